This design comes from an exercise in tuning for small area and a short achievable clock period on the open sky130 flow, not from production work. Where RTL was checked, it was by simulation tests only, not by an equivalence proof against the original. The runs stand in the order in which they began. Some may have run side by side, so a run need not build on the results above it, and the first need not be the original design. Not every run is shown, and edits may drop behaviour that the tests do not exercise. The RTL of runs 6 to 8, 15, 22, 23, 25, 30 and 31 was laid out without a check of its function. Power is estimated from default activity; no workload was simulated.

==> flow/run.sh <==
#!/bin/bash
# synth_recipe.tcl (not shown) runs the flow's synth.tcl, then flattens the netlist and writes it again
# the make line also repeats each setting of config.mk as NAME=value (left out here)
make -C /OpenROAD-flow-scripts/flow DESIGN_CONFIG=/design/flow/config.mk WORK_HOME=/design/flow/orfs CLKGATE_MAP_FILE= SYNTH_SCRIPT=/design/flow/synth_recipe.tcl finish
==> flow/config.mk <==
export PLATFORM = sky130hd
export DESIGN_NAME = intron_rx_framer
export DESIGN_NICKNAME = intron_rx_framer
export VERILOG_FILES = /design/flow/design.v
export SDC_FILE = /design/flow/constraint.sdc
export NUM_CORES = 4
export LEC_CHECK = 0
export CAP_MARGIN = 20
export CORE_MARGIN = 2
export CORE_UTILIZATION = 40
export PLACE_DENSITY = 0.6
export SLEW_MARGIN = 20
==> flow/constraint.sdc <==
create_clock -name core_clock -period 8.0 [get_ports {clk}]
set_input_delay 1.6000 -clock core_clock [delete_from_list [all_inputs] [get_ports {clk}]]
set_output_delay 1.6000 -clock core_clock [all_outputs]
set_load 0.01 [all_outputs]
==> flow/design.v <==
module rxf_crc32_byte (
    input  wire [31:0] crc_in,
    input  wire [7:0]  data,
    output reg  [31:0] crc_out
);
    integer i;
    always @* begin
        crc_out = crc_in ^ {24'd0, data};
        for (i = 0; i < 8; i = i + 1) begin
            if (crc_out[0])
                crc_out = (crc_out >> 1) ^ 32'hEDB88320;
            else
                crc_out = crc_out >> 1;
        end
    end
endmodule
module intron_rx_framer (
    input  wire         clk,
    input  wire         rst,             
    input  wire         soft_reset,      
    input  wire [47:0]  intron_sess,     
    input  wire         rx_valid,
    input  wire [7:0]   rx_data,
    input  wire         alloc_ok,        
    input  wire         cas_valid,
    input  wire [3:0]   cas_old,
    input  wire [3:0]   cas_new,
    input  wire         activity_clr,    
    input  wire         query_valid,     
    input  wire [7:0]   query_idx,
    input  wire         ap_take,         
    output reg  [3:0]   mode,
    output reg          cas_ok,
    output reg          associated,
    output reg          activity,
    output reg          mac_valid,
    output reg  [47:0]  mac,
    output reg  [7:0]   ap_count,
    output reg          ap_valid,
    output reg  [7:0]   ap_index,
    output reg  [127:0] ap_info,
    output reg          pkt_start,
    output reg  [15:0]  pkt_len,
    output reg          pkt_wr,
    output reg  [7:0]   pkt_data,
    output reg          pkt_end,
    output reg          pkt_good,
    output reg          evt_valid,
    output reg  [2:0]   evt_code,
    output reg  [7:0]   evt_type,
    output reg  [15:0]  evt_size
);
    localparam [7:0]  INTRON0     = 8'h55;
    localparam [7:0]  INTRON1     = 8'h4E;
    localparam [7:0]  SUPPORTED_VERSION = 8'h0B;
    localparam [15:0] DEVICE_INFO_LEN = 16'd6;
    localparam [15:0] AP_COUNT_LEN    = 16'd1;
    localparam [15:0] AP_INFO_LEN     = 16'd16;
    localparam [7:0] T_DEVICE_INFO   = 8'h00;
    localparam [7:0] T_PACKET        = 8'h02;
    localparam [7:0] T_SCAN_AP_COUNT = 8'h06;
    localparam [7:0] T_SCAN_AP_INFO  = 8'h07;
    localparam [7:0] T_INVALID       = 8'h08;
    localparam [3:0] M_WAIT_INIT      = 4'd1;
    localparam [3:0] M_NEED_AP        = 4'd2;
    localparam [3:0] M_CONNECTING_AP  = 4'd3;
    localparam [3:0] M_RUNNING        = 4'd4;
    localparam [3:0] M_WRONG_FIRMWARE = 4'd6;
    localparam [2:0] E_CRC_MISMATCH   = 3'd1;
    localparam [2:0] E_OUT_OF_SYNC    = 3'd2;
    localparam [2:0] E_LENGTH_ERROR   = 3'd3;
    localparam [2:0] E_UNKNOWN_TYPE   = 3'd4;
    localparam [2:0] E_PROTOCOL_ERROR = 3'd5;
    localparam [2:0] S_SEEK   = 3'd0;
    localparam [2:0] S_HEADER = 3'd1;
    localparam [2:0] S_FIXED  = 3'd2;
    localparam [2:0] S_STREAM = 3'd3;
    localparam [2:0] S_DISCARD = 3'd4;
    reg [2:0]   pstate;
    reg [2:0]   ipos;
    reg [2:0]   hpos;
    reg [4:0]   fpos;
    reg [15:0]  remain;
    reg [15:0]  skipped;
    reg [31:0]  crc;
    reg [63:0]  hbuf;        
    reg [127:0] fbuf;        
    reg [7:0]   rtype;
    reg [7:0]   rvar;
    reg [15:0]  rsize;
    reg [31:0]  rcrc;
    reg         lq_valid;
    reg [7:0]   lq_idx;
    reg [2:0]   pstate_n;
    reg [2:0]   ipos_n;
    reg [2:0]   hpos_n;
    reg [4:0]   fpos_n;
    reg [15:0]  remain_n;
    reg [15:0]  skipped_n;
    reg [31:0]  crc_n;
    reg [63:0]  hbuf_n;
    reg [127:0] fbuf_n;
    reg [7:0]   rtype_n;
    reg [7:0]   rvar_n;
    reg [15:0]  rsize_n;
    reg [31:0]  rcrc_n;
    reg [3:0]   mode_n;
    reg         cas_ok_n;
    reg         associated_n;
    reg         activity_n;
    reg         mac_valid_n;
    reg [47:0]  mac_n;
    reg [7:0]   ap_count_n;
    reg         ap_valid_n;
    reg [7:0]   ap_index_n;
    reg [127:0] ap_info_n;
    reg         lq_valid_n;
    reg [7:0]   lq_idx_n;
    reg         pkt_start_n;
    reg [15:0]  pkt_len_n;
    reg         pkt_wr_n;
    reg [7:0]   pkt_data_n;
    reg         pkt_end_n;
    reg         pkt_good_n;
    reg         evt_valid_n;
    reg [2:0]   evt_code_n;
    reg [7:0]   evt_type_n;
    reg [15:0]  evt_size_n;
    wire [63:0] intron_all = {intron_sess, INTRON1, INTRON0};
    wire [7:0]  intron_exp = intron_all[8*ipos +: 8];
    wire        intron_hit = (rx_data == intron_exp);
    wire        crc_restart = (pstate == S_SEEK) && ((ipos == 3'd0) || !intron_hit);
    wire [31:0] crc_in = crc_restart ? 32'hFFFFFFFF : crc;
    wire [31:0] crc_step;
    rxf_crc32_byte u_crc (
        .crc_in  (crc_in),
        .data    (rx_data),
        .crc_out (crc_step)
    );
    wire [7:0]  h_type = hbuf[7:0];
    wire [7:0]  h_var  = hbuf[15:8];
    wire [15:0] h_size = {hbuf[23:16], hbuf[31:24]};
    wire [31:0] h_crc  = {hbuf[39:32], hbuf[47:40], hbuf[55:48], rx_data};
    wire [16:0] skipped_sum = {1'b0, skipped} + {14'd0, ipos} + {16'd0, (rx_data != INTRON0)};
    reg [127:0] payload;
    reg [3:0]   mode_c;
    reg         frame_ok;
    always @* begin
        pstate_n     = pstate;
        ipos_n       = ipos;
        hpos_n       = hpos;
        fpos_n       = fpos;
        remain_n     = remain;
        skipped_n    = skipped;
        crc_n        = crc;
        hbuf_n       = hbuf;
        fbuf_n       = fbuf;
        rtype_n      = rtype;
        rvar_n       = rvar;
        rsize_n      = rsize;
        rcrc_n       = rcrc;
        associated_n = associated;
        mac_valid_n  = mac_valid;
        mac_n        = mac;
        ap_count_n   = ap_count;
        ap_valid_n   = ap_valid;
        ap_index_n   = ap_index;
        ap_info_n    = ap_info;
        lq_valid_n   = lq_valid;
        lq_idx_n     = lq_idx;
        pkt_start_n  = 1'b0;
        pkt_len_n    = pkt_len;
        pkt_wr_n     = 1'b0;
        pkt_data_n   = pkt_data;
        pkt_end_n    = 1'b0;
        pkt_good_n   = pkt_good;
        evt_valid_n  = 1'b0;
        evt_code_n   = evt_code;
        evt_type_n   = evt_type;
        evt_size_n   = evt_size;
        payload      = fbuf;
        frame_ok     = 1'b0;
        activity_n = activity_clr ? 1'b0 : activity;
        if (ap_take)
            ap_valid_n = 1'b0;
        if (query_valid) begin
            lq_valid_n = 1'b1;
            lq_idx_n   = query_idx;
        end
        mode_c   = mode;
        cas_ok_n = 1'b0;
        if (cas_valid && !soft_reset && (mode == cas_old)) begin
            cas_ok_n = 1'b1;
            mode_c   = cas_new;
        end
        mode_n = mode_c;
        if (soft_reset) begin
            mode_n       = M_WAIT_INIT;
            associated_n = 1'b0;
            pstate_n     = S_SEEK;
            ipos_n       = 3'd0;
            hpos_n       = 3'd0;
            fpos_n       = 5'd0;
            remain_n     = 16'd0;
            skipped_n    = 16'd0;
            if (pstate == S_STREAM) begin
                pkt_end_n  = 1'b1;
                pkt_good_n = 1'b0;
            end
        end else if (rx_valid) begin
            case (pstate)
                S_SEEK: begin
                    if (intron_hit) begin
                        crc_n  = crc_step;
                        ipos_n = ipos + 3'd1;
                        if (ipos == 3'd7) begin
                            if (skipped != 16'd0) begin
                                evt_valid_n = 1'b1;
                                evt_code_n  = E_OUT_OF_SYNC;
                                evt_size_n  = skipped;
                            end
                            skipped_n = 16'd0;
                            ipos_n    = 3'd0;
                            hpos_n    = 3'd0;
                            pstate_n  = S_HEADER;
                        end
                    end else begin
                        skipped_n = skipped_sum[16] ? 16'hFFFF : skipped_sum[15:0];
                        if (rx_data == INTRON0) begin
                            crc_n  = crc_step;
                            ipos_n = 3'd1;
                        end else begin
                            ipos_n = 3'd0;
                        end
                    end
                end
                S_HEADER: begin
                    hbuf_n[8*hpos +: 8] = rx_data;
                    hpos_n = hpos + 3'd1;
                    if (hpos < 3'd4)
                        crc_n = crc_step;
                    if (hpos == 3'd7) begin
                        hpos_n  = 3'd0;
                        rtype_n = h_type;
                        rvar_n  = h_var;
                        rsize_n = h_size;
                        rcrc_n  = h_crc;
                        pstate_n = S_SEEK;       
                        ipos_n   = 3'd0;
                        fpos_n   = 5'd0;
                        remain_n = 16'd0;
                        case (h_type)
                            T_INVALID: begin
                                evt_valid_n = 1'b1;
                                evt_code_n  = E_PROTOCOL_ERROR;
                                evt_size_n  = h_size;
                                if (h_size != 16'd0) begin
                                    remain_n = h_size;
                                    pstate_n = S_DISCARD;
                                end
                            end
                            T_PACKET: begin
                                if (h_size == 16'd0) begin
                                    if (~crc == h_crc) begin
                                        activity_n   = 1'b1;
                                        associated_n = (h_var != 8'd0);
                                        if ((h_var != 8'd0) &&
                                            (mode_c == M_NEED_AP || mode_c == M_CONNECTING_AP))
                                            mode_n = M_RUNNING;
                                    end else begin
                                        evt_valid_n = 1'b1;
                                        evt_code_n  = E_CRC_MISMATCH;
                                        evt_type_n  = h_type;
                                    end
                                end else if (alloc_ok) begin
                                    pkt_start_n = 1'b1;
                                    pkt_len_n   = h_size;
                                    remain_n    = h_size;
                                    pstate_n    = S_STREAM;
                                end else begin
                                    remain_n = h_size;
                                    pstate_n = S_DISCARD;
                                end
                            end
                            T_DEVICE_INFO, T_SCAN_AP_COUNT, T_SCAN_AP_INFO: begin
                                if ((h_type == T_DEVICE_INFO   && h_size != DEVICE_INFO_LEN) ||
                                    (h_type == T_SCAN_AP_COUNT && h_size != AP_COUNT_LEN) ||
                                    (h_type == T_SCAN_AP_INFO  && h_size != AP_INFO_LEN)) begin
                                    evt_valid_n = 1'b1;
                                    evt_code_n  = E_LENGTH_ERROR;
                                    evt_type_n  = h_type;
                                    evt_size_n  = h_size;
                                    if (h_size != 16'd0) begin
                                        remain_n = h_size;
                                        pstate_n = S_DISCARD;
                                    end
                                end else begin
                                    remain_n = h_size;
                                    pstate_n = S_FIXED;
                                end
                            end
                            default: begin
                                evt_valid_n = 1'b1;
                                evt_code_n  = E_UNKNOWN_TYPE;
                                evt_type_n  = h_type;
                                if (h_size != 16'd0) begin
                                    remain_n = h_size;
                                    pstate_n = S_DISCARD;
                                end
                            end
                        endcase
                    end
                end
                S_FIXED: begin
                    fbuf_n[8*fpos +: 8] = rx_data;
                    fpos_n   = fpos + 5'd1;
                    remain_n = remain - 16'd1;
                    crc_n    = crc_step;
                    if (remain == 16'd1) begin
                        payload  = fbuf_n;
                        frame_ok = (~crc_step == rcrc);
                        pstate_n = S_SEEK;
                        ipos_n   = 3'd0;
                        fpos_n   = 5'd0;
                        if (!frame_ok) begin
                            evt_valid_n = 1'b1;
                            evt_code_n  = E_CRC_MISMATCH;
                            evt_type_n  = rtype;
                        end else begin
                            case (rtype)
                                T_DEVICE_INFO: begin
                                    if (rvar == SUPPORTED_VERSION) begin
                                        mac_valid_n = 1'b1;
                                        mac_n = {payload[7:0], payload[15:8], payload[23:16],
                                                 payload[31:24], payload[39:32], payload[47:40]};
                                        if (mode_c == M_WAIT_INIT)
                                            mode_n = M_NEED_AP;
                                    end else begin
                                        if (mode_c == M_WAIT_INIT)
                                            mode_n = M_WRONG_FIRMWARE;
                                    end
                                end
                                T_SCAN_AP_COUNT: begin
                                    ap_count_n = payload[7:0];
                                end
                                default: begin   
                                    if (lq_valid && (rvar == lq_idx)) begin
                                        ap_valid_n = 1'b1;
                                        ap_index_n = rvar;
                                        ap_info_n  = {payload[7:0],     payload[15:8],
                                                      payload[23:16],   payload[31:24],
                                                      payload[39:32],   payload[47:40],
                                                      payload[55:48],   payload[63:56],
                                                      payload[71:64],   payload[79:72],
                                                      payload[87:80],   payload[95:88],
                                                      payload[103:96],  payload[111:104],
                                                      payload[119:112], payload[127:120]};
                                    end
                                end
                            endcase
                        end
                    end
                end
                S_STREAM: begin
                    pkt_wr_n   = 1'b1;
                    pkt_data_n = rx_data;
                    remain_n   = remain - 16'd1;
                    crc_n      = crc_step;
                    if (remain == 16'd1) begin
                        frame_ok   = (~crc_step == rcrc);
                        pkt_end_n  = 1'b1;
                        pkt_good_n = frame_ok;
                        pstate_n   = S_SEEK;
                        ipos_n     = 3'd0;
                        if (frame_ok) begin
                            activity_n   = 1'b1;
                            associated_n = (rvar != 8'd0);
                            if ((rvar != 8'd0) &&
                                (mode_c == M_NEED_AP || mode_c == M_CONNECTING_AP))
                                mode_n = M_RUNNING;
                        end else begin
                            evt_valid_n = 1'b1;
                            evt_code_n  = E_CRC_MISMATCH;
                            evt_type_n  = rtype;
                        end
                    end
                end
                S_DISCARD: begin
                    remain_n = remain - 16'd1;
                    if (remain == 16'd1) begin
                        pstate_n = S_SEEK;
                        ipos_n   = 3'd0;
                    end
                end
                default: begin
                    pstate_n = S_SEEK;
                    ipos_n   = 3'd0;
                end
            endcase
        end
    end
    always @(posedge clk) begin
        if (rst) begin
            pstate     <= S_SEEK;
            ipos       <= 3'd0;
            hpos       <= 3'd0;
            fpos       <= 5'd0;
            remain     <= 16'd0;
            skipped    <= 16'd0;
            mode       <= M_WAIT_INIT;
            cas_ok     <= 1'b0;
            associated <= 1'b0;
            activity   <= 1'b0;
            mac_valid  <= 1'b0;
            ap_count   <= 8'd0;
            ap_valid   <= 1'b0;
            lq_valid   <= 1'b0;
            pkt_start  <= 1'b0;
            pkt_wr     <= 1'b0;
            pkt_end    <= 1'b0;
            evt_valid  <= 1'b0;
        end else begin
            pstate     <= pstate_n;
            ipos       <= ipos_n;
            hpos       <= hpos_n;
            fpos       <= fpos_n;
            remain     <= remain_n;
            skipped    <= skipped_n;
            mode       <= mode_n;
            cas_ok     <= cas_ok_n;
            associated <= associated_n;
            activity   <= activity_n;
            mac_valid  <= mac_valid_n;
            ap_count   <= ap_count_n;
            ap_valid   <= ap_valid_n;
            lq_valid   <= lq_valid_n;
            pkt_start  <= pkt_start_n;
            pkt_wr     <= pkt_wr_n;
            pkt_end    <= pkt_end_n;
            evt_valid  <= evt_valid_n;
        end
    end
    always @(posedge clk) begin
        crc      <= crc_n;
        hbuf     <= hbuf_n;
        fbuf     <= fbuf_n;
        rtype    <= rtype_n;
        rvar     <= rvar_n;
        rsize    <= rsize_n;
        rcrc     <= rcrc_n;
        mac      <= mac_n;
        ap_index <= ap_index_n;
        ap_info  <= ap_info_n;
        lq_idx   <= lq_idx_n;
        pkt_len  <= pkt_len_n;
        pkt_data <= pkt_data_n;
        pkt_good <= pkt_good_n;
        evt_code <= evt_code_n;
        evt_type <= evt_type_n;
        evt_size <= evt_size_n;
    end
endmodule
==> results of run 1 <==
worst max-delay path by stage:
stage,endpoint,from,slack (ns)
after global placement,ap_info[125],intron_sess[47],0.40
after floorplan,ap_index[0],intron_sess[47],-0.99
after CTS,ap_info[8],intron_sess[47],0.99
after global routing,ap_info[15],intron_sess[39],0.78
final,ap_info[15],intron_sess[31],1.06
after detailed placement,ap_info[125],intron_sess[47],0.35
cell usage in the layout, fill, tap and decap left out, types with 11 or more instances in the layout:
master	n
inv_1	27
o21ai_0	88
nand4_1	27
buf_4	47
xor2_1	91
clkdlybuf4s50_1	329
a31oi_1	11
a32o_1	99
a22o_1	34
o21ai_1	11
o211ai_1	11
and3_1	17
mux2_2	51
nor4_1	22
nor2_1	127
dfxtp_1	68
edfxtp_1	508
nand3_1	32
clkbuf_16	58
nand2b_1	16
xnor2_1	111
nor2b_1	20
mux2i_1	24
nand2_1	132
nor3_1	40
ha_1	18
a21oi_1	77
cells in the mapped netlist (6+ instances only):
library cell / number / share of area, %
nor3b_1: 6 / 0.17
or4_1: 8 / 0.23
mux2i_1: 24 / 0.93
a22o_1: 34 / 1.2
nand4_1: 27 / 0.65
nor2_1: 130 / 1.9
o21ai_0: 88 / 1.7
buf_2: 8 / 0.16
o22ai_1: 6 / 0.15
nand2b_1: 16 / 0.39
ha_1: 18 / 0.87
nor2b_1: 23 / 0.56
clkbuf_1: 88 / 1.3
o211ai_1: 11 / 0.32
a31oi_1: 11 / 0.27
and3_1: 17 / 0.41
xor2_1: 91 / 3.1
nor4_1: 22 / 0.53
edfxtp_1: 508 / 59
nand3_1: 32 / 0.62
a32o_1: 99 / 3.8
o21ai_1: 11 / 0.21
o21a_1: 6 / 0.17
inv_1: 28 / 0.41
nand2_1: 132 / 1.9
a22oi_1: 8 / 0.23
a2111oi_0: 7 / 0.24
xnor2_1: 111 / 3.8
nor3_1: 47 / 0.91
or3_1: 11 / 0.27
mux2_2: 51 / 2.2
a21oi_1: 77 / 1.5
dfxtp_1: 68 / 5.3
a211oi_1: 7 / 0.20
buf_1: 10 / 0.15
power by group through the flow:
stage | sequential, mW | clock, mW | combinational (mW)
final | 3.24 | 2.86 | 0.288
after global routing | 3.24 | 3.03 | 0.307
after CTS | 3.24 | 2.92 | 0.288
after detailed placement | 3.31 | 0 | 0.286
after global placement | 3.31 | 0 | 0.285
after floorplan | 3.31 | 0 | 0.174
critical path, delay by kind of cell:
| kind | cells | cell delay, ns |
|---|---|---|
| buffers and inverters | 3 | 1.05 |
| xor gates and xnor gates | 2 | 0.41 |
| and+or+nand+nor | 5 | 2.23 |
| muxes | 2 | 0.63 |
| AOI/OAI and AO/OA | 4 | 1.29 |
cells by family (layout without fill, tap and decap cells):
kind of cell / after synthesis / count (layout) / synth area share, %
buffers and inverters: 140 / 525 / 2.16
muxes: 78 / 78 / 3.42
xor gates and xnor gates: 211 / 211 / 7.65
and+or+nand+nor: 495 / 495 / 9.37
AOI/OAI and AO/OA: 417 / 417 / 12.0
DFF: 576 / 576 / 64.4
adders and majority gates: 20 / 20 / 1.03
metrics by stage:
step,instances,TNS (ns)
after global routing,3177,0
final,3177,0
after CTS,3177,0
after floorplan,1937,-135.46
after detailed placement,3071,0
after global placement,3071,0
layout make-up:
| type | count | area (um2) |
|---|---|---|
| fillers | 5476 | 31800 |
| flip-flops and latches | 576 | 16600 |
| multi-input cells | 1221 | 8730 |
| repair buffers | 388 | 3770 |
| clock buffers | 67 | 1520 |
| well taps | 855 | 1070 |
| clock inverters | 39 | 478 |
| inverters | 31 | 120 |
flip-flops by register name, indices dropped and copies added, names as in the netlist, 3 cells and up:
register / cells
pkt_data: 8
hpos: 3
mac: 48
remain: 16
rcrc: 32
ipos: 3
rtype: 8
evt_code: 3
hbuf: 56
pstate: 3
evt_size: 16
pkt_len: 16
ap_info: 128
lq_idx: 8
fbuf: 128
rvar: 8
ap_index: 8
mode: 4
ap_count: 8
evt_type: 8
fpos: 5
crc: 32
skipped: 16
metal layers:
metal,share of wire (%),vias up,track usage [%],wire (um)
li1,-,8116,-,-
met1,42,8996,29.5,31500
met3,7.5,117,4.45,5670
met4,2.9,0,7.48,2210
met2,48,728,36.5,36300
met5,0,-,0,0
==> flow_summary.toml, run 1 <==
[cts]
numCtsBuffers = 58
postCtsHoldBufs = 0
clock-sinks = 576
ctsResizeCount = 0
clk_path_buf_depth = 3
cts.clk_slew.worst_paths_ns = 0.06
root_buffer = "clkbuf_16"
cts_tree = "built"
h-tree-depth = 2
cts_setup_buffers = 0
insertion_delay_ns = 0.65

[timing]
rsz0062_at_grt = "false"
skew_ns = 0.0431
setup_violations = 0
slew_headroom_pct = 21.3
setup_ws_ns = 1.06
period_minus_slack_ns = 6.94
fmax_ghz = 0.144
worst_slew_pin_slew_ns = 1.16
period_share_pct = 86.8
hold_ws_ns = 0.482
final-hold-violation-count = 0
report.final.slew_viol_count = 0

[global_routing]
antenna_found_initial = 0
grt_max_degree = 67
grt_first_pass_wirelength_um = 112000
grt_pass1_vias = 17800
grt_usage_pct = 22.2
grt-ovfl-total = 0

[critical_path]
cp_slowest_cell = "nor3_4"
reg2reg_to = "ap_info[15]"
arrival_ns = 7.25
cpMostUsedCell = "nor3_4"
path_cells = "clkdlybuf4s50_1 > mux4_2 > xnor2_1 > a2111oi_1 > a21oi_1 > or3_1 > nor3_4 > o311ai_1 > xor2_1 > or4b_1 > mux2i_1 > o2111ai_1 > or3_4 > nor3_4 > buf_12 > buf_4"
r2r_slack_ns = 1.83
crit_path_end_kind = "flip-flop"
required_ns = 8.30
path_class = "in2reg"
max_stage_delay_ns = 0.54
crit_fanout = 33
startpoint_type = "primary input"
ff2ff_path_depth = 16
r2r_start = "ipos[1]"

[route]
drt_iter0_drc = 1609
wirelength_um = 75700
vias_per_cell = 5.65
drcViolationCount = 0
final_antenna_net_count = 0
firstDrtPassIters = 5
wl_per_cell_um = 23.8
num_vias = 18000

[floorplan]
start_util_pct = 40.3
rows = 93
fp.dieW_um = 258
core_um2 = 64100
io-pin-count = 338
dieArea_um2 = 66600
die_y_um = 258

[run_status]
status = "timing/DRC/antenna clean"

[power_and_ir_drop]
p_leak_nw = 10.3
ir_drop_mv = 0.157
seq_power_share_pct = 50.7
p_sw_share_pct = 21.5
power.internal_mw = 5.02
power.total_mw = 6.39
power.switching_mw = 1.37
combinationalPowerShare_pct = 4.5
pwr-share-clk_pct = 44.7
p_per_area_nw_per_um2 = 198

[min_path]
min_path_type = "reg2reg"
min_to = "lq_valid"
min_path_cells = 2
worstHoldStart = "lq_valid"

[logic_synthesis]
async_flop_share_pct = 0
synth-edff-count = 508
ys_seq_elements = 576
syn_inst = 1937
synth_cell_types = 85
yosysSeqAreaShare_pct = 64.4
synthFlopType = "edfxtp_1"
yosys_warnings = 2
synth_area_per_cell_um2 = 13.3
syn-cell-area_um2 = 25800

[finish]
final_nets = 2377
final_core_util_pct = 50.4
final_layout_size_suffix_gt1_share_pct = 10.5
final_cell_area_um2 = 32300
n_antenna_cell = 0
synthToLayoutAreaGrowth_pct = 25.2

[placed_design]
dpl_cell_area_um2 = 30300
dp_worst_setup_slack_ns = 0.346
port_buffers = 337
dp_hpwl_um = 50800
gp_congestion = 0.875

[run]
drv_cap = 0
==> inputs of run 2 (changes only) <==
==> flow/design.v (replaced) <==
module rxf_crc32_byte (
    input  wire [31:0] crc_in,
    input  wire [7:0]  data,
    output reg  [31:0] crc_out
);
    integer i;
    always @* begin
        crc_out = crc_in ^ {24'd0, data};
        for (i = 0; i < 8; i = i + 1) begin
            if (crc_out[0])
                crc_out = (crc_out >> 1) ^ 32'hEDB88320;
            else
                crc_out = crc_out >> 1;
        end
    end
endmodule
module intron_rx_framer (
    input  wire         clk,
    input  wire         rst,             
    input  wire         soft_reset,      
    input  wire [47:0]  intron_sess,     
    input  wire         rx_valid,
    input  wire [7:0]   rx_data,
    input  wire         alloc_ok,        
    input  wire         cas_valid,
    input  wire [3:0]   cas_old,
    input  wire [3:0]   cas_new,
    input  wire         activity_clr,    
    input  wire         query_valid,     
    input  wire [7:0]   query_idx,
    input  wire         ap_take,         
    output reg  [3:0]   mode,
    output reg          cas_ok,
    output reg          associated,
    output reg          activity,
    output reg          mac_valid,
    output reg  [47:0]  mac,
    output reg  [7:0]   ap_count,
    output reg          ap_valid,
    output reg  [7:0]   ap_index,
    output reg  [127:0] ap_info,
    output reg          pkt_start,
    output wire [15:0]  pkt_len,
    output reg          pkt_wr,
    output wire [7:0]   pkt_data,
    output reg          pkt_end,
    output reg          pkt_good,
    output reg          evt_valid,
    output reg  [2:0]   evt_code,
    output wire [7:0]   evt_type,
    output wire [15:0]  evt_size
);
    localparam [7:0]  INTRON0 = 8'h55;
    localparam [7:0]  INTRON1 = 8'h4E;
    localparam [7:0]  SUPPORTED_VERSION = 8'h0B;
    localparam [7:0] T_DEVICE_INFO   = 8'h00;
    localparam [7:0] T_PACKET        = 8'h02;
    localparam [7:0] T_SCAN_AP_COUNT = 8'h06;
    localparam [7:0] T_SCAN_AP_INFO  = 8'h07;
    localparam [7:0] T_INVALID       = 8'h08;
    localparam [3:0] M_WAIT_INIT      = 4'd1;
    localparam [3:0] M_NEED_AP        = 4'd2;
    localparam [3:0] M_CONNECTING_AP  = 4'd3;
    localparam [3:0] M_RUNNING        = 4'd4;
    localparam [3:0] M_WRONG_FIRMWARE = 4'd6;
    localparam [2:0] E_CRC_MISMATCH   = 3'd1;
    localparam [2:0] E_OUT_OF_SYNC    = 3'd2;
    localparam [2:0] E_LENGTH_ERROR   = 3'd3;
    localparam [2:0] E_UNKNOWN_TYPE   = 3'd4;
    localparam [2:0] E_PROTOCOL_ERROR = 3'd5;
    localparam [31:0] CRC_55 = 32'h36FCB509;
    reg  [3:0]   pos;        
    reg          pay;        
    reg          fixd;       
    reg          strm;       
    reg  [15:0]  cnt;        
    reg  [31:0]  crc;
    reg  [31:0]  rcrc;       
    reg  [7:0]   rtype;
    reg  [7:0]   rvar;
    reg  [119:0] fbuf;       
    reg          lq_valid;
    reg  [7:0]   lq_idx;
    assign pkt_len  = cnt;
    assign evt_size = cnt;
    assign evt_type = rtype;
    assign pkt_data = fbuf[7:0];
    wire take = rx_valid & ~soft_reset;
    wire seek = ~pay & ~pos[3];
    wire hdr  = ~pay &  pos[3];
    reg  [7:0] iexp;
    always @* begin
        case (pos[2:0])
            3'd0: iexp = INTRON0;
            3'd1: iexp = INTRON1;
            3'd2: iexp = intron_sess[7:0];
            3'd3: iexp = intron_sess[15:8];
            3'd4: iexp = intron_sess[23:16];
            3'd5: iexp = intron_sess[31:24];
            3'd6: iexp = intron_sess[39:32];
            default: iexp = intron_sess[47:40];
        endcase
    end
    wire hit    = (rx_data == iexp);
    wire is55   = (rx_data == INTRON0);
    wire [16:0] sk0 = {1'b0, cnt} + {14'd0, pos[2:0]};
    wire [16:0] sk1 = {1'b0, cnt} + {14'd0, pos[2:0]} + 17'd1;
    wire [15:0] sk0s = sk0[16] ? 16'hFFFF : sk0[15:0];
    wire [15:0] sk1s = sk1[16] ? 16'hFFFF : sk1[15:0];
    wire [31:0] crc_step;
    rxf_crc32_byte u_crc (
        .crc_in  (crc),
        .data    (rx_data),
        .crc_out (crc_step)
    );
    function [7:0] tinv;
        input [7:0] a;
        begin
            tinv[0] = a[0] ^ a[1] ^ a[3] ^ a[5] ^ a[7];
            tinv[1] = a[1] ^ a[2] ^ a[4] ^ a[6];
            tinv[2] = a[2] ^ a[3] ^ a[5] ^ a[7];
            tinv[3] = a[3] ^ a[4] ^ a[6];
            tinv[4] = a[4] ^ a[5] ^ a[7];
            tinv[5] = a[5] ^ a[6];
            tinv[6] = a[0] ^ a[1] ^ a[3] ^ a[5] ^ a[6];
            tinv[7] = a[1] ^ a[2] ^ a[4] ^ a[6] ^ a[7];
        end
    endfunction
    function [31:0] ctab;
        input [7:0] i;
        integer k;
        begin
            ctab = {24'd0, i};
            for (k = 0; k < 8; k = k + 1)
                ctab = ctab[0] ? ((ctab >> 1) ^ 32'hEDB88320) : (ctab >> 1);
        end
    endfunction
    wire [7:0]  ck_idx  = tinv(~rcrc[31:24]);
    wire [31:0] ck_tab  = ctab(ck_idx);
    wire [7:0]  ck_byte = ck_idx ^ crc[7:0];
    wire        ck_rest = ((crc[31:8] ^ ck_tab[23:0]) == ~rcrc[23:0]);
    wire        frame_ok = ck_rest & (rx_data == ck_byte);
    wire        ka_rest = (rcrc[23:0] == ~crc[31:8]);
    wire        ka_ok   = ka_rest & (rx_data == ~crc[7:0]);
    wire hend      = hdr & (pos[2:0] == 3'd7);
    wire size_zero = (cnt == 16'd0);
    wire t_dev  = (rtype == T_DEVICE_INFO);
    wire t_pkt  = (rtype == T_PACKET);
    wire t_cnt  = (rtype == T_SCAN_AP_COUNT);
    wire t_info = (rtype == T_SCAN_AP_INFO);
    wire t_inv  = (rtype == T_INVALID);
    wire t_fix  = t_dev | t_cnt | t_info;
    wire len_ok = (t_dev  & (cnt == 16'd6)) |
                  (t_cnt  & (cnt == 16'd1)) |
                  (t_info & (cnt == 16'd16));
    wire plast  = (cnt == 16'd1);
    wire v_nz   = (rvar != 8'd0);
    wire ka_end   = take & hend & t_pkt & size_zero;
    wire pkt_fin  = take & pay & strm & plast;
    wire fix_fin  = take & pay & fixd & plast;
    wire link_ok  = (ka_end & ka_ok) | (pkt_fin & frame_ok);
    wire dev_ok   = fix_fin & frame_ok & t_dev;
    wire fill     = fix_fin & frame_ok & t_info & lq_valid & (rvar == lq_idx);
    wire cnt_ok   = fix_fin & frame_ok & t_cnt;
    wire       cas_hit = cas_valid & ~soft_reset & (mode == cas_old);
    wire [3:0] mode_c  = cas_hit ? cas_new : mode;
    reg  [3:0] mode_n;
    always @* begin
        mode_n = mode_c;
        if (soft_reset)
            mode_n = M_WAIT_INIT;
        else if (dev_ok) begin
            if (mode_c == M_WAIT_INIT)
                mode_n = (rvar == SUPPORTED_VERSION) ? M_NEED_AP : M_WRONG_FIRMWARE;
        end else if (link_ok & v_nz &
                     ((mode_c == M_NEED_AP) | (mode_c == M_CONNECTING_AP)))
            mode_n = M_RUNNING;
    end
    wire evt_n = take & (
        (seek & hit & (pos[2:0] == 3'd7) & ~size_zero) |
        (hend & (t_inv | (t_pkt & size_zero & ~ka_ok) | (t_fix & ~len_ok) |
                 ~(t_pkt | t_fix))) |
        (pay & (strm | fixd) & plast & ~frame_ok));
    wire [2:0] evt_code_n =
        seek  ? E_OUT_OF_SYNC :
        ~hend ? E_CRC_MISMATCH :
        t_inv ? E_PROTOCOL_ERROR :
        t_pkt ? E_CRC_MISMATCH :
        t_fix ? E_LENGTH_ERROR : E_UNKNOWN_TYPE;
    always @(posedge clk) begin
        if (rst | soft_reset) begin
            pos <= 4'd0;
            pay <= 1'b0;
            cnt <= 16'd0;
        end else if (rx_valid) begin
            if (seek) begin
                if (hit)
                    pos <= pos + 4'd1;
                else begin
                    pos <= {3'd0, is55};
                    cnt <= is55 ? sk0s : sk1s;
                end
            end else if (hdr) begin
                pos <= pos + 4'd1;
                if (pos[2:1] == 2'b01)
                    cnt <= {cnt[7:0], rx_data};
                if (pos[2:0] == 3'd7) begin
                    pay <= ~size_zero;
                end
            end else begin
                cnt <= cnt - 16'd1;
                if (plast)
                    pay <= 1'b0;
            end
        end
    end
    always @(posedge clk) begin
        if (rx_valid & hend) begin
            fixd <= t_fix & len_ok;
            strm <= t_pkt & alloc_ok;
        end
    end
    always @(posedge clk) begin
        if (take & hdr) begin
            if (pos[2:0] == 3'd0) rtype <= rx_data;
            if (pos[2:0] == 3'd1) rvar  <= rx_data;
            if (pos[2])           rcrc  <= {rcrc[23:0], rx_data};
        end
        if (take) begin
            if (seek)
                crc <= (hit & (pos[2:0] != 3'd0)) ? crc_step : CRC_55;
            else if (pay | ~pos[2])
                crc <= crc_step;
        end
    end
    always @(posedge clk) begin
        if (rx_valid)
            fbuf <= {fbuf[111:0], rx_data};
    end
    always @(posedge clk) begin
        if (rst) begin
            mode       <= M_WAIT_INIT;
            cas_ok     <= 1'b0;
            associated <= 1'b0;
            activity   <= 1'b0;
            mac_valid  <= 1'b0;
            ap_count   <= 8'd0;
            ap_valid   <= 1'b0;
            lq_valid   <= 1'b0;
            pkt_start  <= 1'b0;
            pkt_wr     <= 1'b0;
            pkt_end    <= 1'b0;
            evt_valid  <= 1'b0;
        end else begin
            mode       <= mode_n;
            cas_ok     <= cas_hit;
            if (soft_reset)
                associated <= 1'b0;
            else if (link_ok)
                associated <= v_nz;
            activity   <= (activity & ~activity_clr) | link_ok;
            if (dev_ok & (rvar == SUPPORTED_VERSION))
                mac_valid <= 1'b1;
            if (cnt_ok)
                ap_count <= rx_data;
            ap_valid   <= fill | (ap_valid & ~ap_take);
            if (query_valid)
                lq_valid <= 1'b1;
            pkt_start  <= take & hend & t_pkt & ~size_zero & alloc_ok;
            pkt_wr     <= take & pay & strm;
            pkt_end    <= (soft_reset & pay & strm) | pkt_fin;
            evt_valid  <= evt_n;
        end
    end
    always @(posedge clk) begin
        if (query_valid)
            lq_idx <= query_idx;
        if (dev_ok & (rvar == SUPPORTED_VERSION))
            mac <= {fbuf[39:0], rx_data};
        if (fill) begin
            ap_index <= rvar;
            ap_info  <= {fbuf[119:0], rx_data};
        end
        pkt_good <= ~soft_reset & frame_ok;
        evt_code <= evt_code_n;
    end
endmodule
==> run 2 against run 1 <==
Net effect: still clean on timing, DRC and antenna; die area fell by 28%; setup slack gained 1.5 ns; area after synthesis down 28%.
==> flow_summary.toml, run 2 <==
[timing]
worst_slew_pin_slew_ns = 1.12
fmax_ghz = 0.184
period_minus_slack_ns = 5.44
final-hold-violation-count = 0
setup_tns_ns = 0
period_share_pct = 68.0
slew_headroom_pct = 25.0
report.final.slew_viol_count = 0
skew_ns = 0.0227
rsz0062_at_grt = "false"
setup_violations = 0

[logic_synthesis]
synth_top_area_share_pct = 63.7
synth_comb_area_leader = "XOR/XNOR gates"
synth_compound_area_share_pct = 6.74
synth_top_area_cell = "edfxtp_1"
synth_area_per_cell_um2 = 14.8
synth-edff-count = 394
synthTopCellsByCount = "edfxtp_1, xnor2_1, nor2_1"
synth.top_cells.by_area = "edfxtp_1, xnor2_1, dfxtp_1"
synth_mux_area_share_pct = 1.60
ys_seq_elements = 441
yosys_warnings = 2
yosysSeqAreaShare_pct = 68.8
synthFlopType = "edfxtp_1"
synthXorXnorAreaFrac_pct = 9.94
synthSimpleGateAreaFrac_pct = 9.05
synth_most_common_cell = "edfxtp_1"
synth-adder-area-share_pct = 1.19
syn_inst = 1258
syn-cell-area_um2 = 18600
synth_cell_types = 78
async_flop_share_pct = 0

[cts]
clock-sinks = 441
cts_setup_buffers = 0
postCtsHoldBufs = 0
root_buffer = "clkbuf_16"
ctsResizeCount = 0
insertion_delay_ns = 0.58
clk_path_buf_depth = 3
cts.clk_slew.worst_paths_ns = 0.06
numCtsBuffers = 46
h-tree-depth = 2
cts_tree = "built"

[placed_design]
dpl_cell_area_um2 = 22500
gp_congestion = 0.908
port_buffers = 337
dp_hpwl_um = 35100

[floorplan]
io-pin-count = 338
fp.dieW_um = 219
die_y_um = 219
core_um2 = 45600
dieArea_um2 = 48100
rows = 78
start_util_pct = 40.7

[finish]
fill_cells = 3849
top_register = "ap_info"
final_nets = 1686
final_core_util_pct = 52.7
layout_common_cells = "edfxtp_1, clkdlybuf4s50_1, xnor2_1"
largest_reg_flops = 128
reg_top3 = "ap_info (128), fbuf (120), mac (48)"
synthToLayoutAreaGrowth_pct = 29.3
layout_commonest_cell = "edfxtp_1"
final_layout_size_suffix_gt1_share_pct = 7.58
final_cell_area_um2 = 24000

[power_and_ir_drop]
seq_power_share_pct = 51.5
power.internal_mw = 3.98
p_per_area_nw_per_um2 = 210
power.switching_mw = 1.06
p_sw_share_pct = 21.0
pwr-share-clk_pct = 42.9
p_leak_nw = 8.13
ir_drop_mv = 0.146
combinationalPowerShare_pct = 5.6

[route]
wirelength_um = 49400
wl_per_cell_um = 22.2
vias_per_cell = 5.29
dr_wl_met2_um = 22800
drt_iter0_drc = 1158
drcViolationCount = 0
dr_wl_met3_um = 3880
dr.max_layer_used = "met4"
firstDrtPassIters = 6
num_vias = 11800
drt-met1-wl_um = 21600
final_antenna_net_count = 0

[run]
drv_cap = 0

[critical_path]
r2r_slack_ns = 3.18
r2r_start = "cnt[1]"
startpoint_type = "primary input"
crit_fanout = 34
arrival_ns = 5.66
startpoint = "rx_data[3]"
required_ns = 8.21
crit_path_end_kind = "flip-flop"
path_class = "in2reg"

[global_routing]
grt_first_pass_wirelength_um = 72500
grt-ovfl-total = 0
grt_pass1_vias = 11400
grt_usage_pct = 20.3
grt_max_degree = 78
antenna_found_initial = 2

[run_status]
status = "timing/DRC/antenna clean"

[min_path]
worstHoldStart = "fbuf[116]"
min_path_type = "reg2reg"
run 2: changes by cell type after synthesis, sizes merged, moves of 21 or more:
cell / before / now
nor2: 130 / 70
nor3: 49 / 24
edfxtp: 508 / 394
a221oi: 2 / 24
clkbuf: 88 / 38
a22o: 34 / 2
a32o: 99 / 1
a21oi: 78 / 30
xor2: 92 / 42
mux2: 51 / 6
dfxtp: 68 / 47
o21ai: 99 / 19
nand2: 132 / 66
run 2: cell type report:
| type | count | area, um2 | area share, % |
|---|---|---|---|
| Tap cell | 600 | 751 | 3.13 |
| Timing Repair Buffer | 358 | 3530 | 14.7 |
| Clock buffer | 51 | 1180 | 4.92 |
| Multi-Input combinational cell | 716 | 5320 | 22.2 |
| Sequential cell | 441 | 12800 | 53.2 |
| Inverter | 25 | 93.8 | 0.391 |
| Clock inverter | 31 | 352 | 1.46 |
| Antenna cell | 1 | 2.50 | 0.0104 |
run 2: critical path, stage by stage:
cell	delay, ns
clkdlybuf4s50_1	0.81
xor2_1	0.81
nand3_1	0.15
a22oi_1	0.23
o2111ai_1	0.21
nor4_1	0.48
nand3_1	0.20
nor2_4	0.57
buf_4	0.54
run 2: cells by family (layout without fill, tap and decap cells):
kind of cell / after synthesis / after routing
compound gates: 171 / 171
xor+xnor: 182 / 182
fa+ha+maj: 17 / 17
buf+inv: 101 / 465
flops: 441 / 441
mux: 29 / 29
other cells: 0 / 1
simple gates: 317 / 317
run 2: path summary, 6_finish.rpt:
check,to,cells past startpoint
max,mac[17],9
min,ap_info[124],0
max reg2reg,cnt[3],10
min reg2reg,ap_info[124],0
run 2: per-layer routing:
metal,vias up,global-route usage [%]
li1,5405,-
met1,5788,28.8
met2,495,31.6
met3,75,4.44
met4,0,5.25
met5,-,0
run 2: power by group through the flow:
| stage | Clock (mW) | Combinational (mW) | Sequential, mW |
|---|---|---|---|
| finish | 2.16 | 0.281 | 2.59 |
| global route | 2.30 | 0.304 | 2.60 |
| CTS | 2.21 | 0.282 | 2.59 |
| detailed placement | 0 | 0.280 | 2.64 |
| global placement | 0 | 0.280 | 2.64 |
| floorplan | 0 | 0.165 | 2.62 |
run 2: stage by stage:
step	hold slack, ns	total power [mW]	instances	setup slack, ns
2_1_floorplan	0.400	2.79	1258	0.0412
6_report	0.420	5.04	2223	2.56
3_3_place_gp	0.403	2.92	2140	2.04
5_1_grt	0.434	5.21	2222	2.17
3_5_place_dp	0.405	2.92	2140	1.86
4_1_cts	0.420	5.08	2222	2.50
==> inputs of run 3 (changes only) <==
--- a/flow/config.mk
+++ b/flow/config.mk
@@ -7,6 +7,9 @@
 export LEC_CHECK = 0
+export ABC_CLOCK_PERIOD_IN_PS = 2500
 export CAP_MARGIN = 20
 export CORE_MARGIN = 2
-export CORE_UTILIZATION = 40
-export PLACE_DENSITY = 0.6
+export CORE_UTILIZATION = 60
+export CTS_BUF_LIST = sky130_fd_sc_hd__clkbuf_4 sky130_fd_sc_hd__clkbuf_8
+export PLACE_DENSITY = 0.7
+export SETUP_SLACK_MARGIN = 5
 export SLEW_MARGIN = 20
==> run 3 against run 2 <==
Net effect: clock skew rose by 0.027 ns; flip-flop and latch count did not move; maximum frequency rose by 37%; sequential share of layout area fell by 3.6 points; register-to-register slack improved by 0.90 ns; cell count fell by 1.5%; area after synthesis did not move; critical path type unchanged; critical endpoint is now mode[2]; largest cell class unchanged; highest routed layer is now met5.
==> flow_summary.toml, run 3 <==
[logic_synthesis]
synth_top_area_cell = "edfxtp_1"
yosys_warnings = 2
async_flop_share_pct = 0
syn_inst = 1258
ys_seq_elements = 441
synthTopCellsByCount = "edfxtp_1, xnor2_1, nor2_1"
synth.top_cells.by_area = "edfxtp_1, xnor2_1, dfxtp_1"
synth_most_common_cell = "edfxtp_1"
yosysSeqAreaShare_pct = 68.8
synth_cell_types = 78
synth-edff-count = 394
syn-cell-area_um2 = 18600
synthFlopType = "edfxtp_1"
synth_top_area_share_pct = 63.7
synth_area_per_cell_um2 = 14.8

[timing]
final-hold-violation-count = 0
rsz0062_at_grt = "true"
report.final.slew_viol_count = 0
worst_slew_pin_slew_ns = 0.817
fmax_ghz = 0.252
slew_headroom_pct = 45.0
setup_violations = 0
setup_tns_ns = 0
period_minus_slack_ns = 3.97
period_share_pct = 49.6
setup_ws_ns = 4.03
skew_ns = 0.0500

[critical_path]
path_class = "in2reg"
critPathBufInv = 2
required_ns = 8.51
max_stage_delay_ns = 0.54
crit_path_end_kind = "flip-flop"
path_depth = 11
crit_fanout = 2
crit_family = "simple AND/OR/NAND/NOR gates"
path_cells = "buf_6 > buf_12 > xnor2_4 > nor2_2 > nand4bb_1 > or4b_1 > or4b_4 > a2111oi_4 > a32oi_2 > or4b_4 > a31oi_1"
ff2ff_path_depth = 9
cp_slowest_cell = "or4b_4"
startpoint_type = "primary input"
cpMostUsedCell = "or4b_4"
arrival_ns = 4.48

[run_status]
status = "timing/DRC/antenna clean"

[finish]
synthToLayoutAreaGrowth_pct = 39.5
top_register = "ap_info"
fill_cells = 1534
ff_latch_area_um2 = 12800
multi_input_area_um2 = 6270
n_antenna_cell = 0
final_layout_size_suffix_gt1_share_pct = 25.3
layout_common_cells = "edfxtp_1, dlygate4sd2_1, xnor2_1"
final_nets = 1838
largest_reg_flops = 128
layout_commonest_cell = "edfxtp_1"
reg_top3 = "ap_info (128), fbuf (120), mac (48)"
final_core_util_pct = 84.9
final_cells = 2189

[route]
num_vias = 13300
wl_per_cell_um = 26.1
drcViolationCount = 0
vias_per_cell = 6.09
firstDrtPassIters = 6
drt_iter0_drc = 1685
wirelength_um = 57100
final_antenna_net_count = 0

[cts]
cts_tree = "built"
insertion_delay_ns = 0.62
root_buffer = "clkbuf_8"
numCtsBuffers = 69
clock-sinks = 441
h-tree-depth = 3
cts.clk_slew.worst_paths_ns = 0.07
clk_path_buf_depth = 3

[global_routing]
grt_usage_pct = 32.5
grt_pass1_vias = 12800
grt_first_pass_wirelength_um = 79200
antenna_found_initial = 2
grt-ovfl-total = 0
grt_max_degree = 78

[floorplan]
core_um2 = 30500
dieArea_um2 = 32400
fp.dieW_um = 180
io-pin-count = 338
rows = 64
start_util_pct = 60.8
die_y_um = 180

[placed_design]
port_buffers = 337
gp_congestion = 0.876
dp_hpwl_um = 33700
dp_worst_setup_slack_ns = 2.11
dp_cells = 1933

[min_path]
min_path_type = "reg2reg"
min_path_cells = 0

[power_and_ir_drop]
ir_drop_mv = 0.161
p_sw_share_pct = 23.1
seq_power_share_pct = 51.9
power.internal_mw = 3.84
p_per_area_nw_per_um2 = 193
pwr-share-clk_pct = 41.2
combinationalPowerShare_pct = 6.9
p_leak_nw = 9.89
power.switching_mw = 1.16

[run]
drv_cap = 0
[run 3: cell counts after synthesis]
Identical to the previous run, type by type.
[run 3: timing repair]
item	in CTS	in global routing
gates cloned	9	10
setup endpoints to repair	574	361
resized for setup	466	106
endpoints found under the hold margin	0	0
hold buffers	0	0
pin swaps	63	38
setup buffers	72	41
[run 3: cells by family (layout without fill, tap and decap cells)]
family | after synthesis | in the layout | share of synthesized area (%)
muxes | 29 | 29 | 1.60
DFF | 441 | 441 | 68.8
buffers and inverters | 101 | 631 | 2.67
and+or+nand+nor | 317 | 320 | 9.05
AOI/OAI and AO/OA | 171 | 173 | 6.74
xor gates and xnor gates | 182 | 182 | 9.94
adders and majority gates | 17 | 17 | 1.19
[run 3: final timing paths]
kind | startpoint | end | slack, ns
max | rx_data[7] | mode[2] | 4.03
min reg2reg | fbuf[112] | ap_info[120] | 0.42
min | fbuf[112] | ap_info[120] | 0.42
max reg2reg | rcrc[31] | mode[2] | 4.08
[run 3: area by class of cell]
class | count | area share [%]
clock buffer | 92 | 4.41
clock inverter | 32 | 1.29
multi-input combinational | 721 | 24.2
inverter | 25 | 0.416
tap | 396 | 1.91
timing repair buffer | 482 | 18.2
sequential | 441 | 49.6
[run 3: layer usage]
layer / routed length (um) / share of wire [%] / vias to the layer above / GRT usage (%)
li1: - / - / 5730 / -
met1: 20900 / 37 / 6551 / 42.4
met2: 28600 / 50 / 902 / 53.9
met3: 5710 / 10 / 138 / 7.46
met4: 1890 / 3.3 / 2 / 11.5
met5: 13 / 0.023 / - / 0
[run 3: metrics by stage]
| stage | hold slack (ns) | total power [mW] | area, um2 |
|---|---|---|---|
| floorplan | 0.400 | 2.80 | 18900 |
| detailed placement | 0.405 | 2.93 | 22500 |
| global route | 0.428 | 5.13 | 25900 |
| finish | 0.420 | 5.00 | 25900 |
| global placement | 0.402 | 2.92 | 22500 |
| CTS | 0.411 | 4.95 | 24900 |
[run 3: power by group through the flow]
| stage | Combinational [mW] | Sequential (mW) | Clock, mW |
|---|---|---|---|
| after floorplan | 0.172 | 2.62 | 0 |
| after global placement | 0.279 | 2.64 | 0 |
| after detailed placement | 0.281 | 2.64 | 0 |
| after CTS | 0.314 | 2.59 | 2.05 |
| after global routing | 0.363 | 2.60 | 2.17 |
| final | 0.345 | 2.59 | 2.06 |
==> inputs of run 4 (changes only) <==
--- a/flow/config.mk
+++ b/flow/config.mk
@@ -7,3 +7,2 @@
 export LEC_CHECK = 0
-export ABC_CLOCK_PERIOD_IN_PS = 2500
 export CAP_MARGIN = 20
@@ -11,3 +10,2 @@
 export CORE_UTILIZATION = 60
-export CTS_BUF_LIST = sky130_fd_sc_hd__clkbuf_4 sky130_fd_sc_hd__clkbuf_8
 export PLACE_DENSITY = 0.7
==> run 4 against run 3 <==
Net effect: still clean on timing, DRC and antenna; power increased by 3.3%; design area grew 1.6%; non-clock buffer count grew 9; clock-buffer cell count down 39; synthesized cell count stayed put; combinational power up 1%; setup slack lost 0.045 ns; highest routed layer is now met4.
==> flow_summary.toml, run 4 <==
[run_status]
status = "timing/DRC/antenna clean"

[critical_path]
crit_fanout = 2
startpoint_type = "primary input"
path_cells = "clkdlybuf4s15_1 > buf_8 > xnor2_4 > xnor2_2 > or4b_1 > or4b_4 > a2111oi_4 > a32oi_2 > or4b_4 > o211a_1"
max_stage_delay_ns = 0.55
critPathBufInv = 2
crit_path_end_kind = "flip-flop"
cpMostUsedCell = "or4b_4"
crit_family = "simple AND/OR/NAND/NOR gates"
required_ns = 8.45
cp_slowest_cell = "or4b_4"
path_class = "in2reg"
arrival_ns = 4.46

[timing]
final-hold-violation-count = 0
slew_headroom_pct = 44.9
worst_slew_pin_slew_ns = 0.823
rsz0062_at_grt = "true"
setup_violations = 0
setup_tns_ns = 0
skew_ns = 0.0292
period_share_pct = 50.1
report.final.slew_viol_count = 0
fmax_ghz = 0.249
period_minus_slack_ns = 4.01

[cts]
root_buffer = "clkbuf_16"
cts_tree = "built"
h-tree-depth = 2
numCtsBuffers = 44
postCtsHoldBufs = 0
cts.clk_slew.worst_paths_ns = 0.07
clk_path_buf_depth = 3
clock-sinks = 441
insertion_delay_ns = 0.57

[logic_synthesis]
synth-edff-count = 394
synth_mux_area_share_pct = 1.60
yosys_warnings = 2
synthSimpleGateAreaFrac_pct = 9.05
synth_area_per_cell_um2 = 14.8
synthXorXnorAreaFrac_pct = 9.94
synth_comb_area_leader = "XOR/XNOR gates"
synthTopCellsByCount = "edfxtp_1, xnor2_1, nor2_1"
synth.top_cells.by_area = "edfxtp_1, xnor2_1, dfxtp_1"
synth-adder-area-share_pct = 1.19
synth_cell_types = 78
async_flop_share_pct = 0
syn-cell-area_um2 = 18600
synth_top_area_share_pct = 63.7
ys_seq_elements = 441
yosysSeqAreaShare_pct = 68.8
synth_top_area_cell = "edfxtp_1"
synthFlopType = "edfxtp_1"
synth_most_common_cell = "edfxtp_1"
synth_compound_area_share_pct = 6.74
syn_inst = 1258

[power_and_ir_drop]
power.switching_mw = 1.21
power.internal_mw = 3.96
seq_power_share_pct = 50.2
ir_drop_mv = 0.259
combinationalPowerShare_pct = 6.8
power.total_mw = 5.17
pwr-share-clk_pct = 43.0
p_sw_share_pct = 23.4
p_per_area_nw_per_um2 = 196
p_leak_nw = 10.0

[run]
drv_cap = 0

[finish]
final_cell_area_um2 = 26300
layout_common_cells = "edfxtp_1, dlygate4sd2_1, xnor2_1"
largest_reg_flops = 128
reg_top3 = "ap_info (128), fbuf (120), mac (48)"
synthToLayoutAreaGrowth_pct = 41.8
layout_commonest_cell = "edfxtp_1"
final_layout_size_suffix_gt1_share_pct = 23.5
final_nets = 1822
top_register = "ap_info"

[floorplan]
io-pin-count = 338
core_um2 = 30500
rows = 64
dieArea_um2 = 32400
start_util_pct = 60.8
die_y_um = 180
fp.dieW_um = 180

[route]
vias_per_cell = 6.48
wl_per_cell_um = 30.0
final_antenna_net_count = 0
wirelength_um = 64700
drt_iter0_drc = 2041
drcViolationCount = 0
firstDrtPassIters = 5
num_vias = 14000

[global_routing]
grt_first_pass_wirelength_um = 89800
antenna_found_initial = 1
grt-ovfl-total = 0
grt_pass1_vias = 13500
grt_usage_pct = 37.2
grt_max_degree = 78

[placed_design]
gp_congestion = 0.876
port_buffers = 337
dpl_cell_area_um2 = 22500
dp_hpwl_um = 33700

[min_path]
min_path_type = "reg2reg"
run 4: cell families after synthesis:
kind of cell,after synthesis
XOR/XNOR,182
flip-flops,441
AO/OA/AOI/OAI,171
buffers and inverters,101
adder cells (fa/ha/maj),17
AND/OR/NAND/NOR,317
multiplexers,29
run 4: final cells by class:
type | count | area (um2)
antenna | 2 | 5.00
tap | 396 | 495
inverter | 25 | 98.8
multi-input combinational | 721 | 6260
fill | 1331 | 4200
clock buffer | 53 | 1170
clock inverter | 29 | 352
timing repair buffer | 491 | 5110
sequential | 441 | 12800
run 4: worst reg2reg max path: cells and delay by family, from the launching register on:
family,cells,cell delay [ns]
and+or+nand+nor,4,0.86
DFF,1,0.54
buffers and inverters,5,0.73
xor gates and xnor gates,1,0.67
muxes,1,0.42
AOI/OAI and AO/OA,2,0.46
run 4: repair_timing:
| item | CTS | global route |
|---|---|---|
| gates cloned | 24 | 7 |
| gates resized for setup | 509 | 62 |
| setup buffers | 87 | 23 |
| setup endpoints to repair | 650 | 329 |
| pin swaps | 61 | 26 |
run 4: power groups by stage:
stage                     combinational [mW]  clock (mW)  sequential, mW
after global routing                   0.366        2.30            2.60
after floorplan                        0.172           0            2.62
after CTS                              0.323        2.17            2.59
after global placement                 0.279           0            2.64
final                                  0.349        2.22            2.60
after detailed placement               0.281           0            2.64
run 4: final timing paths:
kind | startpoint | to | slack (ns) | cells after the start
worst min register to register | fbuf[113] | ap_info[121] | 0.42 | 0
worst max-delay path | rx_data[1] | mode[1] | 3.99 | 10
worst min-delay path | fbuf[113] | ap_info[121] | 0.42 | 0
worst max register to register | crc[25] | ap_info[42] | 4.03 | 13
run 4: metrics by stage:
step,setup WS (ns),utilization [%],hold slack (ns),instances
2_1_floorplan,0.358,-,0.400,1258
3_3_place_gp,2.25,73.7,0.402,1933
3_5_place_dp,2.11,73.7,0.405,1933
4_1_cts,3.83,84.1,0.418,2126
5_1_grt,3.90,86.2,0.442,2157
6_report,3.99,86.2,0.423,2158
run 4: layer usage:
metal | GRT usage [%] | share of wire [%] | up-vias
met1 | 47.4 | 35 | 6924
met5 | 0 | 0 | -
met2 | 63.1 | 50 | 1153
met4 | 14.4 | 4.6 | 0
met3 | 7.66 | 10 | 201
li1 | - | - | 5708
==> inputs of run 5 (changes only) <==
==> flow/flow/run.sh (new file) <==
#!/bin/bash
# Standard layout, with the smallest buffer on every port.
set -euo pipefail
bash standard.sh "BUFFER_PORTS_ARGS=-buffer_cell sky130_fd_sc_hd__buf_1" finish > standard.log 2>&1
==> flow/standard.sh (new file) <==
#!/bin/bash
# synth_recipe.tcl (not shown) runs the flow's synth.tcl, then flattens the netlist and writes it again
# the make line also repeats each setting of config.mk as NAME=value (left out here)
make -C /OpenROAD-flow-scripts/flow DESIGN_CONFIG=/design/flow/config.mk WORK_HOME=/design/flow/orfs CLKGATE_MAP_FILE= SYNTH_SCRIPT=/design/flow/synth_recipe.tcl "${@:-finish}"
removed: flow/run.sh
==> run 5 against run 4 <==
Net effect: first-iteration DRC count is 15% lower; clock-buffer cell count stayed put; utilization is 6.6 points lower; combinational power is 13% lower; critical path depth is 4 higher; hold slack better by 0.00089 ns; area after synthesis stayed put; die area stayed put; routed wire length is 9.4% lower.
==> flow_summary.toml, run 5 <==
[critical_path]
r2r_start = "rcrc[27]"
critPathBufInv = 6
startpoint = "rcrc[27]"
path_cells = "xor3_2 > xnor3_1 > xnor2_1 > nor4b_4 > a2bb2oi_2 > nor4_4 > nand4_1 > nor4_4 > buf_6 > buf_12 > buf_12 > buf_8 > buf_12 > buf_16"
crit_fanout = 8
path_class = "reg2reg"
startpoint_type = "flip-flop"
max_stage_delay_ns = 0.55
crit_path_end_kind = "flip-flop"
required_ns = 8.26
cp_slowest_cell = "xor3_2"
arrival_ns = 4.32
cpMostUsedCell = "buf_12"
crit_family = "XOR/XNOR gates"

[cts]
clock-sinks = 441
cts.clk_slew.worst_paths_ns = 0.06
postCtsHoldBufs = 0
root_buffer = "clkbuf_16"
insertion_delay_ns = 0.55
numCtsBuffers = 43
cts_tree = "built"
clk_path_buf_depth = 3
h-tree-depth = 2

[route]
num_vias = 13400
wirelength_um = 58600
firstDrtPassIters = 5
drt_iter0_drc = 1737
vias_per_cell = 6.25
drcViolationCount = 0
wl_per_cell_um = 27.4
final_antenna_net_count = 0

[floorplan]
rows = 64
start_util_pct = 60.8
core_um2 = 30500
dieArea_um2 = 32400
die_y_um = 180
io-pin-count = 338
fp.dieW_um = 180

[global_routing]
grt_max_degree = 76
grt-ovfl-total = 0
grt_usage_pct = 34.6
grt_first_pass_wirelength_um = 83900
grt_pass1_vias = 13000
antenna_found_initial = 5

[logic_synthesis]
synthFlopType = "edfxtp_1"
synth-edff-count = 394
synth_top_area_cell = "edfxtp_1"
synth_top_area_share_pct = 63.7
yosysSeqAreaShare_pct = 68.8
synth_most_common_cell = "edfxtp_1"
synth.top_cells.by_area = "edfxtp_1, xnor2_1, dfxtp_1"
ys_seq_elements = 441
syn_inst = 1258
yosys_warnings = 2
synth_cell_types = 78
synthTopCellsByCount = "edfxtp_1, xnor2_1, nor2_1"
syn-cell-area_um2 = 18600
async_flop_share_pct = 0
synth_area_per_cell_um2 = 14.8

[timing]
setup_ws_ns = 3.94
skew_ns = 0.0202
period_minus_slack_ns = 4.06
report.final.slew_viol_count = 0
slew_headroom_pct = 37.1
period_share_pct = 50.8
rsz0062_at_grt = "true"
hold_ws_ns = 0.424
worst_slew_pin_slew_ns = 0.942
setup_tns_ns = 0
fmax_ghz = 0.246
setup_violations = 0
final-hold-violation-count = 0

[finish]
reg_top3 = "ap_info (128), fbuf (120), mac (48)"
multi_input_area_um2 = 6220
final_core_util_pct = 79.7
ff_latch_area_um2 = 12800
largest_reg_flops = 128
final_layout_size_suffix_gt1_share_pct = 21.3
layout_commonest_cell = "edfxtp_1"
top_register = "ap_info"
layout_common_cells = "edfxtp_1, buf_1, xnor2_1"
fill_cells = 1669
final_nets = 1808
synthToLayoutAreaGrowth_pct = 31.0

[placed_design]
gp_congestion = 0.890
dp_worst_setup_slack_ns = 2.78
dp_hpwl_um = 31300
port_buffers = 337

[run_status]
status = "timing/DRC/antenna clean"

[min_path]
worstHoldStart = "fbuf[116]"
min_path_type = "reg2reg"

[run]
drv_cap = 0

[power_and_ir_drop]
ir_drop_mv = 0.146
p_leak_nw = 8.36
p_per_area_nw_per_um2 = 202
-- run 5: cell counts after synthesis --
No cell type changed its count.
-- run 5: power by group --
group	internal (mW)	leakage, nW	switching (mW)	total (mW)
clock network	1.08	0.651	0.917	2.00
registers	2.56	4.00	0.0464	2.60
logic	0.126	3.71	0.176	0.303
-- run 5: timing repair --
item                                   in CTS  in global routing
setup endpoints to repair                 340                285
resized for setup                         161                 59
endpoints found under the hold margin       0                  0
setup buffers                              85                 10
cloned                                     31                  3
pin swaps                                  32                 30
-- run 5: cell families (layout without fill, tap and decap cells) --
| family | Yosys count | after routing | share of synthesized area (%) |
|---|---|---|---|
| flops | 441 | 441 | 68.8 |
| simple gates | 317 | 320 | 9.05 |
| xor+xnor | 182 | 182 | 9.94 |
| compound gates | 171 | 172 | 6.74 |
| buf+inv | 101 | 578 | 2.67 |
| mux | 29 | 29 | 1.60 |
| fa+ha+maj | 17 | 17 | 1.19 |
| other cells | 0 | 5 | 0 |
-- run 5: per-layer routing --
metal  vias up  wire, um  GRT usage, %
li1       5677         -             -
met5         -         0             0
met1      6545     21200          44.4
met2      1004     28700          56.6
met4         0      2440          14.6
met3       159      6340          8.67
-- run 5: metrics by stage --
stage | cell area [um2] | power, mW | cells
finish | 24300 | 4.90 | 2140
global route | 24300 | 5.03 | 2137
CTS | 23800 | 4.81 | 2121
detailed placement | 20300 | 2.89 | 1931
global placement | 20300 | 2.88 | 1931
floorplan | 18900 | 2.80 | 1258
-- run 5: path summary, 6_finish.rpt --
kind / endpoint / slack (ns) / depth (start not counted)
setup / recovery: ap_info[80] / 3.94 / 14
hold / removal: ap_info[124] / 0.42 / 0
setup reg to reg: ap_info[80] / 3.94 / 14
hold reg to reg: ap_info[124] / 0.42 / 0
-- run 5: area by class of cell --
type	instances	share of cell area (%)
sequential	441	52.6
multi-input combinational	720	25.6
timing repair buffer	479	13.9
clock buffer	53	4.67
tap	396	2.04
clock inverter	21	0.736
inverter	25	0.407
antenna	5	0.0515
==> inputs of run 6 (changes only) <==
==> flow/design.v (replaced) <==
module rxf_crc32_byte (
    input  wire [31:0] crc_in,
    input  wire [7:0]  data,
    output reg  [31:0] crc_out
);
    integer i;
    always @* begin
        crc_out = crc_in ^ {24'd0, data};
        for (i = 0; i < 8; i = i + 1) begin
            if (crc_out[0])
                crc_out = (crc_out >> 1) ^ 32'hEDB88320;
            else
                crc_out = crc_out >> 1;
        end
    end
endmodule
module intron_rx_framer (
    input  wire         clk,
    input  wire         rst,             
    input  wire         soft_reset,      
    input  wire [47:0]  intron_sess,     
    input  wire         rx_valid,
    input  wire [7:0]   rx_data,
    input  wire         alloc_ok,        
    input  wire         cas_valid,
    input  wire [3:0]   cas_old,
    input  wire [3:0]   cas_new,
    input  wire         activity_clr,    
    input  wire         query_valid,     
    input  wire [7:0]   query_idx,
    input  wire         ap_take,         
    output reg  [3:0]   mode,
    output reg          cas_ok,
    output reg          associated,
    output reg          activity,
    output reg          mac_valid,
    output reg  [47:0]  mac,
    output reg  [7:0]   ap_count,
    output reg          ap_valid,
    output reg  [7:0]   ap_index,
    output reg  [127:0] ap_info,
    output reg          pkt_start,
    output wire [15:0]  pkt_len,
    output reg          pkt_wr,
    output wire [7:0]   pkt_data,
    output reg          pkt_end,
    output reg          pkt_good,
    output reg          evt_valid,
    output reg  [2:0]   evt_code,
    output wire [7:0]   evt_type,
    output wire [15:0]  evt_size
);
    localparam [7:0]  INTRON0 = 8'h55;
    localparam [7:0]  INTRON1 = 8'h4E;
    localparam [3:0] M_WAIT_INIT      = 4'd1;
    localparam [3:0] M_NEED_AP        = 4'd2;
    localparam [3:0] M_CONNECTING_AP  = 4'd3;
    localparam [3:0] M_RUNNING        = 4'd4;
    localparam [31:0] CRC_55 = 32'h36FCB509;
    reg  [3:0]   pos;        
    reg          pay;        
    reg          fixd;       
    reg          strm;       
    reg  [15:0]  cnt;        
    reg  [31:0]  crc;
    reg  [31:0]  rcrc;       
    reg  [7:0]   rtype;
    reg  [7:0]   rvar;
    reg  [119:0] fbuf;       
    reg          lq_valid;
    reg  [7:0]   lq_idx;
    assign pkt_len  = cnt;
    assign evt_size = cnt;
    assign evt_type = rtype;
    assign pkt_data = fbuf[7:0];
    wire        seek, hdr, hend, hp_crc_ok, hp0, hp1, hp_size, hp_sig;
    wire [7:0]  ipos1h;
    wire [3:0]  pos_inc;
    wire [15:0] sk0s, sk1s, cnt_dec;
    wire        size_zero, plast;
    wire [31:0] crc_pre;
    wire [7:0]  ck_byte;
    wire        e_fill, e_mac, e_dev, e_cnt, e_link_pkt, e_link_ka;
    wire        e_chk_pay, e_chk_ka, e_oos, e_evt_hdr;
    wire [2:0]  e_code;
    wire        e_pstart, e_strm, e_fix_next, e_pay_next;
    wire        m_is1, m_is23, v_nz;
    wire [3:0]  m_dev;
    rxf_early u_early (
        .pos(pos), .pay(pay), .fixd(fixd), .strm(strm), .cnt(cnt),
        .crc(crc), .rcrc(rcrc), .rtype(rtype), .rvar(rvar),
        .lq_valid(lq_valid), .lq_idx(lq_idx), .mode(mode),
        .seek(seek), .hdr(hdr), .hend(hend), .hp_crc_ok(hp_crc_ok),
        .hp0(hp0), .hp1(hp1), .hp_size(hp_size), .hp_sig(hp_sig),
        .ipos1h(ipos1h), .pos_inc(pos_inc),
        .sk0s(sk0s), .sk1s(sk1s), .cnt_dec(cnt_dec),
        .size_zero(size_zero), .plast(plast),
        .crc_pre(crc_pre), .ck_byte(ck_byte),
        .e_fill(e_fill), .e_mac(e_mac), .e_dev(e_dev), .e_cnt(e_cnt),
        .e_link_pkt(e_link_pkt), .e_link_ka(e_link_ka),
        .e_chk_pay(e_chk_pay), .e_chk_ka(e_chk_ka), .e_oos(e_oos),
        .e_evt_hdr(e_evt_hdr), .e_code(e_code),
        .e_pstart(e_pstart), .e_strm(e_strm),
        .e_fix_next(e_fix_next), .e_pay_next(e_pay_next),
        .m_is1(m_is1), .m_is23(m_is23), .v_nz(v_nz), .m_dev(m_dev)
    );
    wire take = rx_valid & ~soft_reset;
    wire [7:0] eq_sess;
    assign eq_sess[0] = (rx_data == INTRON0);
    assign eq_sess[1] = (rx_data == INTRON1);
    assign eq_sess[2] = (rx_data == intron_sess[7:0]);
    assign eq_sess[3] = (rx_data == intron_sess[15:8]);
    assign eq_sess[4] = (rx_data == intron_sess[23:16]);
    assign eq_sess[5] = (rx_data == intron_sess[31:24]);
    assign eq_sess[6] = (rx_data == intron_sess[39:32]);
    assign eq_sess[7] = (rx_data == intron_sess[47:40]);
    wire hit  = |(eq_sess & ipos1h);
    wire hit1 = |(eq_sess[7:1] & ipos1h[7:1]);     
    wire is55 = eq_sess[0];
    wire byte_ok  = (rx_data == ck_byte);        
    wire ka_byte  = (rx_data == ~crc[7:0]);      
    wire [31:0] crc_tab;
    rxf_crc32_byte u_crc (
        .crc_in  (32'd0),
        .data    (rx_data),
        .crc_out (crc_tab)
    );
    wire [31:0] crc_step = crc_pre ^ crc_tab;
    wire fill     = take & e_fill & byte_ok;
    wire mac_ld   = take & e_mac & byte_ok;
    wire dev_ok   = take & e_dev & byte_ok;
    wire cnt_ok   = take & e_cnt & byte_ok;
    wire link_ok  = take & ((e_link_pkt & byte_ok) | (e_link_ka & ka_byte));
    wire       cas_hit = cas_valid & ~soft_reset & (mode == cas_old);
    wire       c_is1   = (cas_new == M_WAIT_INIT);
    wire       c_is23  = (cas_new == M_NEED_AP) | (cas_new == M_CONNECTING_AP);
    wire       is1     = cas_hit ? c_is1  : m_is1;
    wire       is23    = cas_hit ? c_is23 : m_is23;
    wire [3:0] mode_c  = cas_hit ? cas_new : mode;
    wire [3:0] mode_n  = soft_reset              ? M_WAIT_INIT :
                         (dev_ok & is1)          ? m_dev :
                         (link_ok & v_nz & is23) ? M_RUNNING : mode_c;
    wire evt_n = take & (
        (e_oos & hit) |
        e_evt_hdr |
        (e_chk_ka & ~ka_byte) |
        (e_chk_pay & ~byte_ok));
    always @(posedge clk) begin
        if (rst | soft_reset) begin
            pos <= 4'd0;
            pay <= 1'b0;
            cnt <= 16'd0;
        end else if (rx_valid) begin
            if (seek) begin
                if (hit)
                    pos <= pos_inc;
                else begin
                    pos <= {3'd0, is55};
                    cnt <= is55 ? sk0s : sk1s;
                end
            end else if (hdr) begin
                pos <= pos_inc;
                if (hp_size)
                    cnt <= {cnt[7:0], rx_data};
                if (hend)
                    pay <= e_pay_next;
            end else begin
                cnt <= cnt_dec;
                if (plast)
                    pay <= 1'b0;
            end
        end
    end
    always @(posedge clk) begin
        if (rx_valid & hend) begin
            fixd <= e_fix_next;
            strm <= e_strm & alloc_ok;
        end
    end
    always @(posedge clk) begin
        if (rx_valid) begin
            if (hp0)    rtype <= rx_data;
            if (hp1)    rvar  <= rx_data;
            if (hp_sig) rcrc  <= {rcrc[23:0], rx_data};
            if (seek)
                crc <= hit1 ? crc_step : CRC_55;
            else if (hp_crc_ok)
                crc <= crc_step;
        end
    end
    always @(posedge clk) begin
        if (rx_valid)
            fbuf <= {fbuf[111:0], rx_data};
    end
    always @(posedge clk) begin
        if (rst) begin
            mode       <= M_WAIT_INIT;
            cas_ok     <= 1'b0;
            associated <= 1'b0;
            activity   <= 1'b0;
            mac_valid  <= 1'b0;
            ap_count   <= 8'd0;
            ap_valid   <= 1'b0;
            lq_valid   <= 1'b0;
            pkt_start  <= 1'b0;
            pkt_wr     <= 1'b0;
            pkt_end    <= 1'b0;
            evt_valid  <= 1'b0;
        end else begin
            mode       <= mode_n;
            cas_ok     <= cas_hit;
            if (soft_reset)
                associated <= 1'b0;
            else if (link_ok)
                associated <= v_nz;
            activity   <= (activity & ~activity_clr) | link_ok;
            if (mac_ld)
                mac_valid <= 1'b1;
            if (cnt_ok)
                ap_count <= rx_data;
            ap_valid   <= fill | (ap_valid & ~ap_take);
            if (query_valid)
                lq_valid <= 1'b1;
            pkt_start  <= take & e_pstart & alloc_ok;
            pkt_wr     <= take & e_strm & pay;
            pkt_end    <= pay & e_strm & (soft_reset | (rx_valid & plast));
            evt_valid  <= evt_n;
        end
    end
    always @(posedge clk) begin
        if (query_valid)
            lq_idx <= query_idx;
        if (mac_ld)
            mac <= {fbuf[39:0], rx_data};
        if (fill) begin
            ap_index <= rvar;
            ap_info  <= {fbuf[119:0], rx_data};
        end
        pkt_good <= ~soft_reset & byte_ok & e_chk_pay;
        evt_code <= e_code;
    end
endmodule
module rxf_early (
    input  wire [3:0]  pos,
    input  wire        pay,
    input  wire        fixd,
    input  wire        strm,
    input  wire [15:0] cnt,
    input  wire [31:0] crc,
    input  wire [31:0] rcrc,
    input  wire [7:0]  rtype,
    input  wire [7:0]  rvar,
    input  wire        lq_valid,
    input  wire [7:0]  lq_idx,
    input  wire [3:0]  mode,
    output wire        seek,         
    output wire        hdr,          
    output wire        hend,         
    output wire        hp_crc_ok,    
    output wire        hp0,          
    output wire        hp1,          
    output wire        hp_size,      
    output wire        hp_sig,       
    output wire [7:0]  ipos1h,       
    output wire [3:0]  pos_inc,
    output wire [15:0] sk0s,         
    output wire [15:0] sk1s,         
    output wire [15:0] cnt_dec,
    output wire        size_zero,
    output wire        plast,        
    output wire [31:0] crc_pre,      
    output wire [7:0]  ck_byte,      
    output wire        e_fill,       
    output wire        e_mac,        
    output wire        e_dev,        
    output wire        e_cnt,        
    output wire        e_link_pkt,   
    output wire        e_link_ka,    
    output wire        e_chk_pay,    
    output wire        e_chk_ka,     
    output wire        e_oos,        
    output wire        e_evt_hdr,    
    output wire [2:0]  e_code,       
    output wire        e_pstart,     
    output wire        e_strm,       
    output wire        e_fix_next,
    output wire        e_pay_next,
    output wire        m_is1,        
    output wire        m_is23,       
    output wire        v_nz,         
    output wire [3:0]  m_dev         
);
    localparam [7:0] T_DEVICE_INFO   = 8'h00;
    localparam [7:0] T_PACKET        = 8'h02;
    localparam [7:0] T_SCAN_AP_COUNT = 8'h06;
    localparam [7:0] T_SCAN_AP_INFO  = 8'h07;
    localparam [7:0] T_INVALID       = 8'h08;
    localparam [7:0] SUPPORTED_VERSION = 8'h0B;
    localparam [2:0] E_CRC_MISMATCH   = 3'd1;
    localparam [2:0] E_OUT_OF_SYNC    = 3'd2;
    localparam [2:0] E_LENGTH_ERROR   = 3'd3;
    localparam [2:0] E_UNKNOWN_TYPE   = 3'd4;
    localparam [2:0] E_PROTOCOL_ERROR = 3'd5;
    assign seek = ~pay & ~pos[3];
    assign hdr  = ~pay &  pos[3];
    assign hend = hdr & (pos[2:0] == 3'd7);
    assign hp_crc_ok = pay | (hdr & ~pos[2]);
    assign hp0     = hdr & (pos[2:0] == 3'd0);
    assign hp1     = hdr & (pos[2:0] == 3'd1);
    assign hp_size = hdr & (pos[2:1] == 2'b01);
    assign hp_sig  = hdr & pos[2];
    genvar g;
    generate
        for (g = 0; g < 8; g = g + 1) begin : g_ipos
            assign ipos1h[g] = (pos[2:0] == g);
        end
    endgenerate
    assign pos_inc = pos + 4'd1;
    wire [16:0] sk0 = {1'b0, cnt} + {14'd0, pos[2:0]};
    wire [16:0] sk1 = {1'b0, cnt} + {14'd0, pos[2:0]} + 17'd1;
    assign sk0s = sk0[16] ? 16'hFFFF : sk0[15:0];
    assign sk1s = sk1[16] ? 16'hFFFF : sk1[15:0];
    assign cnt_dec = cnt - 16'd1;
    assign size_zero = (cnt == 16'd0);
    assign plast     = (cnt == 16'd1);
    rxf_crc32_byte u_pre (
        .crc_in  (crc),
        .data    (8'd0),
        .crc_out (crc_pre)
    );
    function [7:0] tinv;
        input [7:0] a;
        begin
            tinv[0] = a[0] ^ a[1] ^ a[3] ^ a[5] ^ a[7];
            tinv[1] = a[1] ^ a[2] ^ a[4] ^ a[6];
            tinv[2] = a[2] ^ a[3] ^ a[5] ^ a[7];
            tinv[3] = a[3] ^ a[4] ^ a[6];
            tinv[4] = a[4] ^ a[5] ^ a[7];
            tinv[5] = a[5] ^ a[6];
            tinv[6] = a[0] ^ a[1] ^ a[3] ^ a[5] ^ a[6];
            tinv[7] = a[1] ^ a[2] ^ a[4] ^ a[6] ^ a[7];
        end
    endfunction
    wire [7:0]  ck_idx = tinv(~rcrc[31:24]);
    wire [31:0] ck_tab;
    rxf_crc32_byte u_tab (
        .crc_in  (32'd0),
        .data    (ck_idx),
        .crc_out (ck_tab)
    );
    assign ck_byte = ck_idx ^ crc[7:0];
    wire ck_rest = ((crc[31:8] ^ ck_tab[23:0]) == ~rcrc[23:0]);
    wire ka_rest = (rcrc[23:0] == ~crc[31:8]);
    wire t_dev  = (rtype == T_DEVICE_INFO);
    wire t_pkt  = (rtype == T_PACKET);
    wire t_cnt  = (rtype == T_SCAN_AP_COUNT);
    wire t_info = (rtype == T_SCAN_AP_INFO);
    wire t_inv  = (rtype == T_INVALID);
    wire t_fix  = t_dev | t_cnt | t_info;
    wire len_ok = (t_dev  & (cnt == 16'd6)) |
                  (t_cnt  & (cnt == 16'd1)) |
                  (t_info & (cnt == 16'd16));
    wire ver_ok = (rvar == SUPPORTED_VERSION);
    assign v_nz = (rvar != 8'd0);
    wire fix_last = pay & fixd & plast;
    wire pkt_last = pay & strm & plast;
    wire ka_end   = hend & t_pkt & size_zero;
    assign e_fill     = fix_last & ck_rest & t_info & lq_valid & (rvar == lq_idx);
    assign e_mac      = fix_last & ck_rest & t_dev & ver_ok;
    assign e_dev      = fix_last & ck_rest & t_dev;
    assign e_cnt      = fix_last & ck_rest & t_cnt;
    assign e_link_pkt = pkt_last & ck_rest;
    assign e_link_ka  = ka_end & ka_rest;
    assign e_chk_pay = pay & (fixd | strm) & plast & ck_rest;
    assign e_chk_ka  = ka_end & ka_rest;
    assign e_oos     = seek & (pos[2:0] == 3'd7) & ~size_zero;
    assign e_evt_hdr = (hend & (t_inv | (t_fix & ~len_ok) | ~(t_pkt | t_fix))) |
                       (ka_end & ~ka_rest) |
                       (pay & (fixd | strm) & plast & ~ck_rest);
    assign e_code = seek  ? E_OUT_OF_SYNC :
                    ~hend ? E_CRC_MISMATCH :
                    t_inv ? E_PROTOCOL_ERROR :
                    t_pkt ? E_CRC_MISMATCH :
                    t_fix ? E_LENGTH_ERROR : E_UNKNOWN_TYPE;
    assign e_pstart   = hend & t_pkt & ~size_zero;
    assign e_strm     = pay ? strm : t_pkt;
    assign e_fix_next = t_fix & len_ok;
    assign e_pay_next = ~size_zero;
    assign m_is1  = (mode == 4'd1);
    assign m_is23 = (mode == 4'd2) | (mode == 4'd3);
    assign m_dev  = ver_ok ? 4'd2 : 4'd6;
endmodule
--- a/flow/config.mk
+++ b/flow/config.mk
@@ -9,5 +9,7 @@
 export CORE_MARGIN = 2
-export CORE_UTILIZATION = 60
-export PLACE_DENSITY = 0.7
+export CORE_UTILIZATION = 50
+export PLACE_DENSITY = 0.65
 export SETUP_SLACK_MARGIN = 5
 export SLEW_MARGIN = 20
+export SYNTH_HIERARCHICAL = 1
+export SYNTH_MINIMUM_KEEP_SIZE = 0
==> run 6 against run 5 <==
Net effect: largest cell class unchanged; still clean; clock-buffer cell count down 2; critical path type unchanged; synthesized cell count up 22%; die area up 39%; flip-flop and latch count unchanged; power up 11%; hold slack worse by 0.0057 ns; largest power group unchanged.
==> flow_summary.toml, run 6 <==
[run_status]
status = "timing/DRC/antenna clean"

[timing]
rsz0062_at_grt = "true"
fmax_ghz = 0.222
period_minus_slack_ns = 4.51
setup_tns_ns = 0
slew_headroom_pct = 44.1
period_share_pct = 56.4
final-hold-violation-count = 0
report.final.slew_viol_count = 0
skew_ns = 0.0201
setup_violations = 0
worst_slew_pin_slew_ns = 0.818

[critical_path]
cp_slowest_cell = "edfxtp_1"
crit_fanout = 5
required_ns = 8.28
ff2ff_path_depth = 20
path_class = "reg2reg"
arrival_ns = 4.79
startpoint_type = "flip-flop"
max_stage_delay_ns = 0.43
crit_path_end_kind = "flip-flop"
r2r_slack_ns = 3.49
startpoint = "rcrc[25]"
reg2reg_to = "mac[5]"
path_cells = "buf_4 > xnor2_4 > xnor2_4 > xnor2_2 > xnor2_2 > buf_4 > xnor2_4 > buf_6 > xor2_2 > xor2_1 > xnor3_1 > nor4_2 > nand4_1 > buf_6 > nor4_4 > and3_4 > nor2b_2 > and2_4 > buf_12 > clkbuf_16"
cpMostUsedCell = "xnor2_4"
r2r_start = "rcrc[25]"

[route]
num_vias = 14100
drcViolationCount = 0
vias_per_cell = 5.25
wl_per_cell_um = 21.2
drt_iter0_drc = 1018
wirelength_um = 56700
final_antenna_net_count = 0
firstDrtPassIters = 5

[cts]
numCtsBuffers = 44
cts.clk_slew.worst_paths_ns = 0.06
clock-sinks = 441
insertion_delay_ns = 0.58
cts_tree = "built"
h-tree-depth = 2
postCtsHoldBufs = 0
clk_path_buf_depth = 3
root_buffer = "clkbuf_16"

[finish]
final_cell_area_um2 = 27500
layout_common_cells = "edfxtp_1, buf_1, xnor2_1"
final_nets = 2153
top_register = "ap_info"
synthToLayoutAreaGrowth_pct = 27.2
largest_reg_flops = 128
reg_top3 = "ap_info (128), fbuf (120), mac (48)"
fill_cells = 3162
layout_commonest_cell = "edfxtp_1"
final_layout_size_suffix_gt1_share_pct = 20.9

[floorplan]
die_y_um = 212
rows = 76
core_um2 = 42900
start_util_pct = 50.4
fp.dieW_um = 212
io-pin-count = 338
dieArea_um2 = 44900

[logic_synthesis]
syn_inst = 1535
syn-cell-area_um2 = 21600
yosys_warnings = 9
synth_area_per_cell_um2 = 14.1

[power_and_ir_drop]
p_sw_share_pct = 23.8
ir_drop_mv = 0.136
combinationalPowerShare_pct = 14.9
p_per_area_nw_per_um2 = 199
power.internal_mw = 4.16
pwr-share-clk_pct = 37.8
power.switching_mw = 1.30
p_leak_nw = 9.99
seq_power_share_pct = 47.3

[run]
drv_cap = 0

[global_routing]
antenna_found_initial = 1
grt_use_met2_pct = 40.5
grt.busiest_layer = "met2"
gr-usage-met3_pct = 5.19
grt_first_pass_wirelength_um = 82300
use_met1_pct = 33.3
grt_pass1_vias = 13600
grt_usage_pct = 24.6
grt-ovfl-total = 0
grt_max_degree = 75

[placed_design]
port_buffers = 337
gp_congestion = 0.896
dp_hpwl_um = 37200
dpl_cell_area_um2 = 23800

[min_path]
worstHoldStart = "fbuf[113]"
min_path_cells = 0
min_path_type = "reg2reg"
min_to = "ap_info[121]"
run 6: how the worst max path moves through the flow:
stage / endpoint / slack (ns) / cells after the start
after detailed placement: ap_info[123] / 2.27 / 15
after floorplan: ap_index[0] / 4.05 / 6
after CTS: mac[22] / 3.54 / 19
final: mac[5] / 3.49 / 20
after global routing: mac[16] / 3.36 / 20
after global placement: ap_info[124] / 2.32 / 15
run 6: layout make-up:
type,count,area [um2],share of cell area [%]
Clock buffer,51,1130,4.10
Multi-Input combinational cell,1070,9550,34.7
Sequential cell,441,12800,46.6
Timing Repair Buffer,473,2850,10.4
Inverter,27,105,0.382
Tap cell,585,732,2.66
Clock inverter,30,307,1.12
Antenna cell,3,7.51,0.0273
run 6: critical path: cells and delay by family (launching register included):
| kind | cells | cell delay (ns) |
|---|---|---|
| XOR/XNOR | 8 | 1.58 |
| buffers and inverters | 6 | 0.99 |
| AND/OR/NAND/NOR | 6 | 1.22 |
| flip-flops | 1 | 0.43 |
run 6: per-layer routing:
layer / share of wire [%] / wire length [um]
met1: 43 / 24100
met3: 7.3 / 4150
met5: 0.023 / 13
met2: 48 / 27200
met4: 2.1 / 1200
run 6: power by group through the flow:
stage                     Clock, mW  Sequential (mW)  Combinational [mW]
after detailed placement          0             2.63               0.750
after global placement            0             2.63               0.742
after floorplan                   0             2.62               0.618
final                          2.07             2.58               0.815
after CTS                      2.09             2.58               0.784
after global routing           2.18             2.59               0.878
run 6: per-stage QoR:
stage	hold slack (ns)	setup WS, ns	power (mW)	util [%]	std cells
after detailed placement	0.405	2.27	3.38	55.4	2475
after floorplan	0.400	4.05	3.24	-	1613
final	0.418	3.49	5.46	64.1	2680
after global placement	0.401	2.32	3.37	55.4	2475
after global routing	0.425	3.36	5.65	64.1	2677
after CTS	0.423	3.54	5.46	62.0	2629
run 6: timing repair:
action | 4_1_cts | 5_1_grt
setup endpoints to repair | 351 | 270
gates cloned | 11 | 4
resized for setup | 136 | 92
pin swaps | 54 | 75
setup buffers | 62 | 44
==> inputs of run 7 (changes only) <==
--- a/flow/design.v
+++ b/flow/design.v
@@ -66,2 +66,3 @@
     reg  [31:0]  rcrc;       
+    reg          ka_flag;    
     reg  [7:0]   rtype;
@@ -81,3 +82,4 @@
     wire [31:0] crc_pre;
-    wire [7:0]  ck_byte;
+    wire [7:0]  cmp_byte;
+    wire [23:0] ck_tab;
     wire        e_fill, e_mac, e_dev, e_cnt, e_link_pkt, e_link_ka;
@@ -97,3 +99,4 @@
         .size_zero(size_zero), .plast(plast),
-        .crc_pre(crc_pre), .ck_byte(ck_byte),
+        .ka_flag(ka_flag),
+        .crc_pre(crc_pre), .cmp_byte(cmp_byte), .ck_tab(ck_tab),
         .e_fill(e_fill), .e_mac(e_mac), .e_dev(e_dev), .e_cnt(e_cnt),
@@ -119,11 +122,26 @@
     wire is55 = eq_sess[0];
-    wire byte_ok  = (rx_data == ck_byte);        
-    wire ka_byte  = (rx_data == ~crc[7:0]);      
-    wire [31:0] crc_tab;
-    rxf_crc32_byte u_crc (
-        .crc_in  (32'd0),
-        .data    (rx_data),
-        .crc_out (crc_tab)
-    );
-    wire [31:0] crc_step = crc_pre ^ crc_tab;
+    wire byte_ok  = (rx_data == cmp_byte);
+    wire [31:0] crc_step = crc_pre ^ rxf_tab(rx_data);
+    function [7:0] tinv;
+        input [7:0] a;
+        begin
+            tinv[0] = a[0] ^ a[1] ^ a[3] ^ a[5] ^ a[7];
+            tinv[1] = a[1] ^ a[2] ^ a[4] ^ a[6];
+            tinv[2] = a[2] ^ a[3] ^ a[5] ^ a[7];
+            tinv[3] = a[3] ^ a[4] ^ a[6];
+            tinv[4] = a[4] ^ a[5] ^ a[7];
+            tinv[5] = a[5] ^ a[6];
+            tinv[6] = a[0] ^ a[1] ^ a[3] ^ a[5] ^ a[6];
+            tinv[7] = a[1] ^ a[2] ^ a[4] ^ a[6] ^ a[7];
+        end
+    endfunction
+    function [31:0] rxf_tab;
+        input [7:0] i;
+        integer k;
+        begin
+            rxf_tab = {24'd0, i};
+            for (k = 0; k < 8; k = k + 1)
+                rxf_tab = rxf_tab[0] ? ((rxf_tab >> 1) ^ 32'hEDB88320) : (rxf_tab >> 1);
+        end
+    endfunction
     wire fill     = take & e_fill & byte_ok;
@@ -132,3 +150,3 @@
     wire cnt_ok   = take & e_cnt & byte_ok;
-    wire link_ok  = take & ((e_link_pkt & byte_ok) | (e_link_ka & ka_byte));
+    wire link_ok  = take & (e_link_pkt | e_link_ka) & byte_ok;
     wire       cas_hit = cas_valid & ~soft_reset & (mode == cas_old);
@@ -145,4 +163,3 @@
         e_evt_hdr |
-        (e_chk_ka & ~ka_byte) |
-        (e_chk_pay & ~byte_ok));
+        ((e_chk_ka | e_chk_pay) & ~byte_ok));
     always @(posedge clk) begin
@@ -183,3 +200,11 @@
             if (hp1)    rvar  <= rx_data;
-            if (hp_sig) rcrc  <= {rcrc[23:0], rx_data};
+            if (hp_sig) begin
+                case (pos[1:0])
+                    2'd0: rcrc[31:24] <= tinv(~rx_data);
+                    2'd1: rcrc[23:16] <= ~rx_data ^ ck_tab[23:16];
+                    2'd2: rcrc[15:8]  <= ~rx_data ^ ck_tab[15:8];
+                    default: rcrc[7:0] <= ~rx_data ^ ck_tab[7:0];
+                endcase
+                ka_flag <= byte_ok & (ka_flag | (pos[1:0] == 2'd0));
+            end
             if (seek)
@@ -255,2 +280,3 @@
     input  wire [3:0]  mode,
+    input  wire        ka_flag,
     output wire        seek,         
@@ -271,3 +297,4 @@
     output wire [31:0] crc_pre,      
-    output wire [7:0]  ck_byte,      
+    output wire [7:0]  cmp_byte,     
+    output wire [23:0] ck_tab,       
     output wire        e_fill,       
@@ -325,30 +352,25 @@
     assign plast     = (cnt == 16'd1);
-    rxf_crc32_byte u_pre (
-        .crc_in  (crc),
-        .data    (8'd0),
-        .crc_out (crc_pre)
-    );
-    function [7:0] tinv;
-        input [7:0] a;
+    function [31:0] rxf_tab;
+        input [7:0] i;
+        integer k;
         begin
-            tinv[0] = a[0] ^ a[1] ^ a[3] ^ a[5] ^ a[7];
-            tinv[1] = a[1] ^ a[2] ^ a[4] ^ a[6];
-            tinv[2] = a[2] ^ a[3] ^ a[5] ^ a[7];
-            tinv[3] = a[3] ^ a[4] ^ a[6];
-            tinv[4] = a[4] ^ a[5] ^ a[7];
-            tinv[5] = a[5] ^ a[6];
-            tinv[6] = a[0] ^ a[1] ^ a[3] ^ a[5] ^ a[6];
-            tinv[7] = a[1] ^ a[2] ^ a[4] ^ a[6] ^ a[7];
+            rxf_tab = {24'd0, i};
+            for (k = 0; k < 8; k = k + 1)
+                rxf_tab = rxf_tab[0] ? ((rxf_tab >> 1) ^ 32'hEDB88320) : (rxf_tab >> 1);
         end
     endfunction
-    wire [7:0]  ck_idx = tinv(~rcrc[31:24]);
-    wire [31:0] ck_tab;
-    rxf_crc32_byte u_tab (
-        .crc_in  (32'd0),
-        .data    (ck_idx),
-        .crc_out (ck_tab)
-    );
-    assign ck_byte = ck_idx ^ crc[7:0];
-    wire ck_rest = ((crc[31:8] ^ ck_tab[23:0]) == ~rcrc[23:0]);
-    wire ka_rest = (rcrc[23:0] == ~crc[31:8]);
+    assign crc_pre = {8'd0, crc[31:8]} ^ rxf_tab(crc[7:0]);
+    wire [31:0] tab_i = rxf_tab(rcrc[31:24]);
+    assign ck_tab = tab_i[23:0];
+    wire ck_rest = (crc[31:8] == rcrc[23:0]);
+    reg [7:0] ka_byte;
+    always @* begin
+        case (pos[1:0])
+            2'd0: ka_byte = ~crc[31:24];
+            2'd1: ka_byte = ~crc[23:16];
+            2'd2: ka_byte = ~crc[15:8];
+            default: ka_byte = ~crc[7:0];
+        endcase
+    end
+    assign cmp_byte = pay ? (rcrc[31:24] ^ crc[7:0]) : ka_byte;
     wire t_dev  = (rtype == T_DEVICE_INFO);
@@ -372,8 +394,8 @@
     assign e_link_pkt = pkt_last & ck_rest;
-    assign e_link_ka  = ka_end & ka_rest;
+    assign e_link_ka  = ka_end & ka_flag;
     assign e_chk_pay = pay & (fixd | strm) & plast & ck_rest;
-    assign e_chk_ka  = ka_end & ka_rest;
+    assign e_chk_ka  = ka_end & ka_flag;
     assign e_oos     = seek & (pos[2:0] == 3'd7) & ~size_zero;
     assign e_evt_hdr = (hend & (t_inv | (t_fix & ~len_ok) | ~(t_pkt | t_fix))) |
-                       (ka_end & ~ka_rest) |
+                       (ka_end & ~ka_flag) |
                        (pay & (fixd | strm) & plast & ~ck_rest);
==> run 7 against run 6 <==
Net effect: area after synthesis decreased by 7.3%; non-clock buffer count fell by 27; global-route usage grew 2.0 points; power is 4.8% lower; still clean; utilization barely moved; highest routed layer unchanged; maximum frequency grew 42%; clock-buffer cell count down 2; synthesized cell count decreased by 2.2%; clock power is 9% higher; via count fell by 3.6%; critical path type is now in2reg.
==> flow_summary.toml, run 7 <==
[floorplan]
die_y_um = 204
fp.dieW_um = 204
core_um2 = 39600
io-pin-count = 338
rows = 73
start_util_pct = 50.6
dieArea_um2 = 41700

[finish]
largest_reg_flops = 128
layout_commonest_cell = "edfxtp_1"
reg_top3 = "ap_info (128), fbuf (120), mac (48)"
final_cells = 2458
fill_cells = 2942
top_register = "ap_info"
ff_latch_area_um2 = 12800
final_layout_size_suffix_gt1_share_pct = 18.7
multi_input_area_um2 = 7180
layout_common_cells = "edfxtp_1, buf_1, xnor2_1"
final_nets = 1998
final_cell_area_um2 = 25400
synthToLayoutAreaGrowth_pct = 26.7

[critical_path]
crit_family = "simple AND/OR/NAND/NOR gates"
cpMostUsedCell = "buf_12"
path_depth = 12
arrival_ns = 3.65
r2r_start = "pos[0]"
max_stage_delay_ns = 0.46
required_ns = 8.48
cp_slowest_cell = "or3_4"
r2r_slack_ns = 4.90
startpoint_type = "primary input"
ff2ff_path_depth = 13
path_class = "in2reg"
crit_fanout = 8
critPathBufInv = 5
crit_path_end_kind = "flip-flop"
path_cells = "clkbuf_16 > buf_12 > buf_12 > xnor2_1 > nand2_1 > nor3_2 > nor4_4 > buf_4 > nand4_1 > buf_6 > or3_4 > o221ai_2"
reg2reg_to = "mac[9]"

[logic_synthesis]
syn-cell-area_um2 = 20000
synth_cell_types = 80
synth_area_per_cell_um2 = 13.4
synthFlopType = "edfxtp_1"
yosysSeqAreaShare_pct = 63.9
synth.top_cells.by_area = "edfxtp_1, xnor2_1, dfxtp_1"
ys_seq_elements = 442
yosys_warnings = 8
syn_inst = 1501
synthTopCellsByCount = "edfxtp_1, xnor2_1, nand2_1, nor2_1, xor2_1"
synth_top_area_share_pct = 59.2
synth_most_common_cell = "edfxtp_1"
async_flop_share_pct = 0
synth_top_area_cell = "edfxtp_1"
synth-edff-count = 395

[timing]
report.final.slew_viol_count = 0
period_share_pct = 39.6
slew_headroom_pct = 27.1
period_minus_slack_ns = 3.17
rsz0062_at_grt = "true"
skew_ns = 0.0272
final-hold-violation-count = 0
worst_slew_pin_slew_ns = 1.09
fmax_ghz = 0.315
setup_violations = 0
setup_tns_ns = 0

[global_routing]
grt-ovfl-total = 0
grt_pass1_vias = 13100
antenna_found_initial = 4
grt_first_pass_wirelength_um = 82200
grt_usage_pct = 26.6
grt_max_degree = 76

[power_and_ir_drop]
ir_drop_mv = 0.152
p_per_area_nw_per_um2 = 205
p_leak_nw = 8.65

[run_status]
status = "timing/DRC/antenna clean"

[min_path]
min_to = "ap_info[120]"
min_path_cells = 0
worstHoldStart = "fbuf[112]"
min_path_type = "reg2reg"

[route]
wirelength_um = 58800
vias_per_cell = 5.51
drt_iter0_drc = 1015
firstDrtPassIters = 5
final_antenna_net_count = 0
drcViolationCount = 0
num_vias = 13600
wl_per_cell_um = 23.9

[run]
drv_cap = 0

[cts]
cts_tree = "built"
clock-sinks = 442
root_buffer = "clkbuf_16"
h-tree-depth = 2
cts.clk_slew.worst_paths_ns = 0.07
clk_path_buf_depth = 3
numCtsBuffers = 44
postCtsHoldBufs = 0
insertion_delay_ns = 0.58

[placed_design]
dp_cells = 2277
port_buffers = 337
dp_hpwl_um = 37500
dpl_cell_area_um2 = 21800
gp_congestion = 0.939
[run 7: worst max-delay path by stage]
stage / from / endpoint / slack [ns]
global route: rx_data[2] / cnt[1] / 4.78
global placement: rx_data[0] / ap_info[10] / 3.07
finish: rx_data[2] / cnt[1] / 4.83
floorplan: rx_data[7] / ap_index[0] / 4.14
CTS: rx_data[0] / cnt[1] / 4.81
detailed placement: rx_data[0] / ap_info[118] / 3.01
[run 7: timing repair]
action / in CTS / in global routing
resized for setup: 155 / 74
endpoints found under the setup margin: 274 / 254
setup buffers: 52 / 17
gates cloned: 12 / 17
pin swaps: 39 / 25
[run 7: report_power, final]
group | leakage, nW | internal [mW] | switching (mW)
combinational | 3.88 | 0.157 | 0.197
sequential | 4.03 | 2.56 | 0.0361
clock | 0.751 | 1.34 | 0.907
total | 8.65 | 4.06 | 1.14
[run 7: cells by family after synthesis]
| family | share of synthesized area, % |
|---|---|
| adders and majority gates | 1.35 |
| muxes | 1.80 |
| xor gates and xnor gates | 13.7 |
| buffers and inverters | 4.21 |
| AOI/OAI and AO/OA | 6.19 |
| other | 0.0375 |
| and+or+nand+nor | 8.89 |
| DFF | 63.9 |
[run 7: cell type report]
type / instances / area share, %
Clock buffer: 49 / 4.41
Timing Repair Buffer: 446 / 11.4
Tap cell: 525 / 2.59
Multi-Input combinational cell: 898 / 28.2
Inverter: 64 / 1.13
Antenna cell: 4 / 0.0394
Sequential cell: 442 / 50.5
Clock inverter: 30 / 1.71
[run 7: per-stage QoR]
| stage | power (mW) | utilization (%) | worst slack (ns) | hold slack (ns) |
|---|---|---|---|---|
| after floorplan | 2.85 | - | 4.14 | 0.400 |
| after global placement | 2.93 | 54.9 | 3.07 | 0.401 |
| after detailed placement | 2.94 | 54.9 | 3.01 | 0.405 |
| after CTS | 5.20 | 62.2 | 4.81 | 0.420 |
| after global routing | 5.33 | 64.1 | 4.78 | 0.438 |
| final | 5.20 | 64.1 | 4.83 | 0.433 |
[run 7: per-layer routing]
metal | up-vias | wire length (um) | track usage, %
li1 | 6145 | - | -
met1 | 6665 | 23000 | 34.3
met2 | 625 | 29100 | 45.1
met3 | 111 | 4980 | 5.33
met4 | 4 | 1720 | 9.11
met5 | - | 32 | 0
[run 7: per-module statistics from Yosys (local to each module, per instance)]
| module | cells inside | copies in the design | flip-flops and latches | cell area [um2] |
|---|---|---|---|---|
| rxf_early | 531 | 1 | 0 | 3550 |
| intron_rx_framer | 970 | 1 | 442 | 16500 |
==> inputs of run 8 (changes only) <==
--- a/flow/config.mk
+++ b/flow/config.mk
@@ -13,3 +13 @@
 export SLEW_MARGIN = 20
-export SYNTH_HIERARCHICAL = 1
-export SYNTH_MINIMUM_KEEP_SIZE = 0
==> run 8 against run 7 <==
Net effect: design area fell by 2.0%; clock skew fell by 0.0091 ns; combinational power rose by 12%; synthesized cell count fell by 8.9%; cell count fell by 4.8%; critical path depth fell by 2; die area fell by 3.6%; sequential share of layout area rose by 1.0 points; via count fell by 1.7%; flip-flop and latch count did not move; critical path type unchanged; largest cell class unchanged.
==> flow_summary.toml, run 8 <==
[cts]
cts_tree = "built"
clk_path_buf_depth = 3
postCtsHoldBufs = 0
h-tree-depth = 2
clock-sinks = 442
cts.clk_slew.worst_paths_ns = 0.06
insertion_delay_ns = 0.56
root_buffer = "clkbuf_16"
numCtsBuffers = 44

[logic_synthesis]
synthXorXnorAreaFrac_pct = 12.7
synth.top_cells.by_area = "edfxtp_1, xnor2_1, dfxtp_1"
syn_inst = 1367
ys_seq_elements = 442
synth_top_area_share_pct = 61.4
synthTopCellsByCount = "edfxtp_1, xnor2_1, xor2_1"
synth_top_area_cell = "edfxtp_1"
yosysSeqAreaShare_pct = 66.3
synth-edff-count = 395
synth_comb_area_leader = "XOR/XNOR gates"
synth-adder-area-share_pct = 1.46
synth_mux_area_share_pct = 0.784
synthSimpleGateAreaFrac_pct = 9.31
synthFlopType = "edfxtp_1"
synth_compound_area_share_pct = 6.39
synth_area_per_cell_um2 = 14.1
synth_cell_types = 84
async_flop_share_pct = 0
syn-cell-area_um2 = 19300
synth_most_common_cell = "edfxtp_1"
yosys_warnings = 2

[global_routing]
gr-usage-met3_pct = 5.55
grt.busiest_layer = "met2"
grt_first_pass_wirelength_um = 82600
use_met1_pct = 37.0
grt_max_degree = 66
grt_usage_pct = 27.7
antenna_found_initial = 1
grt_use_met2_pct = 45.5
grt-ovfl-total = 0
grt_pass1_vias = 12600

[finish]
ff_latch_area_um2 = 12800
layout_commonest_cell = "edfxtp_1"
fill_cells = 2761
top_register = "ap_info"
final_layout_size_suffix_gt1_share_pct = 20.3
final_nets = 1903
largest_reg_flops = 128
layout_common_cells = "edfxtp_1, buf_1, xnor2_1"
synthToLayoutAreaGrowth_pct = 28.9
multi_input_area_um2 = 6850
reg_top3 = "ap_info (128), fbuf (120), mac (48)"
final_cell_area_um2 = 24900

[power_and_ir_drop]
p_per_area_nw_per_um2 = 199
p_leak_nw = 8.13
ir_drop_mv = 0.146

[floorplan]
die_y_um = 200
start_util_pct = 51.0
rows = 71
io-pin-count = 338
fp.dieW_um = 200
core_um2 = 37800
dieArea_um2 = 40200

[route]
vias_per_cell = 5.69
wirelength_um = 58000
drcViolationCount = 0
wl_per_cell_um = 24.8
num_vias = 13300
final_antenna_net_count = 0
firstDrtPassIters = 6
drt_iter0_drc = 1277

[timing]
report.final.slew_viol_count = 0
fmax_ghz = 0.290
setup_tns_ns = 0
period_minus_slack_ns = 3.45
slew_headroom_pct = 43.2
final-hold-violation-count = 0
period_share_pct = 43.1
rsz0062_at_grt = "true"
worst_slew_pin_slew_ns = 0.852
skew_ns = 0.0181
setup_violations = 0
setup_ws_ns = 4.55

[placed_design]
dp_worst_setup_slack_ns = 3.04
port_buffers = 337
dpl_cell_area_um2 = 21000
gp_congestion = 0.941
dp_hpwl_um = 36100

[critical_path]
required_ns = 8.28
path_class = "in2reg"
crit_fanout = 21
startpoint_type = "primary input"
arrival_ns = 3.73
crit_path_end_kind = "flip-flop"

[run_status]
status = "timing/DRC/antenna clean"

[min_path]
min_path_type = "reg2reg"

[run]
drv_cap = 0
run 8: changes by cell type after synthesis, moves of 11 or more:
cell,change
xnor2_1,-39
inv_1,-32
nand2_1,-24
mux2i_1,-22
o22ai_1,-18
nor2_1,-17
xor2_1,-11
run 8: through the flow:
stage	hold WS, ns	std cells	power, mW	util [%]
after global placement	0.400	2141	2.97	55.6
after global routing	0.422	2341	5.08	65.8
after CTS	0.417	2311	4.93	64.0
after floorplan	0.400	1367	2.88	-
after detailed placement	0.405	2141	2.97	55.6
final	0.419	2341	4.94	65.8
run 8: worst paths after layout:
path / start / endpoint / slack [ns] / depth (start not counted)
min: fbuf[115] / ap_info[123] / 0.42 / 0
max reg2reg: pos[0] / cnt[9] / 4.75 / 12
max: rx_data[2] / ap_info[29] / 4.55 / 10
min reg2reg: fbuf[115] / ap_info[123] / 0.42 / 0
run 8: cells by family (layout without fill, tap and decap cells):
| logic type | count (synthesis) | count (layout) |
|---|---|---|
| flip-flops | 442 | 442 |
| AND/OR/NAND/NOR | 326 | 335 |
| XOR/XNOR | 269 | 269 |
| AO/OA/AOI/OAI | 178 | 178 |
| buffers and inverters | 115 | 568 |
| adder cells (fa/ha/maj) | 22 | 22 |
| multiplexers | 15 | 15 |
| other | 0 | 1 |
run 8: critical path, cell delays in order:
cell	delay (ns)
clkbuf_16	0.21
xor2_4	0.21
xnor2_2	0.14
nand4_1	0.16
nor4_4	0.39
nand4_4	0.19
nor4_4	0.26
buf_6	0.17
buf_12	0.17
clkbuf_16	0.18
run 8: metal layers:
| metal | vias to the layer above | part of all wire, % | wire length (um) |
|---|---|---|---|
| li1 | 5888 | - | - |
| met1 | 6541 | 40 | 23000 |
| met2 | 753 | 49 | 28200 |
| met3 | 138 | 8.1 | 4670 |
| met4 | 0 | 3.6 | 2100 |
| met5 | - | 0 | 0 |
run 8: area by class of cell:
class	instances	share of cell area, %
inverter	29	0.468
multi-input combinational	819	27.5
clock inverter	22	0.699
timing repair buffer	464	12.5
clock buffer	53	4.64
antenna	1	0.0101
tap	511	2.57
sequential	442	51.6
run 8: what timing repair did:
action,4_1_cts,5_1_grt
pin swaps,41,33
setup endpoints to repair,299,264
gates cloned,25,6
setup buffers,70,23
resized for setup,170,77
run 8: power breakdown:
group | leakage [nW] | internal, mW | switching (mW)
logic | 3.46 | 0.176 | 0.221
clock network | 0.640 | 1.07 | 0.869
registers | 4.02 | 2.57 | 0.0424
total | 8.13 | 3.81 | 1.13
==> inputs of run 9 (changes only) <==
--- a/flow/design.v
+++ b/flow/design.v
@@ -81,3 +81,2 @@
     wire        size_zero, plast;
-    wire [31:0] crc_pre;
     wire [7:0]  cmp_byte;
@@ -100,3 +99,3 @@
         .ka_flag(ka_flag),
-        .crc_pre(crc_pre), .cmp_byte(cmp_byte), .ck_tab(ck_tab),
+        .cmp_byte(cmp_byte), .ck_tab(ck_tab),
         .e_fill(e_fill), .e_mac(e_mac), .e_dev(e_dev), .e_cnt(e_cnt),
@@ -123,3 +122,3 @@
     wire byte_ok  = (rx_data == cmp_byte);
-    wire [31:0] crc_step = crc_pre ^ rxf_tab(rx_data);
+    wire [31:0] crc_step = {8'd0, crc[31:8]} ^ rxf_tab(crc[7:0] ^ rx_data);
     function [7:0] tinv;
@@ -296,3 +295,2 @@
     output wire        plast,        
-    output wire [31:0] crc_pre,      
     output wire [7:0]  cmp_byte,     
@@ -361,3 +359,2 @@
     endfunction
-    assign crc_pre = {8'd0, crc[31:8]} ^ rxf_tab(crc[7:0]);
     wire [31:0] tab_i = rxf_tab(rcrc[31:24]);
--- a/flow/config.mk
+++ b/flow/config.mk
@@ -9,5 +9,10 @@
 export CORE_MARGIN = 2
-export CORE_UTILIZATION = 50
-export PLACE_DENSITY = 0.65
+export CORE_UTILIZATION = 65
+export CTS_BUF_LIST = sky130_fd_sc_hd__clkbuf_8 sky130_fd_sc_hd__clkbuf_16
+export CTS_CLUSTER_DIAMETER = 50
+export CTS_CLUSTER_SIZE = 20
+export PLACE_DENSITY = 0.75
 export SETUP_SLACK_MARGIN = 5
 export SLEW_MARGIN = 20
+export SYNTH_HIERARCHICAL = 1
+export SYNTH_MINIMUM_KEEP_SIZE = 0
==> run 9 against run 8 <==
Net effect: clock skew rose by 0.022 ns; critical path type unchanged; synthesized cell count rose by 6.0%; via count rose by 8.8%; first-iteration DRC count rose by 82%; global-route usage rose by 8.0 points; highest routed layer unchanged.
==> flow_summary.toml, run 9 <==
[run_status]
status = "timing/DRC/antenna clean"

[critical_path]
required_ns = 8.24
path_cells = "buf_8 > buf_12 > buf_4 > xnor2_2 > nand4_1 > nor2_4 > and3b_4 > buf_4 > buf_12 > buf_12 > and2_4"
crit_family = "simple AND/OR/NAND/NOR gates"
cp_slowest_cell = "and2_4"
crit_path_end_kind = "flip-flop"
path_class = "in2reg"
max_stage_delay_ns = 0.26
startpoint_type = "primary input"
crit_fanout = 8
arrival_ns = 3.44
cpMostUsedCell = "buf_12"
critPathBufInv = 6

[placed_design]
gp_congestion = 0.903
dp_cells = 2092
dp_hpwl_um = 35600
port_buffers = 337

[route]
firstDrtPassIters = 8
num_vias = 14500
wirelength_um = 64700
final_antenna_net_count = 0
vias_per_cell = 6.39
wl_per_cell_um = 28.5
drt_iter0_drc = 2327
drcViolationCount = 0

[timing]
period_minus_slack_ns = 3.21
fmax_ghz = 0.312
hold_ws_ns = 0.426
skew_ns = 0.0403
setup_violations = 0
setup_tns_ns = 0
slew_headroom_pct = 31.5
period_share_pct = 40.1
rsz0062_at_grt = "true"
final-hold-violation-count = 0
report.final.slew_viol_count = 0
worst_slew_pin_slew_ns = 1.03

[cts]
insertion_delay_ns = 0.55
cts.clk_slew.worst_paths_ns = 0.09
root_buffer = "clkbuf_16"
h-tree-depth = 2
clk_path_buf_depth = 3
clock-sinks = 442
postCtsHoldBufs = 0
numCtsBuffers = 36
cts_tree = "built"

[power_and_ir_drop]
p_leak_nw = 8.59
power.internal_mw = 3.68
p_per_area_nw_per_um2 = 198
ir_drop_mv = 0.159
power.total_mw = 4.84
combinationalPowerShare_pct = 7.0
seq_power_share_pct = 53.8
pwr-share-clk_pct = 39.2
power.switching_mw = 1.16
p_sw_share_pct = 23.9

[logic_synthesis]
syn_inst = 1449
synthFlopType = "edfxtp_1"
synth_top_area_cell = "edfxtp_1"
synth_most_common_cell = "edfxtp_1"
syn-cell-area_um2 = 19700
synthTopCellsByCount = "edfxtp_1, xnor2_1, nand2_1"
synth_area_per_cell_um2 = 13.6
synth_top_area_share_pct = 60.1
synth_cell_types = 80
async_flop_share_pct = 0
ys_seq_elements = 442
synth-edff-count = 395
synth.top_cells.by_area = "edfxtp_1, xnor2_1, dfxtp_1"
yosys_warnings = 8
yosysSeqAreaShare_pct = 64.8

[global_routing]
grt-ovfl-total = 0
grt_first_pass_wirelength_um = 83400
grt_usage_pct = 35.7
grt_max_degree = 77
antenna_found_initial = 2
grt_pass1_vias = 13000

[floorplan]
start_util_pct = 66.3
core_um2 = 29800
dieArea_um2 = 31800
io-pin-count = 338
fp.dieW_um = 178
die_y_um = 178
rows = 63

[finish]
final_nets = 1954
synthToLayoutAreaGrowth_pct = 23.7
layout_common_cells = "edfxtp_1, buf_1, xnor2_1"
top_register = "ap_info"
final_core_util_pct = 82.0
layout_commonest_cell = "edfxtp_1"
final_cells = 2267
final_layout_size_suffix_gt1_share_pct = 18.2
largest_reg_flops = 128
reg_top3 = "ap_info (128), fbuf (120), mac (48)"

[run]
drv_cap = 0

[min_path]
min_path_type = "reg2reg"
run 9: cell types whose count changed in the layout (fill, tap and decap cells not counted), sizes merged, moves of 11 or more:
cell / delta
clkbuf: -14
a211oi: +14
nand4: +15
buf: -11
nand2: +53
and3: +11
run 9: worst reg2reg max path, delay by kind of cell, from the launching register on:
kind | cells | cell delay [ns]
xor+xnor | 1 | 0.23
compound gates | 3 | 0.56
buf+inv | 6 | 0.66
simple gates | 4 | 0.86
flops | 1 | 0.37
fa+ha+maj | 1 | 0.22
run 9: Yosys stat by module, one instance, submodules excluded:
module	cell area (um2)	cells inside	copies in the design
intron_rx_framer	16700	990	1
rxf_early	3020	459	1
run 9: worst paths after layout:
check / depth (start not counted) / to / start / slack (ns)
worst max register to register: 15 / mac[31] / pos[0] / 4.79
worst max-delay path: 11 / mac[31] / rx_data[5] / 4.79
worst min-delay path: 0 / ap_info[121] / fbuf[113] / 0.43
worst min register to register: 0 / ap_info[121] / fbuf[113] / 0.43
run 9: timing repair:
item | in CTS | in global routing
pin swaps | 39 | 45
setup buffers | 33 | 51
setup endpoints to repair | 375 | 255
resized for setup | 113 | 105
cloned | 7 | 21
run 9: cell families after synthesis:
| kind of cell | synth area share (%) |
|---|---|
| flops | 64.8 |
| buf+inv | 3.67 |
| compound gates | 5.83 |
| fa+ha+maj | 1.37 |
| mux | 1.23 |
| xor+xnor | 12.9 |
| other cells | 0.0380 |
| simple gates | 10.2 |
run 9: power by group through the flow:
stage / combinational (mW) / sequential [mW] / clock [mW]
floorplan: 0.204 / 2.63 / 0
global placement: 0.262 / 2.64 / 0
detailed placement: 0.268 / 2.65 / 0
CTS: 0.283 / 2.60 / 1.85
global route: 0.357 / 2.60 / 1.97
finish: 0.339 / 2.60 / 1.89
run 9: cell type report:
type                    instances  area (um2)
repair inverters                1        5.00
multi-input cells             886        7060
diodes                          2        5.00
inverters                      31         128
repair buffers                454        2680
clock inverters                24         302
clock buffers                  37         915
well taps                     390         488
flip-flops and latches        442       12800
fillers                      1525        5380
run 9: routing by layer:
metal  up-vias  track usage [%]  part of all wire, %
li1       6021                -                    -
met1      6947             47.7                   34
met2      1272             59.5                   48
met3       257             6.18                   12
met4         0             12.5                  5.6
met5         -                0                    0
run 9: metrics by stage:
step                cell area, um2  worst slack [ns]
floorplan                    20000              4.20
detailed placement           21200              3.07
global route                 24400              4.72
finish                       24400              4.79
CTS                          23300              4.91
global placement             21200              3.10
==> inputs of run 10 (changes only) <==
--- a/flow/config.mk
+++ b/flow/config.mk
@@ -9,7 +9,7 @@
 export CORE_MARGIN = 2
-export CORE_UTILIZATION = 65
-export CTS_BUF_LIST = sky130_fd_sc_hd__clkbuf_8 sky130_fd_sc_hd__clkbuf_16
-export CTS_CLUSTER_DIAMETER = 50
-export CTS_CLUSTER_SIZE = 20
-export PLACE_DENSITY = 0.75
+export CORE_UTILIZATION = 50
+export CTS_BUF_LIST = sky130_fd_sc_hd__clkbuf_16
+export CTS_CLUSTER_DIAMETER = 60
+export CTS_CLUSTER_SIZE = 25
+export PLACE_DENSITY = 0.65
 export SETUP_SLACK_MARGIN = 5
==> run 10 against run 9 <==
Net effect: synthesized cell count unchanged; combinational power decreased by 14%; maximum frequency increased by 2.8%; critical path depth increased by 3; still clean on timing, DRC and antenna; global-route usage decreased by 11 points; clock-buffer cell count decreased by 6; clock skew decreased by 0.015 ns.
==> flow_summary.toml, run 10 <==
[run_status]
status = "timing/DRC/antenna clean"

[logic_synthesis]
synthFlopType = "edfxtp_1"
ys_seq_elements = 442
async_flop_share_pct = 0
yosys_warnings = 8
synth_top_area_share_pct = 60.1
synth_area_per_cell_um2 = 13.6
syn_inst = 1449
synthTopCellsByCount = "edfxtp_1, xnor2_1, nand2_1"
yosysSeqAreaShare_pct = 64.8
synth-edff-count = 395
synth_cell_types = 80
synth_top_area_cell = "edfxtp_1"
synth_most_common_cell = "edfxtp_1"
syn-cell-area_um2 = 19700
synth.top_cells.by_area = "edfxtp_1, xnor2_1, dfxtp_1"

[min_path]
worstHoldStart = "fbuf[113]"
min_path_type = "reg2reg"

[cts]
postCtsHoldBufs = 0
insertion_delay_ns = 0.59
cts_tree = "built"
root_buffer = "clkbuf_16"
clk_path_buf_depth = 3
h-tree-depth = 1
cts.clk_slew.worst_paths_ns = 0.09
clock-sinks = 442
numCtsBuffers = 30

[critical_path]
required_ns = 8.52
arrival_ns = 3.64
crit_path_end_kind = "flip-flop"
startpoint = "pos[2]"
startpoint_type = "flip-flop"
crit_fanout = 10
r2r_start = "pos[2]"
path_class = "reg2reg"

[route]
wirelength_um = 53000
drt_iter0_drc = 1071
num_vias = 13000
drcViolationCount = 0
wl_per_cell_um = 22.5
final_antenna_net_count = 0
firstDrtPassIters = 7
vias_per_cell = 5.50

[placed_design]
dp_worst_setup_slack_ns = 2.87
dp_hpwl_um = 34700
port_buffers = 337
gp_congestion = 0.914

[floorplan]
dieArea_um2 = 41100
core_um2 = 38800
die_y_um = 203
rows = 72
fp.dieW_um = 203
io-pin-count = 338
start_util_pct = 50.9

[global_routing]
grt_max_degree = 72
grt_usage_pct = 24.9
grt-ovfl-total = 0
use_met1_pct = 36.0
grt_pass1_vias = 12200
gr-usage-met3_pct = 2.47
antenna_found_initial = 1
grt_use_met2_pct = 40.7
grt_first_pass_wirelength_um = 76700
grt.busiest_layer = "met2"

[timing]
period_share_pct = 39.0
skew_ns = 0.0250
period_minus_slack_ns = 3.12
slew_headroom_pct = 38.5
fmax_ghz = 0.321
final-hold-violation-count = 0
setup_violations = 0
report.final.slew_viol_count = 0
setup_tns_ns = 0
worst_slew_pin_slew_ns = 0.919
rsz0062_at_grt = "true"
setup_ws_ns = 4.88

[run]
drv_cap = 0

[power_and_ir_drop]
ir_drop_mv = 0.157
p_per_area_nw_per_um2 = 191
p_leak_nw = 8.23

[finish]
reg_top3 = "ap_info (128), fbuf (120), mac (48)"
largest_reg_flops = 128
fill_cells = 3039
layout_common_cells = "edfxtp_1, buf_1, xnor2_1"
final_nets = 1925
n_antenna_cell = 0
layout_commonest_cell = "edfxtp_1"
synthToLayoutAreaGrowth_pct = 21.2
final_layout_size_suffix_gt1_share_pct = 16.0
top_register = "ap_info"
## run 10: cell type report
type / instances / area (um2) / share of cell area, %
clock buffers: 31 / 776 / 3.24
clock inverters: 19 / 332 / 1.38
inverters: 31 / 130 / 0.544
multi-input cells: 882 / 6930 / 28.9
flip-flops and latches: 442 / 12800 / 53.6
well taps: 518 / 648 / 2.71
repair buffers: 435 / 2290 / 9.55
repair inverters: 1 / 5.00 / 0.0209
## run 10: path summary, 6_finish.rpt
kind | endpoint | slack (ns) | depth (start not counted)
worst max-delay path | cnt[8] | 4.88 | 14
worst min-delay path | ap_info[121] | 0.43 | 0
worst max register to register | cnt[8] | 4.88 | 14
worst min register to register | ap_info[121] | 0.43 | 0
## run 10: per-module statistics from Yosys, one instance, submodules excluded
module / cell area, um2 / copies in the design / cells / flip-flops and latches
intron_rx_framer: 16700 / 1 / 990 / 442
rxf_early: 3020 / 1 / 459 / 0
## run 10: logic make-up (layout without fill, tap and decap cells)
logic type,Yosys count,in the layout,share of synthesized area [%]
compound gates,166,167,5.83
xor+xnor,273,273,12.9
fa+ha+maj,21,21,1.37
buf+inv,133,517,3.67
flops,442,442,64.8
mux,24,24,1.23
other cells,2,3,0.0380
simple gates,388,394,10.2
## run 10: power breakdown
part / total, mW / switching [mW] / leakage [nW] / internal, mW
combinational: 0.290 / 0.164 / 3.68 / 0.126
sequential: 2.59 / 0.0317 / 4.02 / 2.56
clock: 1.70 / 0.867 / 0.524 / 0.832
## run 10: per-layer routing
layer / up-vias / wire length, um / share of wire (%)
met3: 67 / 3130 / 5.9
met5: - / 0 / 0
met1: 6444 / 23200 / 44
met2: 505 / 25500 / 48
met4: 0 / 1170 / 2.2
li1: 5955 / - / -
## run 10: what timing repair did
action | in CTS | in global routing
setup endpoints to repair | 344 | 248
pin swaps | 39 | 32
gates cloned | 9 | 3
setup buffers | 41 | 34
resized for setup | 112 | 52
## run 10: worst max-delay path, stage by stage (launching register included)
cell      delay, ns
dfxtp_2        0.46
ha_2           0.39
and2b_2        0.24
buf_4          0.14
a211oi_4       0.29
o311a_1        0.23
a31oi_4        0.06
a211oi_4       0.40
buf_4          0.19
a21boi_2       0.05
o21ai_1        0.14
mux2i_1        0.12
a21oi_1        0.15
nand4_1        0.11
nand2_1        0.09
## run 10: through the flow
| step | cell area (um2) | std cells | power (mW) | hold WS, ns | util (%) |
|---|---|---|---|---|---|
| 4_1_cts | 23400 | 2322 | 4.60 | 0.427 | 60.3 |
| 6_report | 23900 | 2359 | 4.58 | 0.426 | 61.7 |
| 3_5_place_dp | 21400 | 2222 | 2.91 | 0.405 | 55.1 |
| 5_1_grt | 23900 | 2359 | 4.72 | 0.432 | 61.7 |
| 2_1_floorplan | 20000 | 1450 | 2.83 | 0.400 | - |
| 3_3_place_gp | 21400 | 2222 | 2.91 | 0.402 | 55.1 |
==> inputs of run 11 (changes only) <==
--- a/flow/config.mk
+++ b/flow/config.mk
@@ -10,5 +10,2 @@
 export CORE_UTILIZATION = 50
-export CTS_BUF_LIST = sky130_fd_sc_hd__clkbuf_16
-export CTS_CLUSTER_DIAMETER = 60
-export CTS_CLUSTER_SIZE = 25
 export PLACE_DENSITY = 0.65
==> run 11 against run 10 <==
Net effect: cell count grew 0.89%; die area is the same; utilization grew 0.42 points; critical path depth is the same; hold slack lost 0.0067 ns; synthesized cell count is the same; area after synthesis is the same; first-iteration DRC count grew 4.6%; power grew 7.9%; flip-flop and latch count is the same; global-route usage grew 0.14 points; critical path type unchanged.
==> flow_summary.toml, run 11 <==
[run_status]
status = "timing/DRC/antenna clean"

[floorplan]
io-pin-count = 338
dieArea_um2 = 41100
fp.dieW_um = 203
start_util_pct = 50.9
rows = 72
die_y_um = 203
core_um2 = 38800

[global_routing]
grt_max_degree = 72
grt-ovfl-total = 0
antenna_found_initial = 1
grt_first_pass_wirelength_um = 77000
grt_usage_pct = 25.0
grt_pass1_vias = 12300

[timing]
period_share_pct = 39.2
skew_ns = 0.0161
final-hold-violation-count = 0
setup_violations = 0
fmax_ghz = 0.319
setup_tns_ns = 0
hold_ws_ns = 0.419
slew_headroom_pct = 32.0
worst_slew_pin_slew_ns = 1.02
setup_ws_ns = 4.86
rsz0062_at_grt = "true"
period_minus_slack_ns = 3.14
report.final.slew_viol_count = 0

[run]
drv_cap = 0

[finish]
largest_reg_flops = 128
final_layout_size_suffix_gt1_share_pct = 16.4
n_antenna_cell = 0
fill_cells = 2996
reg_top3 = "ap_info (128), fbuf (120), mac (48)"
final_cell_area_um2 = 24100
layout_common_cells = "edfxtp_1, buf_1, xnor2_1"
synthToLayoutAreaGrowth_pct = 22.1
ff_latch_area_um2 = 12800
final_nets = 1935
top_register = "ap_info"
layout_commonest_cell = "edfxtp_1"
multi_input_area_um2 = 6860
final_cells = 2380
final_core_util_pct = 62.1

[logic_synthesis]
synth-edff-count = 395
yosys_warnings = 8
synth_cell_types = 80
synth.top_cells.by_area = "edfxtp_1, xnor2_1, dfxtp_1"
ys_seq_elements = 442
synth_area_per_cell_um2 = 13.6
synthFlopType = "edfxtp_1"
async_flop_share_pct = 0
synthTopCellsByCount = "edfxtp_1, xnor2_1, nand2_1"
syn_inst = 1449
synth_top_area_share_pct = 60.1
yosysSeqAreaShare_pct = 64.8
syn-cell-area_um2 = 19700
synth_most_common_cell = "edfxtp_1"
synth_top_area_cell = "edfxtp_1"

[placed_design]
dp_worst_setup_slack_ns = 2.87
port_buffers = 337
dp_hpwl_um = 34700
dpl_cell_area_um2 = 21400
gp_congestion = 0.914
dp_cells = 2222

[cts]
insertion_delay_ns = 0.56
clk_path_buf_depth = 3
cts_tree = "built"
clock-sinks = 442
root_buffer = "clkbuf_16"
postCtsHoldBufs = 0
cts.clk_slew.worst_paths_ns = 0.06
numCtsBuffers = 44
h-tree-depth = 2

[min_path]
min_to = "ap_info[121]"
min_path_cells = 0
worstHoldStart = "fbuf[113]"
min_path_type = "reg2reg"

[critical_path]
crit_path_end_kind = "flip-flop"
startpoint = "pos[0]"
reg2reg_to = "ap_info[51]"
ff2ff_path_depth = 14
startpoint_type = "flip-flop"
r2r_slack_ns = 4.86
required_ns = 8.26
path_class = "reg2reg"
arrival_ns = 3.40
crit_fanout = 22
r2r_start = "pos[0]"

[power_and_ir_drop]
p_per_area_nw_per_um2 = 205
ir_drop_mv = 0.140
power.total_mw = 4.94
p_leak_nw = 8.34

[route]
firstDrtPassIters = 7
wirelength_um = 53800
drt_iter0_drc = 1120
final_antenna_net_count = 0
vias_per_cell = 5.51
drcViolationCount = 0
num_vias = 13100
wl_per_cell_um = 22.6
[run 11: repair_timing]
item,4_1_cts,5_1_grt
gates cloned,8,10
endpoints found under the setup margin,336,284
gates resized for setup,103,41
setup buffers,30,35
pin swaps,34,30
[run 11: layer usage]
| layer | up-vias | global-route usage [%] | routed length, um |
|---|---|---|---|
| met5 | - | 0 | 11 |
| met4 | 2 | 6.65 | 1290 |
| met3 | 86 | 3.37 | 3770 |
| met2 | 574 | 40.6 | 25900 |
| met1 | 6482 | 35.7 | 22800 |
| li1 | 5969 | - | - |
[run 11: area by class of cell]
class | count | share of cell area [%]
flip-flops and latches | 442 | 53.2
inverters | 31 | 0.514
clock inverters | 25 | 1.19
multi-input cells | 889 | 28.5
repair buffers | 425 | 9.15
well taps | 518 | 2.69
clock buffers | 50 | 4.75
[run 11: cell families (layout without fill, tap and decap cells)]
logic type                 Yosys count  after routing  synth area share [%]
DFF                                442            442                  64.8
and+or+nand+nor                    388            401                  10.2
xor gates and xnor gates           273            273                  12.9
AOI/OAI and AO/OA                  166            167                  5.83
buffers and inverters              133            531                  3.67
muxes                               24             24                  1.23
adders and majority gates           21             21                  1.37
other                                2              3                0.0380
[run 11: per-module statistics from Yosys, one instance, submodules excluded]
module | cell area (um2) | cells inside | copies in the design | flip-flops and latches
intron_rx_framer | 16700 | 990 | 1 | 442
rxf_early | 3020 | 459 | 1 | 0
[run 11: where the power goes]
| group | leakage (nW) | total, mW | switching (mW) | internal, mW |
|---|---|---|---|---|
| Combinational | 3.60 | 0.293 | 0.165 | 0.129 |
| Sequential | 4.02 | 2.59 | 0.0321 | 2.56 |
| Clock | 0.717 | 2.05 | 0.857 | 1.20 |
| Total | 8.34 | 4.94 | 1.05 | 3.89 |
[run 11: how the worst max path moves through the flow]
stage | endpoint | slack, ns | depth (start not counted)
finish | ap_info[51] | 4.86 | 14
CTS | cnt[15] | 4.84 | 15
floorplan | ap_index[0] | 4.20 | 7
detailed placement | ap_info[101] | 2.87 | 7
global placement | ap_info[32] | 2.92 | 7
global route | cnt[6] | 4.74 | 15
[run 11: critical path: stages (launching register included)]
cell	delay, ns
dfxtp_4	0.36
buf_4	0.14
inv_1	0.11
ha_1	0.20
clkinv_2	0.15
o22ai_1	0.18
o31ai_1	0.07
o21ai_0	0.30
xnor2_2	0.15
nand4_1	0.15
nor2_4	0.18
and3b_4	0.27
and2_4	0.23
buf_4	0.17
buf_16	0.17
==> inputs of run 12 (changes only) <==
--- a/flow/design.v
+++ b/flow/design.v
@@ -343,6 +343,10 @@
     assign pos_inc = pos + 4'd1;
-    wire [16:0] sk0 = {1'b0, cnt} + {14'd0, pos[2:0]};
-    wire [16:0] sk1 = {1'b0, cnt} + {14'd0, pos[2:0]} + 17'd1;
-    assign sk0s = sk0[16] ? 16'hFFFF : sk0[15:0];
-    assign sk1s = sk1[16] ? 16'hFFFF : sk1[15:0];
+    wire [3:0]  lo0    = {1'b0, cnt[2:0]} + {1'b0, pos[2:0]};
+    wire [3:0]  lo1    = {1'b0, cnt[2:0]} + {1'b0, pos[2:0]} + 4'd1;
+    wire [12:0] hi_inc = cnt[15:3] + 13'd1;
+    wire        hi_max = &cnt[15:3];
+    assign sk0s = ~lo0[3] ? {cnt[15:3], lo0[2:0]} :
+                  hi_max  ? 16'hFFFF : {hi_inc, lo0[2:0]};
+    assign sk1s = ~lo1[3] ? {cnt[15:3], lo1[2:0]} :
+                  hi_max  ? 16'hFFFF : {hi_inc, lo1[2:0]};
     assign cnt_dec = cnt - 16'd1;
--- a/flow/config.mk
+++ b/flow/config.mk
@@ -10,2 +10,5 @@
 export CORE_UTILIZATION = 50
+export CTS_BUF_LIST = sky130_fd_sc_hd__clkbuf_16
+export CTS_CLUSTER_DIAMETER = 60
+export CTS_CLUSTER_SIZE = 25
 export PLACE_DENSITY = 0.65
==> run 12 against run 11 <==
Net effect: register-to-register slack improved by 0.14 ns; via count grew 1.8%; non-clock buffer count up 17; clock skew rose by 0.0098 ns; flip-flop and latch count is the same; utilization is 1.2 points higher; first-iteration DRC count is 3.8% higher; hold slack better by 0.0047 ns; maximum frequency rose by 0.52%; setup slack improved by 0.016 ns; still clean; global-route usage increased by 0.66 points.
==> flow_summary.toml, run 12 <==
[run_status]
status = "timing/DRC/antenna clean"

[logic_synthesis]
syn_inst = 1450
synthFlopType = "edfxtp_1"
synth_top_area_cell = "edfxtp_1"
synthTopCellsByCount = "edfxtp_1, xnor2_1, nand2_1"
ys_seq_elements = 442
synth_cell_types = 82
synth_top_area_share_pct = 59.9
syn-cell-area_um2 = 19800
synth_most_common_cell = "edfxtp_1"
yosys_warnings = 8
yosysSeqAreaShare_pct = 64.7
synth_area_per_cell_um2 = 13.6
async_flop_share_pct = 0
synth.top_cells.by_area = "edfxtp_1, xnor2_1, dfxtp_1"
synth-edff-count = 395

[finish]
ff_latch_area_um2 = 12800
layout_common_cells = "edfxtp_1, buf_1, xnor2_1"
final_nets = 1937
fill_cells = 2931
final_cells = 2371
final_cell_area_um2 = 24600
top_register = "ap_info"
largest_reg_flops = 128
layout_commonest_cell = "edfxtp_1"
synthToLayoutAreaGrowth_pct = 24.1
final_core_util_pct = 63.2
reg_top3 = "ap_info (128), fbuf (120), mac (48)"
final_layout_size_suffix_gt1_share_pct = 17.7
multi_input_area_um2 = 6880

[floorplan]
fp.dieW_um = 203
io-pin-count = 338
core_um2 = 38800
die_y_um = 203
start_util_pct = 51.0
dieArea_um2 = 41200
rows = 72

[critical_path]
required_ns = 8.32
crit_path_end_kind = "flip-flop"
startpoint_type = "primary input"
r2r_start = "pos[0]"
reg2reg_to = "ap_info[116]"
arrival_ns = 3.44
path_class = "in2reg"
crit_fanout = 10
r2r_slack_ns = 5.00
ff2ff_path_depth = 12

[cts]
numCtsBuffers = 30
insertion_delay_ns = 0.60
root_buffer = "clkbuf_16"
clock-sinks = 442
cts.clk_slew.worst_paths_ns = 0.09
cts_tree = "built"
clk_path_buf_depth = 3
h-tree-depth = 1

[timing]
report.final.slew_viol_count = 0
period_minus_slack_ns = 3.12
setup_violations = 0
worst_slew_pin_slew_ns = 1.03
setup_tns_ns = 0
period_share_pct = 39.0
slew_headroom_pct = 30.6
final-hold-violation-count = 0
rsz0062_at_grt = "true"
fmax_ghz = 0.320
skew_ns = 0.0260

[route]
wl_per_cell_um = 23.9
num_vias = 13400
wirelength_um = 56700
drt_iter0_drc = 1163
vias_per_cell = 5.63
drcViolationCount = 0
final_antenna_net_count = 0
firstDrtPassIters = 6

[placed_design]
port_buffers = 337
dp_cells = 2225
dp_hpwl_um = 34900
dpl_cell_area_um2 = 21300
gp_congestion = 0.927

[min_path]
min_to = "ap_info[127]"
min_path_cells = 0
min_path_type = "reg2reg"
worstHoldStart = "fbuf[119]"

[power_and_ir_drop]
p_leak_nw = 8.51
ir_drop_mv = 0.140
p_per_area_nw_per_um2 = 190
power.total_mw = 4.66

[global_routing]
grt_pass1_vias = 12400
grt_usage_pct = 25.7
antenna_found_initial = 1
grt_max_degree = 69
grt-ovfl-total = 0
grt_first_pass_wirelength_um = 78800

[run]
drv_cap = 0
-- run 12: layout make-up --
class | count | area share (%)
well taps | 518 | 2.64
clock buffers | 31 | 3.16
clock inverters | 20 | 1.34
repair buffers | 442 | 11.8
diodes | 1 | 0.0102
flip-flops and latches | 442 | 52.3
inverters | 46 | 0.713
multi-input cells | 871 | 28.0
-- run 12: through the flow --
step                      worst slack, ns  hold WS, ns
after detailed placement             2.82        0.406
after global routing                 4.87        0.430
final                                4.88        0.424
after CTS                            4.92        0.428
after global placement               2.92        0.402
after floorplan                      3.95        0.400
-- run 12: how the worst max path moves through the flow --
stage / startpoint / endpoint / cells past startpoint
3_5_place_dp: rx_data[0] / ap_info[44] / 6
3_3_place_gp: rx_data[0] / ap_info[89] / 6
6_report: rx_data[1] / ap_info[116] / 9
5_1_grt: rx_data[5] / ap_info[90] / 9
2_1_floorplan: rx_data[1] / ap_index[0] / 7
4_1_cts: rx_data[7] / ap_info[23] / 8
-- run 12: where the power goes --
part / internal (mW) / total (mW) / switching [mW]
Clock: 0.834 / 1.72 / 0.885
Combinational: 0.159 / 0.354 / 0.195
Sequential: 2.56 / 2.59 / 0.0321
Total: 3.55 / 4.66 / 1.11
-- run 12: repair_timing --
action	in CTS	in global routing
gates resized for setup	121	106
hold buffers	0	0
cloned	12	20
endpoints found under the setup margin	333	313
pin swaps	28	37
setup buffers	35	27
-- run 12: critical path: stages --
cell and delay, ns:
clkbuf_16 0.12, buf_12 0.14, buf_12 0.15, xor2_4 0.19, nor4_4 0.33, and3b_2 0.34
and2_4 0.24, buf_12 0.15, clkbuf_16 0.16
-- run 12: logic make-up (layout without fill, tap and decap cells) --
kind of cell	after synthesis	in the layout	share of synthesized area, %
flops	442	442	64.7
simple gates	355	364	9.28
xor+xnor	249	249	11.8
compound gates	195	195	6.38
buf+inv	147	539	4.33
mux	37	37	1.97
fa+ha+maj	23	23	1.49
other cells	2	4	0.0380
-- run 12: routing by layer --
layer | routed length, um | track usage (%) | part of all wire, % | vias to the layer above
li1 | - | - | - | 5971
met5 | 9 | 0 | 0.016 | -
met1 | 23000 | 36.2 | 41 | 6659
met3 | 4500 | 3.32 | 7.9 | 101
met2 | 27400 | 41.6 | 48 | 622
met4 | 1820 | 8.29 | 3.2 | 2
-- run 12: modules after synthesis (local to each module, per instance) --
| module | area (um2) | flip-flops and latches | times used |
|---|---|---|---|
| intron_rx_framer | 17100 | 442 | 1 |
| rxf_early | 2700 | 0 | 1 |
==> inputs of run 13 (changes only) <==
--- a/flow/design.v
+++ b/flow/design.v
@@ -343,10 +343,6 @@
     assign pos_inc = pos + 4'd1;
-    wire [3:0]  lo0    = {1'b0, cnt[2:0]} + {1'b0, pos[2:0]};
-    wire [3:0]  lo1    = {1'b0, cnt[2:0]} + {1'b0, pos[2:0]} + 4'd1;
-    wire [12:0] hi_inc = cnt[15:3] + 13'd1;
-    wire        hi_max = &cnt[15:3];
-    assign sk0s = ~lo0[3] ? {cnt[15:3], lo0[2:0]} :
-                  hi_max  ? 16'hFFFF : {hi_inc, lo0[2:0]};
-    assign sk1s = ~lo1[3] ? {cnt[15:3], lo1[2:0]} :
-                  hi_max  ? 16'hFFFF : {hi_inc, lo1[2:0]};
+    wire [16:0] sk0 = {1'b0, cnt} + {14'd0, pos[2:0]};
+    wire [16:0] sk1 = {1'b0, cnt} + {14'd0, pos[2:0]} + 17'd1;
+    assign sk0s = sk0[16] ? 16'hFFFF : sk0[15:0];
+    assign sk1s = sk1[16] ? 16'hFFFF : sk1[15:0];
     assign cnt_dec = cnt - 16'd1;
--- a/flow/config.mk
+++ b/flow/config.mk
@@ -14,3 +14,3 @@
 export PLACE_DENSITY = 0.65
-export SETUP_SLACK_MARGIN = 5
+export SETUP_SLACK_MARGIN = 4.7
 export SLEW_MARGIN = 20
==> run 13 against run 12 <==
Net effect: still clean on timing, DRC and antenna; clock skew decreased by 0.0079 ns; die area is 0.21% lower; setup slack worse by 0.13 ns; area after synthesis down 0.21%; critical path type is now reg2reg; critical endpoint is now cnt[15].
==> flow_summary.toml, run 13 <==
[finish]
reg_top3 = "ap_info (128), fbuf (120), mac (48)"
synthToLayoutAreaGrowth_pct = 17.1
final_cell_area_um2 = 23100
final_nets = 1878
top_register = "ap_info"
largest_reg_flops = 128
layout_common_cells = "edfxtp_1, buf_1, xnor2_1"
layout_commonest_cell = "edfxtp_1"
final_layout_size_suffix_gt1_share_pct = 11.6

[logic_synthesis]
synth.top_cells.by_area = "edfxtp_1, xnor2_1, dfxtp_1"
synth_cell_types = 80
async_flop_share_pct = 0
syn-cell-area_um2 = 19700
syn_inst = 1449
ys_seq_elements = 442
yosys_warnings = 8
synth-edff-count = 395
yosysSeqAreaShare_pct = 64.8
synth_top_area_cell = "edfxtp_1"
synthTopCellsByCount = "edfxtp_1, xnor2_1, nand2_1"
synthFlopType = "edfxtp_1"
synth_area_per_cell_um2 = 13.6
synth_top_area_share_pct = 60.1
synth_most_common_cell = "edfxtp_1"

[global_routing]
grt_max_degree = 70
grt_first_pass_wirelength_um = 75700
grt_pass1_vias = 12100
grt_usage_pct = 24.4
grt-ovfl-total = 0
antenna_found_initial = 0

[floorplan]
die_y_um = 203
core_um2 = 38800
fp.dieW_um = 203
io-pin-count = 338
dieArea_um2 = 41100
rows = 72
start_util_pct = 50.9

[cts]
cts_tree = "built"
root_buffer = "clkbuf_16"
numCtsBuffers = 31
clock-sinks = 442
clk_path_buf_depth = 3
cts.clk_slew.worst_paths_ns = 0.09
insertion_delay_ns = 0.60
h-tree-depth = 1
postCtsHoldBufs = 0

[placed_design]
port_buffers = 337
gp_congestion = 0.885
dpl_cell_area_um2 = 21300
dp_hpwl_um = 34700

[timing]
period_minus_slack_ns = 3.25
fmax_ghz = 0.307
hold_ws_ns = 0.425
setup_tns_ns = 0
final-hold-violation-count = 0
report.final.slew_viol_count = 0
period_share_pct = 40.7
worst_slew_pin_slew_ns = 0.858
slew_headroom_pct = 42.6
setup_violations = 0
rsz0062_at_grt = "true"
skew_ns = 0.0181

[route]
drt-met1-wl_um = 22400
dr.max_layer_used = "met4"
num_vias = 12800
wl_per_cell_um = 22.2
firstDrtPassIters = 5
final_antenna_net_count = 0
drt_iter0_drc = 1034
vias_per_cell = 5.52
dr_wl_met2_um = 24800
dr_wl_met3_um = 3370
drcViolationCount = 0
wirelength_um = 51400

[critical_path]
path_cells = "ha_4 > inv_2 > fa_2 > and2b_2 > nand3b_1 > o31ai_4 > o21ai_4 > nor3_4 > nand4_1 > mux2_4 > mux2i_2 > a21oi_1 > nand4_1 > nand2_1"
required_ns = 8.48
crit_fanout = 7
crit_family = "simple AND/OR/NAND/NOR gates"
startpoint_type = "flip-flop"
cpMostUsedCell = "nand4_1"
path_class = "reg2reg"
cp_slowest_cell = "dfxtp_4"
max_stage_delay_ns = 0.41
crit_path_end_kind = "flip-flop"
critPathBufInv = 1
arrival_ns = 3.74

[run]
drv_cap = 0

[power_and_ir_drop]
power.internal_mw = 3.52
power.switching_mw = 1.09
p_leak_nw = 7.87
combinationalPowerShare_pct = 6.0
ir_drop_mv = 0.179
seq_power_share_pct = 56.2
p_sw_share_pct = 23.6
pwr-share-clk_pct = 37.8
power.total_mw = 4.61
p_per_area_nw_per_um2 = 199

[run_status]
status = "timing/DRC/antenna clean"

[min_path]
min_path_type = "reg2reg"
## run 13: Yosys stat by module, one instance, submodules excluded
module            copies in the design  area [um2]  cells inside
rxf_early                            1        3020           459
intron_rx_framer                     1       16700           990
## run 13: final cells by class
type / count / area, um2
Sequential cell: 442 / 12800
Clock buffer: 31 / 776
Timing Repair Buffer: 387 / 1740
Antenna cell: 1 / 2.50
Clock inverter: 23 / 368
Tap cell: 518 / 648
Inverter: 31 / 124
Fill cell: 3123 / 15700
Multi-Input combinational cell: 883 / 6640
## run 13: routing by layer
metal / global-route usage, % / vias to the layer above
li1: - / 5859
met1: 35.3 / 6358
met2: 40.3 / 511
met3: 2.62 / 58
met4: 4.90 / 0
met5: 0 / -
## run 13: kinds of logic (layout without fill, tap and decap cells)
logic type / after synthesis / after routing / synth area share (%)
fa+ha+maj: 21 / 21 / 1.37
compound gates: 166 / 167 / 5.83
buf+inv: 133 / 472 / 3.67
flops: 442 / 442 / 64.8
other cells: 2 / 4 / 0.0380
mux: 24 / 24 / 1.23
xor+xnor: 273 / 273 / 12.9
simple gates: 388 / 395 / 10.2
## run 13: metrics by stage
step / std cells / util [%] / setup slack, ns
floorplan: 1450 / - / 4.20
global placement: 2223 / 54.9 / 2.98
detailed placement: 2223 / 54.9 / 2.91
CTS: 2293 / 58.6 / 4.61
global route: 2315 / 59.5 / 4.63
finish: 2316 / 59.5 / 4.75
## run 13: repair_timing
item | 4_1_cts | 5_1_grt
setup endpoints to repair | 276 | 222
pin swaps | 7 | 18
hold endpoints to repair | 0 | 0
setup buffers | 8 | 22
cloned | 8 | 0
gates resized for setup | 44 | 39
## run 13: worst paths after layout
path | from | to | slack [ns] | cells past startpoint
setup / recovery | pos[0] | cnt[15] | 4.75 | 14
setup reg to reg | pos[0] | cnt[15] | 4.75 | 14
hold reg to reg | fbuf[116] | ap_info[124] | 0.42 | 0
hold / removal | fbuf[116] | ap_info[124] | 0.42 | 0
## run 13: power by group through the flow
stage	Combinational (mW)	Sequential, mW	Clock (mW)
after detailed placement	0.264	2.65	0
after CTS	0.266	2.59	1.77
final	0.275	2.59	1.74
after global placement	0.259	2.64	0
after global routing	0.300	2.60	1.86
after floorplan	0.197	2.63	0
==> inputs of run 14 (changes only) <==
--- a/flow/design.v
+++ b/flow/design.v
@@ -343,6 +343,10 @@
     assign pos_inc = pos + 4'd1;
-    wire [16:0] sk0 = {1'b0, cnt} + {14'd0, pos[2:0]};
-    wire [16:0] sk1 = {1'b0, cnt} + {14'd0, pos[2:0]} + 17'd1;
-    assign sk0s = sk0[16] ? 16'hFFFF : sk0[15:0];
-    assign sk1s = sk1[16] ? 16'hFFFF : sk1[15:0];
+    wire [3:0]  lo0    = {1'b0, cnt[2:0]} + {1'b0, pos[2:0]};
+    wire [3:0]  lo1    = {1'b0, cnt[2:0]} + {1'b0, pos[2:0]} + 4'd1;
+    wire [12:0] hi_inc = cnt[15:3] + 13'd1;
+    wire        hi_max = &cnt[15:3];
+    assign sk0s = ~lo0[3] ? {cnt[15:3], lo0[2:0]} :
+                  hi_max  ? 16'hFFFF : {hi_inc, lo0[2:0]};
+    assign sk1s = ~lo1[3] ? {cnt[15:3], lo1[2:0]} :
+                  hi_max  ? 16'hFFFF : {hi_inc, lo1[2:0]};
     assign cnt_dec = cnt - 16'd1;
--- a/flow/config.mk
+++ b/flow/config.mk
@@ -7,2 +7,3 @@
 export LEC_CHECK = 0
+export ABC_AREA = 1
 export CAP_MARGIN = 20
@@ -14,3 +15,3 @@
 export PLACE_DENSITY = 0.65
-export SETUP_SLACK_MARGIN = 4.7
+export SETUP_SLACK_MARGIN = 5
 export SLEW_MARGIN = 20
==> run 14 against run 13 <==
Net effect: still clean on timing, DRC and antenna; die area increased by 0.96%; area after synthesis increased by 0.99%; design area increased by 5.0%; clock skew increased by 0.022 ns; critical path depth unchanged; routed wire length increased by 1.3%; combinational power increased by 38%; highest routed layer unchanged.
==> flow_summary.toml, run 14 <==
[route]
final_antenna_net_count = 0
wirelength_um = 52100
vias_per_cell = 5.23
drt_iter0_drc = 1208
drcViolationCount = 0
wl_per_cell_um = 19.6
firstDrtPassIters = 7
num_vias = 13900

[logic_synthesis]
synth_compound_area_share_pct = 5.43
yosysSeqAreaShare_pct = 64.2
synth.top_cells.by_area = "edfxtp_1, nand2_1, dfxtp_1"
synthXorXnorAreaFrac_pct = 9.91
synth_mux_area_share_pct = 0
synthSimpleGateAreaFrac_pct = 12.8
syn-cell-area_um2 = 19900
synth-adder-area-share_pct = 1.48
syn_inst = 1718
ys_seq_elements = 442
yosys_warnings = 8
synth-edff-count = 395
synth_comb_area_leader = "simple AND/OR/NAND/NOR gates"
async_flop_share_pct = 0
synth_cell_types = 53
synthFlopType = "edfxtp_1"
synth_most_common_cell = "edfxtp_1"
synth_area_per_cell_um2 = 11.6
synthTopCellsByCount = "edfxtp_1, nand2_1, nor2_1"
synth_top_area_cell = "edfxtp_1"
synth_top_area_share_pct = 59.5

[timing]
report.final.slew_viol_count = 0
setup_tns_ns = 0
fmax_ghz = 0.332
slew_headroom_pct = 35.4
worst_slew_pin_slew_ns = 0.967
period_minus_slack_ns = 3.02
final-hold-violation-count = 0
rsz0062_at_grt = "true"
period_share_pct = 37.7
setup_violations = 0
skew_ns = 0.0406

[critical_path]
crit_path_end_kind = "flip-flop"
startpoint_type = "primary input"
r2r_start = "pos[0]"
path_class = "in2reg"
arrival_ns = 3.30
crit_fanout = 15
startpoint = "rx_data[7]"
required_ns = 8.29

[floorplan]
core_um2 = 39500
fp.dieW_um = 204
io-pin-count = 338
start_util_pct = 50.4
die_y_um = 204
rows = 73
dieArea_um2 = 41500

[finish]
fill_cells = 3182
top_register = "ap_info"
final_nets = 2221
reg_top3 = "ap_info (128), fbuf (120), mac (48)"
multi_input_area_um2 = 6390
n_antenna_cell = 0
synthToLayoutAreaGrowth_pct = 21.7
ff_latch_area_um2 = 12800
layout_common_cells = "edfxtp_1, buf_1, nand2_1"
largest_reg_flops = 128
layout_commonest_cell = "edfxtp_1"
final_layout_size_suffix_gt1_share_pct = 14.9
final_cells = 2664

[global_routing]
grt_usage_pct = 24.1
grt_pass1_vias = 12900
grt_max_degree = 69
grt-ovfl-total = 0
antenna_found_initial = 0
grt_first_pass_wirelength_um = 76100

[min_path]
min_path_type = "reg2reg"
worstHoldStart = "fbuf[119]"

[cts]
h-tree-depth = 2
clock-sinks = 442
root_buffer = "clkbuf_16"
cts.clk_slew.worst_paths_ns = 0.08
insertion_delay_ns = 0.56
clk_path_buf_depth = 3
numCtsBuffers = 34
cts_tree = "built"

[power_and_ir_drop]
p_leak_nw = 8.96
ir_drop_mv = 0.145
p_per_area_nw_per_um2 = 195
power.total_mw = 4.73

[placed_design]
dp_hpwl_um = 34400
port_buffers = 337
gp_congestion = 0.914
dp_cells = 2514

[run]
drv_cap = 0

[run_status]
status = "timing/DRC/antenna clean"
[run 14: final timing paths]
path | slack (ns) | to | cells past startpoint
max reg2reg | 5.10 | mac[4] | 17
max | 4.98 | crc[13] | 14
min reg2reg | 0.43 | ap_info[127] | 0
min | 0.43 | ap_info[127] | 0
[run 14: cell families after synthesis]
family	Yosys count
AO/OA/AOI/OAI	194
XOR/XNOR	194
other	2
adder cells (fa/ha/maj)	23
AND/OR/NAND/NOR	598
buffers and inverters	265
flip-flops	442
[run 14: critical path: stages]
cell	delay, ns
clkbuf_2	0.12
buf_12	0.14
inv_6	0.07
a21boi_0	0.18
nand2_1	0.07
nor2_1	0.14
nand3_2	0.11
nand2_2	0.10
nor2_4	0.04
nand4_1	0.13
nor2_4	0.06
buf_12	0.14
buf_8	0.12
or2_2	0.26
[run 14: metal layers]
metal / vias to the layer above / GRT usage, % / wire, um
li1: 6559 / - / -
met4: 0 / 7.12 / 1400
met5: - / 0 / 0
met1: 6639 / 33.9 / 21400
met2: 647 / 39.0 / 24900
met3: 87 / 3.90 / 4340
[run 14: Yosys stat by module, one instance, submodules excluded]
module | cells | area, um2 | copies in the design | flip-flops and latches
intron_rx_framer | 1159 | 16900 | 1 | 442
rxf_early | 559 | 3000 | 1 | 0
[run 14: through the flow]
stage	util [%]	hold slack [ns]	worst slack, ns	cell area (um2)
after floorplan	-	0.400	3.27	20100
after global placement	54.5	0.401	3.59	21500
after detailed placement	54.5	0.407	3.45	21500
after CTS	59.0	0.427	4.97	23300
after global routing	61.4	0.431	4.90	24300
final	61.4	0.427	4.98	24300
[run 14: repair_timing]
action / CTS / global route
gates resized for setup: 66 / 116
pin swaps: 11 / 35
setup buffers: 32 / 42
hold buffers: 0 / 0
gates cloned: 8 / 10
hold endpoints to repair: 0 / 0
endpoints found under the setup margin: 367 / 346
[run 14: cell type report]
class / instances / share of cell area [%]
tap: 525 / 2.71
timing repair buffer: 436 / 10.2
clock inverter: 23 / 1.11
clock buffer: 35 / 3.61
timing repair inverter: 1 / 0.0309
inverter: 185 / 3.14
multi-input combinational: 1017 / 26.3
sequential: 442 / 52.8
[run 14: report_power, final]
part / switching, mW / internal, mW
Combinational: 0.219 / 0.161
Sequential: 0.0426 / 2.56
Clock: 0.864 / 0.878
==> inputs of run 15 (changes only) <==
--- a/flow/design.v
+++ b/flow/design.v
@@ -58,3 +58,2 @@
     localparam [3:0] M_RUNNING        = 4'd4;
-    localparam [31:0] CRC_55 = 32'h36FCB509;
     reg  [3:0]   pos;        
@@ -82,2 +81,3 @@
     wire [7:0]  cmp_byte;
+    wire [31:0] crc_in;
     wire [23:0] ck_tab;
@@ -99,3 +99,3 @@
         .ka_flag(ka_flag),
-        .cmp_byte(cmp_byte), .ck_tab(ck_tab),
+        .cmp_byte(cmp_byte), .crc_in(crc_in), .ck_tab(ck_tab),
         .e_fill(e_fill), .e_mac(e_mac), .e_dev(e_dev), .e_cnt(e_cnt),
@@ -119,6 +119,5 @@
     wire hit  = |(eq_sess & ipos1h);
-    wire hit1 = |(eq_sess[7:1] & ipos1h[7:1]);     
     wire is55 = eq_sess[0];
     wire byte_ok  = (rx_data == cmp_byte);
-    wire [31:0] crc_step = {8'd0, crc[31:8]} ^ rxf_tab(crc[7:0] ^ rx_data);
+    wire [31:0] crc_step = {8'd0, crc_in[31:8]} ^ rxf_tab(crc_in[7:0] ^ rx_data);
     function [7:0] tinv;
@@ -208,5 +207,3 @@
             end
-            if (seek)
-                crc <= hit1 ? crc_step : CRC_55;
-            else if (hp_crc_ok)
+            if (seek | hp_crc_ok)
                 crc <= crc_step;
@@ -296,2 +293,3 @@
     output wire [7:0]  cmp_byte,     
+    output wire [31:0] crc_in,       
     output wire [23:0] ck_tab,       
@@ -366,2 +364,4 @@
     wire ck_rest = (crc[31:8] == rcrc[23:0]);
+    localparam [31:0] CRC_55 = 32'h36FCB509;
+    assign crc_in = (seek & (pos[2:1] == 2'b00)) ? (pos[0] ? CRC_55 : 32'hFFFFFFFF) : crc;
     reg [7:0] ka_byte;
--- a/flow/config.mk
+++ b/flow/config.mk
@@ -12,4 +12,4 @@
 export CTS_BUF_LIST = sky130_fd_sc_hd__clkbuf_16
-export CTS_CLUSTER_DIAMETER = 60
-export CTS_CLUSTER_SIZE = 25
+export CTS_CLUSTER_DIAMETER = 100
+export CTS_CLUSTER_SIZE = 30
 export PLACE_DENSITY = 0.65
==> run 15 against run 14 <==
Net effect: still clean on timing, DRC and antenna; critical path depth decreased by 1; design area shrank 1.1%; first-iteration DRC count grew 14%; clock power down 36%; sequential power is 2% higher; largest cell class unchanged.
==> flow_summary.toml, run 15 <==
[floorplan]
rows = 73
io-pin-count = 338
die_y_um = 204
fp.dieW_um = 204
start_util_pct = 50.6
dieArea_um2 = 41800
core_um2 = 39700

[placed_design]
dp_hpwl_um = 38500
port_buffers = 337
gp_congestion = 0.921
dp_cells = 2563

[cts]
cts_tree = "built"
h-tree-depth = 1
root_buffer = "clkbuf_16"
clk_path_buf_depth = 3
clock-sinks = 442
numCtsBuffers = 19
cts.clk_slew.worst_paths_ns = 0.10
insertion_delay_ns = 0.55
postCtsHoldBufs = 0

[logic_synthesis]
syn-cell-area_um2 = 20100
synth-edff-count = 395
synth_most_common_cell = "edfxtp_1"
synth.top_cells.by_area = "edfxtp_1, nand2_1, dfxtp_1"
yosysSeqAreaShare_pct = 63.7
syn_inst = 1765
synth_top_area_cell = "edfxtp_1"
synth_area_per_cell_um2 = 11.4
synth_cell_types = 52
synthFlopType = "edfxtp_1"
async_flop_share_pct = 0
synth_top_area_share_pct = 59.0
synthTopCellsByCount = "edfxtp_1, nand2_1, inv_1"
yosys_warnings = 8
ys_seq_elements = 442

[global_routing]
grt-ovfl-total = 0
grt_first_pass_wirelength_um = 81000
antenna_found_initial = 3
grt_usage_pct = 25.9
grt_pass1_vias = 13400
grt_max_degree = 72

[timing]
worst_slew_pin_slew_ns = 0.918
final-hold-violation-count = 0
setup_tns_ns = 0
skew_ns = 0.0282
period_minus_slack_ns = 3.00
setup_violations = 0
period_share_pct = 37.5
slew_headroom_pct = 38.8
rsz0062_at_grt = "true"
hold_ws_ns = 0.432
report.final.slew_viol_count = 0
fmax_ghz = 0.333

[critical_path]
path_class = "in2reg"
required_ns = 8.26
arrival_ns = 3.26
crit_fanout = 17
crit_path_end_kind = "flip-flop"
startpoint_type = "primary input"

[finish]
final_layout_size_suffix_gt1_share_pct = 15.0
layout_commonest_cell = "edfxtp_1"
final_cells = 2678
synthToLayoutAreaGrowth_pct = 19.5
reg_top3 = "ap_info (128), fbuf (120), mac (48)"
top_register = "ap_info"
final_nets = 2250
n_antenna_cell = 0
layout_common_cells = "edfxtp_1, buf_1, nand2_1"
largest_reg_flops = 128
fill_cells = 3282

[route]
wirelength_um = 56900
num_vias = 14500
firstDrtPassIters = 8
drt_iter0_drc = 1373
drcViolationCount = 0
wl_per_cell_um = 21.2
final_antenna_net_count = 0
vias_per_cell = 5.41

[power_and_ir_drop]
p_leak_nw = 8.87
ir_drop_mv = 0.137
p_per_area_nw_per_um2 = 174

[min_path]
min_path_type = "reg2reg"

[run_status]
status = "timing/DRC/antenna clean"

[run]
drv_cap = 0
## run 15: changes by cell type after synthesis, moves of 8 or more
cell     change
a21oi_1     +10
inv_1       +13
nand2_1     +27
nand2_2      +8
nand3_1     -11
nand4_1      +8
nor2_1      -24
o21ai_0     +23
o22ai_1     -12
## run 15: worst paths after layout
check,startpoint,end,slack (ns),cells past startpoint
setup / recovery,rx_data[1],ap_info[100],5.00,13
hold / removal,fbuf[119],ap_info[127],0.43,0
setup reg to reg,pos[1],ap_info[100],5.04,15
hold reg to reg,fbuf[119],ap_info[127],0.43,0
## run 15: stage by stage
stage	worst slack, ns	util [%]	power [mW]	instance area, um2
5_1_grt	4.93	60.5	4.33	24000
4_1_cts	4.98	58.8	4.19	23400
2_1_floorplan	3.27	-	2.93	20400
3_3_place_gp	3.46	55.1	3.06	21900
3_5_place_dp	3.40	55.1	3.06	21900
6_report	5.00	60.5	4.19	24000
## run 15: critical path, stage by stage
cell	delay, ns
clkbuf_2	0.10
buf_12	0.15
buf_8	0.15
nand2_1	0.08
nand4_1	0.11
nor2_2	0.16
nand2_2	0.10
nor2_4	0.13
nand2_2	0.09
clkinvlp_4	0.16
buf_12	0.12
buf_12	0.11
buf_16	0.16
## run 15: report_power, final
| group | total (mW) | switching [mW] | internal [mW] | leakage (nW) |
|---|---|---|---|---|
| clock | 1.12 | 0.669 | 0.447 | 0.279 |
| sequential | 2.66 | 0.0657 | 2.59 | 4.07 |
| combinational | 0.410 | 0.248 | 0.162 | 4.53 |
| total | 4.19 | 0.983 | 3.20 | 8.87 |
## run 15: modules after synthesis, one instance, submodules excluded
module            flops+latches  cell area [um2]
rxf_early                     0             3350
intron_rx_framer            442            16700
## run 15: final cells by class
cell class                 count  area (um2)  area share, %
sequential                   442       12800           53.4
timing repair inverter         1        5.00         0.0208
timing repair buffer         431        2500           10.4
inverter                     195         821           3.42
clock buffer                  19         475           1.98
clock inverter                 9        66.3          0.276
multi-input combinational   1056        6670           27.8
tap                          525         657           2.73
## run 15: metal layers
layer	share of wire (%)	wire length [um]	track usage, %	vias to the layer above
met5	0.065	37	0	-
met4	3.7	2080	9.16	6
met3	8.1	4630	4.11	118
met2	49	27600	43.0	720
met1	40	22500	34.7	6965
li1	-	-	-	6676
## run 15: cell families (layout without fill, tap and decap cells)
logic type                 Yosys count  in the layout  share of synthesized area, %
xor gates and xnor gates           181            181                          8.88
other                                2              3                        0.0374
and+or+nand+nor                    623            629                          13.7
buffers and inverters              274            655                          6.27
AOI/OAI and AO/OA                  220            220                          5.97
DFF                                442            442                          63.7
adders and majority gates           23             23                          1.47
## run 15: timing repair
item	4_1_cts	5_1_grt
endpoints found under the setup margin	279	244
gates cloned	12	6
endpoints found under the hold margin	0	0
setup buffers	40	29
pin swaps	11	36
resized for setup	93	81
==> inputs of run 16 (changes only) <==
--- a/flow/design.v
+++ b/flow/design.v
@@ -58,2 +58,3 @@
     localparam [3:0] M_RUNNING        = 4'd4;
+    localparam [31:0] CRC_55 = 32'h36FCB509;
     reg  [3:0]   pos;        
@@ -81,3 +82,2 @@
     wire [7:0]  cmp_byte;
-    wire [31:0] crc_in;
     wire [23:0] ck_tab;
@@ -99,3 +99,3 @@
         .ka_flag(ka_flag),
-        .cmp_byte(cmp_byte), .crc_in(crc_in), .ck_tab(ck_tab),
+        .cmp_byte(cmp_byte), .ck_tab(ck_tab),
         .e_fill(e_fill), .e_mac(e_mac), .e_dev(e_dev), .e_cnt(e_cnt),
@@ -119,5 +119,6 @@
     wire hit  = |(eq_sess & ipos1h);
+    wire hit1 = |(eq_sess[7:1] & ipos1h[7:1]);     
     wire is55 = eq_sess[0];
     wire byte_ok  = (rx_data == cmp_byte);
-    wire [31:0] crc_step = {8'd0, crc_in[31:8]} ^ rxf_tab(crc_in[7:0] ^ rx_data);
+    wire [31:0] crc_step = {8'd0, crc[31:8]} ^ rxf_tab(crc[7:0] ^ rx_data);
     function [7:0] tinv;
@@ -207,3 +208,5 @@
             end
-            if (seek | hp_crc_ok)
+            if (seek)
+                crc <= hit1 ? crc_step : CRC_55;
+            else if (hp_crc_ok)
                 crc <= crc_step;
@@ -293,3 +296,2 @@
     output wire [7:0]  cmp_byte,     
-    output wire [31:0] crc_in,       
     output wire [23:0] ck_tab,       
@@ -364,4 +366,2 @@
     wire ck_rest = (crc[31:8] == rcrc[23:0]);
-    localparam [31:0] CRC_55 = 32'h36FCB509;
-    assign crc_in = (seek & (pos[2:1] == 2'b00)) ? (pos[0] ? CRC_55 : 32'hFFFFFFFF) : crc;
     reg [7:0] ka_byte;
==> run 16 against run 15 <==
Net effect: power decreased by 0.20%; sequential share of layout area increased by 1.1 points; setup slack improved by 0.023 ns; largest cell class unchanged; cell count decreased by 2.2%; synthesized cell count decreased by 2.7%; first-iteration DRC count decreased by 24%; flip-flop and latch count unchanged.
==> flow_summary.toml, run 16 <==
[critical_path]
crit_fanout = 8
crit_path_end_kind = "flip-flop"
max_stage_delay_ns = 0.26
ff2ff_path_depth = 17
path_class = "in2reg"
reg2reg_to = "ap_info[88]"
r2r_slack_ns = 5.06
cp_slowest_cell = "nor2_4"
required_ns = 8.30
startpoint_type = "primary input"
r2r_start = "pos[0]"
arrival_ns = 3.28
path_cells = "buf_6 > buf_12 > clkinvlp_4 > buf_6 > or2_1 > nand3_1 > nor2_1 > nand3_1 > nand2_2 > nor2_4 > nand4_1 > nor2_4 > clkbuf_16 > nor2_4"
cpMostUsedCell = "nor2_4"

[power_and_ir_drop]
combinationalPowerShare_pct = 9.0
p_per_area_nw_per_um2 = 178
p_sw_share_pct = 23.0
seq_power_share_pct = 62.4
power.total_mw = 4.18
power.internal_mw = 3.22
p_leak_nw = 8.59
ir_drop_mv = 0.156
pwr-share-clk_pct = 28.6
power.switching_uw = 961

[global_routing]
grt_pass1_vias = 12700
grt_first_pass_wirelength_um = 75000
grt-ovfl-total = 0
grt_usage_pct = 23.6
grt_max_degree = 69
antenna_found_initial = 1

[finish]
synthToLayoutAreaGrowth_pct = 18.0
final_nets = 2190
layout_common_cells = "edfxtp_1, buf_1, nand2_1"
largest_reg_flops = 128
reg_top3 = "ap_info (128), fbuf (120), mac (48)"
layout_commonest_cell = "edfxtp_1"
final_layout_size_suffix_gt1_share_pct = 12.8
top_register = "ap_info"
n_antenna_cell = 0

[timing]
report.final.slew_viol_count = 0
setup_violations = 0
skew_ns = 0.0299
setup_ws_ns = 5.02
final-hold-violation-count = 0
worst_slew_pin_slew_ns = 0.954
rsz0062_at_grt = "true"
hold_ws_ns = 0.432
period_minus_slack_ns = 2.98
period_share_pct = 37.2
slew_headroom_pct = 36.3
fmax_ghz = 0.336
setup_tns_ns = 0

[logic_synthesis]
yosys_warnings = 8
synth.top_cells.by_area = "edfxtp_1, nand2_1, dfxtp_1"
synthTopCellsByCount = "edfxtp_1, nand2_1, nor2_1"
ys_seq_elements = 442
synth_most_common_cell = "edfxtp_1"
synth_top_area_cell = "edfxtp_1"
syn_inst = 1718
synth_area_per_cell_um2 = 11.6
synth_cell_types = 53
synth-edff-count = 395
syn-cell-area_um2 = 19900
yosysSeqAreaShare_pct = 64.2
synth_top_area_share_pct = 59.5
synthFlopType = "edfxtp_1"
async_flop_share_pct = 0

[floorplan]
die_y_um = 204
start_util_pct = 50.4
core_um2 = 39500
io-pin-count = 338
rows = 73
fp.dieW_um = 204
dieArea_um2 = 41500

[run]
drv_cap = 0

[route]
final_antenna_net_count = 0
drt_iter0_drc = 1040
drcViolationCount = 0
wl_per_cell_um = 19.4
vias_per_cell = 5.21
wirelength_um = 50700
firstDrtPassIters = 6
num_vias = 13700

[cts]
root_buffer = "clkbuf_16"
cts_tree = "built"
clock-sinks = 442
h-tree-depth = 1
cts.clk_slew.worst_paths_ns = 0.11
numCtsBuffers = 20
insertion_delay_ns = 0.55
clk_path_buf_depth = 3

[run_status]
status = "timing/DRC/antenna clean"

[min_path]
min_to = "ap_info[127]"
min_path_cells = 0
worstHoldStart = "fbuf[119]"
min_path_type = "reg2reg"

[placed_design]
dp_worst_setup_slack_ns = 3.45
port_buffers = 337
gp_congestion = 0.914
dp_hpwl_um = 34400
[run 16: changes by cell type in the layout (fill, tap and decap cells not counted), sizes merged, moves of 5 or more]
| cell | before | now |
|---|---|---|
| nand4 | 23 | 15 |
| nor2 | 161 | 180 |
| xnor2 | 93 | 102 |
| clkbuf | 26 | 34 |
| buf | 422 | 407 |
| inv | 192 | 183 |
| o22ai | 17 | 29 |
| a211oi | 5 | 10 |
| nand3 | 72 | 80 |
| a21oi | 63 | 53 |
| nand2 | 327 | 291 |
| o21ai | 117 | 88 |
[run 16: worst max-delay path, delay by kind of cell]
kind | cells | cell delay, ns
simple gates | 9 | 1.02
buf+inv | 5 | 0.63
[run 16: how the worst max path moves through the flow]
stage | startpoint | endpoint | cells past startpoint
2_1_floorplan | rx_data[5] | ap_index[0] | 9
3_3_place_gp | rx_data[4] | cnt[10] | 11
5_1_grt | rx_data[5] | cnt[12] | 14
4_1_cts | rx_valid | rcrc[8] | 4
6_report | rx_data[0] | crc[16] | 14
3_5_place_dp | rx_data[4] | cnt[10] | 11
[run 16: final cells by class]
cell class / instances / area [um2]
flip-flops and latches: 442 / 12800
inverters: 185 / 751
repair inverters: 2 / 12.5
fillers: 3234 / 16000
well taps: 525 / 657
multi-input cells: 1015 / 6340
clock buffers: 21 / 526
clock inverters: 9 / 95.1
repair buffers: 420 / 2330
[run 16: power by group through the flow]
stage / Clock [mW] / Combinational (mW) / Sequential, mW
after floorplan: 0 / 0.247 / 2.64
final: 1.20 / 0.377 / 2.60
after detailed placement: 0 / 0.323 / 2.66
after global routing: 1.31 / 0.412 / 2.61
after global placement: 0 / 0.320 / 2.65
after CTS: 1.23 / 0.338 / 2.61
[run 16: through the flow]
stage	instances	cell area [um2]	util (%)
after CTS	2580	22800	57.6
final	2619	23500	59.5
after detailed placement	2514	21500	54.5
after floorplan	1719	20100	-
after global routing	2619	23500	59.5
after global placement	2514	21500	54.5
[run 16: repair_timing]
item,4_1_cts,5_1_grt
gates resized for setup,70,93
hold buffers,0,0
pin swaps,7,21
setup endpoints to repair,358,348
gates cloned,7,11
setup buffers,29,28
[run 16: per-layer routing]
metal  vias to the layer above  GRT usage [%]  share of wire [%]  wire (um)
met4                         0           7.14                3.0       1520
met1                      6518           33.6                 42      21200
met5                         -              0                  0          0
met2                       603           38.3                 47      23900
li1                       6462              -                  -          -
met3                        72           2.78                8.0       4050
[run 16: cells by family after synthesis]
kind of cell,share of synthesized area (%)
adder cells (fa/ha/maj),1.48
flip-flops,64.2
other,0.0377
XOR/XNOR,9.91
AO/OA/AOI/OAI,5.43
buffers and inverters,6.14
AND/OR/NAND/NOR,12.8
[run 16: modules after synthesis, one instance, submodules excluded]
| module | cells inside | flip-flops and latches | cell area, um2 |
|---|---|---|---|
| intron_rx_framer | 1159 | 442 | 16900 |
| rxf_early | 559 | 0 | 3000 |
==> inputs of run 17 (changes only) <==
--- a/flow/config.mk
+++ b/flow/config.mk
@@ -17,3 +17 @@
 export SLEW_MARGIN = 20
-export SYNTH_HIERARCHICAL = 1
-export SYNTH_MINIMUM_KEEP_SIZE = 0
==> run 17 against run 16 <==
Net effect: via count down 4.5%; setup slack worse by 0.095 ns; area after synthesis shrank 3.2%; global-route usage grew 0.22 points; routed wire length shrank 1.6%; sequential power about the same; largest power group unchanged; highest routed layer unchanged.
==> flow_summary.toml, run 17 <==
[run_status]
status = "timing/DRC/antenna clean"

[logic_synthesis]
synth.top_cells.by_area = "edfxtp_1, dfxtp_1, nand2_1"
yosysSeqAreaShare_pct = 66.3
synth_top_area_share_pct = 61.4
syn_inst = 1564
synthFlopType = "edfxtp_1"
synth_area_per_cell_um2 = 12.3
synthTopCellsByCount = "edfxtp_1, nand2_1, inv_1"
syn-cell-area_um2 = 19300
async_flop_share_pct = 0
ys_seq_elements = 442
synth_most_common_cell = "edfxtp_1"
synth_cell_types = 54
synth_top_area_cell = "edfxtp_1"
synth-edff-count = 395
yosys_warnings = 2

[min_path]
worstHoldStart = "fbuf[114]"
min_path_type = "reg2reg"
min_path_cells = 0
min_to = "ap_info[122]"

[finish]
largest_reg_flops = 128
final_nets = 2047
layout_commonest_cell = "edfxtp_1"
top_register = "ap_info"
synthToLayoutAreaGrowth_pct = 18.0
fill_cells = 3076
final_core_util_pct = 60.2
layout_common_cells = "edfxtp_1, buf_1, nand2_1"
reg_top3 = "ap_info (128), fbuf (120), mac (48)"
n_antenna_cell = 0
final_layout_size_suffix_gt1_share_pct = 12.9

[route]
wl_per_cell_um = 20.3
firstDrtPassIters = 6
drt_iter0_drc = 1175
wirelength_um = 49900
num_vias = 13000
vias_per_cell = 5.29
drcViolationCount = 0
final_antenna_net_count = 0

[timing]
rsz0062_at_grt = "true"
period_minus_slack_ns = 3.07
setup_tns_ns = 0
hold_ws_ns = 0.431
slew_headroom_pct = 48.5
fmax_ghz = 0.325
skew_ns = 0.0363
worst_slew_pin_slew_ns = 0.769
report.final.slew_viol_count = 0
setup_ws_ns = 4.93
final-hold-violation-count = 0
setup_violations = 0
period_share_pct = 38.4

[cts]
numCtsBuffers = 19
h-tree-depth = 1
clock-sinks = 442
cts_tree = "built"
postCtsHoldBufs = 0
root_buffer = "clkbuf_16"
clk_path_buf_depth = 3
insertion_delay_ns = 0.54
cts.clk_slew.worst_paths_ns = 0.10

[critical_path]
required_ns = 8.22
crit_path_end_kind = "flip-flop"
crit_fanout = 34
reg2reg_to = "ap_info[112]"
startpoint_type = "primary input"
path_class = "in2reg"
r2r_slack_ns = 4.96
arrival_ns = 3.30
ff2ff_path_depth = 15
r2r_start = "pos[0]"

[floorplan]
dieArea_um2 = 40200
die_y_um = 201
io-pin-count = 338
start_util_pct = 51.0
fp.dieW_um = 201
rows = 71
core_um2 = 37800

[global_routing]
grt_pass1_vias = 12100
antenna_found_initial = 0
grt_usage_pct = 23.8
grt-ovfl-total = 0
grt_max_degree = 69
grt_first_pass_wirelength_um = 73600

[power_and_ir_drop]
power.total_mw = 4.10
ir_drop_mv = 0.120
p_per_area_nw_per_um2 = 180
p_leak_nw = 8.20

[run]
drv_cap = 0

[placed_design]
dp_hpwl_um = 33900
port_buffers = 337
dp_worst_setup_slack_ns = 3.67
gp_congestion = 0.913
[run 17: worst max path at each step]
stage	start	endpoint
after floorplan	rx_data[5]	ap_index[0]
after global placement	rx_data[2]	ap_info[13]
after detailed placement	rx_data[2]	ap_info[13]
after CTS	rx_data[3]	ap_info[26]
after global routing	pos[0]	ap_info[120]
final	rx_valid	ap_info[112]
[run 17: power breakdown]
part	internal (mW)	total [mW]	leakage, nW	switching [mW]
combinational	0.139	0.338	3.86	0.198
clock	0.483	1.17	0.318	0.690
sequential	2.56	2.59	4.02	0.0324
[run 17: area by class of cell]
| type | instances | area, um2 | area share [%] |
|---|---|---|---|
| repair inverters | 1 | 7.51 | 0.0330 |
| clock inverters | 14 | 111 | 0.489 |
| multi-input cells | 907 | 5800 | 25.5 |
| repair buffers | 421 | 2300 | 10.1 |
| well taps | 511 | 639 | 2.81 |
| flip-flops and latches | 442 | 12800 | 56.3 |
| clock buffers | 19 | 475 | 2.09 |
| inverters | 150 | 616 | 2.70 |
[run 17: per-layer routing]
metal	GRT usage, %	vias up	wire, um
met4	4.92	0	976
met3	3.60	70	3930
met2	39.2	597	23900
met5	0	-	0
met1	33.9	6271	21200
li1	-	6101	-
[run 17: stage by stage]
stage	area, um2	instances
2_1_floorplan	19500	1564
3_3_place_gp	21000	2357
3_5_place_dp	21000	2357
4_1_cts	22300	2435
5_1_grt	22800	2465
6_report	22800	2465
[run 17: critical path, cell delays in order]
cell        delay (ns)
clkbuf_4          0.19
inv_1             0.12
nor2_1            0.25
nand4_1           0.13
nor3_1            0.21
nand4_1           0.20
clkinvlp_4        0.20
buf_12            0.15
buf_16            0.21
[run 17: cell families after synthesis]
kind of cell / count (synthesis) / synth area share [%]
buffers and inverters: 219 / 5.50
AO/OA/AOI/OAI: 182 / 5.30
XOR/XNOR: 175 / 8.95
AND/OR/NAND/NOR: 522 / 12.3
adder cells (fa/ha/maj): 24 / 1.59
flip-flops: 442 / 66.3
[run 17: what timing repair did]
item                                    4_1_cts  5_1_grt
setup buffers                                36       26
gates resized for setup                      57       59
pin swaps                                    14       27
endpoints found under the setup margin      305      282
gates cloned                                  9        4
==> inputs of run 18 (changes only) <==
--- a/flow/config.mk
+++ b/flow/config.mk
@@ -17 +17,4 @@
 export SLEW_MARGIN = 20
+export SYNTH_HIERARCHICAL = 1
+export SYNTH_MINIMUM_KEEP_SIZE = 0
+export TNS_END_PERCENT = 10
==> run 18 against run 17 <==
Net effect: still clean; clock skew shrank 0.00054 ns; flip-flop and latch count is the same; power grew 1.4%; register-to-register slack gained 0.14 ns; first-iteration DRC count shrank 4.5%; maximum frequency grew 1.1%; area after synthesis grew 3.3%; setup slack gained 0.033 ns; die area grew 3.2%; critical path type is now reg2out.
==> flow_summary.toml, run 18 <==
[timing]
period_share_pct = 38.0
worst_slew_pin_slew_ns = 1.04
fmax_ghz = 0.329
final-hold-violation-count = 0
rsz0062_at_grt = "true"
setup_violations = 0
setup_tns_ns = 0
slew_headroom_pct = 30.8
report.final.slew_viol_count = 0
skew_ns = 0.0358
period_minus_slack_ns = 3.04
hold_ws_ns = 0.429

[logic_synthesis]
synth_top_area_cell = "edfxtp_1"
synth-adder-area-share_pct = 1.48
synth_area_per_cell_um2 = 11.6
synth_compound_area_share_pct = 5.43
ys_seq_elements = 442
synth_top_area_share_pct = 59.5
syn_inst = 1718
synth-edff-count = 395
synthSimpleGateAreaFrac_pct = 12.8
synthXorXnorAreaFrac_pct = 9.91
synth_cell_types = 53
synthTopCellsByCount = "edfxtp_1, nand2_1, nor2_1"
synth_most_common_cell = "edfxtp_1"
synth_comb_area_leader = "simple AND/OR/NAND/NOR gates"
synthFlopType = "edfxtp_1"
yosysSeqAreaShare_pct = 64.2
syn-cell-area_um2 = 19900
yosys_warnings = 8
synth.top_cells.by_area = "edfxtp_1, nand2_1, dfxtp_1"
synth_mux_area_share_pct = 0
async_flop_share_pct = 0

[floorplan]
io-pin-count = 338
rows = 73
core_um2 = 39500
start_util_pct = 50.4
die_y_um = 204
fp.dieW_um = 204
dieArea_um2 = 41500

[critical_path]
arrival_ns = 1.44
path_class = "reg2out"
crit_path_end_kind = "primary output"
max_stage_delay_ns = 0.67
required_ns = 6.40
startpoint_type = "flip-flop"
cp_slowest_cell = "dfxtp_1"
crit_fanout = 11
path_cells = "buf_1"
crit_family = "flip-flops"
critPathBufInv = 1

[cts]
numCtsBuffers = 20
h-tree-depth = 1
root_buffer = "clkbuf_16"
clock-sinks = 442
cts.clk_slew.worst_paths_ns = 0.11
insertion_delay_ns = 0.57
postCtsHoldBufs = 0
cts_tree = "built"
clk_path_buf_depth = 3

[finish]
synthToLayoutAreaGrowth_pct = 15.7
top_register = "ap_info"
final_nets = 2170
largest_reg_flops = 128
layout_commonest_cell = "edfxtp_1"
final_core_util_pct = 58.4
layout_common_cells = "edfxtp_1, buf_1, nand2_1"
reg_top3 = "ap_info (128), fbuf (120), mac (48)"
final_layout_size_suffix_gt1_share_pct = 10.0
n_antenna_cell = 0

[global_routing]
grt_first_pass_wirelength_um = 74800
antenna_found_initial = 0
grt_max_degree = 69
grt_pass1_vias = 12800
grt-ovfl-total = 0
grt_usage_pct = 23.6

[power_and_ir_drop]
ir_drop_mv = 0.177
p_leak_nw = 8.41
power.total_mw = 4.16
p_per_area_nw_per_um2 = 180

[route]
final_antenna_net_count = 0
num_vias = 13600
wirelength_um = 50700
drcViolationCount = 0
wl_per_cell_um = 19.5
firstDrtPassIters = 6
vias_per_cell = 5.24
drt_iter0_drc = 1122

[run]
drv_cap = 0

[placed_design]
gp_congestion = 0.892
dp_hpwl_um = 34200
port_buffers = 337

[run_status]
status = "timing/DRC/antenna clean"

[min_path]
min_path_type = "reg2reg"
## run 18: kinds of logic after synthesis
family | count (synthesis)
compound gates | 194
xor+xnor | 194
fa+ha+maj | 23
buf+inv | 265
flops | 442
other cells | 2
simple gates | 598
## run 18: report_power, final
part | switching, mW | total [mW] | internal, mW | leakage [nW]
clock | 0.731 | 1.22 | 0.486 | 0.342
combinational | 0.207 | 0.341 | 0.134 | 4.04
sequential | 0.0423 | 2.60 | 2.56 | 4.03
## run 18: path summary, 6_finish.rpt
kind                                start  cells after the start  slack, ns      endpoint
worst max-delay path               cnt[6]                      1       4.96   evt_size[6]
worst min-delay path            fbuf[119]                      0       0.43  ap_info[127]
worst max register to register     pos[0]                     17       5.10   ap_info[13]
worst min register to register  fbuf[119]                      0       0.43  ap_info[127]
## run 18: modules after synthesis (local to each module, per instance)
| module | cell area [um2] | times used | flops+latches | cells |
|---|---|---|---|---|
| rxf_early | 3000 | 1 | 0 | 559 |
| intron_rx_framer | 16900 | 1 | 442 | 1159 |
## run 18: final cells by class
type	instances	area (um2)
repair buffers	400	2060
inverters	185	752
well taps	525	657
clock inverters	16	131
repair inverters	1	7.51
fillers	3366	16500
clock buffers	20	500
multi-input cells	1016	6150
flip-flops and latches	442	12800
## run 18: repair_timing
| item | CTS | global route |
|---|---|---|
| endpoints found under the setup margin | 302 | 274 |
| setup buffers | 22 | 18 |
| pin swaps | 10 | 11 |
| resized for setup | 57 | 53 |
| cloned | 6 | 6 |
## run 18: metal layers
layer | wire [um] | GRT usage, %
met5 | 0 | 0
met4 | 1500 | 6.41
met3 | 3730 | 3.42
met2 | 23500 | 38.3
met1 | 21900 | 33.4
## run 18: through the flow
stage	instance area, um2	setup slack (ns)	instances
floorplan	20000	3.27	1719
global placement	21500	2.98	2517
detailed placement	21500	2.80	2517
CTS	22700	4.90	2581
global route	23100	4.90	2605
finish	23100	4.96	2605
==> inputs of run 19 (changes only) <==
--- a/flow/config.mk
+++ b/flow/config.mk
@@ -14,3 +14,3 @@
 export CTS_CLUSTER_SIZE = 30
-export PLACE_DENSITY = 0.65
+export PLACE_DENSITY = 0.55
 export SETUP_SLACK_MARGIN = 5
@@ -19,2 +19 @@
 export SYNTH_MINIMUM_KEEP_SIZE = 0
-export TNS_END_PERCENT = 10
==> run 19 against run 18 <==
Net effect: still clean on timing, DRC and antenna; register-to-register slack about the same; power down 0.13%; global-route usage rose by 1.1 points; non-clock buffer count grew 26; clock skew shrank 0.010 ns; combinational power up 14%; cell count increased by 0.96%; routed wire length is 7.3% higher; sequential power hardly changed; clock power decreased by 4%; critical path type is now in2reg.
==> flow_summary.toml, run 19 <==
[global_routing]
grt_first_pass_wirelength_um = 76700
antenna_found_initial = 0
grt_pass1_vias = 12500
grt-ovfl-total = 0
grt_max_degree = 67
grt_usage_pct = 24.7

[finish]
top_register = "ap_info"
final_nets = 2197
final_layout_size_suffix_gt1_share_pct = 12.5
ff_latch_area_um2 = 12800
layout_common_cells = "edfxtp_1, buf_1, nand2_1"
layout_commonest_cell = "edfxtp_1"
reg_top3 = "ap_info (128), fbuf (120), mac (48)"
n_antenna_cell = 0
multi_input_area_um2 = 6320
fill_cells = 3368
synthToLayoutAreaGrowth_pct = 18.5
largest_reg_flops = 128
final_cells = 2630

[logic_synthesis]
yosys_warnings = 8
synth-edff-count = 395
syn-cell-area_um2 = 19900
synth.top_cells.by_area = "edfxtp_1, nand2_1, dfxtp_1"
synthFlopType = "edfxtp_1"
synthTopCellsByCount = "edfxtp_1, nand2_1, nor2_1"
synth_cell_types = 53
async_flop_share_pct = 0
synth_most_common_cell = "edfxtp_1"
yosysSeqAreaShare_pct = 64.2
synth_top_area_cell = "edfxtp_1"
synth_top_area_share_pct = 59.5
syn_inst = 1718
ys_seq_elements = 442
synth_area_per_cell_um2 = 11.6

[power_and_ir_drop]
ir_drop_mv = 0.155
p_leak_nw = 8.64
p_per_area_nw_per_um2 = 176
power.total_mw = 4.16

[route]
vias_per_cell = 5.15
drcViolationCount = 0
dr_wl_met2_um = 25700
num_vias = 13500
wl_per_cell_um = 20.7
drt-met1-wl_um = 23700
dr_wl_met3_um = 3490
final_antenna_net_count = 0
wirelength_um = 54400
dr.max_layer_used = "met4"
firstDrtPassIters = 5
drt_iter0_drc = 916

[timing]
skew_ns = 0.0255
worst_slew_pin_slew_ns = 0.973
rsz0062_at_grt = "true"
setup_violations = 0
report.final.slew_viol_count = 0
slew_headroom_pct = 35.0
period_share_pct = 37.5
setup_tns_ns = 0
setup_ws_ns = 5.00
final-hold-violation-count = 0
hold_ws_ns = 0.430
period_minus_slack_ns = 3.00
fmax_ghz = 0.333

[floorplan]
die_y_um = 204
fp.dieW_um = 204
start_util_pct = 50.4
io-pin-count = 338
dieArea_um2 = 41500
core_um2 = 39500
rows = 73

[critical_path]
crit_fanout = 21
path_cells = "clkbuf_2 > buf_12 > xnor2_1 > nand2_1 > nor2_2 > nand2_2 > nor2_4 > nand2_2 > clkinvlp_4 > clkbuf_16 > clkbuf_16"
cp_slowest_cell = "clkbuf_16"
required_ns = 8.26
startpoint_type = "primary input"
crit_path_end_kind = "flip-flop"
max_stage_delay_ns = 0.22
path_class = "in2reg"
r2r_slack_ns = 5.11
arrival_ns = 3.26

[cts]
clock-sinks = 442
root_buffer = "clkbuf_16"
cts_tree = "built"
h-tree-depth = 1
numCtsBuffers = 19
cts.clk_slew.worst_paths_ns = 0.11
insertion_delay_ns = 0.54
clk_path_buf_depth = 3
postCtsHoldBufs = 0

[min_path]
min_path_type = "reg2reg"

[run]
drv_cap = 0

[placed_design]
port_buffers = 337
dp_worst_setup_slack_ns = 3.34
dp_hpwl_um = 37400
dp_cells = 2517
gp_congestion = 0.897

[run_status]
status = "timing/DRC/antenna clean"
==> run 19: cell count changes in the layout (fill, tap and decap cells not counted), moves of 7 or more <==
cell | previous run | this run
o21ai_0 | 79 | 71
nor2_2 | 4 | 12
nand3_2 | 3 | 10
buf_6 | 4 | 13
nand3_1 | 75 | 68
nor2_1 | 167 | 158
buf_4 | 37 | 49
o21ai_1 | 5 | 13
==> run 19: power breakdown <==
part	internal, mW	total (mW)	switching [mW]
combinational	0.164	0.388	0.224
clock	0.483	1.17	0.684
sequential	2.56	2.60	0.0400
==> run 19: modules after synthesis, one instance, submodules excluded <==
| module | area, um2 | copies in the design | flip-flops and latches |
|---|---|---|---|
| intron_rx_framer | 16900 | 1 | 442 |
| rxf_early | 3000 | 1 | 0 |
==> run 19: critical path, delay by kind of cell <==
family | cells | cell delay, ns
XOR/XNOR | 1 | 0.14
buffers and inverters | 5 | 0.89
AND/OR/NAND/NOR | 5 | 0.58
==> run 19: cell type report <==
class	count	share of cell area (%)
repair buffers	426	10.5
clock inverters	14	0.471
well taps	525	2.78
multi-input cells	1017	26.8
clock buffers	19	2.01
inverters	185	3.14
repair inverters	2	0.0636
flip-flops and latches	442	54.3
==> run 19: final timing paths <==
kind                                  from      endpoint  cells past startpoint
worst min register to register   fbuf[114]  ap_info[122]                      0
worst min-delay path             fbuf[114]  ap_info[122]                      0
worst max-delay path            rx_data[2]   ap_info[20]                     11
worst max register to register      pos[1]       cnt[12]                     17
==> run 19: what timing repair did <==
action,4_1_cts,5_1_grt
cloned,6,19
endpoints found under the hold margin,0,0
setup buffers,21,34
pin swaps,17,33
endpoints found under the setup margin,326,257
resized for setup,60,101
==> run 19: kinds of logic after synthesis <==
family	Yosys count	share of synthesized area, %
and+or+nand+nor	598	12.8
DFF	442	64.2
buffers and inverters	265	6.14
AOI/OAI and AO/OA	194	5.43
xor gates and xnor gates	194	9.91
adders and majority gates	23	1.48
other	2	0.0377
==> run 19: per-layer routing <==
layer  vias up  GRT usage [%]
li1       6485              -
met1      6556           34.2
met2       436           41.2
met3        68           3.66
met4         0           6.49
met5         -              0
==> run 19: metrics by stage <==
stage	cell area, um2	utilization, %
floorplan	20100	-
global placement	21600	54.5
detailed placement	21600	54.5
CTS	22700	57.3
global route	23600	59.7
finish	23600	59.7
==> inputs of run 20 (changes only) <==
--- a/flow/config.mk
+++ b/flow/config.mk
@@ -14,6 +14,5 @@
 export CTS_CLUSTER_SIZE = 30
-export PLACE_DENSITY = 0.55
+export PLACE_DENSITY = 0.65
 export SETUP_SLACK_MARGIN = 5
 export SLEW_MARGIN = 20
-export SYNTH_HIERARCHICAL = 1
-export SYNTH_MINIMUM_KEEP_SIZE = 0
+export TNS_END_PERCENT = 30
==> run 20 against run 19 <==
Net effect: cell count decreased by 6.2%; sequential share of layout area up 2.1 points; design area down 3.8%; critical path type unchanged; highest routed layer is now met5.
==> flow_summary.toml, run 20 <==
[run_status]
status = "timing/DRC/antenna clean"

[placed_design]
gp_congestion = 0.918
dp_hpwl_um = 34400
dp_cells = 2357
dpl_cell_area_um2 = 20900
port_buffers = 337
dp_worst_setup_slack_ns = 3.14

[finish]
ff_latch_area_um2 = 12800
layout_common_cells = "edfxtp_1, buf_1, nand2_1"
multi_input_area_um2 = 5670
fill_cells = 3080
largest_reg_flops = 128
layout_commonest_cell = "edfxtp_1"
final_cells = 2468
reg_top3 = "ap_info (128), fbuf (120), mac (48)"
n_antenna_cell = 0
final_core_util_pct = 60.0
top_register = "ap_info"
final_layout_size_suffix_gt1_share_pct = 12.4
synthToLayoutAreaGrowth_pct = 17.7
final_cell_area_um2 = 22700
final_nets = 2049

[route]
firstDrtPassIters = 5
final_antenna_net_count = 0
wl_per_cell_um = 20.1
vias_per_cell = 5.26
num_vias = 13000
wirelength_um = 49700
drt_iter0_drc = 1159
drcViolationCount = 0

[critical_path]
r2r_slack_ns = 5.03
path_class = "in2reg"
startpoint_type = "primary input"
arrival_ns = 3.34
crit_fanout = 6
required_ns = 8.26
crit_path_end_kind = "flip-flop"

[timing]
setup_tns_ns = 0
setup_ws_ns = 4.92
setup_violations = 0
slew_headroom_pct = 41.7
report.final.slew_viol_count = 0
skew_ns = 0.0246
fmax_ghz = 0.325
final-hold-violation-count = 0
worst_slew_pin_slew_ns = 0.874
rsz0062_at_grt = "true"
period_share_pct = 38.5
period_minus_slack_ns = 3.08

[global_routing]
grt-ovfl-total = 0
grt_pass1_vias = 12300
grt_max_degree = 67
grt_first_pass_wirelength_um = 74300
grt_usage_pct = 24.0
antenna_found_initial = 1

[floorplan]
start_util_pct = 51.0
die_y_um = 201
io-pin-count = 338
core_um2 = 37800
fp.dieW_um = 201
rows = 71
dieArea_um2 = 40200

[logic_synthesis]
synth.top_cells.by_area = "edfxtp_1, dfxtp_1, nand2_1"
synth_top_area_cell = "edfxtp_1"
syn_inst = 1564
synthFlopType = "edfxtp_1"
yosysSeqAreaShare_pct = 66.3
synth_cell_types = 54
synth_top_area_share_pct = 61.4
synth_area_per_cell_um2 = 12.3
yosys_warnings = 2
synth-edff-count = 395
synth_most_common_cell = "edfxtp_1"
synthTopCellsByCount = "edfxtp_1, nand2_1, inv_1"
async_flop_share_pct = 0
syn-cell-area_um2 = 19300
ys_seq_elements = 442

[run]
drv_cap = 0

[cts]
postCtsHoldBufs = 0
cts.clk_slew.worst_paths_ns = 0.10
clk_path_buf_depth = 3
numCtsBuffers = 19
root_buffer = "clkbuf_16"
h-tree-depth = 1
insertion_delay_ns = 0.54
cts_tree = "built"
clock-sinks = 442

[power_and_ir_drop]
ir_drop_mv = 0.129
p_per_area_nw_per_um2 = 178
p_leak_nw = 8.19

[min_path]
min_path_type = "reg2reg"
==> run 20: cell types whose count changed in the layout (fill, tap and decap cells not counted), moves of 10 or more <==
cell / before / now
nand2_1: 273 / 227
nor2_1: 158 / 120
inv_1: 173 / 137
o22ai_1: 27 / 10
xnor2_1: 87 / 72
nand3_1: 68 / 57
o21ai_0: 71 / 60
dfxtp_1: 33 / 43
==> run 20: what timing repair did <==
| action | 4_1_cts | 5_1_grt |
|---|---|---|
| gates cloned | 11 | 7 |
| pin swaps | 2 | 33 |
| resized for setup | 44 | 92 |
| setup buffers | 31 | 28 |
| setup endpoints to repair | 348 | 395 |
==> run 20: final timing paths <==
path	startpoint	endpoint	depth (start not counted)
worst max-delay path	rx_data[1]	ap_info[20]	14
worst min-delay path	fbuf[112]	ap_info[120]	0
worst max register to register	pos[1]	ap_info[20]	17
worst min register to register	fbuf[112]	ap_info[120]	0
==> run 20: metrics by stage <==
step	total power, mW	hold WS, ns
after global routing	4.19	0.443
after detailed placement	2.92	0.405
after floorplan	2.83	0.400
after CTS	4.06	0.433
final	4.05	0.431
after global placement	2.92	0.400
==> run 20: power breakdown <==
part / leakage [nW] / switching (mW) / internal [mW] / total, mW
Clock: 0.317 / 0.687 / 0.456 / 1.14
Combinational: 3.86 / 0.187 / 0.127 / 0.314
Sequential: 4.02 / 0.0339 / 2.56 / 2.59
==> run 20: logic make-up (layout without fill, tap and decap cells) <==
logic type / Yosys count / after routing / share of synthesized area, %
buffers and inverters: 219 / 610 / 5.50
XOR/XNOR: 175 / 175 / 8.95
AND/OR/NAND/NOR: 522 / 524 / 12.3
flip-flops: 442 / 442 / 66.3
adder cells (fa/ha/maj): 24 / 24 / 1.59
AO/OA/AOI/OAI: 182 / 182 / 5.30
==> run 20: area by class of cell <==
class / count / share of cell area [%]
well taps: 511 / 2.81
multi-input cells: 905 / 25.0
clock buffers: 19 / 2.09
flip-flops and latches: 442 / 56.4
inverters: 150 / 2.73
repair inverters: 6 / 0.198
clock inverters: 15 / 0.419
repair buffers: 420 / 10.4
==> run 20: per-layer routing <==
layer | up-vias | global-route usage [%] | routed length (um)
li1 | 6086 | - | -
met1 | 6216 | 34.0 | 20900
met2 | 621 | 39.7 | 23800
met3 | 64 | 2.78 | 3830
met4 | 2 | 6.30 | 1170
met5 | - | 0 | 13
==> run 20: critical path: stages <==
cell and delay, ns:
buf_6 0.10, buf_12 0.13, buf_12 0.14, nand3_2 0.07
nand2_1 0.05, nor2_1 0.10, nand2_1 0.09, nor2_4 0.19
nand4_1 0.20, clkinvlp_4 0.14, buf_12 0.12, buf_12 0.11
buf_12 0.12, clkbuf_16 0.14
==> inputs of run 21 (changes only) <==
--- a/flow/config.mk
+++ b/flow/config.mk
@@ -10,3 +10,3 @@
 export CORE_MARGIN = 2
-export CORE_UTILIZATION = 50
+export CORE_UTILIZATION = 45
 export CTS_BUF_LIST = sky130_fd_sc_hd__clkbuf_16
@@ -17,2 +17,3 @@
 export SLEW_MARGIN = 20
-export TNS_END_PERCENT = 30
+export SYNTH_HIERARCHICAL = 1
+export SYNTH_MINIMUM_KEEP_SIZE = 0
==> run 21 against run 20 <==
Net effect: still clean; flip-flop and latch count unchanged; hold slack worse by 0.0029 ns; non-clock buffer count up 7; sequential share of layout area down 2.2 points; power up 3.4%; combinational power rose by 16%; first-iteration DRC count increased by 1.2%; register-to-register slack improved by 0.03 ns; global-route usage decreased by 2.9 points; via count is 6.2% higher; clock-buffer cell count rose by 2; critical endpoint is now crc[13]; largest cell class unchanged.
==> flow_summary.toml, run 21 <==
[critical_path]
crit_fanout = 5
crit_family = "simple AND/OR/NAND/NOR gates"
critPathBufInv = 5
cp_slowest_cell = "or2_2"
cpMostUsedCell = "buf_12"
path_class = "in2reg"
path_cells = "buf_4 > buf_12 > buf_8 > nand2_2 > nand3_2 > nor3_2 > nand3_1 > nand2_2 > nor2_4 > nand4_1 > nor2_4 > buf_12 > buf_12 > or2_2"
max_stage_delay_ns = 0.26
arrival_ns = 3.33
required_ns = 8.31
startpoint_type = "primary input"
crit_path_end_kind = "flip-flop"

[power_and_ir_drop]
combinationalPowerShare_pct = 8.7
p_leak_nw = 8.66
seq_power_share_pct = 62.2
p_per_area_nw_per_um2 = 177
ir_drop_mv = 0.152
p_sw_share_pct = 23.3
power.internal_mw = 3.21
pwr-share-clk_pct = 29.1
power.switching_uw = 974

[logic_synthesis]
yosysSeqAreaShare_pct = 64.2
synth_cell_types = 53
syn_inst = 1718
synth_top_area_cell = "edfxtp_1"
synth_top_area_share_pct = 59.5
synthFlopType = "edfxtp_1"
yosys_warnings = 8
async_flop_share_pct = 0
synth.top_cells.by_area = "edfxtp_1, nand2_1, dfxtp_1"
ys_seq_elements = 442
synth_most_common_cell = "edfxtp_1"
synthTopCellsByCount = "edfxtp_1, nand2_1, nor2_1"
synth_area_per_cell_um2 = 11.6
synth-edff-count = 395
syn-cell-area_um2 = 19900

[timing]
setup_tns_ns = 0
slew_headroom_pct = 34.0
report.final.slew_viol_count = 0
rsz0062_at_grt = "true"
period_share_pct = 37.9
period_minus_slack_ns = 3.03
setup_violations = 0
worst_slew_pin_slew_ns = 0.988
final-hold-violation-count = 0
skew_ns = 0.0383
fmax_ghz = 0.330

[route]
drt_iter0_drc = 1173
wl_per_cell_um = 19.4
firstDrtPassIters = 5
drcViolationCount = 0
final_antenna_net_count = 0
vias_per_cell = 5.12
num_vias = 13800
wirelength_um = 52300

[global_routing]
grt_usage_pct = 21.1
grt_max_degree = 72
antenna_found_initial = 0
grt_first_pass_wirelength_um = 75400
grt_pass1_vias = 12700
grt-ovfl-total = 0

[finish]
final_core_util_pct = 53.9
reg_top3 = "ap_info (128), fbuf (120), mac (48)"
multi_input_area_um2 = 6200
ff_latch_area_um2 = 12800
layout_common_cells = "edfxtp_1, buf_1, nand2_1"
fill_cells = 3810
final_nets = 2197
largest_reg_flops = 128
final_layout_size_suffix_gt1_share_pct = 11.8
top_register = "ap_info"
synthToLayoutAreaGrowth_pct = 18.6
n_antenna_cell = 0
final_cell_area_um2 = 23700
layout_commonest_cell = "edfxtp_1"

[floorplan]
io-pin-count = 338
start_util_pct = 45.4
die_y_um = 215
core_um2 = 43900
fp.dieW_um = 215
dieArea_um2 = 46000
rows = 77

[cts]
insertion_delay_ns = 0.56
numCtsBuffers = 20
root_buffer = "clkbuf_16"
clk_path_buf_depth = 3
h-tree-depth = 1
cts.clk_slew.worst_paths_ns = 0.11
cts_tree = "built"
clock-sinks = 442

[placed_design]
gp_congestion = 0.897
dp_hpwl_um = 35000
port_buffers = 337
dpl_cell_area_um2 = 21600

[min_path]
min_path_type = "reg2reg"

[run]
drv_cap = 0

[run_status]
status = "timing/DRC/antenna clean"
-- run 21: changes by cell type after synthesis, moves of 7 or more --
cell	delta
nor2_1	+44
xnor2_1	+19
o21ai_0	+18
o21ai_1	-15
nand3_1	+18
buf_4	+11
nor3_1	-7
o22ai_1	+18
nand2_1	+51
inv_1	+36
-- run 21: metrics by stage --
stage	hold WS (ns)	setup WS (ns)	instances	total power, mW
2_1_floorplan	0.400	3.27	1719	2.88
3_3_place_gp	0.404	3.08	2584	2.98
3_5_place_dp	0.405	3.05	2584	2.98
4_1_cts	0.428	4.91	2647	4.20
5_1_grt	0.433	4.92	2694	4.34
6_report	0.428	4.97	2694	4.19
-- run 21: timing repair --
item	4_1_cts	5_1_grt
gates resized for setup	90	67
gates cloned	7	13
hold buffers	0	0
setup endpoints to repair	353	294
setup buffers	25	34
pin swaps	7	17
-- run 21: area by class of cell --
class	instances	area share (%)
Inverter	185	3.19
Timing Repair inverter	3	0.0846
Tap cell	592	3.13
Clock buffer	21	2.22
Sequential cell	442	54.2
Clock inverter	10	0.397
Multi-Input combinational cell	1014	26.2
Timing Repair Buffer	427	10.6
-- run 21: power groups by stage --
stage | Combinational, mW | Sequential (mW) | Clock, mW
final | 0.363 | 2.60 | 1.22
after global routing | 0.396 | 2.61 | 1.33
after CTS | 0.339 | 2.61 | 1.26
after detailed placement | 0.325 | 2.66 | 0
after global placement | 0.321 | 2.66 | 0
after floorplan | 0.247 | 2.64 | 0
-- run 21: kinds of logic after synthesis --
kind of cell             share of synthesized area, %
XOR/XNOR                                         9.91
AND/OR/NAND/NOR                                  12.8
flip-flops                                       64.2
adder cells (fa/ha/maj)                          1.48
buffers and inverters                            6.14
AO/OA/AOI/OAI                                    5.43
other                                          0.0377
-- run 21: worst register-to-register path, stage by stage, from the launching register on --
cell       delay, ns
dfxtp_4         0.40
inv_2           0.10
ha_4            0.20
inv_6           0.06
buf_4           0.14
o21ai_0         0.17
o21ai_0         0.11
o21ai_1         0.20
xnor2_2         0.15
nand2_1         0.08
nor2_2          0.10
nand2_2         0.11
nor2_4          0.22
inv_2           0.08
nor2_4          0.13
buf_12          0.18
clkbuf_16       0.20
-- run 21: final timing paths --
path             endpoint       start  slack (ns)  depth (start not counted)
min          ap_info[124]   fbuf[116]        0.43                          0
max               crc[13]  rx_data[1]        4.97                         14
max reg2reg       mac[32]      pos[0]        5.06                         16
min reg2reg  ap_info[124]   fbuf[116]        0.43                          0
-- run 21: modules after synthesis, one instance, submodules excluded --
module	flip-flops and latches	area, um2	copies in the design	cells inside
intron_rx_framer	442	16900	1	1159
rxf_early	0	3000	1	559
-- run 21: metal layers --
metal | GRT usage [%] | up-vias | routed length (um)
met5 | 0 | - | 0
met4 | 4.70 | 0 | 1220
met3 | 2.51 | 78 | 4030
met2 | 35.3 | 677 | 24800
met1 | 29.8 | 6546 | 22200
li1 | - | 6493 | -
==> inputs of run 22 (changes only) <==
--- a/flow/design.v
+++ b/flow/design.v
@@ -58,3 +58,2 @@
     localparam [3:0] M_RUNNING        = 4'd4;
-    localparam [31:0] CRC_55 = 32'h36FCB509;
     reg  [3:0]   pos;        
@@ -82,2 +81,3 @@
     wire [7:0]  cmp_byte;
+    wire [31:0] crc_in;
     wire [23:0] ck_tab;
@@ -99,3 +99,3 @@
         .ka_flag(ka_flag),
-        .cmp_byte(cmp_byte), .ck_tab(ck_tab),
+        .cmp_byte(cmp_byte), .crc_in(crc_in), .ck_tab(ck_tab),
         .e_fill(e_fill), .e_mac(e_mac), .e_dev(e_dev), .e_cnt(e_cnt),
@@ -119,6 +119,5 @@
     wire hit  = |(eq_sess & ipos1h);
-    wire hit1 = |(eq_sess[7:1] & ipos1h[7:1]);     
     wire is55 = eq_sess[0];
     wire byte_ok  = (rx_data == cmp_byte);
-    wire [31:0] crc_step = {8'd0, crc[31:8]} ^ rxf_tab(crc[7:0] ^ rx_data);
+    wire [31:0] crc_step = {8'd0, crc_in[31:8]} ^ rxf_tab(crc_in[7:0] ^ rx_data);
     function [7:0] tinv;
@@ -208,5 +207,3 @@
             end
-            if (seek)
-                crc <= hit1 ? crc_step : CRC_55;
-            else if (hp_crc_ok)
+            if (seek | hp_crc_ok)
                 crc <= crc_step;
@@ -296,2 +293,3 @@
     output wire [7:0]  cmp_byte,     
+    output wire [31:0] crc_in,       
     output wire [23:0] ck_tab,       
@@ -366,2 +364,4 @@
     wire ck_rest = (crc[31:8] == rcrc[23:0]);
+    localparam [31:0] CRC_55 = 32'h36FCB509;
+    assign crc_in = (seek & (pos[2:1] == 2'b00)) ? (pos[0] ? CRC_55 : 32'hFFFFFFFF) : crc;
     reg [7:0] ka_byte;
--- a/flow/config.mk
+++ b/flow/config.mk
@@ -10,3 +10,3 @@
 export CORE_MARGIN = 2
-export CORE_UTILIZATION = 45
+export CORE_UTILIZATION = 50
 export CTS_BUF_LIST = sky130_fd_sc_hd__clkbuf_16
@@ -17,3 +17,2 @@
 export SLEW_MARGIN = 20
-export SYNTH_HIERARCHICAL = 1
-export SYNTH_MINIMUM_KEEP_SIZE = 0
+export TNS_END_PERCENT = 30
==> run 22 against run 21 <==
Net effect: maximum frequency decreased by 1.7%; global-route usage increased by 4.3 points; utilization increased by 7.7 points; hold slack improved by 0.0010 ns; die area decreased by 14%; first-iteration DRC count increased by 12%; via count decreased by 3.7%; combinational power increased by 6.9%; clock skew decreased by 0.011 ns; design area decreased by 2.5%; critical endpoint is now ap_info[23].
==> flow_summary.toml, run 22 <==
[critical_path]
crit_fanout = 8
cpMostUsedCell = "nand2_1"
startpoint_type = "flip-flop"
max_stage_delay_ns = 0.41
arrival_ns = 3.36
critPathBufInv = 7
required_ns = 8.28
crit_path_end_kind = "flip-flop"
cp_slowest_cell = "dfxtp_4"
path_cells = "clkinvlp_4 > ha_4 > inv_2 > o21ai_0 > o21ai_1 > nand2_1 > nand2_1 > nand2_1 > nor2_1 > nand2_1 > nor2_4 > buf_6 > nand3_4 > clkinvlp_4 > buf_12 > buf_12 > clkbuf_16"
crit_family = "buffers and inverters"
path_class = "reg2reg"

[logic_synthesis]
synth_top_area_cell = "edfxtp_1"
async_flop_share_pct = 0
ys_seq_elements = 442
synth_most_common_cell = "edfxtp_1"
syn_inst = 1544
synth_cell_types = 44
synth_top_area_share_pct = 62.7
synthFlopType = "edfxtp_1"
synth_area_per_cell_um2 = 12.2
yosys_warnings = 2
synthTopCellsByCount = "edfxtp_1, nand2_1, inv_1"
synth.top_cells.by_area = "edfxtp_1, dfxtp_1, xor2_1"
synth-edff-count = 395
yosysSeqAreaShare_pct = 67.7
syn-cell-area_um2 = 18900

[route]
drcViolationCount = 0
vias_per_cell = 5.34
num_vias = 13300
wirelength_um = 53800
drt_iter0_drc = 1311
final_antenna_net_count = 0
firstDrtPassIters = 5
wl_per_cell_um = 21.6

[timing]
period_minus_slack_ns = 3.08
setup_violations = 0
final-hold-violation-count = 0
setup_ws_ns = 4.92
report.final.slew_viol_count = 0
slew_headroom_pct = 27.9
fmax_ghz = 0.325
rsz0062_at_grt = "true"
worst_slew_pin_slew_ns = 1.08
period_share_pct = 38.5
setup_tns_ns = 0
skew_ns = 0.0275

[global_routing]
antenna_found_initial = 0
grt_usage_pct = 25.5
grt-ovfl-total = 0
grt_max_degree = 82
grt_pass1_vias = 12000
grt_first_pass_wirelength_um = 74600

[finish]
top_register = "ap_info"
final_cell_area_um2 = 23100
final_layout_size_suffix_gt1_share_pct = 12.3
n_antenna_cell = 0
final_nets = 2067
layout_commonest_cell = "edfxtp_1"
largest_reg_flops = 128
synthToLayoutAreaGrowth_pct = 22.0
fill_cells = 3019
layout_common_cells = "edfxtp_1, buf_1, nand2_1"
reg_top3 = "ap_info (128), fbuf (120), mac (48)"

[min_path]
min_path_type = "reg2reg"

[placed_design]
dpl_cell_area_um2 = 20600
port_buffers = 337
gp_congestion = 0.947
dp_hpwl_um = 35400
dp_worst_setup_slack_ns = 3.41

[floorplan]
start_util_pct = 50.4
die_y_um = 198
rows = 71
dieArea_um2 = 39400
io-pin-count = 338
core_um2 = 37500
fp.dieW_um = 198

[cts]
cts_tree = "built"
h-tree-depth = 1
insertion_delay_ns = 0.57
cts.clk_slew.worst_paths_ns = 0.10
clock-sinks = 442
clk_path_buf_depth = 3
numCtsBuffers = 20
root_buffer = "clkbuf_16"

[power_and_ir_drop]
p_leak_nw = 8.42
power.total_mw = 4.27
p_per_area_nw_per_um2 = 185
ir_drop_mv = 0.126

[run]
drv_cap = 0

[run_status]
status = "timing/DRC/antenna clean"
==> run 22: repair_timing <==
action	in CTS	in global routing
hold buffers	0	0
gates cloned	11	15
gates resized for setup	87	80
pin swaps	13	34
setup endpoints to repair	292	271
setup buffers	37	46
==> run 22: cell type report <==
type	count	area [um2]	share of cell area (%)
inverter	147	607	2.63
clock buffer	20	500	2.17
tap	511	639	2.77
sequential	442	12800	55.5
timing repair buffer	455	2810	12.2
clock inverter	15	143	0.618
multi-input combinational	896	5560	24.1
==> run 22: worst paths after layout <==
kind | startpoint | end | slack [ns] | depth (start not counted)
hold / removal | fbuf[112] | ap_info[120] | 0.43 | 0
setup / recovery | pos[1] | ap_info[23] | 4.92 | 17
setup reg to reg | pos[1] | ap_info[23] | 4.92 | 17
hold reg to reg | fbuf[112] | ap_info[120] | 0.43 | 0
==> run 22: worst reg2reg max path: cells and delay by family (launching register included) <==
kind / cells / cell delay [ns]
flip-flops: 1 / 0.41
adder cells (fa/ha/maj): 1 / 0.23
AND/OR/NAND/NOR: 7 / 0.70
AO/OA/AOI/OAI: 2 / 0.40
buffers and inverters: 7 / 1.08
==> run 22: cells by family after synthesis <==
kind of cell | count (synthesis) | synth area share [%]
AND/OR/NAND/NOR | 501 | 11.4
flip-flops | 442 | 67.7
buffers and inverters | 210 | 4.80
XOR/XNOR | 193 | 9.46
AO/OA/AOI/OAI | 174 | 4.99
adder cells (fa/ha/maj) | 24 | 1.63
==> run 22: where the power goes <==
group | switching, mW | internal, mW | total [mW]
clock | 0.730 | 0.487 | 1.22
sequential | 0.0680 | 2.60 | 2.67
combinational | 0.232 | 0.155 | 0.388
==> run 22: stage by stage <==
step	util, %	std cells	hold WS [ns]
2_1_floorplan	-	1544	0.400
3_3_place_gp	54.9	2342	0.400
3_5_place_dp	54.9	2342	0.407
4_1_cts	58.9	2425	0.432
5_1_grt	61.5	2486	0.438
6_report	61.5	2486	0.429
==> run 22: layer usage <==
layer | vias up | track usage [%] | wire length, um
li1 | 6083 | - | -
met5 | - | 0 | 0
met2 | 720 | 42.1 | 25900
met1 | 6372 | 35.1 | 21100
met4 | 0 | 8.04 | 1760
met3 | 102 | 3.59 | 4970
==> inputs of run 23 (changes only) <==
--- a/flow/config.mk
+++ b/flow/config.mk
@@ -7,3 +7,3 @@
 export LEC_CHECK = 0
-export ABC_AREA = 1
+export ABC_AREA = 0
 export CAP_MARGIN = 20
==> run 23 against run 22 <==
Net effect: still clean on timing, DRC and antenna; critical path depth is 7 lower; first-iteration DRC count is 27% lower; clock-buffer cell count is 1 lower; die area is 0.30% higher; design area is 0.60% higher; critical endpoint is now cnt[15].
==> flow_summary.toml, run 23 <==
[power_and_ir_drop]
p_leak_nw = 7.83
seq_power_share_pct = 62.8
combinationalPowerShare_pct = 9.5
power.switching_uw = 982
pwr-share-clk_pct = 27.7
p_per_area_nw_per_um2 = 184
power.internal_mw = 3.28
ir_drop_mv = 0.138
p_sw_share_pct = 23.0

[critical_path]
ff2ff_path_depth = 14
path_cells = "clkbuf_2 > buf_12 > xor2_1 > nor3_2 > nand4_1 > o41ai_2 > or4_4 > or3_4 > a221o_1 > a21oi_1"
arrival_ns = 3.98
crit_path_end_kind = "flip-flop"
crit_fanout = 24
cp_slowest_cell = "or4_4"
startpoint_type = "primary input"
max_stage_delay_ns = 0.58
required_ns = 8.48
path_class = "in2reg"

[finish]
reg_top3 = "ap_info (128), fbuf (120), mac (48)"
final_cell_area_um2 = 23200
final_layout_size_suffix_gt1_share_pct = 14.7
top_register = "ap_info"
layout_commonest_cell = "edfxtp_1"
synthToLayoutAreaGrowth_pct = 22.4
largest_reg_flops = 128
layout_common_cells = "edfxtp_1, buf_1, xnor2_1"
final_nets = 1797

[logic_synthesis]
syn_inst = 1304
synth_top_area_share_pct = 62.6
synthFlopType = "edfxtp_1"
yosys_warnings = 2
synth_area_per_cell_um2 = 14.5
synth_most_common_cell = "edfxtp_1"
syn-cell-area_um2 = 19000
async_flop_share_pct = 0
synth-edff-count = 395
synth_top_area_cell = "edfxtp_1"
ys_seq_elements = 442
yosysSeqAreaShare_pct = 67.5
synth_cell_types = 81
synthTopCellsByCount = "edfxtp_1, xnor2_1, nor2_1"
synth.top_cells.by_area = "edfxtp_1, xnor2_1, dfxtp_1"

[timing]
slew_headroom_pct = 28.7
final-hold-violation-count = 0
setup_violations = 0
report.final.slew_viol_count = 0
setup_tns_ns = 0
period_share_pct = 43.8
fmax_ghz = 0.285
period_minus_slack_ns = 3.50
rsz0062_at_grt = "true"
worst_slew_pin_slew_ns = 1.07
skew_ns = 0.0275

[route]
wirelength_um = 51500
drcViolationCount = 0
drt_iter0_drc = 961
num_vias = 12100
firstDrtPassIters = 5
wl_per_cell_um = 23.2
vias_per_cell = 5.47
final_antenna_net_count = 0

[global_routing]
grt_first_pass_wirelength_um = 71900
grt-ovfl-total = 0
grt_usage_pct = 24.9
grt_max_degree = 84
antenna_found_initial = 1
grt_pass1_vias = 11200

[placed_design]
dpl_cell_area_um2 = 20400
port_buffers = 337
dp_hpwl_um = 32700
gp_congestion = 0.892

[cts]
postCtsHoldBufs = 0
clk_path_buf_depth = 3
numCtsBuffers = 19
clock-sinks = 442
h-tree-depth = 1
cts.clk_slew.worst_paths_ns = 0.12
insertion_delay_ns = 0.54
cts_tree = "built"
root_buffer = "clkbuf_16"

[min_path]
min_path_cells = 0
min_path_type = "reg2reg"

[floorplan]
rows = 71
core_um2 = 37500
dieArea_um2 = 39500
start_util_pct = 50.6
fp.dieW_um = 199
io-pin-count = 338
die_y_um = 199

[run]
drv_cap = 0

[run_status]
status = "timing/DRC/antenna clean"
==> run 23: what timing repair did <==
item,CTS,global route
pin swaps,18,33
setup buffers,46,34
gates cloned,22,4
gates resized for setup,121,66
endpoints found under the setup margin,278,255
==> run 23: worst paths after layout <==
path	start	end	slack [ns]
setup / recovery	rx_data[7]	cnt[15]	4.50
hold / removal	fbuf[114]	ap_info[122]	0.43
setup reg to reg	pos[0]	ap_info[2]	4.62
hold reg to reg	fbuf[114]	ap_info[122]	0.43
==> run 23: layer usage <==
| layer | GRT usage (%) | routed length (um) | up-vias |
|---|---|---|---|
| li1 | - | - | 5493 |
| met1 | 34.0 | 20500 | 5980 |
| met2 | 40.0 | 24800 | 571 |
| met3 | 4.97 | 4480 | 86 |
| met4 | 8.18 | 1640 | 0 |
| met5 | 0 | 0 | - |
==> run 23: cells by family after synthesis <==
family / Yosys count / share of synthesized area (%)
xor gates and xnor gates: 261 / 12.4
buffers and inverters: 127 / 4.03
DFF: 442 / 67.5
AOI/OAI and AO/OA: 148 / 5.42
and+or+nand+nor: 284 / 8.10
muxes: 18 / 0.950
adders and majority gates: 24 / 1.62
==> run 23: area by class of cell <==
| cell class | count | area [um2] |
|---|---|---|
| multi-input combinational | 735 | 5890 |
| timing repair buffer | 458 | 3120 |
| inverter | 36 | 145 |
| tap | 511 | 639 |
| fill | 2896 | 14300 |
| sequential | 442 | 12800 |
| antenna | 2 | 5.00 |
| clock inverter | 15 | 114 |
| clock buffer | 19 | 475 |
==> run 23: power groups by stage <==
stage          clock (mW)  combinational, mW  sequential [mW]
2_1_floorplan           0              0.250             2.68
3_3_place_gp            0              0.316             2.73
3_5_place_dp            0              0.320             2.73
4_1_cts              1.21              0.363             2.67
5_1_grt              1.27              0.436             2.68
6_report             1.18              0.406             2.68
==> run 23: critical path: cells and delay by family <==
kind / cells / cell delay (ns)
simple gates: 4 / 1.25
compound gates: 3 / 0.58
buf+inv: 2 / 0.35
xor+xnor: 1 / 0.20
==> run 23: metrics by stage <==
step	cells	setup slack [ns]	hold WS, ns	util, %	power, mW
4_1_cts	2178	4.57	0.431	60.0	4.24
5_1_grt	2216	4.45	0.441	61.9	4.39
3_5_place_dp	2076	3.08	0.405	54.4	3.05
2_1_floorplan	1304	2.73	0.400	-	2.93
3_3_place_gp	2076	3.17	0.401	54.4	3.04
6_report	2218	4.50	0.429	61.9	4.26
==> inputs of run 24 (changes only) <==
--- a/flow/design.v
+++ b/flow/design.v
@@ -58,2 +58,3 @@
     localparam [3:0] M_RUNNING        = 4'd4;
+    localparam [31:0] CRC_55 = 32'h36FCB509;
     reg  [3:0]   pos;        
@@ -81,3 +82,2 @@
     wire [7:0]  cmp_byte;
-    wire [31:0] crc_in;
     wire [23:0] ck_tab;
@@ -99,3 +99,3 @@
         .ka_flag(ka_flag),
-        .cmp_byte(cmp_byte), .crc_in(crc_in), .ck_tab(ck_tab),
+        .cmp_byte(cmp_byte), .ck_tab(ck_tab),
         .e_fill(e_fill), .e_mac(e_mac), .e_dev(e_dev), .e_cnt(e_cnt),
@@ -119,5 +119,6 @@
     wire hit  = |(eq_sess & ipos1h);
+    wire hit1 = |(eq_sess[7:1] & ipos1h[7:1]);     
     wire is55 = eq_sess[0];
     wire byte_ok  = (rx_data == cmp_byte);
-    wire [31:0] crc_step = {8'd0, crc_in[31:8]} ^ rxf_tab(crc_in[7:0] ^ rx_data);
+    wire [31:0] crc_step = {8'd0, crc[31:8]} ^ rxf_tab(crc[7:0] ^ rx_data);
     function [7:0] tinv;
@@ -207,3 +208,5 @@
             end
-            if (seek | hp_crc_ok)
+            if (seek)
+                crc <= hit1 ? crc_step : CRC_55;
+            else if (hp_crc_ok)
                 crc <= crc_step;
@@ -293,3 +296,2 @@
     output wire [7:0]  cmp_byte,     
-    output wire [31:0] crc_in,       
     output wire [23:0] ck_tab,       
@@ -364,4 +366,2 @@
     wire ck_rest = (crc[31:8] == rcrc[23:0]);
-    localparam [31:0] CRC_55 = 32'h36FCB509;
-    assign crc_in = (seek & (pos[2:1] == 2'b00)) ? (pos[0] ? CRC_55 : 32'hFFFFFFFF) : crc;
     reg [7:0] ka_byte;
--- a/flow/config.mk
+++ b/flow/config.mk
@@ -7,3 +7,3 @@
 export LEC_CHECK = 0
-export ABC_AREA = 0
+export ABC_AREA = 1
 export CAP_MARGIN = 20
@@ -14,5 +14,6 @@
 export CTS_CLUSTER_SIZE = 30
-export PLACE_DENSITY = 0.65
+export PLACE_DENSITY = 0.7
 export SETUP_SLACK_MARGIN = 5
 export SLEW_MARGIN = 20
-export TNS_END_PERCENT = 30
+export SYNTH_HIERARCHICAL = 1
+export SYNTH_MINIMUM_KEEP_SIZE = 0
==> run 24 against run 23 <==
Net effect: still clean; power decreased by 3.0%; synthesized cell count is 32% higher; hold slack improved by 0.0042 ns; flip-flop and latch count stayed put; register-to-register slack better by 0.36 ns; sequential power shrank 3%; global-route usage down 0.85 points; critical path depth rose by 5; clock-buffer cell count is the same; maximum frequency up 14%; clock skew barely moved; critical path type unchanged; critical endpoint is now crc[13].
==> flow_summary.toml, run 24 <==
[run_status]
status = "timing/DRC/antenna clean"

[placed_design]
dpl_cell_area_um2 = 21500
gp_congestion = 0.933
port_buffers = 337
dp_cells = 2513
dp_hpwl_um = 33200
dp_worst_setup_slack_ns = 3.22

[global_routing]
grt-ovfl-total = 0
grt_usage_pct = 24.0
antenna_found_initial = 0
grt_pass1_vias = 13000
grt_first_pass_wirelength_um = 76300
grt_max_degree = 77

[timing]
slew_headroom_pct = 35.5
skew_ns = 0.0274
fmax_ghz = 0.327
final-hold-violation-count = 0
report.final.slew_viol_count = 0
setup_violations = 0
period_minus_slack_ns = 3.06
setup_ws_ns = 4.94
period_share_pct = 38.3
setup_tns_ns = 0
rsz0062_at_grt = "true"
worst_slew_pin_slew_ns = 0.967

[route]
wirelength_um = 53800
firstDrtPassIters = 5
vias_per_cell = 5.30
drcViolationCount = 0
num_vias = 14100
final_antenna_net_count = 0
wl_per_cell_um = 20.2
drt_iter0_drc = 1245

[finish]
final_cells = 2661
layout_common_cells = "edfxtp_1, buf_1, nand2_1"
top_register = "ap_info"
final_layout_size_suffix_gt1_share_pct = 14.5
synthToLayoutAreaGrowth_pct = 20.9
final_nets = 2230
largest_reg_flops = 128
final_cell_area_um2 = 24100
reg_top3 = "ap_info (128), fbuf (120), mac (48)"
layout_commonest_cell = "edfxtp_1"
final_core_util_pct = 61.0

[logic_synthesis]
synth-edff-count = 395
synth_area_per_cell_um2 = 11.6
synth-adder-area-share_pct = 1.48
synthTopCellsByCount = "edfxtp_1, nand2_1, nor2_1"
synth_cell_types = 53
syn-cell-area_um2 = 19900
yosysSeqAreaShare_pct = 64.2
synth_comb_area_leader = "simple AND/OR/NAND/NOR gates"
synth.top_cells.by_area = "edfxtp_1, nand2_1, dfxtp_1"
syn_inst = 1718
async_flop_share_pct = 0
synthXorXnorAreaFrac_pct = 9.91
synth_top_area_share_pct = 59.5
synth_compound_area_share_pct = 5.43
ys_seq_elements = 442
synth_top_area_cell = "edfxtp_1"
synth_most_common_cell = "edfxtp_1"
synth_mux_area_share_pct = 0
synthFlopType = "edfxtp_1"
synthSimpleGateAreaFrac_pct = 12.8
yosys_warnings = 8

[critical_path]
startpoint_type = "primary input"
crit_fanout = 6
path_class = "in2reg"
arrival_ns = 3.38
required_ns = 8.32
crit_path_end_kind = "flip-flop"

[floorplan]
io-pin-count = 338
start_util_pct = 50.4
dieArea_um2 = 41500
rows = 73
core_um2 = 39500
die_y_um = 204
fp.dieW_um = 204

[run]
drv_cap = 0

[cts]
cts_tree = "built"
numCtsBuffers = 19
root_buffer = "clkbuf_16"
h-tree-depth = 1
cts.clk_slew.worst_paths_ns = 0.12
clock-sinks = 442
clk_path_buf_depth = 3
postCtsHoldBufs = 0
insertion_delay_ns = 0.55

[power_and_ir_drop]
p_leak_nw = 8.89
ir_drop_mv = 0.131
p_per_area_nw_per_um2 = 171

[min_path]
min_path_type = "reg2reg"
## run 24: path summary, 6_finish.rpt
kind	from	end	slack [ns]	depth (start not counted)
max	rx_data[0]	crc[13]	4.94	15
min	fbuf[72]	ap_info[80]	0.43	0
max reg2reg	pos[0]	ap_info[0]	4.98	17
min reg2reg	fbuf[72]	ap_info[80]	0.43	0
## run 24: timing repair
action / 4_1_cts / 5_1_grt
pin swaps: 11 / 55
setup buffers: 38 / 53
gates resized for setup: 77 / 116
cloned: 10 / 16
endpoints found under the setup margin: 333 / 249
## run 24: cells by family (layout without fill, tap and decap cells)
group / count (synthesis) / count (layout)
and+or+nand+nor: 598 / 602
adders and majority gates: 23 / 23
AOI/OAI and AO/OA: 194 / 194
xor gates and xnor gates: 194 / 194
buffers and inverters: 265 / 677
other: 2 / 4
DFF: 442 / 442
## run 24: per-layer routing
layer	global-route usage, %	routed length, um	up-vias
li1	-	-	6553
met1	33.6	22100	6782
met2	39.7	25900	679
met3	3.12	4290	100
met4	6.54	1480	0
met5	0	0	-
## run 24: area by class of cell
class | count | area, um2
multi-input combinational | 1016 | 6410
timing repair inverter | 2 | 15.0
antenna | 1 | 2.50
fill | 3156 | 15400
tap | 525 | 657
inverter | 185 | 759
timing repair buffer | 460 | 2890
clock buffer | 19 | 475
clock inverter | 11 | 78.8
sequential | 442 | 12800
## run 24: worst max-delay path, cell delays in order
cell,delay [ns]
buf_8,0.07
buf_12,0.10
clkinvlp_4,0.17
buf_6,0.18
nand2_2,0.06
nand3_2,0.07
nor3_2,0.17
nand3_1,0.11
nand2_2,0.09
nor2_4,0.04
nand4_1,0.13
nor2_4,0.06
buf_12,0.14
buf_8,0.12
or2_2,0.26
## run 24: modules after synthesis, one instance, submodules excluded
module            cells inside  area, um2  flip-flops and latches
rxf_early                  559       3000                       0
intron_rx_framer          1159      16900                     442
## run 24: where the power goes
part           total (mW)  leakage (nW)  internal (mW)  switching, mW
Combinational       0.373          4.56          0.158          0.214
Clock                1.15         0.297          0.453          0.699
Sequential           2.61          4.03           2.56         0.0451
## run 24: through the flow
stage	total power [mW]	hold WS [ns]
finish	4.13	0.433
global route	4.27	0.448
CTS	4.11	0.435
detailed placement	2.98	0.405
global placement	2.97	0.403
floorplan	2.88	0.400
==> inputs of run 25 (changes only) <==
--- a/flow/design.v
+++ b/flow/design.v
@@ -79,3 +79,2 @@
     wire [3:0]  pos_inc;
-    wire [15:0] sk0s, sk1s, cnt_dec;
     wire        size_zero, plast;
@@ -96,3 +95,2 @@
         .ipos1h(ipos1h), .pos_inc(pos_inc),
-        .sk0s(sk0s), .sk1s(sk1s), .cnt_dec(cnt_dec),
         .size_zero(size_zero), .plast(plast),
@@ -108,2 +106,11 @@
     );
+    wire [3:0]  lo0    = {1'b0, cnt[2:0]} + {1'b0, pos[2:0]};
+    wire [3:0]  lo1    = {1'b0, cnt[2:0]} + {1'b0, pos[2:0]} + 4'd1;
+    wire [12:0] hi_inc = cnt[15:3] + 13'd1;
+    wire        hi_max = &cnt[15:3];
+    wire [15:0] sk0s = ~lo0[3] ? {cnt[15:3], lo0[2:0]} :
+                  hi_max  ? 16'hFFFF : {hi_inc, lo0[2:0]};
+    wire [15:0] sk1s = ~lo1[3] ? {cnt[15:3], lo1[2:0]} :
+                  hi_max  ? 16'hFFFF : {hi_inc, lo1[2:0]};
+    wire [15:0] cnt_dec = cnt - 16'd1;
     wire take = rx_valid & ~soft_reset;
@@ -290,5 +297,2 @@
     output wire [3:0]  pos_inc,
-    output wire [15:0] sk0s,         
-    output wire [15:0] sk1s,         
-    output wire [15:0] cnt_dec,
     output wire        size_zero,
@@ -343,11 +347,2 @@
     assign pos_inc = pos + 4'd1;
-    wire [3:0]  lo0    = {1'b0, cnt[2:0]} + {1'b0, pos[2:0]};
-    wire [3:0]  lo1    = {1'b0, cnt[2:0]} + {1'b0, pos[2:0]} + 4'd1;
-    wire [12:0] hi_inc = cnt[15:3] + 13'd1;
-    wire        hi_max = &cnt[15:3];
-    assign sk0s = ~lo0[3] ? {cnt[15:3], lo0[2:0]} :
-                  hi_max  ? 16'hFFFF : {hi_inc, lo0[2:0]};
-    assign sk1s = ~lo1[3] ? {cnt[15:3], lo1[2:0]} :
-                  hi_max  ? 16'hFFFF : {hi_inc, lo1[2:0]};
-    assign cnt_dec = cnt - 16'd1;
     assign size_zero = (cnt == 16'd0);
--- a/flow/config.mk
+++ b/flow/config.mk
@@ -14,3 +14,3 @@
 export CTS_CLUSTER_SIZE = 30
-export PLACE_DENSITY = 0.7
+export PLACE_DENSITY = 0.65
 export SETUP_SLACK_MARGIN = 5
==> run 25 against run 24 <==
Net effect: still clean on timing, DRC and antenna; register-to-register slack improved by 0.03 ns; combinational power fell by 6.7%; hold slack got worse by 0.0025 ns; clock power rose by 4%; global-route usage rose by 0.67 points; sequential share of layout area rose by 0.49 points; utilization rose by 0.68 points; first-iteration DRC count fell by 13%; clock-buffer cell count rose by 2; maximum frequency rose by 0.46%; critical path depth rose by 1; setup slack improved by 0.014 ns; critical path type unchanged; critical endpoint is now ap_info[125]; largest power group unchanged; highest routed layer unchanged.
==> flow_summary.toml, run 25 <==
[critical_path]
startpoint_type = "primary input"
startpoint = "rx_data[4]"
arrival_ns = 3.30
path_class = "in2reg"
crit_fanout = 5
required_ns = 8.26
crit_path_end_kind = "flip-flop"
r2r_start = "pos[0]"

[cts]
root_buffer = "clkbuf_16"
clock-sinks = 442
cts_tree = "built"
insertion_delay_ns = 0.55
clk_path_buf_depth = 3
numCtsBuffers = 20
cts.clk_slew.worst_paths_ns = 0.10
h-tree-depth = 1
postCtsHoldBufs = 0

[finish]
final_cells = 2658
final_layout_size_suffix_gt1_share_pct = 12.9
fill_cells = 3125
final_cell_area_um2 = 23900
final_nets = 2233
layout_commonest_cell = "edfxtp_1"
reg_top3 = "ap_info (128), fbuf (120), mac (48)"
n_antenna_cell = 0
largest_reg_flops = 128
top_register = "ap_info"
synthToLayoutAreaGrowth_pct = 21.4
layout_common_cells = "edfxtp_1, nand2_1, buf_1"
final_core_util_pct = 61.7

[power_and_ir_drop]
p_leak_nw = 8.92
p_per_area_nw_per_um2 = 173
ir_drop_mv = 0.142
power.internal_mw = 3.21
combinationalPowerShare_pct = 8.4
pwr-share-clk_pct = 29.0
seq_power_share_pct = 62.6
power.total_mw = 4.14
power.switching_uw = 932
p_sw_share_pct = 22.5

[logic_synthesis]
ys_seq_elements = 442
async_flop_share_pct = 0
synth_top_area_share_pct = 60.3
syn-cell-area_um2 = 19700
synthFlopType = "edfxtp_1"
synthTopCellsByCount = "edfxtp_1, nand2_1, nor2_1"
syn_inst = 1740
synth_most_common_cell = "edfxtp_1"
synth-edff-count = 395
yosysSeqAreaShare_pct = 65.1
synth_top_area_cell = "edfxtp_1"
synth_area_per_cell_um2 = 11.3
yosys_warnings = 8
synth_cell_types = 53
synth.top_cells.by_area = "edfxtp_1, nand2_1, dfxtp_1"

[global_routing]
grt_max_degree = 60
grt-ovfl-total = 0
grt_first_pass_wirelength_um = 76600
grt_usage_pct = 24.7
antenna_found_initial = 0
grt_pass1_vias = 12800

[placed_design]
dp_worst_setup_slack_ns = 3.56
dpl_cell_area_um2 = 21400
dp_hpwl_um = 35000
dp_cells = 2539
gp_congestion = 0.893
port_buffers = 337

[route]
drcViolationCount = 0
num_vias = 13900
dr_wl_met2_um = 24800
dr.max_layer_used = "met4"
drt-met1-wl_um = 22000
wirelength_um = 52100
vias_per_cell = 5.23
final_antenna_net_count = 0
wl_per_cell_um = 19.6
firstDrtPassIters = 5
drt_iter0_drc = 1089
dr_wl_met3_um = 3840

[timing]
period_minus_slack_ns = 3.05
setup_violations = 0
final-hold-violation-count = 0
skew_ns = 0.0344
hold_ws_ns = 0.430
period_share_pct = 38.1
fmax_ghz = 0.328
report.final.slew_viol_count = 0
setup_ws_ns = 4.95
setup_tns_ns = 0
rsz0062_at_grt = "true"
slew_headroom_pct = 26.8
worst_slew_pin_slew_ns = 1.10

[min_path]
min_path_type = "reg2reg"
worstHoldStart = "fbuf[118]"

[run_status]
status = "timing/DRC/antenna clean"

[floorplan]
rows = 72
dieArea_um2 = 40900
die_y_um = 202
core_um2 = 38700
io-pin-count = 338
start_util_pct = 50.8
fp.dieW_um = 202

[run]
drv_cap = 0
-- run 25: critical path: stages --
cell	delay, ns
clkbuf_4	0.14
buf_12	0.13
inv_2	0.07
nand2_1	0.06
nand4_1	0.11
nor2_2	0.13
nand2_2	0.09
inv_2	0.09
nand3_4	0.09
inv_4	0.09
nand2_4	0.05
clkinvlp_4	0.08
buf_12	0.11
buf_12	0.14
buf_12	0.14
clkbuf_16	0.13
-- run 25: modules after synthesis, one instance, submodules excluded --
module	flip-flops and latches	cells inside	cell area [um2]
rxf_early	0	354	1890
intron_rx_framer	442	1386	17800
-- run 25: power by group through the flow --
stage	Combinational (mW)	Sequential, mW	Clock, mW
after floorplan	0.207	2.63	0
after global placement	0.278	2.64	0
after detailed placement	0.281	2.65	0
after CTS	0.320	2.59	1.23
after global routing	0.378	2.60	1.30
final	0.348	2.59	1.20
-- run 25: cell type report --
type	instances	area (um2)	area share [%]
multi-input cells	1041	6270	26.2
clock buffers	21	526	2.20
repair buffers	434	2730	11.4
clock inverters	10	103	0.430
well taps	518	648	2.71
flip-flops and latches	442	12800	53.7
inverters	192	788	3.30
-- run 25: final timing paths --
path                                      to  slack [ns]  cells past startpoint
worst max-delay path            ap_info[125]        4.95                     16
worst min-delay path            ap_info[126]        0.43                      0
worst max register to register  ap_info[125]        5.01                     21
worst min register to register  ap_info[126]        0.43                      0
-- run 25: cell families (layout without fill, tap and decap cells) --
logic type	count (synthesis)	after routing	share of synthesized area, %
compound gates	128	128	3.65
xor+xnor	175	175	8.50
fa+ha+maj	21	21	1.37
buf+inv	262	657	6.10
flops	442	442	65.1
other cells	2	3	0.0382
simple gates	710	714	15.3
-- run 25: per-layer routing --
layer / up-vias / track usage (%)
met4: 0 / 7.30
li1: 6545 / -
met3: 79 / 3.29
met1: 6647 / 34.4
met2: 635 / 40.7
met5: - / 0
-- run 25: what timing repair did --
item	4_1_cts	5_1_grt
cloned	13	8
pin swaps	12	35
setup buffers	42	25
endpoints found under the setup margin	315	251
resized for setup	99	100
==> inputs of run 26 (changes only) <==
--- a/flow/design.v
+++ b/flow/design.v
@@ -79,2 +79,3 @@
     wire [3:0]  pos_inc;
+    wire [15:0] sk0s, sk1s, cnt_dec;
     wire        size_zero, plast;
@@ -95,2 +96,3 @@
         .ipos1h(ipos1h), .pos_inc(pos_inc),
+        .sk0s(sk0s), .sk1s(sk1s), .cnt_dec(cnt_dec),
         .size_zero(size_zero), .plast(plast),
@@ -106,24 +108,14 @@
     );
-    wire [3:0]  lo0    = {1'b0, cnt[2:0]} + {1'b0, pos[2:0]};
-    wire [3:0]  lo1    = {1'b0, cnt[2:0]} + {1'b0, pos[2:0]} + 4'd1;
-    wire [12:0] hi_inc = cnt[15:3] + 13'd1;
-    wire        hi_max = &cnt[15:3];
-    wire [15:0] sk0s = ~lo0[3] ? {cnt[15:3], lo0[2:0]} :
-                  hi_max  ? 16'hFFFF : {hi_inc, lo0[2:0]};
-    wire [15:0] sk1s = ~lo1[3] ? {cnt[15:3], lo1[2:0]} :
-                  hi_max  ? 16'hFFFF : {hi_inc, lo1[2:0]};
-    wire [15:0] cnt_dec = cnt - 16'd1;
     wire take = rx_valid & ~soft_reset;
-    wire [7:0] eq_sess;
-    assign eq_sess[0] = (rx_data == INTRON0);
-    assign eq_sess[1] = (rx_data == INTRON1);
-    assign eq_sess[2] = (rx_data == intron_sess[7:0]);
-    assign eq_sess[3] = (rx_data == intron_sess[15:8]);
-    assign eq_sess[4] = (rx_data == intron_sess[23:16]);
-    assign eq_sess[5] = (rx_data == intron_sess[31:24]);
-    assign eq_sess[6] = (rx_data == intron_sess[39:32]);
-    assign eq_sess[7] = (rx_data == intron_sess[47:40]);
-    wire hit  = |(eq_sess & ipos1h);
-    wire hit1 = |(eq_sess[7:1] & ipos1h[7:1]);     
-    wire is55 = eq_sess[0];
+    wire [63:0] intron_all = {intron_sess, INTRON1, INTRON0};
+    reg  [7:0]  iexp;
+    integer k;
+    always @* begin
+        iexp = 8'd0;
+        for (k = 0; k < 8; k = k + 1)
+            iexp = iexp | ({8{ipos1h[k]}} & intron_all[8*k +: 8]);
+    end
+    wire hit  = (rx_data == iexp);
+    wire is55 = (rx_data == INTRON0);
+    wire hit1 = hit & ~ipos1h[0];                
     wire byte_ok  = (rx_data == cmp_byte);
@@ -297,2 +289,5 @@
     output wire [3:0]  pos_inc,
+    output wire [15:0] sk0s,         
+    output wire [15:0] sk1s,         
+    output wire [15:0] cnt_dec,
     output wire        size_zero,
@@ -347,2 +342,11 @@
     assign pos_inc = pos + 4'd1;
+    wire [3:0]  lo0    = {1'b0, cnt[2:0]} + {1'b0, pos[2:0]};
+    wire [3:0]  lo1    = {1'b0, cnt[2:0]} + {1'b0, pos[2:0]} + 4'd1;
+    wire [12:0] hi_inc = cnt[15:3] + 13'd1;
+    wire        hi_max = &cnt[15:3];
+    assign sk0s = ~lo0[3] ? {cnt[15:3], lo0[2:0]} :
+                  hi_max  ? 16'hFFFF : {hi_inc, lo0[2:0]};
+    assign sk1s = ~lo1[3] ? {cnt[15:3], lo1[2:0]} :
+                  hi_max  ? 16'hFFFF : {hi_inc, lo1[2:0]};
+    assign cnt_dec = cnt - 16'd1;
     assign size_zero = (cnt == 16'd0);
==> run 26 against run 25 <==
Net effect: cell count decreased by 1.7%; hold slack barely moved; maximum frequency rose by 3.0%; setup slack improved by 0.088 ns; sequential power is essentially flat; critical path type unchanged.
==> flow_summary.toml, run 26 <==
[floorplan]
start_util_pct = 50.7
io-pin-count = 338
rows = 72
core_um2 = 38700
fp.dieW_um = 202
dieArea_um2 = 40900
die_y_um = 202

[logic_synthesis]
syn_inst = 1730
synth-edff-count = 395
yosysSeqAreaShare_pct = 65.1
yosys_warnings = 8
synth_most_common_cell = "edfxtp_1"
synthTopCellsByCount = "edfxtp_1, nand2_1, inv_1"
ys_seq_elements = 442
synth.top_cells.by_area = "edfxtp_1, nand2_1, dfxtp_1"
async_flop_share_pct = 0
synth_cell_types = 47
synthFlopType = "edfxtp_1"
synth_top_area_share_pct = 60.3
synth_top_area_cell = "edfxtp_1"
synth_area_per_cell_um2 = 11.4
syn-cell-area_um2 = 19700

[timing]
report.final.slew_viol_count = 0
fmax_ghz = 0.338
skew_ns = 0.0269
rsz0062_at_grt = "true"
period_share_pct = 37.0
setup_violations = 0
slew_headroom_pct = 34.3
worst_slew_pin_slew_ns = 0.983
setup_ws_ns = 5.04
setup_tns_ns = 0
period_minus_slack_ns = 2.96
final-hold-violation-count = 0
hold_ws_ns = 0.430

[critical_path]
crit_path_end_kind = "flip-flop"
r2r_slack_ns = 5.12
arrival_ns = 3.24
required_ns = 8.28
crit_fanout = 9
ff2ff_path_depth = 15
critPathBufInv = 4
reg2reg_to = "cnt[6]"
cpMostUsedCell = "nand2_2"
r2r_start = "pos[0]"
startpoint_type = "primary input"
path_cells = "buf_6 > buf_12 > buf_8 > buf_4 > or2_1 > nand2_2 > or2_4 > nand2_8 > xnor2_4 > nand2_2 > nand3b_1 > nand3_1"
path_class = "in2reg"
max_stage_delay_ns = 0.27
cp_slowest_cell = "xnor2_4"
crit_family = "simple AND/OR/NAND/NOR gates"

[power_and_ir_drop]
power.internal_mw = 3.11
seq_power_share_pct = 65.3
p_leak_nw = 8.51
pwr-share-clk_pct = 28.2
power.switching_uw = 862
ir_drop_mv = 0.115
p_per_area_nw_per_um2 = 172
p_sw_share_pct = 21.7
combinationalPowerShare_pct = 6.6

[cts]
root_buffer = "clkbuf_16"
clock-sinks = 442
h-tree-depth = 1
cts.clk_slew.worst_paths_ns = 0.10
clk_path_buf_depth = 3
cts_tree = "built"
insertion_delay_ns = 0.54
numCtsBuffers = 19
postCtsHoldBufs = 0

[route]
drcViolationCount = 0
wl_per_cell_um = 19.4
final_antenna_net_count = 0
num_vias = 13700
wirelength_um = 50700
drt_iter0_drc = 1285
firstDrtPassIters = 5
vias_per_cell = 5.25

[global_routing]
antenna_found_initial = 0
grt_first_pass_wirelength_um = 74100
grt_pass1_vias = 12600
grt_max_degree = 74
grt-ovfl-total = 0
grt_usage_pct = 23.6

[finish]
layout_commonest_cell = "edfxtp_1"
synthToLayoutAreaGrowth_pct = 17.5
fill_cells = 3208
largest_reg_flops = 128
final_nets = 2191
top_register = "ap_info"
layout_common_cells = "edfxtp_1, nand2_1, buf_1"
n_antenna_cell = 0
final_core_util_pct = 59.7
reg_top3 = "ap_info (128), fbuf (120), mac (48)"
final_layout_size_suffix_gt1_share_pct = 11.2

[placed_design]
dp_hpwl_um = 34700
dp_worst_setup_slack_ns = 2.99
port_buffers = 337
gp_congestion = 0.965

[min_path]
min_path_cells = 0
worstHoldStart = "fbuf[114]"
min_to = "ap_info[122]"
min_path_type = "reg2reg"

[run_status]
status = "timing/DRC/antenna clean"

[run]
drv_cap = 0
run 26: cell count changes in the layout (fill, tap and decap cells not counted), sizes merged, moves of 4 or more:
cell	previous run	this run
nand3	82	66
nor2	210	141
buf	420	404
clkbuf	31	26
o21ai	55	95
a22oi	3	16
nand2	357	376
o22ai	16	10
xnor2	93	80
a21boi	4	0
a21oi	37	63
and2	4	0
run 26: worst reg2reg max path, stage by stage, from the launching register on:
cell and delay [ns]:
dfxtp_4 0.41, buf_4 0.16, ha_1 0.22, fa_1 0.53, inv_1 0.08, nor2_2 0.18
nand2_1 0.13, nand2_4 0.15, nand2_8 0.11, o21ai_0 0.20, inv_1 0.06, a21oi_1 0.13
o21ai_0 0.12, nand2_1 0.08, nand4_1 0.09, a21oi_1 0.15
run 26: layout make-up:
class | count | area, um2 | share of cell area, %
clock buffer | 19 | 475 | 2.06
clock inverter | 8 | 67.6 | 0.292
inverter | 193 | 769 | 3.33
multi-input combinational | 1020 | 6010 | 26.0
sequential | 442 | 12800 | 55.5
tap | 518 | 648 | 2.80
timing repair buffer | 412 | 2290 | 9.91
timing repair inverter | 2 | 15.0 | 0.0650
run 26: cell families after synthesis:
group           Yosys count  share of synthesized area [%]
simple gates            642                           14.0
flops                   442                           65.1
buf+inv                 271                           6.30
compound gates          193                           5.34
xor+xnor                160                           7.93
fa+ha+maj                20                           1.31
other cells               2                         0.0382
run 26: power groups by stage:
| stage | logic (mW) | clock network [mW] | registers [mW] |
|---|---|---|---|
| floorplan | 0.161 | 0 | 2.63 |
| global placement | 0.221 | 0 | 2.64 |
| detailed placement | 0.224 | 0 | 2.65 |
| CTS | 0.243 | 1.15 | 2.59 |
| global route | 0.284 | 1.22 | 2.60 |
| finish | 0.261 | 1.12 | 2.59 |
run 26: Yosys stat by module (local to each module, per instance):
module	flip-flops and latches	cell area, um2	copies in the design
intron_rx_framer	442	16700	1
rxf_early	0	3000	1
run 26: worst max-delay path by stage:
stage / start / end / slack (ns) / cells past startpoint
6_report: rx_data[7] / crc[20] / 5.04 / 12
5_1_grt: pos[0] / cnt[12] / 4.91 / 17
4_1_cts: rx_valid / rcrc[6] / 4.98 / 4
3_5_place_dp: rx_data[2] / ap_info[124] / 2.99 / 12
3_3_place_gp: rx_data[2] / ap_info[116] / 3.08 / 12
2_1_floorplan: rx_data[4] / ap_index[0] / 3.27 / 11
run 26: metal layers:
metal | vias up | track usage [%] | routed length [um] | part of all wire [%]
li1 | 6482 | - | - | -
met1 | 6513 | 33.5 | 21300 | 42
met2 | 637 | 39.1 | 24100 | 48
met3 | 80 | 2.85 | 4030 | 8.0
met4 | 0 | 5.71 | 1250 | 2.5
met5 | - | 0 | 0 | 0
run 26: metrics by stage:
stage | power (mW) | cells | instance area, um2
6_report | 3.97 | 2614 | 23100
5_1_grt | 4.10 | 2614 | 23100
4_1_cts | 3.98 | 2584 | 22500
3_5_place_dp | 2.87 | 2522 | 21300
3_3_place_gp | 2.87 | 2522 | 21300
2_1_floorplan | 2.79 | 1731 | 19800
run 26: repair_timing:
item	CTS	global route
cloned	7	5
gates resized for setup	86	84
hold endpoints to repair	0	0
endpoints found under the setup margin	361	342
pin swaps	3	19
setup buffers	28	25
==> inputs of run 27 (changes only) <==
--- a/flow/config.mk
+++ b/flow/config.mk
@@ -13,3 +13,3 @@
 export CTS_CLUSTER_DIAMETER = 100
-export CTS_CLUSTER_SIZE = 30
+export CTS_CLUSTER_SIZE = 26
 export PLACE_DENSITY = 0.65
==> run 27 against run 26 <==
Net effect: via count shrank 0.56%; area after synthesis is the same; combinational power shrank 2%; flip-flop and latch count is the same; non-clock buffer count shrank 5; cell count is the same; power grew 3.1%; routed wire length shrank 0.57%; die area is the same; critical path type unchanged; critical endpoint is now ap_info[122].
==> flow_summary.toml, run 27 <==
[cts]
root_buffer = "clkbuf_16"
numCtsBuffers = 22
postCtsHoldBufs = 0
cts_tree = "built"
cts.clk_slew.worst_paths_ns = 0.09
h-tree-depth = 1
clock-sinks = 442
clk_path_buf_depth = 3
insertion_delay_ns = 0.56

[logic_synthesis]
synth.top_cells.by_area = "edfxtp_1, nand2_1, dfxtp_1"
yosysSeqAreaShare_pct = 65.1
synth-edff-count = 395
synth_mux_area_share_pct = 0
synth_cell_types = 47
synth_top_area_cell = "edfxtp_1"
synthTopCellsByCount = "edfxtp_1, nand2_1, inv_1"
yosys_warnings = 8
async_flop_share_pct = 0
synthSimpleGateAreaFrac_pct = 14.0
synth-adder-area-share_pct = 1.31
syn_inst = 1730
synthFlopType = "edfxtp_1"
synth_most_common_cell = "edfxtp_1"
syn-cell-area_um2 = 19700
synth_comb_area_leader = "simple AND/OR/NAND/NOR gates"
synth_top_area_share_pct = 60.3
synth_area_per_cell_um2 = 11.4
synthXorXnorAreaFrac_pct = 7.93
ys_seq_elements = 442
synth_compound_area_share_pct = 5.34

[floorplan]
dieArea_um2 = 40900
io-pin-count = 338
die_y_um = 202
start_util_pct = 50.7
rows = 72
fp.dieW_um = 202
core_um2 = 38700

[power_and_ir_drop]
ir_drop_mv = 0.177
p_leak_nw = 8.53
p_per_area_nw_per_um2 = 177
power.total_mw = 4.09

[route]
num_vias = 13600
firstDrtPassIters = 5
drcViolationCount = 0
drt_iter0_drc = 1148
final_antenna_net_count = 0
wl_per_cell_um = 19.3
vias_per_cell = 5.22
wirelength_um = 50400

[critical_path]
path_class = "in2reg"
arrival_ns = 3.24
startpoint_type = "primary input"
crit_fanout = 11
ff2ff_path_depth = 14
required_ns = 8.27
crit_path_end_kind = "flip-flop"

[timing]
setup_tns_ns = 0
setup_violations = 0
final-hold-violation-count = 0
skew_ns = 0.0186
setup_ws_ns = 5.04
fmax_ghz = 0.338
hold_ws_ns = 0.430
rsz0062_at_grt = "true"
report.final.slew_viol_count = 0
worst_slew_pin_slew_ns = 1.00
slew_headroom_pct = 33.1
period_minus_slack_ns = 2.96
period_share_pct = 37.0

[finish]
reg_top3 = "ap_info (128), fbuf (120), mac (48)"
final_core_util_pct = 59.8
synthToLayoutAreaGrowth_pct = 17.8
final_cell_area_um2 = 23200
layout_common_cells = "edfxtp_1, nand2_1, buf_1"
largest_reg_flops = 128
n_antenna_cell = 0
top_register = "ap_info"
layout_commonest_cell = "edfxtp_1"
final_nets = 2187
final_cells = 2614
final_layout_size_suffix_gt1_share_pct = 10.8

[placed_design]
dpl_cell_area_um2 = 21300
dp_cells = 2522
dp_hpwl_um = 34700
port_buffers = 337
dp_worst_setup_slack_ns = 2.99
gp_congestion = 0.965

[global_routing]
grt-ovfl-total = 0
grt_max_degree = 74
grt_usage_pct = 23.5
grt_pass1_vias = 12500
grt_first_pass_wirelength_um = 73500
antenna_found_initial = 0

[run]
drv_cap = 0

[run_status]
status = "timing/DRC/antenna clean"

[min_path]
min_path_cells = 0
min_path_type = "reg2reg"
==> run 27: modules after synthesis (local to each module, per instance) <==
module / flip-flops and latches / cells inside / copies in the design / area [um2]
rxf_early: 0 / 559 / 1 / 3000
intron_rx_framer: 442 / 1171 / 1 / 16700
==> run 27: worst paths after layout <==
check / startpoint / end / slack (ns)
setup / recovery: rx_data[7] / ap_info[122] / 5.04
hold / removal: fbuf[113] / ap_info[121] / 0.43
setup reg to reg: cnt[2] / cnt[2] / 5.12
hold reg to reg: fbuf[113] / ap_info[121] / 0.43
==> run 27: what timing repair did <==
item / 4_1_cts / 5_1_grt
hold endpoints to repair: 0 / 0
cloned: 5 / 11
endpoints found under the setup margin: 366 / 339
setup buffers: 12 / 30
resized for setup: 81 / 64
pin swaps: 2 / 13
==> run 27: per-layer routing <==
| metal | vias up | track usage (%) | routed length, um |
|---|---|---|---|
| met2 | 602 | 38.8 | 24000 |
| met1 | 6482 | 33.4 | 21200 |
| met5 | - | 0 | 0 |
| li1 | 6469 | - | - |
| met3 | 82 | 2.85 | 3880 |
| met4 | 0 | 5.79 | 1300 |
==> run 27: cell type report <==
class / count / area (um2)
Fill cell: 3221 / 15600
Multi-Input combinational cell: 1018 / 5980
Tap cell: 518 / 648
Timing Repair Buffer: 407 / 2270
Timing Repair inverter: 2 / 15.0
Clock buffer: 23 / 576
Clock inverter: 11 / 81.3
Inverter: 193 / 762
Sequential cell: 442 / 12800
==> run 27: cells by family (layout without fill, tap and decap cells) <==
logic type	count (synthesis)	after routing
and+or+nand+nor	642	642
DFF	442	442
buffers and inverters	271	636
AOI/OAI and AO/OA	193	193
xor gates and xnor gates	160	160
adders and majority gates	20	20
other	2	3
==> run 27: worst max-delay path, cell delays in order <==
cell	delay, ns
buf_1	0.11
buf_12	0.13
buf_4	0.14
nand2_1	0.06
nand4_1	0.09
nor2_2	0.12
nand2_2	0.12
inv_2	0.10
nand2_4	0.09
inv_4	0.08
nand2_4	0.07
clkinvlp_4	0.17
clkbuf_16	0.19
clkbuf_16	0.16
==> run 27: report_power, final <==
part / switching, mW / internal [mW]
Clock: 0.708 / 0.536
Sequential: 0.0331 / 2.56
Combinational: 0.154 / 0.103
==> inputs of run 28 (changes only) <==
--- a/flow/config.mk
+++ b/flow/config.mk
@@ -13,3 +13,3 @@
 export CTS_CLUSTER_DIAMETER = 100
-export CTS_CLUSTER_SIZE = 26
+export CTS_CLUSTER_SIZE = 30
 export PLACE_DENSITY = 0.65
@@ -17,3 +17,2 @@
 export SLEW_MARGIN = 20
-export SYNTH_HIERARCHICAL = 1
-export SYNTH_MINIMUM_KEEP_SIZE = 0
+export TNS_END_PERCENT = 30
==> run 28 against run 27 <==
Net effect: cell count down 9.2%; sequential power about the same; synthesized cell count down 12%; largest cell class unchanged; flip-flop and latch count unchanged; register-to-register slack worse by 0.06 ns.
==> flow_summary.toml, run 28 <==
[logic_synthesis]
async_flop_share_pct = 0
syn_inst = 1529
synth_cell_types = 46
ys_seq_elements = 442
synth_area_per_cell_um2 = 12.2
yosysSeqAreaShare_pct = 68.7
synth_top_area_share_pct = 63.6
synthTopCellsByCount = "edfxtp_1, nand2_1, nor2_1"
synth_top_area_cell = "edfxtp_1"
synthFlopType = "edfxtp_1"
synth-edff-count = 395
syn-cell-area_um2 = 18600
yosys_warnings = 2
synth.top_cells.by_area = "edfxtp_1, nand2_1, dfxtp_1"
synth_most_common_cell = "edfxtp_1"

[timing]
period_share_pct = 37.8
period_minus_slack_ns = 3.02
final-hold-violation-count = 0
worst_slew_pin_slew_ns = 0.925
setup_tns_ns = 0
rsz0062_at_grt = "true"
skew_ns = 0.0275
report.final.slew_viol_count = 0
slew_headroom_pct = 38.1
setup_violations = 0
fmax_ghz = 0.331

[finish]
fill_cells = 3002
synthToLayoutAreaGrowth_pct = 17.6
n_antenna_cell = 0
top_register = "ap_info"
layout_common_cells = "edfxtp_1, buf_1, nand2_1"
ff_latch_area_um2 = 12800
final_layout_size_suffix_gt1_share_pct = 9.13
final_cells = 2374
reg_top3 = "ap_info (128), fbuf (120), mac (48)"
multi_input_area_um2 = 5200
final_cell_area_um2 = 21900
final_nets = 1994
largest_reg_flops = 128
layout_commonest_cell = "edfxtp_1"

[placed_design]
port_buffers = 337
gp_congestion = 0.931
dp_cells = 2290
dpl_cell_area_um2 = 20300
dp_hpwl_um = 33300

[cts]
postCtsHoldBufs = 0
h-tree-depth = 1
clk_path_buf_depth = 3
cts.clk_slew.worst_paths_ns = 0.11
cts_tree = "built"
numCtsBuffers = 20
root_buffer = "clkbuf_16"
insertion_delay_ns = 0.54
clock-sinks = 442

[global_routing]
grt-ovfl-total = 0
antenna_found_initial = 0
grt.busiest_layer = "met2"
gr-usage-met3_pct = 3.40
grt_max_degree = 65
grt_pass1_vias = 11500
grt_usage_pct = 23.4
use_met1_pct = 33.9
grt_first_pass_wirelength_um = 68700
grt_use_met2_pct = 37.6

[route]
wirelength_um = 48000
firstDrtPassIters = 5
num_vias = 12600
vias_per_cell = 5.30
wl_per_cell_um = 20.2
drcViolationCount = 0
drt_iter0_drc = 1196
final_antenna_net_count = 0

[floorplan]
fp.dieW_um = 197
rows = 70
dieArea_um2 = 38800
io-pin-count = 338
start_util_pct = 50.8
die_y_um = 197
core_um2 = 36700

[critical_path]
arrival_ns = 3.50
path_cells = "buf_1 > buf_12 > inv_6 > ha_1 > nand4_1 > inv_1 > o21ai_1 > nand2_2 > inv_4 > nand2_1 > o211ai_1 > nor2_1 > nor2_1"
critPathBufInv = 5
max_stage_delay_ns = 0.25
crit_fanout = 8
crit_path_end_kind = "flip-flop"
required_ns = 8.48
crit_family = "simple AND/OR/NAND/NOR gates"
startpoint_type = "primary input"
r2r_start = "pos[0]"
startpoint = "rx_data[1]"
cp_slowest_cell = "o21ai_1"
path_class = "in2reg"
cpMostUsedCell = "nor2_1"

[run_status]
status = "timing/DRC/antenna clean"

[min_path]
min_path_type = "reg2reg"
worstHoldStart = "fbuf[117]"

[power_and_ir_drop]
p_sw_share_pct = 22.0
p_leak_nw = 8.05
power.switching_uw = 896
ir_drop_mv = 0.138
pwr-share-clk_pct = 29.8
seq_power_share_pct = 63.7
power.internal_mw = 3.17
p_per_area_nw_per_um2 = 185
combinationalPowerShare_pct = 6.5

[run]
drv_cap = 0
==> run 28: cell types whose count changed in the layout (fill, tap and decap cells not counted), sizes merged, moves of 7 or more <==
cell and delta:
inv -42, o211ai +7, clkbuf -11, nand2 -104, o21ai -27, a22oi -15
==> run 28: timing repair <==
item | 4_1_cts | 5_1_grt
endpoints found under the setup margin | 336 | 318
gates resized for setup | 39 | 68
endpoints found under the hold margin | 0 | 0
cloned | 5 | 7
pin swaps | 3 | 12
setup buffers | 6 | 30
==> run 28: logic make-up (layout without fill, tap and decap cells) <==
logic type | after synthesis | after routing | share of synthesized area, %
buf+inv | 204 | 579 | 4.88
fa+ha+maj | 21 | 21 | 1.45
simple gates | 542 | 543 | 12.3
compound gates | 155 | 156 | 4.49
xor+xnor | 165 | 165 | 8.20
flops | 442 | 442 | 68.7
==> run 28: final cells by class <==
cell class | instances | share of cell area (%)
clock buffer | 21 | 2.40
clock inverter | 15 | 0.531
inverter | 145 | 2.68
multi-input combinational | 885 | 23.7
sequential | 442 | 58.5
tap | 468 | 2.67
timing repair buffer | 397 | 9.48
timing repair inverter | 1 | 0.0286
==> run 28: final timing paths <==
check	endpoint	slack (ns)	depth (start not counted)
worst min register to register	ap_info[125]	0.43	0
worst max-delay path	cnt[6]	4.98	13
worst min-delay path	ap_info[125]	0.43	0
worst max register to register	ap_info[109]	5.06	15
==> run 28: per-stage QoR <==
| stage | setup WS, ns | total power [mW] | utilization, % | hold WS, ns |
|---|---|---|---|---|
| after global placement | 4.06 | 2.87 | 55.3 | 0.401 |
| after CTS | 4.91 | 4.07 | 58.0 | 0.431 |
| final | 4.98 | 4.06 | 59.7 | 0.428 |
| after global routing | 4.88 | 4.19 | 59.7 | 0.442 |
| after detailed placement | 4.02 | 2.87 | 55.3 | 0.405 |
| after floorplan | 3.44 | 2.79 | - | 0.400 |
==> run 28: layer usage <==
| metal | wire (um) | share of wire [%] |
|---|---|---|
| met5 | 0 | 0 |
| met4 | 1220 | 2.5 |
| met3 | 3780 | 7.9 |
| met2 | 22300 | 46 |
| met1 | 20800 | 43 |
==> run 28: power by group through the flow <==
stage | registers (mW) | clock network, mW | logic, mW
6_report | 2.59 | 1.21 | 0.264
5_1_grt | 2.60 | 1.31 | 0.285
4_1_cts | 2.59 | 1.24 | 0.234
3_5_place_dp | 2.64 | 0 | 0.226
3_3_place_gp | 2.64 | 0 | 0.226
2_1_floorplan | 2.63 | 0 | 0.158
==> inputs of run 29 (changes only) <==
--- a/flow/design.v
+++ b/flow/design.v
@@ -79,3 +79,2 @@
     wire [3:0]  pos_inc;
-    wire [15:0] sk0s, sk1s, cnt_dec;
     wire        size_zero, plast;
@@ -96,3 +95,2 @@
         .ipos1h(ipos1h), .pos_inc(pos_inc),
-        .sk0s(sk0s), .sk1s(sk1s), .cnt_dec(cnt_dec),
         .size_zero(size_zero), .plast(plast),
@@ -108,2 +106,11 @@
     );
+    wire [3:0]  lo0    = {1'b0, cnt[2:0]} + {1'b0, pos[2:0]};
+    wire [3:0]  lo1    = {1'b0, cnt[2:0]} + {1'b0, pos[2:0]} + 4'd1;
+    wire [12:0] hi_inc = cnt[15:3] + 13'd1;
+    wire        hi_max = &cnt[15:3];
+    wire [15:0] sk0s = ~lo0[3] ? {cnt[15:3], lo0[2:0]} :
+                  hi_max  ? 16'hFFFF : {hi_inc, lo0[2:0]};
+    wire [15:0] sk1s = ~lo1[3] ? {cnt[15:3], lo1[2:0]} :
+                  hi_max  ? 16'hFFFF : {hi_inc, lo1[2:0]};
+    wire [15:0] cnt_dec = cnt - 16'd1;
     wire take = rx_valid & ~soft_reset;
@@ -289,5 +296,2 @@
     output wire [3:0]  pos_inc,
-    output wire [15:0] sk0s,         
-    output wire [15:0] sk1s,         
-    output wire [15:0] cnt_dec,
     output wire        size_zero,
@@ -342,11 +346,2 @@
     assign pos_inc = pos + 4'd1;
-    wire [3:0]  lo0    = {1'b0, cnt[2:0]} + {1'b0, pos[2:0]};
-    wire [3:0]  lo1    = {1'b0, cnt[2:0]} + {1'b0, pos[2:0]} + 4'd1;
-    wire [12:0] hi_inc = cnt[15:3] + 13'd1;
-    wire        hi_max = &cnt[15:3];
-    assign sk0s = ~lo0[3] ? {cnt[15:3], lo0[2:0]} :
-                  hi_max  ? 16'hFFFF : {hi_inc, lo0[2:0]};
-    assign sk1s = ~lo1[3] ? {cnt[15:3], lo1[2:0]} :
-                  hi_max  ? 16'hFFFF : {hi_inc, lo1[2:0]};
-    assign cnt_dec = cnt - 16'd1;
     assign size_zero = (cnt == 16'd0);
--- a/flow/config.mk
+++ b/flow/config.mk
@@ -17,2 +17,3 @@
 export SLEW_MARGIN = 20
-export TNS_END_PERCENT = 30
+export SYNTH_HIERARCHICAL = 1
+export SYNTH_MINIMUM_KEEP_SIZE = 0
==> run 29 against run 28 <==
Net effect: still clean; synthesized cell count grew 7.1%; utilization shrank 0.57 points; setup slack gained 0.052 ns; register-to-register slack gained 0.09 ns; critical path depth shrank 12; non-clock buffer count grew 2; combinational power is essentially flat; design area grew 1.9%; power shrank 2.1%; routed wire length grew 1.8%; first-iteration DRC count shrank 1.5%; die area grew 3.2%; largest power group unchanged.
==> flow_summary.toml, run 29 <==
[run_status]
status = "timing/DRC/antenna clean"

[finish]
final_layout_size_suffix_gt1_share_pct = 9.07
final_cell_area_um2 = 22300
largest_reg_flops = 128
final_core_util_pct = 59.1
reg_top3 = "ap_info (128), fbuf (120), mac (48)"
layout_commonest_cell = "edfxtp_1"
layout_common_cells = "edfxtp_1, buf_1, nand2_1"
synthToLayoutAreaGrowth_pct = 16.0
final_nets = 2088
fill_cells = 3153
top_register = "ap_info"

[critical_path]
startpoint_type = "flip-flop"
r2r_slack_ns = 5.15
path_class = "reg2out"
max_stage_delay_ns = 0.63
crit_fanout = 9
arrival_ns = 1.37
cp_slowest_cell = "dfxtp_1"
reg2reg_to = "ap_info[69]"
required_ns = 6.40
path_cells = "buf_1"
crit_family = "flip-flops"
ff2ff_path_depth = 17
critPathBufInv = 1
crit_path_end_kind = "primary output"
r2r_start = "pos[0]"

[power_and_ir_drop]
p_leak_nw = 8.22
ir_drop_mv = 0.119
power.total_mw = 3.98
p_per_area_nw_per_um2 = 178

[placed_design]
port_buffers = 337
gp_congestion = 0.881
dp_hpwl_um = 33300
dpl_cell_area_um2 = 20900

[timing]
setup_violations = 0
rsz0062_at_grt = "false"
skew_ns = 0.0151
worst_slew_pin_slew_ns = 0.966
slew_headroom_pct = 35.4
period_share_pct = 37.1
period_minus_slack_ns = 2.97
fmax_ghz = 0.337
report.final.slew_viol_count = 0
final-hold-violation-count = 0
setup_tns_ns = 0

[logic_synthesis]
synthTopCellsByCount = "edfxtp_1, nand2_1, nor2_1"
synth.top_cells.by_area = "edfxtp_1, nand2_1, dfxtp_1"
synth_top_area_cell = "edfxtp_1"
synth_area_per_cell_um2 = 11.8
synthFlopType = "edfxtp_1"
synth_cell_types = 52
syn_inst = 1637
yosys_warnings = 8
synth-edff-count = 395
ys_seq_elements = 442
async_flop_share_pct = 0
syn-cell-area_um2 = 19200
synth_top_area_share_pct = 61.6
synth_most_common_cell = "edfxtp_1"
yosysSeqAreaShare_pct = 66.5

[route]
drcViolationCount = 0
final_antenna_net_count = 0
wirelength_um = 48900
drt_iter0_drc = 1178
wl_per_cell_um = 19.5
num_vias = 13000
firstDrtPassIters = 5
vias_per_cell = 5.19

[min_path]
worstHoldStart = "fbuf[117]"
min_to = "ap_info[125]"
min_path_type = "reg2reg"
min_path_cells = 0

[cts]
clk_path_buf_depth = 3
cts.clk_slew.worst_paths_ns = 0.10
root_buffer = "clkbuf_16"
h-tree-depth = 1
clock-sinks = 442
insertion_delay_ns = 0.54
cts_tree = "built"
numCtsBuffers = 19

[run]
drv_cap = 0

[global_routing]
grt_usage_pct = 23.5
grt_max_degree = 74
grt-ovfl-total = 0
grt_first_pass_wirelength_um = 72500
grt_pass1_vias = 12200
antenna_found_initial = 1

[floorplan]
fp.dieW_um = 200
die_y_um = 200
start_util_pct = 51.0
io-pin-count = 338
rows = 71
core_um2 = 37800
dieArea_um2 = 40100
[run 29: changes by cell type in the layout (fill, tap and decap cells not counted), moves of 6 or more]
cell / previous run / this run
xor2_1: 81 / 71
nand3_1: 57 / 64
nor2_1: 134 / 181
a21oi_1: 61 / 28
xnor2_2: 8 / 2
o21ai_0: 54 / 43
nand2_2: 9 / 3
inv_1: 135 / 157
nand2_1: 260 / 322
nor2_4: 3 / 9
o21ai_1: 12 / 6
xnor2_1: 68 / 74
o21ai_2: 1 / 7
[run 29: metrics by stage]
stage | hold slack, ns | cells | setup slack [ns]
6_report | 0.430 | 2508 | 5.03
2_1_floorplan | 0.400 | 1638 | 3.26
4_1_cts | 0.431 | 2484 | 5.01
5_1_grt | 0.439 | 2507 | 4.99
3_3_place_gp | 0.403 | 2430 | 3.51
3_5_place_dp | 0.407 | 2430 | 3.44
[run 29: logic make-up after synthesis]
family	synth area share, %
AOI/OAI and AO/OA	3.75
xor gates and xnor gates	8.51
adders and majority gates	1.14
buffers and inverters	5.90
DFF	66.5
other	0.0390
and+or+nand+nor	14.1
[run 29: worst max path at each step]
stage | startpoint | end | cells after the start
after floorplan | rx_data[2] | ap_index[0] | 9
after global placement | rx_data[0] | ap_info[103] | 10
after detailed placement | rx_data[0] | ap_info[115] | 10
after CTS | rx_data[7] | ap_info[29] | 11
after global routing | rx_data[7] | ap_info[13] | 12
final | cnt[7] | evt_size[7] | 1
[run 29: per-layer routing]
layer | wire length, um | part of all wire [%] | vias to the layer above | GRT usage (%)
met5 | 0 | 0 | - | 0
met4 | 986 | 2.0 | 0 | 5.22
met3 | 3750 | 7.7 | 73 | 3.86
met2 | 23000 | 47 | 540 | 38.6
met1 | 21200 | 43 | 6248 | 33.1
li1 | - | - | 6145 | -
[run 29: per-module statistics from Yosys (local to each module, per instance)]
| module | cells | flops+latches | area, um2 |
|---|---|---|---|
| rxf_early | 354 | 0 | 1890 |
| intron_rx_framer | 1283 | 442 | 17400 |
[run 29: cell type report]
type                       count  area [um2]  area share, %
sequential                   442       12800           57.4
multi-input combinational    956        5570           25.0
timing repair buffer         399        2070           9.27
inverter                     171         678           3.04
tap                          511         639           2.86
clock buffer                  19         475           2.13
clock inverter                 8        67.6          0.303
timing repair inverter         1        7.51         0.0336
antenna                        1        2.50         0.0112
[run 29: where the power goes]
group | leakage, nW | switching [mW] | internal [mW]
combinational | 3.92 | 0.158 | 0.105
sequential | 4.02 | 0.0316 | 2.56
clock | 0.281 | 0.678 | 0.447
total | 8.22 | 0.867 | 3.11
[run 29: repair_timing]
action | in CTS | in global routing
cloned | 4 | 8
pin swaps | 4 | 8
resized for setup | 70 | 34
hold endpoints to repair | 0 | 0
setup endpoints to repair | 362 | 229
setup buffers | 23 | 15
hold buffers | 0 | 0
==> inputs of run 30 (changes only) <==
--- a/flow/design.v
+++ b/flow/design.v
@@ -81,3 +81,2 @@
     wire [7:0]  cmp_byte;
-    wire [23:0] ck_tab;
     wire        e_fill, e_mac, e_dev, e_cnt, e_link_pkt, e_link_ka;
@@ -97,3 +96,3 @@
         .ka_flag(ka_flag),
-        .cmp_byte(cmp_byte), .ck_tab(ck_tab),
+        .cmp_byte(cmp_byte),
         .e_fill(e_fill), .e_mac(e_mac), .e_dev(e_dev), .e_cnt(e_cnt),
@@ -201,2 +200,4 @@
     end
+    wire [31:0] tab_i  = rxf_tab(rcrc[31:24]);
+    wire [23:0] ck_tab = tab_i[23:0];
     always @(posedge clk) begin
@@ -299,3 +300,2 @@
     output wire [7:0]  cmp_byte,     
-    output wire [23:0] ck_tab,       
     output wire        e_fill,       
@@ -357,4 +357,2 @@
     endfunction
-    wire [31:0] tab_i = rxf_tab(rcrc[31:24]);
-    assign ck_tab = tab_i[23:0];
     wire ck_rest = (crc[31:8] == rcrc[23:0]);
==> run 30 against run 29 <==
Net effect: via count down 2.8%; routed wire length down 4.7%; flip-flop and latch count unchanged; utilization down 0.31 points; largest cell class unchanged; hold slack worse by 0.0025 ns; synthesized cell count down 2.1%; design area down 0.99%; area after synthesis down 0.89%; clock skew up 0.027 ns; non-clock buffer count down 9; first-iteration DRC count down 26%; register-to-register slack worse by 0.04 ns.
==> flow_summary.toml, run 30 <==
[logic_synthesis]
synth_mux_area_share_pct = 0
synthXorXnorAreaFrac_pct = 9.11
synth-edff-count = 395
ys_seq_elements = 442
synth_cell_types = 44
synth_top_area_share_pct = 62.2
synth_top_area_cell = "edfxtp_1"
yosys_warnings = 8
synth_most_common_cell = "edfxtp_1"
synth_comb_area_leader = "simple AND/OR/NAND/NOR gates"
synth-adder-area-share_pct = 1.15
synth_area_per_cell_um2 = 11.9
syn_inst = 1603
synthFlopType = "edfxtp_1"
synthTopCellsByCount = "edfxtp_1, nand2_1, nor2_1"
synthSimpleGateAreaFrac_pct = 13.4
synth.top_cells.by_area = "edfxtp_1, nand2_1, dfxtp_1"
yosysSeqAreaShare_pct = 67.1
syn-cell-area_um2 = 19100
async_flop_share_pct = 0
synth_compound_area_share_pct = 3.65

[power_and_ir_drop]
p_leak_nw = 8.12
ir_drop_mv = 0.133
p_sw_share_pct = 21.8
seq_power_share_pct = 65.2
p_per_area_nw_per_um2 = 180
combinationalPowerShare_pct = 6.3
pwr-share-clk_pct = 28.5
power.internal_mw = 3.11
power.switching_uw = 867

[placed_design]
gp_congestion = 0.912
port_buffers = 337
dp_hpwl_um = 32000
dpl_cell_area_um2 = 20700

[global_routing]
grt_pass1_vias = 11900
grt_usage_pct = 22.6
grt_first_pass_wirelength_um = 68200
antenna_found_initial = 0
grt_max_degree = 69
grt-ovfl-total = 0

[cts]
insertion_delay_ns = 0.56
postCtsHoldBufs = 0
root_buffer = "clkbuf_16"
cts_tree = "built"
cts.clk_slew.worst_paths_ns = 0.10
clock-sinks = 442
numCtsBuffers = 19
h-tree-depth = 1
clk_path_buf_depth = 3

[timing]
worst_slew_pin_slew_ns = 0.953
fmax_ghz = 0.334
period_share_pct = 37.5
slew_headroom_pct = 36.3
setup_violations = 0
setup_tns_ns = 0
rsz0062_at_grt = "true"
hold_ws_ns = 0.428
report.final.slew_viol_count = 0
final-hold-violation-count = 0
skew_ns = 0.0417
period_minus_slack_ns = 3.00

[floorplan]
dieArea_um2 = 39700
fp.dieW_um = 199
io-pin-count = 338
start_util_pct = 50.8
core_um2 = 37600
die_y_um = 199
rows = 71

[critical_path]
arrival_ns = 3.20
required_ns = 8.20
path_class = "in2reg"
startpoint_type = "primary input"
crit_fanout = 49
crit_path_end_kind = "flip-flop"
ff2ff_path_depth = 14

[route]
drcViolationCount = 0
drt_iter0_drc = 877
wl_per_cell_um = 18.8
final_antenna_net_count = 0
wirelength_um = 46600
vias_per_cell = 5.11
firstDrtPassIters = 5
num_vias = 12600

[finish]
final_layout_size_suffix_gt1_share_pct = 9.02
final_cell_area_um2 = 22100
layout_common_cells = "edfxtp_1, buf_1, nand2_1"
synthToLayoutAreaGrowth_pct = 15.9
reg_top3 = "ap_info (128), fbuf (120), mac (48)"
fill_cells = 3092
final_nets = 2051
top_register = "ap_info"
layout_commonest_cell = "edfxtp_1"
n_antenna_cell = 0
largest_reg_flops = 128

[min_path]
min_path_cells = 0
min_path_type = "reg2reg"

[run]
drv_cap = 0

[run_status]
status = "timing/DRC/antenna clean"
## run 30: changes by cell type after synthesis, moves of 8 or more
cell	before	now
nor2_1	186	170
xnor2_1	75	67
nand2_1	325	311
inv_1	165	152
nand4_1	23	12
xor2_1	72	97
nor3_1	16	24
## run 30: final timing paths
kind / to / slack [ns] / from
hold / removal: ap_info[122] / 0.43 / fbuf[114]
setup reg to reg: mac[26] / 5.11 / pos[1]
hold reg to reg: ap_info[122] / 0.43 / fbuf[114]
setup / recovery: mac[26] / 5.00 / rx_data[1]
## run 30: logic make-up after synthesis
group	count (synthesis)
other cells	2
compound gates	124
buf+inv	229
xor+xnor	177
fa+ha+maj	17
simple gates	612
flops	442
## run 30: Yosys stat by module (local to each module, per instance)
module / cell area, um2 / cells inside / times used / flops+latches
rxf_early: 1490 / 297 / 1 / 0
intron_rx_framer: 17600 / 1306 / 1 / 442
## run 30: area by class of cell
cell class / instances / area, um2 / share of cell area (%)
clock buffers: 19 / 475 / 2.15
clock inverters: 11 / 76.3 / 0.345
well taps: 511 / 639 / 2.89
multi-input cells: 936 / 5510 / 24.9
inverters: 160 / 621 / 2.81
repair buffers: 390 / 1930 / 8.74
flip-flops and latches: 442 / 12800 / 58.0
repair inverters: 4 / 30.0 / 0.136
## run 30: critical path: stages
cell and delay (ns):
buf_1 0.09, buf_6 0.14, inv_6 0.05, nand2_1 0.06
nand4_1 0.12, nor3_2 0.26, buf_4 0.15, nand3_2 0.10
buf_4 0.18, nor2_4 0.10, buf_12 0.30
## run 30: per-stage QoR
step / setup WS, ns / power [mW] / utilization (%) / cells
after floorplan: 3.42 / 2.80 / - / 1604
after global placement: 3.43 / 2.87 / 55.2 / 2401
after detailed placement: 3.41 / 2.87 / 55.2 / 2401
after CTS: 5.00 / 3.99 / 57.5 / 2447
after global routing: 4.91 / 4.11 / 58.8 / 2473
final: 5.00 / 3.98 / 58.8 / 2473
## run 30: per-layer routing
layer	GRT usage, %	wire length [um]	vias to the layer above
met5	0	0	-
met4	5.61	1270	0
met3	3.31	3810	87
met2	38.5	22200	567
met1	30.6	19300	5970
li1	-	-	6024
## run 30: what timing repair did
action | in CTS | in global routing
pin swaps | 3 | 8
gates cloned | 4 | 9
hold endpoints to repair | 0 | 0
gates resized for setup | 44 | 63
setup endpoints to repair | 310 | 273
setup buffers | 12 | 17
## run 30: power by group through the flow
stage	registers (mW)	logic, mW	clock network, mW
after floorplan	2.63	0.165	0
after global placement	2.64	0.225	0
after detailed placement	2.65	0.229	0
after CTS	2.59	0.238	1.16
after global routing	2.60	0.276	1.23
final	2.59	0.251	1.13
==> inputs of run 31 (changes only) <==
--- a/flow/config.mk
+++ b/flow/config.mk
@@ -7,3 +7,3 @@
 export LEC_CHECK = 0
-export ABC_AREA = 1
+export ABC_AREA = 0
 export CAP_MARGIN = 20
==> run 31 against run 30 <==
Net effect: critical path depth fell by 1; routed wire length rose by 4.7%; power up 1.5%; sequential power about the same; cell count decreased by 13%; non-clock buffer count rose by 53; synthesized cell count is 20% lower; area after synthesis shrank 3.6%; clock skew down 0.016 ns; largest cell class unchanged; largest power group unchanged.
==> flow_summary.toml, run 31 <==
[route]
vias_per_cell = 5.65
final_antenna_net_count = 0
drt_iter0_drc = 1025
wl_per_cell_um = 22.7
num_vias = 12200
wirelength_um = 48800
firstDrtPassIters = 5
drcViolationCount = 0

[floorplan]
start_util_pct = 50.5
io-pin-count = 338
dieArea_um2 = 38300
die_y_um = 196
core_um2 = 36400
rows = 70
fp.dieW_um = 196

[logic_synthesis]
synth_most_common_cell = "edfxtp_1"
async_flop_share_pct = 0
synth.top_cells.by_area = "edfxtp_1, xnor2_1, dfxtp_1"
syn_inst = 1275
syn-cell-area_um2 = 18400
yosysSeqAreaShare_pct = 69.6
synth_top_area_share_pct = 64.5
ys_seq_elements = 442
synthFlopType = "edfxtp_1"
synth-edff-count = 395
synth_cell_types = 74
synth_top_area_cell = "edfxtp_1"
synth_area_per_cell_um2 = 14.4
yosys_warnings = 8
synthTopCellsByCount = "edfxtp_1, xnor2_1, xor2_1"

[critical_path]
crit_path_end_kind = "flip-flop"
required_ns = 8.26
ff2ff_path_depth = 10
path_cells = "or3_4 > or4_4 > or3_4 > nor3_4 > and2_4 > and2_4 > buf_12 > buf_6 > buf_12 > clkbuf_16"
cp_slowest_cell = "dfxtp_2"
cp-endpoint = "ap_info[11]"
path_class = "reg2reg"
max_stage_delay_ns = 0.44
crit_fanout = 14
r2r_slack_ns = 4.88
r2r_start = "cnt[5]"
reg2reg_to = "ap_info[11]"
arrival_ns = 3.38
startpoint_type = "flip-flop"
startpoint = "cnt[5]"

[finish]
reg_top3 = "ap_info (128), fbuf (120), mac (48)"
final_nets = 1774
n_antenna_cell = 0
final_layout_size_suffix_gt1_share_pct = 20.0
largest_reg_flops = 128
layout_common_cells = "edfxtp_1, buf_1, xnor2_1"
synthToLayoutAreaGrowth_pct = 25.2
top_register = "ap_info"
layout_commonest_cell = "edfxtp_1"
fill_cells = 2697
final_core_util_pct = 63.2

[global_routing]
grt_first_pass_wirelength_um = 71200
antenna_found_initial = 0
grt_usage_pct = 24.6
grt_pass1_vias = 11300
grt-ovfl-total = 0
grt_max_degree = 60

[timing]
period_minus_slack_ns = 3.12
period_share_pct = 39.0
fmax_ghz = 0.320
slew_headroom_pct = 37.7
final-hold-violation-count = 0
skew_ns = 0.0252
setup_violations = 0
report.final.slew_viol_count = 0
setup_tns_ns = 0
worst_slew_pin_slew_ns = 0.935
rsz0062_at_grt = "true"

[cts]
cts.clk_slew.worst_paths_ns = 0.11
clock-sinks = 442
cts_tree = "built"
insertion_delay_ns = 0.54
numCtsBuffers = 19
h-tree-depth = 1
clk_path_buf_depth = 3
root_buffer = "clkbuf_16"
postCtsHoldBufs = 0

[run_status]
status = "timing/DRC/antenna clean"

[min_path]
min_path_type = "reg2reg"

[run]
drv_cap = 0

[power_and_ir_drop]
ir_drop_mv = 0.153
p_per_area_nw_per_um2 = 175
p_leak_nw = 7.62

[placed_design]
port_buffers = 337
gp_congestion = 0.872
dp_hpwl_um = 30100
run 31: cell types whose count changed after synthesis, moves of 13 or more:
cell and change:
nand2_1 -230, inv_1 -127, nor2_1 -102, xnor2_1 +47
nand3_1 -40, o21ai_0 -28, nor4_1 +15, o21ai_1 +15
and2_1 +14, a21oi_1 +13
run 31: critical path, delay by kind of cell, from the launching register on:
| family | cells | cell delay, ns |
|---|---|---|
| buffers and inverters | 4 | 0.48 |
| DFF | 1 | 0.44 |
| and+or+nand+nor | 6 | 1.92 |
run 31: metrics by stage:
step / total power [mW] / std cells / area, um2 / setup slack (ns) / hold slack, ns
finish: 4.04 / 2151 / 23000 / 4.88 / 0.427
detailed placement: 2.89 / 2016 / 20000 / 2.98 / 0.405
global route: 4.16 / 2151 / 23000 / 4.77 / 0.438
global placement: 2.88 / 2016 / 20000 / 3.05 / 0.403
floorplan: 2.81 / 1276 / 18600 / 4.00 / 0.400
CTS: 4.03 / 2129 / 22200 / 4.88 / 0.430
run 31: worst min path at each step:
| stage | from | end | slack [ns] | cells after the start |
|---|---|---|---|---|
| 2_1_floorplan | fbuf[112] | ap_info[120] | 0.40 | 0 |
| 6_report | fbuf[118] | ap_info[126] | 0.43 | 0 |
| 3_5_place_dp | fbuf[113] | ap_info[121] | 0.41 | 0 |
| 5_1_grt | fbuf[113] | ap_info[121] | 0.44 | 0 |
| 3_3_place_gp | fbuf[119] | ap_info[127] | 0.40 | 0 |
| 4_1_cts | fbuf[116] | ap_info[124] | 0.43 | 0 |
run 31: cell type report:
type | count | area [um2] | area share, %
multi-input cells | 739 | 6040 | 26.3
flip-flops and latches | 442 | 12800 | 55.7
repair inverters | 2 | 13.8 | 0.0598
inverters | 29 | 116 | 0.505
clock buffers | 19 | 475 | 2.07
repair buffers | 443 | 2900 | 12.6
clock inverters | 9 | 63.8 | 0.277
well taps | 468 | 586 | 2.54
run 31: layer usage:
metal / up-vias / share of wire, % / track usage, %
met1: 5988 / 42 / 34.8
li1: 5491 / - / -
met2: 613 / 48 / 41.6
met4: 0 / 1.6 / 4.32
met5: - / 0 / 0
met3: 59 / 7.8 / 3.21
run 31: power by group:
part / leakage (nW) / switching [mW] / internal, mW
clock: 0.279 / 0.683 / 0.448
sequential: 4.03 / 0.0356 / 2.56
combinational: 3.31 / 0.177 / 0.133
total: 7.62 / 0.895 / 3.14
run 31: kinds of logic after synthesis:
logic type	count (synthesis)	share of synthesized area [%]
AO/OA/AOI/OAI	186	6.80
adder cells (fa/ha/maj)	17	1.20
buffers and inverters	111	3.35
XOR/XNOR	208	9.95
other	2	0.0408
AND/OR/NAND/NOR	302	8.65
multiplexers	7	0.395
flip-flops	442	69.6
run 31: Yosys stat by module, one instance, submodules excluded:
module            times used  cells inside  area (um2)
rxf_early                  1           206        1350
intron_rx_framer           1          1069       17000
run 31: repair_timing:
item / 4_1_cts / 5_1_grt
pin swaps: 31 / 39
setup buffers: 55 / 14
cloned: 30 / 8
resized for setup: 148 / 139
endpoints found under the setup margin: 319 / 257
==> inputs of run 32 (changes only) <==
--- a/flow/design.v
+++ b/flow/design.v
@@ -81,2 +81,3 @@
     wire [7:0]  cmp_byte;
+    wire [23:0] ck_tab;
     wire        e_fill, e_mac, e_dev, e_cnt, e_link_pkt, e_link_ka;
@@ -96,3 +97,3 @@
         .ka_flag(ka_flag),
-        .cmp_byte(cmp_byte),
+        .cmp_byte(cmp_byte), .ck_tab(ck_tab),
         .e_fill(e_fill), .e_mac(e_mac), .e_dev(e_dev), .e_cnt(e_cnt),
@@ -200,4 +201,2 @@
     end
-    wire [31:0] tab_i  = rxf_tab(rcrc[31:24]);
-    wire [23:0] ck_tab = tab_i[23:0];
     always @(posedge clk) begin
@@ -300,2 +299,3 @@
     output wire [7:0]  cmp_byte,     
+    output wire [23:0] ck_tab,       
     output wire        e_fill,       
@@ -357,2 +357,4 @@
     endfunction
+    wire [31:0] tab_i = rxf_tab(rcrc[31:24]);
+    assign ck_tab = tab_i[23:0];
     wire ck_rest = (crc[31:8] == rcrc[23:0]);
--- a/flow/config.mk
+++ b/flow/config.mk
@@ -7,3 +7,3 @@
 export LEC_CHECK = 0
-export ABC_AREA = 0
+export ABC_AREA = 1
 export CAP_MARGIN = 20
@@ -13,3 +13,3 @@
 export CTS_CLUSTER_DIAMETER = 100
-export CTS_CLUSTER_SIZE = 30
+export CTS_CLUSTER_SIZE = 26
 export PLACE_DENSITY = 0.65
==> run 32 against run 31 <==
Net effect: sequential share of layout area increased by 0.95 points; flip-flop and latch count is the same; critical path depth up 2; design area is 1.7% lower; clock skew shrank 0.0092 ns; sequential power hardly changed; clock power up 5%; synthesized cell count grew 28%; clock-buffer cell count increased by 3; critical path type is now in2reg; largest power group unchanged; highest routed layer unchanged.
==> flow_summary.toml, run 32 <==
[global_routing]
grt_pass1_vias = 12100
antenna_found_initial = 0
grt_usage_pct = 23.4
grt_first_pass_wirelength_um = 72400
grt-ovfl-total = 0
grt_max_degree = 74

[timing]
setup_tns_ns = 0
hold_ws_ns = 0.428
rsz0062_at_grt = "true"
report.final.slew_viol_count = 0
skew_ns = 0.0161
final-hold-violation-count = 0
fmax_ghz = 0.330
slew_headroom_pct = 33.7
period_minus_slack_ns = 3.03
setup_violations = 0
worst_slew_pin_slew_ns = 0.992
period_share_pct = 37.8

[power_and_ir_drop]
p_per_area_nw_per_um2 = 179
p_leak_nw = 8.38
ir_drop_mv = 0.127

[logic_synthesis]
yosys_warnings = 8
synth-adder-area-share_pct = 1.14
synth_cell_types = 52
synth_top_area_cell = "edfxtp_1"
syn-cell-area_um2 = 19200
synth-edff-count = 395
synthFlopType = "edfxtp_1"
synthSimpleGateAreaFrac_pct = 14.1
synth_compound_area_share_pct = 3.75
async_flop_share_pct = 0
synth_most_common_cell = "edfxtp_1"
synth.top_cells.by_area = "edfxtp_1, nand2_1, dfxtp_1"
synthTopCellsByCount = "edfxtp_1, nand2_1, nor2_1"
synth_top_area_share_pct = 61.6
yosysSeqAreaShare_pct = 66.5
synthXorXnorAreaFrac_pct = 8.51
synth_comb_area_leader = "simple AND/OR/NAND/NOR gates"
synth_mux_area_share_pct = 0
syn_inst = 1637
ys_seq_elements = 442
synth_area_per_cell_um2 = 11.8

[critical_path]
crit_fanout = 5
arrival_ns = 3.29
startpoint = "rx_data[2]"
crit_path_end_kind = "flip-flop"
path_class = "in2reg"
reg2reg_to = "ap_info[10]"
startpoint_type = "primary input"
ff2ff_path_depth = 18
required_ns = 8.27
cp-endpoint = "ap_info[10]"
r2r_start = "pos[0]"
r2r_slack_ns = 5.06

[finish]
layout_commonest_cell = "edfxtp_1"
synthToLayoutAreaGrowth_pct = 17.6
final_cell_area_um2 = 22600
final_nets = 2101
largest_reg_flops = 128
top_register = "ap_info"
layout_common_cells = "edfxtp_1, buf_1, nand2_1"
n_antenna_cell = 0
reg_top3 = "ap_info (128), fbuf (120), mac (48)"
final_layout_size_suffix_gt1_share_pct = 10.3
fill_cells = 3114

[route]
vias_per_cell = 5.16
num_vias = 13000
final_antenna_net_count = 0
drt_iter0_drc = 1179
drcViolationCount = 0
wl_per_cell_um = 19.4
firstDrtPassIters = 6
wirelength_um = 49000

[floorplan]
start_util_pct = 51.0
rows = 71
core_um2 = 37800
die_y_um = 200
dieArea_um2 = 40100
io-pin-count = 338
fp.dieW_um = 200

[run]
drv_cap = 0

[run_status]
status = "timing/DRC/antenna clean"

[cts]
h-tree-depth = 1
postCtsHoldBufs = 0
root_buffer = "clkbuf_16"
clk_path_buf_depth = 3
insertion_delay_ns = 0.54
cts.clk_slew.worst_paths_ns = 0.09
numCtsBuffers = 21
cts_tree = "built"
clock-sinks = 442

[placed_design]
gp_congestion = 0.881
dp_hpwl_um = 33300
port_buffers = 337
dpl_cell_area_um2 = 20900

[min_path]
min_path_type = "reg2reg"
## run 32: report_power, final
group          switching, mW  internal (mW)
Combinational          0.159          0.111
Clock                  0.683          0.504
Sequential            0.0317           2.56
Total                  0.873           3.17
## run 32: area by class of cell
class                   count  area (um2)  share of cell area, %
flip-flops and latches    442       12800                   56.6
repair buffers            411        2280                   10.1
well taps                 511         639                   2.83
inverters                 171         693                   3.06
clock inverters             9        48.8                  0.216
multi-input cells         955        5590                   24.7
repair inverters            1        7.51                 0.0332
clock buffers              22         551                   2.43
## run 32: metal layers
metal	track usage [%]	up-vias	wire, um
met1	32.9	6249	21000
met2	38.5	519	23000
met5	0	-	0
met3	3.86	67	3840
li1	-	6183	-
met4	5.46	0	1120
## run 32: modules after synthesis, one instance, submodules excluded
| module | times used | flops+latches | area, um2 |
|---|---|---|---|
| rxf_early | 1 | 0 | 1890 |
| intron_rx_framer | 1 | 442 | 17400 |
## run 32: cells by family after synthesis
group,count (synthesis)
and+or+nand+nor,648
buffers and inverters,241
AOI/OAI and AO/OA,124
adders and majority gates,17
xor gates and xnor gates,163
other,2
DFF,442
## run 32: worst min-delay path by stage
stage	slack, ns	to	depth (start not counted)	startpoint
3_3_place_gp	0.40	ap_info[120]	0	fbuf[112]
6_report	0.43	ap_info[125]	0	fbuf[117]
3_5_place_dp	0.41	ap_info[120]	0	fbuf[112]
2_1_floorplan	0.40	ap_info[120]	0	fbuf[112]
4_1_cts	0.43	ap_info[120]	0	fbuf[112]
5_1_grt	0.44	ap_info[124]	0	fbuf[116]
## run 32: stage by stage
| step | total power, mW | util, % | instances | setup slack [ns] |
|---|---|---|---|---|
| after floorplan | 2.80 | - | 1638 | 3.26 |
| after global placement | 2.87 | 55.3 | 2430 | 3.51 |
| after detailed placement | 2.88 | 55.3 | 2430 | 3.44 |
| after CTS | 4.06 | 58.2 | 2488 | 5.00 |
| after global routing | 4.19 | 59.9 | 2522 | 4.92 |
| final | 4.05 | 59.9 | 2522 | 4.97 |
## run 32: what timing repair did
item,CTS,global route
gates resized for setup,69,67
setup endpoints to repair,344,219
pin swaps,4,10
cloned,4,14
setup buffers,23,20
hold endpoints to repair,0,0
## run 32: worst max-delay path: stages
cell	delay [ns]
buf_6	0.10
buf_12	0.12
inv_8	0.05
or2_4	0.09
nand4_1	0.14
nor2_4	0.23
nand3_4	0.15
inv_4	0.11
nand2_4	0.06
clkinvlp_4	0.23
clkbuf_16	0.23
clkbuf_16	0.15
==> inputs of run 33 (changes only) <==
--- a/flow/config.mk
+++ b/flow/config.mk
@@ -13,3 +13,3 @@
 export CTS_CLUSTER_DIAMETER = 100
-export CTS_CLUSTER_SIZE = 26
+export CTS_CLUSTER_SIZE = 30
 export PLACE_DENSITY = 0.65
@@ -19 +19,2 @@
 export SYNTH_MINIMUM_KEEP_SIZE = 0
+export TNS_END_PERCENT = 30
==> run 33 against run 32 <==
Net effect: still clean; hold slack improved by 0.00076 ns; register-to-register slack improved by 0.06 ns; routed wire length decreased by 0.27%; combinational power decreased by 4%; synthesized cell count unchanged; sequential share of layout area increased by 0.70 points; critical endpoint is now crc[5]; highest routed layer unchanged.
==> flow_summary.toml, run 33 <==
[run_status]
status = "timing/DRC/antenna clean"

[logic_synthesis]
yosysSeqAreaShare_pct = 66.5
syn-cell-area_um2 = 19200
synth_top_area_cell = "edfxtp_1"
synth.top_cells.by_area = "edfxtp_1, nand2_1, dfxtp_1"
synthFlopType = "edfxtp_1"
yosys_warnings = 8
synth_area_per_cell_um2 = 11.8
synthTopCellsByCount = "edfxtp_1, nand2_1, nor2_1"
ys_seq_elements = 442
synth_cell_types = 52
synth_most_common_cell = "edfxtp_1"
synth-edff-count = 395
synth_top_area_share_pct = 61.6
async_flop_share_pct = 0
syn_inst = 1637

[power_and_ir_drop]
p_leak_nw = 8.24
p_per_area_nw_per_um2 = 178
ir_drop_mv = 0.114

[cts]
cts_tree = "built"
root_buffer = "clkbuf_16"
h-tree-depth = 1
insertion_delay_ns = 0.54
postCtsHoldBufs = 0
numCtsBuffers = 19
cts.clk_slew.worst_paths_ns = 0.12
clk_path_buf_depth = 3
clock-sinks = 442

[critical_path]
ff2ff_path_depth = 17
r2r_start = "pos[0]"
required_ns = 8.31
arrival_ns = 3.39
crit_fanout = 6
r2r_slack_ns = 5.12
path_depth = 10
max_stage_delay_ns = 0.32
crit_family = "XOR/XNOR gates"
startpoint = "rx_data[7]"
path_cells = "buf_1 > buf_12 > buf_4 > buf_4 > xnor2_4 > xnor2_4 > buf_4 > xnor2_1 > xor2_1 > nor2_1"
path_class = "in2reg"
critPathBufInv = 5
reg2reg_to = "ap_info[85]"
startpoint_type = "primary input"
crit_path_end_kind = "flip-flop"
cp-endpoint = "crc[5]"
cpMostUsedCell = "buf_4"
cp_slowest_cell = "xnor2_1"

[finish]
synthToLayoutAreaGrowth_pct = 16.1
n_antenna_cell = 0
final_cell_area_um2 = 22300
layout_commonest_cell = "edfxtp_1"
reg_top3 = "ap_info (128), fbuf (120), mac (48)"
top_register = "ap_info"
largest_reg_flops = 128
layout_common_cells = "edfxtp_1, buf_1, nand2_1"
fill_cells = 3120
final_nets = 2092
ff_latch_area_um2 = 12800
multi_input_area_um2 = 5550
final_layout_size_suffix_gt1_share_pct = 9.00

[floorplan]
start_util_pct = 51.0
core_um2 = 37800
fp.dieW_um = 200
io-pin-count = 338
die_y_um = 200
dieArea_um2 = 40100
rows = 71

[placed_design]
dp_hpwl_um = 33100
gp_congestion = 0.875
dpl_cell_area_um2 = 20800
port_buffers = 337

[timing]
rsz0062_at_grt = "true"
fmax_ghz = 0.324
setup_violations = 0
setup_tns_ns = 0
period_share_pct = 38.6
worst_slew_pin_slew_ns = 0.941
skew_ns = 0.0216
period_minus_slack_ns = 3.08
final-hold-violation-count = 0
slew_headroom_pct = 37.1
report.final.slew_viol_count = 0

[route]
vias_per_cell = 5.14
num_vias = 12900
wirelength_um = 48900
drt_iter0_drc = 1008
firstDrtPassIters = 6
wl_per_cell_um = 19.5
final_antenna_net_count = 0
drcViolationCount = 0

[global_routing]
grt_max_degree = 71
antenna_found_initial = 0
grt_usage_pct = 23.6
grt_first_pass_wirelength_um = 72300
grt-ovfl-total = 0
grt_pass1_vias = 12200

[run]
drv_cap = 0

[min_path]
min_path_type = "reg2reg"
## run 33: cell types whose count changed in the layout (fill, tap and decap cells not counted), sizes merged
| cell | delta |
|---|---|
| clkinvlp | -1 |
| clkbuf | -10 |
| buf | -1 |
| clkinv | +1 |
| inv | -1 |
| nand3 | +2 |
## run 33: kinds of logic after synthesis
logic type               after synthesis  share of synthesized area [%]
AO/OA/AOI/OAI                        124                           3.75
other                                  2                         0.0390
flip-flops                           442                           66.5
XOR/XNOR                             163                           8.51
AND/OR/NAND/NOR                      648                           14.1
adder cells (fa/ha/maj)               17                           1.14
buffers and inverters                241                           5.90
## run 33: timing repair
action / 4_1_cts / 5_1_grt
setup buffers: 25 / 13
endpoints found under the setup margin: 354 / 261
pin swaps: 5 / 8
cloned: 6 / 7
resized for setup: 71 / 44
## run 33: worst min path at each step
stage,from,to,cells past startpoint
floorplan,fbuf[112],ap_info[120],0
global placement,fbuf[117],ap_info[125],0
detailed placement,fbuf[114],ap_info[122],0
CTS,fbuf[114],ap_info[122],0
global route,fbuf[114],ap_info[122],0
finish,fbuf[114],ap_info[122],0
## run 33: modules after synthesis, one instance, submodules excluded
module | area (um2) | flops+latches
intron_rx_framer | 17400 | 442
rxf_early | 1890 | 0
## run 33: metal layers
layer | global-route usage [%] | share of wire, % | up-vias
li1 | - | - | 6152
met2 | 38.0 | 47 | 557
met4 | 7.36 | 3.1 | 0
met1 | 32.7 | 42 | 6133
met3 | 4.43 | 8.4 | 78
met5 | 0 | 0 | -
## run 33: cell type report
cell class	count	share of cell area [%]
clock buffers	19	2.13
clock inverters	9	0.274
inverters	171	3.04
multi-input cells	957	24.8
flip-flops and latches	442	57.3
well taps	511	2.86
repair buffers	403	9.52
## run 33: through the flow
step / cells / hold slack (ns) / total power [mW] / util, % / setup WS (ns)
CTS: 2492 / 0.431 / 4.01 / 58.1 / 4.91
global placement: 2431 / 0.403 / 2.87 / 55.1 / 3.36
finish: 2512 / 0.429 / 3.99 / 59.2 / 4.92
floorplan: 1638 / 0.400 / 2.79 / - / 3.24
detailed placement: 2433 / 0.406 / 2.88 / 55.2 / 3.28
global route: 2512 / 0.441 / 4.12 / 59.2 / 4.86
## run 33: power by group
group	internal (mW)	switching, mW	total (mW)
Clock	0.448	0.687	1.14
Combinational	0.102	0.156	0.259
Sequential	2.56	0.0325	2.59
==> inputs of run 34 (changes only) <==
--- a/flow/config.mk
+++ b/flow/config.mk
@@ -14,2 +14,3 @@
 export CTS_CLUSTER_SIZE = 30
+export GPL_ROUTABILITY_DRIVEN = 0
 export PLACE_DENSITY = 0.65
@@ -19,2 +20 @@
 export SYNTH_MINIMUM_KEEP_SIZE = 0
-export TNS_END_PERCENT = 30
==> run 34 against run 33 <==
Net effect: sequential power about the same; power up 1.8%; first-iteration DRC count up 24%; synthesized cell count unchanged; die area unchanged; clock power up 5%; hold slack better by 0.00075 ns; design area up 0.12%; critical endpoint is now crc[18]; largest power group unchanged; highest routed layer unchanged.
==> flow_summary.toml, run 34 <==
[route]
drt-met1-wl_um = 20100
drt_iter0_drc = 1245
vias_per_cell = 5.18
firstDrtPassIters = 7
dr.max_layer_used = "met4"
num_vias = 13000
wirelength_um = 48000
final_antenna_net_count = 0
wl_per_cell_um = 19.1
dr_wl_met2_um = 22500
dr_wl_met3_um = 3890
drcViolationCount = 0

[min_path]
min_to = "ap_info[123]"
min_path_cells = 0
min_path_type = "reg2reg"
worstHoldStart = "fbuf[115]"

[power_and_ir_drop]
pwr-share-clk_pct = 29.5
p_sw_share_pct = 22.0
ir_drop_mv = 0.129
p_per_area_nw_per_um2 = 181
p_leak_nw = 8.23
power.switching_uw = 891
seq_power_share_pct = 63.9
power.internal_mw = 3.17
combinationalPowerShare_pct = 6.6

[run_status]
status = "timing/DRC/antenna clean"

[global_routing]
grt_pass1_vias = 12400
grt_usage_pct = 23.4
grt-ovfl-total = 0
grt_max_degree = 66
grt_first_pass_wirelength_um = 72300
antenna_found_initial = 0

[timing]
period_share_pct = 37.0
setup_ws_ns = 5.04
setup_tns_ns = 0
skew_ns = 0.0258
fmax_ghz = 0.338
period_minus_slack_ns = 2.96
slew_headroom_pct = 36.1
rsz0062_at_grt = "true"
setup_violations = 0
final-hold-violation-count = 0
report.final.slew_viol_count = 0
hold_ws_ns = 0.430
worst_slew_pin_slew_ns = 0.956

[logic_synthesis]
synth_cell_types = 52
synth_area_per_cell_um2 = 11.8
yosysSeqAreaShare_pct = 66.5
ys_seq_elements = 442
synthTopCellsByCount = "edfxtp_1, nand2_1, nor2_1"
syn-cell-area_um2 = 19200
synth.top_cells.by_area = "edfxtp_1, nand2_1, dfxtp_1"
synth_most_common_cell = "edfxtp_1"
synth-edff-count = 395
yosys_warnings = 8
async_flop_share_pct = 0
synth_top_area_share_pct = 61.6
syn_inst = 1637
synthFlopType = "edfxtp_1"
synth_top_area_cell = "edfxtp_1"

[cts]
postCtsHoldBufs = 0
cts.clk_slew.worst_paths_ns = 0.10
root_buffer = "clkbuf_16"
h-tree-depth = 1
cts_tree = "built"
numCtsBuffers = 20
insertion_delay_ns = 0.54
clk_path_buf_depth = 3
clock-sinks = 442

[critical_path]
arrival_ns = 3.25
reg2reg_to = "ap_info[109]"
crit_path_end_kind = "flip-flop"
r2r_slack_ns = 5.05
startpoint_type = "primary input"
r2r_start = "pos[0]"
required_ns = 8.29
ff2ff_path_depth = 18
crit_fanout = 5
path_class = "in2reg"

[floorplan]
fp.dieW_um = 200
rows = 71
dieArea_um2 = 40100
core_um2 = 37800
io-pin-count = 338
start_util_pct = 51.0
die_y_um = 200

[finish]
fill_cells = 3132
final_cell_area_um2 = 22400
synthToLayoutAreaGrowth_pct = 16.2
largest_reg_flops = 128
layout_common_cells = "edfxtp_1, buf_1, nand2_1"
layout_commonest_cell = "edfxtp_1"
top_register = "ap_info"
final_layout_size_suffix_gt1_share_pct = 9.55
n_antenna_cell = 0
reg_top3 = "ap_info (128), fbuf (120), mac (48)"
final_nets = 2088
final_cells = 2510

[placed_design]
dp_hpwl_um = 33300
dp_cells = 2434
dpl_cell_area_um2 = 20900
dp_worst_setup_slack_ns = 3.21
port_buffers = 337

[run]
drv_cap = 0
-- run 34: cell types whose count changed in the layout (fill, tap and decap cells not counted), sizes merged --
cell / change
clkbuf: -2
clkinvlp: -1
clkinv: +1
inv: +1
buf: -1
-- run 34: critical path, cell delays in order --
cell and delay (ns):
buf_1 0.10, buf_12 0.14, buf_4 0.16, xnor2_4 0.34, xor2_4 0.16, buf_12 0.16, buf_4 0.13, xnor2_1 0.19
xor2_1 0.19, nand2_1 0.07
-- run 34: modules after synthesis (local to each module, per instance) --
module | flops+latches | cells inside | times used
intron_rx_framer | 442 | 1283 | 1
rxf_early | 0 | 354 | 1
-- run 34: final cells by class --
class	instances	area [um2]	area share, %
Inverter	171	682	3.05
Clock buffer	21	526	2.35
Timing Repair Buffer	398	1980	8.85
Multi-Input combinational cell	957	5630	25.2
Clock inverter	10	98.8	0.442
Sequential cell	442	12800	57.3
Tap cell	511	639	2.86
-- run 34: through the flow --
stage / utilization, % / total power [mW]
2_1_floorplan: - / 2.80
3_3_place_gp: 55.3 / 2.87
3_5_place_dp: 55.4 / 2.88
4_1_cts: 58.4 / 4.08
5_1_grt: 59.2 / 4.20
6_report: 59.2 / 4.06
-- run 34: cells by family after synthesis --
logic type                 synth area share, %
DFF                                       66.5
xor gates and xnor gates                  8.51
and+or+nand+nor                           14.1
adders and majority gates                 1.14
other                                   0.0390
buffers and inverters                     5.90
AOI/OAI and AO/OA                         3.75
-- run 34: repair_timing --
action                                  in CTS  in global routing
hold endpoints to repair                     0                  0
endpoints found under the setup margin     306                269
gates cloned                                 3                  3
gates resized for setup                     71                 43
setup buffers                               25                 14
pin swaps                                    5                 11
-- run 34: worst max path at each step --
stage | from | endpoint | slack [ns]
global route | rx_data[0] | crc[4] | 4.96
floorplan | rx_data[2] | ap_index[0] | 3.26
finish | rx_data[0] | crc[18] | 5.04
detailed placement | rx_data[4] | ap_info[80] | 3.21
global placement | rx_data[4] | ap_info[106] | 3.29
CTS | pos[1] | mode[3] | 5.01
-- run 34: per-layer routing --
layer / GRT usage, % / vias to the layer above
met4: 7.30 / 0
met5: 0 / -
met3: 3.64 / 74
met1: 32.5 / 6154
met2: 38.1 / 622
li1: - / 6142
-- run 34: power by group through the flow --
stage	clock network [mW]	logic, mW	registers [mW]
final	1.20	0.268	2.59
after global routing	1.31	0.293	2.60
after CTS	1.23	0.249	2.59
after detailed placement	0	0.233	2.65
after global placement	0	0.230	2.64
after floorplan	0	0.168	2.63
==> inputs of run 35 (changes only) <==
--- a/flow/config.mk
+++ b/flow/config.mk
@@ -10,3 +10,3 @@
 export CORE_MARGIN = 2
-export CORE_UTILIZATION = 50
+export CORE_UTILIZATION = 40
 export CTS_BUF_LIST = sky130_fd_sc_hd__clkbuf_16
@@ -14,3 +14,2 @@
 export CTS_CLUSTER_SIZE = 30
-export GPL_ROUTABILITY_DRIVEN = 0
 export PLACE_DENSITY = 0.65
==> run 35 against run 34 <==
Net effect: still clean; combinational power is 3% lower; area after synthesis stayed put; first-iteration DRC count down 17%; cell count increased by 4.2%; register-to-register slack improved by 0.03 ns; die area grew 24%; critical endpoint is now ap_info[23].
==> flow_summary.toml, run 35 <==
[logic_synthesis]
ys_seq_elements = 442
synth_area_per_cell_um2 = 11.8
synth-edff-count = 395
synthFlopType = "edfxtp_1"
yosys_warnings = 8
syn-cell-area_um2 = 19200
async_flop_share_pct = 0
synth_cell_types = 52
synth.top_cells.by_area = "edfxtp_1, nand2_1, dfxtp_1"
yosysSeqAreaShare_pct = 66.5
synthTopCellsByCount = "edfxtp_1, nand2_1, nor2_1"
synth_top_area_cell = "edfxtp_1"
syn_inst = 1637
synth_most_common_cell = "edfxtp_1"
synth_top_area_share_pct = 61.6

[timing]
worst_slew_pin_slew_ns = 1.09
period_minus_slack_ns = 3.01
setup_tns_ns = 0
period_share_pct = 37.6
final-hold-violation-count = 0
fmax_ghz = 0.333
report.final.slew_viol_count = 0
skew_ns = 0.0257
slew_headroom_pct = 27.6
setup_violations = 0
rsz0062_at_grt = "true"

[critical_path]
path_class = "in2reg"
max_stage_delay_ns = 0.22
crit_family = "buffers and inverters"
critPathBufInv = 8
crit_fanout = 7
crit_path_end_kind = "flip-flop"
startpoint_type = "primary input"
arrival_ns = 3.27
cpMostUsedCell = "buf_6"
cp_slowest_cell = "nor2_4"
required_ns = 8.27
path_cells = "buf_2 > buf_12 > inv_4 > or2_4 > nand4_1 > nor2_4 > nand3_4 > clkinv_4 > nand2_8 > clkinvlp_4 > buf_6 > buf_6 > clkbuf_16"

[finish]
final_cell_area_um2 = 22500
final_layout_size_suffix_gt1_share_pct = 9.90
reg_top3 = "ap_info (128), fbuf (120), mac (48)"
top_register = "ap_info"
fill_cells = 4377
n_antenna_cell = 0
layout_common_cells = "edfxtp_1, buf_1, nand2_1"
synthToLayoutAreaGrowth_pct = 17.1
final_nets = 2091
largest_reg_flops = 128
layout_commonest_cell = "edfxtp_1"

[floorplan]
io-pin-count = 338
core_um2 = 47600
rows = 80
die_y_um = 223
start_util_pct = 40.4
fp.dieW_um = 223
dieArea_um2 = 49900

[power_and_ir_drop]
ir_drop_mv = 0.115
pwr-share-clk_pct = 28.8
p_leak_nw = 8.22
p_per_area_nw_per_um2 = 178
p_sw_share_pct = 22.3
power.switching_uw = 896
combinationalPowerShare_pct = 6.5
seq_power_share_pct = 64.7
power.internal_mw = 3.11
power.total_mw = 4.01

[placed_design]
gp_congestion = 0.894
port_buffers = 337
dp_hpwl_um = 35700
dpl_cell_area_um2 = 21000

[cts]
cts.clk_slew.worst_paths_ns = 0.10
cts_tree = "built"
root_buffer = "clkbuf_16"
numCtsBuffers = 19
clock-sinks = 442
clk_path_buf_depth = 3
h-tree-depth = 1
insertion_delay_ns = 0.55

[global_routing]
grt_usage_pct = 20.0
grt_first_pass_wirelength_um = 75500
grt_pass1_vias = 12400
antenna_found_initial = 3
grt_max_degree = 66
grt-ovfl-total = 0

[route]
wl_per_cell_um = 19.7
drt_iter0_drc = 1038
firstDrtPassIters = 5
drcViolationCount = 0
final_antenna_net_count = 0
num_vias = 13100
vias_per_cell = 5.01
wirelength_um = 51500

[run]
drv_cap = 0

[run_status]
status = "timing/DRC/antenna clean"

[min_path]
min_path_type = "reg2reg"
-- run 35: changes by cell type in the layout (fill, tap and decap cells not counted), sizes merged --
cell and delta:
clkinvlp +3, inv +2, clkbuf -1, clkinv -1, nand3 -1
-- run 35: logic make-up after synthesis --
family | synth area share, %
AOI/OAI and AO/OA | 3.75
and+or+nand+nor | 14.1
DFF | 66.5
adders and majority gates | 1.14
xor gates and xnor gates | 8.51
buffers and inverters | 5.90
other | 0.0390
-- run 35: area by class of cell --
cell class | instances | area, um2 | share of cell area (%)
Clock inverter | 10 | 66.3 | 0.294
Tap cell | 615 | 769 | 3.42
Clock buffer | 19 | 475 | 2.11
Timing Repair Buffer | 399 | 2040 | 9.07
Inverter | 171 | 688 | 3.05
Multi-Input combinational cell | 956 | 5640 | 25.0
Sequential cell | 442 | 12800 | 56.9
Timing Repair inverter | 4 | 30.0 | 0.133
-- run 35: power by group through the flow --
| stage | Sequential, mW | Clock, mW | Combinational (mW) |
|---|---|---|---|
| CTS | 2.60 | 1.19 | 0.251 |
| floorplan | 2.63 | 0 | 0.168 |
| finish | 2.60 | 1.15 | 0.260 |
| global route | 2.60 | 1.27 | 0.285 |
| detailed placement | 2.65 | 0 | 0.234 |
| global placement | 2.65 | 0 | 0.230 |
-- run 35: final timing paths --
path	from	end	slack (ns)	cells after the start
max	rx_data[2]	ap_info[23]	4.99	13
min	fbuf[117]	ap_info[125]	0.43	0
max reg2reg	pos[0]	ap_info[23]	5.08	18
min reg2reg	fbuf[117]	ap_info[125]	0.43	0
-- run 35: through the flow --
stage	cells	setup WS (ns)	hold WS [ns]	util, %
after global placement	2538	3.20	0.402	44.1
after detailed placement	2539	3.12	0.405	44.1
after global routing	2616	4.95	0.435	47.3
final	2616	4.99	0.429	47.3
after CTS	2599	4.95	0.431	46.4
after floorplan	1638	3.26	0.400	-
-- run 35: per-layer routing --
metal | GRT usage [%] | vias to the layer above | wire length, um
li1 | - | 6147 | -
met1 | 27.5 | 6309 | 22000
met2 | 33.8 | 581 | 24600
met3 | 3.25 | 67 | 4120
met4 | 3.68 | 4 | 758
met5 | 0 | - | 23
-- run 35: per-module statistics from Yosys (local to each module, per instance) --
module,flops+latches,cells
rxf_early,0,354
intron_rx_framer,442,1283
-- run 35: timing repair --
item | in CTS | in global routing
hold buffers | 0 | 0
gates cloned | 4 | 5
pin swaps | 6 | 16
setup endpoints to repair | 324 | 241
setup buffers | 27 | 12
resized for setup | 75 | 60
==> inputs of run 36 (changes only) <==
--- a/flow/config.mk
+++ b/flow/config.mk
@@ -10,3 +10,3 @@
 export CORE_MARGIN = 2
-export CORE_UTILIZATION = 40
+export CORE_UTILIZATION = 50
 export CTS_BUF_LIST = sky130_fd_sc_hd__clkbuf_16
@@ -14,3 +14,3 @@
 export CTS_CLUSTER_SIZE = 30
-export PLACE_DENSITY = 0.65
+export PLACE_DENSITY = 0.6
 export SETUP_SLACK_MARGIN = 5
==> run 36 against run 35 <==
Net effect: area after synthesis is the same; design area decreased by 0.36%; register-to-register slack improved by 0.08 ns; global-route usage rose by 3.3 points; hold slack lost 0.0012 ns; combinational power is 4% higher; synthesized cell count unchanged; clock skew increased by 0.0045 ns; routed wire length decreased by 5.7%; critical path type unchanged; critical endpoint is now crc[18]; largest cell class unchanged.
==> flow_summary.toml, run 36 <==
[run_status]
status = "timing/DRC/antenna clean"

[cts]
clk_path_buf_depth = 3
numCtsBuffers = 20
clock-sinks = 442
root_buffer = "clkbuf_16"
cts.clk_slew.worst_paths_ns = 0.10
h-tree-depth = 1
insertion_delay_ns = 0.55
postCtsHoldBufs = 0
cts_tree = "built"

[floorplan]
fp.dieW_um = 200
core_um2 = 37800
io-pin-count = 338
start_util_pct = 51.0
rows = 71
dieArea_um2 = 40100
die_y_um = 200

[placed_design]
port_buffers = 337
dp_hpwl_um = 33800
dpl_cell_area_um2 = 20900
gp_congestion = 0.930
dp_cells = 2432
dp_worst_setup_slack_ns = 2.95

[min_path]
min_path_cells = 0
min_path_type = "reg2reg"
min_to = "ap_info[127]"
worstHoldStart = "fbuf[119]"

[finish]
top_register = "ap_info"
n_antenna_cell = 0
final_nets = 2097
layout_common_cells = "edfxtp_1, buf_1, nand2_1"
reg_top3 = "ap_info (128), fbuf (120), mac (48)"
synthToLayoutAreaGrowth_pct = 16.6
final_layout_size_suffix_gt1_share_pct = 9.81
final_cells = 2519
layout_commonest_cell = "edfxtp_1"
largest_reg_flops = 128
final_cell_area_um2 = 22500

[critical_path]
r2r_start = "pos[0]"
cpMostUsedCell = "xnor2_4"
crit_path_end_kind = "flip-flop"
max_stage_delay_ns = 0.30
path_class = "in2reg"
required_ns = 8.29
cp_slowest_cell = "xnor2_4"
path_cells = "buf_1 > buf_12 > buf_4 > xnor2_4 > xnor2_4 > xor2_4 > xnor2_1 > xor2_1 > nand2_1"
r2r_slack_ns = 5.16
crit_fanout = 5
arrival_ns = 3.21
startpoint_type = "primary input"
ff2ff_path_depth = 17
reg2reg_to = "ap_info[64]"
crit_family = "XOR/XNOR gates"
critPathBufInv = 3

[timing]
setup_tns_ns = 0
period_minus_slack_ns = 2.92
setup_violations = 0
period_share_pct = 36.5
hold_ws_ns = 0.428
report.final.slew_viol_count = 0
setup_ws_ns = 5.08
fmax_ghz = 0.342
slew_headroom_pct = 31.9
final-hold-violation-count = 0
skew_ns = 0.0301
rsz0062_at_grt = "true"
worst_slew_pin_slew_ns = 1.02

[run]
drv_cap = 0

[power_and_ir_drop]
combinationalPowerShare_pct = 6.6
p_sw_share_pct = 22.1
p_per_area_nw_per_um2 = 181
seq_power_share_pct = 63.7
power.switching_uw = 899
power.internal_mw = 3.17
ir_drop_mv = 0.144
pwr-share-clk_pct = 29.7
p_leak_nw = 8.29

[logic_synthesis]
syn-cell-area_um2 = 19200
synth_top_area_share_pct = 61.6
synth_most_common_cell = "edfxtp_1"
synth_cell_types = 52
synthTopCellsByCount = "edfxtp_1, nand2_1, nor2_1"
syn_inst = 1637
synth.top_cells.by_area = "edfxtp_1, nand2_1, dfxtp_1"
synth_top_area_cell = "edfxtp_1"
synth-edff-count = 395
ys_seq_elements = 442
yosysSeqAreaShare_pct = 66.5
synth_area_per_cell_um2 = 11.8
yosys_warnings = 8
synthFlopType = "edfxtp_1"
async_flop_share_pct = 0

[route]
wl_per_cell_um = 19.3
vias_per_cell = 5.13
drcViolationCount = 0
firstDrtPassIters = 5
drt_iter0_drc = 962
wirelength_um = 48600
final_antenna_net_count = 0
num_vias = 12900

[global_routing]
grt_pass1_vias = 12000
grt_usage_pct = 23.3
antenna_found_initial = 0
grt_max_degree = 67
grt_first_pass_wirelength_um = 71400
grt-ovfl-total = 0
[run 36: cell counts after synthesis]
No cell type changed its count.
[run 36: cells by family after synthesis]
logic type      share of synthesized area (%)
other cells                            0.0390
flops                                    66.5
xor+xnor                                 8.51
simple gates                             14.1
fa+ha+maj                                1.14
buf+inv                                  5.90
compound gates                           3.75
[run 36: cell type report]
class,count,area (um2)
clock buffers,21,526
well taps,511,639
repair buffers,407,2120
flip-flops and latches,442,12800
inverters,171,669
fillers,3130,15300
multi-input cells,956,5580
repair inverters,1,7.51
clock inverters,10,92.6
[run 36: power groups by stage]
| stage | Sequential [mW] | Combinational (mW) | Clock [mW] |
|---|---|---|---|
| finish | 2.59 | 0.270 | 1.21 |
| global route | 2.60 | 0.293 | 1.30 |
| CTS | 2.59 | 0.253 | 1.24 |
| detailed placement | 2.65 | 0.235 | 0 |
| global placement | 2.64 | 0.231 | 0 |
| floorplan | 2.63 | 0.168 | 0 |
[run 36: through the flow]
step | utilization, % | power [mW]
final | 59.5 | 4.07
after global routing | 59.5 | 4.19
after CTS | 58.4 | 4.09
after detailed placement | 55.3 | 2.88
after global placement | 55.3 | 2.88
after floorplan | - | 2.80
[run 36: metal layers]
| layer | wire length [um] | track usage (%) | share of wire, % |
|---|---|---|---|
| met1 | 20800 | 32.6 | 43 |
| met2 | 23200 | 38.7 | 48 |
| met3 | 3500 | 3.27 | 7.2 |
| met4 | 1110 | 5.62 | 2.3 |
| met5 | 0 | 0 | 0 |
[run 36: how the worst max path moves through the flow]
stage,startpoint,to,slack (ns),depth (start not counted)
6_report,rx_data[2],crc[18],5.08,9
5_1_grt,pos[0],ap_info[4],4.98,18
4_1_cts,cnt[4],evt_size[4],5.01,1
3_5_place_dp,rx_data[4],ap_info[45],2.95,10
3_3_place_gp,rx_data[4],ap_info[115],3.00,10
2_1_floorplan,rx_data[2],ap_index[0],3.26,9
[run 36: timing repair]
action | in CTS | in global routing
pin swaps | 6 | 12
setup buffers | 31 | 16
resized for setup | 65 | 41
cloned | 3 | 6
endpoints found under the setup margin | 339 | 262
[run 36: per-module statistics from Yosys (local to each module, per instance)]
module / area, um2 / cells
intron_rx_framer: 17400 / 1283
rxf_early: 1890 / 354
==> inputs of run 37 (changes only) <==
==> flow/flow/run.sh (replaced) <==
#!/bin/bash
# Standard layout, with the smallest buffer on every port and no gate cloning in timing repair.
set -euo pipefail
bash standard.sh "BUFFER_PORTS_ARGS=-buffer_cell sky130_fd_sc_hd__buf_1" SKIP_GATE_CLONING=1 finish > standard.log 2>&1
==> run 37 against run 36 <==
Net effect: still clean on timing, DRC and antenna; clock skew grew 0.0024 ns; flip-flop and latch count stayed put; hold slack better by 0.0012 ns; combinational power rose by 2%; sequential share of layout area decreased by 0.39 points; setup slack worse by 0.063 ns; die area did not move; global-route usage rose by 0.47 points; synthesized cell count is the same; critical path depth up 6; clock-buffer cell count unchanged; utilization is 0.41 points higher.
==> flow_summary.toml, run 37 <==
[run_status]
status = "timing/DRC/antenna clean"

[timing]
setup_ws_ns = 5.01
skew_ns = 0.0325
slew_headroom_pct = 33.0
report.final.slew_viol_count = 0
period_minus_slack_ns = 2.99
fmax_ghz = 0.335
worst_slew_pin_slew_ns = 1.00
rsz0062_at_grt = "true"
period_share_pct = 37.3
setup_tns_ns = 0
final-hold-violation-count = 0
setup_violations = 0

[route]
num_vias = 13000
final_antenna_net_count = 0
drt_iter0_drc = 1018
wl_per_cell_um = 19.5
wirelength_um = 49300
firstDrtPassIters = 5
vias_per_cell = 5.15
drcViolationCount = 0

[power_and_ir_drop]
p_per_area_nw_per_um2 = 180
p_sw_share_pct = 22.2
seq_power_share_pct = 63.6
pwr-share-clk_pct = 29.7
power.switching_uw = 905
p_leak_nw = 8.39
combinationalPowerShare_pct = 6.7
ir_drop_mv = 0.143
power.internal_mw = 3.17

[floorplan]
core_um2 = 37800
rows = 71
fp.dieW_um = 200
io-pin-count = 338
start_util_pct = 51.0
dieArea_um2 = 40100
die_y_um = 200

[finish]
layout_commonest_cell = "edfxtp_1"
reg_top3 = "ap_info (128), fbuf (120), mac (48)"
top_register = "ap_info"
fill_cells = 3120
final_cell_area_um2 = 22600
n_antenna_cell = 0
largest_reg_flops = 128
final_layout_size_suffix_gt1_share_pct = 10.6
layout_common_cells = "edfxtp_1, buf_1, nand2_1"
synthToLayoutAreaGrowth_pct = 17.5
final_nets = 2109

[cts]
clk_path_buf_depth = 3
clock-sinks = 442
root_buffer = "clkbuf_16"
cts_tree = "built"
insertion_delay_ns = 0.55
numCtsBuffers = 20
h-tree-depth = 1
cts.clk_slew.worst_paths_ns = 0.10
postCtsHoldBufs = 0

[critical_path]
path_class = "in2reg"
cp-endpoint = "ap_info[106]"
startpoint_type = "primary input"
r2r_slack_ns = 5.06
max_stage_delay_ns = 0.21
crit_path_end_kind = "flip-flop"
crit_fanout = 7
r2r_start = "pos[0]"
arrival_ns = 3.25
startpoint = "rx_data[1]"
path_cells = "buf_1 > buf_8 > inv_4 > nand2_1 > nand4_1 > nor2_4 > nand3_4 > inv_4 > nand2_4 > clkinvlp_4 > buf_6 > buf_16 > buf_16 > buf_12 > buf_12"
ff2ff_path_depth = 21
required_ns = 8.26
reg2reg_to = "ap_info[106]"
cp_slowest_cell = "nor2_4"

[logic_synthesis]
synthFlopType = "edfxtp_1"
synth_most_common_cell = "edfxtp_1"
syn_inst = 1637
synth_top_area_cell = "edfxtp_1"
async_flop_share_pct = 0
yosysSeqAreaShare_pct = 66.5
yosys_warnings = 8
synth-edff-count = 395
synth_area_per_cell_um2 = 11.8
synthTopCellsByCount = "edfxtp_1, nand2_1, nor2_1"
synth_cell_types = 52
synth.top_cells.by_area = "edfxtp_1, nand2_1, dfxtp_1"
synth_top_area_share_pct = 61.6
ys_seq_elements = 442
syn-cell-area_um2 = 19200

[global_routing]
grt-ovfl-total = 0
grt_pass1_vias = 12100
antenna_found_initial = 0
grt_first_pass_wirelength_um = 72800
grt_usage_pct = 23.8
grt_max_degree = 67

[run]
drv_cap = 0

[min_path]
min_path_type = "reg2reg"

[placed_design]
dpl_cell_area_um2 = 20900
dp_hpwl_um = 33800
dp_worst_setup_slack_ns = 2.95
port_buffers = 337
gp_congestion = 0.930
[run 37: cell families after synthesis]
kind of cell / Yosys count / synth area share, %
AO/OA/AOI/OAI: 124 / 3.75
XOR/XNOR: 163 / 8.51
adder cells (fa/ha/maj): 17 / 1.14
buffers and inverters: 241 / 5.90
flip-flops: 442 / 66.5
other: 2 / 0.0390
AND/OR/NAND/NOR: 648 / 14.1
[run 37: worst min path at each step]
| stage | from | end | slack [ns] | depth (start not counted) |
|---|---|---|---|---|
| floorplan | fbuf[112] | ap_info[120] | 0.40 | 0 |
| global placement | fbuf[117] | ap_info[125] | 0.40 | 0 |
| detailed placement | fbuf[118] | ap_info[126] | 0.40 | 0 |
| CTS | fbuf[118] | ap_info[126] | 0.43 | 0 |
| global route | fbuf[114] | ap_info[122] | 0.44 | 0 |
| finish | fbuf[119] | ap_info[127] | 0.43 | 0 |
[run 37: area by class of cell]
cell class	count	area, um2	share of cell area (%)
clock inverter	10	92.6	0.410
inverter	171	677	2.99
tap	511	639	2.83
clock buffer	21	526	2.32
multi-input combinational	955	5580	24.7
timing repair buffer	421	2280	10.1
sequential	442	12800	56.7
[run 37: what timing repair did]
item                                    CTS  global route
endpoints found under the setup margin  339           263
resized for setup                        83            51
setup buffers                            50            18
pin swaps                                 7            10
[run 37: stage by stage]
| stage | std cells | utilization [%] | power [mW] | hold WS [ns] |
|---|---|---|---|---|
| after floorplan | 1638 | - | 2.80 | 0.400 |
| after global placement | 2431 | 55.3 | 2.88 | 0.401 |
| after detailed placement | 2432 | 55.3 | 2.88 | 0.405 |
| after CTS | 2513 | 59.1 | 4.10 | 0.427 |
| after global routing | 2531 | 59.9 | 4.20 | 0.441 |
| final | 2531 | 59.9 | 4.08 | 0.429 |
[run 37: worst max-delay path: cells and delay by family]
kind                   cells  cell delay (ns)
buffers and inverters     10             1.04
and+or+nand+nor            5             0.60
[run 37: Yosys stat by module, one instance, submodules excluded]
module	area [um2]	times used	cells	flops+latches
intron_rx_framer	17400	1	1283	442
rxf_early	1890	1	354	0
[run 37: power by group through the flow]
stage	registers [mW]	clock network, mW	logic (mW)
CTS	2.59	1.24	0.260
finish	2.59	1.21	0.275
floorplan	2.63	0	0.168
detailed placement	2.65	0	0.235
global route	2.60	1.31	0.298
global placement	2.64	0	0.231
[run 37: routing by layer]
layer,track usage (%),up-vias,share of wire (%)
li1,-,6178,-
met1,33.6,6306,44
met2,40.1,495,48
met3,3.04,57,6.7
met4,4.32,0,1.7
met5,0,-,0
==> inputs of run 38 (changes only) <==
==> flow/flow/run.sh (replaced) <==
#!/bin/bash
# Standard layout, with the smallest buffer on every port and a timing-repair
# target of 5.3 ns setup slack.
set -euo pipefail
bash standard.sh "BUFFER_PORTS_ARGS=-buffer_cell sky130_fd_sc_hd__buf_1" SETUP_SLACK_MARGIN=5.3 finish > standard.log 2>&1
--- a/flow/config.mk
+++ b/flow/config.mk
@@ -15,3 +15,2 @@
 export PLACE_DENSITY = 0.6
-export SETUP_SLACK_MARGIN = 5
 export SLEW_MARGIN = 20
==> run 38 against run 37 <==
Net effect: still clean; setup slack worse by 0.011 ns; clock-buffer cell count is the same; critical path depth increased by 7; clock skew fell by 0.00059 ns; combinational power grew 23%; synthesized cell count unchanged; routed wire length increased by 8.3%; maximum frequency is 0.38% lower; largest cell class unchanged.
==> flow_summary.toml, run 38 <==
[cts]
cts_tree = "built"
h-tree-depth = 1
clk_path_buf_depth = 3
insertion_delay_ns = 0.55
cts.clk_slew.worst_paths_ns = 0.11
root_buffer = "clkbuf_16"
numCtsBuffers = 20
clock-sinks = 442

[placed_design]
dp_hpwl_um = 34900
gp_congestion = 0.952
dp_worst_setup_slack_ns = 3.29
port_buffers = 337

[finish]
reg_top3 = "ap_info (128), fbuf (120), mac (48)"
largest_reg_flops = 128
layout_commonest_cell = "edfxtp_1"
layout_common_cells = "edfxtp_1, nand2_1, nor2_1"
fill_cells = 2900
final_layout_size_suffix_gt1_share_pct = 26.9
n_antenna_cell = 0
top_register = "ap_info"
synthToLayoutAreaGrowth_pct = 29.1
final_nets = 2208

[timing]
period_share_pct = 37.5
setup_violations = 0
hold_ws_ns = 0.429
setup_ws_ns = 5.00
slew_headroom_pct = 35.3
period_minus_slack_ns = 3.00
skew_ns = 0.0319
worst_slew_pin_slew_ns = 0.968
report.final.slew_viol_count = 0
rsz0062_at_grt = "true"
fmax_ghz = 0.334
final-hold-violation-count = 0
setup_tns_ns = 0

[critical_path]
required_ns = 8.26
startpoint_type = "flip-flop"
crit_path_end_kind = "flip-flop"
crit_fanout = 6
arrival_ns = 3.25
path_class = "reg2reg"

[logic_synthesis]
synthFlopType = "edfxtp_1"
async_flop_share_pct = 0
synth_area_per_cell_um2 = 11.8
yosysSeqAreaShare_pct = 66.5
synth_most_common_cell = "edfxtp_1"
synth.top_cells.by_area = "edfxtp_1, nand2_1, dfxtp_1"
synth-edff-count = 395
synth_cell_types = 52
synth_top_area_cell = "edfxtp_1"
synthTopCellsByCount = "edfxtp_1, nand2_1, nor2_1"
syn_inst = 1637
ys_seq_elements = 442
synth_top_area_share_pct = 61.6
yosys_warnings = 8
syn-cell-area_um2 = 19200

[floorplan]
die_y_um = 200
core_um2 = 37800
fp.dieW_um = 200
start_util_pct = 51.0
dieArea_um2 = 40100
rows = 71
io-pin-count = 338

[power_and_ir_drop]
p_leak_nw = 9.75
ir_drop_mv = 0.121
p_per_area_nw_per_um2 = 167

[min_path]
min_path_type = "reg2reg"

[global_routing]
antenna_found_initial = 0
grt_first_pass_wirelength_um = 80000
grt.busiest_layer = "met2"
use_met1_pct = 35.5
grt-ovfl-total = 0
gr-usage-met3_pct = 3.40
grt_max_degree = 57
grt_usage_pct = 26.1
grt_use_met2_pct = 44.1
grt_pass1_vias = 13100

[route]
wirelength_um = 53400
firstDrtPassIters = 5
drt_iter0_drc = 1122
vias_per_cell = 5.20
num_vias = 13700
final_antenna_net_count = 0
wl_per_cell_um = 20.3
drcViolationCount = 0

[run]
drv_cap = 0

[run_status]
status = "timing/DRC/antenna clean"
## run 38: cell counts after synthesis
Identical to the previous run, type by type.
## run 38: cell families (layout without fill, tap and decap cells)
| family | after synthesis | in the layout | synth area share [%] |
|---|---|---|---|
| simple gates | 648 | 650 | 14.1 |
| buf+inv | 241 | 720 | 5.90 |
| compound gates | 124 | 124 | 3.75 |
| other cells | 2 | 3 | 0.0390 |
| xor+xnor | 163 | 163 | 8.51 |
| flops | 442 | 442 | 66.5 |
| fa+ha+maj | 17 | 17 | 1.14 |
## run 38: worst max-delay path, stage by stage (launching register included)
cell and delay, ns:
dfxtp_4 0.41, buf_6 0.11, ha_4 0.16, clkinv_4 0.09, o22ai_1 0.17, o21ai_0 0.11
o21ai_0 0.08, nand2_1 0.06, o21ai_1 0.13, inv_1 0.06, nand2_1 0.06, nand4_1 0.11
nor2_2 0.19, nand3_4 0.11, clkinv_4 0.08, nand2_8 0.05, clkinvlp_4 0.10, buf_6 0.10
buf_12 0.09, buf_12 0.11, buf_12 0.11, buf_12 0.09, buf_16 0.11
## run 38: layout make-up
cell class	instances	area (um2)	area share (%)
tap	511	639	2.57
clock inverter	10	101	0.408
clock buffer	21	526	2.11
multi-input combinational	957	5980	24.1
timing repair inverter	8	56.3	0.227
sequential	442	12900	51.9
inverter	171	717	2.89
timing repair buffer	510	3920	15.8
## run 38: power by group
group	internal [mW]	switching [mW]	total, mW
logic	0.157	0.182	0.339
clock network	0.500	0.719	1.22
registers	2.55	0.0322	2.58
total	3.21	0.933	4.14
## run 38: per-module statistics from Yosys (local to each module, per instance)
| module | flops+latches | cell area (um2) | cells inside |
|---|---|---|---|
| rxf_early | 0 | 1890 | 354 |
| intron_rx_framer | 442 | 17400 | 1283 |
## run 38: per-layer routing
layer  vias up  routed length (um)  part of all wire, %
li1       6389                   -                    -
met1      6588               22400                   42
met2       595               25800                   48
met3        98                3690                  6.9
met4         0                1510                  2.8
met5         -                   0                    0
## run 38: what timing repair did
action,CTS,global route
setup endpoints to repair,441,420
resized for setup,334,156
setup buffers,119,18
gates cloned,22,7
pin swaps,46,9
hold buffers,0,0
## run 38: final timing paths
path	start	endpoint	slack, ns	cells after the start
worst max register to register	pos[0]	ap_info[31]	5.00	22
worst min register to register	fbuf[115]	ap_info[123]	0.43	0
worst max-delay path	pos[0]	ap_info[31]	5.00	22
worst min-delay path	fbuf[115]	ap_info[123]	0.43	0
## run 38: metrics by stage
step | area (um2) | power, mW | utilization [%] | cells
floorplan | 19600 | 2.81 | - | 1638
global placement | 21100 | 2.89 | 55.8 | 2433
detailed placement | 21100 | 2.89 | 55.8 | 2433
CTS | 24300 | 4.16 | 64.3 | 2605
global route | 24800 | 4.27 | 65.8 | 2630
finish | 24800 | 4.14 | 65.8 | 2630
==> inputs of run 39 (changes only) <==
==> flow/flow/run.sh (replaced) <==
#!/bin/bash
# Standard layout, with the smallest buffer on every port and a timing-repair
# target of 5.6 ns setup slack.
set -euo pipefail
bash standard.sh "BUFFER_PORTS_ARGS=-buffer_cell sky130_fd_sc_hd__buf_1" SETUP_SLACK_MARGIN=5.6 finish > standard.log 2>&1
==> run 39 against run 38 <==
Net effect: critical path depth decreased by 12; clock skew about the same; flip-flop and latch count unchanged; global-route usage increased by 0.48 points; die area unchanged; area after synthesis unchanged; sequential share of layout area decreased by 1.9 points; combinational power increased by 13%; first-iteration DRC count decreased by 4.7%; critical path type is now in2reg; critical endpoint is now ap_info[30].
==> flow_summary.toml, run 39 <==
[finish]
layout_commonest_cell = "edfxtp_1"
reg_top3 = "ap_info (128), fbuf (120), mac (48)"
layout_common_cells = "edfxtp_1, nand2_1, inv_1"
largest_reg_flops = 128
final_layout_size_suffix_gt1_share_pct = 32.2
n_antenna_cell = 0
synthToLayoutAreaGrowth_pct = 34.1
top_register = "ap_info"
final_core_util_pct = 68.4
final_nets = 2229

[global_routing]
grt_first_pass_wirelength_um = 80600
grt_max_degree = 59
grt-ovfl-total = 0
grt_usage_pct = 26.6
antenna_found_initial = 0
grt_pass1_vias = 13200

[timing]
period_minus_slack_ns = 2.94
worst_slew_pin_slew_ns = 0.680
fmax_ghz = 0.341
setup_violations = 0
report.final.slew_viol_count = 0
slew_headroom_pct = 54.6
period_share_pct = 36.7
final-hold-violation-count = 0
setup_tns_ns = 0
skew_ns = 0.0319
rsz0062_at_grt = "true"

[route]
vias_per_cell = 5.17
wirelength_um = 54500
wl_per_cell_um = 20.6
final_antenna_net_count = 0
firstDrtPassIters = 5
drcViolationCount = 0
num_vias = 13700
drt_iter0_drc = 1069

[critical_path]
crit_family = "buffers and inverters"
startpoint_type = "primary input"
crit_fanout = 37
cpMostUsedCell = "buf_12"
required_ns = 8.27
critPathBufInv = 7
crit_path_end_kind = "flip-flop"
max_stage_delay_ns = 0.24
path_cells = "clkbuf_16 > inv_1 > nor2_2 > nand3_4 > inv_4 > nand2_4 > clkinvlp_4 > buf_12 > buf_12 > buf_16"
arrival_ns = 3.20
path_class = "in2reg"
cp_slowest_cell = "inv_1"

[logic_synthesis]
synthFlopType = "edfxtp_1"
synth-edff-count = 395
synthTopCellsByCount = "edfxtp_1, nand2_1, nor2_1"
synth_most_common_cell = "edfxtp_1"
synth.top_cells.by_area = "edfxtp_1, nand2_1, dfxtp_1"
syn-cell-area_um2 = 19200
ys_seq_elements = 442
synth_top_area_cell = "edfxtp_1"
syn_inst = 1637
synth_top_area_share_pct = 61.6
synth_area_per_cell_um2 = 11.8
async_flop_share_pct = 0
yosys_warnings = 8
synth_cell_types = 52
yosysSeqAreaShare_pct = 66.5

[placed_design]
dp_hpwl_um = 34000
gp_congestion = 0.889
port_buffers = 337

[cts]
cts_tree = "built"
root_buffer = "clkbuf_16"
postCtsHoldBufs = 0
numCtsBuffers = 20
cts.clk_slew.worst_paths_ns = 0.10
clk_path_buf_depth = 3
clock-sinks = 442
h-tree-depth = 1
insertion_delay_ns = 0.55

[floorplan]
dieArea_um2 = 40100
io-pin-count = 338
start_util_pct = 51.0
fp.dieW_um = 200
die_y_um = 200
rows = 71
core_um2 = 37800

[min_path]
min_path_type = "reg2reg"

[run_status]
status = "timing/DRC/antenna clean"

[power_and_ir_drop]
ir_drop_mv = 0.132
p_leak_nw = 10.2
p_per_area_nw_per_um2 = 162

[run]
drv_cap = 0
-- run 39: cell counts after synthesis --
No cell type changed its count.
-- run 39: per-module statistics from Yosys, one instance, submodules excluded --
| module | area, um2 | cells inside | flops+latches | times used |
|---|---|---|---|---|
| intron_rx_framer | 17400 | 1283 | 442 | 1 |
| rxf_early | 1890 | 354 | 0 | 1 |
-- run 39: power breakdown --
group	internal, mW	switching (mW)
clock	0.500	0.722
sequential	2.55	0.0304
combinational	0.181	0.201
-- run 39: worst paths after layout --
| path | slack, ns | from | to | depth (start not counted) |
|---|---|---|---|---|
| worst max-delay path | 5.06 | rx_valid | ap_info[30] | 10 |
| worst min-delay path | 0.43 | fbuf[113] | ap_info[121] | 0 |
| worst max register to register | 5.07 | pos[1] | ap_info[30] | 18 |
| worst min register to register | 0.43 | fbuf[113] | ap_info[121] | 0 |
-- run 39: what timing repair did --
action	4_1_cts	5_1_grt
resized for setup	494	189
pin swaps	84	45
setup endpoints to repair	678	593
cloned	20	4
setup buffers	138	28
-- run 39: layout make-up --
cell class / instances / area (um2)
Clock buffer: 21 / 526
Clock inverter: 10 / 100
Fill cell: 2732 / 11900
Inverter: 171 / 723
Multi-Input combinational cell: 960 / 6410
Sequential cell: 442 / 12900
Tap cell: 511 / 639
Timing Repair Buffer: 535 / 4490
Timing Repair inverter: 1 / 7.51
-- run 39: per-layer routing --
| layer | global-route usage, % | share of wire [%] | up-vias |
|---|---|---|---|
| met4 | 7.28 | 2.7 | 0 |
| li1 | - | - | 6445 |
| met2 | 44.5 | 49 | 626 |
| met5 | 0 | 0 | - |
| met3 | 4.64 | 7.7 | 104 |
| met1 | 35.9 | 41 | 6529 |
-- run 39: stage by stage --
| stage | power (mW) | hold WS, ns | std cells | worst slack, ns | area (um2) |
|---|---|---|---|---|---|
| 6_report | 4.19 | 0.429 | 2651 | 5.06 | 25800 |
| 5_1_grt | 4.32 | 0.441 | 2651 | 4.96 | 25800 |
| 4_1_cts | 4.19 | 0.429 | 2619 | 5.13 | 25100 |
| 3_5_place_dp | 2.90 | 0.405 | 2430 | 3.85 | 21200 |
| 3_3_place_gp | 2.89 | 0.402 | 2430 | 3.88 | 21200 |
| 2_1_floorplan | 2.82 | 0.400 | 1638 | 3.28 | 19700 |
-- run 39: kinds of logic after synthesis --
| logic type | count (synthesis) | synth area share [%] |
|---|---|---|
| buffers and inverters | 241 | 5.90 |
| flip-flops | 442 | 66.5 |
| adder cells (fa/ha/maj) | 17 | 1.14 |
| other | 2 | 0.0390 |
| XOR/XNOR | 163 | 8.51 |
| AO/OA/AOI/OAI | 124 | 3.75 |
| AND/OR/NAND/NOR | 648 | 14.1 |

## static timing again, ports no longer ideal
Ports are ideal in the flow. The routed layouts listed here were re-timed in OpenROAD. Step 1 sets driving cells, clkbuf_16 on the clock port and buf_2 on the other inputs (assumed; they add their load-dependent delay and slew). Step 2 adds t to the input delays and takes it off the output delays; t is the mean of the earliest and latest rising clock arrival at the registers after step 1. Input paths then give back, and output paths get back, about the clock's delay inside the block. Slacks: ideal / step 1 / step 2; pairs: ideal / step 1.
run	t, ns	setup WS [ns]	worst register clock-pin slew, ns	worst data-port slew with drivers (ns)
run 1	0.687	1.057 / 1.086 / 0.399	0.07 / 0.07	0.06
run 2	0.623	2.557 / 2.585 / 1.962	0.07 / 0.07	0.09
run 3	0.642	4.034 / 4.049 / 3.407	0.10 / 0.10	0.11
run 4	0.605	3.989 / 4.005 / 3.400	0.08 / 0.08	0.11
run 5	0.599	3.937 / 3.937 / 3.437	0.08 / 0.08	0.09
run 6	0.623	3.489 / 3.489 / 3.489	0.07 / 0.07	0.09
run 7	0.619	4.829 / 4.841 / 4.222	0.07 / 0.07	0.12
run 8	0.607	4.549 / 4.553 / 3.946	0.07 / 0.07	0.08
run 9	0.589	4.793 / 4.795 / 4.218	0.09 / 0.09	0.10
run 10	0.637	4.881 / 4.881 / 4.405	0.09 / 0.09	0.08
run 11	0.609	4.863 / 4.863 / 4.346	0.07 / 0.07	0.08
run 12	0.645	4.879 / 4.883 / 4.238	0.09 / 0.09	0.09
run 13	0.647	4.745 / 4.745 / 4.137	0.10 / 0.10	0.10
run 14	0.603	4.985 / 4.995 / 4.408	0.09 / 0.09	0.07
run 15	0.588	4.999 / 5.009 / 4.421	0.11 / 0.11	0.14
run 16	0.589	5.022 / 4.982 / 4.443	0.12 / 0.12	0.06
run 17	0.579	4.927 / 4.951 / 4.372	0.12 / 0.12	0.05
run 18	0.607	4.959 / 4.905 / 4.383	0.12 / 0.12	0.07
run 19	0.586	5.001 / 4.998 / 4.430	0.12 / 0.12	0.06
run 20	0.589	4.923 / 4.919 / 4.329	0.12 / 0.12	0.08
run 21	0.600	4.972 / 4.950 / 4.350	0.12 / 0.12	0.10
run 22	0.615	4.920 / 4.899 / 4.284	0.12 / 0.12	0.13
run 23	0.589	4.497 / 4.424 / 3.835	0.12 / 0.12	0.16
run 24	0.594	4.939 / 4.940 / 4.346	0.12 / 0.12	0.07
run 25	0.599	4.953 / 4.944 / 4.346	0.12 / 0.12	0.13
run 26	0.583	5.041 / 5.003 / 4.476	0.12 / 0.12	0.11
run 27	0.607	5.037 / 5.038 / 4.432	0.10 / 0.10	0.10
run 28	0.585	4.977 / 5.006 / 4.421	0.12 / 0.12	0.07
run 29	0.591	5.029 / 4.971 / 4.495	0.11 / 0.11	0.07
run 30	0.587	5.004 / 5.016 / 4.444	0.12 / 0.12	0.07
run 31	0.584	4.879 / 4.879 / 4.332	0.12 / 0.12	0.05
run 32	0.594	4.973 / 4.994 / 4.403	0.10 / 0.10	0.07
run 33	0.591	4.916 / 4.951 / 4.362	0.12 / 0.12	0.04
run 34	0.589	5.040 / 5.004 / 4.488	0.12 / 0.12	0.07
run 35	0.600	4.994 / 4.981 / 4.430	0.12 / 0.12	0.09
run 36	0.595	5.076 / 5.020 / 4.515	0.12 / 0.12	0.06
run 37	0.595	5.013 / 5.005 / 4.444	0.12 / 0.12	0.06
run 38	0.597	5.002 / 5.002 / 4.430	0.12 / 0.12	0.07
run 39	0.594	5.065 / 5.053 / 4.459	0.12 / 0.12	0.07
After both steps every run listed still meets setup and hold. The setup slack of run 23, which loses most, moves by -0.073 ns with the drivers and by -0.662 ns with both steps.
